From an optimization exercise on the open Yosys and OpenROAD flow, aimed at small area, a short achievable clock period and few clock cycles per item; shortcuts taken in it are not production practice. Where RTL was checked, it was by simulation tests only, not by an equivalence proof against the original. Order is by start time. A run may have started before the one above it ended, and the first run may already hold edits. The series may have gaps, and a smaller design here may also do less where the tests do not look. The RTL of runs 3 to 5, 11, 13, 16 and 21 was laid out without a check of its function. Power figures rest on the tool's default switching activity, not on a simulated workload.

### flow/config.mk
export PLATFORM = sky130hd
export DESIGN_NAME = rvl_core
export DESIGN_NICKNAME = rvl_core
export VERILOG_FILES = /design/flow/design.v
export SDC_FILE = /design/flow/constraint.sdc
export NUM_CORES = 4
export LEC_CHECK = 0
export CAP_MARGIN = 20
export CORE_MARGIN = 2
export CORE_UTILIZATION = 40
export SLEW_MARGIN = 20
### flow/constraint.sdc
create_clock -name core_clock -period 7.0 [get_ports {clk}]
set_input_delay 1.4000 -clock core_clock [delete_from_list [all_inputs] [get_ports {clk}]]
set_output_delay 1.4000 -clock core_clock [all_outputs]
set_load 0.01 [all_outputs]
### flow/design.v
module rvl_enc (
    input  wire        clk,
    input  wire        rst,
    input  wire        start,         
    input  wire [31:0] start_count,
    output wire        busy,
    input  wire        in_valid,
    input  wire [15:0] in_data,
    output wire        in_ready,
    output wire        out_valid,
    output wire [7:0]  out_data,
    input  wire        out_ready,
    output wire [2:0]  st_state,
    output wire [31:0] st_count,
    output wire [31:0] st_index,
    output wire [33:0] st_bytes
);
    localparam [2:0] S_IDLE = 3'd0, S_ACCEPT = 3'd1, S_EMIT_RUN = 3'd2,
                     S_EMIT_CODE = 3'd3, S_EMIT_TAIL = 3'd4, S_FLUSH = 3'd5,
                     S_DONE = 3'd6;
    reg [2:0]  e_state;
    reg [31:0] e_count, e_index, e_run;
    reg [33:0] e_bytes;
    reg [15:0] e_pix, e_prev;
    reg [31:0] v_src;
    reg [3:0]  v_k, v_j;
    reg        p_pend;
    reg [3:0]  p_hi;
    reg [7:0]  ob;
    reg        ob_valid;
    function [3:0] digits;
        input [31:0] v;
        begin
            if      (v[31:30] != 0) digits = 4'd11;
            else if (v[29:27] != 0) digits = 4'd10;
            else if (v[26:24] != 0) digits = 4'd9;
            else if (v[23:21] != 0) digits = 4'd8;
            else if (v[20:18] != 0) digits = 4'd7;
            else if (v[17:15] != 0) digits = 4'd6;
            else if (v[14:12] != 0) digits = 4'd5;
            else if (v[11:9]  != 0) digits = 4'd4;
            else if (v[8:6]   != 0) digits = 4'd3;
            else if (v[5:3]   != 0) digits = 4'd2;
            else                    digits = 4'd1;
        end
    endfunction
    assign busy      = (e_state != S_IDLE) && (e_state != S_DONE);
    assign in_ready  = (e_state == S_ACCEPT) && (e_index < e_count);
    assign out_valid = ob_valid;
    assign out_data  = ob;
    assign st_state  = e_state;
    assign st_count  = e_count;
    assign st_index  = e_index;
    assign st_bytes  = e_bytes;
    wire [3:0]  last_j   = v_k - 4'd1;
    wire [5:0]  shamt    = 6'd3 * {2'b00, last_j - v_j};
    wire [32:0] shifted  = {1'b0, v_src} >> shamt;
    wire        nib_last = (v_j == last_j);
    wire [3:0]  nib      = {~nib_last, shifted[2:0]};
    wire        pk_ok    = !p_pend || !ob_valid;
    wire [16:0] delta    = {1'b0, e_pix} - {1'b0, e_prev};
    wire [16:0] zz_code  = {delta[15:0], 1'b0} ^ {17{delta[16]}};
    always @(posedge clk) begin
        if (rst) begin
            e_state  <= S_IDLE;
            e_count  <= 32'd0;
            e_index  <= 32'd0;
            e_bytes  <= 34'd0;
            e_run    <= 32'd0;
            e_pix    <= 16'd0;
            e_prev   <= 16'd0;
            v_src    <= 32'd0;
            v_k      <= 4'd0;
            v_j      <= 4'd0;
            p_pend   <= 1'b0;
            p_hi     <= 4'd0;
            ob       <= 8'd0;
            ob_valid <= 1'b0;
        end else begin
            if (ob_valid && out_ready) begin
                ob_valid <= 1'b0;
                e_bytes  <= e_bytes + 34'd1;
            end
            if (start) begin
                e_count  <= start_count;
                e_index  <= 32'd0;
                e_bytes  <= 34'd0;
                e_run    <= 32'd0;
                e_pix    <= 16'd0;
                e_prev   <= 16'd0;
                v_src    <= 32'd0;
                v_k      <= 4'd0;
                v_j      <= 4'd0;
                p_pend   <= 1'b0;
                p_hi     <= 4'd0;
                ob       <= 8'd0;
                ob_valid <= 1'b0;
                e_state  <= S_ACCEPT;
            end else begin
                case (e_state)
                    S_ACCEPT: begin
                        if (e_index < e_count) begin
                            if (in_valid) begin
                                e_index <= e_index + 32'd1;
                                if (in_data == 16'd0) begin
                                    e_run <= e_run + 32'd1;
                                end else begin
                                    e_pix   <= in_data;
                                    v_src   <= e_run;
                                    v_k     <= digits(e_run);
                                    v_j     <= 4'd0;
                                    e_state <= S_EMIT_RUN;
                                end
                            end
                        end else if (e_run != 32'd0) begin
                            v_src   <= e_run;
                            v_k     <= digits(e_run);
                            v_j     <= 4'd0;
                            e_state <= S_EMIT_TAIL;
                        end else begin
                            e_state <= S_FLUSH;
                        end
                    end
                    S_EMIT_RUN, S_EMIT_CODE, S_EMIT_TAIL: begin
                        if (pk_ok) begin
                            if (!p_pend) begin
                                p_hi   <= nib;
                                p_pend <= 1'b1;
                            end else begin
                                ob       <= {p_hi, nib};
                                ob_valid <= 1'b1;
                                p_pend   <= 1'b0;
                            end
                            v_j <= v_j + 4'd1;
                            if (nib_last) begin
                                case (e_state)
                                    S_EMIT_RUN: begin
                                        e_prev  <= e_pix;
                                        e_run   <= 32'd0;
                                        v_src   <= {15'd0, zz_code};
                                        v_k     <= digits({15'd0, zz_code});
                                        v_j     <= 4'd0;
                                        e_state <= S_EMIT_CODE;
                                    end
                                    S_EMIT_CODE: e_state <= S_ACCEPT;
                                    default: begin
                                        e_run   <= 32'd0;
                                        e_state <= S_FLUSH;
                                    end
                                endcase
                            end
                        end
                    end
                    S_FLUSH: begin
                        if (p_pend && !ob_valid) begin
                            ob       <= {p_hi, 4'h0};
                            ob_valid <= 1'b1;
                            p_pend   <= 1'b0;
                        end else if (!p_pend && !ob_valid) begin
                            e_state <= S_DONE;
                        end
                    end
                    default: ;
                endcase
            end
        end
    end
endmodule
module rvl_dec (
    input  wire        clk,
    input  wire        rst,
    input  wire        start,         
    input  wire [31:0] start_count,
    input  wire [33:0] start_len,
    output wire        busy,
    input  wire        in_valid,
    input  wire [7:0]  in_data,
    output wire        in_ready,
    output wire        out_valid,
    output wire [15:0] out_data,
    input  wire        out_ready,
    output wire [2:0]  st_state,
    output wire [1:0]  st_err,
    output wire [31:0] st_count,
    output wire [33:0] st_len,
    output wire [31:0] st_produced,
    output wire [33:0] st_bytes_in,
    output wire [34:0] st_nibbles
);
    localparam [2:0] S_IDLE = 3'd0, S_RUN_GROUP = 3'd1, S_EMIT_ZEROS = 3'd2,
                     S_CODE_GROUP = 3'd3, S_EMIT_VALUE = 3'd4, S_DRAIN = 3'd5,
                     S_DONE = 3'd6, S_ERROR = 3'd7;
    localparam [1:0] E_NONE = 2'd0, E_TRUNCATED = 2'd1, E_OVERRUN = 2'd2,
                     E_OUT_OF_RANGE = 2'd3;
    reg [2:0]  d_state;
    reg [1:0]  d_err;
    reg [31:0] d_count, d_produced, d_zrem;
    reg [33:0] d_len, d_bytes_in;
    reg [34:0] d_nibbles;
    reg [15:0] d_prev, d_val;
    reg [31:0] a_acc;
    reg        a_ovf;
    reg        u_lopend;
    reg [3:0]  u_lo;
    reg [15:0] po;
    reg        po_valid;
    wire in_group   = (d_state == S_RUN_GROUP) || (d_state == S_CODE_GROUP);
    wire have_bytes = (d_bytes_in < d_len);
    assign busy        = (d_state != S_IDLE) && (d_state != S_DONE) && (d_state != S_ERROR);
    assign in_ready    = (in_group && !u_lopend && have_bytes) || ((d_state == S_DRAIN) && have_bytes);
    assign out_valid   = po_valid;
    assign out_data    = po;
    assign st_state    = d_state;
    assign st_err      = d_err;
    assign st_count    = d_count;
    assign st_len      = d_len;
    assign st_produced = d_produced;
    assign st_bytes_in = d_bytes_in;
    assign st_nibbles  = d_nibbles;
    wire [3:0]  nib      = u_lopend ? u_lo : in_data[7:4];
    wire        nib_ok   = u_lopend || (have_bytes && in_valid);
    wire        nib_end  = !u_lopend && !have_bytes;
    wire        acc_ovf  = a_ovf || (a_acc[31:29] != 3'd0);
    wire [31:0] acc_new  = {a_acc[28:0], nib[2:0]};
    wire [33:0] run_end  = {2'b00, d_produced} + {2'b00, acc_new};
    wire        overrun  = acc_ovf || (run_end > {2'b00, d_count});
    wire [31:0] unzz     = {1'b0, acc_new[31:1]} ^ {32{acc_new[0]}};
    wire [32:0] recon    = {unzz[31], unzz} + {17'd0, d_prev};
    wire        out_rng  = acc_ovf || recon[32] || (recon[31:16] != 16'd0);
    always @(posedge clk) begin
        if (rst) begin
            d_state    <= S_IDLE;
            d_err      <= E_NONE;
            d_count    <= 32'd0;
            d_len      <= 34'd0;
            d_produced <= 32'd0;
            d_bytes_in <= 34'd0;
            d_nibbles  <= 35'd0;
            d_prev     <= 16'd0;
            d_zrem     <= 32'd0;
            d_val      <= 16'd0;
            a_acc      <= 32'd0;
            a_ovf      <= 1'b0;
            u_lopend   <= 1'b0;
            u_lo       <= 4'd0;
            po         <= 16'd0;
            po_valid   <= 1'b0;
        end else begin
            if (po_valid && out_ready)
                po_valid <= 1'b0;
            if (start) begin
                d_count    <= start_count;
                d_len      <= start_len;
                d_produced <= 32'd0;
                d_bytes_in <= 34'd0;
                d_nibbles  <= 35'd0;
                d_prev     <= 16'd0;
                d_zrem     <= 32'd0;
                d_val      <= 16'd0;
                d_err      <= E_NONE;
                a_acc      <= 32'd0;
                a_ovf      <= 1'b0;
                u_lopend   <= 1'b0;
                u_lo       <= 4'd0;
                po         <= 16'd0;
                po_valid   <= 1'b0;
                d_state    <= (start_count != 32'd0) ? S_RUN_GROUP : S_DRAIN;
            end else begin
                case (d_state)
                    S_RUN_GROUP, S_CODE_GROUP: begin
                        if (nib_end) begin
                            d_err    <= E_TRUNCATED;
                            po_valid <= 1'b0;
                            d_state  <= S_DRAIN;
                        end else if (nib_ok) begin
                            if (u_lopend) begin
                                u_lopend <= 1'b0;
                            end else begin
                                d_bytes_in <= d_bytes_in + 34'd1;
                                u_lo       <= in_data[3:0];
                                u_lopend   <= 1'b1;
                            end
                            a_acc     <= acc_new;
                            a_ovf     <= acc_ovf;
                            d_nibbles <= d_nibbles + 35'd1;
                            if (!nib[3]) begin
                                if (d_state == S_RUN_GROUP) begin
                                    if (overrun) begin
                                        d_err    <= E_OVERRUN;
                                        po_valid <= 1'b0;
                                        d_state  <= S_DRAIN;
                                    end else begin
                                        d_zrem  <= acc_new;
                                        d_state <= S_EMIT_ZEROS;
                                    end
                                end else begin
                                    if (out_rng) begin
                                        d_err    <= E_OUT_OF_RANGE;
                                        po_valid <= 1'b0;
                                        d_state  <= S_DRAIN;
                                    end else begin
                                        d_val   <= recon[15:0];
                                        d_prev  <= recon[15:0];
                                        d_state <= S_EMIT_VALUE;
                                    end
                                end
                            end
                        end
                    end
                    S_EMIT_ZEROS: begin
                        if (d_zrem != 32'd0) begin
                            if (!po_valid) begin
                                po         <= 16'd0;
                                po_valid   <= 1'b1;
                                d_produced <= d_produced + 32'd1;
                                d_zrem     <= d_zrem - 32'd1;
                            end
                        end else if (d_produced < d_count) begin
                            a_acc   <= 32'd0;
                            a_ovf   <= 1'b0;
                            d_state <= S_CODE_GROUP;
                        end else begin
                            d_state <= S_DRAIN;
                        end
                    end
                    S_EMIT_VALUE: begin
                        if (!po_valid) begin
                            po         <= d_val;
                            po_valid   <= 1'b1;
                            d_produced <= d_produced + 32'd1;
                            if (d_produced + 32'd1 < d_count) begin
                                a_acc   <= 32'd0;
                                a_ovf   <= 1'b0;
                                d_state <= S_RUN_GROUP;
                            end else begin
                                d_state <= S_DRAIN;
                            end
                        end
                    end
                    S_DRAIN: begin
                        if (have_bytes) begin
                            if (in_valid)
                                d_bytes_in <= d_bytes_in + 34'd1;
                        end else if (!po_valid) begin
                            d_state <= (d_err == E_NONE) ? S_DONE : S_ERROR;
                        end
                    end
                    default: ;
                endcase
            end
        end
    end
endmodule
module rvl_core (
    input  wire        clk,
    input  wire        rst,
    input  wire        cmd_valid,
    input  wire [67:0] cmd_word,
    input  wire        enc_in_valid,
    input  wire [15:0] enc_in_data,
    output wire        enc_in_ready,
    output wire        enc_out_valid,
    output wire [7:0]  enc_out_data,
    input  wire        enc_out_ready,
    input  wire        dec_in_valid,
    input  wire [7:0]  dec_in_data,
    output wire        dec_in_ready,
    output wire        dec_out_valid,
    output wire [15:0] dec_out_data,
    input  wire        dec_out_ready,
    input  wire [3:0]  sts_sel,
    output reg  [35:0] sts_data
);
    localparam [1:0] OP_ENC_START = 2'b00, OP_DEC_START = 2'b01;
    localparam [1:0] CE_OK = 2'd0, CE_RESERVED_OP = 2'd1, CE_BUSY = 2'd2;
    wire [1:0]  cmd_op    = cmd_word[67:66];
    wire [31:0] cmd_count = cmd_word[65:34];
    wire [33:0] cmd_len   = cmd_word[33:0];
    wire enc_busy, dec_busy;
    wire enc_start = cmd_valid && (cmd_op == OP_ENC_START) && !enc_busy;
    wire dec_start = cmd_valid && (cmd_op == OP_DEC_START) && !dec_busy;
    reg [1:0] cmd_err;
    always @(posedge clk) begin
        if (rst)
            cmd_err <= CE_OK;
        else if (cmd_valid) begin
            case (cmd_op)
                OP_ENC_START: cmd_err <= enc_busy ? CE_BUSY : CE_OK;
                OP_DEC_START: cmd_err <= dec_busy ? CE_BUSY : CE_OK;
                default:      cmd_err <= CE_RESERVED_OP;
            endcase
        end
    end
    wire [2:0]  e_state;
    wire [31:0] e_count, e_index;
    wire [33:0] e_bytes;
    wire [2:0]  d_state;
    wire [1:0]  d_err;
    wire [31:0] d_count, d_produced;
    wire [33:0] d_len, d_bytes_in;
    wire [34:0] d_nibbles;
    rvl_enc u_enc (
        .clk(clk), .rst(rst), .start(enc_start), .start_count(cmd_count),
        .busy(enc_busy),
        .in_valid(enc_in_valid), .in_data(enc_in_data), .in_ready(enc_in_ready),
        .out_valid(enc_out_valid), .out_data(enc_out_data), .out_ready(enc_out_ready),
        .st_state(e_state), .st_count(e_count), .st_index(e_index), .st_bytes(e_bytes)
    );
    rvl_dec u_dec (
        .clk(clk), .rst(rst), .start(dec_start), .start_count(cmd_count),
        .start_len(cmd_len), .busy(dec_busy),
        .in_valid(dec_in_valid), .in_data(dec_in_data), .in_ready(dec_in_ready),
        .out_valid(dec_out_valid), .out_data(dec_out_data), .out_ready(dec_out_ready),
        .st_state(d_state), .st_err(d_err), .st_count(d_count), .st_len(d_len),
        .st_produced(d_produced), .st_bytes_in(d_bytes_in), .st_nibbles(d_nibbles)
    );
    always @(*) begin
        case (sts_sel)
            4'd0:    sts_data = {34'd0, cmd_err};
            4'd1:    sts_data = {33'd0, e_state};
            4'd2:    sts_data = {4'd0, e_count};
            4'd3:    sts_data = {4'd0, e_index};
            4'd4:    sts_data = {2'd0, e_bytes};
            4'd5:    sts_data = {33'd0, d_state};
            4'd6:    sts_data = {34'd0, d_err};
            4'd7:    sts_data = {4'd0, d_count};
            4'd8:    sts_data = {2'd0, d_len};
            4'd9:    sts_data = {4'd0, d_produced};
            4'd10:   sts_data = {2'd0, d_bytes_in};
            4'd11:   sts_data = {1'd0, d_nibbles};
            default: sts_data = 36'd0;
        endcase
    end
endmodule
### flow/run.sh
#!/bin/bash
# synth_recipe.tcl (not shown) runs the flow's synth.tcl, then flattens the netlist and writes it again
# the make line also repeats each setting of config.mk as NAME=value (left out here)
make -C /OpenROAD-flow-scripts/flow DESIGN_CONFIG=/design/flow/config.mk WORK_HOME=/design/flow/orfs CLKGATE_MAP_FILE= SYNTH_SCRIPT=/design/flow/synth_recipe.tcl finish
==> summary.txt, run 1 <==
Worst-case register-to-register setup slack: 0.79 ns
Worst ir drop on vdd: 0.227 mV
Final nets: 4574
Power per Cell Area: 269 mW/mm^2
Instance area after placement: 0.0352 mm^2
Data required, critical path: 7.52 ns
Synth Area per Inst: 7.77 um^2
Number of nets in the synthesized netlist: 4491
GRT overflow: 0
Cell area after layout: 0.0374 mm^2
Post-CTS clock slew at the launch and capture registers of the worst setup and hold paths: 0.06 ns
Arrival time of data at the critical path endpoint: 7.28 ns
Part of the Yosys area used for sequential elements: 30.8%
Cell type contributing the most total cell area after synthesis: sky130_fd_sc_hd__dfxtp_1
Met1 wire length: 51.6 mm
Floorplan die area: 0.0828 mm^2
Outcome: finished clean
Wire length per cell after detailed routing: 22.1 um
Post-synthesis instance total: 4148
I/O pin count: 167
Core area: 0.0802 mm^2
Max-cap check violation count: 0
Routed length on met3: 9.07 mm
Worst slew pin tran: 1.08 ns
Largest fanout on the critical path: 12
Distinct cells, synth: 83
Hold Path Cell Cnt: 2
Family with the most delay on the worst path: compound AO/OA/AOI/OAI gates
Most common library cell in the layout ignoring fill and taps: sky130_fd_sc_hd__dfxtp_1
Half-perimeter wire length after detailed placement: 87.3 mm
Dominant synthesized flop cell: sky130_fd_sc_hd__dfxtp_1
Min-delay src: u_enc.v_src[10]
Fin. max-slew vios: 0
Critical Path Source Type: input port
Synthesis-stage register bit count: 496
Wire length of the first global-routing pass: 178 mm
Final period util: 96.5%
Die width: 288 um
Share of cells above drive strength 1: 6.34%
Slew margin rel.: 27.5%
Starting density of the core: 40.2%
Tmin final: 6.76 ns
Clock sink total: 496
Timing-limited maximum frequency: 148 MHz
Count of warnings emitted by yosys: 3
DRT antenna net count: 0
CTS H-Tree Depth: 2
Most frequent cell on the critical path: sky130_fd_sc_hd__buf_4
Placer Congestion: 0.947
Antenna violations before repair: 5
GRT Util Overall: 27.8%
Topmost layer with routed signal wires: met5
Design Power: 0.0101 W
Cell types occupying the most area after synthesis: sky130_fd_sc_hd__dfxtp_1 31%, sky130_fd_sc_hd__ha_1 9.2%, sky130_fd_sc_hd__a21oi_1 5.9%
Leading cell types in the layout, fill and taps excluded: 496 x sky130_fd_sc_hd__dfxtp_1, 476 x sky130_fd_sc_hd__nand2_1, 372 x sky130_fd_sc_hd__a21oi_1
Die Y: 288 um
Total leakage power: 14.2 nW
Cell Area, Synth: 0.0322 mm^2
FF-to-FF Start: u_dec.u_lopend
Async set-reset flop share out of synthesis: 0%
Maximum number of buffers from clock root to sink: 3
Path depth of the worst reg2reg path: 28
Clock tree from TritonCTS: done
Post-synth EDFFs: 0
Largest stage delay on the critical path: 0.51 ns
Total detailed-routing wirelength: 118 mm
Vias in the first global route: 28800
Worst Skew: 0.0639 ns
Total clock buffers created by CTS: 57
Maximum number of pins on one net before global-route repair: 74
Post-detailed-route via-to-cell ratio: 5.95
Type of the setup path with the least slack: in2reg
Crit path buffers/inverters: 7
Met2 routed wirelength: 52.5 mm
# port buffers: 165
Hold slack final: 0.451 ns
Clock network latency to the later pin of the worst-skew pair: 0.69 ns
DRC errors left: 0
Classification of the worst-slack hold path: reg2reg
First-pass iteration count of the detailed router: 7
Worst hold endpoint: u_enc.v_src[10]
Total setup violations reported at the end of the flow: 0
Vias after detailed routing: 31800
Initial DRC Count: 3252
Layout Area Growth over Synthesis: 16.1%
Post-synth top area share: 30.8%
Highest-delay cell along the critical path: sky130_fd_sc_hd__or4_4
Final hold vios: 0
Endpoint kind of the worst setup timing path: register
Endpoint of the lowest-slack register-to-register path: u_dec.d_zrem[22]
Num rows: 104
Clock root buffer: sky130_fd_sc_hd__clkbuf_16
[tightest hold or removal path: stages (launching register included)]
cell	delay, ns
sky130_fd_sc_hd__dfxtp_1	0.31
sky130_fd_sc_hd__nand2_1	0.05
sky130_fd_sc_hd__a21oi_1	0.05
[power breakdown]
part	switching (W)	internal [W]	leakage [nW]	total [W]
Clock	0.00134	0.00199	1.02	0.00333
Combinational	0.00232	0.00122	9.22	0.00354
Sequential	0.000212	0.00298	4.00	0.00319
[kinds of logic (layout without fill, tap and decap cells)]
kind of cell,Yosys count,in the layout,synth area share [%]
mux,75,75,2.58
xor+xnor,229,229,6.23
compound gates,1129,1129,23.1
other cells,1,2,0.0116
fa+ha+maj,240,240,9.42
buf+inv,446,575,5.23
simple gates,1532,1532,22.6
flops,496,496,30.8
[metrics by stage]
stage	utilization, %	setup WS (ns)	TNS [ns]	std cells
5_1_grt	46.7	-0.0247	-0.0748	5338
2_1_floorplan	-	0.0317	0	4148
6_report	46.7	0.244	0	5338
3_5_place_dp	43.9	-0.558	-14.99	5229
4_1_cts	46.5	0.0764	0	5334
3_3_place_gp	43.9	-0.525	-13.65	5228
[registers in the layout (all words and copies together), names as in the netlist, 32 cells and up]
register	flops
u_enc.e_run	32
u_dec.d_bytes_in	34
u_dec.d_produced	32
u_dec.d_len	34
u_dec.d_nibbles	35
u_enc.e_index	32
u_enc.e_bytes	34
u_dec.d_count	32
u_dec.a_acc	32
u_dec.d_zrem	32
u_enc.e_count	32
u_enc.v_src	32
[routing by layer]
layer / up-vias / track usage [%]
met5: - / 0
met4: 8 / 10.2
met3: 222 / 4.78
met2: 1162 / 43.9
met1: 15100 / 37.9
li1: 15300 / -
[synthesized netlist by cell type (10+ instances only)]
library cell / count
sky130_fd_sc_hd__a211o_1: 18
sky130_fd_sc_hd__a211oi_1: 36
sky130_fd_sc_hd__a21o_1: 75
sky130_fd_sc_hd__a21oi_1: 378
sky130_fd_sc_hd__a221oi_1: 47
sky130_fd_sc_hd__a22o_1: 50
sky130_fd_sc_hd__a22oi_1: 79
sky130_fd_sc_hd__a31oi_1: 15
sky130_fd_sc_hd__a32o_1: 26
sky130_fd_sc_hd__and2_1: 20
sky130_fd_sc_hd__and3_1: 45
sky130_fd_sc_hd__and4_1: 20
sky130_fd_sc_hd__buf_1: 27
sky130_fd_sc_hd__clkbuf_1: 206
sky130_fd_sc_hd__dfxtp_1: 496
sky130_fd_sc_hd__ha_1: 236
sky130_fd_sc_hd__inv_1: 205
sky130_fd_sc_hd__mux2i_1: 64
sky130_fd_sc_hd__nand2_1: 477
sky130_fd_sc_hd__nand2b_1: 28
sky130_fd_sc_hd__nand3_1: 183
sky130_fd_sc_hd__nand4_1: 83
sky130_fd_sc_hd__nor2_1: 356
sky130_fd_sc_hd__nor2b_1: 25
sky130_fd_sc_hd__nor3_1: 102
sky130_fd_sc_hd__nor4_1: 38
sky130_fd_sc_hd__o2111ai_1: 21
sky130_fd_sc_hd__o211ai_1: 54
sky130_fd_sc_hd__o21a_1: 28
sky130_fd_sc_hd__o21ai_0: 176
sky130_fd_sc_hd__o221ai_1: 14
sky130_fd_sc_hd__o22ai_1: 10
sky130_fd_sc_hd__o31ai_1: 17
sky130_fd_sc_hd__or2_2: 12
sky130_fd_sc_hd__or3_1: 87
sky130_fd_sc_hd__or4_1: 32
sky130_fd_sc_hd__xnor2_1: 134
sky130_fd_sc_hd__xor2_1: 95
[how the worst max path moves through the flow]
stage                   startpoint               end  slack [ns]  cells past startpoint
detailed placement  dec_in_data[5]   u_dec.d_zrem[4]       -0.56                     27
global route        dec_in_data[4]   u_dec.d_zrem[6]       -0.02                     31
global placement    dec_in_data[5]   u_dec.d_zrem[4]       -0.53                     26
floorplan           dec_in_data[4]   u_dec.d_zrem[4]        0.03                     26
finish              dec_in_data[5]  u_dec.d_zrem[22]        0.24                     29
CTS                 dec_in_data[5]   u_dec.d_zrem[4]        0.08                     27
[area by class of cell]
cell class,instances,area (um^2)
fill,8114,42800
multi-input combinational,3206,20800
sequential,496,9930
timing repair buffer,263,2430
clock buffer,80,1650
tap,1060,1330
inverter,207,778
clock inverter,25,438
antenna,1,2.50
[what timing repair did]
action,4_1_cts,5_1_grt
setup endpoints to repair,0,32
hold buffers,0,0
resized for setup,0,15
setup buffers,0,2
Testbench counts, summed over its fixed seeds: cycles 34,651, items 18,582.
==> run 2: changes to the inputs <==
==> flow/design.v (replaced) <==
module rvl_enc (
    input  wire        clk,
    input  wire        rst,
    input  wire        start,         
    input  wire [31:0] start_count,
    output wire        busy,
    input  wire        in_valid,
    input  wire [15:0] in_data,
    output wire        in_ready,
    output wire        out_valid,
    output wire [7:0]  out_data,
    input  wire        out_ready,
    output wire [2:0]  st_state,
    output wire [31:0] st_count,
    output wire [31:0] st_index,
    output wire [33:0] st_bytes
);
    localparam [2:0] S_IDLE = 3'd0, S_RUN = 3'd1, S_TAIL = 3'd2, S_FLUSH = 3'd3,
                     S_DONE = 3'd6;
    reg [2:0]  st;
    reg [31:0] cnt, idx, run;
    reg [33:0] nbytes;
    reg [15:0] prev, cur;        
    reg        em;               
    reg        ph;               
    reg [3:0]  di;               
    reg        pend;             
    reg [3:0]  pnib;
    reg [7:0]  ob;
    reg        obv;
    function [3:0] top11;
        input [31:0] v;
        begin
            if      (v[31:30] != 0) top11 = 4'd10;
            else if (v[29:27] != 0) top11 = 4'd9;
            else if (v[26:24] != 0) top11 = 4'd8;
            else if (v[23:21] != 0) top11 = 4'd7;
            else if (v[20:18] != 0) top11 = 4'd6;
            else if (v[17:15] != 0) top11 = 4'd5;
            else if (v[14:12] != 0) top11 = 4'd4;
            else if (v[11:9]  != 0) top11 = 4'd3;
            else if (v[8:6]   != 0) top11 = 4'd2;
            else if (v[5:3]   != 0) top11 = 4'd1;
            else                    top11 = 4'd0;
        end
    endfunction
    function [2:0] top6;
        input [16:0] v;
        begin
            if      (v[16:15] != 0) top6 = 3'd5;
            else if (v[14:12] != 0) top6 = 3'd4;
            else if (v[11:9]  != 0) top6 = 3'd3;
            else if (v[8:6]   != 0) top6 = 3'd2;
            else if (v[5:3]   != 0) top6 = 3'd1;
            else                    top6 = 3'd0;
        end
    endfunction
    function [2:0] dig11;
        input [31:0] v;
        input [3:0]  i;
        begin
            case (i)
                4'd0:    dig11 = v[2:0];
                4'd1:    dig11 = v[5:3];
                4'd2:    dig11 = v[8:6];
                4'd3:    dig11 = v[11:9];
                4'd4:    dig11 = v[14:12];
                4'd5:    dig11 = v[17:15];
                4'd6:    dig11 = v[20:18];
                4'd7:    dig11 = v[23:21];
                4'd8:    dig11 = v[26:24];
                4'd9:    dig11 = v[29:27];
                default: dig11 = {1'b0, v[31:30]};
            endcase
        end
    endfunction
    function [2:0] dig6;
        input [16:0] v;
        input [2:0]  i;
        begin
            case (i)
                3'd0:    dig6 = v[2:0];
                3'd1:    dig6 = v[5:3];
                3'd2:    dig6 = v[8:6];
                3'd3:    dig6 = v[11:9];
                3'd4:    dig6 = v[14:12];
                default: dig6 = {1'b0, v[16:15]};
            endcase
        end
    endfunction
    wire [16:0] delta = {1'b0, cur} - {1'b0, prev};
    wire [16:0] code  = {delta[15:0], 1'b0} ^ {17{delta[16]}};
    wire [3:0] t_r   = top11(run);
    wire [2:0] t_c   = top6(code);
    wire       tail  = (st == S_TAIL);
    wire       di_nz = (di != 4'd0);
    wire       di_g1 = (di > 4'd1);
    wire [3:0] dim1  = di - 4'd1;
    wire [3:0] dim2  = di - 4'd2;
    reg [3:0] n0, n1;
    reg       has1, pdone, nph;
    reg [3:0] ndi;
    always @(*) begin
        n1    = 4'd0;
        has1  = 1'b0;
        pdone = 1'b0;
        nph   = ph;
        ndi   = dim2;
        if (!ph) begin
            n0 = {di_nz, dig11(run, di)};
            if (di_nz) begin
                n1   = {di_g1, dig11(run, dim1)};
                has1 = 1'b1;
                if (!di_g1) begin
                    nph   = 1'b1;
                    ndi   = {1'b0, t_c};
                    pdone = tail;
                end
            end else if (tail) begin
                pdone = 1'b1;
            end else begin
                n1    = {t_c != 3'd0, dig6(code, t_c)};
                has1  = 1'b1;
                nph   = 1'b1;
                ndi   = {1'b0, t_c} - 4'd1;
                pdone = (t_c == 3'd0);
            end
        end else begin
            n0 = {di_nz, dig6(code, di[2:0])};
            if (di_nz) begin
                n1    = {di_g1, dig6(code, dim1[2:0])};
                has1  = 1'b1;
                pdone = !di_g1;
            end else begin
                pdone = 1'b1;
            end
        end
    end
    wire       of    = !obv || out_ready;
    wire       step  = em && of;
    wire       fin   = step && pdone;
    wire       wr    = pend || has1;
    wire [7:0] byte_ = pend ? {pnib, n0} : {n0, n1};
    wire more = (idx != cnt);
    assign in_ready  = (st == S_RUN) && more && (!em || (of && pdone));
    wire   take      = in_valid && in_ready;
    wire   nz        = (in_data != 16'd0);
    wire [31:0] run_b = fin ? 32'd0 : run;
    assign busy      = (st != S_IDLE) && (st != S_DONE);
    assign out_valid = obv;
    assign out_data  = ob;
    assign st_state  = st;
    assign st_count  = cnt;
    assign st_index  = idx;
    assign st_bytes  = nbytes;
    always @(posedge clk) begin
        if (rst) begin
            st     <= S_IDLE;
            cnt    <= 32'd0;
            idx    <= 32'd0;
            nbytes <= 34'd0;
            run    <= 32'd0;
            prev   <= 16'd0;
            em     <= 1'b0;
            pend   <= 1'b0;
            obv    <= 1'b0;
        end else if (start) begin
            st     <= S_RUN;
            cnt    <= start_count;
            idx    <= 32'd0;
            nbytes <= 34'd0;
            run    <= 32'd0;
            prev   <= 16'd0;
            em     <= 1'b0;
            pend   <= 1'b0;
            obv    <= 1'b0;
        end else begin
            if (obv && out_ready)
                nbytes <= nbytes + 34'd1;
            if (step && wr) begin
                ob  <= byte_;
                obv <= 1'b1;
            end else if (out_ready) begin
                obv <= 1'b0;
            end
            if (step) begin
                pend <= pend ? has1 : !has1;
                pnib <= pend ? n1 : n0;
                ph   <= nph;
                di   <= ndi;
            end
            if (fin) begin
                em   <= 1'b0;
                prev <= cur;
            end
            case (st)
                S_RUN: begin
                    if (take) begin
                        idx <= idx + 32'd1;
                        if (nz) begin
                            cur <= in_data;
                            em  <= 1'b1;
                            ph  <= 1'b0;
                            di  <= fin ? 4'd0 : t_r;
                            run <= run_b;
                        end else begin
                            run <= run_b + 32'd1;
                        end
                    end else if (fin) begin
                        run <= 32'd0;
                    end else if (!em && !more) begin
                        if (run != 32'd0) begin
                            em <= 1'b1;
                            ph <= 1'b0;
                            di <= t_r;
                            st <= S_TAIL;
                        end else begin
                            st <= S_FLUSH;
                        end
                    end
                end
                S_TAIL: begin
                    if (fin)
                        st <= S_FLUSH;
                end
                S_FLUSH: begin
                    if (pend) begin
                        if (of) begin
                            ob   <= {pnib, 4'h0};
                            obv  <= 1'b1;
                            pend <= 1'b0;
                        end
                    end else if (of) begin
                        st <= S_DONE;
                    end
                end
                default: ;
            endcase
        end
    end
endmodule
module rvl_dec (
    input  wire        clk,
    input  wire        rst,
    input  wire        start,         
    input  wire [31:0] start_count,
    input  wire [33:0] start_len,
    output wire        busy,
    input  wire        in_valid,
    input  wire [7:0]  in_data,
    output wire        in_ready,
    output wire        out_valid,
    output wire [15:0] out_data,
    input  wire        out_ready,
    output wire [2:0]  st_state,
    output wire [1:0]  st_err,
    output wire [31:0] st_count,
    output wire [33:0] st_len,
    output wire [31:0] st_produced,
    output wire [33:0] st_bytes_in,
    output wire [34:0] st_nibbles
);
    localparam [2:0] S_IDLE = 3'd0, S_PARSE = 3'd1, S_ZEROS = 3'd2, S_DRAIN = 3'd3,
                     S_DONE = 3'd6, S_ERROR = 3'd7;
    localparam [1:0] E_NONE = 2'd0, E_TRUNCATED = 2'd1, E_OVERRUN = 2'd2,
                     E_OUT_OF_RANGE = 2'd3;
    reg [2:0]  st;
    reg [1:0]  err;
    reg [31:0] cnt, prod, acc;
    reg [33:0] len, bin;
    reg [34:0] nib;
    reg [15:0] prev, po;
    reg        pov;
    reg        aovf;
    reg        gt;               
    reg [15:0] nbuf;             
    reg [2:0]  nc;               
    wire have_bytes = (bin != len);
    wire of         = !pov || out_ready;
    wire in_grp     = (st == S_PARSE) || (st == S_ZEROS);
    assign in_ready = have_bytes && ((st == S_DRAIN) || (in_grp && (nc <= 3'd2)));
    wire take       = in_valid && in_ready;
    assign busy        = (st != S_IDLE) && (st != S_DONE) && (st != S_ERROR);
    assign out_valid   = pov;
    assign out_data    = po;
    assign st_state    = st;
    assign st_err      = err;
    assign st_count    = cnt;
    assign st_len      = len;
    assign st_produced = prod;
    assign st_bytes_in = bin;
    assign st_nibbles  = nib;
    wire [3:0]  n0    = nbuf[3:0];
    wire [3:0]  n1    = nbuf[7:4];
    wire        e0    = !n0[3];
    wire        e1    = !n1[3];
    wire [31:0] acc_a = {acc[28:0], n0[2:0]};
    wire        ovf_a = aovf || (acc[31:29] != 3'd0);
    wire [31:0] acc1  = e0 ? 32'd0 : acc_a;
    wire        ovf1  = !e0 && ovf_a;
    wire [31:0] acc_b = {acc1[28:0], n1[2:0]};
    wire        ovf_b = ovf1 || (acc1[31:29] != 3'd0);
    wire        gt1   = e0 ? !gt : gt;
    wire [31:0] rem   = cnt - prod;
    wire        last1 = (rem == 32'd1);
    wire        csel_a = e0 && gt;
    wire [31:0] cval   = csel_a ? acc_a : acc_b;
    wire        covf   = csel_a ? ovf_a : ovf_b;
    wire [17:0] dlt    = {18{cval[0]}} ^ {2'b00, cval[16:1]};
    wire [17:0] rec    = {2'b00, prev} + dlt;
    wire        c_bad  = covf || (cval[31:17] != 15'd0) || rec[17] || rec[16];
    wire        rsel_a = e0 && !gt;
    wire [31:0] rval   = rsel_a ? acc_a : acc_b;
    wire        rovf   = rsel_a ? ovf_a : ovf_b;
    wire        cin    = e0 && gt;
    wire [32:0] rneed  = {1'b0, rval} + {32'd0, cin};
    wire        r_bad  = rovf || (rneed > {1'b0, rem});
    wire        r_zero = (rval == 32'd0);
    reg  [1:0]  k;
    reg         wpix;            
    reg  [2:0]  nst;
    reg  [1:0]  nerr;
    reg  [31:0] nacc;
    reg         novf, ngt;
    always @(*) begin
        k    = 2'd0;
        wpix = 1'b0;
        nst  = st;
        nerr = err;
        nacc = acc;
        novf = aovf;
        ngt  = gt;
        if (nc == 3'd0) begin
            if (!have_bytes) begin
                nerr = E_TRUNCATED;
                nst  = S_DRAIN;
            end
        end else begin
            k = 2'd1;
            if (e0 && !gt && r_bad) begin
                nerr = E_OVERRUN;
                nst  = S_DRAIN;
            end else if (e0 && !gt && !r_zero) begin
                nacc = acc_a;
                novf = 1'b0;
                ngt  = 1'b1;
                nst  = S_ZEROS;
            end else if (e0 && gt && c_bad) begin
                nerr = E_OUT_OF_RANGE;
                nst  = S_DRAIN;
            end else if (e0 && gt && last1) begin
                wpix = 1'b1;
                nst  = S_DRAIN;
            end else begin
                wpix = e0 && gt;
                nacc = acc1;
                novf = ovf1;
                ngt  = gt1;
                if (nc != 3'd1) begin
                    k = 2'd2;
                    if (!e1) begin
                        nacc = acc_b;
                        novf = ovf_b;
                    end else if (!gt1) begin
                        if (r_bad) begin
                            nerr = E_OVERRUN;
                            nst  = S_DRAIN;
                        end else begin
                            nacc = acc_b;
                            novf = 1'b0;
                            ngt  = 1'b1;
                            if (!r_zero)
                                nst = S_ZEROS;
                        end
                    end else begin
                        if (c_bad) begin
                            nerr = E_OUT_OF_RANGE;
                            nst  = S_DRAIN;
                        end else begin
                            wpix = 1'b1;
                            nacc = 32'd0;
                            novf = 1'b0;
                            ngt  = 1'b0;
                            if (last1)
                                nst = S_DRAIN;
                        end
                    end
                end
            end
        end
    end
    wire        pstep = (st == S_PARSE) && of;
    wire [1:0]  kk    = pstep ? k : 2'd0;
    wire [15:0] shq   = (kk == 2'd0) ? nbuf : (kk == 2'd1) ? {4'd0, nbuf[15:4]} : {8'd0, nbuf[15:8]};
    wire [2:0]  ncs   = nc - {1'b0, kk};
    reg  [15:0] nq;
    always @(*) begin
        nq = shq;
        if (take) begin
            case (ncs[1:0])
                2'd0: nq = {shq[15:8], in_data[3:0], in_data[7:4]};
                2'd1: nq = {shq[15:12], in_data[3:0], in_data[7:4], shq[3:0]};
                default: nq = {in_data[3:0], in_data[7:4], shq[7:0]};
            endcase
        end
    end
    always @(posedge clk) begin
        if (rst) begin
            st   <= S_IDLE;
            err  <= E_NONE;
            cnt  <= 32'd0;
            len  <= 34'd0;
            prod <= 32'd0;
            bin  <= 34'd0;
            nib  <= 35'd0;
            pov  <= 1'b0;
            nc   <= 3'd0;
        end else if (start) begin
            st   <= (start_count != 32'd0) ? S_PARSE : S_DRAIN;
            err  <= E_NONE;
            cnt  <= start_count;
            len  <= start_len;
            prod <= 32'd0;
            bin  <= 34'd0;
            nib  <= 35'd0;
            pov  <= 1'b0;
            nc   <= 3'd0;
            prev <= 16'd0;
            acc  <= 32'd0;
            aovf <= 1'b0;
            gt   <= 1'b0;
        end else begin
            if (take)
                bin <= bin + 34'd1;
            if (pov && out_ready)
                pov <= 1'b0;
            nbuf <= nq;
            nc   <= ncs + (take ? 3'd2 : 3'd0);
            case (st)
                S_PARSE: begin
                    if (of) begin
                        nib  <= nib + {33'd0, k};
                        st   <= nst;
                        err  <= nerr;
                        acc  <= nacc;
                        aovf <= novf;
                        gt   <= ngt;
                        if (wpix) begin
                            po   <= rec[15:0];
                            pov  <= 1'b1;
                            prev <= rec[15:0];
                            prod <= prod + 32'd1;
                        end
                    end
                end
                S_ZEROS: begin
                    if (of) begin
                        po   <= 16'd0;
                        pov  <= 1'b1;
                        prod <= prod + 32'd1;
                        acc  <= acc - 32'd1;
                        if (acc == 32'd1)
                            st <= last1 ? S_DRAIN : S_PARSE;
                    end
                end
                S_DRAIN: begin
                    if (!have_bytes && of)
                        st <= (err == E_NONE) ? S_DONE : S_ERROR;
                end
                default: ;
            endcase
        end
    end
endmodule
module rvl_core (
    input  wire        clk,
    input  wire        rst,
    input  wire        cmd_valid,
    input  wire [67:0] cmd_word,
    input  wire        enc_in_valid,
    input  wire [15:0] enc_in_data,
    output wire        enc_in_ready,
    output wire        enc_out_valid,
    output wire [7:0]  enc_out_data,
    input  wire        enc_out_ready,
    input  wire        dec_in_valid,
    input  wire [7:0]  dec_in_data,
    output wire        dec_in_ready,
    output wire        dec_out_valid,
    output wire [15:0] dec_out_data,
    input  wire        dec_out_ready,
    input  wire [3:0]  sts_sel,
    output reg  [35:0] sts_data
);
    localparam [1:0] OP_ENC_START = 2'b00, OP_DEC_START = 2'b01;
    localparam [1:0] CE_OK = 2'd0, CE_RESERVED_OP = 2'd1, CE_BUSY = 2'd2;
    wire [1:0]  cmd_op    = cmd_word[67:66];
    wire [31:0] cmd_count = cmd_word[65:34];
    wire [33:0] cmd_len   = cmd_word[33:0];
    wire enc_busy, dec_busy;
    wire enc_start = cmd_valid && (cmd_op == OP_ENC_START) && !enc_busy;
    wire dec_start = cmd_valid && (cmd_op == OP_DEC_START) && !dec_busy;
    reg [1:0] cmd_err;
    always @(posedge clk) begin
        if (rst)
            cmd_err <= CE_OK;
        else if (cmd_valid) begin
            case (cmd_op)
                OP_ENC_START: cmd_err <= enc_busy ? CE_BUSY : CE_OK;
                OP_DEC_START: cmd_err <= dec_busy ? CE_BUSY : CE_OK;
                default:      cmd_err <= CE_RESERVED_OP;
            endcase
        end
    end
    wire [2:0]  e_state;
    wire [31:0] e_count, e_index;
    wire [33:0] e_bytes;
    wire [2:0]  d_state;
    wire [1:0]  d_err;
    wire [31:0] d_count, d_produced;
    wire [33:0] d_len, d_bytes_in;
    wire [34:0] d_nibbles;
    rvl_enc u_enc (
        .clk(clk), .rst(rst), .start(enc_start), .start_count(cmd_count),
        .busy(enc_busy),
        .in_valid(enc_in_valid), .in_data(enc_in_data), .in_ready(enc_in_ready),
        .out_valid(enc_out_valid), .out_data(enc_out_data), .out_ready(enc_out_ready),
        .st_state(e_state), .st_count(e_count), .st_index(e_index), .st_bytes(e_bytes)
    );
    rvl_dec u_dec (
        .clk(clk), .rst(rst), .start(dec_start), .start_count(cmd_count),
        .start_len(cmd_len), .busy(dec_busy),
        .in_valid(dec_in_valid), .in_data(dec_in_data), .in_ready(dec_in_ready),
        .out_valid(dec_out_valid), .out_data(dec_out_data), .out_ready(dec_out_ready),
        .st_state(d_state), .st_err(d_err), .st_count(d_count), .st_len(d_len),
        .st_produced(d_produced), .st_bytes_in(d_bytes_in), .st_nibbles(d_nibbles)
    );
    always @(*) begin
        case (sts_sel)
            4'd0:    sts_data = {34'd0, cmd_err};
            4'd1:    sts_data = {33'd0, e_state};
            4'd2:    sts_data = {4'd0, e_count};
            4'd3:    sts_data = {4'd0, e_index};
            4'd4:    sts_data = {2'd0, e_bytes};
            4'd5:    sts_data = {33'd0, d_state};
            4'd6:    sts_data = {34'd0, d_err};
            4'd7:    sts_data = {4'd0, d_count};
            4'd8:    sts_data = {2'd0, d_len};
            4'd9:    sts_data = {4'd0, d_produced};
            4'd10:   sts_data = {2'd0, d_bytes_in};
            4'd11:   sts_data = {1'd0, d_nibbles};
            default: sts_data = 36'd0;
        endcase
    end
endmodule
==> summary.txt, run 2 <==
Outcome: finished clean
Endpoint kind of the worst setup timing path: register
I/O pin count: 167 (unchanged)
Largest stage delay on the critical path: 0.53 ns (+0.02 ns)
Post-synth EDFFs: 115 (+115)
Total setup violations reported at the end of the flow: 0 (unchanged)
Vias after detailed routing: 32300 (+1.5%)
Placer Congestion: 1.01 (+6.8%)
Half-perimeter wire length after detailed placement: 93.2 mm (+6.8%)
Clock tree from TritonCTS: done
Accumulated negative setup slack: 0 ns (unchanged)
Classification of the worst-slack hold path: reg2reg
Fin. max-slew vios: 0 (unchanged)
Worst Skew: 0.0345 ns (-0.0294 ns)
# port buffers: 165 (unchanged)
Maximum number of pins on one net before global-route repair: 78 (+5.4%)
Adder-Cell Fraction of Synth Area: 5.06% (-4.4 points)
Cell Area, Synth: 0.0317 mm^2 (-1.7%)
GRT overflow: 0 (unchanged)
DRC errors left: 0 (unchanged)
Type of the setup path with the least slack: reg2reg
Parity-gate share of the synthesized area counting xor and xnor cells: 9.18% (+3.0 points)
Wire length of the first global-routing pass: 185 mm (+4.0%)
Part of the Yosys area used for sequential elements: 31.8% (+0.94 points)
Critical Path Source Type: register
Clock sink total: 445 (-10%)
Starting density of the core: 40.2% (about the same)
Area share of and/or/nand/nor cells after synthesis: 25.3% (+2.7 points)
Max-cap check violation count: 0 (unchanged)
Power per Cell Area: 296 mW/mm^2 (+9.9%)
Most flop-heavy register: u_dec.nib
Fraction of met3 tracks used by global routing: 4.38% (-0.40 points)
Most frequent cell on the critical path: sky130_fd_sc_hd__buf_4
Dominant synthesized flop cell: sky130_fd_sc_hd__dfxtp_1
Count of warnings emitted by yosys: 3 (unchanged)
Floorplan die area: 0.0814 mm^2 (-1.7%)
Largest fanout on the critical path: 9 (-3)
Library cell with the highest instance count after synthesis: sky130_fd_sc_hd__nand2_1
Cell types occupying the most area after synthesis: sky130_fd_sc_hd__dfxtp_1 21%, sky130_fd_sc_hd__edfxtp_1 11%, sky130_fd_sc_hd__nand2_1 7.0%
Distinct cells, synth: 97 (+17%)
Die width: 285 um (-0.83%)
Async set-reset flop share out of synthesis: 0% (unchanged)
Maximum number of buffers from clock root to sink: 3 (unchanged)
Compound-Gate Fraction of Synth Area: 22.0% (-1.1 points)
Timing-limited maximum frequency: 150 MHz (+1.0%)
Number of nets in the synthesized netlist: 4314 (-3.9%)
Layout Area Growth over Synthesis: 18.2%
Gr busiest metal: met2
Vias in the first global route: 30100 (+4.4%)
Post-synth top area share: 20.9% (-10 points)
Flip-flop count of the largest register after layout: 35 (unchanged)
Met1 capacity usage during global routing: 39.6% (+1.7 points)
Final setup slack of the worst path: 0.313 ns (+0.0690 ns)
Leading cell types in the layout, fill and taps excluded: 582 x sky130_fd_sc_hd__nand2_1, 353 x sky130_fd_sc_hd__nor2_1, 330 x sky130_fd_sc_hd__dfxtp_1
First-pass iteration count of the detailed router: 6 (-1)
Arrival time of data at the critical path endpoint: 7.07 ns (-0.21 ns)
Num rows: 103 (-0.96%)
Antenna violations before repair: 1 (-4)
Combinational family with the most area after synthesis: simple AND/OR/NAND/NOR gates
Met2 layer usage reported by global route: 45.1% (+1.2 points)
Number of buffers inserted for hold repair after clock tree synthesis: 0 (unchanged)
Pre-CTS setup slack: -0.000601 ns (+0.557 ns)
Final hold vios: 0 (unchanged)
Total clock buffers created by CTS: 52 (-8.8%)
Highest-delay cell along the critical path: sky130_fd_sc_hd__or4_1
Final period util: 95.5% (-0.99 points)
Total detailed-routing wirelength: 123 mm (+3.8%)
Initial DRC Count: 3588 (+10%)
Post-synthesis instance total: 4086 (-1.5%)
Total leakage power: 13.8 nW (-3.3%)
Wire length per cell after detailed routing: 22.9 um (+3.6%)
Data required, critical path: 7.39 ns (-0.13 ns)
Tmin final: 6.69 ns (-0.0690 ns)
Crit path buffers/inverters: 5 (-2)
Worst ir drop on vdd: 0.189 mV (-17%)
Most common library cell in the layout ignoring fill and taps: sky130_fd_sc_hd__nand2_1
GRT Util Overall: 29.0% (+1.2 points)
Family with the most delay on the worst path: compound AO/OA/AOI/OAI gates
Post-detailed-route via-to-cell ratio: 6.03 (+1.4%)
Clock root buffer: sky130_fd_sc_hd__clkbuf_16
Slew margin rel.: 30.3% (+2.8 points)
DRT antenna net count: 0 (unchanged)
Post-CTS clock slew at the launch and capture registers of the worst setup and hold paths: 0.06 ns (about the same)
Share of synthesized area spent on multiplexers: 2.16% (-0.42 points)
Cell type contributing the most total cell area after synthesis: sky130_fd_sc_hd__dfxtp_1
Synth Area per Inst: 7.75 um^2 (-0.19%)
Worst slew pin tran: 1.04 ns (-0.0454 ns)
Clock network latency to the later pin of the worst-skew pair: 0.64 ns (-0.05 ns)
Share of cells above drive strength 1: 9.63% (+3.3 points)
Final nets: 4482 (-2.0%)
Core area: 0.0787 mm^2 (-1.8%)
CTS H-Tree Depth: 2 (unchanged)
Commonest cells in the netlist: 593 x sky130_fd_sc_hd__nand2_1, 361 x sky130_fd_sc_hd__nor2_1, 332 x sky130_fd_sc_hd__a21oi_1
Die Y: 285 um (-0.83%)
Synthesis-stage register bit count: 445 (-10%)
==> run 2: cell types whose count changed in the layout (fill, tap and decap cells not counted), moves of 27 or more <==
cell | before | now
sky130_fd_sc_hd__a21o_1 | 75 | 37
sky130_fd_sc_hd__a21oi_1 | 372 | 327
sky130_fd_sc_hd__a22o_1 | 50 | 23
sky130_fd_sc_hd__a22oi_1 | 79 | 115
sky130_fd_sc_hd__buf_4 | 96 | 194
sky130_fd_sc_hd__dfxtp_1 | 496 | 330
sky130_fd_sc_hd__edfxtp_1 | 0 | 115
sky130_fd_sc_hd__ha_1 | 236 | 114
sky130_fd_sc_hd__inv_1 | 205 | 120
sky130_fd_sc_hd__nand2_1 | 476 | 582
sky130_fd_sc_hd__nand3_1 | 182 | 154
sky130_fd_sc_hd__or3_1 | 87 | 51
sky130_fd_sc_hd__xor2_1 | 95 | 184
==> run 2: final timing paths <==
kind,start,endpoint,slack [ns],cells after the start
setup reg to reg,u_dec.cnt[0],u_dec.nbuf[10],0.31,26
hold reg to reg,u_enc.prev[6],u_enc.prev[6],0.46,2
hold / removal,u_enc.prev[6],u_enc.prev[6],0.46,2
setup / recovery,u_dec.cnt[0],u_dec.nbuf[10],0.31,26
==> run 2: cell type report <==
type	count	area, um^2
Fill cell	7820	41300
Multi-Input combinational cell	3266	20600
Antenna cell	1	2.50
Clock buffer	80	1580
Clock inverter	17	155
Sequential cell	445	10100
Timing Repair Buffer	364	3200
Tap cell	1050	1310
Inverter	125	479
==> run 2: per-stage QoR <==
step	total power (W)	cells	instance area (um^2)	utilization (%)	hold slack [ns]
3_3_place_gp	0.00809	5232	35400	44.9	0.443
2_1_floorplan	0.00658	4086	32000	-	0.436
3_5_place_dp	0.00811	5232	35400	44.9	0.446
5_1_grt	0.0117	5348	37400	47.5	0.468
4_1_cts	0.0109	5330	37100	47.1	0.454
6_report	0.0111	5348	37400	47.5	0.457
==> run 2: tightest hold or removal path, cell delays in order (launching register included) <==
cell	delay [ns]
sky130_fd_sc_hd__dfxtp_1	0.31
sky130_fd_sc_hd__nand2_1	0.05
sky130_fd_sc_hd__a21oi_1	0.05
==> run 2: power by group <==
part           internal (W)  switching (W)
Clock               0.00160        0.00123
Combinational       0.00201        0.00300
Sequential          0.00301       0.000238
==> run 2: what timing repair did <==
item | in CTS | in global routing
cloned | 0 | 1
gates resized for setup | 3 | 35
pin swaps | 1 | 14
endpoints found under the setup margin | 5 | 33
setup buffers | 1 | 16
==> run 2: routing by layer <==
layer  vias up  routed length [um]  part of all wire (%)
met4         0                6140                   5.0
met1     15400               53200                    43
met5         -                   0                     0
met2      1421               54100                    44
met3       274                9270                   7.6
li1      15200                   -                     -
==> run 2: logic make-up (layout without fill, tap and decap cells) <==
family                   count (synthesis)  in the layout
AND/OR/NAND/NOR                       1688           1688
AO/OA/AOI/OAI                         1059           1059
flip-flops                             445            445
buffers and inverters                  375            586
XOR/XNOR                               332            332
adder cells (fa/ha/maj)                125            125
multiplexers                            61             61
other                                    1              2
Testbench counts for the RTL of run 2, summed over its fixed seeds: cycles 10,970, items 18,582.
==> run 3: changes to the inputs <==
--- a/flow/design.v
+++ b/flow/design.v
@@ -20,7 +20,9 @@
     reg [2:0]  st;
     reg [31:0] cnt, idx, run;
     reg [33:0] nbytes;
-    reg [15:0] prev, cur;        
+    reg [15:0] last;             
+    reg [16:0] code;             
+    reg        more;             
     reg        em;               
     reg        ph;               
     reg [3:0]  di;               
@@ -88,8 +90,8 @@
             endcase
         end
     endfunction
-    wire [16:0] delta = {1'b0, cur} - {1'b0, prev};
-    wire [16:0] code  = {delta[15:0], 1'b0} ^ {17{delta[16]}};
+    wire [16:0] delta   = {1'b0, in_data} - {1'b0, last};
+    wire [16:0] code_in = {delta[15:0], 1'b0} ^ {17{delta[16]}};
     wire [3:0] t_r   = top11(run);
     wire [2:0] t_c   = top6(code);
     wire       tail  = (st == S_TAIL);
@@ -141,11 +143,10 @@
     wire       fin   = step && pdone;
     wire       wr    = pend || has1;
     wire [7:0] byte_ = pend ? {pnib, n0} : {n0, n1};
-    wire more = (idx != cnt);
     assign in_ready  = (st == S_RUN) && more && (!em || (of && pdone));
     wire   take      = in_valid && in_ready;
     wire   nz        = (in_data != 16'd0);
-    wire [31:0] run_b = fin ? 32'd0 : run;
+    wire [31:0] run_p1 = run + 32'd1;
     assign busy      = (st != S_IDLE) && (st != S_DONE);
     assign out_valid = obv;
     assign out_data  = ob;
@@ -160,7 +161,8 @@
             idx    <= 32'd0;
             nbytes <= 34'd0;
             run    <= 32'd0;
-            prev   <= 16'd0;
+            last   <= 16'd0;
+            more   <= 1'b0;
             em     <= 1'b0;
             pend   <= 1'b0;
             obv    <= 1'b0;
@@ -170,7 +172,8 @@
             idx    <= 32'd0;
             nbytes <= 34'd0;
             run    <= 32'd0;
-            prev   <= 16'd0;
+            last   <= 16'd0;
+            more   <= (start_count != 32'd0);
             em     <= 1'b0;
             pend   <= 1'b0;
             obv    <= 1'b0;
@@ -189,25 +192,28 @@
                 ph   <= nph;
                 di   <= ndi;
             end
-            if (fin) begin
-                em   <= 1'b0;
-                prev <= cur;
-            end
+            if (fin)
+                em <= 1'b0;
             case (st)
                 S_RUN: begin
                     if (take) begin
-                        idx <= idx + 32'd1;
+                        idx  <= idx + 32'd1;
+                        more <= (idx + 32'd1 != cnt);
                         if (nz) begin
-                            cur <= in_data;
-                            em  <= 1'b1;
-                            ph  <= 1'b0;
-                            di  <= fin ? 4'd0 : t_r;
-                            run <= run_b;
+                            last <= in_data;
+                            code <= code_in;
+                            em   <= 1'b1;
+                            ph   <= 1'b0;
+                            di   <= fin ? 4'd0 : t_r;
+                            if (fin)
+                                run <= 32'd0;
                         end else begin
-                            run <= run_b + 32'd1;
+                            run <= fin ? 32'd1 : run_p1;
                         end
                     end else if (fin) begin
                         run <= 32'd0;
+                        if (!more)
+                            st <= S_FLUSH;
                     end else if (!em && !more) begin
                         if (run != 32'd0) begin
                             em <= 1'b1;
@@ -269,16 +275,18 @@
     reg [31:0] cnt, prod, acc;
     reg [33:0] len, bin;
     reg [34:0] nib;
+    reg [1:0]  kd;               
     reg [15:0] prev, po;
     reg        pov;
     reg        aovf;
     reg        gt;               
+    reg        zchk;             
+    reg        hb;               
     reg [15:0] nbuf;             
     reg [2:0]  nc;               
-    wire have_bytes = (bin != len);
     wire of         = !pov || out_ready;
     wire in_grp     = (st == S_PARSE) || (st == S_ZEROS);
-    assign in_ready = have_bytes && ((st == S_DRAIN) || (in_grp && (nc <= 3'd2)));
+    assign in_ready = hb && ((st == S_DRAIN) || (in_grp && (nc <= 3'd2)));
     wire take       = in_valid && in_ready;
     assign busy        = (st != S_IDLE) && (st != S_DONE) && (st != S_ERROR);
     assign out_valid   = pov;
@@ -290,34 +298,45 @@
     assign st_produced = prod;
     assign st_bytes_in = bin;
     assign st_nibbles  = nib;
+    function rng_bad;
+        input [31:0] c;
+        input        ovf;
+        input [15:0] p;
+        begin
+            rng_bad = ovf || (c[31:17] != 15'd0) ||
+                      (c[0] ? (c[16:1] >= p) : (c[16:1] > ~p));
+        end
+    endfunction
     wire [3:0]  n0    = nbuf[3:0];
     wire [3:0]  n1    = nbuf[7:4];
     wire        e0    = !n0[3];
     wire        e1    = !n1[3];
     wire [31:0] acc_a = {acc[28:0], n0[2:0]};
     wire        ovf_a = aovf || (acc[31:29] != 3'd0);
+    wire [31:0] acc_c = {acc_a[28:0], n1[2:0]};        
+    wire        ovf_c = ovf_a || (acc_a[31:29] != 3'd0);
+    wire [31:0] acc_d = {29'd0, n1[2:0]};              
     wire [31:0] acc1  = e0 ? 32'd0 : acc_a;
     wire        ovf1  = !e0 && ovf_a;
-    wire [31:0] acc_b = {acc1[28:0], n1[2:0]};
-    wire        ovf_b = ovf1 || (acc1[31:29] != 3'd0);
+    wire [31:0] acc_b = e0 ? acc_d : acc_c;
+    wire        ovf_b = !e0 && ovf_c;
     wire        gt1   = e0 ? !gt : gt;
+    wire [31:0] prod1 = prod + 32'd1;
+    wire        last1 = (prod1 == cnt);
     wire [31:0] rem   = cnt - prod;
-    wire        last1 = (rem == 32'd1);
-    wire        csel_a = e0 && gt;
-    wire [31:0] cval   = csel_a ? acc_a : acc_b;
-    wire        covf   = csel_a ? ovf_a : ovf_b;
-    wire [17:0] dlt    = {18{cval[0]}} ^ {2'b00, cval[16:1]};
-    wire [17:0] rec    = {2'b00, prev} + dlt;
-    wire        c_bad  = covf || (cval[31:17] != 15'd0) || rec[17] || rec[16];
-    wire        rsel_a = e0 && !gt;
-    wire [31:0] rval   = rsel_a ? acc_a : acc_b;
-    wire        rovf   = rsel_a ? ovf_a : ovf_b;
-    wire        cin    = e0 && gt;
-    wire [32:0] rneed  = {1'b0, rval} + {32'd0, cin};
-    wire        r_bad  = rovf || (rneed > {1'b0, rem});
-    wire        r_zero = (rval == 32'd0);
+    wire        z_bad = aovf || (acc > rem);
+    wire        bad_a = rng_bad(acc_a, ovf_a, prev);
+    wire        bad_c = rng_bad(acc_c, ovf_c, prev);
+    wire        bad_d = rng_bad(acc_d, 1'b0, prev);
+    wire        bad_b = e0 ? bad_d : bad_c;
+    wire        zr_a  = !ovf_a && (acc_a == 32'd0);
+    wire        zr_b  = !ovf_b && (acc_b == 32'd0);
+    wire [16:0] cval  = (e0 && gt) ? acc_a[16:0] : acc_b[16:0];
+    wire [15:0] dlt   = {16{cval[0]}} ^ cval[16:1];
+    wire [15:0] rec   = prev + dlt;
     reg  [1:0]  k;
     reg         wpix;            
+    reg         nzc;
     reg  [2:0]  nst;
     reg  [1:0]  nerr;
     reg  [31:0] nacc;
@@ -325,27 +344,26 @@
     always @(*) begin
         k    = 2'd0;
         wpix = 1'b0;
+        nzc  = 1'b0;
         nst  = st;
         nerr = err;
         nacc = acc;
         novf = aovf;
         ngt  = gt;
         if (nc == 3'd0) begin
-            if (!have_bytes) begin
+            if (!hb) begin
                 nerr = E_TRUNCATED;
                 nst  = S_DRAIN;
             end
         end else begin
             k = 2'd1;
-            if (e0 && !gt && r_bad) begin
-                nerr = E_OVERRUN;
-                nst  = S_DRAIN;
-            end else if (e0 && !gt && !r_zero) begin
+            if (e0 && !gt && !zr_a) begin
                 nacc = acc_a;
-                novf = 1'b0;
+                novf = ovf_a;
                 ngt  = 1'b1;
+                nzc  = 1'b1;
                 nst  = S_ZEROS;
-            end else if (e0 && gt && c_bad) begin
+            end else if (e0 && gt && bad_a) begin
                 nerr = E_OUT_OF_RANGE;
                 nst  = S_DRAIN;
             end else if (e0 && gt && last1) begin
@@ -362,28 +380,23 @@
                         nacc = acc_b;
                         novf = ovf_b;
                     end else if (!gt1) begin
-                        if (r_bad) begin
-                            nerr = E_OVERRUN;
-                            nst  = S_DRAIN;
-                        end else begin
-                            nacc = acc_b;
-                            novf = 1'b0;
-                            ngt  = 1'b1;
-                            if (!r_zero)
-                                nst = S_ZEROS;
+                        nacc = acc_b;
+                        novf = ovf_b;
+                        ngt  = 1'b1;
+                        if (!zr_b) begin
+                            nzc = 1'b1;
+                            nst = S_ZEROS;
                         end
+                    end else if (bad_b) begin
+                        nerr = E_OUT_OF_RANGE;
+                        nst  = S_DRAIN;
                     end else begin
-                        if (c_bad) begin
-                            nerr = E_OUT_OF_RANGE;
-                            nst  = S_DRAIN;
-                        end else begin
-                            wpix = 1'b1;
-                            nacc = 32'd0;
-                            novf = 1'b0;
-                            ngt  = 1'b0;
-                            if (last1)
-                                nst = S_DRAIN;
-                        end
+                        wpix = 1'b1;
+                        nacc = 32'd0;
+                        novf = 1'b0;
+                        ngt  = 1'b0;
+                        if (last1)
+                            nst = S_DRAIN;
                     end
                 end
             end
@@ -413,6 +426,8 @@
             prod <= 32'd0;
             bin  <= 34'd0;
             nib  <= 35'd0;
+            kd   <= 2'd0;
+            hb   <= 1'b0;
             pov  <= 1'b0;
             nc   <= 3'd0;
         end else if (start) begin
@@ -423,6 +438,8 @@
             prod <= 32'd0;
             bin  <= 34'd0;
             nib  <= 35'd0;
+            kd   <= 2'd0;
+            hb   <= (start_len != 34'd0);
             pov  <= 1'b0;
             nc   <= 3'd0;
             prev <= 16'd0;
@@ -430,41 +447,49 @@
             aovf <= 1'b0;
             gt   <= 1'b0;
         end else begin
-            if (take)
+            if (take) begin
                 bin <= bin + 34'd1;
+                hb  <= (bin + 34'd1 != len);
+            end
             if (pov && out_ready)
                 pov <= 1'b0;
             nbuf <= nq;
             nc   <= ncs + (take ? 3'd2 : 3'd0);
+            nib  <= nib + {33'd0, kd};
+            kd   <= kk;
             case (st)
                 S_PARSE: begin
                     if (of) begin
-                        nib  <= nib + {33'd0, k};
                         st   <= nst;
                         err  <= nerr;
                         acc  <= nacc;
                         aovf <= novf;
                         gt   <= ngt;
+                        zchk <= nzc;
                         if (wpix) begin
-                            po   <= rec[15:0];
+                            po   <= rec;
                             pov  <= 1'b1;
-                            prev <= rec[15:0];
-                            prod <= prod + 32'd1;
+                            prev <= rec;
+                            prod <= prod1;
                         end
                     end
                 end
                 S_ZEROS: begin
-                    if (of) begin
+                    if (zchk && z_bad) begin
+                        err <= E_OVERRUN;
+                        st  <= S_DRAIN;
+                    end else if (of) begin
+                        zchk <= 1'b0;
                         po   <= 16'd0;
                         pov  <= 1'b1;
-                        prod <= prod + 32'd1;
+                        prod <= prod1;
                         acc  <= acc - 32'd1;
                         if (acc == 32'd1)
                             st <= last1 ? S_DRAIN : S_PARSE;
                     end
                 end
                 S_DRAIN: begin
-                    if (!have_bytes && of)
+                    if (!hb && of)
                         st <= (err == E_NONE) ? S_DONE : S_ERROR;
                 end
                 default: ;
==> summary.txt, run 3 <==
Accumulated negative setup slack: 0 ns (unchanged)
Total leakage power: 12.6 nW (-8.4%)
Vias after detailed routing: 30600 (-5.3%)
Maximum number of pins on one net before global-route repair: 121 (+55%)
Largest fanout on the critical path: 14 (+5)
Classification of the worst-slack hold path: reg2reg
Most flop-heavy register: u_dec.nib
Commonest cells in the netlist: 472 x sky130_fd_sc_hd__nand2_1, 382 x sky130_fd_sc_hd__nor2_1, 334 x sky130_fd_sc_hd__dfxtp_1
Clock network latency to the later pin of the worst-skew pair: 0.64 ns (about the same)
# port buffers: 165 (unchanged)
Cell types occupying the most area after synthesis: sky130_fd_sc_hd__dfxtp_1 21%, sky130_fd_sc_hd__edfxtp_1 11%, sky130_fd_sc_hd__ha_1 7.2%
First-pass iteration count of the detailed router: 6 (unchanged)
Clock tree from TritonCTS: done
Layout Area Growth over Synthesis: 14.1%
Flip-flop count of the largest register after layout: 35 (unchanged)
Cell Area, Synth: 0.0318 mm^2 (+0.43%)
Share of cells above drive strength 1: 5.21% (-4.4 points)
Clock root buffer: sky130_fd_sc_hd__clkbuf_16
Floorplan die area: 0.0818 mm^2 (+0.43%)
Largest stage delay on the critical path: 0.50 ns (-0.03 ns)
DRT antenna net count: 0 (unchanged)
Final nets: 4299 (-4.1%)
Starting density of the core: 40.3% (+0.11 points)
CTS H-Tree Depth: 2 (unchanged)
Library cell with the highest instance count after synthesis: sky130_fd_sc_hd__nand2_1
Data required, critical path: 7.51 ns (+0.12 ns)
Outcome: finished clean
Total setup violations reported at the end of the flow: 0 (unchanged)
Tmin final: 6.50 ns (-0.191 ns)
Vias in the first global route: 28000 (-6.8%)
Wire length of the first global-routing pass: 170 mm (-8.2%)
Die Y: 286 um (+0.21%)
Half-perimeter wire length after detailed placement: 82.3 mm (-12%)
Endpoint kind of the worst setup timing path: register
Post-CTS clock slew at the launch and capture registers of the worst setup and hold paths: 0.06 ns (about the same)
Part of the Yosys area used for sequential elements: 32.1% (+0.30 points)
Final hold vios: 0 (unchanged)
Final period util: 92.8% (-2.7 points)
Total clock buffers created by CTS: 54 (+3.8%)
Final cell utilization of the core: 46.0% (-1.5 points)
Number of nets in the synthesized netlist: 4261 (-1.2%)
Leading cell types in the layout, fill and taps excluded: 472 x sky130_fd_sc_hd__nand2_1, 377 x sky130_fd_sc_hd__nor2_1, 334 x sky130_fd_sc_hd__dfxtp_1
Worst slew pin tran: 1.18 ns (+0.142 ns)
Type of the setup path with the least slack: reg2reg
Max-cap check violation count: 0 (unchanged)
Number of buffers inserted for hold repair after clock tree synthesis: 0 (unchanged)
Timing-limited maximum frequency: 154 MHz (+2.9%)
Highest-delay cell along the critical path: sky130_fd_sc_hd__dfxtp_1
Initial DRC Count: 3047 (-15%)
Num rows: 103 (unchanged)
Wire length per cell after detailed routing: 21.8 um (-4.9%)
Post-synthesis instance total: 3971 (-2.8%)
I/O pin count: 167 (unchanged)
RSZ-0062 raised after global routing: no
Post-synth EDFFs: 117 (+1.7%)
Distinct cells, synth: 98 (+1.0%)
GRT Util Overall: 26.4% (-2.6 points)
Count of warnings emitted by yosys: 3 (unchanged)
Async set-reset flop share out of synthesis: 0% (unchanged)
Synthesis-stage register bit count: 451 (+1.3%)
Core area: 0.0789 mm^2 (+0.16%)
Arrival time of data at the critical path endpoint: 7.01 ns (-0.06 ns)
Power per Cell Area: 238 mW/mm^2 (-20%)
Synth Area per Inst: 8.01 um^2 (+3.3%)
Critical Path Source Type: register
Post-detailed-route via-to-cell ratio: 5.99 (-0.73%)
Worst ir drop on vdd: 0.196 mV (+4.0%)
Worst Skew: 0.0206 ns (-0.0140 ns)
GRT overflow: 0 (unchanged)
Post-synth top area share: 21.0% (+0.16 points)
Placer Congestion: 0.978 (-3.3%)
Fin. max-slew vios: 0 (unchanged)
Maximum number of buffers from clock root to sink: 3 (unchanged)
Slew margin rel.: 20.6% (-9.7 points)
Total detailed-routing wirelength: 111 mm (-9.3%)
Most common library cell in the layout ignoring fill and taps: sky130_fd_sc_hd__nand2_1
Cell type contributing the most total cell area after synthesis: sky130_fd_sc_hd__dfxtp_1
Die width: 286 um (+0.21%)
Dominant synthesized flop cell: sky130_fd_sc_hd__dfxtp_1
Path depth of the worst reg2reg path: 25 (-3.8%)
Hold Path Cell Cnt: 2 (unchanged)
Antenna violations before repair: 0 (-1)
Antenna diodes: 0 (-1)
Clock sink total: 451 (+1.3%)
DRC errors left: 0 (unchanged)
[run 3: timing repair]
item / in CTS / in global routing
setup buffers: 0 / 0
endpoints found under the setup margin: 0 / 71
endpoints found under the hold margin: 0 / 0
gates resized for setup: 0 / 6
[run 3: metal layers]
| metal | GRT usage [%] | vias to the layer above | part of all wire [%] |
|---|---|---|---|
| met2 | 40.0 | 1287 | 43 |
| met3 | 4.49 | 164 | 8.6 |
| met5 | 0 | - | 0 |
| met4 | 7.07 | 0 | 2.6 |
| li1 | - | 14500 | - |
| met1 | 38.4 | 14600 | 46 |
[run 3: critical path: cells and delay by family, from the launching register on]
family / cells / cell delay (ns)
AO/OA/AOI/OAI: 13 / 3.17
AND/OR/NAND/NOR: 6 / 1.29
adder cells (fa/ha/maj): 2 / 0.69
buffers and inverters: 3 / 0.60
flip-flops: 1 / 0.50
XOR/XNOR: 1 / 0.10
[run 3: power breakdown]
part	switching, W	total (W)	internal (W)
logic	0.00146	0.00252	0.00106
clock network	0.00123	0.00295	0.00172
registers	0.000249	0.00315	0.00290
[run 3: layout make-up]
type                       count  area (um^2)
clock buffer                  74         1570
fill                        7862        42600
clock inverter                25          292
timing repair buffer         217         2080
sequential                   451        10200
multi-input combinational   3135        20300
inverter                     150          563
tap                         1050         1310
[run 3: cell families after synthesis]
logic type / Yosys count / share of synthesized area, %
AOI/OAI and AO/OA: 934 / 19.2
xor gates and xnor gates: 388 / 10.7
adders and majority gates: 188 / 7.51
buffers and inverters: 386 / 4.67
DFF: 451 / 32.1
muxes: 58 / 2.00
other: 1 / 0.0118
and+or+nand+nor: 1565 / 23.8
[run 3: worst paths after layout]
kind	from	to	slack [ns]
setup / recovery	u_dec.prod[2]	u_dec.st[1]	0.50
hold / removal	u_enc.cnt[5]	u_enc.cnt[5]	0.48
setup reg to reg	u_dec.prod[2]	u_dec.st[1]	0.50
hold reg to reg	u_enc.cnt[5]	u_enc.cnt[5]	0.48
[run 3: through the flow]
step                area (um^2)  cells  hold WS [ns]  setup WS (ns)  total power [W]
detailed placement        34400   5002         0.475          0.414          0.00568
finish                    36300   5102         0.482          0.503          0.00862
floorplan                 31800   3971         0.449          0.218          0.00492
global placement          34400   5001         0.466          0.540          0.00564
CTS                       36200   5101         0.483          0.383          0.00863
global route              36300   5102         0.505         0.0165          0.00907
==> run 4: changes to the inputs <==
--- a/flow/config.mk
+++ b/flow/config.mk
@@ -5,7 +5,9 @@
 export SDC_FILE = /design/flow/constraint.sdc
 export NUM_CORES = 4
 export LEC_CHECK = 0
+export ABC_CLOCK_PERIOD_IN_PS = 3500
 export CAP_MARGIN = 20
 export CORE_MARGIN = 2
 export CORE_UTILIZATION = 40
+export SETUP_SLACK_MARGIN = 3.2
 export SLEW_MARGIN = 20
==> summary.txt, run 4 <==
Worst ir drop on vdd: 0.215 mV (+9.7%)
Most frequent cell on the critical path: sky130_fd_sc_hd__buf_4
Share of cells above drive strength 1: 18.5% (+13 points)
Dominant synthesized flop cell: sky130_fd_sc_hd__dfxtp_1
DRC errors left: 0 (unchanged)
GRT overflow: 0 (unchanged)
Power per Cell Area: 228 mW/mm^2 (-3.9%)
# port buffers: 165 (unchanged)
Worst hold endpoint: u_dec.cnt[0]
Outcome: finished clean
Final period util: 80.9% (-12 points)
Endpoint kind of the worst setup timing path: register
Path depth of the worst reg2reg path: 29 (+16%)
Classification of the worst-slack hold path: reg2reg
Starting density of the core: 40.3% (unchanged)
Total leakage power: 14.7 nW (+16%)
Cell-internal power: 0.00610 W (+7.3%)
Critical Path Source Type: register
Number of nets in the synthesized netlist: 4261 (unchanged)
Max-cap check violation count: 0 (unchanged)
Net switching power of the design: 0.00320 W (+9.0%)
Worst slew pin tran: 1.16 ns (-0.0162 ns)
Library cell with the highest instance count after synthesis: sky130_fd_sc_hd__nand2_1
Switching power share of the total: 34.4% (+0.35 points)
Clock network latency to the later pin of the worst-skew pair: 0.65 ns (about the same)
Clock sink total: 451 (unchanged)
Clock tree from TritonCTS: done
Slew margin rel.: 21.7% (+1.1 points)
Wire length per cell after detailed routing: 22.5 um (+3.3%)
Worst-case register-to-register setup slack: 1.33 ns (+0.83 ns)
RSZ-0062 raised after global routing: yes
Largest fanout on the critical path: 6 (-8)
Initial DRC Count: 3212 (+5.4%)
Flip-flop count of the largest register after layout: 35 (unchanged)
Total clock buffers created by CTS: 53 (-1.9%)
I/O pin count: 167 (unchanged)
Placer Congestion: 0.958 (-2.1%)
Type of the setup path with the least slack: reg2reg
Post-synth top area share: 21.0% (unchanged)
Distinct cells, synth: 98 (unchanged)
Total detailed-routing wirelength: 121 mm (+8.8%)
Layout Area Growth over Synthesis: 28.0%
Cell Area, Synth: 0.0318 mm^2 (unchanged)
Half-perimeter wire length after detailed placement: 82.3 mm (about the same)
Final setup slack of the worst path: 1.33 ns (+0.831 ns)
Die width: 286 um (unchanged)
Hold Path Cell Cnt: 2 (unchanged)
Most common library cell in the layout ignoring fill and taps: sky130_fd_sc_hd__nand2_1
Die Y: 286 um (unchanged)
Floorplan die area: 0.0818 mm^2 (unchanged)
First-pass iteration count of the detailed router: 8 (+2)
Fin. max-slew vios: 0 (unchanged)
Vias after detailed routing: 32300 (+5.6%)
Antenna violations before repair: 0 (unchanged)
FF-to-FF Start: u_dec.cnt[16]
Part of the Yosys area used for sequential elements: 32.1% (unchanged)
CTS H-Tree Depth: 2 (unchanged)
Count of warnings emitted by yosys: 3 (unchanged)
Timing-limited maximum frequency: 177 MHz (+15%)
Synthesis-stage register bit count: 451 (unchanged)
Accumulated negative setup slack: 0 ns (unchanged)
Maximum number of buffers from clock root to sink: 3 (unchanged)
Final nets: 4567 (+6.2%)
Clk network pwr share: 32.0% (-2.2 points)
Async set-reset flop share out of synthesis: 0% (unchanged)
Arrival time of data at the critical path endpoint: 6.15 ns (-0.86 ns)
Tmin final: 5.67 ns (-0.831 ns)
Number of buffers inserted for hold repair after clock tree synthesis: 0 (unchanged)
Largest stage delay on the critical path: 0.38 ns (-0.12 ns)
Wire length of the first global-routing pass: 179 mm (+5.5%)
Core area: 0.0789 mm^2 (unchanged)
Maximum number of pins on one net before global-route repair: 124 (+2.5%)
Clock root buffer: sky130_fd_sc_hd__clkbuf_16
Antenna diodes: 0 (unchanged)
Sequential power share: 33.4% (-3.2 points)
GRT Util Overall: 28.0% (+1.7 points)
Final hold vios: 0 (unchanged)
Min-delay src: u_dec.cnt[0]
DRT antenna net count: 0 (unchanged)
Most flop-heavy register: u_dec.nib
Vias in the first global route: 29300 (+4.5%)
Cell types occupying the most area after synthesis: sky130_fd_sc_hd__dfxtp_1 21%, sky130_fd_sc_hd__edfxtp_1 11%, sky130_fd_sc_hd__ha_1 7.2%
Highest-delay cell along the critical path: sky130_fd_sc_hd__dfxtp_4
Commonest cells in the netlist: 472 x sky130_fd_sc_hd__nand2_1, 382 x sky130_fd_sc_hd__nor2_1, 334 x sky130_fd_sc_hd__dfxtp_1
Worst Skew: 0.0306 ns (+0.00999 ns)
Leading cell types in the layout, fill and taps excluded: 459 x sky130_fd_sc_hd__nand2_1, 364 x sky130_fd_sc_hd__nor2_1, 302 x sky130_fd_sc_hd__dfxtp_1
Num rows: 103 (unchanged)
Post-synthesis instance total: 3971 (unchanged)
Total setup violations reported at the end of the flow: 0 (unchanged)
Cell type contributing the most total cell area after synthesis: sky130_fd_sc_hd__dfxtp_1
Post-CTS clock slew at the launch and capture registers of the worst setup and hold paths: 0.07 ns (about the same)
Pre-CTS setup slack: 0.784 ns (+0.370 ns)
Data required, critical path: 7.48 ns (-0.03 ns)
Gate power share: 34.6% (+5.4 points)
Synth Area per Inst: 8.01 um^2 (unchanged)
Endpoint of the lowest-slack register-to-register path: u_dec.prod[1]
Post-synth EDFFs: 117 (unchanged)
Post-detailed-route via-to-cell ratio: 6.01 (+0.28%)
## run 4: cell types whose count changed in the layout (fill, tap and decap cells not counted), moves of 32 or more
cell / change
sky130_fd_sc_hd__a22oi_1: -71
sky130_fd_sc_hd__buf_6: +48
sky130_fd_sc_hd__a22oi_2: +71
sky130_fd_sc_hd__dfxtp_1: -32
sky130_fd_sc_hd__clkdlybuf4s50_1: -42
sky130_fd_sc_hd__buf_4: +177
## run 4: critical path: cells and delay by family (launching register included)
family / cells / cell delay (ns)
AO/OA/AOI/OAI: 9 / 2.03
buffers and inverters: 11 / 1.49
AND/OR/NAND/NOR: 5 / 0.67
adder cells (fa/ha/maj): 2 / 0.63
flip-flops: 1 / 0.38
multiplexers: 1 / 0.18
XOR/XNOR: 1 / 0.13
## run 4: logic make-up (layout without fill, tap and decap cells)
family          count (synthesis)  after routing  share of synthesized area [%]
xor+xnor                      388            388                           10.7
simple gates                 1565           1567                           23.8
mux                            58             58                           2.00
compound gates                934            937                           19.2
buf+inv                       386            731                           4.67
flops                         451            451                           32.1
other cells                     1              1                         0.0118
fa+ha+maj                     188            188                           7.51
## run 4: what timing repair did
action | in CTS | in global routing
setup endpoints to repair | 324 | 253
setup buffers | 156 | 99
hold endpoints to repair | 0 | 0
gates cloned | 13 | 5
pin swaps | 115 | 136
resized for setup | 405 | 208
## run 4: worst max path at each step
stage,start,end,slack [ns]
3_5_place_dp,u_dec.prod[5],u_dec.prod[28],0.78
5_1_grt,u_dec.prod[4],u_dec.prod[7],1.13
4_1_cts,u_dec.prod[1],u_dec.prod[17],1.34
6_report,u_dec.cnt[16],u_dec.prod[1],1.33
3_3_place_gp,u_dec.prod[5],u_dec.prod[25],0.96
2_1_floorplan,u_dec.prod[16],u_dec.po[0],1.61
## run 4: stage by stage
stage	util [%]	total power [W]	hold WS [ns]	cell area, um^2	instances
final	51.6	0.00930	0.486	40700	5371
after global routing	51.6	0.00977	0.503	40700	5371
after CTS	49.5	0.00909	0.486	39000	5267
after detailed placement	44.0	0.00572	0.477	34700	4999
after global placement	44.0	0.00569	0.472	34700	4999
after floorplan	-	0.00501	0.449	32400	3971
## run 4: area by class of cell
class                   instances  area [um^2]
fillers                      7451        38200
inverters                     150          589
clock inverters                25          343
well taps                    1050         1310
repair buffers                482         4720
flip-flops and latches        451        10300
clock buffers                  74         1510
multi-input cells            3139        22000
## run 4: power groups by stage
stage | logic (W) | registers [W] | clock network, W
finish | 0.00322 | 0.00310 | 0.00298
global route | 0.00352 | 0.00311 | 0.00314
CTS | 0.00296 | 0.00310 | 0.00302
detailed placement | 0.00252 | 0.00319 | 0
global placement | 0.00249 | 0.00320 | 0
floorplan | 0.00193 | 0.00308 | 0
## run 4: metal layers
metal  share of wire (%)  track usage, %
met1                  44            39.6
met4                 4.0            10.6
met2                  44            43.1
met3                 8.5            4.11
met5                   0               0
==> run 5: changes to the inputs <==
==> flow/config.mk (replaced) <==
export PLATFORM = sky130hd
export DESIGN_NAME = rvl_core
export DESIGN_NICKNAME = rvl_core
export VERILOG_FILES = /design/flow/design.v
export SDC_FILE = /design/flow/constraint.sdc
export NUM_CORES = 4
export LEC_CHECK = 0
export CAP_MARGIN = 20
export CORE_MARGIN = 2
export CORE_UTILIZATION = 40
export SETUP_SLACK_MARGIN = 3.0
export SLEW_MARGIN = 20
==> summary.txt, run 5 <==
Vias in the first global route: 29900 (+2.0%)
Worst ir drop on vdd: 0.210 mV (-2.6%)
Largest fanout on the critical path: 5 (-1)
Worst slew pin tran: 1.06 ns (-0.101 ns)
Maximum number of buffers from clock root to sink: 3 (unchanged)
GRT Util Overall: 28.4% (+0.32 points)
Final nets: 4576 (+0.20%)
Post-synth EDFFs: 117 (unchanged)
Instance area after placement: 0.0346 mm^2 (-0.40%)
Post-synth top area share: 21.0% (unchanged)
FF-to-FF Start: u_dec.cnt[13]
Num rows: 103 (unchanged)
Die Y: 286 um (unchanged)
Clock root buffer: sky130_fd_sc_hd__clkbuf_16
Final hold vios: 0 (unchanged)
Starting density of the core: 40.3% (unchanged)
Slew margin rel.: 29.1% (+7.5 points)
Most common library cell in the layout ignoring fill and taps: sky130_fd_sc_hd__nand2_1
Synthesis-stage register bit count: 451 (unchanged)
Arrival time of data at the critical path endpoint: 6.18 ns (+0.03 ns)
Total leakage power: 14.8 nW (+0.85%)
Clock network latency to the later pin of the worst-skew pair: 0.65 ns (about the same)
Min-delay src: u_enc.last[15]
Register area: 0.0103 mm^2 (about the same)
Outcome: finished clean
Number of buffers inserted for hold repair after clock tree synthesis: 0 (unchanged)
Total clock buffers created by CTS: 54 (+1.9%)
Post-synthesis instance total: 3971 (unchanged)
First-pass iteration count of the detailed router: 9 (+1)
Half-perimeter wire length after detailed placement: 83.9 mm (+1.9%)
Fin. max-slew vios: 0 (unchanged)
Antenna violations before repair: 7 (+7)
Wire length of the first global-routing pass: 182 mm (+1.5%)
Cell type contributing the most total cell area after synthesis: sky130_fd_sc_hd__dfxtp_1
Library cell with the highest instance count after synthesis: sky130_fd_sc_hd__nand2_1
Power per Cell Area: 233 mW/mm^2 (+2.2%)
Final setup slack of the worst path: 1.30 ns (-0.0305 ns)
Wire length per cell after detailed routing: 22.6 um (+0.39%)
DRC errors left: 0 (unchanged)
Critical Path Source Type: register
Floorplan die area: 0.0818 mm^2 (unchanged)
Post-detailed-route via-to-cell ratio: 6.01 (about the same)
Total detailed-routing wirelength: 122 mm (+0.59%)
Cell Area, Synth: 0.0318 mm^2 (unchanged)
Flip-flop count of the largest register after layout: 35 (unchanged)
Maximum number of pins on one net before global-route repair: 124 (unchanged)
Total setup violations reported at the end of the flow: 0 (unchanged)
Synth Area per Inst: 8.01 um^2 (unchanged)
Classification of the worst-slack hold path: reg2reg
Async set-reset flop share out of synthesis: 0% (unchanged)
Clock sink total: 451 (unchanged)
Clock tree from TritonCTS: done
Dominant synthesized flop cell: sky130_fd_sc_hd__dfxtp_1
Die width: 286 um (unchanged)
Data required, critical path: 7.48 ns (about the same)
Cell types occupying the most area after synthesis: sky130_fd_sc_hd__dfxtp_1 21%, sky130_fd_sc_hd__edfxtp_1 11%, sky130_fd_sc_hd__ha_1 7.2%
Worst Skew: 0.0338 ns (+0.00320 ns)
Pre-CTS setup slack: 0.832 ns (+0.0475 ns)
Max-cap check violation count: 0 (unchanged)
Distinct cells, synth: 98 (unchanged)
Timing-limited maximum frequency: 176 MHz (-0.53%)
I/O pin count: 167 (unchanged)
Layout Area Growth over Synthesis: 28.6%
Final-layout fill cell count: 7440 (-0.15%)
CTS H-Tree Depth: 2 (unchanged)
RSZ-0062 raised after global routing: yes
Crit path from: u_dec.cnt[13]
Post-CTS clock slew at the launch and capture registers of the worst setup and hold paths: 0.06 ns (about the same)
Area taken by multi-input logic gates: 0.0218 mm^2 (-0.52%)
Vias after detailed routing: 32300 (+0.20%)
Count of warnings emitted by yosys: 3 (unchanged)
Number of nets in the synthesized netlist: 4261 (unchanged)
Placer Congestion: 0.956 (-0.21%)
Most flop-heavy register: u_dec.nib
GRT overflow: 0 (unchanged)
Tmin final: 5.70 ns (+0.0305 ns)
Accumulated negative setup slack: 0 ns (unchanged)
Final period util: 81.4% (+0.44 points)
DRT antenna net count: 0 (unchanged)
Part of the Yosys area used for sequential elements: 32.1% (unchanged)
Leading cell types in the layout, fill and taps excluded: 467 x sky130_fd_sc_hd__nand2_1, 366 x sky130_fd_sc_hd__nor2_1, 305 x sky130_fd_sc_hd__dfxtp_1
# port buffers: 165 (unchanged)
Initial DRC Count: 3190 (-0.68%)
Core area: 0.0789 mm^2 (unchanged)
Endpoint kind of the worst setup timing path: register
Cell area after layout: 0.0409 mm^2 (+0.45%)
Commonest cells in the netlist: 472 x sky130_fd_sc_hd__nand2_1, 382 x sky130_fd_sc_hd__nor2_1, 334 x sky130_fd_sc_hd__dfxtp_1
Type of the setup path with the least slack: reg2reg
Share of cells above drive strength 1: 18.4% (-0.11 points)
[run 5: cell count changes in the layout (fill, tap and decap cells not counted), sizes merged, moves of 2 or more]
cell / change
buf: +9
bufbuf: +3
clkbuf: -5
clkdlybuf4s50: +2
clkinv: -4
nor2b: -2
inv: +7
[run 5: critical path: stages (launching register included)]
cell	delay, ns
sky130_fd_sc_hd__dfxtp_1	0.55
sky130_fd_sc_hd__ha_1	0.35
sky130_fd_sc_hd__o21ai_2	0.23
sky130_fd_sc_hd__a21oi_1	0.15
sky130_fd_sc_hd__o31ai_4	0.09
sky130_fd_sc_hd__a31oi_4	0.07
sky130_fd_sc_hd__o211ai_1	0.27
sky130_fd_sc_hd__o21ai_2	0.11
sky130_fd_sc_hd__o41a_1	0.33
sky130_fd_sc_hd__a211o_1	0.35
sky130_fd_sc_hd__o31ai_2	0.27
sky130_fd_sc_hd__xnor2_1	0.11
sky130_fd_sc_hd__ha_1	0.34
sky130_fd_sc_hd__nand2_2	0.07
sky130_fd_sc_hd__nor3_4	0.13
sky130_fd_sc_hd__nand2_1	0.07
sky130_fd_sc_hd__or3_4	0.35
sky130_fd_sc_hd__o41ai_4	0.26
sky130_fd_sc_hd__buf_4	0.18
sky130_fd_sc_hd__nor3_4	0.04
sky130_fd_sc_hd__nor3_4	0.25
sky130_fd_sc_hd__o21ai_4	0.14
sky130_fd_sc_hd__buf_12	0.23
sky130_fd_sc_hd__buf_4	0.15
sky130_fd_sc_hd__buf_16	0.14
sky130_fd_sc_hd__o21ai_1	0.21
sky130_fd_sc_hd__a21oi_2	0.09
[run 5: report_power, final]
group | total, W | internal [W] | switching [W]
logic | 0.00325 | 0.00152 | 0.00173
registers | 0.00314 | 0.00290 | 0.000240
clock network | 0.00316 | 0.00187 | 0.00129
total | 0.00955 | 0.00629 | 0.00326
[run 5: cell families after synthesis]
family	share of synthesized area (%)
simple gates	23.8
fa+ha+maj	7.51
compound gates	19.2
mux	2.00
xor+xnor	10.7
buf+inv	4.67
flops	32.1
other cells	0.0118
[run 5: stage by stage]
| step | hold slack (ns) | power (W) | utilization [%] | cells |
|---|---|---|---|---|
| detailed placement | 0.480 | 0.00570 | 43.8 | 5004 |
| floorplan | 0.449 | 0.00498 | - | 3971 |
| global placement | 0.468 | 0.00568 | 43.8 | 5004 |
| CTS | 0.498 | 0.00935 | 49.8 | 5275 |
| global route | 0.523 | 0.00999 | 51.9 | 5382 |
| finish | 0.495 | 0.00955 | 51.9 | 5382 |
[run 5: path summary, 6_finish.rpt]
kind	end	slack [ns]	cells after the start
worst max-delay path	u_dec.prod[13]	1.30	26
worst min-delay path	u_enc.last[15]	0.50	2
worst max register to register	u_dec.prod[13]	1.30	26
worst min register to register	u_enc.last[15]	0.50	2
[run 5: layout make-up]
cell class,count,area share [%]
clock buffers,72,3.97
multi-input cells,3138,53.4
repair buffers,491,11.9
clock inverters,29,0.942
flip-flops and latches,451,25.1
inverters,150,1.43
well taps,1050,3.21
diodes,1,0.00612
[run 5: layer usage]
metal	up-vias	global-route usage (%)	part of all wire, %
met2	1420	43.5	44
met4	8	11.2	4.3
met1	15600	39.3	43
met3	293	5.28	8.6
met5	-	0	0.038
li1	15000	-	-
[run 5: repair_timing]
action	in CTS	in global routing
pin swaps	122	142
setup buffers	152	105
cloned	18	1
gates resized for setup	445	188
endpoints found under the setup margin	291	268
==> run 6: changes to the inputs <==
--- a/flow/design.v
+++ b/flow/design.v
@@ -22,6 +22,7 @@
     reg [33:0] nbytes;
     reg [15:0] last;             
     reg [16:0] code;             
+    reg [2:0]  t_c;              
     reg        more;             
     reg        em;               
     reg        ph;               
@@ -93,7 +94,6 @@
     wire [16:0] delta   = {1'b0, in_data} - {1'b0, last};
     wire [16:0] code_in = {delta[15:0], 1'b0} ^ {17{delta[16]}};
     wire [3:0] t_r   = top11(run);
-    wire [2:0] t_c   = top6(code);
     wire       tail  = (st == S_TAIL);
     wire       di_nz = (di != 4'd0);
     wire       di_g1 = (di > 4'd1);
@@ -202,6 +202,7 @@
                         if (nz) begin
                             last <= in_data;
                             code <= code_in;
+                            t_c  <= top6(code_in);
                             em   <= 1'b1;
                             ph   <= 1'b0;
                             di   <= fin ? 4'd0 : t_r;
@@ -273,6 +274,7 @@
     reg [2:0]  st;
     reg [1:0]  err;
     reg [31:0] cnt, prod, acc;
+    reg [31:0] rem;              
     reg [33:0] len, bin;
     reg [34:0] nib;
     reg [1:0]  kd;               
@@ -322,8 +324,8 @@
     wire        ovf_b = !e0 && ovf_c;
     wire        gt1   = e0 ? !gt : gt;
     wire [31:0] prod1 = prod + 32'd1;
-    wire        last1 = (prod1 == cnt);
-    wire [31:0] rem   = cnt - prod;
+    wire [31:0] rem1  = rem - 32'd1;
+    wire        last1 = (rem == 32'd1);
     wire        z_bad = aovf || (acc > rem);
     wire        bad_a = rng_bad(acc_a, ovf_a, prev);
     wire        bad_c = rng_bad(acc_c, ovf_c, prev);
@@ -436,6 +438,7 @@
             cnt  <= start_count;
             len  <= start_len;
             prod <= 32'd0;
+            rem  <= start_count;
             bin  <= 34'd0;
             nib  <= 35'd0;
             kd   <= 2'd0;
@@ -471,6 +474,7 @@
                             pov  <= 1'b1;
                             prev <= rec;
                             prod <= prod1;
+                            rem  <= rem1;
                         end
                     end
                 end
@@ -483,6 +487,7 @@
                         po   <= 16'd0;
                         pov  <= 1'b1;
                         prod <= prod1;
+                        rem  <= rem1;
                         acc  <= acc - 32'd1;
                         if (acc == 32'd1)
                             st <= last1 ? S_DRAIN : S_PARSE;
--- a/flow/config.mk
+++ b/flow/config.mk
@@ -5,8 +5,9 @@
 export SDC_FILE = /design/flow/constraint.sdc
 export NUM_CORES = 4
 export LEC_CHECK = 0
+export ABC_AREA = 1
 export CAP_MARGIN = 20
 export CORE_MARGIN = 2
 export CORE_UTILIZATION = 40
-export SETUP_SLACK_MARGIN = 3.0
+export SETUP_SLACK_MARGIN = 3.2
 export SLEW_MARGIN = 20
==> summary.txt, run 6 <==
Outcome: finished clean
Fin. max-slew vios: 0 (unchanged)
Total leakage power: 16.7 nW (+13%)
Combinational family with the most area after synthesis: simple AND/OR/NAND/NOR gates
Clock sink total: 486 (+7.8%)
Final nets: 5667 (+24%)
Gr busiest metal: met2
Maximum number of pins on one net before global-route repair: 74 (-40%)
Die Y: 299 um (+4.4%)
Placer Congestion: 0.986 (+3.1%)
Post-detailed-route via-to-cell ratio: 5.68 (-5.4%)
Half-perimeter wire length after detailed placement: 105 mm (+25%)
Number of nets in the synthesized netlist: 5392 (+27%)
Initial DRC Count: 4088 (+28%)
Accumulated negative setup slack: 0 ns (unchanged)
Type of the setup path with the least slack: in2out
Share of cells above drive strength 1: 13.3% (-5.1 points)
Vias in the first global route: 34300 (+15%)
Final hold vios: 0 (unchanged)
Most common library cell in the layout ignoring fill and taps: sky130_fd_sc_hd__nand2_1
Antenna violations before repair: 7 (unchanged)
Wire length per cell after detailed routing: 21.7 um (-4.2%)
Vias after detailed routing: 37600 (+16%)
Crit path buffers/inverters: 5 (+1)
Cell types occupying the most area after synthesis: sky130_fd_sc_hd__dfxtp_1 19%, sky130_fd_sc_hd__edfxtp_1 13%, sky130_fd_sc_hd__nand2_1 12%
Die width: 299 um (+4.4%)
Core area: 0.0863 mm^2 (+9.5%)
CTS H-Tree Depth: 2 (unchanged)
Compound-Gate Fraction of Synth Area: 18.6% (-0.60 points)
Final-layout fill cell count: 8636 (+16%)
Met1 capacity usage during global routing: 41.4% (+2.1 points)
Final period util: 60.3% (-21 points)
First-pass iteration count of the detailed router: 6 (-3)
RSZ-0062 raised after global routing: yes
Maximum number of buffers from clock root to sink: 3 (unchanged)
Post-synth EDFFs: 152 (+30%)
Total setup violations reported at the end of the flow: 0 (unchanged)
Area share of and/or/nand/nor cells after synthesis: 28.6% (+4.7 points)
Distinct cells, synth: 71 (-28%)
Highest-delay cell along the critical path: sky130_fd_sc_hd__a2111oi_4
Data required, critical path: 5.60 ns (-1.88 ns)
Dominant synthesized flop cell: sky130_fd_sc_hd__dfxtp_1
Post-synth top area share: 19.3% (-1.8 points)
Slew margin rel.: 39.2% (+10 points)
Async set-reset flop share out of synthesis: 0% (unchanged)
Post-synthesis instance total: 5131 (+29%)
Post-CTS clock slew at the launch and capture registers of the worst setup and hold paths: 0.06 ns (about the same)
Parity-gate share of the synthesized area counting xor and xnor cells: 5.03% (-5.7 points)
Hold slack final: 0.456 ns (-0.0386 ns)
Clock root buffer: sky130_fd_sc_hd__clkbuf_16
Starting density of the core: 40.2% (-0.13 points)
Leading cell types in the layout, fill and taps excluded: 1101 x sky130_fd_sc_hd__nand2_1, 592 x sky130_fd_sc_hd__inv_1, 462 x sky130_fd_sc_hd__nor2_1
Cell type contributing the most total cell area after synthesis: sky130_fd_sc_hd__dfxtp_1
GRT Util Overall: 30.7% (+2.4 points)
Total clock buffers created by CTS: 57 (+5.6%)
Most flop-heavy register: u_dec.nib
Flip-flop count of the largest register after layout: 35 (unchanged)
Tmin final: 4.22 ns (-1.47 ns)
Part of the Yosys area used for sequential elements: 32.4% (+0.35 points)
# port buffers: 165 (unchanged)
Cell Area, Synth: 0.0347 mm^2 (+9.1%)
Timing-limited maximum frequency: 237 MHz (+35%)
DRC errors left: 0 (unchanged)
Critical Path Source Type: input port
Met2 layer usage reported by global route: 48.4% (+4.9 points)
Largest fanout on the critical path: 6 (+1)
Library cell with the highest instance count after synthesis: sky130_fd_sc_hd__nand2_1
Worst Skew: 0.0243 ns (-0.00944 ns)
Worst slew pin tran: 0.904 ns (-0.159 ns)
Total detailed-routing wirelength: 143 mm (+18%)
Design Power: 0.0110 W (+15%)
Family with the most delay on the worst path: compound AO/OA/AOI/OAI gates
Cells along the critical path: buf_12 -> nand2_8 -> buf_6 -> nor2_4 -> buf_12 -> inv_12 -> o22ai_4 -> a2111oi_4 -> o221ai_2 -> buf_2
Share of synthesized area spent on multiplexers: 0% (-2.0 points)
I/O pin count: 167 (unchanged)
Adder-Cell Fraction of Synth Area: 5.78% (-1.7 points)
Clock network latency to the later pin of the worst-skew pair: 0.66 ns (about the same)
Fraction of met3 tracks used by global routing: 4.65% (-0.63 points)
Max-cap check violation count: 0 (unchanged)
Endpoint kind of the worst setup timing path: primary output
Worst ir drop on vdd: 0.178 mV (-15%)
Arrival time of data at the critical path endpoint: 2.82 ns (-3.36 ns)
Num rows: 108 (+4.9%)
Classification of the worst-slack hold path: reg2reg
Most frequent cell on the critical path: sky130_fd_sc_hd__buf_12
Power per Cell Area: 254 mW/mm^2 (+8.7%)
Floorplan die area: 0.0892 mm^2 (+9.0%)
Layout Area Growth over Synthesis: 24.6%
Wire length of the first global-routing pass: 212 mm (+17%)
Commonest cells in the netlist: 1122 x sky130_fd_sc_hd__nand2_1, 639 x sky130_fd_sc_hd__inv_1, 495 x sky130_fd_sc_hd__nor2_1
Clock tree from TritonCTS: done
Synthesis-stage register bit count: 486 (+7.8%)
Synth Area per Inst: 6.76 um^2 (-16%)
Count of warnings emitted by yosys: 3 (unchanged)
DRT antenna net count: 0 (unchanged)
Largest stage delay on the critical path: 0.37 ns (-0.18 ns)
GRT overflow: 0 (unchanged)
## run 6: worst paths after layout
path	startpoint	slack, ns	endpoint	cells past startpoint
max	sts_sel[0]	2.78	sts_data[7]	10
min	u_enc.last[7]	0.46	u_enc.last[7]	2
max reg2reg	u_dec.acc[1]	3.33	u_dec.nbuf[3]	26
min reg2reg	u_enc.last[7]	0.46	u_enc.last[7]	2
## run 6: final cells by class
type                            count  area [um^2]  area share [%]
Multi-Input combinational cell   3794        21900            50.7
Inverter                          655         2640            6.10
Antenna cell                        1         2.50         0.00578
Sequential cell                   486        11300            26.0
Timing Repair Buffer              402         3850            8.91
Tap cell                         1155         1450            3.34
Clock buffer                       86         1740            4.02
Timing Repair inverter             10          139           0.321
Clock inverter                     22          275           0.636
## run 6: per-stage QoR
step                setup slack (ns)  cell area, um^2  utilization (%)  instances
global route                    2.74            43300             50.1       6610
global placement               0.989            37400             43.3       6284
CTS                             2.76            41800             48.4       6533
finish                          2.78            43300             50.1       6611
detailed placement             0.964            37400             43.3       6284
floorplan                       2.70            34900                -       5131
## run 6: report_power, final
| group | internal [W] | total (W) | switching [W] |
|---|---|---|---|
| clock network | 0.00190 | 0.00324 | 0.00134 |
| logic | 0.00141 | 0.00405 | 0.00264 |
| registers | 0.00337 | 0.00368 | 0.000311 |
## run 6: timing repair
| action | in CTS | in global routing |
|---|---|---|
| setup endpoints to repair | 330 | 181 |
| hold buffers | 0 | 0 |
| resized for setup | 472 | 175 |
| pin swaps | 61 | 67 |
| gates cloned | 14 | 8 |
| setup buffers | 127 | 69 |
## run 6: per-layer routing
layer,vias to the layer above,part of all wire [%]
met5,-,0.028
li1,17900,-
met1,17600,42
met2,1751,44
met3,379,8.4
met4,8,5.8
## run 6: worst register-to-register path, stage by stage, from the launching register on
cell and delay [ns]:
sky130_fd_sc_hd__edfxtp_1 0.39, sky130_fd_sc_hd__buf_4 0.17, sky130_fd_sc_hd__ha_2 0.38, sky130_fd_sc_hd__inv_1 0.05, sky130_fd_sc_hd__a21oi_1 0.14, sky130_fd_sc_hd__a21o_1 0.13
sky130_fd_sc_hd__nand2_1 0.08, sky130_fd_sc_hd__nand2_1 0.07, sky130_fd_sc_hd__nand2_1 0.06, sky130_fd_sc_hd__nand2_2 0.08, sky130_fd_sc_hd__nand2_2 0.07, sky130_fd_sc_hd__nand2_4 0.10
sky130_fd_sc_hd__nand2_4 0.07, sky130_fd_sc_hd__inv_2 0.09, sky130_fd_sc_hd__nand2_4 0.08, sky130_fd_sc_hd__nand2_4 0.10, sky130_fd_sc_hd__inv_6 0.05, sky130_fd_sc_hd__ha_4 0.15
sky130_fd_sc_hd__fa_2 0.47, sky130_fd_sc_hd__nand2_4 0.11, sky130_fd_sc_hd__nor2_4 0.04, sky130_fd_sc_hd__inv_4 0.10, sky130_fd_sc_hd__o21ai_0 0.10, sky130_fd_sc_hd__inv_1 0.07
sky130_fd_sc_hd__nand3_1 0.10, sky130_fd_sc_hd__o21ai_2 0.11, sky130_fd_sc_hd__inv_1 0.06
## run 6: cell families after synthesis
group / count (synthesis)
AO/OA/AOI/OAI: 1148
XOR/XNOR: 193
adder cells (fa/ha/maj): 158
buffers and inverters: 854
flip-flops: 486
other: 1
AND/OR/NAND/NOR: 2291
Testbench counts for the RTL of run 6, summed over its fixed seeds: cycles 10,960, items 18,582.
==> run 7: changes to the inputs <==
--- a/flow/config.mk
+++ b/flow/config.mk
@@ -5,7 +5,7 @@
 export SDC_FILE = /design/flow/constraint.sdc
 export NUM_CORES = 4
 export LEC_CHECK = 0
-export ABC_AREA = 1
+export ABC_CLOCK_PERIOD_IN_PS = 3500
 export CAP_MARGIN = 20
 export CORE_MARGIN = 2
 export CORE_UTILIZATION = 40
==> summary.txt, run 7 <==
Adder-Cell Fraction of Synth Area: 6.42% (+0.64 points)
Count of warnings emitted by yosys: 3 (unchanged)
Worst Skew: 0.0518 ns (+0.0275 ns)
Fraction of met3 tracks used by global routing: 4.90% (+0.26 points)
Placer Congestion: 0.921 (-6.6%)
Antenna violations before repair: 3 (-4)
Total clock buffers created by CTS: 56 (-1.8%)
DRC errors left: 0 (unchanged)
Area share of and/or/nand/nor cells after synthesis: 23.3% (-5.2 points)
Synthesis-stage register bit count: 486 (unchanged)
Synth Area per Inst: 8.31 um^2 (+23%)
Flip-flop count of the largest register after layout: 35 (unchanged)
Clock sink total: 486 (unchanged)
Accumulated negative setup slack: 0 ns (unchanged)
Post-synth top area share: 21.3% (+2.0 points)
Maximum number of pins on one net before global-route repair: 89 (+20%)
Leading cell types in the layout, fill and taps excluded: 447 x sky130_fd_sc_hd__nand2_1, 374 x sky130_fd_sc_hd__nor2_1, 329 x sky130_fd_sc_hd__dfxtp_1
Met2 layer usage reported by global route: 39.6% (-8.7 points)
Final hold vios: 0 (unchanged)
Clock root buffer: sky130_fd_sc_hd__clkbuf_16
Largest fanout on the critical path: 7 (+1)
Number of nets in the synthesized netlist: 4041 (-25%)
Gr busiest metal: met2
CTS H-Tree Depth: 2 (unchanged)
Final period util: 60.0% (-0.27 points)
Die width: 284 um (-4.8%)
Arrival time of data at the critical path endpoint: 2.80 ns (-0.02 ns)
Endpoint kind of the worst setup timing path: primary output
Power per Cell Area: 242 mW/mm^2 (-4.7%)
I/O pin count: 167 (unchanged)
Final cell count without fillers: 5101 (-23%)
RSZ-0062 raised after global routing: yes
Design Power: 0.00946 W (-14%)
Distinct cells, synth: 85 (+20%)
Final nets: 4273 (-25%)
Data required, critical path: 5.60 ns (about the same)
GRT Util Overall: 26.0% (-4.7 points)
Half-perimeter wire length after detailed placement: 77.1 mm (-27%)
Initial DRC Count: 3214 (-21%)
First-pass iteration count of the detailed router: 9 (+3)
# port buffers: 165 (unchanged)
Share of synthesized area spent on multiplexers: 2.57% (+2.6 points)
Tmin final: 4.20 ns (-0.0190 ns)
Dominant synthesized flop cell: sky130_fd_sc_hd__dfxtp_1
Combinational family with the most area after synthesis: simple AND/OR/NAND/NOR gates
Area taken by multi-input logic gates: 0.0203 mm^2 (-7.5%)
Classification of the worst-slack hold path: reg2reg
Max-cap check violation count: 0 (unchanged)
Post-synthesis instance total: 3780 (-26%)
Final setup slack of the worst path: 2.80 ns (+0.0190 ns)
Part of the Yosys area used for sequential elements: 35.8% (+3.4 points)
Wire length per cell after detailed routing: 21.8 um (+0.69%)
Maximum number of buffers from clock root to sink: 3 (unchanged)
Pre-CTS setup slack: 1.17 ns (+0.207 ns)
Cell type contributing the most total cell area after synthesis: sky130_fd_sc_hd__dfxtp_1
Vias in the first global route: 27700 (-19%)
Worst ir drop on vdd: 0.201 mV (+13%)
Critical Path Source Type: input port
Num rows: 102 (-5.6%)
Clock network latency to the later pin of the worst-skew pair: 0.65 ns (about the same)
Number of buffers inserted for hold repair after clock tree synthesis: 0 (unchanged)
DRT antenna net count: 0 (unchanged)
Register area: 0.0113 mm^2 (about the same)
Compound-Gate Fraction of Synth Area: 17.5% (-1.1 points)
Parity-gate share of the synthesized area counting xor and xnor cells: 10.0% (+5.0 points)
Clock tree from TritonCTS: done
Cell Area, Synth: 0.0314 mm^2 (-9.5%)
Wire length of the first global-routing pass: 167 mm (-21%)
Met1 capacity usage during global routing: 37.4% (-3.9 points)
Type of the setup path with the least slack: in2out
Layout Area Growth over Synthesis: 24.6% (about the same)
Core area: 0.0776 mm^2 (-10%)
Library cell with the highest instance count after synthesis: sky130_fd_sc_hd__nand2_1
Timing-limited maximum frequency: 238 MHz (+0.45%)
Total detailed-routing wirelength: 111 mm (-22%)
Worst slew pin tran: 1.07 ns (+0.162 ns)
Outcome: finished clean
Slew margin rel.: 29.0% (-10 points)
Cell types occupying the most area after synthesis: sky130_fd_sc_hd__dfxtp_1 21%, sky130_fd_sc_hd__edfxtp_1 15%, sky130_fd_sc_hd__ha_1 6.1%
Total setup violations reported at the end of the flow: 0 (unchanged)
Vias after detailed routing: 30400 (-19%)
Most common library cell in the layout ignoring fill and taps: sky130_fd_sc_hd__nand2_1
Die Y: 284 um (-4.8%)
GRT overflow: 0 (unchanged)
Commonest cells in the netlist: 457 x sky130_fd_sc_hd__nand2_1, 387 x sky130_fd_sc_hd__nor2_1, 334 x sky130_fd_sc_hd__dfxtp_1
Post-CTS clock slew at the launch and capture registers of the worst setup and hold paths: 0.06 ns (about the same)
Final-layout fill cell count: 7429 (-14%)
Post-detailed-route via-to-cell ratio: 5.96 (+4.8%)
Placed cell count: 4790 (-24%)
Total leakage power: 14.1 nW (-16%)
Share of cells above drive strength 1: 15.5% (+2.2 points)
Async set-reset flop share out of synthesis: 0% (unchanged)
Most flop-heavy register: u_dec.nib
Floorplan die area: 0.0808 mm^2 (-9.4%)
Starting density of the core: 40.5% (+0.29 points)
Post-synth EDFFs: 152 (unchanged)
Fin. max-slew vios: 0 (unchanged)
-- run 7: layout make-up --
cell class	count	share of cell area (%)
Clock inverter	17	0.432
Multi-Input combinational cell	2944	51.8
Antenna cell	1	0.00639
Inverter	119	1.20
Tap cell	1040	3.32
Timing Repair Buffer	405	9.97
Clock buffer	89	4.50
Sequential cell	486	28.8
-- run 7: final timing paths --
path,start,endpoint,slack (ns),cells after the start
worst min register to register,u_dec.cnt[15],u_dec.cnt[15],0.46,2
worst max register to register,u_dec.acc[23],u_dec.nc[2],3.13,16
worst min-delay path,u_dec.cnt[15],u_dec.cnt[15],0.46,2
worst max-delay path,sts_sel[2],sts_data[10],2.80,9
-- run 7: layer usage --
metal,share of wire [%],wire length [um]
met1,43,48400
met2,44,48600
met3,9.5,10500
met4,3.4,3760
met5,0.015,17
-- run 7: per-stage QoR --
stage	utilization [%]	cell area [um^2]	hold WS (ns)
after global placement	43.9	34100	0.457
after CTS	48.7	37800	0.456
after floorplan	-	31900	0.436
after detailed placement	43.9	34100	0.447
final	50.4	39100	0.456
after global routing	50.4	39100	0.474
-- run 7: logic make-up (layout without fill, tap and decap cells) --
family,count (synthesis),in the layout
simple gates,1512,1514
other cells,1,2
flops,486,486
buf+inv,356,630
xor+xnor,359,359
mux,75,75
compound gates,832,836
fa+ha+maj,159,159
-- run 7: power by group --
part	internal [W]	total, W	switching [W]	leakage, nW
clock	0.00180	0.00307	0.00127	0.960
sequential	0.00325	0.00356	0.000302	4.09
combinational	0.00117	0.00284	0.00166	9.03
-- run 7: critical path: stages --
cell and delay [ns]:
sky130_fd_sc_hd__buf_12 0.10, sky130_fd_sc_hd__nand2b_4 0.18, sky130_fd_sc_hd__buf_6 0.12, sky130_fd_sc_hd__nor2_4 0.05, sky130_fd_sc_hd__buf_4 0.14, sky130_fd_sc_hd__clkbuf_16 0.15
sky130_fd_sc_hd__a22oi_1 0.21, sky130_fd_sc_hd__nand4_1 0.23, sky130_fd_sc_hd__buf_2 0.22
-- run 7: timing repair --
action,in CTS,in global routing
setup buffers,130,58
pin swaps,69,86
cloned,7,9
setup endpoints to repair,310,257
resized for setup,308,176
==> run 8: changes to the inputs <==
==> flow/config.mk (replaced) <==
export PLATFORM = sky130hd
export DESIGN_NAME = rvl_core
export DESIGN_NICKNAME = rvl_core
export VERILOG_FILES = /design/flow/design.v
export SDC_FILE = /design/flow/constraint.sdc
export NUM_CORES = 4
export LEC_CHECK = 0
export ABC_CLOCK_PERIOD_IN_PS = 5000
export CAP_MARGIN = 20
export CORE_MARGIN = 2
export CORE_UTILIZATION = 40
export CTS_BUF_LIST = sky130_fd_sc_hd__clkbuf_8
export SETUP_SLACK_MARGIN = 2.8
export SLEW_MARGIN = 20
==> summary.txt, run 8 <==
Outcome: finished clean
# port buffers: 165 (unchanged)
Gate power share: 28.2% (-1.8 points)
Synthesis-stage register bit count: 486 (unchanged)
Count of warnings emitted by yosys: 3 (unchanged)
Clock tree from TritonCTS: done
Final hold vios: 0 (unchanged)
Slew margin rel.: 28.1% (-0.86 points)
Arrival time of data at the critical path endpoint: 2.84 ns (+0.04 ns)
Worst Skew: 0.0752 ns (+0.0234 ns)
Num rows: 102 (unchanged)
Family with the most delay on the worst path: compound AO/OA/AOI/OAI gates
Worst slew pin tran: 1.08 ns (+0.0129 ns)
Post-synthesis instance total: 3780 (unchanged)
Most frequent cell on the critical path: sky130_fd_sc_hd__buf_12
Timing-limited maximum frequency: 236 MHz (-0.93%)
Part of the Yosys area used for sequential elements: 35.8% (unchanged)
RSZ-0062 raised after global routing: yes
Worst ir drop on vdd: 0.136 mV (-32%)
DRC errors left: 0 (unchanged)
Initial DRC Count: 3140 (-2.3%)
Commonest cells in the netlist: 457 x sky130_fd_sc_hd__nand2_1, 387 x sky130_fd_sc_hd__nor2_1, 334 x sky130_fd_sc_hd__dfxtp_1
Data required, critical path: 5.60 ns (about the same)
Cell Area, Synth: 0.0314 mm^2 (unchanged)
Final setup slack of the worst path: 2.76 ns (-0.0396 ns)
Vias after detailed routing: 30100 (-0.99%)
Final-layout fill cell count: 7677 (+3.3%)
CTS H-Tree Depth: 3 (+1)
DRT antenna net count: 0 (unchanged)
Net switching power of the design: 0.00318 W (-1.7%)
Starting density of the core: 40.5% (unchanged)
Total clock buffers created by CTS: 89 (+59%)
Share of cells above drive strength 1: 11.4% (-4.1 points)
GRT Util Overall: 26.0% (about the same)
Wire length per cell after detailed routing: 21.7 um (-0.67%)
Most flop-heavy register: u_dec.nib
Crit path from: sts_sel[3]
Switching power share of the total: 35.1% (+0.91 points)
Post-synth EDFFs: 152 (unchanged)
Dominant synthesized flop cell: sky130_fd_sc_hd__dfxtp_1
Max-cap check violation count: 0 (unchanged)
Cell types occupying the most area after synthesis: sky130_fd_sc_hd__dfxtp_1 21%, sky130_fd_sc_hd__edfxtp_1 15%, sky130_fd_sc_hd__ha_1 6.1%
Flip-flop count of the largest register after layout: 35 (unchanged)
Endpoint kind of the worst setup timing path: primary output
Post-detailed-route via-to-cell ratio: 5.91 (-0.81%)
Critical Path Source Type: input port
Async set-reset flop share out of synthesis: 0% (unchanged)
Cell type contributing the most total cell area after synthesis: sky130_fd_sc_hd__dfxtp_1
Post-CTS clock slew at the launch and capture registers of the worst setup and hold paths: 0.06 ns (about the same)
Fin. max-slew vios: 0 (unchanged)
Wire length of the first global-routing pass: 166 mm (-0.39%)
Sequential power share: 39.2% (+1.6 points)
Library cell with the highest instance count after synthesis: sky130_fd_sc_hd__nand2_1
Classification of the worst-slack hold path: reg2reg
Endpoint of the lowest-slack register-to-register path: u_enc.st[0]
Vias in the first global route: 27300 (-1.6%)
Maximum number of buffers from clock root to sink: 3 (unchanged)
GRT overflow: 0 (unchanged)
Highest-delay cell along the critical path: sky130_fd_sc_hd__a222oi_1
Logic depth of the worst path, buffers included: 9 (unchanged)
Crit path buffers/inverters: 4 (-1)
Post-synth top area share: 21.3% (unchanged)
Clk network pwr share: 32.6% (+0.2 points)
Placer Congestion: 0.928 (+0.68%)
Synth Area per Inst: 8.31 um^2 (unchanged)
Pre-CTS setup slack: 1.33 ns (+0.158 ns)
Worst-case register-to-register setup slack: 2.91 ns (-0.22 ns)
Area taken by multi-input logic gates: 0.0193 mm^2 (-4.8%)
Final nets: 4237 (-0.84%)
I/O pin count: 167 (unchanged)
Path depth of the worst reg2reg path: 23 (+7)
Total setup violations reported at the end of the flow: 0 (unchanged)
Number of nets in the synthesized netlist: 4041 (unchanged)
Power per Cell Area: 241 mW/mm^2 (-0.23%)
Register area: 0.0113 mm^2 (about the same)
Cells along the critical path: buf_12 -> buf_12 -> nand2b_4 -> nor2_4 -> buf_12 -> a222oi_1 -> o31ai_1 -> a211o_1 -> buf_2
Type of the setup path with the least slack: in2out
Largest fanout on the critical path: 8 (+1)
Maximum number of pins on one net before global-route repair: 155 (+74%)
Cell-internal power: 0.00588 W (-5.6%)
Distinct cells, synth: 85 (unchanged)
FF-to-FF Start: u_enc.st[0]
Clock root buffer: sky130_fd_sc_hd__clkbuf_8
Antenna violations before repair: 3 (unchanged)
First-pass iteration count of the detailed router: 8 (-1)
Layout Area Growth over Synthesis: 19.5%
Critical path destination: sts_data[0]
Most common library cell in the layout ignoring fill and taps: sky130_fd_sc_hd__nand2_1
Clock sink total: 486 (unchanged)
Die width: 284 um (unchanged)
Clock network latency to the later pin of the worst-skew pair: 0.72 ns (+0.07 ns)
Total leakage power: 13.6 nW (-3.3%)
Floorplan die area: 0.0808 mm^2 (unchanged)
Final period util: 60.6% (+0.57 points)
Half-perimeter wire length after detailed placement: 77.4 mm (+0.42%)
Accumulated negative setup slack: 0 ns (unchanged)
Largest stage delay on the critical path: 0.34 ns (+0.11 ns)
Leading cell types in the layout, fill and taps excluded: 452 x sky130_fd_sc_hd__nand2_1, 379 x sky130_fd_sc_hd__nor2_1, 333 x sky130_fd_sc_hd__dfxtp_1
Tmin final: 4.24 ns (+0.0396 ns)
Die Y: 284 um (unchanged)
Core area: 0.0776 mm^2 (unchanged)
Total detailed-routing wirelength: 110 mm (-0.84%)
## run 8: power by group through the flow
stage,Sequential [W],Combinational (W),Clock [W]
final,0.00355,0.00255,0.00295
after global routing,0.00357,0.00281,0.00313
after CTS,0.00355,0.00243,0.00301
after detailed placement,0.00363,0.00232,0
after global placement,0.00363,0.00230,0
after floorplan,0.00348,0.00170,0
## run 8: area by class of cell
cell class	count	area share, %
Multi-Input combinational cell	2938	51.4
Clock buffer	111	4.07
Sequential cell	486	30.0
Inverter	119	1.20
Antenna cell	5	0.0333
Clock inverter	51	1.04
Timing Repair Buffer	342	8.82
Tap cell	1040	3.47
## run 8: logic make-up (layout without fill, tap and decap cells)
family | after synthesis | after routing | synth area share (%)
AO/OA/AOI/OAI | 832 | 832 | 17.5
XOR/XNOR | 359 | 359 | 10.0
adder cells (fa/ha/maj) | 159 | 159 | 6.42
buffers and inverters | 356 | 623 | 4.31
flip-flops | 486 | 486 | 35.8
multiplexers | 75 | 75 | 2.57
other | 1 | 6 | 0.0119
AND/OR/NAND/NOR | 1512 | 1512 | 23.3
## run 8: worst min-delay path by stage
| stage | startpoint | end | slack (ns) | cells after the start |
|---|---|---|---|---|
| after CTS | u_dec.cnt[1] | u_dec.cnt[1] | 0.48 | 2 |
| after global routing | u_dec.cnt[2] | u_dec.cnt[2] | 0.50 | 2 |
| after floorplan | u_dec.cnt[0] | u_dec.cnt[0] | 0.44 | 2 |
| after global placement | u_dec.cnt[2] | u_dec.cnt[2] | 0.46 | 2 |
| after detailed placement | u_dec.cnt[2] | u_dec.cnt[2] | 0.47 | 2 |
| final | u_dec.cnt[2] | u_dec.cnt[2] | 0.48 | 2 |
## run 8: timing repair
item,4_1_cts,5_1_grt
setup buffers,59,63
pin swaps,30,32
endpoints found under the setup margin,93,144
gates cloned,5,5
gates resized for setup,185,73
hold buffers,0,0
endpoints found under the hold margin,0,0
## run 8: worst min-delay path, stage by stage (launching register included)
cell                      delay, ns
sky130_fd_sc_hd__dfxtp_1       0.32
sky130_fd_sc_hd__nand2_1       0.06
sky130_fd_sc_hd__a21oi_1       0.05
## run 8: metal layers
metal / up-vias / GRT usage [%] / share of wire, % / wire [um]
met3: 177 / 4.65 / 9.0 / 9930
met4: 0 / 8.07 / 2.8 / 3130
met2: 1338 / 38.8 / 43 / 47600
met5: - / 0 / 0 / 0
li1: 14100 / - / - / -
met1: 14400 / 38.0 / 45 / 49700
## run 8: stage by stage
step | hold slack [ns] | total power [W] | cell area (um^2) | util [%] | cells
after floorplan | 0.436 | 0.00517 | 31500 | - | 3780
after global placement | 0.463 | 0.00593 | 33900 | 43.7 | 4793
after detailed placement | 0.468 | 0.00595 | 33900 | 43.7 | 4793
after CTS | 0.484 | 0.00900 | 36700 | 47.3 | 5019
after global routing | 0.504 | 0.00951 | 37500 | 48.4 | 5089
final | 0.477 | 0.00905 | 37500 | 48.4 | 5092
==> run 9: changes to the inputs <==
--- a/flow/config.mk
+++ b/flow/config.mk
@@ -8,7 +8,6 @@
 export ABC_CLOCK_PERIOD_IN_PS = 5000
 export CAP_MARGIN = 20
 export CORE_MARGIN = 2
-export CORE_UTILIZATION = 40
-export CTS_BUF_LIST = sky130_fd_sc_hd__clkbuf_8
+export CORE_UTILIZATION = 60
 export SETUP_SLACK_MARGIN = 2.8
 export SLEW_MARGIN = 20
==> summary.txt, run 9 <==
Outcome: finished clean
Post-synth top area share: 21.3% (unchanged)
FF-to-FF Start: u_dec.nbuf[6]
GRT overflow: 0 (unchanged)
Instance area after placement: 0.0334 mm^2 (-1.5%)
Total setup violations reported at the end of the flow: 0 (unchanged)
Slew margin rel.: 28.9% (+0.80 points)
Tmin final: 4.30 ns (+0.0557 ns)
First-pass iteration count of the detailed router: 18 (+10)
# port buffers: 165 (unchanged)
Net switching power of the design: 0.00314 W (-1.3%)
Gate power share: 28.9% (+0.7 points)
Vias after detailed routing: 31400 (+4.2%)
Cell Area, Synth: 0.0314 mm^2 (unchanged)
Wire length per cell after detailed routing: 24.8 um (+15%)
Post-detailed-route via-to-cell ratio: 6.74 (+14%)
Register area: 0.0113 mm^2 (about the same)
Type of the setup path with the least slack: in2out
Floorplan die area: 0.0542 mm^2 (-33%)
Die Y: 233 um (-18%)
CTS H-Tree Depth: 2 (-1)
Total detailed-routing wirelength: 116 mm (+4.7%)
Antenna violations before repair: 4 (+1)
Clock root buffer: sky130_fd_sc_hd__clkbuf_16
Cell area after layout: 0.0367 mm^2 (-2.2%)
GRT Util Overall: 40.7% (+15 points)
Data required, critical path: 5.60 ns (about the same)
Placer Congestion: 1.07 (+16%)
Dominant synthesized flop cell: sky130_fd_sc_hd__dfxtp_1
Flip-flop count of the largest register after layout: 35 (unchanged)
Combinational family with the most area after synthesis: simple AND/OR/NAND/NOR gates
Switching power share of the total: 34.6% (-0.50 points)
DRT antenna net count: 0 (unchanged)
Max-cap check violation count: 0 (unchanged)
Vias in the first global route: 29500 (+7.9%)
Clock tree from TritonCTS: done
Highest-delay cell along the critical path: sky130_fd_sc_hd__a222oi_1
Crit path from: sts_sel[3]
Final hold vios: 0 (unchanged)
Leading cell types in the layout, fill and taps excluded: 452 x sky130_fd_sc_hd__nand2_1, 380 x sky130_fd_sc_hd__nor2_1, 334 x sky130_fd_sc_hd__dfxtp_1
Area taken by multi-input logic gates: 0.0194 mm^2 (+0.35%)
I/O pin count: 167 (unchanged)
Post-synth EDFFs: 152 (unchanged)
Num rows: 83 (-19%)
Distinct cells, synth: 85 (unchanged)
Number of buffers inserted for hold repair after clock tree synthesis: 0 (unchanged)
Worst slew pin tran: 1.07 ns (-0.0120 ns)
Clk network pwr share: 31.7% (-0.9 points)
DRC errors left: 0 (unchanged)
Cells along the critical path: buf_12 -> nand2b_4 -> nor3_4 -> buf_6 -> buf_16 -> a222oi_1 -> o31ai_1 -> a211o_1 -> buf_2
Critical Path Source Type: input port
Starting density of the core: 61.0% (+21 points)
Min-delay src: u_dec.cnt[27]
Timing-limited maximum frequency: 233 MHz (-1.3%)
Largest stage delay on the critical path: 0.31 ns (-0.03 ns)
Worst ir drop on vdd: 0.190 mV (+39%)
Part of the Yosys area used for sequential elements: 35.8% (unchanged)
Cell-internal power: 0.00593 W (+0.95%)
Half-perimeter wire length after detailed placement: 80.8 mm (+4.4%)
Die width: 233 um (-18%)
Initial DRC Count: 3388 (+7.9%)
Core area: 0.0515 mm^2 (-34%)
Compound-Gate Fraction of Synth Area: 17.5% (unchanged)
Area share of and/or/nand/nor cells after synthesis: 23.3% (unchanged)
Number of nets in the synthesized netlist: 4041 (unchanged)
Async set-reset flop share out of synthesis: 0% (unchanged)
Most common library cell in the layout ignoring fill and taps: sky130_fd_sc_hd__nand2_1
Adder-Cell Fraction of Synth Area: 6.42% (unchanged)
Fin. max-slew vios: 0 (unchanged)
Clock network latency to the later pin of the worst-skew pair: 0.63 ns (-0.09 ns)
Arrival time of data at the critical path endpoint: 2.90 ns (+0.06 ns)
Cell type contributing the most total cell area after synthesis: sky130_fd_sc_hd__dfxtp_1
Total leakage power: 13.3 nW (-2.0%)
Wire length of the first global-routing pass: 171 mm (+2.7%)
Most flop-heavy register: u_dec.nib
Endpoint kind of the worst setup timing path: primary output
Maximum number of pins on one net before global-route repair: 104 (-33%)
Share of synthesized area spent on multiplexers: 2.57% (unchanged)
RSZ-0062 raised after global routing: yes
Clock sink total: 486 (unchanged)
Worst Skew: 0.0211 ns (-0.0541 ns)
Post-CTS clock slew at the launch and capture registers of the worst setup and hold paths: 0.07 ns (about the same)
Synthesis-stage register bit count: 486 (unchanged)
Count of warnings emitted by yosys: 3 (unchanged)
Synth Area per Inst: 8.31 um^2 (unchanged)
Sequential power share: 39.4% (+0.2 points)
Final period util: 61.4% (+0.80 points)
Total clock buffers created by CTS: 53 (-40%)
Largest fanout on the critical path: 7 (-1)
Final-layout fill cell count: 3936 (-49%)
Classification of the worst-slack hold path: reg2reg
Cell types occupying the most area after synthesis: sky130_fd_sc_hd__dfxtp_1 21%, sky130_fd_sc_hd__edfxtp_1 15%, sky130_fd_sc_hd__ha_1 6.1%
Parity-gate share of the synthesized area counting xor and xnor cells: 10.0% (unchanged)
Commonest cells in the netlist: 457 x sky130_fd_sc_hd__nand2_1, 387 x sky130_fd_sc_hd__nor2_1, 334 x sky130_fd_sc_hd__dfxtp_1
Accumulated negative setup slack: 0 ns (unchanged)
Share of cells above drive strength 1: 10.0% (-1.4 points)
Layout Area Growth over Synthesis: 16.9%
Post-synthesis instance total: 3780 (unchanged)
Library cell with the highest instance count after synthesis: sky130_fd_sc_hd__nand2_1
Power per Cell Area: 247 mW/mm^2 (+2.4%)
Final nets: 4185 (-1.2%)
Maximum number of buffers from clock root to sink: 3 (unchanged)
## run 9: power groups by stage
stage	clock network [W]	registers [W]	logic, W
CTS	0.00289	0.00357	0.00240
global placement	0	0.00364	0.00216
detailed placement	0	0.00366	0.00227
floorplan	0	0.00348	0.00170
global route	0.00298	0.00358	0.00285
finish	0.00288	0.00357	0.00262
## run 9: what timing repair did
action | CTS | global route
pin swaps | 25 | 33
setup endpoints to repair | 162 | 219
gates cloned | 3 | 5
resized for setup | 170 | 92
setup buffers | 51 | 64
## run 9: final cells by class
| class | instances | area share, % |
|---|---|---|
| diodes | 5 | 0.0341 |
| clock buffers | 76 | 4.35 |
| well taps | 680 | 2.32 |
| repair buffers | 325 | 8.30 |
| flip-flops and latches | 486 | 30.6 |
| clock inverters | 20 | 0.412 |
| multi-input cells | 2939 | 52.7 |
| inverters | 119 | 1.22 |
## run 9: logic make-up (layout without fill, tap and decap cells)
| kind of cell | after synthesis | count (layout) |
|---|---|---|
| simple gates | 1512 | 1513 |
| compound gates | 832 | 832 |
| buf+inv | 356 | 540 |
| fa+ha+maj | 159 | 159 |
| xor+xnor | 359 | 359 |
| other cells | 1 | 6 |
| flops | 486 | 486 |
| mux | 75 | 75 |
## run 9: metrics by stage
step	total power [W]	util (%)	instances	setup WS [ns]	hold WS, ns
final	0.00907	71.3	4650	2.70	0.460
after global routing	0.00941	71.3	4648	2.71	0.486
after CTS	0.00886	69.7	4576	2.60	0.462
after detailed placement	0.00593	64.8	4426	1.23	0.453
after global placement	0.00580	64.8	4426	1.26	0.448
after floorplan	0.00517	-	3780	2.70	0.436
## run 9: per-layer routing
layer	track usage (%)	vias up	routed length, um
li1	-	14000	-
met1	49.5	14900	43100
met2	65.2	1950	51800
met3	7.81	473	11200
met4	28.4	0	9370
met5	0	-	0
## run 9: final timing paths
check	depth (start not counted)	to	slack (ns)
setup / recovery	9	sts_data[0]	2.70
hold / removal	2	u_dec.cnt[27]	0.46
setup reg to reg	10	u_dec.prod[24]	2.82
hold reg to reg	2	u_dec.cnt[27]	0.46
## run 9: critical path: cells and delay by family
family / cells / cell delay, ns
buf+inv: 4 / 0.54
compound gates: 3 / 0.73
simple gates: 2 / 0.21
==> run 10: changes to the inputs <==
--- a/flow/config.mk
+++ b/flow/config.mk
@@ -5,9 +5,9 @@
 export SDC_FILE = /design/flow/constraint.sdc
 export NUM_CORES = 4
 export LEC_CHECK = 0
-export ABC_CLOCK_PERIOD_IN_PS = 5000
+export ABC_CLOCK_PERIOD_IN_PS = 9000
 export CAP_MARGIN = 20
 export CORE_MARGIN = 2
-export CORE_UTILIZATION = 60
+export CORE_UTILIZATION = 40
 export SETUP_SLACK_MARGIN = 2.8
 export SLEW_MARGIN = 20
==> summary.txt, run 10 <==
Outcome: finished clean
DRC errors left: 0 (unchanged)
Clock tree from TritonCTS: done
Most flop-heavy register: u_dec.nib
Part of the Yosys area used for sequential elements: 35.8% (unchanged)
First-pass iteration count of the detailed router: 8 (-10)
Adder-Cell Fraction of Synth Area: 6.42% (unchanged)
Timing-limited maximum frequency: 236 MHz (+1.5%)
Combinational family with the most area after synthesis: simple AND/OR/NAND/NOR gates
Wire length of the first global-routing pass: 166 mm (-2.8%)
Endpoint kind of the worst setup timing path: primary output
Slew margin rel.: 38.9% (+9.9 points)
Cell types occupying the most area after synthesis: sky130_fd_sc_hd__dfxtp_1 21%, sky130_fd_sc_hd__edfxtp_1 15%, sky130_fd_sc_hd__ha_1 6.1%
Area share of and/or/nand/nor cells after synthesis: 23.3% (unchanged)
Final period util: 60.5% (-0.89 points)
Tmin final: 4.24 ns (-0.0624 ns)
Half-perimeter wire length after detailed placement: 77.4 mm (-4.2%)
Post-synthesis instance total: 3780 (unchanged)
Arrival time of data at the critical path endpoint: 2.84 ns (-0.06 ns)
Post-CTS clock slew at the launch and capture registers of the worst setup and hold paths: 0.06 ns (about the same)
Layout Area Growth over Synthesis: 18.4%
Accumulated negative setup slack: 0 ns (unchanged)
Post-detailed-route via-to-cell ratio: 5.92 (-12%)
Type of the setup path with the least slack: in2out
Met1 capacity usage during global routing: 38.1% (-11 points)
Dominant synthesized flop cell: sky130_fd_sc_hd__dfxtp_1
Total leakage power: 13.3 nW (-0.64%)
Most common library cell in the layout ignoring fill and taps: sky130_fd_sc_hd__nand2_1
Flip-flop count of the largest register after layout: 35 (unchanged)
Library cell with the highest instance count after synthesis: sky130_fd_sc_hd__nand2_1
Classification of the worst-slack hold path: reg2reg
Share of synthesized area spent on multiplexers: 2.57% (unchanged)
Count of warnings emitted by yosys: 3 (unchanged)
Clock root buffer: sky130_fd_sc_hd__clkbuf_16
DRT antenna net count: 0 (unchanged)
Wire length per cell after detailed routing: 21.8 um (-12%)
Placer Congestion: 0.928 (-14%)
Max-cap check violation count: 0 (unchanged)
Total setup violations reported at the end of the flow: 0 (unchanged)
Initial DRC Count: 2886 (-15%)
Fin. max-slew vios: 0 (unchanged)
Final hold vios: 0 (unchanged)
Total clock buffers created by CTS: 57 (+7.5%)
Die width: 284 um (+22%)
Cell type contributing the most total cell area after synthesis: sky130_fd_sc_hd__dfxtp_1
Maximum number of pins on one net before global-route repair: 155 (+49%)
Die Y: 284 um (+22%)
# port buffers: 165 (unchanged)
Async set-reset flop share out of synthesis: 0% (unchanged)
Clock sink total: 486 (unchanged)
Core area: 0.0776 mm^2 (+51%)
Post-synth top area share: 21.3% (unchanged)
Critical Path Source Type: input port
Antenna violations before repair: 2 (-2)
Share of cells above drive strength 1: 9.79% (-0.23 points)
CTS H-Tree Depth: 2 (unchanged)
Final nets: 4178 (-0.17%)
Starting density of the core: 40.5% (-21 points)
RSZ-0062 raised after global routing: yes
I/O pin count: 167 (unchanged)
Crit path from: sts_sel[3]
Largest fanout on the critical path: 7 (unchanged)
Gr busiest metal: met2
Design Power: 0.00913 W (+0.71%)
Distinct cells, synth: 85 (unchanged)
FF-to-FF Start: u_dec.acc[9]
Power per Cell Area: 246 mW/mm^2 (-0.60%)
Maximum number of buffers from clock root to sink: 3 (unchanged)
Data required, critical path: 5.60 ns (about the same)
Number of nets in the synthesized netlist: 4041 (unchanged)
Total detailed-routing wirelength: 109 mm (-5.6%)
Min-delay src: u_dec.cnt[2]
Vias after detailed routing: 29700 (-5.4%)
Leading cell types in the layout, fill and taps excluded: 452 x sky130_fd_sc_hd__nand2_1, 378 x sky130_fd_sc_hd__nor2_1, 333 x sky130_fd_sc_hd__dfxtp_1
Commonest cells in the netlist: 457 x sky130_fd_sc_hd__nand2_1, 387 x sky130_fd_sc_hd__nor2_1, 334 x sky130_fd_sc_hd__dfxtp_1
Synth Area per Inst: 8.31 um^2 (unchanged)
Parity-gate share of the synthesized area counting xor and xnor cells: 10.0% (unchanged)
Vias in the first global route: 27100 (-7.9%)
Worst Skew: 0.0418 ns (+0.0207 ns)
Num rows: 102 (+23%)
Clock network latency to the later pin of the worst-skew pair: 0.64 ns (about the same)
Worst ir drop on vdd: 0.174 mV (-8.5%)
GRT Util Overall: 25.9% (-15 points)
Met2 layer usage reported by global route: 38.9% (-26 points)
GRT overflow: 0 (unchanged)
Compound-Gate Fraction of Synth Area: 17.5% (unchanged)
Floorplan die area: 0.0808 mm^2 (+49%)
Worst slew pin tran: 0.909 ns (-0.157 ns)
Fraction of met3 tracks used by global routing: 4.41% (-3.4 points)
Synthesis-stage register bit count: 486 (unchanged)
Cell Area, Synth: 0.0314 mm^2 (unchanged)
Post-synth EDFFs: 152 (unchanged)
[run 10: layout make-up]
type,count,area (um^2)
fill,7674,40400
multi-input combinational,2938,19300
sequential,486,11300
timing repair buffer,315,2980
clock buffer,83,1680
tap,1040,1300
inverter,119,450
clock inverter,24,219
antenna,3,7.51
[run 10: worst max-delay path, cell delays in order]
cell and delay [ns]:
sky130_fd_sc_hd__buf_12 0.09, sky130_fd_sc_hd__nand2b_4 0.14, sky130_fd_sc_hd__nor3_4 0.05, sky130_fd_sc_hd__buf_12 0.13, sky130_fd_sc_hd__buf_6 0.11, sky130_fd_sc_hd__a222oi_1 0.35, sky130_fd_sc_hd__o31ai_1 0.14, sky130_fd_sc_hd__a211o_1 0.27
sky130_fd_sc_hd__buf_2 0.15
[run 10: cells by family after synthesis]
logic type / count (synthesis)
AOI/OAI and AO/OA: 832
xor gates and xnor gates: 359
adders and majority gates: 159
buffers and inverters: 356
DFF: 486
muxes: 75
other: 1
and+or+nand+nor: 1512
[run 10: routing by layer]
layer	vias to the layer above	part of all wire, %
met5	-	0
met4	0	2.8
met3	170	8.8
met2	1179	43
met1	14300	46
li1	14000	-
[run 10: what timing repair did]
action | CTS | global route
cloned | 6 | 0
resized for setup | 187 | 70
pin swaps | 28 | 32
endpoints found under the setup margin | 117 | 144
hold buffers | 0 | 0
setup buffers | 60 | 39
[run 10: power breakdown]
part           internal [W]  total, W  switching (W)
sequential          0.00325   0.00355       0.000300
combinational       0.00102   0.00255        0.00152
clock               0.00174   0.00303        0.00130
total               0.00601   0.00913        0.00312
[run 10: path summary, 6_finish.rpt]
kind,endpoint,slack (ns),cells past startpoint
max reg2reg,u_dec.nbuf[3],2.88,13
min,u_dec.cnt[2],0.47,2
max,sts_data[0],2.76,9
min reg2reg,u_dec.cnt[2],0.47,2
[run 10: through the flow]
stage,util [%],hold slack (ns),std cells,setup WS (ns),instance area (um^2)
6_report,47.9,0.471,5008,2.76,37200
5_1_grt,47.9,0.503,5005,2.69,37200
2_1_floorplan,-,0.436,3780,2.70,31500
4_1_cts,47.3,0.476,4966,2.73,36700
3_5_place_dp,43.7,0.468,4793,1.33,33900
3_3_place_gp,43.7,0.463,4793,1.34,33900
==> run 11: changes to the inputs <==
--- a/flow/design.v
+++ b/flow/design.v
@@ -273,7 +273,7 @@
                      E_OUT_OF_RANGE = 2'd3;
     reg [2:0]  st;
     reg [1:0]  err;
-    reg [31:0] cnt, prod, acc;
+    reg [31:0] cnt, acc;
     reg [31:0] rem;              
     reg [33:0] len, bin;
     reg [34:0] nib;
@@ -297,7 +297,7 @@
     assign st_err      = err;
     assign st_count    = cnt;
     assign st_len      = len;
-    assign st_produced = prod;
+    assign st_produced = rem;
     assign st_bytes_in = bin;
     assign st_nibbles  = nib;
     function rng_bad;
@@ -323,7 +323,6 @@
     wire [31:0] acc_b = e0 ? acc_d : acc_c;
     wire        ovf_b = !e0 && ovf_c;
     wire        gt1   = e0 ? !gt : gt;
-    wire [31:0] prod1 = prod + 32'd1;
     wire [31:0] rem1  = rem - 32'd1;
     wire        last1 = (rem == 32'd1);
     wire        z_bad = aovf || (acc > rem);
@@ -425,7 +424,7 @@
             err  <= E_NONE;
             cnt  <= 32'd0;
             len  <= 34'd0;
-            prod <= 32'd0;
+            rem  <= 32'd0;
             bin  <= 34'd0;
             nib  <= 35'd0;
             kd   <= 2'd0;
@@ -437,7 +436,6 @@
             err  <= E_NONE;
             cnt  <= start_count;
             len  <= start_len;
-            prod <= 32'd0;
             rem  <= start_count;
             bin  <= 34'd0;
             nib  <= 35'd0;
@@ -473,7 +471,6 @@
                             po   <= rec;
                             pov  <= 1'b1;
                             prev <= rec;
-                            prod <= prod1;
                             rem  <= rem1;
                         end
                     end
@@ -486,7 +483,6 @@
                         zchk <= 1'b0;
                         po   <= 16'd0;
                         pov  <= 1'b1;
-                        prod <= prod1;
                         rem  <= rem1;
                         acc  <= acc - 32'd1;
                         if (acc == 32'd1)
@@ -494,8 +490,10 @@
                     end
                 end
                 S_DRAIN: begin
-                    if (!hb && of)
-                        st <= (err == E_NONE) ? S_DONE : S_ERROR;
+                    if (!hb && of) begin
+                        st  <= (err == E_NONE) ? S_DONE : S_ERROR;
+                        rem <= cnt - rem;
+                    end
                 end
                 default: ;
             endcase
--- a/flow/config.mk
+++ b/flow/config.mk
@@ -5,7 +5,7 @@
 export SDC_FILE = /design/flow/constraint.sdc
 export NUM_CORES = 4
 export LEC_CHECK = 0
-export ABC_CLOCK_PERIOD_IN_PS = 9000
+export ABC_CLOCK_PERIOD_IN_PS = 5000
 export CAP_MARGIN = 20
 export CORE_MARGIN = 2
 export CORE_UTILIZATION = 40
==> summary.txt, run 11 <==
Instance area after placement: 0.0343 mm^2 (+1.0%)
Fin. max-slew vios: 0 (unchanged)
DRC errors left: 0 (unchanged)
Post-synth top area share: 21.0% (-0.23 points)
Arrival time of data at the critical path endpoint: 3.05 ns (+0.21 ns)
Num rows: 103 (+0.98%)
Post-synth EDFFs: 120 (-21%)
Dominant synthesized flop cell: sky130_fd_sc_hd__dfxtp_1
FF-to-FF Start: u_dec.acc[11]
Total clock buffers created by CTS: 54 (-5.3%)
Total detailed-routing wirelength: 119 mm (+9.4%)
Min-delay src: u_enc.cnt[18]
Die Y: 286 um (+0.55%)
Count of warnings emitted by yosys: 3 (unchanged)
Clock network latency to the later pin of the worst-skew pair: 0.65 ns (about the same)
Total leakage power: 14.0 nW (+5.4%)
Cell area after layout: 0.0383 mm^2 (+3.0%)
GRT overflow: 0 (unchanged)
Most common library cell in the layout ignoring fill and taps: sky130_fd_sc_hd__nand2_1
Worst-case register-to-register setup slack: 2.72 ns (-0.16 ns)
Hold slack final: 0.482 ns (+0.0103 ns)
Met2 routed wirelength: 53.3 mm (+14%)
Async set-reset flop share out of synthesis: 0% (unchanged)
Worst ir drop on vdd: 0.235 mV (+36%)
Post-CTS clock slew at the launch and capture registers of the worst setup and hold paths: 0.06 ns (about the same)
Die width: 286 um (+0.55%)
Max-cap check violation count: 0 (unchanged)
Share of cells above drive strength 1: 12.0% (+2.3 points)
Post-synthesis instance total: 3929 (+3.9%)
Synth Area per Inst: 8.08 um^2 (-2.7%)
Outcome: finished clean
Endpoint of the lowest-slack register-to-register path: u_dec.nbuf[1]
Classification of the worst-slack hold path: reg2reg
Accumulated negative setup slack: 0 ns (unchanged)
Path depth of the worst reg2reg path: 14 (+1)
Leading cell types in the layout, fill and taps excluded: 469 x sky130_fd_sc_hd__nand2_1, 379 x sky130_fd_sc_hd__nor2_1, 334 x sky130_fd_sc_hd__dfxtp_1
CTS H-Tree Depth: 2 (unchanged)
Post-detailed-route via-to-cell ratio: 6.01 (+1.5%)
Worst slew pin tran: 1.08 ns (+0.171 ns)
Commonest cells in the netlist: 476 x sky130_fd_sc_hd__nand2_1, 386 x sky130_fd_sc_hd__nor2_1, 334 x sky130_fd_sc_hd__dfxtp_1
Most flop-heavy register: u_dec.nib
Library cell with the highest instance count after synthesis: sky130_fd_sc_hd__nand2_1
Half-perimeter wire length after detailed placement: 84.3 mm (+8.9%)
Distinct cells, synth: 103 (+21%)
Total setup violations reported at the end of the flow: 0 (unchanged)
Type of the setup path with the least slack: in2out
Antenna diodes: 0 (-3)
Clock sink total: 454 (-6.6%)
Tmin final: 4.45 ns (+0.218 ns)
Layout Area Growth over Synthesis: 20.7%
Endpoint kind of the worst setup timing path: primary output
Routed length on met3: 9.52 mm (-0.85%)
Placer Congestion: 0.975 (+5.1%)
Cell types occupying the most area after synthesis: sky130_fd_sc_hd__dfxtp_1 21%, sky130_fd_sc_hd__edfxtp_1 11%, sky130_fd_sc_hd__ha_1 7.2%
Data required, critical path: 5.60 ns (about the same)
Floorplan die area: 0.0817 mm^2 (+1.1%)
Largest fanout on the critical path: 8 (+1)
Maximum number of pins on one net before global-route repair: 75 (-52%)
Critical path destination: sts_data[21]
DRT antenna net count: 0 (unchanged)
Cell Area, Synth: 0.0318 mm^2 (+1.1%)
Core area: 0.0787 mm^2 (+1.5%)
Crit path from: sts_sel[2]
Synthesis-stage register bit count: 454 (-6.6%)
Number of nets in the synthesized netlist: 4221 (+4.5%)
RSZ-0062 raised after global routing: yes
Pre-CTS setup slack: 1.22 ns (-0.110 ns)
Power per Cell Area: 268 mW/mm^2 (+9.1%)
# port buffers: 165 (unchanged)
Antenna violations before repair: 1 (-1)
Slew margin rel.: 27.4% (-11 points)
Final setup slack of the worst path: 2.55 ns (-0.218 ns)
Timing-limited maximum frequency: 224 MHz (-4.9%)
First-pass iteration count of the detailed router: 13 (+5)
Final hold vios: 0 (unchanged)
GRT Util Overall: 28.0% (+2.1 points)
Clock root buffer: sky130_fd_sc_hd__clkbuf_16
Cell type contributing the most total cell area after synthesis: sky130_fd_sc_hd__dfxtp_1
Final cell utilization of the core: 48.7% (+0.74 points)
Worst Skew: 0.0225 ns (-0.0194 ns)
Starting density of the core: 40.3% (-0.15 points)
Vias after detailed routing: 31200 (+5.3%)
Flip-flop count of the largest register after layout: 35 (unchanged)
Met1 wire length: 50.2 mm (+1.1%)
Clock tree from TritonCTS: done
Final nets: 4392 (+5.1%)
Part of the Yosys area used for sequential elements: 32.4% (-3.4 points)
Topmost layer with routed signal wires: met5
Critical Path Source Type: input port
Initial DRC Count: 3561 (+23%)
Wire length of the first global-routing pass: 179 mm (+7.8%)
Final period util: 63.6% (+3.1 points)
Maximum number of buffers from clock root to sink: 3 (unchanged)
Wire length per cell after detailed routing: 23.0 um (+5.5%)
I/O pin count: 167 (unchanged)
Vias in the first global route: 28900 (+6.5%)
-- run 11: cell types whose count changed in the layout (fill, tap and decap cells not counted), moves of 31 or more --
cell                       change
sky130_fd_sc_hd__a22oi_1      -97
sky130_fd_sc_hd__a21oi_1      +44
sky130_fd_sc_hd__edfxtp_1     -32
sky130_fd_sc_hd__buf_6        +34
sky130_fd_sc_hd__or3_1        +31
sky130_fd_sc_hd__a222oi_1     +59
sky130_fd_sc_hd__o21ai_0      +44
sky130_fd_sc_hd__nand4_1      -31
-- run 11: worst min-delay path by stage --
| stage | endpoint | depth (start not counted) |
|---|---|---|
| floorplan | u_dec.err[0] | 2 |
| global placement | u_enc.cnt[18] | 2 |
| detailed placement | u_enc.cnt[18] | 2 |
| CTS | u_enc.cnt[18] | 2 |
| global route | u_enc.cnt[31] | 2 |
| finish | u_enc.cnt[18] | 2 |
-- run 11: routing by layer --
| metal | vias to the layer above | GRT usage, % |
|---|---|---|
| met3 | 285 | 4.32 |
| met4 | 2 | 13.1 |
| li1 | 14600 | - |
| met1 | 14900 | 37.6 |
| met2 | 1411 | 44.3 |
| met5 | - | 0 |
-- run 11: power breakdown --
group	total, W	switching, W	internal [W]
Combinational	0.00364	0.00215	0.00148
Clock	0.00327	0.00130	0.00197
Sequential	0.00336	0.000365	0.00300
-- run 11: cells by family (layout without fill, tap and decap cells) --
| group | Yosys count | count (layout) | share of synthesized area [%] |
|---|---|---|---|
| buffers and inverters | 381 | 596 | 4.77 |
| adders and majority gates | 190 | 190 | 7.59 |
| xor gates and xnor gates | 353 | 353 | 9.73 |
| other | 1 | 1 | 0.0118 |
| DFF | 454 | 454 | 32.4 |
| muxes | 71 | 71 | 2.41 |
| and+or+nand+nor | 1526 | 1527 | 23.0 |
| AOI/OAI and AO/OA | 953 | 953 | 20.1 |
-- run 11: metrics by stage --
stage / power, W / std cells
after CTS: 0.0102 / 5166
after global routing: 0.0108 / 5195
after global placement: 0.00673 / 4952
after detailed placement: 0.00675 / 4952
after floorplan: 0.00577 / 3929
final: 0.0103 / 5195
-- run 11: area by class of cell --
class | count | area (um^2)
repair buffers | 348 | 3470
multi-input cells | 3095 | 20700
fillers | 7537 | 40400
clock inverters | 39 | 598
inverters | 147 | 559
flip-flops and latches | 454 | 10300
well taps | 1050 | 1310
clock buffers | 62 | 1440
-- run 11: worst max-delay path, cell delays in order --
cell and delay, ns:
sky130_fd_sc_hd__buf_6 0.07, sky130_fd_sc_hd__buf_6 0.11, sky130_fd_sc_hd__nand2b_4 0.16, sky130_fd_sc_hd__buf_6 0.13, sky130_fd_sc_hd__nor2_4 0.05, sky130_fd_sc_hd__buf_6 0.12, sky130_fd_sc_hd__buf_16 0.15, sky130_fd_sc_hd__a222oi_1 0.40
sky130_fd_sc_hd__nand3_1 0.25, sky130_fd_sc_hd__buf_2 0.21
-- run 11: timing repair --
item	in CTS	in global routing
endpoints found under the setup margin	161	157
gates resized for setup	302	60
hold buffers	0	0
pin swaps	99	50
cloned	12	4
setup buffers	101	24
==> run 12: changes to the inputs <==
--- a/flow/design.v
+++ b/flow/design.v
@@ -273,7 +273,7 @@
                      E_OUT_OF_RANGE = 2'd3;
     reg [2:0]  st;
     reg [1:0]  err;
-    reg [31:0] cnt, acc;
+    reg [31:0] cnt, prod, acc;
     reg [31:0] rem;              
     reg [33:0] len, bin;
     reg [34:0] nib;
@@ -297,7 +297,7 @@
     assign st_err      = err;
     assign st_count    = cnt;
     assign st_len      = len;
-    assign st_produced = rem;
+    assign st_produced = prod;
     assign st_bytes_in = bin;
     assign st_nibbles  = nib;
     function rng_bad;
@@ -323,6 +323,7 @@
     wire [31:0] acc_b = e0 ? acc_d : acc_c;
     wire        ovf_b = !e0 && ovf_c;
     wire        gt1   = e0 ? !gt : gt;
+    wire [31:0] prod1 = prod + 32'd1;
     wire [31:0] rem1  = rem - 32'd1;
     wire        last1 = (rem == 32'd1);
     wire        z_bad = aovf || (acc > rem);
@@ -424,7 +425,7 @@
             err  <= E_NONE;
             cnt  <= 32'd0;
             len  <= 34'd0;
-            rem  <= 32'd0;
+            prod <= 32'd0;
             bin  <= 34'd0;
             nib  <= 35'd0;
             kd   <= 2'd0;
@@ -436,6 +437,7 @@
             err  <= E_NONE;
             cnt  <= start_count;
             len  <= start_len;
+            prod <= 32'd0;
             rem  <= start_count;
             bin  <= 34'd0;
             nib  <= 35'd0;
@@ -471,6 +473,7 @@
                             po   <= rec;
                             pov  <= 1'b1;
                             prev <= rec;
+                            prod <= prod1;
                             rem  <= rem1;
                         end
                     end
@@ -483,6 +486,7 @@
                         zchk <= 1'b0;
                         po   <= 16'd0;
                         pov  <= 1'b1;
+                        prod <= prod1;
                         rem  <= rem1;
                         acc  <= acc - 32'd1;
                         if (acc == 32'd1)
@@ -490,10 +494,8 @@
                     end
                 end
                 S_DRAIN: begin
-                    if (!hb && of) begin
-                        st  <= (err == E_NONE) ? S_DONE : S_ERROR;
-                        rem <= cnt - rem;
-                    end
+                    if (!hb && of)
+                        st <= (err == E_NONE) ? S_DONE : S_ERROR;
                 end
                 default: ;
             endcase
==> summary.txt, run 12 <==
Synthesis-stage register bit count: 486 (+7.0%)
Share of cells above drive strength 1: 9.79% (-2.3 points)
Total detailed-routing wirelength: 109 mm (-8.6%)
Floorplan die area: 0.0808 mm^2 (-1.1%)
RSZ-0062 raised after global routing: yes
Largest stage delay on the critical path: 0.35 ns (-0.05 ns)
Met1 wire length: 49.7 mm (-1.1%)
Antenna violations before repair: 2 (+1)
Post-synth EDFFs: 152 (+27%)
Count of warnings emitted by yosys: 3 (unchanged)
Family with the most delay on the worst path: compound AO/OA/AOI/OAI gates
Starting density of the core: 40.5% (+0.15 points)
Part of the Yosys area used for sequential elements: 35.8% (+3.4 points)
Final period util: 60.5% (-3.1 points)
Cells along the critical path: buf_12 -> nand2b_4 -> nor3_4 -> buf_12 -> buf_6 -> a222oi_1 -> o31ai_1 -> a211o_1 -> buf_2
Synth Area per Inst: 8.31 um^2 (+2.8%)
Clock network latency to the later pin of the worst-skew pair: 0.64 ns (about the same)
DRC errors left: 0 (unchanged)
Data required, critical path: 5.60 ns (about the same)
Most frequent cell on the critical path: sky130_fd_sc_hd__buf_12
I/O pin count: 167 (unchanged)
Type of the setup path with the least slack: in2out
Post-CTS clock slew at the launch and capture registers of the worst setup and hold paths: 0.06 ns (about the same)
Clock root buffer: sky130_fd_sc_hd__clkbuf_16
Most flop-heavy register: u_dec.nib
Total setup violations reported at the end of the flow: 0 (unchanged)
Fin. max-slew vios: 0 (unchanged)
Placer Congestion: 0.928 (-4.9%)
CTS H-Tree Depth: 2 (unchanged)
Flip-flop count of the largest register after layout: 35 (unchanged)
Slew margin rel.: 38.9% (+11 points)
Outcome: finished clean
Wire length per cell after detailed routing: 21.8 um (-5.2%)
Timing-limited maximum frequency: 236 MHz (+5.2%)
Dominant synthesized flop cell: sky130_fd_sc_hd__dfxtp_1
Post-detailed-route via-to-cell ratio: 5.92 (-1.5%)
Cell type contributing the most total cell area after synthesis: sky130_fd_sc_hd__dfxtp_1
Half-perimeter wire length after detailed placement: 77.4 mm (-8.2%)
Final cell utilization of the core: 47.9% (-0.74 points)
Final nets: 4178 (-4.9%)
Routed length on met3: 9.60 mm (+0.86%)
Crit path buffers/inverters: 4 (-2)
Distinct cells, synth: 85 (-17%)
Largest fanout on the critical path: 7 (-1)
Vias in the first global route: 27100 (-6.1%)
# port buffers: 165 (unchanged)
Clock tree from TritonCTS: done
Die Y: 284 um (-0.54%)
Layout Area Growth over Synthesis: 18.4%
Commonest cells in the netlist: 457 x sky130_fd_sc_hd__nand2_1, 387 x sky130_fd_sc_hd__nor2_1, 334 x sky130_fd_sc_hd__dfxtp_1
Clock sink total: 486 (+7.0%)
Worst slew pin tran: 0.909 ns (-0.171 ns)
First-pass iteration count of the detailed router: 8 (-5)
Critical Path Source Type: input port
Hold slack final: 0.471 ns (-0.0103 ns)
Vias after detailed routing: 29700 (-5.1%)
Initial DRC Count: 2886 (-19%)
Num rows: 102 (-0.97%)
Cell Area, Synth: 0.0314 mm^2 (-1.1%)
Die width: 284 um (-0.54%)
Accumulated negative setup slack: 0 ns (unchanged)
GRT Util Overall: 25.9% (-2.1 points)
Power per Cell Area: 246 mW/mm^2 (-8.3%)
Endpoint kind of the worst setup timing path: primary output
Design Power: 0.00913 W (-11%)
Core area: 0.0776 mm^2 (-1.5%)
Arrival time of data at the critical path endpoint: 2.84 ns (-0.21 ns)
Final setup slack of the worst path: 2.76 ns (+0.218 ns)
Met2 routed wirelength: 46.7 mm (-12%)
Post-synthesis instance total: 3780 (-3.8%)
Wire length of the first global-routing pass: 166 mm (-7.2%)
Worst ir drop on vdd: 0.174 mV (-26%)
Most common library cell in the layout ignoring fill and taps: sky130_fd_sc_hd__nand2_1
Total clock buffers created by CTS: 57 (+5.6%)
Pre-CTS setup slack: 1.33 ns (+0.110 ns)
Number of nets in the synthesized netlist: 4041 (-4.3%)
Library cell with the highest instance count after synthesis: sky130_fd_sc_hd__nand2_1
DRT antenna net count: 0 (unchanged)
Classification of the worst-slack hold path: reg2reg
Leading cell types in the layout, fill and taps excluded: 452 x sky130_fd_sc_hd__nand2_1, 378 x sky130_fd_sc_hd__nor2_1, 333 x sky130_fd_sc_hd__dfxtp_1
Async set-reset flop share out of synthesis: 0% (unchanged)
Max-cap check violation count: 0 (unchanged)
Worst Skew: 0.0418 ns (+0.0194 ns)
Topmost layer with routed signal wires: met4
Tmin final: 4.24 ns (-0.218 ns)
Maximum number of buffers from clock root to sink: 3 (unchanged)
Highest-delay cell along the critical path: sky130_fd_sc_hd__a222oi_1
Total leakage power: 13.3 nW (-5.1%)
Final hold vios: 0 (unchanged)
Post-synth top area share: 21.3% (+0.23 points)
Cell types occupying the most area after synthesis: sky130_fd_sc_hd__dfxtp_1 21%, sky130_fd_sc_hd__edfxtp_1 15%, sky130_fd_sc_hd__ha_1 6.1%
GRT overflow: 0 (unchanged)
Maximum number of pins on one net before global-route repair: 155 (+110%)
run 12: cell types whose count changed after synthesis, moves of 19 or more:
cell,previous run,this run
sky130_fd_sc_hd__a22oi_1,51,137
sky130_fd_sc_hd__a222oi_1,64,5
sky130_fd_sc_hd__nand4_1,71,102
sky130_fd_sc_hd__or3_1,73,41
sky130_fd_sc_hd__nand3_1,139,106
sky130_fd_sc_hd__nand2_1,476,457
sky130_fd_sc_hd__ha_1,184,154
sky130_fd_sc_hd__and4_1,7,27
sky130_fd_sc_hd__a21oi_1,296,248
sky130_fd_sc_hd__inv_1,145,115
sky130_fd_sc_hd__edfxtp_1,120,152
sky130_fd_sc_hd__o21ai_0,168,117
sky130_fd_sc_hd__a21o_1,45,18
run 12: final timing paths:
kind              slack [ns]         start  depth (start not counted)            end
setup / recovery        2.76    sts_sel[3]                          9    sts_data[0]
hold / removal          0.47  u_dec.cnt[2]                          2   u_dec.cnt[2]
setup reg to reg        2.88  u_dec.acc[9]                         13  u_dec.nbuf[3]
hold reg to reg         0.47  u_dec.cnt[2]                          2   u_dec.cnt[2]
run 12: logic make-up after synthesis:
group,count (synthesis),synth area share [%]
XOR/XNOR,359,10.0
multiplexers,75,2.57
AO/OA/AOI/OAI,832,17.5
flip-flops,486,35.8
adder cells (fa/ha/maj),159,6.42
other,1,0.0119
AND/OR/NAND/NOR,1512,23.3
buffers and inverters,356,4.31
run 12: area by class of cell:
| type | instances | area (um^2) |
|---|---|---|
| multi-input cells | 2938 | 19300 |
| flip-flops and latches | 486 | 11300 |
| well taps | 1040 | 1300 |
| repair buffers | 315 | 2980 |
| inverters | 119 | 450 |
| clock buffers | 83 | 1680 |
| fillers | 7674 | 40400 |
| clock inverters | 24 | 219 |
| diodes | 3 | 7.51 |
run 12: timing repair:
item                                    in CTS  in global routing
pin swaps                                   28                 32
endpoints found under the setup margin     117                144
hold buffers                                 0                  0
gates resized for setup                    187                 70
gates cloned                                 6                  0
setup buffers                               60                 39
run 12: report_power, final:
part           switching [W]  internal, W  leakage (nW)
registers           0.000300      0.00325          4.09
logic                0.00152      0.00102          8.23
clock network        0.00130      0.00174         0.936
total                0.00312      0.00601          13.3
run 12: stage by stage:
stage	instances	cell area, um^2
6_report	5008	37200
5_1_grt	5005	37200
4_1_cts	4966	36700
3_5_place_dp	4793	33900
3_3_place_gp	4793	33900
2_1_floorplan	3780	31500
run 12: worst reg2reg max path, cell delays in order, from the launching register on:
cell and delay (ns):
sky130_fd_sc_hd__edfxtp_1 0.41, sky130_fd_sc_hd__buf_4 0.22, sky130_fd_sc_hd__or3_1 0.42, sky130_fd_sc_hd__or2_4 0.30, sky130_fd_sc_hd__nor4_4 0.35, sky130_fd_sc_hd__a21boi_1 0.16, sky130_fd_sc_hd__nor2_1 0.21, sky130_fd_sc_hd__nand3_4 0.12
sky130_fd_sc_hd__and2_1 0.18, sky130_fd_sc_hd__ha_1 0.21, sky130_fd_sc_hd__fa_2 0.68, sky130_fd_sc_hd__and3_4 0.29, sky130_fd_sc_hd__nand2b_4 0.15, sky130_fd_sc_hd__o221ai_1 0.12
run 12: layer usage:
metal	vias up	track usage (%)
met4	0	6.96
met1	14300	38.1
met2	1179	38.9
li1	14000	-
met5	-	0
met3	170	4.41
Testbench counts for the RTL of run 12, summed over its fixed seeds: cycles 10,960, items 18,582.
==> run 13: changes to the inputs <==
--- a/flow/design.v
+++ b/flow/design.v
@@ -327,13 +327,12 @@
     wire [31:0] rem1  = rem - 32'd1;
     wire        last1 = (rem == 32'd1);
     wire        z_bad = aovf || (acc > rem);
-    wire        bad_a = rng_bad(acc_a, ovf_a, prev);
-    wire        bad_c = rng_bad(acc_c, ovf_c, prev);
-    wire        bad_d = rng_bad(acc_d, 1'b0, prev);
-    wire        bad_b = e0 ? bad_d : bad_c;
     wire        zr_a  = !ovf_a && (acc_a == 32'd0);
     wire        zr_b  = !ovf_b && (acc_b == 32'd0);
-    wire [16:0] cval  = (e0 && gt) ? acc_a[16:0] : acc_b[16:0];
+    wire        csel  = e0 && gt;
+    wire [31:0] cfull = csel ? acc_a : acc_b;
+    wire        cbad  = rng_bad(cfull, csel ? ovf_a : ovf_b, prev);
+    wire [16:0] cval  = cfull[16:0];
     wire [15:0] dlt   = {16{cval[0]}} ^ cval[16:1];
     wire [15:0] rec   = prev + dlt;
     reg  [1:0]  k;
@@ -365,7 +364,7 @@
                 ngt  = 1'b1;
                 nzc  = 1'b1;
                 nst  = S_ZEROS;
-            end else if (e0 && gt && bad_a) begin
+            end else if (e0 && gt && cbad) begin
                 nerr = E_OUT_OF_RANGE;
                 nst  = S_DRAIN;
             end else if (e0 && gt && last1) begin
@@ -389,7 +388,7 @@
                             nzc = 1'b1;
                             nst = S_ZEROS;
                         end
-                    end else if (bad_b) begin
+                    end else if (cbad) begin
                         nerr = E_OUT_OF_RANGE;
                         nst  = S_DRAIN;
                     end else begin
==> summary.txt, run 13 <==
Outcome: finished clean
Max-cap check violation count: 0 (unchanged)
Register area: 0.0113 mm^2 (about the same)
Core area: 0.0771 mm^2 (-0.66%)
Cell Area, Synth: 0.0310 mm^2 (-1.4%)
FF-to-FF Start: u_dec.nbuf[3]
Total setup violations reported at the end of the flow: 0 (unchanged)
Min-delay src: u_enc.last[13]
Synth Area per Inst: 8.20 um^2 (-1.3%)
Worst hold endpoint: u_enc.last[13]
Post-detailed-route via-to-cell ratio: 5.97 (+0.78%)
Total leakage power: 13.5 nW (+1.9%)
Endpoint of the lowest-slack register-to-register path: u_dec.nbuf[10]
Number of buffers inserted for hold repair after clock tree synthesis: 0 (unchanged)
Cell type contributing the most total cell area after synthesis: sky130_fd_sc_hd__dfxtp_1
Worst ir drop on vdd: 0.254 mV (+46%)
Leading cell types in the layout, fill and taps excluded: 425 x sky130_fd_sc_hd__nand2_1, 395 x sky130_fd_sc_hd__nor2_1, 334 x sky130_fd_sc_hd__dfxtp_1
Tmin final: 4.42 ns (+0.182 ns)
Final-layout fill cell count: 7526 (-1.9%)
GRT overflow: 0 (unchanged)
Number of nets in the synthesized netlist: 4006 (-0.87%)
Crit path buffers/inverters: 6 (+2)
Maximum number of pins on one net before global-route repair: 76 (-51%)
Share of cells above drive strength 1: 13.1% (+3.3 points)
Count of warnings emitted by yosys: 3 (unchanged)
Area share of and/or/nand/nor cells after synthesis: 23.0% (-0.36 points)
Total clock buffers created by CTS: 59 (+3.5%)
Worst-case register-to-register setup slack: 2.61 ns (-0.27 ns)
Async set-reset flop share out of synthesis: 0% (unchanged)
Wire length per cell after detailed routing: 22.6 um (+3.6%)
DRT antenna net count: 0 (unchanged)
Classification of the worst-slack hold path: reg2reg
Die width: 282 um (-0.69%)
Final period util: 63.1% (+2.6 points)
Accumulated negative setup slack: 0 ns (unchanged)
Most common library cell in the layout ignoring fill and taps: sky130_fd_sc_hd__nand2_1
Initial DRC Count: 3349 (+16%)
Commonest cells in the netlist: 427 x sky130_fd_sc_hd__nand2_1, 402 x sky130_fd_sc_hd__nor2_1, 334 x sky130_fd_sc_hd__dfxtp_1
RSZ-0062 raised after global routing: yes
Area taken by multi-input logic gates: 0.0194 mm^2 (+0.55%)
Clock network latency to the later pin of the worst-skew pair: 0.66 ns (+0.02 ns)
Share of synthesized area spent on multiplexers: 2.60% (+0.024 points)
Path depth of the worst reg2reg path: 18 (+5)
Num rows: 102 (unchanged)
Design Power: 0.00933 W (+2.1%)
Compound-Gate Fraction of Synth Area: 18.9% (+1.4 points)
Placed cell count: 4808 (+0.31%)
Cells along the critical path: buf_6 -> buf_6 -> nand2b_4 -> nor3_4 -> buf_6 -> buf_6 -> buf_4 -> a22oi_1 -> nand3_2 -> buf_6
Die Y: 282 um (-0.69%)
Total detailed-routing wirelength: 114 mm (+5.0%)
Final hold vios: 0 (unchanged)
Combinational family with the most area after synthesis: simple AND/OR/NAND/NOR gates
Synthesis-stage register bit count: 486 (unchanged)
Post-synth top area share: 21.6% (+0.30 points)
Fin. max-slew vios: 0 (unchanged)
Adder-Cell Fraction of Synth Area: 5.19% (-1.2 points)
Power per Cell Area: 245 mW/mm^2 (about the same)
Layout Area Growth over Synthesis: 22.7%
Largest stage delay on the critical path: 0.36 ns (about the same)
Starting density of the core: 40.2% (-0.30 points)
Most frequent cell on the critical path: sky130_fd_sc_hd__buf_6
Post-synth EDFFs: 152 (unchanged)
# port buffers: 165 (unchanged)
Hold Path Cell Cnt: 2 (unchanged)
Highest-delay cell along the critical path: sky130_fd_sc_hd__a22oi_1
Worst Skew: 0.0639 ns (+0.0220 ns)
Timing-limited maximum frequency: 226 MHz (-4.1%)
Most flop-heavy register: u_dec.nib
Data required, critical path: 5.60 ns (about the same)
Half-perimeter wire length after detailed placement: 82.3 mm (+6.4%)
Distinct cells, synth: 85 (unchanged)
Part of the Yosys area used for sequential elements: 36.3% (+0.50 points)
Post-synthesis instance total: 3777 (-0.079%)
Dominant synthesized flop cell: sky130_fd_sc_hd__dfxtp_1
Largest fanout on the critical path: 8 (+1)
Worst slew pin tran: 1.16 ns (+0.254 ns)
CTS H-Tree Depth: 2 (unchanged)
GRT Util Overall: 27.7% (+1.8 points)
Slew margin rel.: 21.8% (-17 points)
Endpoint kind of the worst setup timing path: primary output
Arrival time of data at the critical path endpoint: 3.02 ns (+0.18 ns)
I/O pin count: 167 (unchanged)
Library cell with the highest instance count after synthesis: sky130_fd_sc_hd__nand2_1
Wire length of the first global-routing pass: 171 mm (+3.0%)
Vias after detailed routing: 30300 (+2.1%)
Antenna violations before repair: 6 (+4)
Clock sink total: 486 (unchanged)
Final nets: 4212 (+0.81%)
Final cell count without fillers: 5074 (+1.3%)
Parity-gate share of the synthesized area counting xor and xnor cells: 9.53% (-0.48 points)
Post-CTS clock slew at the launch and capture registers of the worst setup and hold paths: 0.05 ns (about the same)
Flip-flop count of the largest register after layout: 35 (unchanged)
Maximum number of buffers from clock root to sink: 3 (unchanged)
Clock tree from TritonCTS: done
Clock root buffer: sky130_fd_sc_hd__clkbuf_16
Type of the setup path with the least slack: in2out
First-pass iteration count of the detailed router: 7 (-1)
Placer Congestion: 0.977 (+5.3%)
Family with the most delay on the worst path: buffers and inverters
Vias in the first global route: 27400 (+1.0%)
Critical Path Source Type: input port
Cell types occupying the most area after synthesis: sky130_fd_sc_hd__dfxtp_1 22%, sky130_fd_sc_hd__edfxtp_1 15%, sky130_fd_sc_hd__xnor2_1 5.4%
Floorplan die area: 0.0797 mm^2 (-1.4%)
DRC errors left: 0 (unchanged)
==> run 13: worst register-to-register path: stages (launching register included) <==
cell and delay (ns):
sky130_fd_sc_hd__edfxtp_1 0.49, sky130_fd_sc_hd__inv_8 0.05, sky130_fd_sc_hd__ha_4 0.18, sky130_fd_sc_hd__buf_12 0.14, sky130_fd_sc_hd__buf_12 0.13, sky130_fd_sc_hd__a22o_4 0.26, sky130_fd_sc_hd__ha_4 0.27, sky130_fd_sc_hd__nor4_4 0.30
sky130_fd_sc_hd__nand4_1 0.19, sky130_fd_sc_hd__a21oi_2 0.19, sky130_fd_sc_hd__nor4_4 0.07, sky130_fd_sc_hd__o211a_4 0.26, sky130_fd_sc_hd__a21oi_4 0.20, sky130_fd_sc_hd__nor2_1 0.10, sky130_fd_sc_hd__fa_2 0.67, sky130_fd_sc_hd__buf_6 0.13
sky130_fd_sc_hd__nor2_4 0.06, sky130_fd_sc_hd__buf_4 0.15, sky130_fd_sc_hd__a221o_1 0.30
==> run 13: worst max path at each step <==
stage | slack, ns | from | to | cells past startpoint
floorplan | 2.48 | u_dec.nbuf[3] | u_dec.rem[0] | 16
global placement | 1.26 | sts_sel[3] | sts_data[22] | 7
detailed placement | 1.28 | sts_sel[3] | sts_data[22] | 7
CTS | 2.70 | u_dec.nbuf[3] | u_dec.nbuf[0] | 18
global route | 2.48 | u_dec.nbuf[3] | u_dec.nbuf[9] | 18
finish | 2.58 | sts_sel[2] | sts_data[3] | 10
==> run 13: logic make-up after synthesis <==
family / after synthesis
AND/OR/NAND/NOR: 1492
AO/OA/AOI/OAI: 896
flip-flops: 486
buffers and inverters: 367
XOR/XNOR: 337
adder cells (fa/ha/maj): 126
multiplexers: 72
other: 1
==> run 13: power breakdown <==
group / switching, W / internal, W / leakage, nW / total (W)
Clock: 0.00131 / 0.00182 / 0.974 / 0.00312
Sequential: 0.000326 / 0.00329 / 4.09 / 0.00361
Combinational: 0.00149 / 0.00110 / 8.45 / 0.00259
Total: 0.00312 / 0.00620 / 13.5 / 0.00933
==> run 13: layout make-up <==
type	instances	share of cell area, %
timing repair buffer	374	9.30
clock buffer	73	4.24
inverter	136	1.36
antenna	3	0.0198
sequential	486	29.6
clock inverter	36	0.935
tap	1040	3.42
multi-input combinational	2926	51.1
==> run 13: metal layers <==
layer	global-route usage (%)	vias to the layer above	part of all wire, %
li1	-	14100	-
met1	38.9	14500	43
met2	40.8	1376	42
met3	5.64	252	9.3
met4	12.4	2	4.9
met5	1.22	-	0.12
==> run 13: stage by stage <==
stage / util (%) / setup WS, ns / cell area (um^2) / hold WS [ns]
finish: 49.3 / 2.58 / 38000 / 0.489
global route: 49.3 / 2.48 / 38000 / 0.519
CTS: 48.3 / 2.70 / 37300 / 0.493
detailed placement: 43.9 / 1.28 / 33900 / 0.484
global placement: 43.9 / 1.26 / 33900 / 0.473
floorplan: - / 2.48 / 31400 / 0.433
==> run 13: what timing repair did <==
action                     CTS  global route
setup buffers               91            46
gates cloned                12             5
pin swaps                   81            44
setup endpoints to repair  227           198
resized for setup          292            76
==> run 14: changes to the inputs <==
--- a/flow/design.v
+++ b/flow/design.v
@@ -327,12 +327,13 @@
     wire [31:0] rem1  = rem - 32'd1;
     wire        last1 = (rem == 32'd1);
     wire        z_bad = aovf || (acc > rem);
+    wire        bad_a = rng_bad(acc_a, ovf_a, prev);
+    wire        bad_c = rng_bad(acc_c, ovf_c, prev);
+    wire        bad_d = rng_bad(acc_d, 1'b0, prev);
+    wire        bad_b = e0 ? bad_d : bad_c;
     wire        zr_a  = !ovf_a && (acc_a == 32'd0);
     wire        zr_b  = !ovf_b && (acc_b == 32'd0);
-    wire        csel  = e0 && gt;
-    wire [31:0] cfull = csel ? acc_a : acc_b;
-    wire        cbad  = rng_bad(cfull, csel ? ovf_a : ovf_b, prev);
-    wire [16:0] cval  = cfull[16:0];
+    wire [16:0] cval  = (e0 && gt) ? acc_a[16:0] : acc_b[16:0];
     wire [15:0] dlt   = {16{cval[0]}} ^ cval[16:1];
     wire [15:0] rec   = prev + dlt;
     reg  [1:0]  k;
@@ -364,7 +365,7 @@
                 ngt  = 1'b1;
                 nzc  = 1'b1;
                 nst  = S_ZEROS;
-            end else if (e0 && gt && cbad) begin
+            end else if (e0 && gt && bad_a) begin
                 nerr = E_OUT_OF_RANGE;
                 nst  = S_DRAIN;
             end else if (e0 && gt && last1) begin
@@ -388,7 +389,7 @@
                             nzc = 1'b1;
                             nst = S_ZEROS;
                         end
-                    end else if (cbad) begin
+                    end else if (bad_b) begin
                         nerr = E_OUT_OF_RANGE;
                         nst  = S_DRAIN;
                     end else begin
--- a/flow/config.mk
+++ b/flow/config.mk
@@ -9,5 +9,5 @@
 export CAP_MARGIN = 20
 export CORE_MARGIN = 2
 export CORE_UTILIZATION = 40
-export SETUP_SLACK_MARGIN = 2.8
+export SETUP_SLACK_MARGIN = 3.0
 export SLEW_MARGIN = 20
==> summary.txt, run 14 <==
Post-synth top area share: 21.3% (-0.30 points)
# port buffers: 165 (unchanged)
Max-cap check violation count: 0 (unchanged)
Cell types occupying the most area after synthesis: sky130_fd_sc_hd__dfxtp_1 21%, sky130_fd_sc_hd__edfxtp_1 15%, sky130_fd_sc_hd__ha_1 6.1%
Worst slew pin tran: 1.17 ns (+0.00602 ns)
Post-synth EDFFs: 152 (unchanged)
I/O pin count: 167 (unchanged)
Total detailed-routing wirelength: 114 mm (-0.17%)
Clock tree from TritonCTS: done
Starting density of the core: 40.5% (+0.30 points)
Antenna diodes: 0 (-3)
Outcome: finished clean
Most flop-heavy register: u_dec.nib
Placed cell count: 4791 (-0.35%)
Layout Area Growth over Synthesis: 22.7% (about the same)
GRT overflow: 0 (unchanged)
Initial DRC Count: 3233 (-3.5%)
Hold slack final: 0.470 ns (-0.0188 ns)
Most common library cell in the layout ignoring fill and taps: sky130_fd_sc_hd__nand2_1
Endpoint kind of the worst setup timing path: primary output
Accumulated negative setup slack: 0 ns (unchanged)
Data required, critical path: 5.60 ns (about the same)
Wire length of the first global-routing pass: 170 mm (-0.39%)
Worst Skew: 0.0414 ns (-0.0225 ns)
Floorplan die area: 0.0808 mm^2 (+1.4%)
Antenna violations before repair: 3 (-3)
Largest stage delay on the critical path: 0.17 ns (-0.19 ns)
Count of warnings emitted by yosys: 3 (unchanged)
CTS H-Tree Depth: 2 (unchanged)
DRC errors left: 0 (unchanged)
Tmin final: 4.22 ns (-0.196 ns)
Total clock buffers created by CTS: 57 (-3.4%)
Share of cells above drive strength 1: 13.7% (+0.55 points)
Number of nets in the synthesized netlist: 4041 (+0.87%)
Part of the Yosys area used for sequential elements: 35.8% (-0.50 points)
Post-synthesis instance total: 3780 (+0.079%)
First-pass iteration count of the detailed router: 10 (+3)
Library cell with the highest instance count after synthesis: sky130_fd_sc_hd__nand2_1
Critical Path Source Type: input port
Arrival time of data at the critical path endpoint: 2.82 ns (-0.20 ns)
Synthesis-stage register bit count: 486 (unchanged)
Worst ir drop on vdd: 0.224 mV (-12%)
GRT Util Overall: 26.6% (-1.1 points)
Cell Area, Synth: 0.0314 mm^2 (+1.4%)
Fin. max-slew vios: 0 (unchanged)
Largest fanout on the critical path: 6 (-2)
Total setup violations reported at the end of the flow: 0 (unchanged)
Post-detailed-route via-to-cell ratio: 6.01 (+0.74%)
Cells along the critical path: buf_12 -> nand2b_4 -> buf_4 -> buf_6 -> nor2_4 -> buf_12 -> buf_4 -> a22oi_2 -> nand4_1 -> buf_2
Core area: 0.0776 mm^2 (+0.66%)
Final hold vios: 0 (unchanged)
Distinct cells, synth: 85 (unchanged)
Classification of the worst-slack hold path: reg2reg
Type of the setup path with the least slack: in2out
Clock root buffer: sky130_fd_sc_hd__clkbuf_16
Die width: 284 um (+0.69%)
Post-CTS clock slew at the launch and capture registers of the worst setup and hold paths: 0.06 ns (about the same)
Leading cell types in the layout, fill and taps excluded: 451 x sky130_fd_sc_hd__nand2_1, 376 x sky130_fd_sc_hd__nor2_1, 333 x sky130_fd_sc_hd__dfxtp_1
Final cell count without fillers: 5093 (+0.37%)
Die Y: 284 um (+0.69%)
Half-perimeter wire length after detailed placement: 77.8 mm (-5.6%)
Highest-delay cell along the critical path: sky130_fd_sc_hd__nand2b_4
Cell type contributing the most total cell area after synthesis: sky130_fd_sc_hd__dfxtp_1
Power per Cell Area: 243 mW/mm^2 (-1.2%)
Slew margin rel.: 21.3% (-0.41 points)
Vias in the first global route: 27900 (+1.6%)
Final nets: 4267 (+1.3%)
Synth Area per Inst: 8.31 um^2 (+1.3%)
Maximum number of buffers from clock root to sink: 3 (unchanged)
Wire length per cell after detailed routing: 22.4 um (-0.54%)
DRT antenna net count: 0 (unchanged)
Vias after detailed routing: 30600 (+1.1%)
Maximum number of pins on one net before global-route repair: 143 (+88%)
Final period util: 60.3% (-2.8 points)
RSZ-0062 raised after global routing: yes
Timing-limited maximum frequency: 237 MHz (+4.6%)
Dominant synthesized flop cell: sky130_fd_sc_hd__dfxtp_1
Clock network latency to the later pin of the worst-skew pair: 0.64 ns (-0.02 ns)
Clock sink total: 486 (unchanged)
Flip-flop count of the largest register after layout: 35 (unchanged)
Num rows: 102 (unchanged)
Commonest cells in the netlist: 457 x sky130_fd_sc_hd__nand2_1, 387 x sky130_fd_sc_hd__nor2_1, 334 x sky130_fd_sc_hd__dfxtp_1
Total leakage power: 13.9 nW (+2.5%)
Placer Congestion: 0.938 (-4.0%)
Async set-reset flop share out of synthesis: 0% (unchanged)
[run 14: cells by family (layout without fill, tap and decap cells)]
logic type | count (synthesis) | count (layout) | synth area share, %
and+or+nand+nor | 1512 | 1519 | 23.3
AOI/OAI and AO/OA | 832 | 835 | 17.5
DFF | 486 | 486 | 35.8
xor gates and xnor gates | 359 | 359 | 10.0
buffers and inverters | 356 | 619 | 4.31
adders and majority gates | 159 | 159 | 6.42
muxes | 75 | 75 | 2.57
other | 1 | 1 | 0.0119
[run 14: worst max-delay path, delay by kind of cell]
kind | cells | cell delay (ns)
buffers and inverters | 6 | 0.83
AND/OR/NAND/NOR | 3 | 0.51
AO/OA/AOI/OAI | 1 | 0.07
[run 14: stage by stage]
stage / power (W) / util (%) / cell area [um^2] / setup slack (ns)
6_report: 0.00935 / 49.7 / 38500 / 2.78
4_1_cts: 0.00919 / 48.2 / 37400 / 2.79
3_5_place_dp: 0.00593 / 43.7 / 33900 / 1.14
2_1_floorplan: 0.00517 / - / 31500 / 2.70
5_1_grt: 0.00978 / 49.7 / 38500 / 2.75
3_3_place_gp: 0.00591 / 43.7 / 33900 / 1.23
[run 14: layout make-up]
cell class	count	area, um^2
clock buffers	77	1540
clock inverters	29	358
fillers	7421	39000
inverters	119	454
multi-input cells	2948	19900
flip-flops and latches	486	11300
well taps	1040	1300
repair buffers	394	3780
[run 14: report_power, final]
| part | switching [W] | internal [W] |
|---|---|---|
| sequential | 0.000317 | 0.00325 |
| clock | 0.00129 | 0.00181 |
| combinational | 0.00159 | 0.00110 |
| total | 0.00319 | 0.00616 |
[run 14: layer usage]
metal | GRT usage, % | vias to the layer above | routed length (um)
li1 | - | 14200 | -
met1 | 38.2 | 14600 | 49500
met2 | 39.9 | 1503 | 49000
met3 | 4.87 | 322 | 10700
met4 | 9.45 | 6 | 4980
met5 | 0 | - | 37
[run 14: worst paths after layout]
| kind | from | end | slack [ns] | depth (start not counted) |
|---|---|---|---|---|
| setup / recovery | sts_sel[2] | sts_data[17] | 2.78 | 10 |
| hold / removal | u_dec.cnt[0] | u_dec.cnt[0] | 0.47 | 2 |
| setup reg to reg | u_dec.st[0] | u_dec.nbuf[13] | 3.00 | 10 |
| hold reg to reg | u_dec.cnt[0] | u_dec.cnt[0] | 0.47 | 2 |
[run 14: timing repair]
item,CTS,global route
pin swaps,55,78
cloned,13,9
hold buffers,0,0
endpoints found under the setup margin,195,185
setup buffers,113,61
gates resized for setup,308,121
hold endpoints to repair,0,0
Testbench counts for the RTL of run 14, summed over its fixed seeds: cycles 10,960, items 18,582.
==> run 15: changes to the inputs <==
==> flow/config.mk (replaced) <==
export PLATFORM = sky130hd
export DESIGN_NAME = rvl_core
export DESIGN_NICKNAME = rvl_core
export VERILOG_FILES = /design/flow/design.v
export SDC_FILE = /design/flow/constraint.sdc
export NUM_CORES = 4
export LEC_CHECK = 0
export CAP_MARGIN = 20
export CORE_MARGIN = 2
export CORE_UTILIZATION = 40
export SETUP_SLACK_MARGIN = 2.8
export SLEW_MARGIN = 20
==> summary.txt, run 15 <==
Hold Path Cell Cnt: 2 (unchanged)
Vias in the first global route: 27100 (-2.6%)
Cells along the critical path: buf_12 -> nand2b_4 -> nor3_4 -> buf_12 -> buf_6 -> a222oi_1 -> o31ai_1 -> a211o_1 -> buf_2
Floorplan die area: 0.0808 mm^2 (unchanged)
Maximum number of buffers from clock root to sink: 3 (unchanged)
Worst Skew: 0.0418 ns (+0.000452 ns)
DRC errors left: 0 (unchanged)
Clock sink total: 486 (unchanged)
Worst ir drop on vdd: 0.174 mV (-23%)
Endpoint of the lowest-slack register-to-register path: u_dec.nbuf[3]
Max-cap check violation count: 0 (unchanged)
Cell Area, Synth: 0.0314 mm^2 (unchanged)
Antenna violations before repair: 2 (-1)
Async set-reset flop share out of synthesis: 0% (unchanged)
Logic depth of the worst path, buffers included: 9 (-1)
Worst slew pin tran: 0.909 ns (-0.260 ns)
Number of buffers inserted for hold repair after clock tree synthesis: 0 (unchanged)
Highest-delay cell along the critical path: sky130_fd_sc_hd__a222oi_1
Clock root buffer: sky130_fd_sc_hd__clkbuf_16
Critical Path Source Type: input port
Most flop-heavy register: u_dec.nib
Post-synthesis instance total: 3780 (unchanged)
Library cell with the highest instance count after synthesis: sky130_fd_sc_hd__nand2_1
Die width: 284 um (unchanged)
Total setup violations reported at the end of the flow: 0 (unchanged)
GRT Util Overall: 25.9% (-0.70 points)
Commonest cells in the netlist: 457 x sky130_fd_sc_hd__nand2_1, 387 x sky130_fd_sc_hd__nor2_1, 334 x sky130_fd_sc_hd__dfxtp_1
Clock network latency to the later pin of the worst-skew pair: 0.64 ns (about the same)
Endpoint kind of the worst setup timing path: primary output
Fin. max-slew vios: 0 (unchanged)
Final nets: 4178 (-2.1%)
Clock tree from TritonCTS: done
Crit path buffers/inverters: 4 (-2)
Number of nets in the synthesized netlist: 4041 (unchanged)
Min-delay src: u_dec.cnt[2]
Accumulated negative setup slack: 0 ns (unchanged)
Placed cell count: 4793 (+0.042%)
Classification of the worst-slack hold path: reg2reg
Cell types occupying the most area after synthesis: sky130_fd_sc_hd__dfxtp_1 21%, sky130_fd_sc_hd__edfxtp_1 15%, sky130_fd_sc_hd__ha_1 6.1%
Largest fanout on the critical path: 7 (+1)
Final hold vios: 0 (unchanged)
Instance area after placement: 0.0339 mm^2 (unchanged)
Flip-flop count of the largest register after layout: 35 (unchanged)
Die Y: 284 um (unchanged)
Dominant synthesized flop cell: sky130_fd_sc_hd__dfxtp_1
Data required, critical path: 5.60 ns (about the same)
Final-layout fill cell count: 7674 (+3.4%)
I/O pin count: 167 (unchanged)
Post-detailed-route via-to-cell ratio: 5.92 (-1.5%)
Worst hold endpoint: u_dec.cnt[2]
Post-synth EDFFs: 152 (unchanged)
Wire length of the first global-routing pass: 166 mm (-2.6%)
Post-synth top area share: 21.3% (unchanged)
FF-to-FF Start: u_dec.acc[9]
Most common library cell in the layout ignoring fill and taps: sky130_fd_sc_hd__nand2_1
Total clock buffers created by CTS: 57 (unchanged)
Vias after detailed routing: 29700 (-3.1%)
Synth Area per Inst: 8.31 um^2 (unchanged)
Total detailed-routing wirelength: 109 mm (-4.6%)
Post-CTS clock slew at the launch and capture registers of the worst setup and hold paths: 0.06 ns (about the same)
Distinct cells, synth: 85 (unchanged)
Synthesis-stage register bit count: 486 (unchanged)
Num rows: 102 (unchanged)
CTS H-Tree Depth: 2 (unchanged)
Total leakage power: 13.3 nW (-4.3%)
Family with the most delay on the worst path: compound AO/OA/AOI/OAI gates
Count of warnings emitted by yosys: 3 (unchanged)
Power per Cell Area: 246 mW/mm^2 (+1.2%)
Worst-case register-to-register setup slack: 2.88 ns (-0.12 ns)
Slew margin rel.: 38.9% (+18 points)
Final cell count without fillers: 5008 (-1.7%)
Leading cell types in the layout, fill and taps excluded: 452 x sky130_fd_sc_hd__nand2_1, 378 x sky130_fd_sc_hd__nor2_1, 333 x sky130_fd_sc_hd__dfxtp_1
RSZ-0062 raised after global routing: yes
Largest stage delay on the critical path: 0.35 ns (+0.18 ns)
GRT overflow: 0 (unchanged)
Layout Area Growth over Synthesis: 18.4%
Share of cells above drive strength 1: 9.79% (-3.9 points)
Initial DRC Count: 2886 (-11%)
Half-perimeter wire length after detailed placement: 77.4 mm (-0.46%)
Most frequent cell on the critical path: sky130_fd_sc_hd__buf_12
Arrival time of data at the critical path endpoint: 2.84 ns (+0.02 ns)
Wire length per cell after detailed routing: 21.8 um (-2.9%)
Maximum number of pins on one net before global-route repair: 155 (+8.4%)
Type of the setup path with the least slack: in2out
Tmin final: 4.24 ns (+0.0139 ns)
# port buffers: 165 (unchanged)
Final period util: 60.5% (+0.20 points)
Hold slack final: 0.471 ns (+0.00112 ns)
Starting density of the core: 40.5% (unchanged)
Placer Congestion: 0.928 (-1.1%)
Core area: 0.0776 mm^2 (unchanged)
Cell area after layout: 0.0372 mm^2 (-3.5%)
Path depth of the worst reg2reg path: 13 (+3)
DRT antenna net count: 0 (unchanged)
Timing-limited maximum frequency: 236 MHz (-0.33%)
Part of the Yosys area used for sequential elements: 35.8% (unchanged)
First-pass iteration count of the detailed router: 8 (-2)
Outcome: finished clean
Cell type contributing the most total cell area after synthesis: sky130_fd_sc_hd__dfxtp_1
## run 15: cell counts after synthesis
No cell type changed its count.
## run 15: worst max-delay path by stage
stage	slack (ns)	startpoint	end
6_report	2.76	sts_sel[3]	sts_data[0]
3_3_place_gp	1.34	sts_sel[3]	sts_data[15]
3_5_place_dp	1.33	sts_sel[3]	sts_data[16]
2_1_floorplan	2.70	u_dec.acc[23]	u_dec.rem[0]
4_1_cts	2.73	sts_sel[3]	sts_data[17]
5_1_grt	2.69	sts_sel[3]	sts_data[0]
## run 15: power by group
| group | switching (W) | leakage [nW] | internal, W |
|---|---|---|---|
| Clock | 0.00130 | 0.936 | 0.00174 |
| Combinational | 0.00152 | 8.23 | 0.00102 |
| Sequential | 0.000300 | 4.09 | 0.00325 |
## run 15: metrics by stage
| stage | util (%) | worst slack, ns | power, W |
|---|---|---|---|
| 2_1_floorplan | - | 2.70 | 0.00517 |
| 3_3_place_gp | 43.7 | 1.34 | 0.00593 |
| 3_5_place_dp | 43.7 | 1.33 | 0.00595 |
| 5_1_grt | 47.9 | 2.69 | 0.00958 |
| 4_1_cts | 47.3 | 2.73 | 0.00908 |
| 6_report | 47.9 | 2.76 | 0.00913 |
## run 15: timing repair
action,in CTS,in global routing
setup buffers,60,39
endpoints found under the setup margin,117,144
gates resized for setup,187,70
gates cloned,6,0
pin swaps,28,32
## run 15: cell type report
class	instances	area [um^2]	area share, %
antenna	3	7.51	0.0202
multi-input combinational	2938	19300	51.9
timing repair buffer	315	2980	8.02
inverter	119	450	1.21
tap	1040	1300	3.50
clock inverter	24	219	0.589
sequential	486	11300	30.2
clock buffer	83	1680	4.50
## run 15: kinds of logic after synthesis
logic type                 after synthesis  synth area share (%)
adders and majority gates              159                  6.42
AOI/OAI and AO/OA                      832                  17.5
and+or+nand+nor                       1512                  23.3
buffers and inverters                  356                  4.31
muxes                                   75                  2.57
DFF                                    486                  35.8
other                                    1                0.0119
xor gates and xnor gates               359                  10.0
## run 15: worst register-to-register path: stages, from the launching register on
cell,delay (ns)
sky130_fd_sc_hd__edfxtp_1,0.41
sky130_fd_sc_hd__buf_4,0.22
sky130_fd_sc_hd__or3_1,0.42
sky130_fd_sc_hd__or2_4,0.30
sky130_fd_sc_hd__nor4_4,0.35
sky130_fd_sc_hd__a21boi_1,0.16
sky130_fd_sc_hd__nor2_1,0.21
sky130_fd_sc_hd__nand3_4,0.12
sky130_fd_sc_hd__and2_1,0.18
sky130_fd_sc_hd__ha_1,0.21
sky130_fd_sc_hd__fa_2,0.68
sky130_fd_sc_hd__and3_4,0.29
sky130_fd_sc_hd__nand2b_4,0.15
sky130_fd_sc_hd__o221ai_1,0.12
## run 15: per-layer routing
layer | global-route usage [%] | vias up | part of all wire [%]
met2 | 38.9 | 1179 | 43
li1 | - | 14000 | -
met3 | 4.41 | 170 | 8.8
met1 | 38.1 | 14300 | 46
met4 | 6.96 | 0 | 2.8
met5 | 0 | - | 0
==> run 16: changes to the inputs <==
--- a/flow/design.v
+++ b/flow/design.v
@@ -565,21 +565,19 @@
         .st_state(d_state), .st_err(d_err), .st_count(d_count), .st_len(d_len),
         .st_produced(d_produced), .st_bytes_in(d_bytes_in), .st_nibbles(d_nibbles)
     );
+    wire [15:0] sh = 16'd1 << sts_sel;
     always @(*) begin
-        case (sts_sel)
-            4'd0:    sts_data = {34'd0, cmd_err};
-            4'd1:    sts_data = {33'd0, e_state};
-            4'd2:    sts_data = {4'd0, e_count};
-            4'd3:    sts_data = {4'd0, e_index};
-            4'd4:    sts_data = {2'd0, e_bytes};
-            4'd5:    sts_data = {33'd0, d_state};
-            4'd6:    sts_data = {34'd0, d_err};
-            4'd7:    sts_data = {4'd0, d_count};
-            4'd8:    sts_data = {2'd0, d_len};
-            4'd9:    sts_data = {4'd0, d_produced};
-            4'd10:   sts_data = {2'd0, d_bytes_in};
-            4'd11:   sts_data = {1'd0, d_nibbles};
-            default: sts_data = 36'd0;
-        endcase
+        sts_data = ({36{sh[0]}}  & {34'd0, cmd_err})    |
+                   ({36{sh[1]}}  & {33'd0, e_state})    |
+                   ({36{sh[2]}}  & {4'd0, e_count})     |
+                   ({36{sh[3]}}  & {4'd0, e_index})     |
+                   ({36{sh[4]}}  & {2'd0, e_bytes})     |
+                   ({36{sh[5]}}  & {33'd0, d_state})    |
+                   ({36{sh[6]}}  & {34'd0, d_err})      |
+                   ({36{sh[7]}}  & {4'd0, d_count})     |
+                   ({36{sh[8]}}  & {2'd0, d_len})       |
+                   ({36{sh[9]}}  & {4'd0, d_produced})  |
+                   ({36{sh[10]}} & {2'd0, d_bytes_in})  |
+                   ({36{sh[11]}} & {1'd0, d_nibbles});
     end
 endmodule
--- a/flow/config.mk
+++ b/flow/config.mk
@@ -5,6 +5,7 @@
 export SDC_FILE = /design/flow/constraint.sdc
 export NUM_CORES = 4
 export LEC_CHECK = 0
+export ABC_CLOCK_PERIOD_IN_PS = 5000
 export CAP_MARGIN = 20
 export CORE_MARGIN = 2
 export CORE_UTILIZATION = 40
==> summary.txt, run 16 <==
Outcome: finished clean
Dominant synthesized flop cell: sky130_fd_sc_hd__dfxtp_1
Cell area after layout: 0.0382 mm^2 (+2.7%)
Starting density of the core: 40.6% (+0.075 points)
Highest-delay cell along the critical path: sky130_fd_sc_hd__a222oi_1
Core area: 0.0777 mm^2 (+0.16%)
Antenna diodes: 0 (-3)
Number of nets in the synthesized netlist: 4107 (+1.6%)
Power per Cell Area: 251 mW/mm^2 (+2.3%)
Post-synthesis instance total: 3846 (+1.7%)
Num rows: 102 (unchanged)
Cell types occupying the most area after synthesis: sky130_fd_sc_hd__dfxtp_1 21%, sky130_fd_sc_hd__edfxtp_1 14%, sky130_fd_sc_hd__ha_1 6.1%
Most flop-heavy register: u_dec.nib
Slew margin rel.: 31.9% (-7.0 points)
Number of buffers inserted for hold repair after clock tree synthesis: 0 (unchanged)
Total detailed-routing wirelength: 111 mm (+2.0%)
Largest stage delay on the critical path: 0.42 ns (+0.07 ns)
Post-detailed-route via-to-cell ratio: 5.95 (+0.46%)
Instance area after placement: 0.0341 mm^2 (+0.63%)
Half-perimeter wire length after detailed placement: 77.7 mm (+0.38%)
Final period util: 64.1% (+3.5 points)
Data required, critical path: 5.60 ns (about the same)
Endpoint kind of the worst setup timing path: primary output
GRT Util Overall: 26.2% (+0.23 points)
# port buffers: 165 (unchanged)
Vias after detailed routing: 30500 (+2.7%)
DRC errors left: 0 (unchanged)
Type of the setup path with the least slack: in2out
Timing-limited maximum frequency: 223 MHz (-5.5%)
Hold Path Cell Cnt: 2 (unchanged)
Clock network latency to the later pin of the worst-skew pair: 0.63 ns (about the same)
Final hold vios: 0 (unchanged)
Tmin final: 4.48 ns (+0.248 ns)
Synthesis-stage register bit count: 486 (unchanged)
Largest fanout on the critical path: 7 (unchanged)
Post-synth EDFFs: 152 (unchanged)
GRT overflow: 0 (unchanged)
Clock sink total: 486 (unchanged)
Worst Skew: 0.0175 ns (-0.0243 ns)
Vias in the first global route: 27700 (+1.9%)
Layout Area Growth over Synthesis: 21.1%
Final nets: 4296 (+2.8%)
Total leakage power: 13.8 nW (+3.9%)
Count of warnings emitted by yosys: 3 (unchanged)
Leading cell types in the layout, fill and taps excluded: 457 x sky130_fd_sc_hd__nand2_1, 369 x sky130_fd_sc_hd__nor2_1, 334 x sky130_fd_sc_hd__dfxtp_1
DRT antenna net count: 0 (unchanged)
Cell Area, Synth: 0.0315 mm^2 (+0.35%)
RSZ-0062 raised after global routing: yes
Critical Path Source Type: input port
Total setup violations reported at the end of the flow: 0 (unchanged)
Placer Congestion: 0.933 (+0.64%)
Floorplan die area: 0.0811 mm^2 (+0.35%)
Distinct cells, synth: 88 (+3.5%)
Synth Area per Inst: 8.20 um^2 (-1.4%)
Post-synth top area share: 21.2% (-0.074 points)
Worst slew pin tran: 1.02 ns (+0.113 ns)
Commonest cells in the netlist: 465 x sky130_fd_sc_hd__nand2_1, 378 x sky130_fd_sc_hd__nor2_1, 334 x sky130_fd_sc_hd__dfxtp_1
Library cell with the highest instance count after synthesis: sky130_fd_sc_hd__nand2_1
Max-cap check violation count: 0 (unchanged)
Wire length per cell after detailed routing: 21.7 um (-0.31%)
Part of the Yosys area used for sequential elements: 35.7% (-0.13 points)
Share of cells above drive strength 1: 12.6% (+2.8 points)
Flip-flop count of the largest register after layout: 35 (unchanged)
Antenna violations before repair: 3 (+1)
Design Power: 0.00959 W (+5.0%)
Accumulated negative setup slack: 0 ns (unchanged)
Fin. max-slew vios: 0 (unchanged)
Most common library cell in the layout ignoring fill and taps: sky130_fd_sc_hd__nand2_1
Path depth of the worst reg2reg path: 13 (unchanged)
First-pass iteration count of the detailed router: 7 (-1)
I/O pin count: 167 (unchanged)
Hold slack final: 0.472 ns (+0.000701 ns)
Post-CTS clock slew at the launch and capture registers of the worst setup and hold paths: 0.06 ns (about the same)
Final-layout fill cell count: 7373 (-3.9%)
Most frequent cell on the critical path: sky130_fd_sc_hd__buf_6
Arrival time of data at the critical path endpoint: 3.08 ns (+0.24 ns)
Classification of the worst-slack hold path: reg2reg
Die width: 285 um (+0.17%)
Cell type contributing the most total cell area after synthesis: sky130_fd_sc_hd__dfxtp_1
Cells along the critical path: buf_6 -> buf_8 -> buf_6 -> nor4_4 -> buf_6 -> buf_6 -> buf_6 -> buf_16 -> a222oi_1 -> nand4_1 -> buf_2
Maximum number of pins on one net before global-route repair: 93 (-40%)
Async set-reset flop share out of synthesis: 0% (unchanged)
Clock tree from TritonCTS: done
Total clock buffers created by CTS: 56 (-1.8%)
Initial DRC Count: 3370 (+17%)
Clock root buffer: sky130_fd_sc_hd__clkbuf_16
CTS H-Tree Depth: 2 (unchanged)
Die Y: 285 um (+0.17%)
Wire length of the first global-routing pass: 168 mm (+1.0%)
Worst ir drop on vdd: 0.189 mV (+9.0%)
Maximum number of buffers from clock root to sink: 3 (unchanged)
run 16: final timing paths:
kind	slack, ns	endpoint	from
hold / removal	0.47	u_dec.cnt[28]	u_dec.cnt[28]
setup reg to reg	2.80	u_dec.prod[17]	u_dec.acc[8]
hold reg to reg	0.47	u_dec.cnt[28]	u_dec.cnt[28]
setup / recovery	2.52	sts_data[28]	sts_sel[3]
run 16: per-layer routing:
metal / vias to the layer above / share of wire [%] / global-route usage (%)
met2: 1309 / 42 / 39.0
met3: 237 / 8.8 / 4.10
met5: - / 0.031 / 0
met4: 6 / 3.4 / 7.75
li1: 14300 / - / -
met1: 14600 / 46 / 38.6
run 16: kinds of logic after synthesis:
logic type / after synthesis / share of synthesized area (%)
compound gates: 904 / 18.8
xor+xnor: 330 / 9.17
fa+ha+maj: 159 / 6.40
buf+inv: 382 / 4.60
flops: 486 / 35.7
mux: 68 / 2.35
other cells: 1 / 0.0119
simple gates: 1516 / 23.0
run 16: final cells by class:
cell class	count	area, um^2	share of cell area [%]
clock buffer	80	1710	4.48
multi-input combinational	2979	19700	51.5
tap	1040	1300	3.41
clock inverter	25	176	0.462
inverter	144	554	1.45
timing repair buffer	368	3540	9.26
sequential	486	11300	29.5
run 16: critical path, delay by kind of cell:
kind	cells	cell delay (ns)
AO/OA/AOI/OAI	1	0.42
AND/OR/NAND/NOR	2	0.26
buffers and inverters	8	0.98
run 16: report_power, final:
group | switching [W] | internal, W
logic | 0.00176 | 0.00122
registers | 0.000299 | 0.00329
clock network | 0.00128 | 0.00174
total | 0.00334 | 0.00625
run 16: per-stage QoR:
| stage | worst slack, ns | utilization [%] | std cells |
|---|---|---|---|
| final | 2.52 | 49.1 | 5122 |
| after global placement | 1.27 | 43.9 | 4860 |
| after CTS | 2.61 | 47.9 | 5050 |
| after floorplan | 2.67 | - | 3846 |
| after global routing | 2.44 | 49.1 | 5122 |
| after detailed placement | 1.26 | 43.9 | 4861 |
run 16: what timing repair did:
action,in CTS,in global routing
resized for setup,278,91
pin swaps,63,68
endpoints found under the setup margin,192,222
cloned,12,2
setup buffers,72,70
==> run 17: changes to the inputs <==
--- a/flow/design.v
+++ b/flow/design.v
@@ -565,19 +565,21 @@
         .st_state(d_state), .st_err(d_err), .st_count(d_count), .st_len(d_len),
         .st_produced(d_produced), .st_bytes_in(d_bytes_in), .st_nibbles(d_nibbles)
     );
-    wire [15:0] sh = 16'd1 << sts_sel;
     always @(*) begin
-        sts_data = ({36{sh[0]}}  & {34'd0, cmd_err})    |
-                   ({36{sh[1]}}  & {33'd0, e_state})    |
-                   ({36{sh[2]}}  & {4'd0, e_count})     |
-                   ({36{sh[3]}}  & {4'd0, e_index})     |
-                   ({36{sh[4]}}  & {2'd0, e_bytes})     |
-                   ({36{sh[5]}}  & {33'd0, d_state})    |
-                   ({36{sh[6]}}  & {34'd0, d_err})      |
-                   ({36{sh[7]}}  & {4'd0, d_count})     |
-                   ({36{sh[8]}}  & {2'd0, d_len})       |
-                   ({36{sh[9]}}  & {4'd0, d_produced})  |
-                   ({36{sh[10]}} & {2'd0, d_bytes_in})  |
-                   ({36{sh[11]}} & {1'd0, d_nibbles});
+        case (sts_sel)
+            4'd0:    sts_data = {34'd0, cmd_err};
+            4'd1:    sts_data = {33'd0, e_state};
+            4'd2:    sts_data = {4'd0, e_count};
+            4'd3:    sts_data = {4'd0, e_index};
+            4'd4:    sts_data = {2'd0, e_bytes};
+            4'd5:    sts_data = {33'd0, d_state};
+            4'd6:    sts_data = {34'd0, d_err};
+            4'd7:    sts_data = {4'd0, d_count};
+            4'd8:    sts_data = {2'd0, d_len};
+            4'd9:    sts_data = {4'd0, d_produced};
+            4'd10:   sts_data = {2'd0, d_bytes_in};
+            4'd11:   sts_data = {1'd0, d_nibbles};
+            default: sts_data = 36'd0;
+        endcase
     end
 endmodule
==> flow/config.mk (replaced) <==
export PLATFORM = sky130hd
export DESIGN_NAME = rvl_core
export DESIGN_NICKNAME = rvl_core
export VERILOG_FILES = /design/flow/design.v
export SDC_FILE = /design/flow/constraint.sdc
export NUM_CORES = 4
export LEC_CHECK = 0
export CAP_MARGIN = 20
export CORE_MARGIN = 2
export CORE_UTILIZATION = 40
export SETUP_SLACK_MARGIN = 2.6
export SLEW_MARGIN = 20
==> summary.txt, run 17 <==
Leading cell types in the layout, fill and taps excluded: 453 x sky130_fd_sc_hd__nand2_1, 379 x sky130_fd_sc_hd__nor2_1, 334 x sky130_fd_sc_hd__dfxtp_1
Power per Cell Area: 250 mW/mm^2 (-0.55%)
Type of the setup path with the least slack: in2out
First-pass iteration count of the detailed router: 7 (unchanged)
Total detailed-routing wirelength: 106 mm (-4.6%)
Dominant synthesized flop cell: sky130_fd_sc_hd__dfxtp_1
DRC errors left: 0 (unchanged)
Most common library cell in the layout ignoring fill and taps: sky130_fd_sc_hd__nand2_1
Cell Area, Synth: 0.0314 mm^2 (-0.35%)
Classification of the worst-slack hold path: reg2reg
Crit path from: sts_sel[1]
Antenna violations before repair: 2 (-1)
Synthesis-stage register bit count: 486 (unchanged)
Half-perimeter wire length after detailed placement: 77.1 mm (-0.73%)
Initial DRC Count: 2954 (-12%)
Min-delay src: u_dec.len[0]
Synth Area per Inst: 8.31 um^2 (+1.4%)
Area share of and/or/nand/nor cells after synthesis: 23.3% (+0.32 points)
Clock sink total: 486 (unchanged)
FF-to-FF Start: u_dec.acc[23]
Largest stage delay on the critical path: 0.57 ns (+0.15 ns)
Fin. max-slew vios: 0 (unchanged)
Final period util: 64.5% (+0.47 points)
Post-synth top area share: 21.3% (+0.074 points)
Final hold vios: 0 (unchanged)
Number of buffers inserted for hold repair after clock tree synthesis: 0 (unchanged)
Adder-Cell Fraction of Synth Area: 6.42% (+0.022 points)
Post-synthesis instance total: 3780 (-1.7%)
Clock network latency to the later pin of the worst-skew pair: 0.64 ns (about the same)
Highest-delay cell along the critical path: sky130_fd_sc_hd__clkdlybuf4s50_1
Path depth of the worst reg2reg path: 12 (-1)
Post-CTS clock slew at the launch and capture registers of the worst setup and hold paths: 0.06 ns (about the same)
Parity-gate share of the synthesized area counting xor and xnor cells: 10.0% (+0.84 points)
Slew margin rel.: 22.9% (-9.0 points)
Final nets: 4122 (-4.1%)
GRT Util Overall: 25.2% (-0.99 points)
Placer Congestion: 0.921 (-1.3%)
Accumulated negative setup slack: 0 ns (unchanged)
Layout Area Growth over Synthesis: 16.4%
Part of the Yosys area used for sequential elements: 35.8% (+0.13 points)
Endpoint of the lowest-slack register-to-register path: u_dec.nbuf[3]
Worst hold endpoint: u_dec.len[0]
Library cell with the highest instance count after synthesis: sky130_fd_sc_hd__nand2_1
I/O pin count: 167 (unchanged)
Async set-reset flop share out of synthesis: 0% (unchanged)
Cell types occupying the most area after synthesis: sky130_fd_sc_hd__dfxtp_1 21%, sky130_fd_sc_hd__edfxtp_1 15%, sky130_fd_sc_hd__ha_1 6.1%
RSZ-0062 raised after global routing: yes
Clock tree from TritonCTS: done
Max-cap check violation count: 0 (unchanged)
Total clock buffers created by CTS: 55 (-1.8%)
Combinational family with the most area after synthesis: simple AND/OR/NAND/NOR gates
Share of cells above drive strength 1: 7.32% (-5.2 points)
DRT antenna net count: 0 (unchanged)
Critical Path Source Type: input port
Maximum number of pins on one net before global-route repair: 155 (+67%)
Most flop-heavy register: u_dec.nib
Number of nets in the synthesized netlist: 4041 (-1.6%)
Floorplan die area: 0.0808 mm^2 (-0.34%)
Share of synthesized area spent on multiplexers: 2.57% (+0.22 points)
Starting density of the core: 40.5% (-0.075 points)
Endpoint kind of the worst setup timing path: primary output
Worst Skew: 0.0381 ns (+0.0206 ns)
GRT overflow: 0 (unchanged)
Worst-case register-to-register setup slack: 2.80 ns (about the same)
Worst ir drop on vdd: 0.164 mV (-13%)
Cell area after layout: 0.0366 mm^2 (-4.2%)
Core area: 0.0776 mm^2 (-0.16%)
Hold Path Cell Cnt: 2 (unchanged)
Die width: 284 um (-0.17%)
Data required, critical path: 5.60 ns (about the same)
Post-detailed-route via-to-cell ratio: 5.89 (-1.1%)
Tmin final: 4.52 ns (+0.0328 ns)
Worst slew pin tran: 1.15 ns (+0.124 ns)
Count of warnings emitted by yosys: 3 (unchanged)
Crit path buffers/inverters: 3 (-5)
Compound-Gate Fraction of Synth Area: 17.5% (-1.2 points)
Vias in the first global route: 26700 (-3.7%)
Num rows: 102 (unchanged)
Cell type contributing the most total cell area after synthesis: sky130_fd_sc_hd__dfxtp_1
Timing-limited maximum frequency: 221 MHz (-0.73%)
Post-synth EDFFs: 152 (unchanged)
# port buffers: 165 (unchanged)
Commonest cells in the netlist: 457 x sky130_fd_sc_hd__nand2_1, 387 x sky130_fd_sc_hd__nor2_1, 334 x sky130_fd_sc_hd__dfxtp_1
CTS H-Tree Depth: 2 (unchanged)
Arrival time of data at the critical path endpoint: 3.12 ns (+0.04 ns)
Total leakage power: 13.0 nW (-5.7%)
Clock root buffer: sky130_fd_sc_hd__clkbuf_16
Vias after detailed routing: 29100 (-4.4%)
Largest fanout on the critical path: 31 (+24)
Cells along the critical path: buf_4 -> nand2_4 -> nor3_2 -> buf_12 -> a22oi_1 -> nand4_1 -> clkdlybuf4s50_1
Instance area after placement: 0.0339 mm^2 (-0.73%)
Distinct cells, synth: 85 (-3.4%)
Total setup violations reported at the end of the flow: 0 (unchanged)
Wire length per cell after detailed routing: 21.4 um (-1.3%)
Flip-flop count of the largest register after layout: 35 (unchanged)
Outcome: finished clean
Family with the most delay on the worst path: buffers and inverters
Wire length of the first global-routing pass: 162 mm (-3.5%)
Maximum number of buffers from clock root to sink: 3 (unchanged)
Die Y: 284 um (-0.17%)
==> run 17: cell count changes after synthesis, sizes merged, moves of 22 or more <==
cell    before  now
a21oi      301  248
a222oi      31    5
a22o        39   11
a22oi       52  137
and3        45   67
inv        140  117
nand3      136  106
nand4       67  102
o21ai      170  117
or3         75   42
==> run 17: metrics by stage <==
stage | util [%] | power, W | hold slack (ns) | worst slack [ns] | cells
floorplan | - | 0.00517 | 0.436 | 2.62 | 3780
global placement | 43.7 | 0.00590 | 0.471 | 1.33 | 4790
detailed placement | 43.7 | 0.00592 | 0.476 | 1.33 | 4790
CTS | 46.6 | 0.00910 | 0.483 | 2.47 | 4912
global route | 47.1 | 0.00959 | 0.504 | 2.44 | 4946
finish | 47.1 | 0.00913 | 0.490 | 2.48 | 4947
==> run 17: timing repair <==
| action | in CTS | in global routing |
|---|---|---|
| setup endpoints to repair | 82 | 121 |
| resized for setup | 95 | 40 |
| cloned | 2 | 1 |
| setup buffers | 18 | 32 |
| pin swaps | 13 | 10 |
==> run 17: worst max path at each step <==
stage | end | slack, ns | cells past startpoint
final | sts_data[12] | 2.48 | 7
after global routing | sts_data[12] | 2.44 | 7
after CTS | sts_data[12] | 2.47 | 7
after detailed placement | sts_data[22] | 1.33 | 7
after global placement | sts_data[22] | 1.33 | 7
after floorplan | u_dec.nbuf[10] | 2.62 | 16
==> run 17: report_power, final <==
part / leakage (nW) / switching [W] / internal, W
Sequential: 4.09 / 0.000320 / 0.00325
Clock: 0.966 / 0.00129 / 0.00184
Combinational: 7.93 / 0.00145 / 0.000982
==> run 17: cell families after synthesis <==
| logic type | count (synthesis) |
|---|---|
| simple gates | 1512 |
| compound gates | 832 |
| flops | 486 |
| xor+xnor | 359 |
| buf+inv | 356 |
| fa+ha+maj | 159 |
| mux | 75 |
| other cells | 1 |
==> run 17: layout make-up <==
type                       count  area, um^2
antenna                        1        2.50
clock buffer                  77        1650
clock inverter                25         314
fill                        7635       41000
inverter                     119         452
multi-input combinational   2939       19100
sequential                   486       11300
tap                         1040        1300
timing repair buffer         260        2460
==> run 17: metal layers <==
| metal | vias to the layer above | GRT usage [%] | wire length, um |
|---|---|---|---|
| met1 | 13900 | 36.8 | 47800 |
| met5 | - | 0 | 0 |
| met3 | 172 | 5.41 | 10100 |
| met2 | 1201 | 37.1 | 45100 |
| li1 | 13900 | - | - |
| met4 | 0 | 6.97 | 2990 |
==> run 17: worst register-to-register path, cell delays in order, from the launching register on <==
cell	delay, ns
sky130_fd_sc_hd__edfxtp_1	0.52
sky130_fd_sc_hd__or3_4	0.45
sky130_fd_sc_hd__or4_4	0.46
sky130_fd_sc_hd__nor4_4	0.43
sky130_fd_sc_hd__a21boi_4	0.19
sky130_fd_sc_hd__nor2_2	0.19
sky130_fd_sc_hd__nand3_4	0.09
sky130_fd_sc_hd__and2_1	0.17
sky130_fd_sc_hd__ha_1	0.22
sky130_fd_sc_hd__fa_2	0.69
sky130_fd_sc_hd__and3_4	0.26
sky130_fd_sc_hd__nand2b_4	0.14
sky130_fd_sc_hd__o221ai_1	0.12
Testbench counts for the RTL of run 17, summed over its fixed seeds: cycles 10,960, items 18,582.
==> run 18: changes to the inputs <==
--- a/flow/config.mk
+++ b/flow/config.mk
@@ -5,8 +5,11 @@
 export SDC_FILE = /design/flow/constraint.sdc
 export NUM_CORES = 4
 export LEC_CHECK = 0
+export ABC_CLOCK_PERIOD_IN_PS = 5000
 export CAP_MARGIN = 20
 export CORE_MARGIN = 2
 export CORE_UTILIZATION = 40
-export SETUP_SLACK_MARGIN = 2.6
+export GPL_ROUTABILITY_DRIVEN = 0
+export GPL_TIMING_DRIVEN = 0
+export SETUP_SLACK_MARGIN = 2.8
 export SLEW_MARGIN = 20
==> summary.txt, run 18 <==
Parity-gate share of the synthesized area counting xor and xnor cells: 10.0% (unchanged)
Worst ir drop on vdd: 0.159 mV (-3.1%)
Timing-limited maximum frequency: 227 MHz (+2.5%)
I/O pin count: 167 (unchanged)
Layout Area Growth over Synthesis: 24.6%
Clock tree from TritonCTS: done
Final period util: 63.0% (-1.6 points)
Maximum number of buffers from clock root to sink: 3 (unchanged)
# port buffers: 164 (-0.61%)
Fin. max-slew vios: 0 (unchanged)
Total detailed-routing wirelength: 119 mm (+12%)
Final hold vios: 0 (unchanged)
Final cell utilization of the core: 50.4% (+3.3 points)
Adder-Cell Fraction of Synth Area: 6.42% (unchanged)
Total leakage power: 14.1 nW (+8.3%)
Power per Cell Area: 245 mW/mm^2 (-1.9%)
Largest fanout on the critical path: 5 (-84%)
Wire length per cell after detailed routing: 22.6 um (+5.3%)
Critical Path Source Type: input port
Total setup violations reported at the end of the flow: 0 (unchanged)
Commonest cells in the netlist: 457 x sky130_fd_sc_hd__nand2_1, 387 x sky130_fd_sc_hd__nor2_1, 334 x sky130_fd_sc_hd__dfxtp_1
Initial DRC Count: 3536 (+20%)
Area share of and/or/nand/nor cells after synthesis: 23.3% (unchanged)
Final setup slack of the worst path: 2.59 ns (+0.109 ns)
Leading cell types in the layout, fill and taps excluded: 455 x sky130_fd_sc_hd__nand2_1, 375 x sky130_fd_sc_hd__nor2_1, 334 x sky130_fd_sc_hd__dfxtp_1
Design Power: 0.00959 W (+5.0%)
Num rows: 102 (unchanged)
Part of the Yosys area used for sequential elements: 35.8% (unchanged)
Arrival time of data at the critical path endpoint: 3.01 ns (-0.11 ns)
Share of synthesized area spent on multiplexers: 2.57% (unchanged)
Antenna violations before repair: 3 (+1)
Total clock buffers created by CTS: 58 (+5.5%)
Post-synth EDFFs: 152 (unchanged)
Async set-reset flop share out of synthesis: 0% (unchanged)
Vias after detailed routing: 31200 (+7.0%)
Die width: 284 um (unchanged)
Area taken by multi-input logic gates: 0.0197 mm^2 (+3.0%)
Worst Skew: 0.0611 ns (+0.0230 ns)
Most common library cell in the layout ignoring fill and taps: sky130_fd_sc_hd__nand2_1
Clock sink total: 486 (unchanged)
Library cell with the highest instance count after synthesis: sky130_fd_sc_hd__nand2_1
Starting density of the core: 40.5% (unchanged)
Post-synth top area share: 21.3% (unchanged)
Vias in the first global route: 29000 (+8.7%)
Dominant synthesized flop cell: sky130_fd_sc_hd__dfxtp_1
Data required, critical path: 5.60 ns (about the same)
Distinct cells, synth: 85 (unchanged)
Type of the setup path with the least slack: in2out
Number of nets in the synthesized netlist: 4041 (unchanged)
Synth Area per Inst: 8.31 um^2 (unchanged)
Outcome: finished clean
Synthesis-stage register bit count: 486 (unchanged)
Worst slew pin tran: 1.17 ns (+0.0270 ns)
Final-layout fill cell count: 7442 (-2.5%)
Cell types occupying the most area after synthesis: sky130_fd_sc_hd__dfxtp_1 21%, sky130_fd_sc_hd__edfxtp_1 15%, sky130_fd_sc_hd__ha_1 6.1%
Wire length of the first global-routing pass: 176 mm (+9.2%)
Pre-CTS setup slack: 0.247 ns (-1.08 ns)
GRT Util Overall: 28.0% (+2.8 points)
Register area: 0.0113 mm^2 (unchanged)
Combinational family with the most area after synthesis: simple AND/OR/NAND/NOR gates
Max-cap check violation count: 0 (unchanged)
Share of cells above drive strength 1: 13.0% (+5.7 points)
DRT antenna net count: 0 (unchanged)
Maximum number of pins on one net before global-route repair: 28 (-82%)
RSZ-0062 raised after global routing: yes
Compound-Gate Fraction of Synth Area: 17.5% (unchanged)
Cell Area, Synth: 0.0314 mm^2 (unchanged)
Slew margin rel.: 21.8% (-1.1 points)
Final nets: 4421 (+7.3%)
Post-detailed-route via-to-cell ratio: 5.94 (+0.86%)
DRC errors left: 0 (unchanged)
Floorplan die area: 0.0808 mm^2 (unchanged)
Flip-flop count of the largest register after layout: 35 (unchanged)
Tmin final: 4.41 ns (-0.109 ns)
CTS H-Tree Depth: 2 (unchanged)
Post-synthesis instance total: 3780 (unchanged)
Core area: 0.0776 mm^2 (unchanged)
Post-CTS clock slew at the launch and capture registers of the worst setup and hold paths: 0.06 ns (about the same)
First-pass iteration count of the detailed router: 8 (+1)
Endpoint kind of the worst setup timing path: primary output
Most flop-heavy register: u_dec.nib
Count of warnings emitted by yosys: 3 (unchanged)
Clock root buffer: sky130_fd_sc_hd__clkbuf_16
GRT overflow: 0 (unchanged)
Die Y: 284 um (unchanged)
Half-perimeter wire length after detailed placement: 87.2 mm (+13%)
Cell type contributing the most total cell area after synthesis: sky130_fd_sc_hd__dfxtp_1
Accumulated negative setup slack: 0 ns (unchanged)
Clock network latency to the later pin of the worst-skew pair: 0.66 ns (+0.02 ns)
Number of buffers inserted for hold repair after clock tree synthesis: 0 (unchanged)
Classification of the worst-slack hold path: reg2reg
[run 18: cell counts after synthesis]
Identical to the previous run, type by type.
[run 18: kinds of logic after synthesis]
family	Yosys count
AOI/OAI and AO/OA	832
xor gates and xnor gates	359
adders and majority gates	159
buffers and inverters	356
DFF	486
muxes	75
other	1
and+or+nand+nor	1512
[run 18: report_power, final]
group          leakage [nW]  switching (W)  internal (W)
Sequential             4.09       0.000225       0.00325
Clock                 0.989        0.00133       0.00188
Combinational          8.99        0.00174       0.00116
Total                  14.1        0.00329       0.00630
[run 18: worst paths after layout]
check	start	to	slack (ns)	depth (start not counted)
hold / removal	u_dec.cnt[24]	u_dec.cnt[24]	0.47	2
setup reg to reg	u_dec.acc[13]	u_dec.nbuf[2]	2.77	17
setup / recovery	sts_sel[3]	sts_data[6]	2.59	10
hold reg to reg	u_dec.cnt[24]	u_dec.cnt[24]	0.47	2
[run 18: cell type report]
cell class | instances | share of cell area, %
multi-input combinational | 2938 | 50.4
sequential | 486 | 28.8
timing repair buffer | 320 | 7.54
clock buffer | 79 | 4.42
buffer | 237 | 3.58
tap | 1040 | 3.33
inverter | 119 | 1.17
clock inverter | 29 | 0.793
antenna | 1 | 0.00640
[run 18: per-stage QoR]
stage          hold slack, ns  area [um^2]  std cells
2_1_floorplan           0.436        31500       3780
3_3_place_gp            0.443        34400       4984
3_5_place_dp            0.448        34500       4987
4_1_cts                 0.464        38200       5196
5_1_grt                 0.493        39100       5248
6_report                0.471        39100       5249
[run 18: timing repair]
action | CTS | global route
setup buffers | 97 | 49
pin swaps | 52 | 70
endpoints found under the setup margin | 272 | 209
gates cloned | 4 | 3
gates resized for setup | 388 | 149
[run 18: critical path, cell delays in order]
cell,delay (ns)
sky130_fd_sc_hd__buf_8,0.09
sky130_fd_sc_hd__clkbuf_16,0.13
sky130_fd_sc_hd__buf_4,0.12
sky130_fd_sc_hd__buf_6,0.10
sky130_fd_sc_hd__nor3_4,0.04
sky130_fd_sc_hd__buf_6,0.14
sky130_fd_sc_hd__clkbuf_16,0.17
sky130_fd_sc_hd__a22oi_2,0.29
sky130_fd_sc_hd__nand4_1,0.28
sky130_fd_sc_hd__buf_2,0.23
[run 18: routing by layer]
metal / share of wire (%) / GRT usage [%] / wire, um
met1: 43 / 39.2 / 50800
met4: 4.4 / 11.0 / 5230
met3: 9.1 / 4.46 / 10800
met5: 0.030 / 0 / 35
met2: 44 / 43.1 / 51700
==> run 19: changes to the inputs <==
--- a/flow/config.mk
+++ b/flow/config.mk
@@ -9,7 +9,7 @@
 export CAP_MARGIN = 20
 export CORE_MARGIN = 2
 export CORE_UTILIZATION = 40
-export GPL_ROUTABILITY_DRIVEN = 0
-export GPL_TIMING_DRIVEN = 0
+export CTS_CLUSTER_DIAMETER = 100
+export CTS_CLUSTER_SIZE = 40
 export SETUP_SLACK_MARGIN = 2.8
 export SLEW_MARGIN = 20
==> summary.txt, run 19 <==
Cell type contributing the most total cell area after synthesis: sky130_fd_sc_hd__dfxtp_1
Final hold vios: 0 (unchanged)
I/O pin count: 167 (unchanged)
Critical Path Source Type: input port
Antenna violations before repair: 3 (unchanged)
Floorplan die area: 0.0808 mm^2 (unchanged)
Cells along the critical path: buf_12 -> nand2b_4 -> nor3_4 -> buf_12 -> buf_16 -> a222oi_1 -> o31ai_1 -> a211o_1 -> buf_2
Total clock buffers created by CTS: 27 (-53%)
Placer Congestion: 0.928
Vias after detailed routing: 29300 (-5.9%)
Clk network pwr share: 24.9% (-8.6 points)
Highest-delay cell along the critical path: sky130_fd_sc_hd__a222oi_1
Cell-internal power: 0.00512 W (-19%)
Final nets: 4141 (-6.3%)
Commonest cells in the netlist: 457 x sky130_fd_sc_hd__nand2_1, 387 x sky130_fd_sc_hd__nor2_1, 334 x sky130_fd_sc_hd__dfxtp_1
Dominant synthesized flop cell: sky130_fd_sc_hd__dfxtp_1
Cell Area, Synth: 0.0314 mm^2 (unchanged)
Crit path buffers/inverters: 4 (-3)
Most frequent cell on the critical path: sky130_fd_sc_hd__buf_12
Worst Skew: 0.0494 ns (-0.0117 ns)
Count of warnings emitted by yosys: 3 (unchanged)
Power per Cell Area: 223 mW/mm^2 (-9.1%)
Maximum number of buffers from clock root to sink: 3 (unchanged)
Worst-case register-to-register setup slack: 2.91 ns (+0.14 ns)
Most flop-heavy register: u_dec.nib
Final-layout fill cell count: 7730 (+3.9%)
Part of the Yosys area used for sequential elements: 35.8% (unchanged)
Total setup violations reported at the end of the flow: 0 (unchanged)
Sequential power share: 43.8% (+7.6 points)
Arrival time of data at the critical path endpoint: 2.87 ns (-0.14 ns)
Gate power share: 31.3% (+1.0 points)
Clock network latency to the later pin of the worst-skew pair: 0.65 ns (about the same)
Timing-limited maximum frequency: 234 MHz (+3.2%)
RSZ-0062 raised after global routing: yes
Wire length of the first global-routing pass: 164 mm (-7.2%)
Share of cells above drive strength 1: 8.97% (-4.1 points)
Worst ir drop on vdd: 0.220 mV (+38%)
CTS H-Tree Depth: 1 (-1)
Cell types occupying the most area after synthesis: sky130_fd_sc_hd__dfxtp_1 21%, sky130_fd_sc_hd__edfxtp_1 15%, sky130_fd_sc_hd__ha_1 6.1%
Total leakage power: 12.9 nW (-8.6%)
GRT overflow: 0 (unchanged)
Library cell with the highest instance count after synthesis: sky130_fd_sc_hd__nand2_1
Die Y: 284 um (unchanged)
Maximum number of pins on one net before global-route repair: 155 (+450%)
Outcome: finished clean
Classification of the worst-slack hold path: reg2reg
Post-CTS clock slew at the launch and capture registers of the worst setup and hold paths: 0.11 ns (+0.05 ns)
Data required, critical path: 5.60 ns (about the same)
Final period util: 61.0% (-2.0 points)
Switching power share of the total: 36.8% (+2.4 points)
Endpoint kind of the worst setup timing path: primary output
Most common library cell in the layout ignoring fill and taps: sky130_fd_sc_hd__nand2_1
Layout Area Growth over Synthesis: 15.7%
Adder-Cell Fraction of Synth Area: 6.42% (unchanged)
Clock tree from TritonCTS: done
Distinct cells, synth: 85 (unchanged)
Post-detailed-route via-to-cell ratio: 5.93 (about the same)
Num rows: 102 (unchanged)
Post-synth EDFFs: 152 (unchanged)
Starting density of the core: 40.5% (unchanged)
Parity-gate share of the synthesized area counting xor and xnor cells: 10.0% (unchanged)
Fin. max-slew vios: 0 (unchanged)
DRC errors left: 0 (unchanged)
Area share of and/or/nand/nor cells after synthesis: 23.3% (unchanged)
Clock root buffer: sky130_fd_sc_hd__clkbuf_16
Compound-Gate Fraction of Synth Area: 17.5% (unchanged)
Synthesis-stage register bit count: 486 (unchanged)
Flip-flop count of the largest register after layout: 35 (unchanged)
Post-synthesis instance total: 3780 (unchanged)
Worst slew pin tran: 1.05 ns (-0.124 ns)
Max-cap check violation count: 0 (unchanged)
Final cell utilization of the core: 46.8% (-3.6 points)
Total detailed-routing wirelength: 108 mm (-9.2%)
Combinational family with the most area after synthesis: simple AND/OR/NAND/NOR gates
Slew margin rel.: 30.1% (+8.3 points)
Initial DRC Count: 3078 (-13%)
Number of nets in the synthesized netlist: 4041 (unchanged)
Largest stage delay on the critical path: 0.35 ns (+0.06 ns)
Largest fanout on the critical path: 5 (unchanged)
Type of the setup path with the least slack: in2out
First-pass iteration count of the detailed router: 6 (-2)
Family with the most delay on the worst path: compound AO/OA/AOI/OAI gates
Vias in the first global route: 26600 (-8.0%)
Accumulated negative setup slack: 0 ns (unchanged)
Net switching power of the design: 0.00298 W (-9.6%)
# port buffers: 165 (+0.61%)
DRT antenna net count: 0 (unchanged)
Die width: 284 um (unchanged)
Tmin final: 4.27 ns (-0.137 ns)
Synth Area per Inst: 8.31 um^2 (unchanged)
Core area: 0.0776 mm^2 (unchanged)
Leading cell types in the layout, fill and taps excluded: 452 x sky130_fd_sc_hd__nand2_1, 379 x sky130_fd_sc_hd__nor2_1, 333 x sky130_fd_sc_hd__dfxtp_1
Half-perimeter wire length after detailed placement: 77.4 mm (-11%)
Wire length per cell after detailed routing: 21.8 um (-3.6%)
Share of synthesized area spent on multiplexers: 2.57% (unchanged)
Async set-reset flop share out of synthesis: 0% (unchanged)
Clock sink total: 486 (unchanged)
GRT Util Overall: 25.5% (-2.5 points)
Post-synth top area share: 21.3% (unchanged)
==> run 19: routing by layer <==
metal | global-route usage, % | vias to the layer above | share of wire (%)
met5 | 0 | - | 0
met4 | 5.84 | 0 | 2.4
met3 | 4.13 | 137 | 9.3
met2 | 38.7 | 1200 | 43
met1 | 37.7 | 14100 | 45
li1 | - | 13900 | -
==> run 19: repair_timing <==
item                       in CTS  in global routing
cloned                          6                  3
pin swaps                      31                 40
resized for setup             191                 87
hold buffers                    0                  0
setup endpoints to repair     112                188
setup buffers                  60                 29
==> run 19: logic make-up after synthesis <==
family / count (synthesis)
other cells: 1
buf+inv: 356
simple gates: 1512
mux: 75
xor+xnor: 359
fa+ha+maj: 159
flops: 486
compound gates: 832
==> run 19: stage by stage <==
| stage | std cells | power, W | cell area (um^2) | hold slack, ns | setup WS (ns) |
|---|---|---|---|---|---|
| after floorplan | 3780 | 0.00517 | 31500 | 0.436 | 2.70 |
| after global placement | 4793 | 0.00593 | 33900 | 0.463 | 1.34 |
| after detailed placement | 4793 | 0.00595 | 33900 | 0.468 | 1.33 |
| after CTS | 4909 | 0.00804 | 35800 | 0.491 | 2.56 |
| after global routing | 4941 | 0.00852 | 36300 | 0.513 | 2.66 |
| final | 4944 | 0.00810 | 36300 | 0.486 | 2.73 |
==> run 19: path summary, 6_finish.rpt <==
| check | start | to | cells after the start |
|---|---|---|---|
| max | sts_sel[3] | sts_data[0] | 9 |
| min | u_dec.cnt[2] | u_dec.cnt[2] | 2 |
| max reg2reg | u_enc.t_c[1] | u_enc.st[0] | 25 |
| min reg2reg | u_dec.cnt[2] | u_dec.cnt[2] | 2 |
==> run 19: final cells by class <==
| class | count | area [um^2] | area share [%] |
|---|---|---|---|
| Multi-Input combinational cell | 2939 | 19300 | 53.2 |
| Inverter | 119 | 450 | 1.24 |
| Timing Repair Buffer | 307 | 2990 | 8.22 |
| Antenna cell | 3 | 7.51 | 0.0207 |
| Sequential cell | 486 | 11300 | 31.0 |
| Clock buffer | 27 | 676 | 1.86 |
| Tap cell | 1040 | 1300 | 3.58 |
| Clock inverter | 23 | 322 | 0.885 |
==> run 19: power by group through the flow <==
stage / sequential [W] / combinational (W) / clock [W]
3_3_place_gp: 0.00363 / 0.00230 / 0
5_1_grt: 0.00357 / 0.00280 / 0.00215
2_1_floorplan: 0.00348 / 0.00170 / 0
3_5_place_dp: 0.00363 / 0.00232 / 0
6_report: 0.00354 / 0.00254 / 0.00202
4_1_cts: 0.00354 / 0.00245 / 0.00205
==> run 19: worst register-to-register path, cell delays in order (launching register included) <==
cell and delay (ns):
sky130_fd_sc_hd__edfxtp_1 0.44, sky130_fd_sc_hd__inv_2 0.08, sky130_fd_sc_hd__ha_4 0.18, sky130_fd_sc_hd__ha_4 0.18, sky130_fd_sc_hd__nor2b_1 0.16, sky130_fd_sc_hd__o311ai_2 0.43, sky130_fd_sc_hd__nand2_1 0.14, sky130_fd_sc_hd__buf_4 0.16
sky130_fd_sc_hd__buf_4 0.13, sky130_fd_sc_hd__buf_4 0.12, sky130_fd_sc_hd__buf_4 0.12, sky130_fd_sc_hd__buf_4 0.12, sky130_fd_sc_hd__buf_4 0.12, sky130_fd_sc_hd__buf_4 0.12, sky130_fd_sc_hd__buf_4 0.12, sky130_fd_sc_hd__buf_4 0.12
sky130_fd_sc_hd__buf_4 0.12, sky130_fd_sc_hd__buf_4 0.12, sky130_fd_sc_hd__buf_4 0.12, sky130_fd_sc_hd__buf_4 0.12, sky130_fd_sc_hd__buf_4 0.12, sky130_fd_sc_hd__buf_4 0.13, sky130_fd_sc_hd__a32oi_2 0.23, sky130_fd_sc_hd__nor2_2 0.06
sky130_fd_sc_hd__o311ai_1 0.09, sky130_fd_sc_hd__a31oi_1 0.12
==> run 20: changes to the inputs <==
--- a/flow/design.v
+++ b/flow/design.v
@@ -23,7 +23,6 @@
     reg [15:0] last;             
     reg [16:0] code;             
     reg [2:0]  t_c;              
-    reg        more;             
     reg        em;               
     reg        ph;               
     reg [3:0]  di;               
@@ -99,6 +98,7 @@
     wire       di_g1 = (di > 4'd1);
     wire [3:0] dim1  = di - 4'd1;
     wire [3:0] dim2  = di - 4'd2;
+    wire [2:0] cd1 = dig6(code, ph ? dim1[2:0] : t_c);
     reg [3:0] n0, n1;
     reg       has1, pdone, nph;
     reg [3:0] ndi;
@@ -121,7 +121,7 @@
             end else if (tail) begin
                 pdone = 1'b1;
             end else begin
-                n1    = {t_c != 3'd0, dig6(code, t_c)};
+                n1    = {t_c != 3'd0, cd1};
                 has1  = 1'b1;
                 nph   = 1'b1;
                 ndi   = {1'b0, t_c} - 4'd1;
@@ -130,7 +130,7 @@
         end else begin
             n0 = {di_nz, dig6(code, di[2:0])};
             if (di_nz) begin
-                n1    = {di_g1, dig6(code, dim1[2:0])};
+                n1    = {di_g1, cd1};
                 has1  = 1'b1;
                 pdone = !di_g1;
             end else begin
@@ -143,6 +143,7 @@
     wire       fin   = step && pdone;
     wire       wr    = pend || has1;
     wire [7:0] byte_ = pend ? {pnib, n0} : {n0, n1};
+    wire   more      = (idx != cnt);
     assign in_ready  = (st == S_RUN) && more && (!em || (of && pdone));
     wire   take      = in_valid && in_ready;
     wire   nz        = (in_data != 16'd0);
@@ -162,7 +163,6 @@
             nbytes <= 34'd0;
             run    <= 32'd0;
             last   <= 16'd0;
-            more   <= 1'b0;
             em     <= 1'b0;
             pend   <= 1'b0;
             obv    <= 1'b0;
@@ -173,7 +173,6 @@
             nbytes <= 34'd0;
             run    <= 32'd0;
             last   <= 16'd0;
-            more   <= (start_count != 32'd0);
             em     <= 1'b0;
             pend   <= 1'b0;
             obv    <= 1'b0;
@@ -198,7 +197,6 @@
                 S_RUN: begin
                     if (take) begin
                         idx  <= idx + 32'd1;
-                        more <= (idx + 32'd1 != cnt);
                         if (nz) begin
                             last <= in_data;
                             code <= code_in;
@@ -283,9 +281,9 @@
     reg        aovf;
     reg        gt;               
     reg        zchk;             
-    reg        hb;               
     reg [15:0] nbuf;             
     reg [2:0]  nc;               
+    wire hb         = (bin != len);
     wire of         = !pov || out_ready;
     wire in_grp     = (st == S_PARSE) || (st == S_ZEROS);
     assign in_ready = hb && ((st == S_DRAIN) || (in_grp && (nc <= 3'd2)));
@@ -429,7 +427,6 @@
             bin  <= 34'd0;
             nib  <= 35'd0;
             kd   <= 2'd0;
-            hb   <= 1'b0;
             pov  <= 1'b0;
             nc   <= 3'd0;
         end else if (start) begin
@@ -442,7 +439,6 @@
             bin  <= 34'd0;
             nib  <= 35'd0;
             kd   <= 2'd0;
-            hb   <= (start_len != 34'd0);
             pov  <= 1'b0;
             nc   <= 3'd0;
             prev <= 16'd0;
@@ -452,7 +448,6 @@
         end else begin
             if (take) begin
                 bin <= bin + 34'd1;
-                hb  <= (bin + 34'd1 != len);
             end
             if (pov && out_ready)
                 pov <= 1'b0;
--- a/flow/config.mk
+++ b/flow/config.mk
@@ -9,7 +9,5 @@
 export CAP_MARGIN = 20
 export CORE_MARGIN = 2
 export CORE_UTILIZATION = 40
-export CTS_CLUSTER_DIAMETER = 100
-export CTS_CLUSTER_SIZE = 40
 export SETUP_SLACK_MARGIN = 2.8
 export SLEW_MARGIN = 20
==> summary.txt, run 20 <==
Library cell with the highest instance count after synthesis: sky130_fd_sc_hd__nand2_1
Wire length of the first global-routing pass: 162 mm (-1.3%)
Vias in the first global route: 26000 (-2.3%)
Min-delay src: u_enc.last[9]
Share of cells above drive strength 1: 11.5% (+2.5 points)
CTS H-Tree Depth: 2 (+1)
RSZ-0062 raised after global routing: yes
Cells along the critical path: buf_16 -> nand2b_4 -> nor3_4 -> buf_4 -> buf_6 -> a221oi_2 -> o2111ai_2 -> buf_2
Critical Path Source Type: input port
Net switching power of the design: 0.00375 W (+26%)
Maximum number of buffers from clock root to sink: 3 (unchanged)
I/O pin count: 167 (unchanged)
Worst hold endpoint: u_enc.last[9]
Distinct cells, synth: 92 (+8.2%)
First-pass iteration count of the detailed router: 8 (+2)
FF-to-FF Start: u_dec.acc[15]
Final cell utilization of the core: 48.6% (+1.8 points)
Timing-limited maximum frequency: 239 MHz (+2.1%)
Total leakage power: 12.9 nW (about the same)
Total setup violations reported at the end of the flow: 0 (unchanged)
Total detailed-routing wirelength: 107 mm (-0.87%)
Maximum number of pins on one net before global-route repair: 100 (-35%)
Most common library cell in the layout ignoring fill and taps: sky130_fd_sc_hd__nand2_1
Num rows: 100 (-2.0%)
Number of buffers inserted for hold repair after clock tree synthesis: 0 (unchanged)
Half-perimeter wire length after detailed placement: 77.1 mm (-0.38%)
Post-synthesis instance total: 3561 (-5.8%)
Clock sink total: 484 (-0.41%)
Slew margin rel.: 27.0% (-3.1 points)
Initial DRC Count: 3170 (+3.0%)
Post-detailed-route via-to-cell ratio: 5.90 (-0.54%)
Path depth of the worst reg2reg path: 10 (-60%)
Antenna violations before repair: 2 (-1)
Cell-internal power: 0.00675 W (+32%)
Endpoint of the lowest-slack register-to-register path: u_dec.nbuf[1]
Count of warnings emitted by yosys: 3 (unchanged)
Accumulated negative setup slack: 0 ns (unchanged)
Hold Path Cell Cnt: 2 (unchanged)
Instance area after placement: 0.0326 mm^2 (-3.7%)
Arrival time of data at the critical path endpoint: 2.78 ns (-0.09 ns)
Number of nets in the synthesized netlist: 3823 (-5.4%)
Synthesis-stage register bit count: 484 (-0.41%)
Parity-gate share of the synthesized area counting xor and xnor cells: 9.35% (-0.66 points)
Most flop-heavy register: u_dec.nib
Worst Skew: 0.0463 ns (-0.00315 ns)
Die Y: 278 um (-2.1%)
Placed cell count: 4534 (-5.4%)
Area taken by multi-input logic gates: 0.0182 mm^2 (-6.2%)
Worst ir drop on vdd: 0.213 mV (-2.8%)
Outcome: finished clean
Register area: 0.0112 mm^2 (-0.28%)
Final cell count without fillers: 4769 (-3.5%)
Synth Area per Inst: 8.45 um^2 (+1.6%)
# port buffers: 165 (unchanged)
Vias after detailed routing: 28100 (-4.1%)
Commonest cells in the netlist: 404 x sky130_fd_sc_hd__nand2_1, 363 x sky130_fd_sc_hd__nor2_1, 332 x sky130_fd_sc_hd__dfxtp_1
Clk network pwr share: 29.2% (+4.3 points)
Data required, critical path: 5.60 ns (about the same)
Cell type contributing the most total cell area after synthesis: sky130_fd_sc_hd__dfxtp_1
Flip-flop count of the largest register after layout: 35 (unchanged)
Sequential power share: 35.6% (-8.2 points)
Final hold vios: 0 (unchanged)
Largest fanout on the critical path: 9 (+4)
Wire length per cell after detailed routing: 22.4 um (+2.8%)
Highest-delay cell along the critical path: sky130_fd_sc_hd__a221oi_2
DRC errors left: 0 (unchanged)
Type of the setup path with the least slack: in2out
Max-cap check violation count: 0 (unchanged)
Clock network latency to the later pin of the worst-skew pair: 0.64 ns (about the same)
Worst slew pin tran: 1.09 ns (+0.0379 ns)
GRT overflow: 0 (unchanged)
Final nets: 4014 (-3.1%)
Leading cell types in the layout, fill and taps excluded: 399 x sky130_fd_sc_hd__nand2_1, 357 x sky130_fd_sc_hd__nor2_1, 324 x sky130_fd_sc_hd__dfxtp_1
Post-synth EDFFs: 152 (unchanged)
Part of the Yosys area used for sequential elements: 37.3% (+1.5 points)
Clock tree from TritonCTS: done
DRT antenna net count: 0 (unchanged)
Placer Congestion: 1.02 (+10%)
Power per Cell Area: 290 mW/mm^2 (+30%)
Fin. max-slew vios: 0 (unchanged)
Starting density of the core: 40.4% (-0.081 points)
Cell area after layout: 0.0362 mm^2 (-0.38%)
Async set-reset flop share out of synthesis: 0% (unchanged)
Adder-Cell Fraction of Synth Area: 6.75% (+0.33 points)
Die width: 278 um (-2.1%)
Share of synthesized area spent on multiplexers: 2.55% (-0.019 points)
GRT Util Overall: 26.8% (+1.2 points)
Family with the most delay on the worst path: buffers and inverters
Cell Area, Synth: 0.0301 mm^2 (-4.2%)
Endpoint kind of the worst setup timing path: primary output
Compound-Gate Fraction of Synth Area: 17.9% (+0.34 points)
Dominant synthesized flop cell: sky130_fd_sc_hd__dfxtp_1
Clock root buffer: sky130_fd_sc_hd__clkbuf_16
Largest stage delay on the critical path: 0.26 ns (-0.09 ns)
Post-CTS clock slew at the launch and capture registers of the worst setup and hold paths: 0.06 ns (-0.05 ns)
Design Power: 0.0105 W (+30%)
Layout Area Growth over Synthesis: 20.4%
Area share of and/or/nand/nor cells after synthesis: 21.8% (-1.5 points)
Gate power share: 35.2% (+3.9 points)
Classification of the worst-slack hold path: reg2reg
Core area: 0.0744 mm^2 (-4.1%)
Final-layout fill cell count: 7107 (-8.1%)
Worst-case register-to-register setup slack: 2.87 ns (-0.04 ns)
Combinational family with the most area after synthesis: simple AND/OR/NAND/NOR gates
Post-synth top area share: 22.1% (+0.81 points)
Total clock buffers created by CTS: 56 (+110%)
Crit path buffers/inverters: 4 (unchanged)
Final period util: 59.8% (-1.3 points)
Cell types occupying the most area after synthesis: sky130_fd_sc_hd__dfxtp_1 22%, sky130_fd_sc_hd__edfxtp_1 15%, sky130_fd_sc_hd__ha_1 6.4%
Switching power share of the total: 35.7% (-1.1 points)
Tmin final: 4.18 ns (-0.0886 ns)
Floorplan die area: 0.0774 mm^2 (-4.2%)
## run 20: cell count changes in the layout (fill, tap and decap cells not counted), moves of 26 or more
cell	previous run	this run
sky130_fd_sc_hd__inv_1	113	143
sky130_fd_sc_hd__and3_1	65	39
sky130_fd_sc_hd__xor2_1	160	112
sky130_fd_sc_hd__buf_4	115	144
sky130_fd_sc_hd__nand2_1	452	399
sky130_fd_sc_hd__clkbuf_16	29	57
## run 20: kinds of logic (layout without fill, tap and decap cells)
family | after synthesis | count (layout)
mux | 73 | 73
compound gates | 816 | 816
xor+xnor | 321 | 321
simple gates | 1357 | 1357
flops | 484 | 484
buf+inv | 349 | 587
fa+ha+maj | 160 | 160
other cells | 1 | 2
## run 20: worst max path at each step
stage | startpoint | slack (ns) | cells past startpoint | to
final | sts_sel[0] | 2.82 | 8 | sts_data[1]
after detailed placement | sts_sel[0] | 1.14 | 7 | sts_data[15]
after global routing | u_dec.nbuf[3] | 2.79 | 15 | u_dec.po[15]
after floorplan | u_dec.acc[10] | 2.66 | 15 | u_dec.nbuf[0]
after CTS | sts_sel[3] | 2.76 | 8 | sts_data[11]
after global placement | sts_sel[0] | 1.12 | 7 | sts_data[22]
## run 20: metrics by stage
step | hold WS (ns) | setup WS (ns)
floorplan | 0.436 | 2.66
global placement | 0.473 | 1.12
detailed placement | 0.483 | 1.14
CTS | 0.498 | 2.76
global route | 0.522 | 2.79
finish | 0.497 | 2.82
## run 20: cell type report
| class | count | share of cell area [%] |
|---|---|---|
| Antenna cell | 1 | 0.00691 |
| Sequential cell | 484 | 31.0 |
| Timing Repair Buffer | 334 | 8.67 |
| Inverter | 148 | 1.57 |
| Multi-Input combinational cell | 2728 | 50.1 |
| Clock inverter | 24 | 0.757 |
| Clock buffer | 81 | 4.52 |
| Tap cell | 969 | 3.35 |
## run 20: worst register-to-register path: stages, from the launching register on
cell and delay (ns):
sky130_fd_sc_hd__edfxtp_1 0.47, sky130_fd_sc_hd__or4_4 0.59, sky130_fd_sc_hd__nand2b_4 0.20, sky130_fd_sc_hd__or4_4 0.63, sky130_fd_sc_hd__o21ai_2 0.22, sky130_fd_sc_hd__nand4_1 0.16, sky130_fd_sc_hd__and2_4 0.21, sky130_fd_sc_hd__ha_4 0.15
sky130_fd_sc_hd__fa_2 0.65, sky130_fd_sc_hd__and3_4 0.25, sky130_fd_sc_hd__mux2_2 0.33
## run 20: timing repair
item,CTS,global route
setup endpoints to repair,171,77
cloned,6,0
gates resized for setup,224,64
setup buffers,65,58
pin swaps,29,25
## run 20: routing by layer
layer,track usage [%],wire length [um]
met5,0,10
met4,13.1,5640
met3,4.91,8080
met2,40.7,46400
met1,36.4,46500
## run 20: power by group through the flow
| stage | registers (W) | clock network (W) | logic, W |
|---|---|---|---|
| finish | 0.00373 | 0.00307 | 0.00370 |
| global route | 0.00376 | 0.00323 | 0.00407 |
| CTS | 0.00374 | 0.00311 | 0.00349 |
| detailed placement | 0.00384 | 0 | 0.00324 |
| global placement | 0.00384 | 0 | 0.00319 |
| floorplan | 0.00364 | 0 | 0.00244 |
Testbench counts for the RTL of run 20, summed over its fixed seeds: cycles 10,960, items 18,582.
==> run 21: changes to the inputs <==
--- a/flow/design.v
+++ b/flow/design.v
@@ -276,7 +276,8 @@
     reg [33:0] len, bin;
     reg [34:0] nib;
     reg [1:0]  kd;               
-    reg [15:0] prev, po;
+    reg [15:0] prev;             
+    reg        pz;               
     reg        pov;
     reg        aovf;
     reg        gt;               
@@ -290,7 +291,7 @@
     wire take       = in_valid && in_ready;
     assign busy        = (st != S_IDLE) && (st != S_DONE) && (st != S_ERROR);
     assign out_valid   = pov;
-    assign out_data    = po;
+    assign out_data    = pz ? 16'd0 : prev;
     assign st_state    = st;
     assign st_err      = err;
     assign st_count    = cnt;
@@ -465,7 +466,7 @@
                         gt   <= ngt;
                         zchk <= nzc;
                         if (wpix) begin
-                            po   <= rec;
+                            pz   <= 1'b0;
                             pov  <= 1'b1;
                             prev <= rec;
                             prod <= prod1;
@@ -479,7 +480,7 @@
                         st  <= S_DRAIN;
                     end else if (of) begin
                         zchk <= 1'b0;
-                        po   <= 16'd0;
+                        pz   <= 1'b1;
                         pov  <= 1'b1;
                         prod <= prod1;
                         rem  <= rem1;
==> summary.txt, run 21 <==
Outcome: finished clean
Final period util: 61.0% (+1.2 points)
Part of the Yosys area used for sequential elements: 35.8% (-1.5 points)
Endpoint kind of the worst setup timing path: primary output
Floorplan die area: 0.0774 mm^2 (about the same)
Cell types occupying the most area after synthesis: sky130_fd_sc_hd__dfxtp_1 22%, sky130_fd_sc_hd__edfxtp_1 14%, sky130_fd_sc_hd__ha_1 6.5%
Final cell count without fillers: 4836 (+1.4%)
Clock sink total: 469 (-3.1%)
Dominant synthesized flop cell: sky130_fd_sc_hd__dfxtp_1
Clock tree from TritonCTS: done
Post-synth EDFFs: 137 (-9.9%)
Critical path destination: sts_data[10]
Design Power: 0.0107 W (+1.7%)
Library cell with the highest instance count after synthesis: sky130_fd_sc_hd__nand2_1
Total clock buffers created by CTS: 54 (-3.6%)
Wire length per cell after detailed routing: 23.2 um (+3.8%)
Post-detailed-route via-to-cell ratio: 5.99 (+1.5%)
Count of warnings emitted by yosys: 3 (unchanged)
GRT overflow: 0 (unchanged)
DRC errors left: 0 (unchanged)
Cell area after layout: 0.0360 mm^2 (-0.46%)
Data required, critical path: 5.60 ns (about the same)
Total leakage power: 13.2 nW (+2.5%)
Antenna violations before repair: 12 (+10)
Fin. max-slew vios: 0 (unchanged)
Cell type contributing the most total cell area after synthesis: sky130_fd_sc_hd__dfxtp_1
Power per Cell Area: 296 mW/mm^2 (+2.1%)
Initial DRC Count: 3248 (+2.5%)
Starting density of the core: 40.4% (about the same)
Final hold vios: 0 (unchanged)
Arrival time of data at the critical path endpoint: 2.87 ns (+0.09 ns)
Maximum number of pins on one net before global-route repair: 157 (+57%)
Post-synth top area share: 22.1% (about the same)
DRT antenna net count: 0 (unchanged)
Share of cells above drive strength 1: 12.2% (+0.79 points)
Worst slew pin tran: 1.12 ns (+0.0314 ns)
Distinct cells, synth: 89 (-3.3%)
Number of nets in the synthesized netlist: 3910 (+2.3%)
Die width: 278 um (about the same)
GRT Util Overall: 28.0% (+1.3 points)
Hold slack final: 0.453 ns (-0.0433 ns)
Leading cell types in the layout, fill and taps excluded: 452 x sky130_fd_sc_hd__nand2_1, 341 x sky130_fd_sc_hd__nor2_1, 305 x sky130_fd_sc_hd__dfxtp_1
Synth Area per Inst: 8.24 um^2 (-2.4%)
Commonest cells in the netlist: 455 x sky130_fd_sc_hd__nand2_1, 348 x sky130_fd_sc_hd__nor2_1, 332 x sky130_fd_sc_hd__dfxtp_1
Tmin final: 4.27 ns (+0.0853 ns)
Endpoint of the lowest-slack register-to-register path: u_dec.prev[15]
Instance area after placement: 0.0325 mm^2 (-0.42%)
Final-layout fill cell count: 7197 (+1.3%)
Die Y: 278 um (about the same)
Type of the setup path with the least slack: in2out
Half-perimeter wire length after detailed placement: 79.6 mm (+3.2%)
Accumulated negative setup slack: 0 ns (unchanged)
Post-synthesis instance total: 3648 (+2.4%)
Placer Congestion: 1.01 (-1.2%)
Num rows: 100 (unchanged)
Async set-reset flop share out of synthesis: 0% (unchanged)
I/O pin count: 167 (unchanged)
Total setup violations reported at the end of the flow: 0 (unchanged)
Post-CTS clock slew at the launch and capture registers of the worst setup and hold paths: 0.06 ns (about the same)
# port buffers: 165 (unchanged)
Timing-limited maximum frequency: 234 MHz (-2.0%)
Largest fanout on the critical path: 9 (unchanged)
Worst Skew: 0.0323 ns (-0.0140 ns)
Worst ir drop on vdd: 0.184 mV (-14%)
Most common library cell in the layout ignoring fill and taps: sky130_fd_sc_hd__nand2_1
Cell Area, Synth: 0.0301 mm^2 (about the same)
Placed cell count: 4606 (+1.6%)
Final nets: 4082 (+1.7%)
Classification of the worst-slack hold path: reg2reg
Wire length of the first global-routing pass: 168 mm (+3.9%)
Maximum number of buffers from clock root to sink: 3 (unchanged)
Crit path from: sts_sel[2]
Number of buffers inserted for hold repair after clock tree synthesis: 0 (unchanged)
Critical Path Source Type: input port
Path depth of the worst reg2reg path: 15 (+5)
Worst-case register-to-register setup slack: 2.95 ns (+0.08 ns)
Max-cap check violation count: 0 (unchanged)
Core area: 0.0744 mm^2 (unchanged)
Synthesis-stage register bit count: 469 (-3.1%)
Clock network latency to the later pin of the worst-skew pair: 0.63 ns (about the same)
Slew margin rel.: 24.9% (-2.1 points)
Clock root buffer: sky130_fd_sc_hd__clkbuf_16
FF-to-FF Start: u_dec.nbuf[3]
CTS H-Tree Depth: 2 (unchanged)
Flip-flop count of the largest register after layout: 35 (unchanged)
Total detailed-routing wirelength: 112 mm (+5.3%)
Layout Area Growth over Synthesis: 19.9%
Vias in the first global route: 26700 (+2.4%)
First-pass iteration count of the detailed router: 6 (-2)
RSZ-0062 raised after global routing: yes
Vias after detailed routing: 29000 (+2.9%)
Most flop-heavy register: u_dec.nib
run 21: what timing repair did:
item	4_1_cts	5_1_grt
cloned	6	2
setup buffers	67	52
pin swaps	30	38
setup endpoints to repair	99	97
gates resized for setup	212	114
run 21: worst min path at each step:
stage	from	depth (start not counted)	to	slack [ns]
detailed placement	u_enc.last[14]	2	u_enc.last[14]	0.45
global route	u_enc.last[14]	2	u_enc.last[14]	0.47
global placement	u_enc.last[3]	2	u_enc.last[3]	0.44
finish	u_enc.last[8]	2	u_enc.last[8]	0.45
CTS	u_enc.last[4]	2	u_enc.last[4]	0.46
floorplan	u_dec.cnt[1]	2	u_dec.cnt[1]	0.43
run 21: logic make-up (layout without fill, tap and decap cells):
logic type	count (synthesis)	in the layout	synth area share, %
flip-flops	469	469	35.8
AND/OR/NAND/NOR	1437	1438	23.0
buffers and inverters	370	585	4.70
multiplexers	63	63	2.17
XOR/XNOR	317	317	9.24
AO/OA/AOI/OAI	832	833	18.3
other	1	3	0.0125
adder cells (fa/ha/maj)	159	159	6.72
run 21: area by class of cell:
| class | instances | area, um^2 | share of cell area (%) |
|---|---|---|---|
| Antenna cell | 2 | 5.00 | 0.0139 |
| Clock buffer | 82 | 1630 | 4.52 |
| Clock inverter | 19 | 155 | 0.430 |
| Inverter | 153 | 579 | 1.61 |
| Multi-Input combinational cell | 2811 | 18600 | 51.6 |
| Sequential cell | 469 | 10800 | 29.9 |
| Tap cell | 969 | 1210 | 3.36 |
| Timing Repair Buffer | 331 | 3060 | 8.50 |
run 21: routing by layer:
layer,track usage (%),share of wire (%),vias up
met3,5.89,9.6,239
li1,-,-,13500
met2,42.1,43,1320
met4,10.3,3.8,16
met1,39.4,43,13900
met5,0,0.085,-
run 21: per-stage QoR:
stage | util (%) | setup WS [ns]
3_5_place_dp | 43.7 | 1.20
3_3_place_gp | 43.7 | 1.19
2_1_floorplan | - | 2.81
6_report | 48.4 | 2.73
4_1_cts | 47.4 | 2.61
5_1_grt | 48.4 | 2.67
run 21: worst max-delay path: stages:
cell and delay, ns:
sky130_fd_sc_hd__buf_12 0.09, sky130_fd_sc_hd__nand2b_4 0.16, sky130_fd_sc_hd__buf_12 0.11, sky130_fd_sc_hd__nor2_4 0.04
sky130_fd_sc_hd__buf_12 0.14, sky130_fd_sc_hd__buf_12 0.15, sky130_fd_sc_hd__a22o_1 0.24, sky130_fd_sc_hd__a221oi_2 0.19
sky130_fd_sc_hd__nand3_1 0.17, sky130_fd_sc_hd__buf_2 0.18
run 21: where the power goes:
group          internal (W)  switching, W  total (W)
Combinational       0.00172       0.00242    0.00415
Clock               0.00165       0.00122    0.00287
Sequential          0.00325      0.000408    0.00366
Total               0.00662       0.00405     0.0107
==> run 22: changes to the inputs <==
--- a/flow/design.v
+++ b/flow/design.v
@@ -276,8 +276,7 @@
     reg [33:0] len, bin;
     reg [34:0] nib;
     reg [1:0]  kd;               
-    reg [15:0] prev;             
-    reg        pz;               
+    reg [15:0] prev, po;
     reg        pov;
     reg        aovf;
     reg        gt;               
@@ -291,7 +290,7 @@
     wire take       = in_valid && in_ready;
     assign busy        = (st != S_IDLE) && (st != S_DONE) && (st != S_ERROR);
     assign out_valid   = pov;
-    assign out_data    = pz ? 16'd0 : prev;
+    assign out_data    = po;
     assign st_state    = st;
     assign st_err      = err;
     assign st_count    = cnt;
@@ -466,7 +465,7 @@
                         gt   <= ngt;
                         zchk <= nzc;
                         if (wpix) begin
-                            pz   <= 1'b0;
+                            po   <= rec;
                             pov  <= 1'b1;
                             prev <= rec;
                             prod <= prod1;
@@ -480,7 +479,7 @@
                         st  <= S_DRAIN;
                     end else if (of) begin
                         zchk <= 1'b0;
-                        pz   <= 1'b1;
+                        po   <= 16'd0;
                         pov  <= 1'b1;
                         prod <= prod1;
                         rem  <= rem1;
--- a/flow/config.mk
+++ b/flow/config.mk
@@ -9,5 +9,7 @@
 export CAP_MARGIN = 20
 export CORE_MARGIN = 2
 export CORE_UTILIZATION = 40
+export CTS_CLUSTER_DIAMETER = 60
+export CTS_CLUSTER_SIZE = 30
 export SETUP_SLACK_MARGIN = 2.8
 export SLEW_MARGIN = 20
==> summary.txt, run 22 <==
Antenna violations before repair: 3 (-9)
Clock tree from TritonCTS: done
RSZ-0062 raised after global routing: yes
Most flop-heavy register: u_dec.nib
Largest fanout on the critical path: 8 (-1)
Total setup violations reported at the end of the flow: 0 (unchanged)
Hold Path Cell Cnt: 2 (unchanged)
Dominant synthesized flop cell: sky130_fd_sc_hd__dfxtp_1
Worst slew pin tran: 1.11 ns (-0.0112 ns)
GRT overflow: 0 (unchanged)
Leading cell types in the layout, fill and taps excluded: 399 x sky130_fd_sc_hd__nand2_1, 357 x sky130_fd_sc_hd__nor2_1, 324 x sky130_fd_sc_hd__dfxtp_1
Cell area after layout: 0.0360 mm^2 (about the same)
Die Y: 278 um (about the same)
Total detailed-routing wirelength: 107 mm (-5.1%)
Data required, critical path: 5.60 ns (about the same)
# port buffers: 165 (unchanged)
Wire length per cell after detailed routing: 22.4 um (-3.6%)
Worst Skew: 0.0216 ns (-0.0107 ns)
Timing-limited maximum frequency: 232 MHz (-1.1%)
Initial DRC Count: 3352 (+3.2%)
Post-synth EDFFs: 152 (+11%)
Path depth of the worst reg2reg path: 10 (-5)
Vias after detailed routing: 28200 (-2.8%)
Max-cap check violation count: 0 (unchanged)
Outcome: finished clean
Floorplan die area: 0.0774 mm^2 (about the same)
Cell type contributing the most total cell area after synthesis: sky130_fd_sc_hd__dfxtp_1
Total leakage power: 12.8 nW (-3.1%)
Accumulated negative setup slack: 0 ns (unchanged)
Final nets: 4008 (-1.8%)
Post-synth top area share: 22.1% (about the same)
Final cell count without fillers: 4758 (-1.6%)
Total clock buffers created by CTS: 50 (-7.4%)
Distinct cells, synth: 92 (+3.4%)
CTS H-Tree Depth: 2 (unchanged)
Share of cells above drive strength 1: 11.3% (-0.91 points)
Synth Area per Inst: 8.45 um^2 (+2.5%)
Part of the Yosys area used for sequential elements: 37.3% (+1.5 points)
Starting density of the core: 40.4% (about the same)
Worst-case register-to-register setup slack: 2.87 ns (-0.08 ns)
Final hold vios: 0 (unchanged)
Clock network latency to the later pin of the worst-skew pair: 0.63 ns (about the same)
Maximum number of pins on one net before global-route repair: 100 (-36%)
Wire length of the first global-routing pass: 161 mm (-4.3%)
Maximum number of buffers from clock root to sink: 3 (unchanged)
Arrival time of data at the critical path endpoint: 2.92 ns (+0.05 ns)
Post-CTS clock slew at the launch and capture registers of the worst setup and hold paths: 0.07 ns (about the same)
Endpoint kind of the worst setup timing path: primary output
Most common library cell in the layout ignoring fill and taps: sky130_fd_sc_hd__nand2_1
Slew margin rel.: 26.2% (+1.3 points)
Instance area after placement: 0.0326 mm^2 (+0.42%)
GRT Util Overall: 26.6% (-1.4 points)
Classification of the worst-slack hold path: reg2reg
I/O pin count: 167 (unchanged)
Commonest cells in the netlist: 404 x sky130_fd_sc_hd__nand2_1, 363 x sky130_fd_sc_hd__nor2_1, 332 x sky130_fd_sc_hd__dfxtp_1
Layout Area Growth over Synthesis: 19.8% (about the same)
Die width: 278 um (about the same)
DRC errors left: 0 (unchanged)
Worst ir drop on vdd: 0.178 mV (-2.8%)
Critical Path Source Type: input port
Synthesis-stage register bit count: 484 (+3.2%)
Power per Cell Area: 286 mW/mm^2 (-3.3%)
First-pass iteration count of the detailed router: 6 (unchanged)
Half-perimeter wire length after detailed placement: 77.1 mm (-3.1%)
Core area: 0.0744 mm^2 (unchanged)
Tmin final: 4.32 ns (+0.0479 ns)
Library cell with the highest instance count after synthesis: sky130_fd_sc_hd__nand2_1
Fin. max-slew vios: 0 (unchanged)
Final cell utilization of the core: 48.4% (about the same)
DRT antenna net count: 0 (unchanged)
Async set-reset flop share out of synthesis: 0% (unchanged)
Clock sink total: 484 (+3.2%)
Post-synthesis instance total: 3561 (-2.4%)
Placer Congestion: 1.02 (+1.2%)
Design Power: 0.0103 W (-3.3%)
Clock root buffer: sky130_fd_sc_hd__clkbuf_16
Type of the setup path with the least slack: in2out
Cell types occupying the most area after synthesis: sky130_fd_sc_hd__dfxtp_1 22%, sky130_fd_sc_hd__edfxtp_1 15%, sky130_fd_sc_hd__ha_1 6.4%
Cell Area, Synth: 0.0301 mm^2 (about the same)
Number of nets in the synthesized netlist: 3823 (-2.2%)
Final-layout fill cell count: 7128 (-0.96%)
Count of warnings emitted by yosys: 3 (unchanged)
Placed cell count: 4534 (-1.6%)
Final period util: 61.7% (+0.68 points)
Post-detailed-route via-to-cell ratio: 5.92 (-1.2%)
Vias in the first global route: 25800 (-3.1%)
Flip-flop count of the largest register after layout: 35 (unchanged)
Num rows: 100 (unchanged)
-- run 22: area by class of cell --
| cell class | instances | area (um^2) | share of cell area (%) |
|---|---|---|---|
| Clock inverter | 37 | 445 | 1.24 |
| Timing Repair Buffer | 334 | 3140 | 8.72 |
| Tap cell | 969 | 1210 | 3.36 |
| Multi-Input combinational cell | 2728 | 18100 | 50.3 |
| Inverter | 148 | 564 | 1.57 |
| Clock buffer | 57 | 1310 | 3.63 |
| Sequential cell | 484 | 11200 | 31.1 |
| Antenna cell | 1 | 2.50 | 0.00694 |
-- run 22: path summary, 6_finish.rpt --
check / start / to
max: sts_sel[2] / sts_data[28]
min: u_enc.last[9] / u_enc.last[9]
max reg2reg: u_dec.acc[15] / u_dec.nbuf[1]
min reg2reg: u_enc.last[9] / u_enc.last[9]
-- run 22: per-layer routing --
metal	share of wire, %	global-route usage [%]	up-vias
met5	0.019	0	-
met4	5.4	12.8	4
met3	7.2	3.83	258
met2	43	40.8	1225
met1	44	36.8	13400
li1	-	-	13300
-- run 22: logic make-up after synthesis --
family | count (synthesis) | synth area share [%]
AND/OR/NAND/NOR | 1357 | 21.8
other | 1 | 0.0125
adder cells (fa/ha/maj) | 160 | 6.75
flip-flops | 484 | 37.3
XOR/XNOR | 321 | 9.35
buffers and inverters | 349 | 4.41
AO/OA/AOI/OAI | 816 | 17.9
multiplexers | 73 | 2.55
-- run 22: report_power, final --
part / leakage (nW) / switching [W] / internal (W)
registers: 4.10 / 0.000343 / 0.00338
clock network: 0.850 / 0.00140 / 0.00148
logic: 7.82 / 0.00214 / 0.00158
total: 12.8 / 0.00388 / 0.00643
-- run 22: what timing repair did --
item | CTS | global route
setup buffers | 56 | 67
hold endpoints to repair | 0 | 0
endpoints found under the setup margin | 175 | 100
pin swaps | 29 | 25
gates cloned | 4 | 2
gates resized for setup | 195 | 71
hold buffers | 0 | 0
-- run 22: metrics by stage --
step | setup slack, ns | hold slack (ns)
after floorplan | 2.66 | 0.436
after global placement | 1.12 | 0.473
after detailed placement | 1.14 | 0.483
after CTS | 2.68 | 0.501
after global routing | 2.66 | 0.523
final | 2.68 | 0.496
-- run 22: worst max-delay path: stages --
cell                       delay [ns]
sky130_fd_sc_hd__buf_12          0.10
sky130_fd_sc_hd__nand2b_4        0.17
sky130_fd_sc_hd__nor3_4          0.06
sky130_fd_sc_hd__buf_4           0.13
sky130_fd_sc_hd__buf_6           0.13
sky130_fd_sc_hd__buf_16          0.15
sky130_fd_sc_hd__a22o_1          0.24
sky130_fd_sc_hd__a221oi_2        0.21
sky130_fd_sc_hd__nand3_2         0.16
sky130_fd_sc_hd__buf_6           0.16
Testbench counts for the RTL of run 22, summed over its fixed seeds: cycles 10,960, items 18,582.
==> run 23: changes to the inputs <==
--- a/flow/config.mk
+++ b/flow/config.mk
@@ -9,7 +9,5 @@
 export CAP_MARGIN = 20
 export CORE_MARGIN = 2
 export CORE_UTILIZATION = 40
-export CTS_CLUSTER_DIAMETER = 60
-export CTS_CLUSTER_SIZE = 30
-export SETUP_SLACK_MARGIN = 2.8
+export SETUP_SLACK_MARGIN = 2.95
 export SLEW_MARGIN = 20
==> summary.txt, run 23 <==
Half-perimeter wire length after detailed placement: 79.6 mm (+3.3%)
Layout Area Growth over Synthesis: 24.1%
Distinct cells, synth: 92 (unchanged)
Total clock buffers created by CTS: 57 (+14%)
Wire length per cell after detailed routing: 23.3 um (+4.3%)
Maximum number of buffers from clock root to sink: 3 (unchanged)
Hold slack final: 0.494 ns (-0.00230 ns)
Leading cell types in the layout, fill and taps excluded: 398 x sky130_fd_sc_hd__nand2_1, 356 x sky130_fd_sc_hd__nor2_1, 304 x sky130_fd_sc_hd__dfxtp_1
Vias after detailed routing: 28700 (+2.0%)
Design Power: 0.0108 W (+4.9%)
Cell types occupying the most area after synthesis: sky130_fd_sc_hd__dfxtp_1 22%, sky130_fd_sc_hd__edfxtp_1 15%, sky130_fd_sc_hd__ha_1 6.4%
Part of the Yosys area used for sequential elements: 37.3% (unchanged)
Endpoint of the lowest-slack register-to-register path: u_dec.nbuf[0]
Post-synth top area share: 22.1% (unchanged)
Num rows: 100 (unchanged)
Dominant synthesized flop cell: sky130_fd_sc_hd__dfxtp_1
Final setup slack of the worst path: 2.70 ns (+0.0130 ns)
FF-to-FF Start: u_dec.acc[6]
Slew margin rel.: 31.7% (+5.5 points)
I/O pin count: 167 (unchanged)
RSZ-0062 raised after global routing: yes
Worst slew pin tran: 1.02 ns (-0.0828 ns)
Tmin final: 4.30 ns (-0.0130 ns)
Post-synth EDFFs: 152 (unchanged)
Largest fanout on the critical path: 16 (+8)
Initial DRC Count: 3031 (-9.6%)
Worst ir drop on vdd: 0.214 mV (+20%)
Total leakage power: 13.3 nW (+4.4%)
Crit path from: sts_sel[3]
Clock root buffer: sky130_fd_sc_hd__clkbuf_16
Final-layout fill cell count: 6998 (-1.8%)
DRC errors left: 0 (unchanged)
Clock tree from TritonCTS: done
Starting density of the core: 40.4% (unchanged)
Endpoint kind of the worst setup timing path: primary output
Power per Cell Area: 290 mW/mm^2 (+1.3%)
Final period util: 61.5% (-0.19 points)
Most common library cell in the layout ignoring fill and taps: sky130_fd_sc_hd__nand2_1
GRT overflow: 0 (unchanged)
Fin. max-slew vios: 0 (unchanged)
Final hold vios: 0 (unchanged)
Arrival time of data at the critical path endpoint: 2.90 ns (-0.02 ns)
Post-CTS clock slew at the launch and capture registers of the worst setup and hold paths: 0.05 ns (-0.02 ns)
Wire length of the first global-routing pass: 167 mm (+3.6%)
Classification of the worst-slack hold path: reg2reg
Vias in the first global route: 26300 (+1.6%)
Pre-CTS setup slack: 1.33 ns (+0.184 ns)
Maximum number of pins on one net before global-route repair: 88 (-12%)
Worst-case register-to-register setup slack: 3.02 ns (+0.15 ns)
Share of cells above drive strength 1: 15.2% (+3.9 points)
Clock network latency to the later pin of the worst-skew pair: 0.65 ns (+0.02 ns)
Total setup violations reported at the end of the flow: 0 (unchanged)
Die width: 278 um (unchanged)
Post-detailed-route via-to-cell ratio: 5.95 (+0.47%)
Count of warnings emitted by yosys: 3 (unchanged)
Cell Area, Synth: 0.0301 mm^2 (unchanged)
Cell type contributing the most total cell area after synthesis: sky130_fd_sc_hd__dfxtp_1
Hold Path Cell Cnt: 2 (unchanged)
Placer Congestion: 1.03 (+0.73%)
Post-synthesis instance total: 3561 (unchanged)
Async set-reset flop share out of synthesis: 0% (unchanged)
Total detailed-routing wirelength: 113 mm (+5.8%)
Synth Area per Inst: 8.45 um^2 (unchanged)
Max-cap check violation count: 0 (unchanged)
Critical Path Source Type: input port
Type of the setup path with the least slack: in2out
Antenna violations before repair: 1 (-2)
Path depth of the worst reg2reg path: 13 (+3)
Floorplan die area: 0.0774 mm^2 (unchanged)
Data required, critical path: 5.60 ns (about the same)
# port buffers: 165 (unchanged)
Timing-limited maximum frequency: 232 MHz (+0.30%)
Number of buffers inserted for hold repair after clock tree synthesis: 0 (unchanged)
Clock sink total: 484 (unchanged)
Synthesis-stage register bit count: 484 (unchanged)
Most flop-heavy register: u_dec.nib
Die Y: 278 um (unchanged)
DRT antenna net count: 0 (unchanged)
Commonest cells in the netlist: 404 x sky130_fd_sc_hd__nand2_1, 363 x sky130_fd_sc_hd__nor2_1, 332 x sky130_fd_sc_hd__dfxtp_1
GRT Util Overall: 28.0% (+1.4 points)
First-pass iteration count of the detailed router: 6 (unchanged)
Final nets: 4071 (+1.6%)
Library cell with the highest instance count after synthesis: sky130_fd_sc_hd__nand2_1
Accumulated negative setup slack: 0 ns (unchanged)
Outcome: finished clean
Number of nets in the synthesized netlist: 3823 (unchanged)
Flip-flop count of the largest register after layout: 35 (unchanged)
Worst Skew: 0.0200 ns (-0.00163 ns)
CTS H-Tree Depth: 2 (unchanged)
Critical path destination: sts_data[29]
Core area: 0.0744 mm^2 (unchanged)
-- run 23: cell counts after synthesis --
Identical to the previous run, type by type.
-- run 23: kinds of logic (layout without fill, tap and decap cells) --
kind of cell | Yosys count | in the layout | share of synthesized area [%]
AO/OA/AOI/OAI | 816 | 816 | 17.9
XOR/XNOR | 321 | 321 | 9.35
adder cells (fa/ha/maj) | 160 | 160 | 6.75
buffers and inverters | 349 | 646 | 4.41
flip-flops | 484 | 484 | 37.3
multiplexers | 73 | 73 | 2.55
other | 1 | 2 | 0.0125
AND/OR/NAND/NOR | 1357 | 1357 | 21.8
-- run 23: final cells by class --
cell class | count | area (um^2) | area share, %
multi-input combinational | 2728 | 18600 | 49.7
sequential | 484 | 11300 | 30.1
timing repair buffer | 390 | 3720 | 9.95
clock buffer | 75 | 1590 | 4.25
tap | 969 | 1210 | 3.25
inverter | 148 | 562 | 1.50
clock inverter | 33 | 434 | 1.16
antenna | 1 | 2.50 | 0.00670
-- run 23: metal layers --
metal  GRT usage, %  routed length (um)  share of wire, %
met3           4.62                8850               7.9
met5              0                   0                 0
met1           38.1               48400                43
met2           43.2               49200                44
met4           13.2                6270               5.6
-- run 23: what timing repair did --
item | in CTS | in global routing
setup buffers | 109 | 61
setup endpoints to repair | 198 | 161
gates resized for setup | 296 | 131
pin swaps | 51 | 57
gates cloned | 9 | 6
-- run 23: critical path: stages --
cell	delay (ns)
sky130_fd_sc_hd__buf_12	0.12
sky130_fd_sc_hd__buf_8	0.12
sky130_fd_sc_hd__nand2b_4	0.13
sky130_fd_sc_hd__buf_4	0.15
sky130_fd_sc_hd__nor2_4	0.05
sky130_fd_sc_hd__buf_12	0.13
sky130_fd_sc_hd__buf_16	0.16
sky130_fd_sc_hd__a22oi_1	0.20
sky130_fd_sc_hd__nand4_1	0.22
sky130_fd_sc_hd__buf_2	0.21
-- run 23: metrics by stage --
stage | instance area [um^2] | utilization (%) | instances
after floorplan | 30200 | - | 3561
after global routing | 37300 | 50.1 | 4827
final | 37300 | 50.1 | 4828
after detailed placement | 32700 | 43.9 | 4534
after global placement | 32600 | 43.8 | 4533
after CTS | 36300 | 48.8 | 4760
-- run 23: how the worst min path moves through the flow --
stage	slack [ns]	endpoint	from
floorplan	0.44	u_dec.cnt[11]	u_dec.cnt[11]
global placement	0.47	u_enc.last[14]	u_enc.last[14]
CTS	0.50	u_dec.cnt[2]	u_dec.cnt[2]
global route	0.51	u_dec.len[10]	u_dec.len[10]
finish	0.49	u_dec.cnt[2]	u_dec.cnt[2]
detailed placement	0.48	u_enc.last[0]	u_enc.last[0]
-- run 23: report_power, final --
group	total [W]	switching (W)	internal [W]
sequential	0.00372	0.000337	0.00338
combinational	0.00389	0.00222	0.00167
clock	0.00321	0.00131	0.00190
total	0.0108	0.00386	0.00695
==> run 24: changes to the inputs <==
--- a/flow/config.mk
+++ b/flow/config.mk
@@ -9,5 +9,6 @@
 export CAP_MARGIN = 20
 export CORE_MARGIN = 2
 export CORE_UTILIZATION = 40
-export SETUP_SLACK_MARGIN = 2.95
+export SETUP_SLACK_MARGIN = 2.8
 export SLEW_MARGIN = 20
+export TNS_END_PERCENT = 5
==> summary.txt, run 24 <==
Num rows: 100 (unchanged)
Vias in the first global route: 25800 (-1.9%)
Half-perimeter wire length after detailed placement: 79.3 mm (-0.41%)
Worst ir drop on vdd: 0.208 mV (-2.7%)
Most common library cell in the layout ignoring fill and taps: sky130_fd_sc_hd__nand2_1
Leading cell types in the layout, fill and taps excluded: 399 x sky130_fd_sc_hd__nand2_1, 358 x sky130_fd_sc_hd__nor2_1, 331 x sky130_fd_sc_hd__dfxtp_1
Final cell count without fillers: 4764 (-1.3%)
Total clock buffers created by CTS: 57 (unchanged)
Number of buffers inserted for hold repair after clock tree synthesis: 0 (unchanged)
Vias after detailed routing: 28100 (-2.1%)
First-pass iteration count of the detailed router: 7 (+1)
Synth Area per Inst: 8.45 um^2 (unchanged)
Outcome: finished clean
Tmin final: 4.52 ns (+0.220 ns)
Maximum number of pins on one net before global-route repair: 150 (+70%)
Wire length of the first global-routing pass: 163 mm (-2.1%)
Library cell with the highest instance count after synthesis: sky130_fd_sc_hd__nand2_1
FF-to-FF Start: u_dec.acc[9]
GRT overflow: 0 (unchanged)
Largest stage delay on the critical path: 0.51 ns (+0.29 ns)
Antenna violations before repair: 1 (unchanged)
Dominant synthesized flop cell: sky130_fd_sc_hd__dfxtp_1
Cell types occupying the most area after synthesis: sky130_fd_sc_hd__dfxtp_1 22%, sky130_fd_sc_hd__edfxtp_1 15%, sky130_fd_sc_hd__ha_1 6.4%
Cell type contributing the most total cell area after synthesis: sky130_fd_sc_hd__dfxtp_1
Critical path destination: dec_in_ready
Post-detailed-route via-to-cell ratio: 5.90 (-0.74%)
Post-CTS clock slew at the launch and capture registers of the worst setup and hold paths: 0.07 ns (+0.02 ns)
Final nets: 4005 (-1.6%)
Final period util: 64.6% (+3.1 points)
Power per Cell Area: 294 mW/mm^2 (+1.6%)
Synthesis-stage register bit count: 484 (unchanged)
Post-synth top area share: 22.1% (unchanged)
Post-synthesis instance total: 3561 (unchanged)
Critical Path Source Type: register
Placed cell count: 4531 (-0.066%)
Total leakage power: 12.8 nW (-4.2%)
DRC errors left: 0 (unchanged)
DRT antenna net count: 0 (unchanged)
Commonest cells in the netlist: 404 x sky130_fd_sc_hd__nand2_1, 363 x sky130_fd_sc_hd__nor2_1, 332 x sky130_fd_sc_hd__dfxtp_1
Die Y: 278 um (unchanged)
Arrival time of data at the critical path endpoint: 3.12 ns (+0.22 ns)
GRT Util Overall: 27.3% (-0.70 points)
Crit path from: u_dec.bin[14]
Accumulated negative setup slack: 0 ns (unchanged)
Fin. max-slew vios: 0 (unchanged)
Starting density of the core: 40.4% (unchanged)
Count of warnings emitted by yosys: 3 (unchanged)
Part of the Yosys area used for sequential elements: 37.3% (unchanged)
Worst slew pin tran: 1.01 ns (-0.0185 ns)
Worst-case register-to-register setup slack: 2.76 ns (-0.26 ns)
Clock sink total: 484 (unchanged)
Async set-reset flop share out of synthesis: 0% (unchanged)
Total detailed-routing wirelength: 109 mm (-3.5%)
Worst Skew: 0.0508 ns (+0.0308 ns)
CTS H-Tree Depth: 2 (unchanged)
Slew margin rel.: 32.7% (+0.98 points)
Endpoint kind of the worst setup timing path: primary output
Maximum number of buffers from clock root to sink: 3 (unchanged)
Hold slack final: 0.491 ns (-0.00304 ns)
Path depth of the worst reg2reg path: 12 (-1)
Wire length per cell after detailed routing: 22.8 um (-2.2%)
Clock tree from TritonCTS: done
Most flop-heavy register: u_dec.nib
Classification of the worst-slack hold path: reg2reg
Max-cap check violation count: 0 (unchanged)
Data required, critical path: 5.60 ns (about the same)
Min-delay src: u_dec.cnt[1]
Initial DRC Count: 3099 (+2.2%)
Flip-flop count of the largest register after layout: 35 (unchanged)
Floorplan die area: 0.0774 mm^2 (unchanged)
I/O pin count: 167 (unchanged)
Type of the setup path with the least slack: reg2out
Highest-delay cell along the critical path: sky130_fd_sc_hd__clkdlybuf4s50_1
Timing-limited maximum frequency: 221 MHz (-4.9%)
Endpoint of the lowest-slack register-to-register path: u_dec.prod[9]
Placer Congestion: 0.996 (-3.4%)
Final-layout fill cell count: 7113 (+1.6%)
Design Power: 0.0106 W (-2.1%)
Final hold vios: 0 (unchanged)
Cells along the critical path: xnor2_1 -> nand4_1 -> nor4_2 -> and3_1 -> nor2_1 -> clkdlybuf4s50_1
Clock network latency to the later pin of the worst-skew pair: 0.66 ns (about the same)
Total setup violations reported at the end of the flow: 0 (unchanged)
Layout Area Growth over Synthesis: 19.6%
Largest fanout on the critical path: 5 (-11)
Post-synth EDFFs: 152 (unchanged)
Number of nets in the synthesized netlist: 3823 (unchanged)
Distinct cells, synth: 92 (unchanged)
Core area: 0.0744 mm^2 (unchanged)
Share of cells above drive strength 1: 9.73% (-5.5 points)
Die width: 278 um (unchanged)
Clock root buffer: sky130_fd_sc_hd__clkbuf_16
# port buffers: 165 (unchanged)
Cell Area, Synth: 0.0301 mm^2 (unchanged)
RSZ-0062 raised after global routing: yes
[run 24: cell counts after synthesis]
No cell type changed its count.
[run 24: cells by family (layout without fill, tap and decap cells)]
logic type / Yosys count / after routing / synth area share, %
buffers and inverters: 349 / 580 / 4.41
xor gates and xnor gates: 321 / 321 / 9.35
DFF: 484 / 484 / 37.3
adders and majority gates: 160 / 160 / 6.75
muxes: 73 / 73 / 2.55
and+or+nand+nor: 1357 / 1357 / 21.8
AOI/OAI and AO/OA: 816 / 816 / 17.9
other: 1 / 4 / 0.0125
[run 24: final cells by class]
class	count	area, um^2	area share [%]
diodes	3	7.51	0.0209
clock buffers	82	1680	4.68
clock inverters	26	345	0.960
inverters	148	564	1.57
multi-input cells	2728	17900	49.9
flip-flops and latches	484	11200	31.2
well taps	969	1210	3.37
repair buffers	324	3020	8.38
[run 24: worst min-delay path by stage]
| stage | endpoint | depth (start not counted) | slack, ns |
|---|---|---|---|
| after floorplan | u_dec.cnt[11] | 2 | 0.44 |
| after global placement | u_enc.last[8] | 2 | 0.47 |
| after detailed placement | u_enc.last[9] | 2 | 0.48 |
| after CTS | u_dec.len[12] | 2 | 0.50 |
| after global routing | u_dec.cnt[2] | 2 | 0.52 |
| final | u_dec.cnt[1] | 2 | 0.49 |
[run 24: routing by layer]
| metal | part of all wire, % | track usage, % | wire length, um |
|---|---|---|---|
| met5 | 0 | 0 | 0 |
| met4 | 5.4 | 13.2 | 5850 |
| met3 | 6.9 | 3.22 | 7560 |
| met2 | 44 | 41.9 | 48000 |
| met1 | 44 | 38.0 | 47400 |
[run 24: critical path: cells and delay by family (launching register included)]
| kind | cells | cell delay [ns] |
|---|---|---|
| and+or+nand+nor | 4 | 1.18 |
| buffers and inverters | 1 | 0.51 |
| xor gates and xnor gates | 1 | 0.39 |
| DFF | 1 | 0.39 |
[run 24: where the power goes]
part	internal, W	switching [W]
clock network	0.00188	0.00131
registers	0.00338	0.000352
logic	0.00156	0.00211
[run 24: timing repair]
action                     CTS  global route
setup endpoints to repair  128           159
hold endpoints to repair     0             0
gates cloned                 3             0
pin swaps                    7            10
setup buffers               38            79
resized for setup          106            30
[run 24: stage by stage]
step,cell area (um^2),setup WS (ns),util (%)
floorplan,30200,2.48,-
global placement,32600,1.22,43.8
detailed placement,32600,1.12,43.8
CTS,35200,2.53,47.3
global route,36000,2.47,48.3
finish,36000,2.48,48.3
==> run 25: changes to the inputs <==
--- a/flow/config.mk
+++ b/flow/config.mk
@@ -11,4 +11,4 @@
 export CORE_UTILIZATION = 40
 export SETUP_SLACK_MARGIN = 2.8
 export SLEW_MARGIN = 20
-export TNS_END_PERCENT = 5
+export TNS_END_PERCENT = 20
==> summary.txt, run 25 <==
RSZ-0062 raised after global routing: yes
Clock root buffer: sky130_fd_sc_hd__clkbuf_16
Final hold vios: 0 (unchanged)
Final setup slack of the worst path: 2.49 ns (+0.0176 ns)
Cell types occupying the most area after synthesis: sky130_fd_sc_hd__dfxtp_1 22%, sky130_fd_sc_hd__edfxtp_1 15%, sky130_fd_sc_hd__ha_1 6.4%
Count of warnings emitted by yosys: 3 (unchanged)
# port buffers: 165 (unchanged)
Post-synth top area share: 22.1% (unchanged)
Wire length per cell after detailed routing: 22.8 um (about the same)
Endpoint kind of the worst setup timing path: primary output
Antenna diodes: 0 (-3)
Classification of the worst-slack hold path: reg2reg
Largest stage delay on the critical path: 0.51 ns (about the same)
First-pass iteration count of the detailed router: 6 (-1)
Commonest cells in the netlist: 404 x sky130_fd_sc_hd__nand2_1, 363 x sky130_fd_sc_hd__nor2_1, 332 x sky130_fd_sc_hd__dfxtp_1
Antenna violations before repair: 1 (unchanged)
Core area: 0.0744 mm^2 (unchanged)
Power per Cell Area: 294 mW/mm^2 (-0.11%)
Floorplan die area: 0.0774 mm^2 (unchanged)
Wire length of the first global-routing pass: 163 mm (+0.10%)
Half-perimeter wire length after detailed placement: 79.3 mm (unchanged)
Register area: 0.0112 mm^2 (unchanged)
Arrival time of data at the critical path endpoint: 3.11 ns (about the same)
Post-detailed-route via-to-cell ratio: 5.89 (-0.25%)
Most common library cell in the layout ignoring fill and taps: sky130_fd_sc_hd__nand2_1
Cell Area, Synth: 0.0301 mm^2 (unchanged)
Part of the Yosys area used for sequential elements: 37.3% (unchanged)
Synthesis-stage register bit count: 484 (unchanged)
Final nets: 4018 (+0.32%)
Starting density of the core: 40.4% (unchanged)
Largest fanout on the critical path: 5 (unchanged)
Die width: 278 um (unchanged)
Tmin final: 4.51 ns (-0.0176 ns)
Vias in the first global route: 25800 (-0.012%)
Maximum number of buffers from clock root to sink: 3 (unchanged)
GRT Util Overall: 27.3% (+0.035 points)
Library cell with the highest instance count after synthesis: sky130_fd_sc_hd__nand2_1
Most flop-heavy register: u_dec.nib
Post-synth EDFFs: 152 (unchanged)
DRT antenna net count: 0 (unchanged)
Clock tree from TritonCTS: done
Worst Skew: 0.0578 ns (+0.00701 ns)
Worst slew pin tran: 0.986 ns (-0.0190 ns)
Cells along the critical path: xnor2_1 -> nand4_1 -> nor4_2 -> and3_1 -> nor2_1 -> clkdlybuf4s50_1
Cell area after layout: 0.0362 mm^2 (+0.56%)
Max-cap check violation count: 0 (unchanged)
Instance area after placement: 0.0326 mm^2 (unchanged)
Vias after detailed routing: 28100 (-0.039%)
Cell type contributing the most total cell area after synthesis: sky130_fd_sc_hd__dfxtp_1
Design Power: 0.0106 W (+0.45%)
Clock network latency to the later pin of the worst-skew pair: 0.67 ns (about the same)
Synth Area per Inst: 8.45 um^2 (unchanged)
DRC errors left: 0 (unchanged)
Maximum number of pins on one net before global-route repair: 150 (unchanged)
I/O pin count: 167 (unchanged)
Total setup violations reported at the end of the flow: 0 (unchanged)
Distinct cells, synth: 92 (unchanged)
Clock sink total: 484 (unchanged)
Total leakage power: 12.9 nW (+0.75%)
Async set-reset flop share out of synthesis: 0% (unchanged)
Layout Area Growth over Synthesis: 20.3%
Die Y: 278 um (unchanged)
Data required, critical path: 5.60 ns (about the same)
Final period util: 64.4% (-0.25 points)
Flip-flop count of the largest register after layout: 35 (unchanged)
GRT overflow: 0 (unchanged)
Post-CTS clock slew at the launch and capture registers of the worst setup and hold paths: 0.06 ns (about the same)
Num rows: 100 (unchanged)
Final-layout fill cell count: 7094 (-0.27%)
Worst ir drop on vdd: 0.210 mV (+0.70%)
Accumulated negative setup slack: 0 ns (unchanged)
Critical Path Source Type: register
Share of cells above drive strength 1: 10.6% (+0.83 points)
Initial DRC Count: 3065 (-1.1%)
CTS H-Tree Depth: 2 (unchanged)
Pre-CTS setup slack: 1.12 ns (unchanged)
Total clock buffers created by CTS: 57 (unchanged)
Highest-delay cell along the critical path: sky130_fd_sc_hd__clkdlybuf4s50_1
Outcome: finished clean
Area taken by multi-input logic gates: 0.0180 mm^2 (+0.42%)
Dominant synthesized flop cell: sky130_fd_sc_hd__dfxtp_1
Number of nets in the synthesized netlist: 3823 (unchanged)
Slew margin rel.: 34.0% (+1.3 points)
Type of the setup path with the least slack: reg2out
Total detailed-routing wirelength: 109 mm (+0.11%)
Leading cell types in the layout, fill and taps excluded: 399 x sky130_fd_sc_hd__nand2_1, 358 x sky130_fd_sc_hd__nor2_1, 331 x sky130_fd_sc_hd__dfxtp_1
Post-synthesis instance total: 3561 (unchanged)
Placer Congestion: 0.996 (unchanged)
Timing-limited maximum frequency: 222 MHz (+0.39%)
Fin. max-slew vios: 0 (unchanged)
-- run 25: per-layer routing --
| metal | vias to the layer above | routed length (um) | global-route usage, % |
|---|---|---|---|
| met3 | 210 | 6840 | 3.23 |
| met2 | 1076 | 47700 | 41.5 |
| met1 | 13500 | 48200 | 38.1 |
| li1 | 13300 | - | - |
| met5 | - | 0 | 0 |
| met4 | 0 | 6180 | 14.0 |
-- run 25: kinds of logic after synthesis --
logic type	count (synthesis)	share of synthesized area [%]
compound gates	816	17.9
xor+xnor	321	9.35
fa+ha+maj	160	6.75
buf+inv	349	4.41
flops	484	37.3
mux	73	2.55
other cells	1	0.0125
simple gates	1357	21.8
-- run 25: worst paths after layout --
check / slack [ns] / endpoint / start / cells past startpoint
hold / removal: 0.49 / u_dec.cnt[1] / u_dec.cnt[1] / 2
setup / recovery: 2.49 / dec_in_ready / u_dec.bin[14] / 6
setup reg to reg: 2.93 / u_dec.nbuf[0] / u_dec.prev[8] / 14
hold reg to reg: 0.49 / u_dec.cnt[1] / u_dec.cnt[1] / 2
-- run 25: critical path, delay by kind of cell (launching register included) --
family,cells,cell delay (ns)
DFF,1,0.39
and+or+nand+nor,4,1.20
xor gates and xnor gates,1,0.37
buffers and inverters,1,0.51
-- run 25: what timing repair did --
action	CTS	global route
cloned	4	0
resized for setup	132	44
setup buffers	39	90
pin swaps	13	17
hold buffers	0	0
setup endpoints to repair	128	159
-- run 25: layout make-up --
cell class	count	share of cell area (%)
clock buffer	82	4.65
multi-input combinational	2728	49.8
clock inverter	26	0.954
timing repair buffer	337	8.71
tap	969	3.35
inverter	148	1.56
sequential	484	31.0
-- run 25: metrics by stage --
| stage | std cells | util, % | hold WS [ns] |
|---|---|---|---|
| 3_5_place_dp | 4531 | 43.8 | 0.484 |
| 4_1_cts | 4682 | 47.4 | 0.500 |
| 6_report | 4774 | 48.6 | 0.493 |
| 5_1_grt | 4774 | 48.6 | 0.518 |
| 2_1_floorplan | 3561 | - | 0.436 |
| 3_3_place_gp | 4531 | 43.8 | 0.474 |
-- run 25: where the power goes --
group,internal (W),switching [W],total [W]
sequential,0.00338,0.000343,0.00372
combinational,0.00160,0.00213,0.00373
clock,0.00188,0.00131,0.00319
total,0.00685,0.00379,0.0106

what the ideal ports hide:
How much do the figures lean on ideal ports? The routed layouts below were timed once more, with nothing changed but the port constraints.
Step 1 (the two cells are an assumption about what drives the block):
set clk [get_ports {clk}]
set_driving_cell -lib_cell sky130_fd_sc_hd__clkbuf_16 $clk
set_driving_cell -lib_cell sky130_fd_sc_hd__buf_2 [delete_from_list [all_inputs] $clk]
Step 2 adds t to the input delays and takes it off the output delays; t is the mean of the earliest and latest rising clock arrival at the registers after step 1. Input paths then give back, and output paths get back, about the clock's delay inside the block.
Three values: ideal, step 1, step 2; two values: the first two.
run	shift t [ns]	setup slack, ns	clock arrival spread, ns
run 1	0.726	0.244 / 0.292 / -0.434	0.064 / 0.064
run 2	0.695	0.313 / 0.313 / 0.313	0.035 / 0.034
run 3	0.697	0.503 / 0.503 / 0.503	0.021 / 0.021
run 4	0.700	1.334 / 1.334 / 1.334	0.032 / 0.032
run 5	0.705	1.304 / 1.304 / 1.304	0.037 / 0.037
run 6	0.716	2.778 / 2.718 / 2.674	0.027 / 0.027
run 7	0.691	2.797 / 2.733 / 2.503	0.052 / 0.052
run 8	0.744	2.757 / 2.641 / 2.234	0.077 / 0.077
run 9	0.692	2.701 / 2.595 / 2.204	0.023 / 0.022
run 10	0.687	2.764 / 2.701 / 2.276	0.042 / 0.042
run 11	0.701	2.545 / 2.504 / 2.324	0.024 / 0.024
run 12	0.687	2.764 / 2.701 / 2.276	0.042 / 0.042
run 13	0.701	2.582 / 2.518 / 2.072	0.069 / 0.069
run 14	0.695	2.778 / 2.722 / 2.402	0.045 / 0.045
run 15	0.687	2.764 / 2.701 / 2.276	0.042 / 0.042
run 16	0.689	2.515 / 2.447 / 2.297	0.018 / 0.017
run 17	0.692	2.483 / 2.444 / 2.157	0.039 / 0.038
run 18	0.701	2.592 / 2.537 / 2.193	0.065 / 0.065
run 19	0.702	2.728 / 2.666 / 2.270	0.053 / 0.053
run 20	0.680	2.817 / 2.649 / 2.282	0.047 / 0.047
run 21	0.680	2.732 / 2.664 / 2.340	0.032 / 0.032
run 22	0.683	2.684 / 2.567 / 2.300	0.026 / 0.026
run 23	0.702	2.697 / 2.641 / 2.439	0.021 / 0.021
run 24	0.703	2.477 / 2.377 / 2.036	0.055 / 0.055
run 25	0.704	2.494 / 2.411 / 2.198	0.062 / 0.062
Met with ideal ports but missed after step 2: setup timing in run 1. For run 1, which loses most, drivers alone change the setup slack by +0.048 ns; drivers and shift together by -0.678 ns.
